What follows belongs to an exercise in optimizing a design on an open flow for small area, a short achievable clock period and few clock cycles; a production flow would make more cautious choices.
Only simulation tests tie the RTL to the original design; equivalence was not proved.
The runs stand in the order in which they began. Some may have run side by side, so a run need not build on the results above it, and the first need not be the original design.
The series may have gaps, and a smaller design here may also do less where the tests do not look.
Power figures rest on the tool's default switching activity, not on a simulated workload.

$ cat config.mk
export PLATFORM = sky130hd
export DESIGN_NAME = dphy_tc
export DESIGN_NICKNAME = dphy_tc
export VERILOG_FILES = /design/flow/design.v
export SDC_FILE = /design/flow/constraint.sdc
export NUM_CORES = 4
export LEC_CHECK = 0
export CAP_MARGIN = 20
export CORE_MARGIN = 2
export CORE_UTILIZATION = 40
export PLACE_DENSITY = 0.6
export SLEW_MARGIN = 20
$ cat run.sh
#!/bin/bash
# synth_recipe.tcl (not shown) runs the flow's synth.tcl, then flattens the netlist and writes it again
# the make line also repeats each setting of config.mk as NAME=value (left out here)
make -C /OpenROAD-flow-scripts/flow DESIGN_CONFIG=/design/flow/config.mk WORK_HOME=/design/flow/orfs CLKGATE_MAP_FILE= SYNTH_SCRIPT=/design/flow/synth_recipe.tcl finish
$ cat constraint.sdc
create_clock -name core_clock -period 10.0 [get_ports {clk}]
set_input_delay 2.0000 -clock core_clock [delete_from_list [all_inputs] [get_ports {clk}]]
set_output_delay 2.0000 -clock core_clock [all_outputs]
set_load 0.01 [all_outputs]
$ cat design.v
module dphy_tc (
    input  wire        clk,
    input  wire        rst,           
    input  wire        cmd_valid,
    output wire        cmd_ready,
    input  wire [31:0] cmd_data,
    output reg  [31:0] result,
    output reg         mmio_valid,
    output reg  [15:0] mmio_addr,
    output reg  [31:0] mmio_data,
    output reg         rpt_valid,
    output reg  [31:0] rpt_raw,
    output reg  [31:0] rpt_rounded
);
    localparam [15:0] REF_MHZ  = 16'd48;
    localparam [11:0] DDR_MAX  = 12'd3996;
    localparam [15:0] OFF_DPHY_PARAM      = 16'h0040;
    localparam [15:0] OFF_CLK_LANE_TIMING = 16'h0044;
    localparam [15:0] OFF_LP_BYTECLK      = 16'h0048;
    localparam [15:0] OFF_CLK_LANE_SWT    = 16'h004C;
    localparam [7:0] OP_NOP     = 8'h00;
    localparam [7:0] OP_SETMODE = 8'h01;
    localparam [7:0] OP_COMPUTE = 8'h02;
    localparam [7:0] OP_CALCDDR = 8'h03;
    localparam [7:0] OP_SETOVR  = 8'h04;
    localparam [7:0] OP_CLROVR  = 8'h05;
    localparam [7:0] OP_PACK    = 8'h06;
    localparam [7:0] OP_WRITE   = 8'h07;
    localparam [7:0] OP_SETFLD  = 8'h08;
    localparam [7:0] OP_CLRSTG  = 8'h09;
    localparam [7:0] OP_WRSTG   = 8'h0A;
    localparam [7:0] OP_RDRES   = 8'h0B;
    localparam [7:0] OP_RDSTAT  = 8'h0C;
    localparam [7:0] OP_CLRSTAT = 8'h0D;
    localparam Q_HS_PREP   = 0;
    localparam Q_HS_ZERO   = 1;
    localparam Q_HS_TRAIL  = 2;
    localparam Q_HS_EXIT   = 3;
    localparam Q_CLK_PREP  = 4;
    localparam Q_CLK_ZERO  = 5;
    localparam Q_CLK_TRAIL = 6;
    localparam Q_CLK_EXIT  = 7;
    localparam Q_LP_DIV    = 8;
    localparam Q_CLK_HS2LP = 9;
    localparam Q_CLK_LP2HS = 10;
    localparam [1:0] ST_IDLE = 2'd0;
    localparam [1:0] ST_CALC = 2'd1;
    localparam [1:0] ST_WR   = 2'd2;
    localparam [3:0] CS_PCLK  = 4'd0;    
    localparam [3:0] CS_ROUND = 4'd1;    
    localparam [3:0] CS_BP    = 4'd2;    
    localparam [3:0] CS_U2    = 4'd3;    
    localparam [3:0] CS_U5    = 4'd4;    
    localparam [3:0] CS_U4    = 4'd5;    
    localparam [3:0] CS_TICK  = 4'd6;    
    localparam [3:0] CS_LPDIV = 4'd7;    
    reg        mode_valid;
    reg [7:0]  mode_div;
    reg [1:0]  mode_fmt;
    reg        mode_cls;
    reg        mode_l;            
    reg        plan_valid;
    reg        plan_ovr_used;
    reg [15:0] plan_pclk;
    reg [16:0] plan_raw;
    reg [11:0] plan_ddr;
    reg [11:0] plan_bp;
    reg [15:0] plan_t     [0:7];
    reg [15:0] plan_cnt   [0:10];
    reg [10:0] ovr_en;
    reg [7:0]  ovr_val    [0:10];
    reg [31:0] img        [0:3];
    reg        img_valid;
    reg [31:0] stg;
    reg [7:0]  status;
    reg [1:0]  state;
    reg [3:0]  cstep;
    reg [2:0]  tq;                
    reg [1:0]  wr_idx;
    reg [11:0] u2;
    reg [11:0] u5;
    reg        div_busy;
    reg [4:0]  div_cnt;
    reg [16:0] div_q;             
    reg [12:0] div_r;
    reg [11:0] div_d;
    wire [12:0] div_trial = {div_r[11:0], div_q[16]} - {1'b0, div_d};
    wire        div_ge    = ({div_r[11:0], div_q[16]} >= {1'b0, div_d});
    assign cmd_ready = (state == ST_IDLE);
    wire [7:0]  op  = cmd_data[31:24];
    wire [7:0]  sel = cmd_data[23:16];
    wire [15:0] imm = cmd_data[15:0];
    reg legal;
    always @(*) begin
        case (op)
            OP_NOP, OP_COMPUTE, OP_PACK, OP_WRITE, OP_CLRSTG, OP_RDSTAT:
                legal = (sel == 8'd0) && (imm == 16'd0);
            OP_SETMODE:
                legal = (sel == 8'd0) && (imm[15:12] == 4'd0) && (imm[9:8] != 2'd3);
            OP_CALCDDR, OP_WRSTG:
                legal = (sel == 8'd0);
            OP_SETOVR:
                legal = (sel >= 8'h03) && (sel <= 8'h0D) && (imm[15:8] == 8'd0);
            OP_CLROVR:
                legal = ((sel >= 8'h03) && (sel <= 8'h0D) || (sel == 8'hFF)) && (imm == 16'd0);
            OP_SETFLD:
                legal = (sel <= 8'd3) && (imm[15:8] == 8'd0);
            OP_RDRES:
                legal = (sel <= 8'h1C) && (imm == 16'd0);
            OP_CLRSTAT:
                legal = (sel == 8'd0) && (imm[15:8] == 8'd0);
            default:
                legal = 1'b0;
        endcase
    end
    wire accept = cmd_valid && cmd_ready;
    wire [3:0] ovr_idx = sel[3:0] - 4'd3;    
    reg [5:0] bpp_mult;
    always @(*) begin
        case (mode_fmt)
            2'd0:    bpp_mult = 6'd16;
            2'd1:    bpp_mult = 6'd18;
            default: bpp_mult = 6'd24;
        endcase
        if (mode_cls)
            bpp_mult = bpp_mult << 1;
    end
    wire [21:0] pix_prod = div_q[15:0] * bpp_mult;
    wire [21:0] raw_calc = mode_l ? (pix_prod >> 2) : (pix_prod >> 1);
    wire [20:0] rounded_calc = div_q * 5'd12;
    wire        clamp_calc   = (rounded_calc > {9'd0, DDR_MAX});
    wire [11:0] ddr_calc     = clamp_calc ? DDR_MAX : rounded_calc[11:0];
    function [1:0] bias_of(input [2:0] k);
        case (k)
            3'd1, 3'd5: bias_of = 2'd2;
            default:    bias_of = 2'd1;
        endcase
    endfunction
    function nearest_of(input [2:0] k);
        nearest_of = (k == 3'd0) || (k == 3'd4);
    endfunction
    function [16:0] tick_dividend(input [15:0] t, input [11:0] bp, input [2:0] k);
        if (nearest_of(k))
            tick_dividend = {1'b0, t} + {6'd0, bp[11:1]};
        else
            tick_dividend = {1'b0, t} + {5'd0, bp} - 17'd1;
    endfunction
    wire [16:0] tick_biased = div_q - {15'd0, bias_of(tq)};
    wire [15:0] tick_count  = (div_q <= {15'd0, bias_of(tq)}) ? 16'd0 : tick_biased[15:0];
    wire [15:0] lp_div_final   = ovr_en[Q_LP_DIV] ? {8'd0, ovr_val[Q_LP_DIV]} : div_q[15:0];
    wire [15:0] hs2lp_formula  = plan_cnt[Q_CLK_TRAIL] + plan_cnt[Q_CLK_EXIT] + lp_div_final + 16'd2;
    wire [15:0] lp2hs_formula  = (lp_div_final << 2) + plan_cnt[Q_CLK_PREP] + plan_cnt[Q_CLK_ZERO] + 16'd2;
    wire [15:0] t_hs_prep  = 16'd60 + {4'd0, u2};
    wire [15:0] t_hs_zsum  = 16'd170 + {4'd0, u5};
    wire [15:0] t_hs_zero  = (t_hs_zsum > t_hs_prep) ? (t_hs_zsum - t_hs_prep) : 16'd0;
    wire [15:0] t_trail_a  = {4'd0, div_q[11:0]};           
    wire [15:0] t_hs_trail = ((t_trail_a > t_hs_prep) ? t_trail_a : t_hs_prep) + 16'd30;
    function [7:0] fld(input [15:0] v);
        fld = v[7:0];
    endfunction
    wire any_ovf = (plan_cnt[0] > 16'd255) || (plan_cnt[1] > 16'd255) ||
                   (plan_cnt[2] > 16'd255) || (plan_cnt[3] > 16'd255) ||
                   (plan_cnt[4] > 16'd255) || (plan_cnt[5] > 16'd255) ||
                   (plan_cnt[6] > 16'd255) || (plan_cnt[7] > 16'd255) ||
                   (plan_cnt[8] > 16'd255) || (plan_cnt[9] > 16'd255) ||
                   (plan_cnt[10] > 16'd255);
    reg [31:0] rd_value;
    always @(*) begin
        case (sel[4:0])
            5'h00: rd_value = {16'd0, plan_pclk};
            5'h01: rd_value = {15'd0, plan_raw};
            5'h02: rd_value = {20'd0, plan_ddr};
            5'h03: rd_value = {16'd0, plan_cnt[0]};
            5'h04: rd_value = {16'd0, plan_cnt[1]};
            5'h05: rd_value = {16'd0, plan_cnt[2]};
            5'h06: rd_value = {16'd0, plan_cnt[3]};
            5'h07: rd_value = {16'd0, plan_cnt[4]};
            5'h08: rd_value = {16'd0, plan_cnt[5]};
            5'h09: rd_value = {16'd0, plan_cnt[6]};
            5'h0A: rd_value = {16'd0, plan_cnt[7]};
            5'h0B: rd_value = {16'd0, plan_cnt[8]};
            5'h0C: rd_value = {16'd0, plan_cnt[9]};
            5'h0D: rd_value = {16'd0, plan_cnt[10]};
            5'h0E: rd_value = img[0];
            5'h0F: rd_value = img[1];
            5'h10: rd_value = img[2];
            5'h11: rd_value = img[3];
            5'h12: rd_value = stg;
            5'h13: rd_value = {20'd0, plan_bp};
            5'h14: rd_value = {16'd0, plan_t[0]};
            5'h15: rd_value = {16'd0, plan_t[1]};
            5'h16: rd_value = {16'd0, plan_t[2]};
            5'h17: rd_value = {16'd0, plan_t[3]};
            5'h18: rd_value = {16'd0, plan_t[4]};
            5'h19: rd_value = {16'd0, plan_t[5]};
            5'h1A: rd_value = {16'd0, plan_t[6]};
            5'h1B: rd_value = {16'd0, plan_t[7]};
            default: rd_value = {21'd0, ovr_en};
        endcase
    end
    wire [31:0] status_word = {20'd0, plan_ovr_used, img_valid, plan_valid, mode_valid, status};
    function [15:0] wr_offset(input [1:0] i);
        case (i)
            2'd0:    wr_offset = OFF_DPHY_PARAM;
            2'd1:    wr_offset = OFF_CLK_LANE_TIMING;
            2'd2:    wr_offset = OFF_LP_BYTECLK;
            default: wr_offset = OFF_CLK_LANE_SWT;
        endcase
    endfunction
    integer i;
    always @(posedge clk) begin
        if (rst) begin
            mode_valid    <= 1'b0;
            mode_div      <= 8'd0;
            mode_fmt      <= 2'd0;
            mode_cls      <= 1'b0;
            mode_l        <= 1'b0;
            plan_valid    <= 1'b0;
            plan_ovr_used <= 1'b0;
            plan_pclk     <= 16'd0;
            plan_raw      <= 17'd0;
            plan_ddr      <= 12'd0;
            plan_bp       <= 12'd0;
            for (i = 0; i < 8; i = i + 1)
                plan_t[i] <= 16'd0;
            for (i = 0; i < 11; i = i + 1) begin
                plan_cnt[i] <= 16'd0;
                ovr_val[i]  <= 8'd0;
            end
            ovr_en        <= 11'd0;
            for (i = 0; i < 4; i = i + 1)
                img[i] <= 32'd0;
            img_valid     <= 1'b0;
            stg           <= 32'd0;
            status        <= 8'd0;
            result        <= 32'd0;
            state         <= ST_IDLE;
            cstep         <= CS_PCLK;
            tq            <= 3'd0;
            wr_idx        <= 2'd0;
            u2            <= 12'd0;
            u5            <= 12'd0;
            div_busy      <= 1'b0;
            div_cnt       <= 5'd0;
            div_q         <= 17'd0;
            div_r         <= 13'd0;
            div_d         <= 12'd0;
            mmio_valid    <= 1'b0;
            mmio_addr     <= 16'd0;
            mmio_data     <= 32'd0;
            rpt_valid     <= 1'b0;
            rpt_raw       <= 32'd0;
            rpt_rounded   <= 32'd0;
        end else begin
            mmio_valid <= 1'b0;
            rpt_valid  <= 1'b0;
            case (state)
            ST_IDLE: if (accept) begin
                if (!legal) begin
                    status[1] <= 1'b1;
                end else begin
                    case (op)
                    OP_SETMODE: begin
                        mode_div   <= imm[7:0];
                        mode_fmt   <= imm[9:8];
                        mode_cls   <= imm[10];
                        mode_l     <= imm[11];
                        mode_valid <= 1'b1;
                    end
                    OP_COMPUTE: begin
                        if (!mode_valid) begin
                            status[2] <= 1'b1;
                        end else begin
                            state    <= ST_CALC;
                            cstep    <= CS_PCLK;
                            div_busy <= 1'b1;
                            div_cnt  <= 5'd17;
                            div_q    <= {1'b0, REF_MHZ};
                            div_r    <= 13'd0;
                            div_d    <= {4'd0, mode_div} + 12'd1;
                        end
                    end
                    OP_CALCDDR: begin
                        if (imm == 16'd0) begin
                            status[3] <= 1'b1;
                        end else begin
                            plan_pclk <= 16'd0;
                            plan_raw  <= {1'b0, imm};
                            state     <= ST_CALC;
                            cstep     <= CS_ROUND;
                            div_busy  <= 1'b1;
                            div_cnt   <= 5'd17;
                            div_q     <= {1'b0, imm} + 17'd11;
                            div_r     <= 13'd0;
                            div_d     <= 12'd12;
                        end
                    end
                    OP_SETOVR: begin
                        ovr_en[ovr_idx]  <= 1'b1;
                        ovr_val[ovr_idx] <= imm[7:0];
                    end
                    OP_CLROVR: begin
                        if (sel == 8'hFF) begin
                            ovr_en <= 11'd0;
                            for (i = 0; i < 11; i = i + 1)
                                ovr_val[i] <= 8'd0;
                        end else begin
                            ovr_en[ovr_idx]  <= 1'b0;
                            ovr_val[ovr_idx] <= 8'd0;
                        end
                    end
                    OP_PACK: begin
                        if (!plan_valid) begin
                            status[4] <= 1'b1;
                        end else begin
                            img[0] <= {fld(plan_cnt[Q_HS_EXIT]), fld(plan_cnt[Q_HS_TRAIL]),
                                       fld(plan_cnt[Q_HS_ZERO]), fld(plan_cnt[Q_HS_PREP])};
                            img[1] <= {fld(plan_cnt[Q_CLK_EXIT]), fld(plan_cnt[Q_CLK_TRAIL]),
                                       fld(plan_cnt[Q_CLK_ZERO]), fld(plan_cnt[Q_CLK_PREP])};
                            img[2] <= {24'd0, fld(plan_cnt[Q_LP_DIV])};
                            img[3] <= {16'd0, fld(plan_cnt[Q_CLK_LP2HS]), fld(plan_cnt[Q_CLK_HS2LP])};
                            if (any_ovf)
                                status[6] <= 1'b1;
                            img_valid <= 1'b1;
                        end
                    end
                    OP_WRITE: begin
                        if (!img_valid) begin
                            status[5] <= 1'b1;
                        end else begin
                            mmio_valid <= 1'b1;
                            mmio_addr  <= OFF_DPHY_PARAM;
                            mmio_data  <= img[0];
                            wr_idx     <= 2'd1;
                            state      <= ST_WR;
                        end
                    end
                    OP_SETFLD: begin
                        case (sel[1:0])
                            2'd0: stg[7:0]   <= imm[7:0];
                            2'd1: stg[15:8]  <= imm[7:0];
                            2'd2: stg[23:16] <= imm[7:0];
                            2'd3: stg[31:24] <= imm[7:0];
                        endcase
                    end
                    OP_CLRSTG: stg <= 32'd0;
                    OP_WRSTG: begin
                        if (imm[1:0] != 2'd0) begin
                            status[7] <= 1'b1;
                        end else begin
                            mmio_valid <= 1'b1;
                            mmio_addr  <= imm;
                            mmio_data  <= stg;
                        end
                    end
                    OP_RDRES:   result <= rd_value;
                    OP_RDSTAT:  result <= status_word;
                    OP_CLRSTAT: status <= status & ~imm[7:0];
                    default: ;   
                    endcase
                end
            end
            ST_WR: begin
                mmio_valid <= 1'b1;
                mmio_addr  <= wr_offset(wr_idx);
                mmio_data  <= img[wr_idx];
                wr_idx     <= wr_idx + 2'd1;
                if (wr_idx == 2'd3)
                    state <= ST_IDLE;
            end
            ST_CALC: begin
                if (div_busy) begin
                    if (div_ge) begin
                        div_r <= div_trial;
                        div_q <= {div_q[15:0], 1'b1};
                    end else begin
                        div_r <= {div_r[11:0], div_q[16]};
                        div_q <= {div_q[15:0], 1'b0};
                    end
                    div_cnt <= div_cnt - 5'd1;
                    if (div_cnt == 5'd1)
                        div_busy <= 1'b0;
                end else begin
                    div_busy <= 1'b1;
                    div_cnt  <= 5'd17;
                    div_r    <= 13'd0;
                    case (cstep)
                    CS_PCLK: begin
                        if (raw_calc == 22'd0) begin
                            status[3] <= 1'b1;
                            div_busy  <= 1'b0;
                            state     <= ST_IDLE;
                        end else begin
                            plan_pclk <= div_q[15:0];
                            plan_raw  <= raw_calc[16:0];
                            cstep     <= CS_ROUND;
                            div_q     <= raw_calc[16:0] + 17'd11;
                            div_d     <= 12'd12;
                        end
                    end
                    CS_ROUND: begin
                        if (clamp_calc) begin
                            status[0]   <= 1'b1;
                            rpt_valid   <= 1'b1;
                            rpt_raw     <= {15'd0, plan_raw};
                            rpt_rounded <= {11'd0, rounded_calc};
                        end
                        plan_ddr <= ddr_calc;
                        cstep    <= CS_BP;
                        div_q    <= 17'd4000;
                        div_d    <= ddr_calc;
                    end
                    CS_BP: begin
                        plan_bp <= div_q[11:0];
                        cstep   <= CS_U2;
                        div_q   <= 17'd2000 + {5'd0, plan_ddr} - 17'd1;
                        div_d   <= plan_ddr;
                    end
                    CS_U2: begin
                        u2    <= div_q[11:0];
                        cstep <= CS_U5;
                        div_q <= 17'd5000 + {5'd0, plan_ddr} - 17'd1;
                    end
                    CS_U5: begin
                        u5    <= div_q[11:0];
                        cstep <= CS_U4;
                        div_q <= 17'd4000 + {5'd0, plan_ddr} - 17'd1;
                    end
                    CS_U4: begin
                        plan_t[0] <= t_hs_prep;
                        plan_t[1] <= t_hs_zero;
                        plan_t[2] <= t_hs_trail;
                        plan_t[3] <= 16'd130;
                        plan_t[4] <= 16'd60;
                        plan_t[5] <= 16'd270;
                        plan_t[6] <= 16'd90;
                        plan_t[7] <= 16'd130;
                        tq    <= 3'd0;
                        cstep <= CS_TICK;
                        div_q <= tick_dividend(t_hs_prep, plan_bp, 3'd0);
                        div_d <= plan_bp;
                    end
                    CS_TICK: begin
                        plan_cnt[tq] <= ovr_en[tq] ? {8'd0, ovr_val[tq]} : tick_count;
                        if (tq == 3'd7) begin
                            cstep <= CS_LPDIV;
                            div_q <= {5'd0, plan_ddr} + 17'd47;
                            div_d <= 12'd48;
                        end else begin
                            tq    <= tq + 3'd1;
                            div_q <= tick_dividend(plan_t[tq + 3'd1], plan_bp, tq + 3'd1);
                        end
                    end
                    default: begin   
                        plan_cnt[Q_LP_DIV]    <= lp_div_final;
                        plan_cnt[Q_CLK_HS2LP] <= ovr_en[Q_CLK_HS2LP] ? {8'd0, ovr_val[Q_CLK_HS2LP]}
                                                                     : hs2lp_formula;
                        plan_cnt[Q_CLK_LP2HS] <= ovr_en[Q_CLK_LP2HS] ? {8'd0, ovr_val[Q_CLK_LP2HS]}
                                                                     : lp2hs_formula;
                        plan_ovr_used <= |ovr_en;
                        plan_valid    <= 1'b1;
                        img_valid     <= 1'b0;
                        div_busy      <= 1'b0;
                        state         <= ST_IDLE;
                    end
                    endcase
                end
            end
            default: state <= ST_IDLE;
            endcase
        end
    end
endmodule
==> impl_results.md, run 1 <==
* Status: no timing/DRC/antenna violations
* GRT Overall Usage at roughly a third
* Final setup fails at 0
* Vias in the first global route at 39900
* Yosys Warn Count at 3
* Period utilization at 75.3%
* EDFF count, synth at 264
* Final instance area at approximately 51000 um^2
* # rows at 122
* Max Clock Freq at 133 MHz
* Non-Filler Instances at between 6000 and 7000
* Height of the chip at 339 um
* Top_reg_cell synth: dfxtp_1
* Power Density at about 130 nW/um^2
* First-pass GRT wire length at 295000 um
* Cells after Synth at about 5300
* Flop and latch count out of synthesis at 718
* Pre-antenna DRT Iters at 8
* IO Pins at 182
* Layout Nets at roughly 5600
* Hold Vio Cnt, Final at 0
* Critical path type: flip-flop to flip-flop
* CP Data Required Time at 10.53 ns
* Slew @ Worst Pin at 1.23 ns
* Mapped cell area at 44900 um^2
* DR vias at 44000
* HP Class: flip-flop to flip-flop
* Root buffer cell: clkbuf_16
* Synth cell types at 98
* Critical-path maximum fanout at 18
* Most frequent cells in the layout: nand2_1 (660), nor2_1 (613), dfxtp_1 (453)
* Routed wire per std cell at 30.7 um
* Cts-stage hold buffer count at 0
* Post-place instance area at 47900 um^2
* CTS Buf Count at 84
* CTS tree: done
* H-Tree Level Count at 3
* Postcts setup bufs at 0
* Drt drc at 0
* GRT overflow at 0
* Startpoint types: flip-flop
* Total Die Area at ~110000 um^2
* Area of the core at 111000 um^2
* CTS resizes at 0
* Max-slew violations at 0
* Maxcap violations at 0
* Pin count of the biggest net entering global routing at 157
* Syn Area/Cell at 8.51 um^2
* WP data arrival at approximately 8 ns
* Clock Skew at 0.0329 ns
* Fin crit period at 7.53 ns
* Commonest non-fill, non-tap cell in the layout: nand2_1
* Initial antenna violation count at 18
* Relative slew slack at 18.0%
* Final ANT Viol Nets at 0
* Reg clk slew, reported paths at around 0.070 ns
* RSZ-0062 raised after global routing: no
* # placed instances at 6691
* Area Overhead vs Synth at 13.2%
* Placer Congestion at 1.08
* Initial core utilization at 40.4%
* Async SR Flop Fraction at 0%
* I/O Buffers at 153
* Setup tns final at 0 ns
* Clock Path Buffers at 3
* Seq/Total Area, Yosys at 37.9%
* Share of layout cells above drive strength 1 at 7.15%
* Post-DP HPWL at 157000 um
* Lkg Pwr at 18.5 nW
* Worst-Skew Late Latency at 0.70 ns
* Post-Route WL at between 200000 and 250000 um
* CP Capture Type: flip-flop
* Sink Count at between 700 and 800
* Initial DRC count at 6646
* Via/cell ratio at 6.41
* Die Span X at around 340 um
* Core Util, Final at a little under half
* Maximum VDD drop at 0.119 mV
* Total Power at 6.67 mW
[kinds of logic (layout without fill, tap and decap cells)]
group           Yosys count  after routing  share of synthesized area, %
compound gates         1363           1363                          20.5
xor+xnor                156            156                          3.04
fa+ha+maj               300            300                          9.69
buf+inv                 623            681                          5.57
flops                   718            718                          37.9
mux                      89             89                          2.49
other cells               1             38                       0.00836
simple gates           2025           2025                          20.8
[Yosys cell counts, types with 15 or more instances]
master	n	area, um^2
buf_2	36	180
a311oi_1	18	158
a22o_1	70	613
nor2b_1	55	344
mux2i_1	69	691
o22ai_1	15	93.8
fa_1	79	1580
inv_1	240	901
a21oi_1	410	2050
nor2_1	632	2370
mux4_2	18	405
o21a_1	23	173
and3_1	72	450
nor3b_1	18	135
nor3_1	151	756
nand4_1	60	375
a221oi_1	78	683
o211ai_1	30	225
edfxtp_1	264	7930
xor2_1	59	517
nand2_1	662	2480
buf_4	31	233
a222oi_1	50	500
clkbuf_1	294	1100
or3_1	33	206
xnor2_1	97	850
o2111ai_1	17	149
o21ai_0	199	996
a31oi_1	31	194
nand2b_1	35	219
and2_1	75	469
or2_2	23	144
a21o_1	44	330
nor4_1	61	382
a211oi_1	116	871
dfxtp_1	454	9090
a22oi_1	96	721
ha_1	221	2770
buf_1	17	63.8
nand3_1	99	495
[through the flow]
stage	setup slack, ns	hold slack, ns
finish	2.47	0.449
global route	2.14	0.465
CTS	2.76	0.451
detailed placement	2.71	0.443
global placement	2.80	0.438
floorplan	4.46	0.427
[worst paths after layout]
check | from | to | slack [ns] | depth (start not counted)
hold / removal | result[3]$_SDFFE_PP0P_ | result[3]$_SDFFE_PP0P_ | 0.45 | 2
hold reg to reg | result[3]$_SDFFE_PP0P_ | result[3]$_SDFFE_PP0P_ | 0.45 | 2
setup / recovery | mode_fmt[0]$_SDFFE_PP0P_ | div_q[12]$_SDFFE_PP0P_ | 2.47 | 18
setup reg to reg | mode_fmt[0]$_SDFFE_PP0P_ | div_q[12]$_SDFFE_PP0P_ | 2.47 | 18
[cell type report]
class,instances,area [um^2]
clock buffers,123,2450
fillers,10900,60200
repair buffers,281,2530
diodes,10,25.0
well taps,1488,1860
clock inverters,33,379
multi-input cells,3961,25600
flip-flops and latches,718,17000
inverters,244,916
[flip-flops by register name, summed over array words and instances, names as in the netlist, 19 cells and up, named ones only]
register	flops
stg	32
plan_cnt	176
plan_t	42
result	32
img	88
ovr_val	88
mmio_data	32
rpt_rounded	19
[worst max-delay path: stages, from the launching register on]
cell and delay [ns]:
dfxtp_1 0.70, nor3b_2 0.91, and2_1 0.24, ha_1 0.23, inv_1 0.07, fa_1 0.43
fa_1 0.54, inv_1 0.07, ha_1 0.32, a211oi_1 0.51, nor2_1 0.16, o32ai_1 0.96
o211ai_1 0.47, nor4_1 0.57, nand2_1 0.12, xor2_1 0.36, o221ai_1 0.21, o21ai_0 0.35
a221oi_1 0.13
[power by group]
| group | total [mW] | switching [mW] | leakage, nW | internal (mW) |
|---|---|---|---|---|
| Clock | 3.20 | 1.36 | 1.38 | 1.85 |
| Combinational | 0.346 | 0.257 | 10.8 | 0.0887 |
| Sequential | 3.12 | 0.0550 | 6.38 | 3.07 |
[layer usage]
metal	vias to the layer above	track usage (%)	wire [um]
li1	19000	-	-
met2	2946	49.1	84800
met3	586	12.8	29100
met5	-	0	89
met1	21400	47.6	85100
met4	14	17.3	11900
Testbench counts, summed over its fixed seeds: cycles 64,126.
==> run 2, diff against run 1 <==
==> design.v (replaced) <==
module dphy_tc (
    input  wire        clk,
    input  wire        rst,           
    input  wire        cmd_valid,
    output wire        cmd_ready,
    input  wire [31:0] cmd_data,
    output reg  [31:0] result,
    output reg         mmio_valid,
    output wire [15:0] mmio_addr,
    output reg  [31:0] mmio_data,
    output reg         rpt_valid,
    output wire [31:0] rpt_raw,
    output wire [31:0] rpt_rounded
);
    reg        mode_valid;
    reg        mode_big;          
    reg [5:0]  mode_div;
    reg [1:0]  mode_fmt;
    reg        mode_cls;
    reg        mode_l;            
    reg        plan_valid;
    reg        plan_ovr_used;
    reg [5:0]  plan_pclk;
    reg [15:0] plan_raw;
    reg [16:0] plan_rnd;          
    reg [7:0]  c0, c1, c2, c3, c4, c6, c7, c8;
    reg [8:0]  c5;
    reg        s9_en, s10_en;     
    reg [7:0]  s9_val, s10_val;
    reg [10:0] ovr_en;
    reg [7:0]  ovr_val [0:10];
    reg [31:0] img0, img1;
    reg [7:0]  img2;
    reg [15:0] img3;
    reg        img_valid;
    reg [31:0] stg;
    reg [7:0]  status;
    reg        busy;              
    reg [1:0]  wr_idx;            
    reg [13:0] addr_q;
    wire        clamp   = (plan_raw > 16'd3996);
    wire [11:0] raw_eff = plan_raw[11:0] | {12{|plan_raw[15:12]}};
    wire [99:0] pt_0 = raw_eff[0] ? 100'd902965501974299904866554806272 : 100'd0;
    wire [99:0] pt_1 = raw_eff[1] ? 100'd902965501974299904866554806272 : pt_0;
    wire [99:0] pt_2 = raw_eff[2] ? 100'd902965501974299904866554806272 : pt_1;
    wire [99:0] pt_3 = raw_eff[0] ? 100'd488887491956290745121693040640 : 100'd902965501974299904866554806272;
    wire [99:0] pt_4 = raw_eff[1] ? 100'd488887491956290745121693040640 : pt_3;
    wire [99:0] pt_5 = raw_eff[2] ? pt_4 : 100'd902965501974299904866554806272;
    wire [99:0] pt_6 = raw_eff[3] ? pt_5 : pt_2;
    wire [99:0] pt_7 = raw_eff[0] ? 100'd362413977477442886159921381376 : 100'd488887491956290745121693040640;
    wire [99:0] pt_8 = raw_eff[1] ? 100'd362413977477442886159921381376 : pt_7;
    wire [99:0] pt_9 = raw_eff[2] ? 100'd362413977477442886159921381376 : pt_8;
    wire [99:0] pt_10 = raw_eff[3] ? pt_9 : 100'd488887491956290745121693040640;
    wire [99:0] pt_11 = raw_eff[4] ? pt_10 : pt_6;
    wire [99:0] pt_12 = raw_eff[0] ? 100'd327654676826342923350367600896 : 100'd362413977477442886159921381376;
    wire [99:0] pt_13 = raw_eff[1] ? 100'd327654676826342923350367600896 : pt_12;
    wire [99:0] pt_14 = raw_eff[2] ? pt_13 : 100'd362413977477442886159921381376;
    wire [99:0] pt_15 = raw_eff[3] ? 100'd327654676826342923350367600896 : pt_14;
    wire [99:0] pt_16 = raw_eff[0] ? 100'd307784620312240128999636926720 : 100'd327654676826342923350367600896;
    wire [99:0] pt_17 = raw_eff[1] ? 100'd307784620312240128999636926720 : pt_16;
    wire [99:0] pt_18 = raw_eff[2] ? 100'd307784620312240128999636926720 : pt_17;
    wire [99:0] pt_19 = raw_eff[0] ? 100'd292890540472108054262254272769 : 100'd307784620312240128999636926720;
    wire [99:0] pt_20 = raw_eff[1] ? 100'd292890540472108054262254272769 : pt_19;
    wire [99:0] pt_21 = raw_eff[2] ? pt_20 : 100'd307784620312240128999636926720;
    wire [99:0] pt_22 = raw_eff[3] ? pt_21 : pt_18;
    wire [99:0] pt_23 = raw_eff[4] ? pt_22 : pt_15;
    wire [99:0] pt_24 = raw_eff[5] ? pt_23 : pt_11;
    wire [99:0] pt_25 = raw_eff[0] ? 100'd282957930085142630968703713793 : 100'd292890540472108054262254272769;
    wire [99:0] pt_26 = raw_eff[1] ? 100'd282957930085142630968703713793 : pt_25;
    wire [99:0] pt_27 = raw_eff[2] ? 100'd282957930085142630968703713793 : pt_26;
    wire [99:0] pt_28 = raw_eff[3] ? pt_27 : 100'd292890540472108054262254272769;
    wire [99:0] pt_29 = raw_eff[0] ? 100'd275510890146702471169814168065 : 100'd282957930085142630968703713793;
    wire [99:0] pt_30 = raw_eff[1] ? 100'd275510890146702471169814168065 : pt_29;
    wire [99:0] pt_31 = raw_eff[2] ? pt_30 : 100'd282957930085142630968703713793;
    wire [99:0] pt_32 = raw_eff[3] ? 100'd275510890146702471169814168065 : pt_31;
    wire [99:0] pt_33 = raw_eff[4] ? pt_32 : pt_28;
    wire [99:0] pt_34 = raw_eff[0] ? 100'd270539749249941301560390844929 : 100'd275510890146702471169814168065;
    wire [99:0] pt_35 = raw_eff[1] ? 100'd270539749249941301560390844929 : pt_34;
    wire [99:0] pt_36 = raw_eff[2] ? 100'd270539749249941301560390844929 : pt_35;
    wire [99:0] pt_37 = raw_eff[0] ? 100'd265573444056458590463371444993 : 100'd270539749249941301560390844929;
    wire [99:0] pt_38 = raw_eff[1] ? 100'd265573444056458590463371444993 : pt_37;
    wire [99:0] pt_39 = raw_eff[2] ? pt_38 : 100'd270539749249941301560390844929;
    wire [99:0] pt_40 = raw_eff[3] ? pt_39 : pt_36;
    wire [99:0] pt_41 = raw_eff[0] ? 100'd263083037868050173630731191042 : 100'd265573444056458590463371444993;
    wire [99:0] pt_42 = raw_eff[1] ? 100'd263083037868050173630731191042 : pt_41;
    wire [99:0] pt_43 = raw_eff[2] ? 100'd263083037868050173630731191042 : pt_42;
    wire [99:0] pt_44 = raw_eff[3] ? pt_43 : 100'd265573444056458590463371444993;
    wire [99:0] pt_45 = raw_eff[4] ? pt_44 : pt_40;
    wire [99:0] pt_46 = raw_eff[5] ? pt_45 : pt_33;
    wire [99:0] pt_47 = raw_eff[6] ? pt_46 : pt_24;
    wire [99:0] pt_48 = raw_eff[0] ? 100'd258126404118018430664481899266 : 100'd263083037868050173630731191042;
    wire [99:0] pt_49 = raw_eff[1] ? 100'd258126404118018430664481899266 : pt_48;
    wire [99:0] pt_50 = raw_eff[2] ? pt_49 : 100'd263083037868050173630731191042;
    wire [99:0] pt_51 = raw_eff[3] ? 100'd258126404118018430664481899266 : pt_50;
    wire [99:0] pt_52 = raw_eff[0] ? 100'd255645669373060420112170091522 : 100'd258126404118018430664481899266;
    wire [99:0] pt_53 = raw_eff[1] ? 100'd255645669373060420112170091522 : pt_52;
    wire [99:0] pt_54 = raw_eff[2] ? 100'd255645669373060420112170091522 : pt_53;
    wire [99:0] pt_55 = raw_eff[0] ? 100'd253160098924679835859361727490 : 100'd255645669373060420112170091522;
    wire [99:0] pt_56 = raw_eff[1] ? 100'd253160098924679835859361727490 : pt_55;
    wire [99:0] pt_57 = raw_eff[2] ? pt_56 : 100'd255645669373060420112170091522;
    wire [99:0] pt_58 = raw_eff[3] ? pt_57 : pt_54;
    wire [99:0] pt_59 = raw_eff[4] ? pt_58 : pt_51;
    wire [99:0] pt_60 = raw_eff[0] ? 100'd253150427481229994728010023938 : 100'd253160098924679835859361727490;
    wire [99:0] pt_61 = raw_eff[1] ? 100'd253150427481229994728010023938 : pt_60;
    wire [99:0] pt_62 = raw_eff[2] ? 100'd253150427481229994728010023938 : pt_61;
    wire [99:0] pt_63 = raw_eff[3] ? pt_62 : 100'd253160098924679835859361727490;
    wire [99:0] pt_64 = raw_eff[0] ? 100'd250674528439550442692397040899 : 100'd253150427481229994728010023938;
    wire [99:0] pt_65 = raw_eff[1] ? 100'd250674528439550442692397040899 : pt_64;
    wire [99:0] pt_66 = raw_eff[2] ? pt_65 : 100'd253150427481229994728010023938;
    wire [99:0] pt_67 = raw_eff[3] ? 100'd250674528439550442692397040899 : pt_66;
    wire [99:0] pt_68 = raw_eff[4] ? pt_67 : pt_63;
    wire [99:0] pt_69 = raw_eff[5] ? pt_68 : pt_59;
    wire [99:0] pt_70 = raw_eff[0] ? 100'd248193793731341805099411637507 : 100'd250674528439550442692397040899;
    wire [99:0] pt_71 = raw_eff[1] ? 100'd248193793731341805099411637507 : pt_70;
    wire [99:0] pt_72 = raw_eff[2] ? 100'd248193793731341805099411637507 : pt_71;
    wire [99:0] pt_73 = raw_eff[0] ? 100'd248188957991313973623386342659 : 100'd248193793731341805099411637507;
    wire [99:0] pt_74 = raw_eff[1] ? 100'd248188957991313973623386342659 : pt_73;
    wire [99:0] pt_75 = raw_eff[2] ? pt_74 : 100'd248193793731341805099411637507;
    wire [99:0] pt_76 = raw_eff[3] ? pt_75 : pt_72;
    wire [99:0] pt_77 = raw_eff[0] ? 100'd245708223283105898984649328131 : 100'd248188957991313973623386342659;
    wire [99:0] pt_78 = raw_eff[1] ? 100'd245708223283105898984649328131 : pt_77;
    wire [99:0] pt_79 = raw_eff[2] ? 100'd245708223283105898984649328131 : pt_78;
    wire [99:0] pt_80 = raw_eff[3] ? pt_79 : 100'd248188957991313973623386342659;
    wire [99:0] pt_81 = raw_eff[4] ? pt_80 : pt_76;
    wire [99:0] pt_82 = raw_eff[0] ? 100'd245703387543078068608135726595 : 100'd245708223283105898984649328131;
    wire [99:0] pt_83 = raw_eff[1] ? 100'd245703387543078068608135726595 : pt_82;
    wire [99:0] pt_84 = raw_eff[2] ? pt_83 : 100'd245708223283105898984649328131;
    wire [99:0] pt_85 = raw_eff[3] ? 100'd245703387543078068608135726595 : pt_84;
    wire [99:0] pt_86 = raw_eff[0] ? 100'd243227488538147889531849148164 : 100'd245703387543078068608135726595;
    wire [99:0] pt_87 = raw_eff[1] ? 100'd243227488538147889531849148164 : pt_86;
    wire [99:0] pt_88 = raw_eff[2] ? 100'd243227488538147889531849148164 : pt_87;
    wire [99:0] pt_89 = raw_eff[0] ? 100'd243222652834869431015150323460 : 100'd243227488538147889531849148164;
    wire [99:0] pt_90 = raw_eff[1] ? 100'd243222652834869431015150323460 : pt_89;
    wire [99:0] pt_91 = raw_eff[2] ? pt_90 : 100'd243227488538147889531849148164;
    wire [99:0] pt_92 = raw_eff[3] ? pt_91 : pt_88;
    wire [99:0] pt_93 = raw_eff[4] ? pt_92 : pt_85;
    wire [99:0] pt_94 = raw_eff[5] ? pt_93 : pt_81;
    wire [99:0] pt_95 = raw_eff[6] ? pt_94 : pt_69;
    wire [99:0] pt_96 = raw_eff[7] ? pt_95 : pt_47;
    wire [99:0] pt_97 = raw_eff[0] ? 100'd243222652798120623204800530180 : 100'd243222652834869431015150323460;
    wire [99:0] pt_98 = raw_eff[1] ? 100'd243222652798120623204800530180 : pt_97;
    wire [99:0] pt_99 = raw_eff[2] ? 100'd243222652798120623204800530180 : pt_98;
    wire [99:0] pt_100 = raw_eff[3] ? pt_99 : 100'd243222652834869431015150323460;
    wire [99:0] pt_101 = raw_eff[0] ? 100'd240746753793190444132808984580 : 100'd243222652798120623204800530180;
    wire [99:0] pt_102 = raw_eff[1] ? 100'd240746753793190444132808984580 : pt_101;
    wire [99:0] pt_103 = raw_eff[2] ? pt_102 : 100'd243222652798120623204800530180;
    wire [99:0] pt_104 = raw_eff[3] ? 100'd240746753793190444132808984580 : pt_103;
    wire [99:0] pt_105 = raw_eff[4] ? pt_104 : pt_100;
    wire [99:0] pt_106 = raw_eff[0] ? 100'd240741918089911985616110159876 : 100'd240746753793190444132808984580;
    wire [99:0] pt_107 = raw_eff[1] ? 100'd240741918089911985616110159876 : pt_106;
    wire [99:0] pt_108 = raw_eff[2] ? 100'd240741918089911985616110159876 : pt_107;
    wire [99:0] pt_109 = raw_eff[0] ? 100'd240741918053163177805760432133 : 100'd240741918089911985616110159876;
    wire [99:0] pt_110 = raw_eff[1] ? 100'd240741918053163177805760432133 : pt_109;
    wire [99:0] pt_111 = raw_eff[2] ? pt_110 : 100'd240741918089911985616110159876;
    wire [99:0] pt_112 = raw_eff[3] ? pt_111 : pt_108;
    wire [99:0] pt_113 = raw_eff[0] ? 100'd240737082349884719289061607429 : 100'd240741918053163177805760432133;
    wire [99:0] pt_114 = raw_eff[1] ? 100'd240737082349884719289061607429 : pt_113;
    wire [99:0] pt_115 = raw_eff[2] ? 100'd240737082349884719289061607429 : pt_114;
    wire [99:0] pt_116 = raw_eff[3] ? pt_115 : 100'd240741918053163177805760432133;
    wire [99:0] pt_117 = raw_eff[4] ? pt_116 : pt_112;
    wire [99:0] pt_118 = raw_eff[5] ? pt_117 : pt_105;
    wire [99:0] pt_119 = raw_eff[0] ? 100'd238261183345099219450332711173 : 100'd240737082349884719289061607429;
    wire [99:0] pt_120 = raw_eff[1] ? 100'd238261183345099219450332711173 : pt_119;
    wire [99:0] pt_121 = raw_eff[2] ? pt_120 : 100'd240737082349884719289061607429;
    wire [99:0] pt_122 = raw_eff[3] ? 100'd238261183345099219450332711173 : pt_121;
    wire [99:0] pt_123 = raw_eff[0] ? 100'd238256347641820760933633886469 : 100'd238261183345099219450332711173;
    wire [99:0] pt_124 = raw_eff[1] ? 100'd238256347641820760933633886469 : pt_123;
    wire [99:0] pt_125 = raw_eff[2] ? pt_124 : 100'd238261183345099219450332711173;
    wire [99:0] pt_126 = raw_eff[3] ? pt_125 : 100'd238261183345099219450332711173;
    wire [99:0] pt_127 = raw_eff[4] ? pt_126 : pt_122;
    wire [99:0] pt_128 = raw_eff[0] ? 100'd238256347605071390177625704966 : 100'd238256347641820760933633886469;
    wire [99:0] pt_129 = raw_eff[1] ? 100'd238256347605071390177625704966 : pt_128;
    wire [99:0] pt_130 = raw_eff[2] ? 100'd238256347605071390177625704966 : pt_129;
    wire [99:0] pt_131 = raw_eff[3] ? pt_130 : 100'd238256347641820760933633886469;
    wire [99:0] pt_132 = raw_eff[4] ? 100'd238256347605071390177625704966 : pt_131;
    wire [99:0] pt_133 = raw_eff[5] ? pt_132 : pt_127;
    wire [99:0] pt_134 = raw_eff[6] ? pt_133 : pt_118;
    wire [99:0] pt_135 = raw_eff[0] ? 100'd238251511901792931660926880262 : 100'd238256347605071390177625704966;
    wire [99:0] pt_136 = raw_eff[1] ? 100'd238251511901792931660926880262 : pt_135;
    wire [99:0] pt_137 = raw_eff[2] ? 100'd238251511901792931660926880262 : pt_136;
    wire [99:0] pt_138 = raw_eff[0] ? 100'd235780448600430006630796102662 : 100'd238251511901792931660926880262;
    wire [99:0] pt_139 = raw_eff[1] ? 100'd235780448600430006630796102662 : pt_138;
    wire [99:0] pt_140 = raw_eff[2] ? pt_139 : 100'd238251511901792931660926880262;
    wire [99:0] pt_141 = raw_eff[3] ? pt_140 : pt_137;
    wire [99:0] pt_142 = raw_eff[0] ? 100'd235775612897151548114097277702 : 100'd235780448600430006630796102662;
    wire [99:0] pt_143 = raw_eff[1] ? 100'd235775612897151548114097277702 : pt_142;
    wire [99:0] pt_144 = raw_eff[2] ? 100'd235775612897151548114097277702 : pt_143;
    wire [99:0] pt_145 = raw_eff[3] ? pt_144 : 100'd235780448600430006630796102662;
    wire [99:0] pt_146 = raw_eff[4] ? pt_145 : pt_141;
    wire [99:0] pt_147 = raw_eff[0] ? 100'd235770777157268962128413003015 : 100'd235775612897151548114097277702;
    wire [99:0] pt_148 = raw_eff[1] ? 100'd235770777157268962128413003015 : pt_147;
    wire [99:0] pt_149 = raw_eff[2] ? pt_148 : 100'd235775612897151548114097277702;
    wire [99:0] pt_150 = raw_eff[3] ? pt_149 : 100'd235775612897151548114097277702;
    wire [99:0] pt_151 = raw_eff[4] ? pt_150 : 100'd235775612897151548114097277702;
    wire [99:0] pt_152 = raw_eff[5] ? pt_151 : pt_146;
    wire [99:0] pt_153 = raw_eff[0] ? 100'd233294878152627580780606721800 : 100'd235770777157268962128413003015;
    wire [99:0] pt_154 = raw_eff[1] ? 100'd233294878152627580780606721800 : pt_153;
    wire [99:0] pt_155 = raw_eff[2] ? pt_154 : 100'd235770777157268962128413003015;
    wire [99:0] pt_156 = raw_eff[3] ? pt_155 : 100'd235770777157268962128413003015;
    wire [99:0] pt_157 = raw_eff[4] ? 100'd233294878152627580780606721800 : pt_156;
    wire [99:0] pt_158 = raw_eff[5] ? pt_157 : 100'd235770777157268962128413003015;
    wire [99:0] pt_159 = raw_eff[6] ? pt_158 : pt_152;
    wire [99:0] pt_160 = raw_eff[7] ? pt_159 : pt_134;
    wire [99:0] pt_161 = raw_eff[8] ? pt_160 : pt_96;
    wire [99:0] pt_162 = raw_eff[0] ? 100'd233290042449349122263907897096 : 100'd233294878152627580780606721800;
    wire [99:0] pt_163 = raw_eff[1] ? 100'd233290042449349122263907897096 : pt_162;
    wire [99:0] pt_164 = raw_eff[2] ? 100'd233290042449349122263907897096 : pt_163;
    wire [99:0] pt_165 = raw_eff[3] ? pt_164 : 100'd233294878152627580780606721800;
    wire [99:0] pt_166 = raw_eff[0] ? 100'd233290042412889112182038401546 : 100'd233290042449349122263907897096;
    wire [99:0] pt_167 = raw_eff[1] ? 100'd233290042412889112182038401546 : pt_166;
    wire [99:0] pt_168 = raw_eff[2] ? pt_167 : 100'd233290042449349122263907897096;
    wire [99:0] pt_169 = raw_eff[3] ? 100'd233290042412889112182038401546 : pt_168;
    wire [99:0] pt_170 = raw_eff[4] ? pt_169 : pt_165;
    wire [99:0] pt_171 = raw_eff[5] ? pt_170 : 100'd233294878152627580780606721800;
    wire [99:0] pt_172 = raw_eff[0] ? 100'd233285206709610653665339576586 : 100'd233290042412889112182038401546;
    wire [99:0] pt_173 = raw_eff[1] ? 100'd233285206709610653665339576586 : pt_172;
    wire [99:0] pt_174 = raw_eff[2] ? 100'd233285206709610653665339576586 : pt_173;
    wire [99:0] pt_175 = raw_eff[3] ? 100'd233285206709610653665339576586 : pt_174;
    wire [99:0] pt_176 = raw_eff[4] ? pt_175 : 100'd233290042412889112182038401546;
    wire [99:0] pt_177 = raw_eff[5] ? pt_176 : 100'd233290042412889112182038401546;
    wire [99:0] pt_178 = raw_eff[6] ? pt_177 : pt_171;
    wire [99:0] pt_179 = raw_eff[0] ? 100'd230814143408537091512665773324 : 100'd233285206709610653665339576586;
    wire [99:0] pt_180 = raw_eff[1] ? 100'd230814143408537091512665773324 : pt_179;
    wire [99:0] pt_181 = raw_eff[2] ? pt_180 : 100'd233285206709610653665339576586;
    wire [99:0] pt_182 = raw_eff[3] ? 100'd230814143408537091512665773324 : pt_181;
    wire [99:0] pt_183 = raw_eff[4] ? pt_182 : 100'd233285206709610653665339576586;
    wire [99:0] pt_184 = raw_eff[5] ? 100'd230814143408537091512665773324 : pt_183;
    wire [99:0] pt_185 = raw_eff[0] ? 100'd230809307705258632995966948620 : 100'd230814143408537091512665773324;
    wire [99:0] pt_186 = raw_eff[1] ? 100'd230809307705258632995966948620 : pt_185;
    wire [99:0] pt_187 = raw_eff[2] ? pt_186 : 100'd230814143408537091512665773324;
    wire [99:0] pt_188 = raw_eff[3] ? 100'd230809307705258632995966948620 : pt_187;
    wire [99:0] pt_189 = raw_eff[4] ? 100'd230809307705258632995966948620 : pt_188;
    wire [99:0] pt_190 = raw_eff[5] ? 100'd230809307705258632995966948620 : pt_189;
    wire [99:0] pt_191 = raw_eff[6] ? pt_190 : pt_184;
    wire [99:0] pt_192 = raw_eff[7] ? pt_191 : pt_178;
    wire [99:0] pt_193 = raw_eff[0] ? 100'd230809307669376781321011403535 : 100'd230809307705258632995966948620;
    wire [99:0] pt_194 = raw_eff[1] ? 100'd230809307669376781321011403535 : pt_193;
    wire [99:0] pt_195 = raw_eff[2] ? 100'd230809307669376781321011403535 : pt_194;
    wire [99:0] pt_196 = raw_eff[3] ? pt_195 : 100'd230809307705258632995966948620;
    wire [99:0] pt_197 = raw_eff[4] ? pt_196 : 100'd230809307705258632995966948620;
    wire [99:0] pt_198 = raw_eff[0] ? 100'd230804471966098322804312578831 : 100'd230809307669376781321011403535;
    wire [99:0] pt_199 = raw_eff[1] ? 100'd230804471966098322804312578831 : pt_198;
    wire [99:0] pt_200 = raw_eff[2] ? pt_199 : 100'd230809307669376781321011403535;
    wire [99:0] pt_201 = raw_eff[3] ? pt_200 : 100'd230809307669376781321011403535;
    wire [99:0] pt_202 = raw_eff[4] ? pt_201 : 100'd230809307669376781321011403535;
    wire [99:0] pt_203 = raw_eff[5] ? pt_202 : pt_197;
    wire [99:0] pt_204 = raw_eff[6] ? 100'd230804471966098322804312578831 : pt_203;
    wire [99:0] pt_205 = raw_eff[0] ? 100'd228328572962757374557938394132 : 100'd230804471966098322804312578831;
    wire [99:0] pt_206 = raw_eff[1] ? 100'd228328572962757374557938394132 : pt_205;
    wire [99:0] pt_207 = raw_eff[2] ? pt_206 : 100'd230804471966098322804312578831;
    wire [99:0] pt_208 = raw_eff[3] ? 100'd228328572962757374557938394132 : pt_207;
    wire [99:0] pt_209 = raw_eff[4] ? 100'd228328572962757374557938394132 : pt_208;
    wire [99:0] pt_210 = raw_eff[5] ? pt_209 : 100'd230804471966098322804312578831;
    wire [99:0] pt_211 = raw_eff[6] ? pt_210 : 100'd230804471966098322804312578831;
    wire [99:0] pt_212 = raw_eff[7] ? pt_211 : pt_204;
    wire [99:0] pt_213 = raw_eff[8] ? pt_212 : pt_192;
    wire [99:0] pt_214 = raw_eff[9] ? pt_213 : pt_161;
    wire [99:0] pt_215 = raw_eff[0] ? 100'd228323737259478916041239569428 : 100'd228328572962757374557938394132;
    wire [99:0] pt_216 = raw_eff[1] ? 100'd228323737259478916041239569428 : pt_215;
    wire [99:0] pt_217 = raw_eff[2] ? 100'd228323737259478916041239569428 : pt_216;
    wire [99:0] pt_218 = raw_eff[3] ? 100'd228323737259478916041239569428 : pt_217;
    wire [99:0] pt_219 = raw_eff[4] ? 100'd228323737259478916041239569428 : pt_218;
    wire [99:0] pt_220 = raw_eff[5] ? pt_219 : 100'd228328572962757374557938394132;
    wire [99:0] pt_221 = raw_eff[6] ? pt_220 : 100'd228328572962757374557938394132;
    wire [99:0] pt_222 = raw_eff[7] ? pt_221 : 100'd228328572962757374557938394132;
    wire [99:0] pt_223 = raw_eff[0] ? 100'd228323737225620340614040991262 : 100'd228323737259478916041239569428;
    wire [99:0] pt_224 = raw_eff[1] ? 100'd228323737225620340614040991262 : pt_223;
    wire [99:0] pt_225 = raw_eff[2] ? pt_224 : 100'd228323737259478916041239569428;
    wire [99:0] pt_226 = raw_eff[3] ? 100'd228323737225620340614040991262 : pt_225;
    wire [99:0] pt_227 = raw_eff[4] ? pt_226 : 100'd228323737259478916041239569428;
    wire [99:0] pt_228 = raw_eff[5] ? pt_227 : 100'd228323737259478916041239569428;
    wire [99:0] pt_229 = raw_eff[6] ? 100'd228323737225620340614040991262 : pt_228;
    wire [99:0] pt_230 = raw_eff[7] ? 100'd228323737225620340614040991262 : pt_229;
    wire [99:0] pt_231 = raw_eff[8] ? pt_230 : pt_222;
    wire [99:0] pt_232 = raw_eff[0] ? 100'd228318901522341882097342166558 : 100'd228323737225620340614040991262;
    wire [99:0] pt_233 = raw_eff[1] ? 100'd228318901522341882097342166558 : pt_232;
    wire [99:0] pt_234 = raw_eff[2] ? 100'd228318901522341882097342166558 : pt_233;
    wire [99:0] pt_235 = raw_eff[3] ? pt_234 : 100'd228323737225620340614040991262;
    wire [99:0] pt_236 = raw_eff[4] ? pt_235 : 100'd228323737225620340614040991262;
    wire [99:0] pt_237 = raw_eff[5] ? pt_236 : 100'd228323737225620340614040991262;
    wire [99:0] pt_238 = raw_eff[6] ? pt_237 : 100'd228323737225620340614040991262;
    wire [99:0] pt_239 = raw_eff[7] ? 100'd228318901522341882097342166558 : pt_238;
    wire [99:0] pt_240 = raw_eff[0] ? 100'd225847838230083128975089626684 : 100'd228318901522341882097342166558;
    wire [99:0] pt_241 = raw_eff[1] ? 100'd225847838230083128975089626684 : pt_240;
    wire [99:0] pt_242 = raw_eff[2] ? 100'd225847838230083128975089626684 : pt_241;
    wire [99:0] pt_243 = raw_eff[3] ? pt_242 : 100'd228318901522341882097342166558;
    wire [99:0] pt_244 = raw_eff[4] ? 100'd225847838230083128975089626684 : pt_243;
    wire [99:0] pt_245 = raw_eff[5] ? 100'd225847838230083128975089626684 : pt_244;
    wire [99:0] pt_246 = raw_eff[6] ? pt_245 : 100'd228318901522341882097342166558;
    wire [99:0] pt_247 = raw_eff[7] ? pt_246 : 100'd228318901522341882097342166558;
    wire [99:0] pt_248 = raw_eff[8] ? pt_247 : pt_239;
    wire [99:0] pt_249 = raw_eff[9] ? pt_248 : pt_231;
    wire [99:0] pt_250 = raw_eff[10] ? pt_249 : pt_214;
    wire [99:0] pt_251 = raw_eff[0] ? 100'd225843002526804670458390801724 : 100'd225847838230083128975089626684;
    wire [99:0] pt_252 = raw_eff[1] ? 100'd225843002526804670458390801724 : pt_251;
    wire [99:0] pt_253 = raw_eff[2] ? 100'd225843002526804670458390801724 : pt_252;
    wire [99:0] pt_254 = raw_eff[3] ? 100'd225843002526804670458390801724 : pt_253;
    wire [99:0] pt_255 = raw_eff[4] ? 100'd225843002526804670458390801724 : pt_254;
    wire [99:0] pt_256 = raw_eff[5] ? 100'd225843002526804670458390801724 : pt_255;
    wire [99:0] pt_257 = raw_eff[6] ? pt_256 : 100'd225847838230083128975089626684;
    wire [99:0] pt_258 = raw_eff[7] ? pt_257 : 100'd225847838230083128975089626684;
    wire [99:0] pt_259 = raw_eff[8] ? pt_258 : 100'd225847838230083128975089626684;
    wire [99:0] pt_260 = raw_eff[9] ? 100'd225843002526804670458390801724 : pt_259;
    wire [99:0] pt_261 = raw_eff[10] ? 100'd225843002526804670458390801724 : pt_260;
    wire [99:0] pt_262 = raw_eff[11] ? pt_261 : pt_250;
    wire [99:0] pt = pt_262;
    wire [6:0] lt_0 = raw_eff[0] ? 7'd1 : 7'd0;
    wire [6:0] lt_1 = raw_eff[1] ? 7'd1 : lt_0;
    wire [6:0] lt_2 = raw_eff[2] ? 7'd1 : lt_1;
    wire [6:0] lt_3 = raw_eff[3] ? 7'd1 : lt_2;
    wire [6:0] lt_4 = raw_eff[4] ? 7'd1 : lt_3;
    wire [6:0] lt_5 = raw_eff[0] ? 7'd2 : 7'd1;
    wire [6:0] lt_6 = raw_eff[1] ? 7'd2 : lt_5;
    wire [6:0] lt_7 = raw_eff[2] ? 7'd2 : lt_6;
    wire [6:0] lt_8 = raw_eff[3] ? 7'd2 : lt_7;
    wire [6:0] lt_9 = raw_eff[4] ? lt_8 : 7'd1;
    wire [6:0] lt_10 = raw_eff[5] ? lt_9 : lt_4;
    wire [6:0] lt_11 = raw_eff[0] ? 7'd3 : 7'd2;
    wire [6:0] lt_12 = raw_eff[1] ? 7'd3 : lt_11;
    wire [6:0] lt_13 = raw_eff[2] ? 7'd3 : lt_12;
    wire [6:0] lt_14 = raw_eff[3] ? 7'd3 : lt_13;
    wire [6:0] lt_15 = raw_eff[4] ? 7'd3 : lt_14;
    wire [6:0] lt_16 = raw_eff[5] ? lt_15 : 7'd2;
    wire [6:0] lt_17 = raw_eff[6] ? lt_16 : lt_10;
    wire [6:0] lt_18 = raw_eff[0] ? 7'd4 : 7'd3;
    wire [6:0] lt_19 = raw_eff[1] ? 7'd4 : lt_18;
    wire [6:0] lt_20 = raw_eff[2] ? 7'd4 : lt_19;
    wire [6:0] lt_21 = raw_eff[3] ? 7'd4 : lt_20;
    wire [6:0] lt_22 = raw_eff[4] ? lt_21 : 7'd3;
    wire [6:0] lt_23 = raw_eff[5] ? 7'd4 : lt_22;
    wire [6:0] lt_24 = raw_eff[0] ? 7'd5 : 7'd4;
    wire [6:0] lt_25 = raw_eff[1] ? 7'd5 : lt_24;
    wire [6:0] lt_26 = raw_eff[2] ? 7'd5 : lt_25;
    wire [6:0] lt_27 = raw_eff[3] ? 7'd5 : lt_26;
    wire [6:0] lt_28 = raw_eff[4] ? 7'd5 : lt_27;
    wire [6:0] lt_29 = raw_eff[0] ? 7'd6 : 7'd5;
    wire [6:0] lt_30 = raw_eff[1] ? 7'd6 : lt_29;
    wire [6:0] lt_31 = raw_eff[2] ? 7'd6 : lt_30;
    wire [6:0] lt_32 = raw_eff[3] ? 7'd6 : lt_31;
    wire [6:0] lt_33 = raw_eff[4] ? lt_32 : 7'd5;
    wire [6:0] lt_34 = raw_eff[5] ? lt_33 : lt_28;
    wire [6:0] lt_35 = raw_eff[6] ? lt_34 : lt_23;
    wire [6:0] lt_36 = raw_eff[7] ? lt_35 : lt_17;
    wire [6:0] lt_37 = raw_eff[0] ? 7'd7 : 7'd6;
    wire [6:0] lt_38 = raw_eff[1] ? 7'd7 : lt_37;
    wire [6:0] lt_39 = raw_eff[2] ? 7'd7 : lt_38;
    wire [6:0] lt_40 = raw_eff[3] ? 7'd7 : lt_39;
    wire [6:0] lt_41 = raw_eff[4] ? 7'd7 : lt_40;
    wire [6:0] lt_42 = raw_eff[5] ? lt_41 : 7'd6;
    wire [6:0] lt_43 = raw_eff[0] ? 7'd8 : 7'd7;
    wire [6:0] lt_44 = raw_eff[1] ? 7'd8 : lt_43;
    wire [6:0] lt_45 = raw_eff[2] ? 7'd8 : lt_44;
    wire [6:0] lt_46 = raw_eff[3] ? 7'd8 : lt_45;
    wire [6:0] lt_47 = raw_eff[4] ? lt_46 : 7'd7;
    wire [6:0] lt_48 = raw_eff[5] ? 7'd8 : lt_47;
    wire [6:0] lt_49 = raw_eff[6] ? lt_48 : lt_42;
    wire [6:0] lt_50 = raw_eff[0] ? 7'd9 : 7'd8;
    wire [6:0] lt_51 = raw_eff[1] ? 7'd9 : lt_50;
    wire [6:0] lt_52 = raw_eff[2] ? 7'd9 : lt_51;
    wire [6:0] lt_53 = raw_eff[3] ? 7'd9 : lt_52;
    wire [6:0] lt_54 = raw_eff[4] ? 7'd9 : lt_53;
    wire [6:0] lt_55 = raw_eff[0] ? 7'd10 : 7'd9;
    wire [6:0] lt_56 = raw_eff[1] ? 7'd10 : lt_55;
    wire [6:0] lt_57 = raw_eff[2] ? 7'd10 : lt_56;
    wire [6:0] lt_58 = raw_eff[3] ? 7'd10 : lt_57;
    wire [6:0] lt_59 = raw_eff[4] ? lt_58 : 7'd9;
    wire [6:0] lt_60 = raw_eff[5] ? lt_59 : lt_54;
    wire [6:0] lt_61 = raw_eff[0] ? 7'd11 : 7'd10;
    wire [6:0] lt_62 = raw_eff[1] ? 7'd11 : lt_61;
    wire [6:0] lt_63 = raw_eff[2] ? 7'd11 : lt_62;
    wire [6:0] lt_64 = raw_eff[3] ? 7'd11 : lt_63;
    wire [6:0] lt_65 = raw_eff[4] ? 7'd11 : lt_64;
    wire [6:0] lt_66 = raw_eff[5] ? lt_65 : 7'd10;
    wire [6:0] lt_67 = raw_eff[6] ? lt_66 : lt_60;
    wire [6:0] lt_68 = raw_eff[7] ? lt_67 : lt_49;
    wire [6:0] lt_69 = raw_eff[8] ? lt_68 : lt_36;
    wire [6:0] lt_70 = raw_eff[0] ? 7'd12 : 7'd11;
    wire [6:0] lt_71 = raw_eff[1] ? 7'd12 : lt_70;
    wire [6:0] lt_72 = raw_eff[2] ? 7'd12 : lt_71;
    wire [6:0] lt_73 = raw_eff[3] ? 7'd12 : lt_72;
    wire [6:0] lt_74 = raw_eff[4] ? lt_73 : 7'd11;
    wire [6:0] lt_75 = raw_eff[5] ? 7'd12 : lt_74;
    wire [6:0] lt_76 = raw_eff[0] ? 7'd13 : 7'd12;
    wire [6:0] lt_77 = raw_eff[1] ? 7'd13 : lt_76;
    wire [6:0] lt_78 = raw_eff[2] ? 7'd13 : lt_77;
    wire [6:0] lt_79 = raw_eff[3] ? 7'd13 : lt_78;
    wire [6:0] lt_80 = raw_eff[4] ? 7'd13 : lt_79;
    wire [6:0] lt_81 = raw_eff[0] ? 7'd14 : 7'd13;
    wire [6:0] lt_82 = raw_eff[1] ? 7'd14 : lt_81;
    wire [6:0] lt_83 = raw_eff[2] ? 7'd14 : lt_82;
    wire [6:0] lt_84 = raw_eff[3] ? 7'd14 : lt_83;
    wire [6:0] lt_85 = raw_eff[4] ? lt_84 : 7'd13;
    wire [6:0] lt_86 = raw_eff[5] ? lt_85 : lt_80;
    wire [6:0] lt_87 = raw_eff[6] ? lt_86 : lt_75;
    wire [6:0] lt_88 = raw_eff[0] ? 7'd15 : 7'd14;
    wire [6:0] lt_89 = raw_eff[1] ? 7'd15 : lt_88;
    wire [6:0] lt_90 = raw_eff[2] ? 7'd15 : lt_89;
    wire [6:0] lt_91 = raw_eff[3] ? 7'd15 : lt_90;
    wire [6:0] lt_92 = raw_eff[4] ? 7'd15 : lt_91;
    wire [6:0] lt_93 = raw_eff[5] ? lt_92 : 7'd14;
    wire [6:0] lt_94 = raw_eff[0] ? 7'd16 : 7'd15;
    wire [6:0] lt_95 = raw_eff[1] ? 7'd16 : lt_94;
    wire [6:0] lt_96 = raw_eff[2] ? 7'd16 : lt_95;
    wire [6:0] lt_97 = raw_eff[3] ? 7'd16 : lt_96;
    wire [6:0] lt_98 = raw_eff[4] ? lt_97 : 7'd15;
    wire [6:0] lt_99 = raw_eff[5] ? 7'd16 : lt_98;
    wire [6:0] lt_100 = raw_eff[6] ? lt_99 : lt_93;
    wire [6:0] lt_101 = raw_eff[7] ? lt_100 : lt_87;
    wire [6:0] lt_102 = raw_eff[0] ? 7'd17 : 7'd16;
    wire [6:0] lt_103 = raw_eff[1] ? 7'd17 : lt_102;
    wire [6:0] lt_104 = raw_eff[2] ? 7'd17 : lt_103;
    wire [6:0] lt_105 = raw_eff[3] ? 7'd17 : lt_104;
    wire [6:0] lt_106 = raw_eff[4] ? 7'd17 : lt_105;
    wire [6:0] lt_107 = raw_eff[0] ? 7'd18 : 7'd17;
    wire [6:0] lt_108 = raw_eff[1] ? 7'd18 : lt_107;
    wire [6:0] lt_109 = raw_eff[2] ? 7'd18 : lt_108;
    wire [6:0] lt_110 = raw_eff[3] ? 7'd18 : lt_109;
    wire [6:0] lt_111 = raw_eff[4] ? lt_110 : 7'd17;
    wire [6:0] lt_112 = raw_eff[5] ? lt_111 : lt_106;
    wire [6:0] lt_113 = raw_eff[0] ? 7'd19 : 7'd18;
    wire [6:0] lt_114 = raw_eff[1] ? 7'd19 : lt_113;
    wire [6:0] lt_115 = raw_eff[2] ? 7'd19 : lt_114;
    wire [6:0] lt_116 = raw_eff[3] ? 7'd19 : lt_115;
    wire [6:0] lt_117 = raw_eff[4] ? 7'd19 : lt_116;
    wire [6:0] lt_118 = raw_eff[5] ? lt_117 : 7'd18;
    wire [6:0] lt_119 = raw_eff[6] ? lt_118 : lt_112;
    wire [6:0] lt_120 = raw_eff[0] ? 7'd20 : 7'd19;
    wire [6:0] lt_121 = raw_eff[1] ? 7'd20 : lt_120;
    wire [6:0] lt_122 = raw_eff[2] ? 7'd20 : lt_121;
    wire [6:0] lt_123 = raw_eff[3] ? 7'd20 : lt_122;
    wire [6:0] lt_124 = raw_eff[4] ? lt_123 : 7'd19;
    wire [6:0] lt_125 = raw_eff[5] ? 7'd20 : lt_124;
    wire [6:0] lt_126 = raw_eff[0] ? 7'd21 : 7'd20;
    wire [6:0] lt_127 = raw_eff[1] ? 7'd21 : lt_126;
    wire [6:0] lt_128 = raw_eff[2] ? 7'd21 : lt_127;
    wire [6:0] lt_129 = raw_eff[3] ? 7'd21 : lt_128;
    wire [6:0] lt_130 = raw_eff[4] ? 7'd21 : lt_129;
    wire [6:0] lt_131 = raw_eff[0] ? 7'd22 : 7'd21;
    wire [6:0] lt_132 = raw_eff[1] ? 7'd22 : lt_131;
    wire [6:0] lt_133 = raw_eff[2] ? 7'd22 : lt_132;
    wire [6:0] lt_134 = raw_eff[3] ? 7'd22 : lt_133;
    wire [6:0] lt_135 = raw_eff[4] ? lt_134 : 7'd21;
    wire [6:0] lt_136 = raw_eff[5] ? lt_135 : lt_130;
    wire [6:0] lt_137 = raw_eff[6] ? lt_136 : lt_125;
    wire [6:0] lt_138 = raw_eff[7] ? lt_137 : lt_119;
    wire [6:0] lt_139 = raw_eff[8] ? lt_138 : lt_101;
    wire [6:0] lt_140 = raw_eff[9] ? lt_139 : lt_69;
    wire [6:0] lt_141 = raw_eff[0] ? 7'd23 : 7'd22;
    wire [6:0] lt_142 = raw_eff[1] ? 7'd23 : lt_141;
    wire [6:0] lt_143 = raw_eff[2] ? 7'd23 : lt_142;
    wire [6:0] lt_144 = raw_eff[3] ? 7'd23 : lt_143;
    wire [6:0] lt_145 = raw_eff[4] ? 7'd23 : lt_144;
    wire [6:0] lt_146 = raw_eff[5] ? lt_145 : 7'd22;
    wire [6:0] lt_147 = raw_eff[0] ? 7'd24 : 7'd23;
    wire [6:0] lt_148 = raw_eff[1] ? 7'd24 : lt_147;
    wire [6:0] lt_149 = raw_eff[2] ? 7'd24 : lt_148;
    wire [6:0] lt_150 = raw_eff[3] ? 7'd24 : lt_149;
    wire [6:0] lt_151 = raw_eff[4] ? lt_150 : 7'd23;
    wire [6:0] lt_152 = raw_eff[5] ? 7'd24 : lt_151;
    wire [6:0] lt_153 = raw_eff[6] ? lt_152 : lt_146;
    wire [6:0] lt_154 = raw_eff[0] ? 7'd25 : 7'd24;
    wire [6:0] lt_155 = raw_eff[1] ? 7'd25 : lt_154;
    wire [6:0] lt_156 = raw_eff[2] ? 7'd25 : lt_155;
    wire [6:0] lt_157 = raw_eff[3] ? 7'd25 : lt_156;
    wire [6:0] lt_158 = raw_eff[4] ? 7'd25 : lt_157;
    wire [6:0] lt_159 = raw_eff[0] ? 7'd26 : 7'd25;
    wire [6:0] lt_160 = raw_eff[1] ? 7'd26 : lt_159;
    wire [6:0] lt_161 = raw_eff[2] ? 7'd26 : lt_160;
    wire [6:0] lt_162 = raw_eff[3] ? 7'd26 : lt_161;
    wire [6:0] lt_163 = raw_eff[4] ? lt_162 : 7'd25;
    wire [6:0] lt_164 = raw_eff[5] ? lt_163 : lt_158;
    wire [6:0] lt_165 = raw_eff[0] ? 7'd27 : 7'd26;
    wire [6:0] lt_166 = raw_eff[1] ? 7'd27 : lt_165;
    wire [6:0] lt_167 = raw_eff[2] ? 7'd27 : lt_166;
    wire [6:0] lt_168 = raw_eff[3] ? 7'd27 : lt_167;
    wire [6:0] lt_169 = raw_eff[4] ? 7'd27 : lt_168;
    wire [6:0] lt_170 = raw_eff[5] ? lt_169 : 7'd26;
    wire [6:0] lt_171 = raw_eff[6] ? lt_170 : lt_164;
    wire [6:0] lt_172 = raw_eff[7] ? lt_171 : lt_153;
    wire [6:0] lt_173 = raw_eff[0] ? 7'd28 : 7'd27;
    wire [6:0] lt_174 = raw_eff[1] ? 7'd28 : lt_173;
    wire [6:0] lt_175 = raw_eff[2] ? 7'd28 : lt_174;
    wire [6:0] lt_176 = raw_eff[3] ? 7'd28 : lt_175;
    wire [6:0] lt_177 = raw_eff[4] ? lt_176 : 7'd27;
    wire [6:0] lt_178 = raw_eff[5] ? 7'd28 : lt_177;
    wire [6:0] lt_179 = raw_eff[0] ? 7'd29 : 7'd28;
    wire [6:0] lt_180 = raw_eff[1] ? 7'd29 : lt_179;
    wire [6:0] lt_181 = raw_eff[2] ? 7'd29 : lt_180;
    wire [6:0] lt_182 = raw_eff[3] ? 7'd29 : lt_181;
    wire [6:0] lt_183 = raw_eff[4] ? 7'd29 : lt_182;
    wire [6:0] lt_184 = raw_eff[0] ? 7'd30 : 7'd29;
    wire [6:0] lt_185 = raw_eff[1] ? 7'd30 : lt_184;
    wire [6:0] lt_186 = raw_eff[2] ? 7'd30 : lt_185;
    wire [6:0] lt_187 = raw_eff[3] ? 7'd30 : lt_186;
    wire [6:0] lt_188 = raw_eff[4] ? lt_187 : 7'd29;
    wire [6:0] lt_189 = raw_eff[5] ? lt_188 : lt_183;
    wire [6:0] lt_190 = raw_eff[6] ? lt_189 : lt_178;
    wire [6:0] lt_191 = raw_eff[0] ? 7'd31 : 7'd30;
    wire [6:0] lt_192 = raw_eff[1] ? 7'd31 : lt_191;
    wire [6:0] lt_193 = raw_eff[2] ? 7'd31 : lt_192;
    wire [6:0] lt_194 = raw_eff[3] ? 7'd31 : lt_193;
    wire [6:0] lt_195 = raw_eff[4] ? 7'd31 : lt_194;
    wire [6:0] lt_196 = raw_eff[5] ? lt_195 : 7'd30;
    wire [6:0] lt_197 = raw_eff[0] ? 7'd32 : 7'd31;
    wire [6:0] lt_198 = raw_eff[1] ? 7'd32 : lt_197;
    wire [6:0] lt_199 = raw_eff[2] ? 7'd32 : lt_198;
    wire [6:0] lt_200 = raw_eff[3] ? 7'd32 : lt_199;
    wire [6:0] lt_201 = raw_eff[4] ? lt_200 : 7'd31;
    wire [6:0] lt_202 = raw_eff[5] ? 7'd32 : lt_201;
    wire [6:0] lt_203 = raw_eff[6] ? lt_202 : lt_196;
    wire [6:0] lt_204 = raw_eff[7] ? lt_203 : lt_190;
    wire [6:0] lt_205 = raw_eff[8] ? lt_204 : lt_172;
    wire [6:0] lt_206 = raw_eff[0] ? 7'd33 : 7'd32;
    wire [6:0] lt_207 = raw_eff[1] ? 7'd33 : lt_206;
    wire [6:0] lt_208 = raw_eff[2] ? 7'd33 : lt_207;
    wire [6:0] lt_209 = raw_eff[3] ? 7'd33 : lt_208;
    wire [6:0] lt_210 = raw_eff[4] ? 7'd33 : lt_209;
    wire [6:0] lt_211 = raw_eff[0] ? 7'd34 : 7'd33;
    wire [6:0] lt_212 = raw_eff[1] ? 7'd34 : lt_211;
    wire [6:0] lt_213 = raw_eff[2] ? 7'd34 : lt_212;
    wire [6:0] lt_214 = raw_eff[3] ? 7'd34 : lt_213;
    wire [6:0] lt_215 = raw_eff[4] ? lt_214 : 7'd33;
    wire [6:0] lt_216 = raw_eff[5] ? lt_215 : lt_210;
    wire [6:0] lt_217 = raw_eff[0] ? 7'd35 : 7'd34;
    wire [6:0] lt_218 = raw_eff[1] ? 7'd35 : lt_217;
    wire [6:0] lt_219 = raw_eff[2] ? 7'd35 : lt_218;
    wire [6:0] lt_220 = raw_eff[3] ? 7'd35 : lt_219;
    wire [6:0] lt_221 = raw_eff[4] ? 7'd35 : lt_220;
    wire [6:0] lt_222 = raw_eff[5] ? lt_221 : 7'd34;
    wire [6:0] lt_223 = raw_eff[6] ? lt_222 : lt_216;
    wire [6:0] lt_224 = raw_eff[0] ? 7'd36 : 7'd35;
    wire [6:0] lt_225 = raw_eff[1] ? 7'd36 : lt_224;
    wire [6:0] lt_226 = raw_eff[2] ? 7'd36 : lt_225;
    wire [6:0] lt_227 = raw_eff[3] ? 7'd36 : lt_226;
    wire [6:0] lt_228 = raw_eff[4] ? lt_227 : 7'd35;
    wire [6:0] lt_229 = raw_eff[5] ? 7'd36 : lt_228;
    wire [6:0] lt_230 = raw_eff[0] ? 7'd37 : 7'd36;
    wire [6:0] lt_231 = raw_eff[1] ? 7'd37 : lt_230;
    wire [6:0] lt_232 = raw_eff[2] ? 7'd37 : lt_231;
    wire [6:0] lt_233 = raw_eff[3] ? 7'd37 : lt_232;
    wire [6:0] lt_234 = raw_eff[4] ? 7'd37 : lt_233;
    wire [6:0] lt_235 = raw_eff[0] ? 7'd38 : 7'd37;
    wire [6:0] lt_236 = raw_eff[1] ? 7'd38 : lt_235;
    wire [6:0] lt_237 = raw_eff[2] ? 7'd38 : lt_236;
    wire [6:0] lt_238 = raw_eff[3] ? 7'd38 : lt_237;
    wire [6:0] lt_239 = raw_eff[4] ? lt_238 : 7'd37;
    wire [6:0] lt_240 = raw_eff[5] ? lt_239 : lt_234;
    wire [6:0] lt_241 = raw_eff[6] ? lt_240 : lt_229;
    wire [6:0] lt_242 = raw_eff[7] ? lt_241 : lt_223;
    wire [6:0] lt_243 = raw_eff[0] ? 7'd39 : 7'd38;
    wire [6:0] lt_244 = raw_eff[1] ? 7'd39 : lt_243;
    wire [6:0] lt_245 = raw_eff[2] ? 7'd39 : lt_244;
    wire [6:0] lt_246 = raw_eff[3] ? 7'd39 : lt_245;
    wire [6:0] lt_247 = raw_eff[4] ? 7'd39 : lt_246;
    wire [6:0] lt_248 = raw_eff[5] ? lt_247 : 7'd38;
    wire [6:0] lt_249 = raw_eff[0] ? 7'd40 : 7'd39;
    wire [6:0] lt_250 = raw_eff[1] ? 7'd40 : lt_249;
    wire [6:0] lt_251 = raw_eff[2] ? 7'd40 : lt_250;
    wire [6:0] lt_252 = raw_eff[3] ? 7'd40 : lt_251;
    wire [6:0] lt_253 = raw_eff[4] ? lt_252 : 7'd39;
    wire [6:0] lt_254 = raw_eff[5] ? 7'd40 : lt_253;
    wire [6:0] lt_255 = raw_eff[6] ? lt_254 : lt_248;
    wire [6:0] lt_256 = raw_eff[0] ? 7'd41 : 7'd40;
    wire [6:0] lt_257 = raw_eff[1] ? 7'd41 : lt_256;
    wire [6:0] lt_258 = raw_eff[2] ? 7'd41 : lt_257;
    wire [6:0] lt_259 = raw_eff[3] ? 7'd41 : lt_258;
    wire [6:0] lt_260 = raw_eff[4] ? 7'd41 : lt_259;
    wire [6:0] lt_261 = raw_eff[0] ? 7'd42 : 7'd41;
    wire [6:0] lt_262 = raw_eff[1] ? 7'd42 : lt_261;
    wire [6:0] lt_263 = raw_eff[2] ? 7'd42 : lt_262;
    wire [6:0] lt_264 = raw_eff[3] ? 7'd42 : lt_263;
    wire [6:0] lt_265 = raw_eff[4] ? lt_264 : 7'd41;
    wire [6:0] lt_266 = raw_eff[5] ? lt_265 : lt_260;
    wire [6:0] lt_267 = raw_eff[0] ? 7'd43 : 7'd42;
    wire [6:0] lt_268 = raw_eff[1] ? 7'd43 : lt_267;
    wire [6:0] lt_269 = raw_eff[2] ? 7'd43 : lt_268;
    wire [6:0] lt_270 = raw_eff[3] ? 7'd43 : lt_269;
    wire [6:0] lt_271 = raw_eff[4] ? 7'd43 : lt_270;
    wire [6:0] lt_272 = raw_eff[5] ? lt_271 : 7'd42;
    wire [6:0] lt_273 = raw_eff[6] ? lt_272 : lt_266;
    wire [6:0] lt_274 = raw_eff[7] ? lt_273 : lt_255;
    wire [6:0] lt_275 = raw_eff[8] ? lt_274 : lt_242;
    wire [6:0] lt_276 = raw_eff[9] ? lt_275 : lt_205;
    wire [6:0] lt_277 = raw_eff[10] ? lt_276 : lt_140;
    wire [6:0] lt_278 = raw_eff[0] ? 7'd44 : 7'd43;
    wire [6:0] lt_279 = raw_eff[1] ? 7'd44 : lt_278;
    wire [6:0] lt_280 = raw_eff[2] ? 7'd44 : lt_279;
    wire [6:0] lt_281 = raw_eff[3] ? 7'd44 : lt_280;
    wire [6:0] lt_282 = raw_eff[4] ? lt_281 : 7'd43;
    wire [6:0] lt_283 = raw_eff[5] ? 7'd44 : lt_282;
    wire [6:0] lt_284 = raw_eff[0] ? 7'd45 : 7'd44;
    wire [6:0] lt_285 = raw_eff[1] ? 7'd45 : lt_284;
    wire [6:0] lt_286 = raw_eff[2] ? 7'd45 : lt_285;
    wire [6:0] lt_287 = raw_eff[3] ? 7'd45 : lt_286;
    wire [6:0] lt_288 = raw_eff[4] ? 7'd45 : lt_287;
    wire [6:0] lt_289 = raw_eff[0] ? 7'd46 : 7'd45;
    wire [6:0] lt_290 = raw_eff[1] ? 7'd46 : lt_289;
    wire [6:0] lt_291 = raw_eff[2] ? 7'd46 : lt_290;
    wire [6:0] lt_292 = raw_eff[3] ? 7'd46 : lt_291;
    wire [6:0] lt_293 = raw_eff[4] ? lt_292 : 7'd45;
    wire [6:0] lt_294 = raw_eff[5] ? lt_293 : lt_288;
    wire [6:0] lt_295 = raw_eff[6] ? lt_294 : lt_283;
    wire [6:0] lt_296 = raw_eff[0] ? 7'd47 : 7'd46;
    wire [6:0] lt_297 = raw_eff[1] ? 7'd47 : lt_296;
    wire [6:0] lt_298 = raw_eff[2] ? 7'd47 : lt_297;
    wire [6:0] lt_299 = raw_eff[3] ? 7'd47 : lt_298;
    wire [6:0] lt_300 = raw_eff[4] ? 7'd47 : lt_299;
    wire [6:0] lt_301 = raw_eff[5] ? lt_300 : 7'd46;
    wire [6:0] lt_302 = raw_eff[0] ? 7'd48 : 7'd47;
    wire [6:0] lt_303 = raw_eff[1] ? 7'd48 : lt_302;
    wire [6:0] lt_304 = raw_eff[2] ? 7'd48 : lt_303;
    wire [6:0] lt_305 = raw_eff[3] ? 7'd48 : lt_304;
    wire [6:0] lt_306 = raw_eff[4] ? lt_305 : 7'd47;
    wire [6:0] lt_307 = raw_eff[5] ? 7'd48 : lt_306;
    wire [6:0] lt_308 = raw_eff[6] ? lt_307 : lt_301;
    wire [6:0] lt_309 = raw_eff[7] ? lt_308 : lt_295;
    wire [6:0] lt_310 = raw_eff[0] ? 7'd49 : 7'd48;
    wire [6:0] lt_311 = raw_eff[1] ? 7'd49 : lt_310;
    wire [6:0] lt_312 = raw_eff[2] ? 7'd49 : lt_311;
    wire [6:0] lt_313 = raw_eff[3] ? 7'd49 : lt_312;
    wire [6:0] lt_314 = raw_eff[4] ? 7'd49 : lt_313;
    wire [6:0] lt_315 = raw_eff[0] ? 7'd50 : 7'd49;
    wire [6:0] lt_316 = raw_eff[1] ? 7'd50 : lt_315;
    wire [6:0] lt_317 = raw_eff[2] ? 7'd50 : lt_316;
    wire [6:0] lt_318 = raw_eff[3] ? 7'd50 : lt_317;
    wire [6:0] lt_319 = raw_eff[4] ? lt_318 : 7'd49;
    wire [6:0] lt_320 = raw_eff[5] ? lt_319 : lt_314;
    wire [6:0] lt_321 = raw_eff[0] ? 7'd51 : 7'd50;
    wire [6:0] lt_322 = raw_eff[1] ? 7'd51 : lt_321;
    wire [6:0] lt_323 = raw_eff[2] ? 7'd51 : lt_322;
    wire [6:0] lt_324 = raw_eff[3] ? 7'd51 : lt_323;
    wire [6:0] lt_325 = raw_eff[4] ? 7'd51 : lt_324;
    wire [6:0] lt_326 = raw_eff[5] ? lt_325 : 7'd50;
    wire [6:0] lt_327 = raw_eff[6] ? lt_326 : lt_320;
    wire [6:0] lt_328 = raw_eff[0] ? 7'd52 : 7'd51;
    wire [6:0] lt_329 = raw_eff[1] ? 7'd52 : lt_328;
    wire [6:0] lt_330 = raw_eff[2] ? 7'd52 : lt_329;
    wire [6:0] lt_331 = raw_eff[3] ? 7'd52 : lt_330;
    wire [6:0] lt_332 = raw_eff[4] ? lt_331 : 7'd51;
    wire [6:0] lt_333 = raw_eff[5] ? 7'd52 : lt_332;
    wire [6:0] lt_334 = raw_eff[0] ? 7'd53 : 7'd52;
    wire [6:0] lt_335 = raw_eff[1] ? 7'd53 : lt_334;
    wire [6:0] lt_336 = raw_eff[2] ? 7'd53 : lt_335;
    wire [6:0] lt_337 = raw_eff[3] ? 7'd53 : lt_336;
    wire [6:0] lt_338 = raw_eff[4] ? 7'd53 : lt_337;
    wire [6:0] lt_339 = raw_eff[0] ? 7'd54 : 7'd53;
    wire [6:0] lt_340 = raw_eff[1] ? 7'd54 : lt_339;
    wire [6:0] lt_341 = raw_eff[2] ? 7'd54 : lt_340;
    wire [6:0] lt_342 = raw_eff[3] ? 7'd54 : lt_341;
    wire [6:0] lt_343 = raw_eff[4] ? lt_342 : 7'd53;
    wire [6:0] lt_344 = raw_eff[5] ? lt_343 : lt_338;
    wire [6:0] lt_345 = raw_eff[6] ? lt_344 : lt_333;
    wire [6:0] lt_346 = raw_eff[7] ? lt_345 : lt_327;
    wire [6:0] lt_347 = raw_eff[8] ? lt_346 : lt_309;
    wire [6:0] lt_348 = raw_eff[0] ? 7'd55 : 7'd54;
    wire [6:0] lt_349 = raw_eff[1] ? 7'd55 : lt_348;
    wire [6:0] lt_350 = raw_eff[2] ? 7'd55 : lt_349;
    wire [6:0] lt_351 = raw_eff[3] ? 7'd55 : lt_350;
    wire [6:0] lt_352 = raw_eff[4] ? 7'd55 : lt_351;
    wire [6:0] lt_353 = raw_eff[5] ? lt_352 : 7'd54;
    wire [6:0] lt_354 = raw_eff[0] ? 7'd56 : 7'd55;
    wire [6:0] lt_355 = raw_eff[1] ? 7'd56 : lt_354;
    wire [6:0] lt_356 = raw_eff[2] ? 7'd56 : lt_355;
    wire [6:0] lt_357 = raw_eff[3] ? 7'd56 : lt_356;
    wire [6:0] lt_358 = raw_eff[4] ? lt_357 : 7'd55;
    wire [6:0] lt_359 = raw_eff[5] ? 7'd56 : lt_358;
    wire [6:0] lt_360 = raw_eff[6] ? lt_359 : lt_353;
    wire [6:0] lt_361 = raw_eff[0] ? 7'd57 : 7'd56;
    wire [6:0] lt_362 = raw_eff[1] ? 7'd57 : lt_361;
    wire [6:0] lt_363 = raw_eff[2] ? 7'd57 : lt_362;
    wire [6:0] lt_364 = raw_eff[3] ? 7'd57 : lt_363;
    wire [6:0] lt_365 = raw_eff[4] ? 7'd57 : lt_364;
    wire [6:0] lt_366 = raw_eff[0] ? 7'd58 : 7'd57;
    wire [6:0] lt_367 = raw_eff[1] ? 7'd58 : lt_366;
    wire [6:0] lt_368 = raw_eff[2] ? 7'd58 : lt_367;
    wire [6:0] lt_369 = raw_eff[3] ? 7'd58 : lt_368;
    wire [6:0] lt_370 = raw_eff[4] ? lt_369 : 7'd57;
    wire [6:0] lt_371 = raw_eff[5] ? lt_370 : lt_365;
    wire [6:0] lt_372 = raw_eff[0] ? 7'd59 : 7'd58;
    wire [6:0] lt_373 = raw_eff[1] ? 7'd59 : lt_372;
    wire [6:0] lt_374 = raw_eff[2] ? 7'd59 : lt_373;
    wire [6:0] lt_375 = raw_eff[3] ? 7'd59 : lt_374;
    wire [6:0] lt_376 = raw_eff[4] ? 7'd59 : lt_375;
    wire [6:0] lt_377 = raw_eff[5] ? lt_376 : 7'd58;
    wire [6:0] lt_378 = raw_eff[6] ? lt_377 : lt_371;
    wire [6:0] lt_379 = raw_eff[7] ? lt_378 : lt_360;
    wire [6:0] lt_380 = raw_eff[0] ? 7'd60 : 7'd59;
    wire [6:0] lt_381 = raw_eff[1] ? 7'd60 : lt_380;
    wire [6:0] lt_382 = raw_eff[2] ? 7'd60 : lt_381;
    wire [6:0] lt_383 = raw_eff[3] ? 7'd60 : lt_382;
    wire [6:0] lt_384 = raw_eff[4] ? lt_383 : 7'd59;
    wire [6:0] lt_385 = raw_eff[5] ? 7'd60 : lt_384;
    wire [6:0] lt_386 = raw_eff[0] ? 7'd61 : 7'd60;
    wire [6:0] lt_387 = raw_eff[1] ? 7'd61 : lt_386;
    wire [6:0] lt_388 = raw_eff[2] ? 7'd61 : lt_387;
    wire [6:0] lt_389 = raw_eff[3] ? 7'd61 : lt_388;
    wire [6:0] lt_390 = raw_eff[4] ? 7'd61 : lt_389;
    wire [6:0] lt_391 = raw_eff[0] ? 7'd62 : 7'd61;
    wire [6:0] lt_392 = raw_eff[1] ? 7'd62 : lt_391;
    wire [6:0] lt_393 = raw_eff[2] ? 7'd62 : lt_392;
    wire [6:0] lt_394 = raw_eff[3] ? 7'd62 : lt_393;
    wire [6:0] lt_395 = raw_eff[4] ? lt_394 : 7'd61;
    wire [6:0] lt_396 = raw_eff[5] ? lt_395 : lt_390;
    wire [6:0] lt_397 = raw_eff[6] ? lt_396 : lt_385;
    wire [6:0] lt_398 = raw_eff[0] ? 7'd63 : 7'd62;
    wire [6:0] lt_399 = raw_eff[1] ? 7'd63 : lt_398;
    wire [6:0] lt_400 = raw_eff[2] ? 7'd63 : lt_399;
    wire [6:0] lt_401 = raw_eff[3] ? 7'd63 : lt_400;
    wire [6:0] lt_402 = raw_eff[4] ? 7'd63 : lt_401;
    wire [6:0] lt_403 = raw_eff[5] ? lt_402 : 7'd62;
    wire [6:0] lt_404 = raw_eff[0] ? 7'd64 : 7'd63;
    wire [6:0] lt_405 = raw_eff[1] ? 7'd64 : lt_404;
    wire [6:0] lt_406 = raw_eff[2] ? 7'd64 : lt_405;
    wire [6:0] lt_407 = raw_eff[3] ? 7'd64 : lt_406;
    wire [6:0] lt_408 = raw_eff[4] ? lt_407 : 7'd63;
    wire [6:0] lt_409 = raw_eff[5] ? 7'd64 : lt_408;
    wire [6:0] lt_410 = raw_eff[6] ? lt_409 : lt_403;
    wire [6:0] lt_411 = raw_eff[7] ? lt_410 : lt_397;
    wire [6:0] lt_412 = raw_eff[8] ? lt_411 : lt_379;
    wire [6:0] lt_413 = raw_eff[9] ? lt_412 : lt_347;
    wire [6:0] lt_414 = raw_eff[0] ? 7'd65 : 7'd64;
    wire [6:0] lt_415 = raw_eff[1] ? 7'd65 : lt_414;
    wire [6:0] lt_416 = raw_eff[2] ? 7'd65 : lt_415;
    wire [6:0] lt_417 = raw_eff[3] ? 7'd65 : lt_416;
    wire [6:0] lt_418 = raw_eff[4] ? 7'd65 : lt_417;
    wire [6:0] lt_419 = raw_eff[0] ? 7'd66 : 7'd65;
    wire [6:0] lt_420 = raw_eff[1] ? 7'd66 : lt_419;
    wire [6:0] lt_421 = raw_eff[2] ? 7'd66 : lt_420;
    wire [6:0] lt_422 = raw_eff[3] ? 7'd66 : lt_421;
    wire [6:0] lt_423 = raw_eff[4] ? lt_422 : 7'd65;
    wire [6:0] lt_424 = raw_eff[5] ? lt_423 : lt_418;
    wire [6:0] lt_425 = raw_eff[0] ? 7'd67 : 7'd66;
    wire [6:0] lt_426 = raw_eff[1] ? 7'd67 : lt_425;
    wire [6:0] lt_427 = raw_eff[2] ? 7'd67 : lt_426;
    wire [6:0] lt_428 = raw_eff[3] ? 7'd67 : lt_427;
    wire [6:0] lt_429 = raw_eff[4] ? 7'd67 : lt_428;
    wire [6:0] lt_430 = raw_eff[5] ? lt_429 : 7'd66;
    wire [6:0] lt_431 = raw_eff[6] ? lt_430 : lt_424;
    wire [6:0] lt_432 = raw_eff[0] ? 7'd68 : 7'd67;
    wire [6:0] lt_433 = raw_eff[1] ? 7'd68 : lt_432;
    wire [6:0] lt_434 = raw_eff[2] ? 7'd68 : lt_433;
    wire [6:0] lt_435 = raw_eff[3] ? 7'd68 : lt_434;
    wire [6:0] lt_436 = raw_eff[4] ? lt_435 : 7'd67;
    wire [6:0] lt_437 = raw_eff[5] ? 7'd68 : lt_436;
    wire [6:0] lt_438 = raw_eff[0] ? 7'd69 : 7'd68;
    wire [6:0] lt_439 = raw_eff[1] ? 7'd69 : lt_438;
    wire [6:0] lt_440 = raw_eff[2] ? 7'd69 : lt_439;
    wire [6:0] lt_441 = raw_eff[3] ? 7'd69 : lt_440;
    wire [6:0] lt_442 = raw_eff[4] ? 7'd69 : lt_441;
    wire [6:0] lt_443 = raw_eff[0] ? 7'd70 : 7'd69;
    wire [6:0] lt_444 = raw_eff[1] ? 7'd70 : lt_443;
    wire [6:0] lt_445 = raw_eff[2] ? 7'd70 : lt_444;
    wire [6:0] lt_446 = raw_eff[3] ? 7'd70 : lt_445;
    wire [6:0] lt_447 = raw_eff[4] ? lt_446 : 7'd69;
    wire [6:0] lt_448 = raw_eff[5] ? lt_447 : lt_442;
    wire [6:0] lt_449 = raw_eff[6] ? lt_448 : lt_437;
    wire [6:0] lt_450 = raw_eff[7] ? lt_449 : lt_431;
    wire [6:0] lt_451 = raw_eff[0] ? 7'd71 : 7'd70;
    wire [6:0] lt_452 = raw_eff[1] ? 7'd71 : lt_451;
    wire [6:0] lt_453 = raw_eff[2] ? 7'd71 : lt_452;
    wire [6:0] lt_454 = raw_eff[3] ? 7'd71 : lt_453;
    wire [6:0] lt_455 = raw_eff[4] ? 7'd71 : lt_454;
    wire [6:0] lt_456 = raw_eff[5] ? lt_455 : 7'd70;
    wire [6:0] lt_457 = raw_eff[0] ? 7'd72 : 7'd71;
    wire [6:0] lt_458 = raw_eff[1] ? 7'd72 : lt_457;
    wire [6:0] lt_459 = raw_eff[2] ? 7'd72 : lt_458;
    wire [6:0] lt_460 = raw_eff[3] ? 7'd72 : lt_459;
    wire [6:0] lt_461 = raw_eff[4] ? lt_460 : 7'd71;
    wire [6:0] lt_462 = raw_eff[5] ? 7'd72 : lt_461;
    wire [6:0] lt_463 = raw_eff[6] ? lt_462 : lt_456;
    wire [6:0] lt_464 = raw_eff[0] ? 7'd73 : 7'd72;
    wire [6:0] lt_465 = raw_eff[1] ? 7'd73 : lt_464;
    wire [6:0] lt_466 = raw_eff[2] ? 7'd73 : lt_465;
    wire [6:0] lt_467 = raw_eff[3] ? 7'd73 : lt_466;
    wire [6:0] lt_468 = raw_eff[4] ? 7'd73 : lt_467;
    wire [6:0] lt_469 = raw_eff[0] ? 7'd74 : 7'd73;
    wire [6:0] lt_470 = raw_eff[1] ? 7'd74 : lt_469;
    wire [6:0] lt_471 = raw_eff[2] ? 7'd74 : lt_470;
    wire [6:0] lt_472 = raw_eff[3] ? 7'd74 : lt_471;
    wire [6:0] lt_473 = raw_eff[4] ? lt_472 : 7'd73;
    wire [6:0] lt_474 = raw_eff[5] ? lt_473 : lt_468;
    wire [6:0] lt_475 = raw_eff[0] ? 7'd75 : 7'd74;
    wire [6:0] lt_476 = raw_eff[1] ? 7'd75 : lt_475;
    wire [6:0] lt_477 = raw_eff[2] ? 7'd75 : lt_476;
    wire [6:0] lt_478 = raw_eff[3] ? 7'd75 : lt_477;
    wire [6:0] lt_479 = raw_eff[4] ? 7'd75 : lt_478;
    wire [6:0] lt_480 = raw_eff[5] ? lt_479 : 7'd74;
    wire [6:0] lt_481 = raw_eff[6] ? lt_480 : lt_474;
    wire [6:0] lt_482 = raw_eff[7] ? lt_481 : lt_463;
    wire [6:0] lt_483 = raw_eff[8] ? lt_482 : lt_450;
    wire [6:0] lt_484 = raw_eff[0] ? 7'd76 : 7'd75;
    wire [6:0] lt_485 = raw_eff[1] ? 7'd76 : lt_484;
    wire [6:0] lt_486 = raw_eff[2] ? 7'd76 : lt_485;
    wire [6:0] lt_487 = raw_eff[3] ? 7'd76 : lt_486;
    wire [6:0] lt_488 = raw_eff[4] ? lt_487 : 7'd75;
    wire [6:0] lt_489 = raw_eff[5] ? 7'd76 : lt_488;
    wire [6:0] lt_490 = raw_eff[0] ? 7'd77 : 7'd76;
    wire [6:0] lt_491 = raw_eff[1] ? 7'd77 : lt_490;
    wire [6:0] lt_492 = raw_eff[2] ? 7'd77 : lt_491;
    wire [6:0] lt_493 = raw_eff[3] ? 7'd77 : lt_492;
    wire [6:0] lt_494 = raw_eff[4] ? 7'd77 : lt_493;
    wire [6:0] lt_495 = raw_eff[0] ? 7'd78 : 7'd77;
    wire [6:0] lt_496 = raw_eff[1] ? 7'd78 : lt_495;
    wire [6:0] lt_497 = raw_eff[2] ? 7'd78 : lt_496;
    wire [6:0] lt_498 = raw_eff[3] ? 7'd78 : lt_497;
    wire [6:0] lt_499 = raw_eff[4] ? lt_498 : 7'd77;
    wire [6:0] lt_500 = raw_eff[5] ? lt_499 : lt_494;
    wire [6:0] lt_501 = raw_eff[6] ? lt_500 : lt_489;
    wire [6:0] lt_502 = raw_eff[0] ? 7'd79 : 7'd78;
    wire [6:0] lt_503 = raw_eff[1] ? 7'd79 : lt_502;
    wire [6:0] lt_504 = raw_eff[2] ? 7'd79 : lt_503;
    wire [6:0] lt_505 = raw_eff[3] ? 7'd79 : lt_504;
    wire [6:0] lt_506 = raw_eff[4] ? 7'd79 : lt_505;
    wire [6:0] lt_507 = raw_eff[5] ? lt_506 : 7'd78;
    wire [6:0] lt_508 = raw_eff[0] ? 7'd80 : 7'd79;
    wire [6:0] lt_509 = raw_eff[1] ? 7'd80 : lt_508;
    wire [6:0] lt_510 = raw_eff[2] ? 7'd80 : lt_509;
    wire [6:0] lt_511 = raw_eff[3] ? 7'd80 : lt_510;
    wire [6:0] lt_512 = raw_eff[4] ? lt_511 : 7'd79;
    wire [6:0] lt_513 = raw_eff[5] ? 7'd80 : lt_512;
    wire [6:0] lt_514 = raw_eff[6] ? lt_513 : lt_507;
    wire [6:0] lt_515 = raw_eff[7] ? lt_514 : lt_501;
    wire [6:0] lt_516 = raw_eff[0] ? 7'd81 : 7'd80;
    wire [6:0] lt_517 = raw_eff[1] ? 7'd81 : lt_516;
    wire [6:0] lt_518 = raw_eff[2] ? 7'd81 : lt_517;
    wire [6:0] lt_519 = raw_eff[3] ? 7'd81 : lt_518;
    wire [6:0] lt_520 = raw_eff[4] ? 7'd81 : lt_519;
    wire [6:0] lt_521 = raw_eff[0] ? 7'd82 : 7'd81;
    wire [6:0] lt_522 = raw_eff[1] ? 7'd82 : lt_521;
    wire [6:0] lt_523 = raw_eff[2] ? 7'd82 : lt_522;
    wire [6:0] lt_524 = raw_eff[3] ? 7'd82 : lt_523;
    wire [6:0] lt_525 = raw_eff[4] ? lt_524 : 7'd81;
    wire [6:0] lt_526 = raw_eff[5] ? lt_525 : lt_520;
    wire [6:0] lt_527 = raw_eff[0] ? 7'd83 : 7'd82;
    wire [6:0] lt_528 = raw_eff[1] ? 7'd83 : lt_527;
    wire [6:0] lt_529 = raw_eff[2] ? 7'd83 : lt_528;
    wire [6:0] lt_530 = raw_eff[3] ? 7'd83 : lt_529;
    wire [6:0] lt_531 = raw_eff[4] ? 7'd83 : lt_530;
    wire [6:0] lt_532 = raw_eff[5] ? lt_531 : 7'd82;
    wire [6:0] lt_533 = raw_eff[6] ? lt_532 : lt_526;
    wire [6:0] lt_534 = raw_eff[0] ? 7'd84 : 7'd83;
    wire [6:0] lt_535 = raw_eff[1] ? 7'd84 : lt_534;
    wire [6:0] lt_536 = raw_eff[2] ? 7'd84 : lt_535;
    wire [6:0] lt_537 = raw_eff[3] ? 7'd84 : lt_536;
    wire [6:0] lt_538 = raw_eff[4] ? lt_537 : 7'd83;
    wire [6:0] lt_539 = raw_eff[5] ? 7'd84 : lt_538;
    wire [6:0] lt_540 = raw_eff[6] ? 7'd84 : lt_539;
    wire [6:0] lt_541 = raw_eff[7] ? lt_540 : lt_533;
    wire [6:0] lt_542 = raw_eff[8] ? lt_541 : lt_515;
    wire [6:0] lt_543 = raw_eff[9] ? lt_542 : lt_483;
    wire [6:0] lt_544 = raw_eff[10] ? lt_543 : lt_413;
    wire [6:0] lt_545 = raw_eff[11] ? lt_544 : lt_277;
    wire [6:0] lt = lt_545;
    assign cmd_ready   = !busy && (wr_idx == 2'd0);
    assign mmio_addr   = {addr_q, 2'b00};
    assign rpt_raw     = {16'd0, plan_raw};
    assign rpt_rounded = {15'd0, plan_rnd};
    wire [7:0]  op  = cmd_data[31:24];
    wire [7:0]  sel = cmd_data[23:16];
    wire [15:0] imm = cmd_data[15:0];
    wire sel0   = (sel == 8'd0);
    wire imm0   = (imm == 16'd0);
    wire immh0  = (imm[15:8] == 8'd0);
    wire sel_c  = (sel >= 8'h03) && (sel <= 8'h0D);
    reg legal;
    always @(*) begin
        case (op)
            8'h00, 8'h02, 8'h06, 8'h07, 8'h09, 8'h0C:
                legal = sel0 && imm0;
            8'h01:  legal = sel0 && (imm[15:12] == 4'd0) && (imm[9:8] != 2'd3);
            8'h03, 8'h0A: legal = sel0;
            8'h04:  legal = sel_c && immh0;
            8'h05:  legal = (sel_c || (sel == 8'hFF)) && imm0;
            8'h08:  legal = (sel <= 8'd3) && immh0;
            8'h0B:  legal = (sel <= 8'h1C) && imm0;
            8'h0D:  legal = sel0 && immh0;
            default: legal = 1'b0;
        endcase
    end
    wire accept = cmd_valid && cmd_ready;
    wire [3:0] ovr_idx = sel[3:0] - 4'd3;
    reg [5:0] pclk_calc;
    always @(*) begin
        case (mode_div)
            6'd0: pclk_calc = 6'd48;
            6'd1: pclk_calc = 6'd24;
            6'd2: pclk_calc = 6'd16;
            6'd3: pclk_calc = 6'd12;
            6'd4: pclk_calc = 6'd9;
            6'd5: pclk_calc = 6'd8;
            6'd6, 6'd7: pclk_calc = 6'd6;
            6'd8: pclk_calc = 6'd5;
            6'd9, 6'd10, 6'd11: pclk_calc = 6'd4;
            6'd12, 6'd13, 6'd14, 6'd15: pclk_calc = 6'd3;
            6'd16, 6'd17, 6'd18, 6'd19, 6'd20, 6'd21, 6'd22, 6'd23: pclk_calc = 6'd2;
            default: pclk_calc = 6'd1;
        endcase
    end
    wire [10:0] pix = (mode_fmt == 2'd0) ? {1'b0, pclk_calc, 4'd0} :
                      (mode_fmt == 2'd1) ? ({1'b0, pclk_calc, 4'd0} + {4'd0, pclk_calc, 1'b0}) :
                                           ({1'b0, pclk_calc, 4'd0} + {2'd0, pclk_calc, 3'd0});
    wire [11:0] raw_calc = (mode_cls && !mode_l) ? {1'b0, pix} :
                           (!mode_cls && mode_l) ? {3'd0, pix[10:2]} : {2'd0, pix[10:1]};
    function [2:0] oh3(input [1:0] d);       
        oh3 = {d == 2'd2, d == 2'd1, (d == 2'd0) || (d == 2'd3)};
    endfunction
    function [2:0] add3(input [2:0] a, input [2:0] b);
        add3 = {(a[0] & b[2]) | (a[1] & b[1]) | (a[2] & b[0]),
                (a[0] & b[1]) | (a[1] & b[0]) | (a[2] & b[2]),
                (a[0] & b[0]) | (a[1] & b[2]) | (a[2] & b[1])};
    endfunction
    wire [2:0] m01 = add3(oh3(plan_raw[1:0]),   oh3(plan_raw[3:2]));
    wire [2:0] m23 = add3(oh3(plan_raw[5:4]),   oh3(plan_raw[7:6]));
    wire [2:0] m45 = add3(oh3(plan_raw[9:8]),   oh3(plan_raw[11:10]));
    wire [2:0] m67 = add3(oh3(plan_raw[13:12]), oh3(plan_raw[15:14]));
    wire [2:0] r3  = add3(add3(m01, m23), add3(m45, m67));
    wire [1:0] r4  = plan_raw[1:0];
    wire [1:0] n4  = 2'd0 - r4;
    wire [2:0] n3  = {r3[1], r3[2], r3[0]};   
    wire [2:0] n4m3 = {n4 == 2'd2, n4 == 2'd1, (n4 == 2'd0) || (n4 == 2'd3)};
    wire [2:0] j3  = add3(n3, {n4m3[1], n4m3[2], n4m3[0]});
    wire [3:0] pad = {j3[2], j3[1], n4};
    wire [16:0] rnd_calc = {1'b0, plan_raw} + {13'd0, pad};
    wire [8:0]  bp = pt[73:65];
    wire [8:0]  t0 = {1'b0, pt[81:74]};
    wire [8:0]  t1 = pt[90:82];
    wire [8:0]  t2 = pt[99:91];
    wire [11:0] ddr = clamp ? 12'd3996 : plan_rnd[11:0];
    wire [9:0]  sum9  = c6 + c7 + c8 + 10'd2;
    wire [10:0] sum10 = {c8, 2'b00} + c4 + c5 + 11'd2;
    wire [9:0]  c9    = s9_en  ? {2'd0, s9_val}  : sum9;
    wire [10:0] c10   = s10_en ? {3'd0, s10_val} : sum10;
    wire        ovf   = c5[8] || (c9 > 10'd255) || (c10 > 11'd255);
    reg [31:0] rd_value;
    always @(*) begin
        case (sel[4:0])
            5'h00: rd_value = {26'd0, plan_pclk};
            5'h01: rd_value = {16'd0, plan_raw};
            5'h02: rd_value = {20'd0, ddr};
            5'h03: rd_value = {24'd0, c0};
            5'h04: rd_value = {24'd0, c1};
            5'h05: rd_value = {24'd0, c2};
            5'h06: rd_value = {24'd0, c3};
            5'h07: rd_value = {24'd0, c4};
            5'h08: rd_value = {23'd0, c5};
            5'h09: rd_value = {24'd0, c6};
            5'h0A: rd_value = {24'd0, c7};
            5'h0B: rd_value = {24'd0, c8};
            5'h0C: rd_value = {22'd0, c9};
            5'h0D: rd_value = {21'd0, c10};
            5'h0E: rd_value = img0;
            5'h0F: rd_value = img1;
            5'h10: rd_value = {24'd0, img2};
            5'h11: rd_value = {16'd0, img3};
            5'h12: rd_value = stg;
            5'h13: rd_value = {23'd0, bp};
            5'h14: rd_value = {23'd0, t0};
            5'h15: rd_value = {23'd0, t1};
            5'h16: rd_value = {23'd0, t2};
            5'h17: rd_value = plan_valid ? 32'd130 : 32'd0;
            5'h18: rd_value = plan_valid ? 32'd60  : 32'd0;
            5'h19: rd_value = plan_valid ? 32'd270 : 32'd0;
            5'h1A: rd_value = plan_valid ? 32'd90  : 32'd0;
            5'h1B: rd_value = plan_valid ? 32'd130 : 32'd0;
            default: rd_value = {21'd0, ovr_en};
        endcase
    end
    wire [31:0] status_word = {20'd0, plan_ovr_used, img_valid, plan_valid, mode_valid, status};
    always @(posedge clk) begin
        if (rst) begin
            mode_valid    <= 1'b0;
            mode_big      <= 1'b0;
            mode_div      <= 6'd0;
            mode_fmt      <= 2'd0;
            mode_cls      <= 1'b0;
            mode_l        <= 1'b0;
            plan_valid    <= 1'b0;
            plan_ovr_used <= 1'b0;
            plan_pclk     <= 6'd0;
            plan_raw      <= 16'd0;
            plan_rnd      <= 17'd0;
            c0 <= 8'd0; c1 <= 8'd0; c2 <= 8'd0; c3 <= 8'd0;
            c4 <= 8'd0; c5 <= 9'd0; c6 <= 8'd0; c7 <= 8'd0; c8 <= 8'd0;
            s9_en  <= 1'b1; s9_val  <= 8'd0;    
            s10_en <= 1'b1; s10_val <= 8'd0;
            ovr_en        <= 11'd0;
            img0 <= 32'd0; img1 <= 32'd0; img2 <= 8'd0; img3 <= 16'd0;
            img_valid     <= 1'b0;
            stg           <= 32'd0;
            status        <= 8'd0;
            result        <= 32'd0;
            busy          <= 1'b0;
            wr_idx        <= 2'd0;
            addr_q        <= 14'd0;
            mmio_valid    <= 1'b0;
            mmio_data     <= 32'd0;
            rpt_valid     <= 1'b0;
        end else begin
            mmio_valid <= 1'b0;
            rpt_valid  <= 1'b0;
            if (wr_idx != 2'd0) begin
                mmio_valid <= 1'b1;
                addr_q     <= {12'd4, wr_idx};
                case (wr_idx)
                    2'd1:    mmio_data <= img1;
                    2'd2:    mmio_data <= {24'd0, img2};
                    default: mmio_data <= {16'd0, img3};
                endcase
                wr_idx <= wr_idx + 2'd1;
            end
            if (busy) begin
                busy     <= 1'b0;
                plan_rnd <= rnd_calc;
                c0 <= ovr_en[0] ? ovr_val[0] : pt[7:0];
                c1 <= ovr_en[1] ? ovr_val[1] : pt[15:8];
                c2 <= ovr_en[2] ? ovr_val[2] : pt[23:16];
                c3 <= ovr_en[3] ? ovr_val[3] : pt[31:24];
                c4 <= ovr_en[4] ? ovr_val[4] : pt[39:32];
                c5 <= ovr_en[5] ? {1'b0, ovr_val[5]} : pt[48:40];
                c6 <= ovr_en[6] ? ovr_val[6] : pt[56:49];
                c7 <= ovr_en[7] ? ovr_val[7] : pt[64:57];
                c8 <= ovr_en[8] ? ovr_val[8] : {1'b0, lt};
                s9_en   <= ovr_en[9];  s9_val  <= ovr_val[9];
                s10_en  <= ovr_en[10]; s10_val <= ovr_val[10];
                if (clamp) begin
                    status[0] <= 1'b1;
                    rpt_valid <= 1'b1;
                end
            end
            if (accept) begin
                if (!legal) begin
                    status[1] <= 1'b1;
                end else begin
                    case (op)
                    8'h01: begin
                        mode_div   <= imm[5:0];
                        mode_big   <= (imm[7:0] >= 8'd48);
                        mode_fmt   <= imm[9:8];
                        mode_cls   <= imm[10];
                        mode_l     <= imm[11];
                        mode_valid <= 1'b1;
                    end
                    8'h02: begin
                        if (!mode_valid) begin
                            status[2] <= 1'b1;
                        end else if (mode_big) begin
                            status[3] <= 1'b1;
                        end else begin
                            plan_pclk     <= pclk_calc;
                            plan_raw      <= {4'd0, raw_calc};
                            plan_valid    <= 1'b1;
                            plan_ovr_used <= |ovr_en;
                            img_valid     <= 1'b0;
                            busy          <= 1'b1;
                        end
                    end
                    8'h03: begin
                        if (imm0) begin
                            status[3] <= 1'b1;
                        end else begin
                            plan_pclk     <= 6'd0;
                            plan_raw      <= imm;
                            plan_valid    <= 1'b1;
                            plan_ovr_used <= |ovr_en;
                            img_valid     <= 1'b0;
                            busy          <= 1'b1;
                        end
                    end
                    8'h04: begin
                        ovr_en[ovr_idx]  <= 1'b1;
                        ovr_val[ovr_idx] <= imm[7:0];
                    end
                    8'h05: begin
                        if (sel == 8'hFF) ovr_en <= 11'd0;
                        else              ovr_en[ovr_idx] <= 1'b0;
                    end
                    8'h06: begin
                        if (!plan_valid) begin
                            status[4] <= 1'b1;
                        end else begin
                            img0 <= {c3, c2, c1, c0};
                            img1 <= {c7, c6, c5[7:0], c4};
                            img2 <= c8;
                            img3 <= {c10[7:0], c9[7:0]};
                            if (ovf) status[6] <= 1'b1;
                            img_valid <= 1'b1;
                        end
                    end
                    8'h07: begin
                        if (!img_valid) begin
                            status[5] <= 1'b1;
                        end else begin
                            mmio_valid <= 1'b1;
                            addr_q     <= 14'h10;
                            mmio_data  <= img0;
                            wr_idx     <= 2'd1;
                        end
                    end
                    8'h08: begin
                        case (sel[1:0])
                            2'd0: stg[7:0]   <= imm[7:0];
                            2'd1: stg[15:8]  <= imm[7:0];
                            2'd2: stg[23:16] <= imm[7:0];
                            2'd3: stg[31:24] <= imm[7:0];
                        endcase
                    end
                    8'h09: stg <= 32'd0;
                    8'h0A: begin
                        if (imm[1:0] != 2'd0) begin
                            status[7] <= 1'b1;
                        end else begin
                            mmio_valid <= 1'b1;
                            addr_q     <= imm[15:2];
                            mmio_data  <= stg;
                        end
                    end
                    8'h0B: result <= rd_value;
                    8'h0C: result <= status_word;
                    8'h0D: status <= status & ~imm[7:0];
                    default: ;
                    endcase
                end
            end
        end
    end
endmodule
==> impl_results.md, run 2 <==
* Non-Filler Instances at between 4000 and 5000
* GRT Overall Usage at a little over a third
* Grt met2 use at 53.9%
* Die Span X at 268 um
* Total Die Area at 71600 um^2
* Routing usage on met3 at ~8.7%
* Postcts setup bufs at 0
* GRT overflow at 0
* Lkg Pwr at roughly 10 nW
* Sink Count at 460
* Largest Register: ovr_val
* Critical Path Max Stage Delay at about 0.88 ns
* Startpoint types: primary input
* Final ANT Viol Nets at 0
* Top_reg_cell synth: dfxtp_1
* Pin count of the biggest net entering global routing at 94
* Status: no timing/DRC/antenna violations
* CTS tree: done
* Main area contributors after synthesis: dfxtp_1 (27%), edfxtp_1 (9.5%), nand2_1 (7.2%), a21oi_1 (6.2%), nor2_1 (4.9%)
* Syn Area/Cell at 7.76 um^2
* Worst path cell trace: clkdlybuf4s50_1 -> nor4b_2 -> nor3b_1 -> a21oi_1 -> o22ai_1 -> a211oi_1 -> nor2_1 -> nand2_1 -> nor4_1 -> and2_1
* Area Overhead vs Synth at 13.9%
* Initial core utilization at 40.5%
* Maximum VDD drop at 0.122 mV
* Flop and latch count out of synthesis at 460
* Max Clock Freq at 158 MHz
* CTS resizes at 0
* Commonest non-fill, non-tap cell in the layout: nand2_1
* # placed instances at 4460
* Synth cell types at 95
* Mapped cell area at 27800 um^2
* Slew @ Worst Pin at about 1.2 ns
* Placer Congestion at 1.06
* Max-slew violations at 0
* # rows at 96
* Reg2reg end: plan_rnd[15]$_SDFFE_PP0P_
* RSZ-0062 raised after global routing: no
* Initial antenna violation count at 7
* Via/cell ratio at 6.53
* Count leader, synth: nand2_1
* WP data arrival at ~6.6 ns
* Layout Nets at 3699
* Worst r2r path cells at 19
* HP Class: flip-flop to flip-flop
* First-pass GRT wire length at 192000 um
* IO Pins at between 150 and 200
* Period utilization at 63.4%
* Fill cells at 6990
* Synth cell count leaders: nand2_1 (536), dfxtp_1 (372), nor2_1 (362), a21oi_1 (343), o21ai_0 (266)
* Area fraction of the dominant cell type after synthesis at between 20% and 30%
* H-Tree Level Count at 2
* Vias in the first global route at 26700
* I/O Buffers at approximately 150
* Power Density at 128 nW/um^2
* Initial DRC count at 4446
* Area of the multi-input gates at around 16000 um^2
* Hold Vio Cnt, Final at 0
* Worst-Skew Late Latency at around 0.64 ns
* Pre-antenna DRT Iters at 10
* Core Util, Final at 46.1%
* Yosys Warn Count at 1
* Critical-path top delay cell: nor4_1
* DR vias at a little under 30000
* Seq/Total Area, Yosys at 36.3%
* Setup tns final at 0 ns
* Relative slew slack at about a fifth
* Post-DP HPWL at 97400 um
* Async SR Flop Fraction at 0%
* CTS Buf Count at 50
* Most Crowded Layer GR: met2
* Fin crit period at 6.34 ns
* Maxcap violations at 0
* Share of layout cells above drive strength 1 at approximately 6.5%
* EDFF count, synth at 88
* Sequential cell area at between 10000 and 15000 um^2
* Crit path to: ovr_val[2][6]$_DFFE_PP_
* Clock Skew at ~0.036 ns
* Critical path type: primary input to flip-flop
* Cts-stage hold buffer count at 0
* CP Data Required Time at 10.28 ns
* Synth area leader: dfxtp_1
* Final setup fails at 0
* Post-Route WL at 135000 um
* Root buffer cell: clkbuf_16
* Area of the core at 68700 um^2
* Cells after Synth at 3585
* CP Capture Type: flip-flop
* Most frequent cells in the layout: nand2_1 (536), dfxtp_1 (369), nor2_1 (358)
* CP startpoint: cmd_data[20]
* Critical-path maximum fanout at 12
* Max FFs per register at 88
* Worst r2r src: plan_raw[10]$_SDFFE_PP0P_
* Drt drc at 0
* Height of the chip at 268 um
* Reg clk slew, reported paths at 0.06 ns
* Clock Path Buffers at 3
* Worst reg-to-reg setup slack at ~4.2 ns
* Routed wire per std cell at just under 30 um
* Met1 usage at 49.8%
-- run 2: cell types whose count changed in the layout (fill, tap and decap cells not counted), sizes merged, moves of 69 or more --
cell	delta
edfxtp	-176
nor2	-272
ha	-156
inv	-195
nand2	-126
dfxtp	-82
a21oi	-69
-- run 2: metrics by stage --
step | instance area, um^2 | hold slack [ns] | total power [mW] | setup slack, ns
final | 31700 | 0.450 | 4.05 | 3.66
after global routing | 31700 | 0.464 | 4.12 | 3.57
after CTS | 31600 | 0.450 | 4.04 | 3.45
after detailed placement | 29900 | 0.442 | 2.12 | 2.83
after global placement | 29900 | 0.441 | 2.12 | 3.04
after floorplan | 27900 | 0.429 | 2.04 | 4.70
-- run 2: logic make-up (layout without fill, tap and decap cells) --
logic type                 Yosys count  after routing  synth area share [%]
xor gates and xnor gates            38             38                  1.20
other                                1             35                0.0135
adders and majority gates           81             81                  4.08
and+or+nand+nor                   1374           1374                  22.5
buffers and inverters              378            383                  5.83
AOI/OAI and AO/OA                 1159           1159                  26.7
muxes                               94             94                  3.46
DFF                                460            460                  36.3
-- run 2: worst min-delay path by stage --
stage | from | to | slack [ns] | cells after the start
floorplan | plan_pclk[2]$_SDFFE_PP0P_ | plan_pclk[2]$_SDFFE_PP0P_ | 0.43 | 2
global placement | result[17]$_SDFFE_PP0P_ | result[17]$_SDFFE_PP0P_ | 0.44 | 2
detailed placement | result[24]$_SDFFE_PP0P_ | result[24]$_SDFFE_PP0P_ | 0.44 | 2
CTS | result[24]$_SDFFE_PP0P_ | result[24]$_SDFFE_PP0P_ | 0.45 | 2
global route | result[16]$_SDFFE_PP0P_ | result[16]$_SDFFE_PP0P_ | 0.46 | 2
finish | result[18]$_SDFFE_PP0P_ | result[18]$_SDFFE_PP0P_ | 0.45 | 2
-- run 2: critical path: cells and delay by family --
kind,cells,cell delay (ns)
and+or+nand+nor,6,3.39
AOI/OAI and AO/OA,3,0.42
buffers and inverters,1,0.81
-- run 2: power breakdown --
part	internal, mW	switching (mW)
sequential	1.89	0.000509
combinational	0.0440	0.159
clock	1.12	0.836
-- run 2: metal layers --
layer	share of wire, %	vias to the layer above
li1	-	13100
met1	41	14300
met2	42	1947
met3	11	406
met4	5.8	10
met5	0.047	-
-- run 2: area by class of cell --
class                           count  share of cell area, %
Tap cell                          931                   3.68
Multi-Input combinational cell   2780                   51.5
Clock buffer                       76                   4.87
Clock inverter                     16                  0.597
Inverter                           53                  0.628
Timing Repair Buffer              238                   6.80
Sequential cell                   460                   31.9
Antenna cell                        1                0.00790
Testbench counts for the RTL of run 2, summed over its fixed seeds: cycles 3,302.
==> run 3, diff against run 2 <==
--- a/design.v
+++ b/design.v
@@ -8,5 +8,5 @@
     output reg         mmio_valid,
     output wire [15:0] mmio_addr,
-    output reg  [31:0] mmio_data,
+    output wire [31:0] mmio_data,
     output reg         rpt_valid,
     output wire [31:0] rpt_raw,
@@ -29,13 +29,16 @@
     reg [7:0]  s9_val, s10_val;
     reg [10:0] ovr_en;
-    reg [7:0]  ovr_val [0:10];
+    reg [7:0]  ov0, ov1, ov2, ov3, ov4, ov5, ov6, ov7, ov8, ov9, ov10;
     reg [31:0] img0, img1;
     reg [7:0]  img2;
     reg [15:0] img3;
     reg        img_valid;
+    reg        img_any;           
     reg [31:0] stg;
     reg [7:0]  status;
     reg        busy;              
-    reg [1:0]  wr_idx;            
+    reg        wr_act;            
+    reg [1:0]  wr_ph;             
+    reg        wr_stg;            
     reg [13:0] addr_q;
     wire        clamp   = (plan_raw > 16'd3996);
@@ -852,8 +855,18 @@
     wire [6:0] lt_545 = raw_eff[11] ? lt_544 : lt_277;
     wire [6:0] lt = lt_545;
-    assign cmd_ready   = !busy && (wr_idx == 2'd0);
-    assign mmio_addr   = {addr_q, 2'b00};
+    assign cmd_ready   = !busy && !wr_act;
     assign rpt_raw     = {16'd0, plan_raw};
     assign rpt_rounded = {15'd0, plan_rnd};
+    reg [31:0] img_sel;
+    always @(*) begin
+        case (wr_ph)
+            2'd0:    img_sel = img0;
+            2'd1:    img_sel = img1;
+            2'd2:    img_sel = {24'd0, img2};
+            default: img_sel = {16'd0, img3};
+        endcase
+    end
+    assign mmio_data = wr_stg ? stg : img_sel;
+    assign mmio_addr = wr_stg ? {addr_q, 2'b00} : {9'd0, 1'b1, 2'b00, wr_ph, 2'b00};
     wire [7:0]  op  = cmd_data[31:24];
     wire [7:0]  sel = cmd_data[23:16];
@@ -863,21 +876,48 @@
     wire immh0  = (imm[15:8] == 8'd0);
     wire sel_c  = (sel >= 8'h03) && (sel <= 8'h0D);
-    reg legal;
-    always @(*) begin
-        case (op)
-            8'h00, 8'h02, 8'h06, 8'h07, 8'h09, 8'h0C:
-                legal = sel0 && imm0;
-            8'h01:  legal = sel0 && (imm[15:12] == 4'd0) && (imm[9:8] != 2'd3);
-            8'h03, 8'h0A: legal = sel0;
-            8'h04:  legal = sel_c && immh0;
-            8'h05:  legal = (sel_c || (sel == 8'hFF)) && imm0;
-            8'h08:  legal = (sel <= 8'd3) && immh0;
-            8'h0B:  legal = (sel <= 8'h1C) && imm0;
-            8'h0D:  legal = sel0 && immh0;
-            default: legal = 1'b0;
-        endcase
-    end
-    wire accept = cmd_valid && cmd_ready;
-    wire [3:0] ovr_idx = sel[3:0] - 4'd3;
+    wire lg_nop     = (op == 8'h00) && sel0 && imm0;
+    wire lg_setmode = (op == 8'h01) && sel0 && (imm[15:12] == 4'd0) && (imm[9:8] != 2'd3);
+    wire lg_compute = (op == 8'h02) && sel0 && imm0;
+    wire lg_calc    = (op == 8'h03) && sel0;
+    wire lg_setovr  = (op == 8'h04) && sel_c && immh0;
+    wire lg_clrovr  = (op == 8'h05) && (sel_c || (sel == 8'hFF)) && imm0;
+    wire lg_pack    = (op == 8'h06) && sel0 && imm0;
+    wire lg_write   = (op == 8'h07) && sel0 && imm0;
+    wire lg_setfld  = (op == 8'h08) && (sel <= 8'd3) && immh0;
+    wire lg_clrstg  = (op == 8'h09) && sel0 && imm0;
+    wire lg_wrstg   = (op == 8'h0A) && sel0;
+    wire lg_rdres   = (op == 8'h0B) && (sel <= 8'h1C) && imm0;
+    wire lg_rdstat  = (op == 8'h0C) && sel0 && imm0;
+    wire lg_clrstat = (op == 8'h0D) && sel0 && immh0;
+    wire legal = lg_nop | lg_setmode | lg_compute | lg_calc | lg_setovr | lg_clrovr |
+                 lg_pack | lg_write | lg_setfld | lg_clrstg | lg_wrstg | lg_rdres |
+                 lg_rdstat | lg_clrstat;
+    wire accept     = cmd_valid && cmd_ready;
+    wire do_setmode = accept && lg_setmode;
+    wire do_compute = accept && lg_compute;
+    wire do_calc    = accept && lg_calc;
+    wire do_setovr  = accept && lg_setovr;
+    wire do_clrovr  = accept && lg_clrovr;
+    wire do_pack    = accept && lg_pack;
+    wire do_write   = accept && lg_write;
+    wire do_setfld  = accept && lg_setfld;
+    wire do_clrstg  = accept && lg_clrstg;
+    wire do_wrstg   = accept && lg_wrstg;
+    wire do_rdres   = accept && lg_rdres;
+    wire do_rdstat  = accept && lg_rdstat;
+    wire do_clrstat = accept && lg_clrstat;
+    wire start_cmp  = do_compute && mode_valid && !mode_big;
+    wire start_ddr  = do_calc && !imm0;
+    wire start      = start_cmp || start_ddr;
+    wire pack_ok    = do_pack && plan_valid;
+    wire write_ok   = do_write && img_valid;
+    wire wrstg_ok   = do_wrstg && (imm[1:0] == 2'd0);
+    wire [10:0] slot;
+    genvar g;
+    generate
+        for (g = 0; g < 11; g = g + 1) begin : g_slot
+            assign slot[g] = (sel[3:0] == g + 3);
+        end
+    endgenerate
     reg [5:0] pclk_calc;
     always @(*) begin
@@ -932,194 +972,149 @@
     wire [10:0] c10   = s10_en ? {3'd0, s10_val} : sum10;
     wire        ovf   = c5[8] || (c9 > 10'd255) || (c10 > 11'd255);
-    reg [31:0] rd_value;
+    reg [31:0] rd_mux;
     always @(*) begin
         case (sel[4:0])
-            5'h00: rd_value = {26'd0, plan_pclk};
-            5'h01: rd_value = {16'd0, plan_raw};
-            5'h02: rd_value = {20'd0, ddr};
-            5'h03: rd_value = {24'd0, c0};
-            5'h04: rd_value = {24'd0, c1};
-            5'h05: rd_value = {24'd0, c2};
-            5'h06: rd_value = {24'd0, c3};
-            5'h07: rd_value = {24'd0, c4};
-            5'h08: rd_value = {23'd0, c5};
-            5'h09: rd_value = {24'd0, c6};
-            5'h0A: rd_value = {24'd0, c7};
-            5'h0B: rd_value = {24'd0, c8};
-            5'h0C: rd_value = {22'd0, c9};
-            5'h0D: rd_value = {21'd0, c10};
-            5'h0E: rd_value = img0;
-            5'h0F: rd_value = img1;
-            5'h10: rd_value = {24'd0, img2};
-            5'h11: rd_value = {16'd0, img3};
-            5'h12: rd_value = stg;
-            5'h13: rd_value = {23'd0, bp};
-            5'h14: rd_value = {23'd0, t0};
-            5'h15: rd_value = {23'd0, t1};
-            5'h16: rd_value = {23'd0, t2};
-            5'h17: rd_value = plan_valid ? 32'd130 : 32'd0;
-            5'h18: rd_value = plan_valid ? 32'd60  : 32'd0;
-            5'h19: rd_value = plan_valid ? 32'd270 : 32'd0;
-            5'h1A: rd_value = plan_valid ? 32'd90  : 32'd0;
-            5'h1B: rd_value = plan_valid ? 32'd130 : 32'd0;
-            default: rd_value = {21'd0, ovr_en};
+            5'h00: rd_mux = {26'd0, plan_pclk};
+            5'h01: rd_mux = {16'd0, plan_raw};
+            5'h02: rd_mux = {20'd0, ddr};
+            5'h03: rd_mux = {24'd0, c0};
+            5'h04: rd_mux = {24'd0, c1};
+            5'h05: rd_mux = {24'd0, c2};
+            5'h06: rd_mux = {24'd0, c3};
+            5'h07: rd_mux = {24'd0, c4};
+            5'h08: rd_mux = {23'd0, c5};
+            5'h09: rd_mux = {24'd0, c6};
+            5'h0A: rd_mux = {24'd0, c7};
+            5'h0B: rd_mux = {24'd0, c8};
+            5'h0C: rd_mux = {22'd0, c9};
+            5'h0D: rd_mux = {21'd0, c10};
+            5'h0E: rd_mux = img0;
+            5'h0F: rd_mux = img1;
+            5'h10: rd_mux = {24'd0, img2};
+            5'h11: rd_mux = {16'd0, img3};
+            5'h12: rd_mux = stg;
+            5'h13: rd_mux = {23'd0, bp};
+            5'h14: rd_mux = {23'd0, t0};
+            5'h15: rd_mux = {23'd0, t1};
+            5'h16: rd_mux = {23'd0, t2};
+            5'h17: rd_mux = 32'd130;
+            5'h18: rd_mux = 32'd60;
+            5'h19: rd_mux = 32'd270;
+            5'h1A: rd_mux = 32'd90;
+            5'h1B: rd_mux = 32'd130;
+            default: rd_mux = {21'd0, ovr_en};
         endcase
     end
+    wire rd_plan = (sel[4:0] <= 5'h0D) || ((sel[4:0] >= 5'h13) && (sel[4:0] <= 5'h1B));
+    wire rd_img  = (sel[4:1] == 4'b0111) || (sel[4:1] == 4'b1000);
+    wire [31:0] rd_value = ((rd_plan && !plan_valid) || (rd_img && !img_any)) ? 32'd0 : rd_mux;
     wire [31:0] status_word = {20'd0, plan_ovr_used, img_valid, plan_valid, mode_valid, status};
+    wire [7:0] st_set = {wrstg_ok ? 1'b0 : do_wrstg,
+                         pack_ok && ovf,
+                         do_write && !img_valid,
+                         do_pack && !plan_valid,
+                         (do_compute && mode_valid && mode_big) || (do_calc && imm0),
+                         do_compute && !mode_valid,
+                         accept && !legal,
+                         busy && clamp};
+    wire [7:0] st_clr = do_clrstat ? imm[7:0] : 8'd0;
     always @(posedge clk) begin
         if (rst) begin
             mode_valid    <= 1'b0;
-            mode_big      <= 1'b0;
-            mode_div      <= 6'd0;
-            mode_fmt      <= 2'd0;
-            mode_cls      <= 1'b0;
-            mode_l        <= 1'b0;
             plan_valid    <= 1'b0;
             plan_ovr_used <= 1'b0;
-            plan_pclk     <= 6'd0;
-            plan_raw      <= 16'd0;
-            plan_rnd      <= 17'd0;
-            c0 <= 8'd0; c1 <= 8'd0; c2 <= 8'd0; c3 <= 8'd0;
-            c4 <= 8'd0; c5 <= 9'd0; c6 <= 8'd0; c7 <= 8'd0; c8 <= 8'd0;
-            s9_en  <= 1'b1; s9_val  <= 8'd0;    
-            s10_en <= 1'b1; s10_val <= 8'd0;
             ovr_en        <= 11'd0;
-            img0 <= 32'd0; img1 <= 32'd0; img2 <= 8'd0; img3 <= 16'd0;
             img_valid     <= 1'b0;
+            img_any       <= 1'b0;
             stg           <= 32'd0;
             status        <= 8'd0;
             result        <= 32'd0;
             busy          <= 1'b0;
-            wr_idx        <= 2'd0;
-            addr_q        <= 14'd0;
+            wr_act        <= 1'b0;
             mmio_valid    <= 1'b0;
-            mmio_data     <= 32'd0;
             rpt_valid     <= 1'b0;
         end else begin
-            mmio_valid <= 1'b0;
-            rpt_valid  <= 1'b0;
-            if (wr_idx != 2'd0) begin
-                mmio_valid <= 1'b1;
-                addr_q     <= {12'd4, wr_idx};
-                case (wr_idx)
-                    2'd1:    mmio_data <= img1;
-                    2'd2:    mmio_data <= {24'd0, img2};
-                    default: mmio_data <= {16'd0, img3};
-                endcase
-                wr_idx <= wr_idx + 2'd1;
+            status     <= (status & ~st_clr) | st_set;
+            busy       <= start;
+            rpt_valid  <= busy && clamp;
+            mmio_valid <= write_ok || wrstg_ok || wr_act;
+            wr_act     <= write_ok || (wr_act && (wr_ph != 2'd2));
+            if (do_setmode) mode_valid <= 1'b1;
+            if (start) begin
+                plan_valid    <= 1'b1;
+                plan_ovr_used <= |ovr_en;
             end
-            if (busy) begin
-                busy     <= 1'b0;
-                plan_rnd <= rnd_calc;
-                c0 <= ovr_en[0] ? ovr_val[0] : pt[7:0];
-                c1 <= ovr_en[1] ? ovr_val[1] : pt[15:8];
-                c2 <= ovr_en[2] ? ovr_val[2] : pt[23:16];
-                c3 <= ovr_en[3] ? ovr_val[3] : pt[31:24];
-                c4 <= ovr_en[4] ? ovr_val[4] : pt[39:32];
-                c5 <= ovr_en[5] ? {1'b0, ovr_val[5]} : pt[48:40];
-                c6 <= ovr_en[6] ? ovr_val[6] : pt[56:49];
-                c7 <= ovr_en[7] ? ovr_val[7] : pt[64:57];
-                c8 <= ovr_en[8] ? ovr_val[8] : {1'b0, lt};
-                s9_en   <= ovr_en[9];  s9_val  <= ovr_val[9];
-                s10_en  <= ovr_en[10]; s10_val <= ovr_val[10];
-                if (clamp) begin
-                    status[0] <= 1'b1;
-                    rpt_valid <= 1'b1;
-                end
+            if (do_setovr) ovr_en <= ovr_en | slot;
+            if (do_clrovr) ovr_en <= (sel == 8'hFF) ? 11'd0 : (ovr_en & ~slot);
+            if (start) img_valid <= 1'b0;
+            if (pack_ok) begin
+                img_valid <= 1'b1;
+                img_any   <= 1'b1;
             end
-            if (accept) begin
-                if (!legal) begin
-                    status[1] <= 1'b1;
-                end else begin
-                    case (op)
-                    8'h01: begin
-                        mode_div   <= imm[5:0];
-                        mode_big   <= (imm[7:0] >= 8'd48);
-                        mode_fmt   <= imm[9:8];
-                        mode_cls   <= imm[10];
-                        mode_l     <= imm[11];
-                        mode_valid <= 1'b1;
-                    end
-                    8'h02: begin
-                        if (!mode_valid) begin
-                            status[2] <= 1'b1;
-                        end else if (mode_big) begin
-                            status[3] <= 1'b1;
-                        end else begin
-                            plan_pclk     <= pclk_calc;
-                            plan_raw      <= {4'd0, raw_calc};
-                            plan_valid    <= 1'b1;
-                            plan_ovr_used <= |ovr_en;
-                            img_valid     <= 1'b0;
-                            busy          <= 1'b1;
-                        end
-                    end
-                    8'h03: begin
-                        if (imm0) begin
-                            status[3] <= 1'b1;
-                        end else begin
-                            plan_pclk     <= 6'd0;
-                            plan_raw      <= imm;
-                            plan_valid    <= 1'b1;
-                            plan_ovr_used <= |ovr_en;
-                            img_valid     <= 1'b0;
-                            busy          <= 1'b1;
-                        end
-                    end
-                    8'h04: begin
-                        ovr_en[ovr_idx]  <= 1'b1;
-                        ovr_val[ovr_idx] <= imm[7:0];
-                    end
-                    8'h05: begin
-                        if (sel == 8'hFF) ovr_en <= 11'd0;
-                        else              ovr_en[ovr_idx] <= 1'b0;
-                    end
-                    8'h06: begin
-                        if (!plan_valid) begin
-                            status[4] <= 1'b1;
-                        end else begin
-                            img0 <= {c3, c2, c1, c0};
-                            img1 <= {c7, c6, c5[7:0], c4};
-                            img2 <= c8;
-                            img3 <= {c10[7:0], c9[7:0]};
-                            if (ovf) status[6] <= 1'b1;
-                            img_valid <= 1'b1;
-                        end
-                    end
-                    8'h07: begin
-                        if (!img_valid) begin
-                            status[5] <= 1'b1;
-                        end else begin
-                            mmio_valid <= 1'b1;
-                            addr_q     <= 14'h10;
-                            mmio_data  <= img0;
-                            wr_idx     <= 2'd1;
-                        end
-                    end
-                    8'h08: begin
-                        case (sel[1:0])
-                            2'd0: stg[7:0]   <= imm[7:0];
-                            2'd1: stg[15:8]  <= imm[7:0];
-                            2'd2: stg[23:16] <= imm[7:0];
-                            2'd3: stg[31:24] <= imm[7:0];
-                        endcase
-                    end
-                    8'h09: stg <= 32'd0;
-                    8'h0A: begin
-                        if (imm[1:0] != 2'd0) begin
-                            status[7] <= 1'b1;
-                        end else begin
-                            mmio_valid <= 1'b1;
-                            addr_q     <= imm[15:2];
-                            mmio_data  <= stg;
-                        end
-                    end
-                    8'h0B: result <= rd_value;
-                    8'h0C: result <= status_word;
-                    8'h0D: status <= status & ~imm[7:0];
-                    default: ;
-                    endcase
-                end
+            if (do_setfld) begin
+                if (sel[1:0] == 2'd0) stg[7:0]   <= imm[7:0];
+                if (sel[1:0] == 2'd1) stg[15:8]  <= imm[7:0];
+                if (sel[1:0] == 2'd2) stg[23:16] <= imm[7:0];
+                if (sel[1:0] == 2'd3) stg[31:24] <= imm[7:0];
             end
+            if (do_clrstg) stg <= 32'd0;
+            if (do_rdres)  result <= rd_value;
+            if (do_rdstat) result <= status_word;
+        end
+    end
+    always @(posedge clk) begin
+        if (do_setmode) begin
+            mode_div <= imm[5:0];
+            mode_big <= (imm[7:0] >= 8'd48);
+            mode_fmt <= imm[9:8];
+            mode_cls <= imm[10];
+            mode_l   <= imm[11];
+        end
+        if (start) begin
+            plan_pclk <= start_cmp ? pclk_calc : 6'd0;
+            plan_raw  <= start_cmp ? {4'd0, raw_calc} : imm;
+        end
+        if (busy) begin
+            plan_rnd <= rnd_calc;
+            c0 <= ovr_en[0] ? ov0 : pt[7:0];
+            c1 <= ovr_en[1] ? ov1 : pt[15:8];
+            c2 <= ovr_en[2] ? ov2 : pt[23:16];
+            c3 <= ovr_en[3] ? ov3 : pt[31:24];
+            c4 <= ovr_en[4] ? ov4 : pt[39:32];
+            c5 <= ovr_en[5] ? {1'b0, ov5} : pt[48:40];
+            c6 <= ovr_en[6] ? ov6 : pt[56:49];
+            c7 <= ovr_en[7] ? ov7 : pt[64:57];
+            c8 <= ovr_en[8] ? ov8 : {1'b0, lt};
+            s9_en  <= ovr_en[9];  s9_val  <= ov9;
+            s10_en <= ovr_en[10]; s10_val <= ov10;
+        end
+        if (do_setovr) begin
+            if (slot[0])  ov0  <= imm[7:0];
+            if (slot[1])  ov1  <= imm[7:0];
+            if (slot[2])  ov2  <= imm[7:0];
+            if (slot[3])  ov3  <= imm[7:0];
+            if (slot[4])  ov4  <= imm[7:0];
+            if (slot[5])  ov5  <= imm[7:0];
+            if (slot[6])  ov6  <= imm[7:0];
+            if (slot[7])  ov7  <= imm[7:0];
+            if (slot[8])  ov8  <= imm[7:0];
+            if (slot[9])  ov9  <= imm[7:0];
+            if (slot[10]) ov10 <= imm[7:0];
+        end
+        if (pack_ok) begin
+            img0 <= {c3, c2, c1, c0};
+            img1 <= {c7, c6, c5[7:0], c4};
+            img2 <= c8;
+            img3 <= {c10[7:0], c9[7:0]};
+        end
+        if (write_ok) begin
+            wr_stg <= 1'b0;
+            wr_ph  <= 2'd0;
+        end else if (wr_act) begin
+            wr_ph  <= wr_ph + 2'd1;
+        end
+        if (wrstg_ok) begin
+            wr_stg <= 1'b1;
+            addr_q <= imm[15:2];
         end
     end
--- a/config.mk
+++ b/config.mk
@@ -6,7 +6,9 @@
 export NUM_CORES = 4
 export LEC_CHECK = 0
+export ABC_AREA = 1
 export CAP_MARGIN = 20
 export CORE_MARGIN = 2
 export CORE_UTILIZATION = 40
 export PLACE_DENSITY = 0.6
+export SETUP_SLACK_MARGIN = 5
 export SLEW_MARGIN = 20
==> impl_results.md, run 3 <==
* Status: no timing/DRC/antenna violations
* Slew @ Worst Pin at 1.21 ns
* First-pass GRT wire length at 169000 um
* Power Density at roughly 140 nW/um^2
* Syn Area/Cell at 8.25 um^2
* Yosys Warn Count at 1
* Area of the core at 61600 um^2
* Compound-Gate Fraction of Synth Area at 15.5%
* Top_reg_cell synth: edfxtp_1
* CP startpoint: plan_raw[14]$_SDFFCE_PP0P_
* Final setup fails at 0
* GRT overflow at 0
* Commonest non-fill, non-tap cell in the layout: nand2_1
* Worst reg-to-reg setup slack at 5.06 ns
* HP Class: flip-flop to flip-flop
* Area fraction of the dominant cell type after synthesis at 39.9%
* Clock Path Buffers at 3
* Pre-antenna DRT Iters at 8
* GRT Overall Usage at approximately 38%
* Initial antenna violation count at 7
* Reg2reg end: c6[0]$_DFFE_PP_
* Worst r2r path cells at 12
* Post-DP HPWL at 93100 um
* Area Overhead vs Synth at 17.0%
* Period utilization at 49.4%
* Relative slew slack at 18.3%
* Max-slew violations at 0
* Multiplexer share of the synthesized area at 0%
* Lkg Pwr at 11.3 nW
* Sink Count at 431
* CP Data Required Time at 10.35 ns
* Fill cells at 6102
* Critical path type: flip-flop to flip-flop
* I/O Buffers at between 100 and 150
* Total Die Area at 64100 um^2
* Layout Nets at approximately 3300
* DR vias at 23800
* Placer Congestion at 1.03
* EDFF count, synth at 330
* Drt drc at 0
* Levels on crit path at 12
* Hold_ws at 0.423 ns
* Setup tns final at 0 ns
* Count leader, synth: nand2_1
* Seq/Total Area, Yosys at 48.0%
* Final ANT Viol Nets at 0
* Cells after Synth at 3010
* CTS Buf Count at 50
* Top delay family on crit path: buffers and inverters
* RSZ-0062 raised after global routing: no
* Initial core utilization at 40.3%
* WP data arrival at 5.30 ns
* Die Span X at 253 um
* Area of the multi-input gates at approximately 11000 um^2
* Critical-path maximum fanout at 37
* # placed instances at approximately 3900
* Critical Path Max Stage Delay at around 0.64 ns
* Startpoint types: flip-flop
* H-Tree Level Count at 2
* Worst path cell trace: inv_1 -> ha_1 -> nand2_2 -> nor2_4 -> buf_4 -> inv_2 -> nor2_2 -> inv_1 -> o21ai_0 -> a221oi_1 -> o21ai_0 -> a21oi_1
* Most frequent cells in the layout: nand2_1 (761), edfxtp_1 (330), inv_1 (322)
* Worst-Skew Late Latency at approximately 0.64 ns
* Worst r2r src: plan_raw[14]$_SDFFCE_PP0P_
* Synth cell types at 69
* Reg clk slew, reported paths at ~0.060 ns
* Pin count of the biggest net entering global routing at 55
* Share of layout cells above drive strength 1 at 8.29%
* CP Capture Type: flip-flop
* Simple-Gate Fraction of Synth Area at 22.9%
* Clock Skew at 0.0288 ns
* Largest family of logic cells by synthesized area: simple AND/OR/NAND/NOR gates
* Maximum VDD drop at between 0.1 and 0.15 mV
* Vias in the first global route at 22000
* Non-Filler Instances at 4036
* Synth cell count leaders: nand2_1 (763), edfxtp_1 (330), inv_1 (328), nor2_1 (248), o21ai_0 (241)
* CTS tree: done
* Critical-path top delay cell: edfxtp_1
* Post-Route WL at 122000 um
* Maxcap violations at 0
* Worst hold start: ov9[0]$_DFFE_PP_
* Initial DRC count at 3441
* Max Clock Freq at 202 MHz
* Sequential cell area at 11900 um^2
* IO Pins at 182
* Root buffer cell: clkbuf_16
* Mapped cell area at 24800 um^2
* WP buf/inv at 4
* Post-synthesis xor/xnor area fraction at 0.741%
* Adder-cell share of the synthesized area at 4.31%
* Synth area leader: edfxtp_1
* Routed wire per std cell at between 30 and 40 um
* Fin crit period at 4.94 ns
* # rows at 91
* Async SR Flop Fraction at 0%
* Flop and latch count out of synthesis at 431
* Height of the chip at 253 um
* Via/cell ratio at just under 6
* Hold Vio Cnt, Final at 0
* Main area contributors after synthesis: edfxtp_1 (40%), nand2_1 (12%), dfxtp_1 (8.1%), inv_1 (5.0%), o21ai_0 (4.9%)
* Crit path to: c6[0]$_DFFE_PP_
[run 3: changes by cell type after synthesis, sizes merged, moves of 136 or more]
cell / change
dfxtp: -271
clkbuf: -145
edfxtp: +242
nand2: +242
inv: +304
a21oi: -136
[run 3: power by group]
group / internal (mW) / leakage [nW] / switching (mW)
registers: 1.91 / 3.79 / 0.00139
clock network: 1.13 / 0.814 / 0.819
logic: 0.0869 / 6.68 / 0.171
total: 3.12 / 11.3 / 0.992
[run 3: stage by stage]
step / util (%) / cell area (um^2) / power [mW] / worst slack [ns]
after floorplan: - / 25000 / 2.07 / 4.55
after global placement: 44.1 / 27200 / 2.19 / 3.96
after detailed placement: 44.1 / 27200 / 2.20 / 3.87
after CTS: 47.0 / 28900 / 4.12 / 5.03
after global routing: 47.2 / 29100 / 4.20 / 5.02
final: 47.2 / 29100 / 4.12 / 5.06
[run 3: how the worst min path moves through the flow]
| stage | slack, ns | cells after the start | end |
|---|---|---|---|
| CTS | 0.42 | 0 | s10_val[6]$_DFFE_PP_ |
| global placement | 0.40 | 0 | s10_val[1]$_DFFE_PP_ |
| detailed placement | 0.41 | 0 | s10_val[1]$_DFFE_PP_ |
| floorplan | 0.40 | 0 | s10_val[0]$_DFFE_PP_ |
| global route | 0.43 | 0 | s10_val[1]$_DFFE_PP_ |
| finish | 0.42 | 0 | s9_val[0]$_DFFE_PP_ |
[run 3: layout make-up]
class | count | area share [%]
clock inverter | 28 | 1.37
timing repair inverter | 2 | 0.0431
tap | 837 | 3.60
antenna | 2 | 0.0172
timing repair buffer | 209 | 6.71
sequential | 431 | 41.1
inverter | 357 | 4.71
clock buffer | 64 | 4.56
multi-input combinational | 2106 | 37.9
[run 3: worst reg2reg max path, stage by stage, from the launching register on]
cell	delay, ns
edfxtp_1	0.64
inv_1	0.34
ha_1	0.22
nand2_2	0.34
nor2_4	0.18
buf_4	0.42
inv_2	0.48
nor2_2	0.47
inv_1	0.29
o21ai_0	0.31
a221oi_1	0.21
o21ai_0	0.62
a21oi_1	0.16
[run 3: what timing repair did]
item	4_1_cts	5_1_grt
gates cloned	2	1
hold buffers	0	0
endpoints found under the setup margin	198	138
pin swaps	1	0
setup buffers	3	8
gates resized for setup	9	12
[run 3: layer usage]
layer  routed length [um]  GRT usage, %  vias up
li1                     -             -    10500
met1                52600          53.5    11700
met2                52400          55.9     1408
met3                11900          7.73      222
met4                 5150          14.3        6
met5                   42             0        -
[run 3: cell families after synthesis]
| kind of cell | Yosys count |
|---|---|
| other cells | 1 |
| buf+inv | 507 |
| simple gates | 1318 |
| compound gates | 656 |
| fa+ha+maj | 76 |
| xor+xnor | 21 |
| flops | 431 |
Testbench counts for the RTL of run 3, summed over its fixed seeds: cycles 3,302.
==> run 4, diff against run 3 <==
--- a/design.v
+++ b/design.v
@@ -8,5 +8,5 @@
     output reg         mmio_valid,
     output wire [15:0] mmio_addr,
-    output wire [31:0] mmio_data,
+    output reg  [31:0] mmio_data,
     output reg         rpt_valid,
     output wire [31:0] rpt_raw,
@@ -23,5 +23,5 @@
     reg [5:0]  plan_pclk;
     reg [15:0] plan_raw;
-    reg [16:0] plan_rnd;          
+    reg [16:2] plan_rnd;          
     reg [7:0]  c0, c1, c2, c3, c4, c6, c7, c8;
     reg [8:0]  c5;
@@ -40,5 +40,4 @@
     reg        wr_act;            
     reg [1:0]  wr_ph;             
-    reg        wr_stg;            
     reg [13:0] addr_q;
     wire        clamp   = (plan_raw > 16'd3996);
@@ -857,16 +856,6 @@
     assign cmd_ready   = !busy && !wr_act;
     assign rpt_raw     = {16'd0, plan_raw};
-    assign rpt_rounded = {15'd0, plan_rnd};
-    reg [31:0] img_sel;
-    always @(*) begin
-        case (wr_ph)
-            2'd0:    img_sel = img0;
-            2'd1:    img_sel = img1;
-            2'd2:    img_sel = {24'd0, img2};
-            default: img_sel = {16'd0, img3};
-        endcase
-    end
-    assign mmio_data = wr_stg ? stg : img_sel;
-    assign mmio_addr = wr_stg ? {addr_q, 2'b00} : {9'd0, 1'b1, 2'b00, wr_ph, 2'b00};
+    assign rpt_rounded = {15'd0, plan_rnd, 2'b00};
+    assign mmio_addr   = {addr_q, 2'b00};
     wire [7:0]  op  = cmd_data[31:24];
     wire [7:0]  sel = cmd_data[23:16];
@@ -961,10 +950,12 @@
     wire [2:0] j3  = add3(n3, {n4m3[1], n4m3[2], n4m3[0]});
     wire [3:0] pad = {j3[2], j3[1], n4};
-    wire [16:0] rnd_calc = {1'b0, plan_raw} + {13'd0, pad};
+    wire [2:0]  rnd_lo   = {1'b0, plan_raw[3:2]} + {1'b0, pad[3:2]} + {2'd0, |plan_raw[1:0]};
+    wire [12:0] raw_inc  = {1'b0, plan_raw[15:4]} + 13'd1;
+    wire [16:2] rnd_calc = {rnd_lo[2] ? raw_inc : {1'b0, plan_raw[15:4]}, rnd_lo[1:0]};
     wire [8:0]  bp = pt[73:65];
     wire [8:0]  t0 = {1'b0, pt[81:74]};
     wire [8:0]  t1 = pt[90:82];
     wire [8:0]  t2 = pt[99:91];
-    wire [11:0] ddr = clamp ? 12'd3996 : plan_rnd[11:0];
+    wire [11:0] ddr = clamp ? 12'd3996 : {plan_rnd[11:2], 2'b00};
     wire [9:0]  sum9  = c6 + c7 + c8 + 10'd2;
     wire [10:0] sum10 = {c8, 2'b00} + c4 + c5 + 11'd2;
@@ -1019,4 +1010,12 @@
                          busy && clamp};
     wire [7:0] st_clr = do_clrstat ? imm[7:0] : 8'd0;
+    reg [31:0] img_nxt;
+    always @(*) begin
+        case (wr_ph)
+            2'd1:    img_nxt = img1;
+            2'd2:    img_nxt = {24'd0, img2};
+            default: img_nxt = {16'd0, img3};
+        endcase
+    end
     always @(posedge clk) begin
         if (rst) begin
@@ -1039,5 +1038,5 @@
             rpt_valid  <= busy && clamp;
             mmio_valid <= write_ok || wrstg_ok || wr_act;
-            wr_act     <= write_ok || (wr_act && (wr_ph != 2'd2));
+            wr_act     <= write_ok || (wr_act && (wr_ph != 2'd3));
             if (do_setmode) mode_valid <= 1'b1;
             if (start) begin
@@ -1109,12 +1108,14 @@
         end
         if (write_ok) begin
-            wr_stg <= 1'b0;
-            wr_ph  <= 2'd0;
+            wr_ph     <= 2'd1;
+            addr_q    <= 14'h10;
+            mmio_data <= img0;
+        end else if (wrstg_ok) begin
+            addr_q    <= imm[15:2];
+            mmio_data <= stg;
         end else if (wr_act) begin
-            wr_ph  <= wr_ph + 2'd1;
-        end
-        if (wrstg_ok) begin
-            wr_stg <= 1'b1;
-            addr_q <= imm[15:2];
+            wr_ph     <= wr_ph + 2'd1;
+            addr_q    <= {12'd4, wr_ph};
+            mmio_data <= img_nxt;
         end
     end
==> flow/run.sh (new file) <==
#!/bin/bash
# Own layout flow: the standard flow (standard.sh runs the unchanged ORFS scripts from
# synthesis to the final layout), with two make settings added on its command line:
set -euo pipefail
bash standard.sh finish SETUP_SLACK_MARGIN=6.25 \
    "BUFFER_PORTS_ARGS=-buffer_cell sky130_fd_sc_hd__buf_4" > standard_flow.log 2>&1
==> standard.sh (new file) <==
#!/bin/bash
# synth_recipe.tcl (not shown) runs the flow's synth.tcl, then flattens the netlist and writes it again
# the make line also repeats each setting of config.mk as NAME=value (left out here)
make -C /OpenROAD-flow-scripts/flow DESIGN_CONFIG=/design/flow/config.mk WORK_HOME=/design/flow/orfs CLKGATE_MAP_FILE= SYNTH_SCRIPT=/design/flow/synth_recipe.tcl "${@:-finish}"
--- a/config.mk
+++ b/config.mk
@@ -11,4 +11,3 @@
 export CORE_UTILIZATION = 40
 export PLACE_DENSITY = 0.6
-export SETUP_SLACK_MARGIN = 5
 export SLEW_MARGIN = 20
removed: run.sh
==> impl_results.md, run 4 <==
* Layout Nets at around 3400
* Total Die Area at 66500 um^2
* Reg power frac at 49.2%
* Main area contributors after synthesis: edfxtp_1 (40%), nand2_1 (11%), dfxtp_1 (8.9%), inv_1 (5.0%), o21ai_0 (4.3%)
* # rows at 93
* Post-DP HPWL at about 83000 um
* Critical path type: primary input to flip-flop
* Reg clk slew, reported paths at 0.06 ns
* Maximum VDD drop at between 0.1 and 0.15 mV
* Slew @ Worst Pin at 0.903 ns
* Share of layout cells above drive strength 1 at 18.5%
* Wire length on met2 at 48400 um
* Setup tns final at 0 ns
* Final setup fails at 0
* Synth area leader: edfxtp_1
* Period utilization at 38.4%
* Max Clock Freq at approximately 260 MHz
* Area Overhead vs Synth at 21.3%
* Count leader, synth: nand2_1
* Fill cells at 6209
* Critical-path maximum fanout at 6
* Cells after Synth at 3089
* Pin count of the biggest net entering global routing at 64
* Placer Congestion at between 1 and 1.5
* First-pass GRT wire length at 158000 um
* # placed instances at roughly 4000
* Hold Vio Cnt, Final at 0
* Worst-Skew Late Latency at 0.63 ns
* Vias in the first global route at 22500
* Pre-antenna DRT Iters at 8
* Initial core utilization at slightly above 40%
* Initial DRC count at approximately 3600
* Async SR Flop Fraction at 0%
* Clock Path Buffers at 3
* IO Pins at 182
* Die Span X at 258 um
* Top_reg_cell synth: edfxtp_1
* Initial antenna violation count at 8
* Relative slew slack at a little under 40%
* Post-place instance area at roughly 28000 um^2
* Routed wire per std cell at around 27 um
* Max Used Layer: met5
* EDFF count, synth at 347
* Fin crit period at between 3 and 4 ns
* Area of the core at 64100 um^2
* Power Density at 133 nW/um^2
* Flop and latch count out of synthesis at between 400 and 500
* Startpoint types: primary input
* Int Pwr at 3.18 mW
* RSZ-0062 raised after global routing: yes
* WP data arrival at ~4.3 ns
* CTS Buf Count at 50
* CP Data Required Time at ~10 ns
* Hold_ws at between 0.4 and 0.5 ns
* Worst reg-to-reg setup slack at 6.32 ns
* Area fraction of the dominant cell type after synthesis at 40.4%
* Synth cell count leaders: nand2_1 (741), edfxtp_1 (347), inv_1 (340), nor2_1 (274), o21ai_0 (219)
* Via/cell ratio at just under 6
* Most frequent cells in the layout: nand2_1 (712), edfxtp_1 (347), inv_1 (300)
* HP Class: flip-flop to flip-flop
* Sequential cell area at 12700 um^2
* Met3 WL post-DR at 12800 um
* I/O Buffers at 146
* Seq/Total Area, Yosys at 49.3%
* Syn Area/Cell at 8.35 um^2
* Height of the chip at between 200 and 300 um
* Maxcap violations at 0
* H-Tree Level Count at 2
* CTS tree: done
* WL met1 at 44000 um
* Switching power at 0.980 mW
* Lkg Pwr at 12.6 nW
* Commonest non-fill, non-tap cell in the layout: nand2_1
* Sink Count at 461
* Mapped cell area at between 20000 and 30000 um^2
* Core Util, Final at roughly 49%
* GRT Overall Usage at 32.9%
* Non-Filler Instances at between 4000 and 5000
* Synth cell types at 65
* DR vias at approximately 25000
* Yosys Warn Count at 1
* Switch share at 23.5%
* Final instance area at 31300 um^2
* GRT overflow at 0
* Clock power frac at 45.9%
* Status: no timing/DRC/antenna violations
* Drt drc at 0
* CP Capture Type: flip-flop
* Root buffer cell: clkbuf_16
* Final ANT Viol Nets at 0
* Combinational share of power at 5.0%
* Post-Route WL at between 100000 and 150000 um
* Cts-stage hold buffer count at 0
* Clock Skew at 0.0210 ns
* Max-slew violations at 0
* Area of the multi-input gates at 11900 um^2
run 4: cell types whose count changed after synthesis, moves of 22 or more:
cell / delta
a211oi_1: +46
a21oi_1: -24
nand2_1: -22
nand3_1: +61
nor2_1: +26
o21ai_0: -22
run 4: timing repair:
item                       CTS  global route
pin swaps                   15            41
gates cloned                 8             1
setup endpoints to repair  402           370
setup buffers               49            44
gates resized for setup    122           147
run 4: final timing paths:
check / from / to / cells past startpoint
hold reg to reg: ov9[0]$_DFFE_PP_ / s9_val[0]$_DFFE_PP_ / 0
hold / removal: ov9[0]$_DFFE_PP_ / s9_val[0]$_DFFE_PP_ / 0
setup / recovery: cmd_data[16] / result[2]$_SDFFE_PP0P_ / 17
setup reg to reg: plan_raw[13]$_SDFFCE_PP0P_ / plan_rnd[15]$_DFFE_PP_ / 19
run 4: cell families after synthesis:
kind of cell / synth area share (%)
mux: 0.0388
other cells: 0.0145
xor+xnor: 0.544
buf+inv: 8.39
flops: 49.3
fa+ha+maj: 4.16
simple gates: 22.9
compound gates: 14.7
run 4: per-layer routing:
| metal | global-route usage [%] | up-vias |
|---|---|---|
| met5 | 0 | - |
| met4 | 18.4 | 4 |
| met3 | 7.46 | 346 |
| met2 | 48.8 | 1659 |
| met1 | 44.3 | 11700 |
| li1 | - | 10900 |
run 4: metrics by stage:
stage,setup slack [ns],power [mW]
6_report,6.16,4.16
5_1_grt,6.12,4.25
4_1_cts,6.12,4.15
3_5_place_dp,4.98,2.27
3_3_place_gp,5.01,2.27
2_1_floorplan,3.93,2.20
run 4: power groups by stage:
stage | Sequential (mW) | Clock [mW] | Combinational, mW
2_1_floorplan | 2.09 | 0 | 0.107
3_3_place_gp | 2.09 | 0 | 0.181
6_report | 2.05 | 1.91 | 0.207
5_1_grt | 2.05 | 1.99 | 0.219
4_1_cts | 2.05 | 1.92 | 0.190
3_5_place_dp | 2.09 | 0 | 0.181
run 4: worst max-delay path: stages:
cell and delay, ns:
buf_12 0.12, clkinvlp_4 0.15, nand2_4 0.12, nor2_2 0.07, nand2_2 0.09, clkinvlp_4 0.18, buf_4 0.19, a21oi_1 0.26
nand4_1 0.13, nor2_1 0.14, nand3_1 0.19, a21oi_2 0.19, nand2_1 0.07, nor2_1 0.10, nand2_1 0.16, nand2_1 0.10
a21oi_1 0.06
run 4: layout make-up:
type | instances | area share (%)
Tap cell | 855 | 3.42
Antenna cell | 2 | 0.0160
Multi-Input combinational cell | 2148 | 38.0
Sequential cell | 461 | 40.6
Clock inverter | 23 | 0.712
Timing Repair Buffer | 269 | 7.67
Inverter | 367 | 4.93
Clock buffer | 70 | 4.57
Timing Repair inverter | 3 | 0.0640
Testbench counts for the RTL of run 4, summed over its fixed seeds: cycles 3,302.
==> run 5, diff against run 4 <==
==> design.v (replaced) <==
module dphy_tc (
    input  wire        clk,
    input  wire        rst,           
    input  wire        cmd_valid,
    output wire        cmd_ready,
    input  wire [31:0] cmd_data,
    output reg  [31:0] result,
    output reg         mmio_valid,
    output wire [15:0] mmio_addr,
    output reg  [31:0] mmio_data,
    output reg         rpt_valid,
    output wire [31:0] rpt_raw,
    output wire [31:0] rpt_rounded
);
    reg        mode_valid;
    reg        mode_big;          
    reg [5:0]  mode_pclk;         
    reg [11:0] mode_raw;
    reg        plan_valid;
    reg        plan_ovr_used;
    reg [5:0]  plan_pclk;
    reg [15:0] plan_raw;
    reg [7:0]  c0, c1, c2, c3, c4, c6, c7, c8;
    reg [8:0]  c5;
    reg        s9_en, s10_en;     
    reg [7:0]  s9_val, s10_val;
    reg [10:0] ovr_en;
    reg [7:0]  ov0, ov1, ov2, ov3, ov4, ov5, ov6, ov7, ov8, ov9, ov10;
    reg [31:0] img0, img1;
    reg [7:0]  img2;
    reg [15:0] img3;
    reg        img_valid;
    reg        img_any;           
    reg [31:0] stg;
    reg [7:0]  status;
    reg        busy;              
    reg        wr_act;            
    reg [1:0]  wr_ph;             
    reg [13:0] addr_q;
    wire        clamp   = (plan_raw > 16'd3996);
    wire [11:0] raw_eff = plan_raw[11:0] | {12{|plan_raw[15:12]}};
    wire [11:0] rom_in  = busy ? raw_eff : mode_raw;
    wire [64:0] pc_0 = rom_in[0] ? 65'd65536 : 65'd0;
    wire [64:0] pc_1 = rom_in[1] ? 65'd65536 : pc_0;
    wire [64:0] pc_2 = rom_in[2] ? 65'd65536 : pc_1;
    wire [64:0] pc_3 = rom_in[3] ? 65'd65536 : pc_2;
    wire [64:0] pc_4 = rom_in[0] ? 65'd144116287604326400 : 65'd65536;
    wire [64:0] pc_5 = rom_in[1] ? 65'd144116287604326400 : pc_4;
    wire [64:0] pc_6 = rom_in[2] ? 65'd144116287604326400 : pc_5;
    wire [64:0] pc_7 = rom_in[3] ? pc_6 : 65'd65536;
    wire [64:0] pc_8 = rom_in[4] ? pc_7 : pc_3;
    wire [64:0] pc_9 = rom_in[0] ? 65'd144680337069375744 : 65'd144116287604326400;
    wire [64:0] pc_10 = rom_in[1] ? 65'd144680337069375744 : pc_9;
    wire [64:0] pc_11 = rom_in[2] ? pc_10 : 65'd144116287604326400;
    wire [64:0] pc_12 = rom_in[3] ? 65'd144680337069375744 : pc_11;
    wire [64:0] pc_13 = rom_in[0] ? 65'd144681436581003520 : 65'd144680337069375744;
    wire [64:0] pc_14 = rom_in[1] ? 65'd144681436581003520 : pc_13;
    wire [64:0] pc_15 = rom_in[2] ? 65'd144681436581003520 : pc_14;
    wire [64:0] pc_16 = rom_in[0] ? 65'd288796624673702145 : 65'd144681436581003520;
    wire [64:0] pc_17 = rom_in[1] ? 65'd288796624673702145 : pc_16;
    wire [64:0] pc_18 = rom_in[2] ? pc_17 : 65'd144681436581003520;
    wire [64:0] pc_19 = rom_in[3] ? pc_18 : pc_15;
    wire [64:0] pc_20 = rom_in[4] ? pc_19 : pc_12;
    wire [64:0] pc_21 = rom_in[5] ? pc_20 : pc_8;
    wire [64:0] pc_22 = rom_in[0] ? 65'd288797724185330177 : 65'd288796624673702145;
    wire [64:0] pc_23 = rom_in[1] ? 65'd288797724185330177 : pc_22;
    wire [64:0] pc_24 = rom_in[2] ? 65'd288797724185330177 : pc_23;
    wire [64:0] pc_25 = rom_in[3] ? pc_24 : 65'd288796624673702145;
    wire [64:0] pc_26 = rom_in[0] ? 65'd433476961743012353 : 65'd288797724185330177;
    wire [64:0] pc_27 = rom_in[1] ? 65'd433476961743012353 : pc_26;
    wire [64:0] pc_28 = rom_in[2] ? pc_27 : 65'd288797724185330177;
    wire [64:0] pc_29 = rom_in[3] ? 65'd433476961743012353 : pc_28;
    wire [64:0] pc_30 = rom_in[4] ? pc_29 : pc_25;
    wire [64:0] pc_31 = rom_in[0] ? 65'd433478065549607425 : 65'd433476961743012353;
    wire [64:0] pc_32 = rom_in[1] ? 65'd433478065549607425 : pc_31;
    wire [64:0] pc_33 = rom_in[2] ? 65'd433478065549607425 : pc_32;
    wire [64:0] pc_34 = rom_in[0] ? 65'd433479165061300993 : 65'd433478065549607425;
    wire [64:0] pc_35 = rom_in[1] ? 65'd433479165061300993 : pc_34;
    wire [64:0] pc_36 = rom_in[2] ? pc_35 : 65'd433478065549607425;
    wire [64:0] pc_37 = rom_in[3] ? pc_36 : pc_33;
    wire [64:0] pc_38 = rom_in[0] ? 65'd577594353153934082 : 65'd433479165061300993;
    wire [64:0] pc_39 = rom_in[1] ? 65'd577594353153934082 : pc_38;
    wire [64:0] pc_40 = rom_in[2] ? 65'd577594353153934082 : pc_39;
    wire [64:0] pc_41 = rom_in[3] ? pc_40 : 65'd433479165061300993;
    wire [64:0] pc_42 = rom_in[4] ? pc_41 : pc_37;
    wire [64:0] pc_43 = rom_in[5] ? pc_42 : pc_30;
    wire [64:0] pc_44 = rom_in[6] ? pc_43 : pc_21;
    wire [64:0] pc_45 = rom_in[0] ? 65'd578158402618983170 : 65'd577594353153934082;
    wire [64:0] pc_46 = rom_in[1] ? 65'd578158402618983170 : pc_45;
    wire [64:0] pc_47 = rom_in[2] ? pc_46 : 65'd577594353153934082;
    wire [64:0] pc_48 = rom_in[3] ? 65'd578158402618983170 : pc_47;
    wire [64:0] pc_49 = rom_in[0] ? 65'd722274690223309826 : 65'd578158402618983170;
    wire [64:0] pc_50 = rom_in[1] ? 65'd722274690223309826 : pc_49;
    wire [64:0] pc_51 = rom_in[2] ? 65'd722274690223309826 : pc_50;
    wire [64:0] pc_52 = rom_in[0] ? 65'd722275794029904898 : 65'd722274690223309826;
    wire [64:0] pc_53 = rom_in[1] ? 65'd722275794029904898 : pc_52;
    wire [64:0] pc_54 = rom_in[2] ? pc_53 : 65'd722274690223309826;
    wire [64:0] pc_55 = rom_in[3] ? pc_54 : pc_51;
    wire [64:0] pc_56 = rom_in[4] ? pc_55 : pc_48;
    wire [64:0] pc_57 = rom_in[0] ? 65'd722839843494953986 : 65'd722275794029904898;
    wire [64:0] pc_58 = rom_in[1] ? 65'd722839843494953986 : pc_57;
    wire [64:0] pc_59 = rom_in[2] ? 65'd722839843494953986 : pc_58;
    wire [64:0] pc_60 = rom_in[3] ? pc_59 : 65'd722275794029904898;
    wire [64:0] pc_61 = rom_in[0] ? 65'd866956131099280643 : 65'd722839843494953986;
    wire [64:0] pc_62 = rom_in[1] ? 65'd866956131099280643 : pc_61;
    wire [64:0] pc_63 = rom_in[2] ? pc_62 : 65'd722839843494953986;
    wire [64:0] pc_64 = rom_in[3] ? 65'd866956131099280643 : pc_63;
    wire [64:0] pc_65 = rom_in[4] ? pc_64 : pc_60;
    wire [64:0] pc_66 = rom_in[5] ? pc_65 : pc_56;
    wire [64:0] pc_67 = rom_in[0] ? 65'd866957230610908419 : 65'd866956131099280643;
    wire [64:0] pc_68 = rom_in[1] ? 65'd866957230610908419 : pc_67;
    wire [64:0] pc_69 = rom_in[2] ? 65'd866957230610908419 : pc_68;
    wire [64:0] pc_70 = rom_in[0] ? 65'd1011072418703541507 : 65'd866957230610908419;
    wire [64:0] pc_71 = rom_in[1] ? 65'd1011072418703541507 : pc_70;
    wire [64:0] pc_72 = rom_in[2] ? pc_71 : 65'd866957230610908419;
    wire [64:0] pc_73 = rom_in[3] ? pc_72 : pc_69;
    wire [64:0] pc_74 = rom_in[0] ? 65'd1011636472463558147 : 65'd1011072418703541507;
    wire [64:0] pc_75 = rom_in[1] ? 65'd1011636472463558147 : pc_74;
    wire [64:0] pc_76 = rom_in[2] ? 65'd1011636472463558147 : pc_75;
    wire [64:0] pc_77 = rom_in[3] ? pc_76 : 65'd1011072418703541507;
    wire [64:0] pc_78 = rom_in[4] ? pc_77 : pc_73;
    wire [64:0] pc_79 = rom_in[0] ? 65'd1155752760067884547 : 65'd1011636472463558147;
    wire [64:0] pc_80 = rom_in[1] ? 65'd1155752760067884547 : pc_79;
    wire [64:0] pc_81 = rom_in[2] ? pc_80 : 65'd1011636472463558147;
    wire [64:0] pc_82 = rom_in[3] ? 65'd1155752760067884547 : pc_81;
    wire [64:0] pc_83 = rom_in[0] ? 65'd1155753859579512580 : 65'd1155752760067884547;
    wire [64:0] pc_84 = rom_in[1] ? 65'd1155753859579512580 : pc_83;
    wire [64:0] pc_85 = rom_in[2] ? 65'd1155753859579512580 : pc_84;
    wire [64:0] pc_86 = rom_in[3] ? 65'd1155753859579512580 : pc_85;
    wire [64:0] pc_87 = rom_in[4] ? pc_86 : pc_82;
    wire [64:0] pc_88 = rom_in[5] ? pc_87 : pc_78;
    wire [64:0] pc_89 = rom_in[6] ? pc_88 : pc_66;
    wire [64:0] pc_90 = rom_in[7] ? pc_89 : pc_44;
    wire [64:0] pc_91 = rom_in[0] ? 65'd1300434196648822532 : 65'd1155753859579512580;
    wire [64:0] pc_92 = rom_in[1] ? 65'd1300434196648822532 : pc_91;
    wire [64:0] pc_93 = rom_in[2] ? 65'd1300434196648822532 : pc_92;
    wire [64:0] pc_94 = rom_in[3] ? pc_93 : 65'd1155753859579512580;
    wire [64:0] pc_95 = rom_in[0] ? 65'd1300435300455483396 : 65'd1300434196648822532;
    wire [64:0] pc_96 = rom_in[1] ? 65'd1300435300455483396 : pc_95;
    wire [64:0] pc_97 = rom_in[2] ? pc_96 : 65'd1300434196648822532;
    wire [64:0] pc_98 = rom_in[3] ? 65'd1300435300455483396 : pc_97;
    wire [64:0] pc_99 = rom_in[4] ? pc_98 : pc_94;
    wire [64:0] pc_100 = rom_in[0] ? 65'd1445115637524858885 : 65'd1300435300455483396;
    wire [64:0] pc_101 = rom_in[1] ? 65'd1445115637524858885 : pc_100;
    wire [64:0] pc_102 = rom_in[2] ? pc_101 : 65'd1300435300455483396;
    wire [64:0] pc_103 = rom_in[3] ? pc_102 : 65'd1300435300455483396;
    wire [64:0] pc_104 = rom_in[4] ? 65'd1445115637524858885 : pc_103;
    wire [64:0] pc_105 = rom_in[5] ? pc_104 : pc_99;
    wire [64:0] pc_106 = rom_in[0] ? 65'd1589795974594169093 : 65'd1445115637524858885;
    wire [64:0] pc_107 = rom_in[1] ? 65'd1589795974594169093 : pc_106;
    wire [64:0] pc_108 = rom_in[2] ? pc_107 : 65'd1445115637524858885;
    wire [64:0] pc_109 = rom_in[3] ? 65'd1589795974594169093 : pc_108;
    wire [64:0] pc_110 = rom_in[4] ? 65'd1589795974594169093 : pc_109;
    wire [64:0] pc_111 = rom_in[0] ? 65'd1733913366005090822 : 65'd1589795974594169093;
    wire [64:0] pc_112 = rom_in[1] ? 65'd1733913366005090822 : pc_111;
    wire [64:0] pc_113 = rom_in[2] ? 65'd1733913366005090822 : pc_112;
    wire [64:0] pc_114 = rom_in[3] ? pc_113 : 65'd1589795974594169093;
    wire [64:0] pc_115 = rom_in[4] ? 65'd1733913366005090822 : pc_114;
    wire [64:0] pc_116 = rom_in[5] ? pc_115 : pc_110;
    wire [64:0] pc_117 = rom_in[6] ? pc_116 : pc_105;
    wire [64:0] pc_118 = rom_in[0] ? 65'd2022709994973694982 : 65'd1733913366005090822;
    wire [64:0] pc_119 = rom_in[1] ? 65'd2022709994973694982 : pc_118;
    wire [64:0] pc_120 = rom_in[2] ? pc_119 : 65'd1733913366005090822;
    wire [64:0] pc_121 = rom_in[3] ? pc_120 : 65'd1733913366005090822;
    wire [64:0] pc_122 = rom_in[0] ? 65'd2022709994973694726 : 65'd2022709994973694982;
    wire [64:0] pc_123 = rom_in[1] ? 65'd2022709994973694726 : pc_122;
    wire [64:0] pc_124 = rom_in[2] ? 65'd2022709994973694726 : pc_123;
    wire [64:0] pc_125 = rom_in[3] ? pc_124 : 65'd2022709994973694982;
    wire [64:0] pc_126 = rom_in[4] ? pc_125 : pc_121;
    wire [64:0] pc_127 = rom_in[0] ? 65'd2312070673407347975 : 65'd2022709994973694726;
    wire [64:0] pc_128 = rom_in[1] ? 65'd2312070673407347975 : pc_127;
    wire [64:0] pc_129 = rom_in[2] ? pc_128 : 65'd2022709994973694726;
    wire [64:0] pc_130 = rom_in[3] ? pc_129 : 65'd2022709994973694726;
    wire [64:0] pc_131 = rom_in[4] ? pc_130 : 65'd2022709994973694726;
    wire [64:0] pc_132 = rom_in[5] ? pc_131 : pc_126;
    wire [64:0] pc_133 = rom_in[0] ? 65'd2600869501399273224 : 65'd2312070673407347975;
    wire [64:0] pc_134 = rom_in[1] ? 65'd2600869501399273224 : pc_133;
    wire [64:0] pc_135 = rom_in[2] ? pc_134 : 65'd2312070673407347975;
    wire [64:0] pc_136 = rom_in[3] ? pc_135 : 65'd2312070673407347975;
    wire [64:0] pc_137 = rom_in[4] ? 65'd2600869501399273224 : pc_136;
    wire [64:0] pc_138 = rom_in[5] ? pc_137 : 65'd2312070673407347975;
    wire [64:0] pc_139 = rom_in[6] ? pc_138 : pc_132;
    wire [64:0] pc_140 = rom_in[7] ? pc_139 : pc_117;
    wire [64:0] pc_141 = rom_in[8] ? pc_140 : pc_90;
    wire [64:0] pc_142 = rom_in[0] ? 65'd3034347566948880906 : 65'd2600869501399273224;
    wire [64:0] pc_143 = rom_in[1] ? 65'd3034347566948880906 : pc_142;
    wire [64:0] pc_144 = rom_in[2] ? pc_143 : 65'd2600869501399273224;
    wire [64:0] pc_145 = rom_in[3] ? 65'd3034347566948880906 : pc_144;
    wire [64:0] pc_146 = rom_in[4] ? pc_145 : 65'd2600869501399273224;
    wire [64:0] pc_147 = rom_in[5] ? pc_146 : 65'd2600869501399273224;
    wire [64:0] pc_148 = rom_in[0] ? 65'd3034347566948880650 : 65'd3034347566948880906;
    wire [64:0] pc_149 = rom_in[1] ? 65'd3034347566948880650 : pc_148;
    wire [64:0] pc_150 = rom_in[2] ? 65'd3034347566948880650 : pc_149;
    wire [64:0] pc_151 = rom_in[3] ? 65'd3034347566948880650 : pc_150;
    wire [64:0] pc_152 = rom_in[4] ? pc_151 : 65'd3034347566948880906;
    wire [64:0] pc_153 = rom_in[5] ? pc_152 : 65'd3034347566948880906;
    wire [64:0] pc_154 = rom_in[6] ? pc_153 : pc_147;
    wire [64:0] pc_155 = rom_in[0] ? 65'd3612507073374459148 : 65'd3034347566948880650;
    wire [64:0] pc_156 = rom_in[1] ? 65'd3612507073374459148 : pc_155;
    wire [64:0] pc_157 = rom_in[2] ? pc_156 : 65'd3034347566948880650;
    wire [64:0] pc_158 = rom_in[3] ? 65'd3612507073374459148 : pc_157;
    wire [64:0] pc_159 = rom_in[4] ? pc_158 : 65'd3034347566948880650;
    wire [64:0] pc_160 = rom_in[5] ? 65'd3612507073374459148 : pc_159;
    wire [64:0] pc_161 = rom_in[6] ? 65'd3612507073374459148 : pc_160;
    wire [64:0] pc_162 = rom_in[7] ? pc_161 : pc_154;
    wire [64:0] pc_163 = rom_in[0] ? 65'd4624143545838017295 : 65'd3612507073374459148;
    wire [64:0] pc_164 = rom_in[1] ? 65'd4624143545838017295 : pc_163;
    wire [64:0] pc_165 = rom_in[2] ? 65'd4624143545838017295 : pc_164;
    wire [64:0] pc_166 = rom_in[3] ? pc_165 : 65'd3612507073374459148;
    wire [64:0] pc_167 = rom_in[4] ? pc_166 : 65'd3612507073374459148;
    wire [64:0] pc_168 = rom_in[5] ? 65'd4624143545838017295 : pc_167;
    wire [64:0] pc_169 = rom_in[6] ? 65'd4624143545838017295 : pc_168;
    wire [64:0] pc_170 = rom_in[0] ? 65'd6213375475262039060 : 65'd4624143545838017295;
    wire [64:0] pc_171 = rom_in[1] ? 65'd6213375475262039060 : pc_170;
    wire [64:0] pc_172 = rom_in[2] ? pc_171 : 65'd4624143545838017295;
    wire [64:0] pc_173 = rom_in[3] ? 65'd6213375475262039060 : pc_172;
    wire [64:0] pc_174 = rom_in[4] ? 65'd6213375475262039060 : pc_173;
    wire [64:0] pc_175 = rom_in[5] ? pc_174 : 65'd4624143545838017295;
    wire [64:0] pc_176 = rom_in[6] ? pc_175 : 65'd4624143545838017295;
    wire [64:0] pc_177 = rom_in[7] ? pc_176 : pc_169;
    wire [64:0] pc_178 = rom_in[8] ? pc_177 : pc_162;
    wire [64:0] pc_179 = rom_in[9] ? pc_178 : pc_141;
    wire [64:0] pc_180 = rom_in[0] ? 65'd9248288195482564126 : 65'd6213375475262039060;
    wire [64:0] pc_181 = rom_in[1] ? 65'd9248288195482564126 : pc_180;
    wire [64:0] pc_182 = rom_in[2] ? pc_181 : 65'd6213375475262039060;
    wire [64:0] pc_183 = rom_in[3] ? 65'd9248288195482564126 : pc_182;
    wire [64:0] pc_184 = rom_in[4] ? pc_183 : 65'd6213375475262039060;
    wire [64:0] pc_185 = rom_in[5] ? pc_184 : 65'd6213375475262039060;
    wire [64:0] pc_186 = rom_in[6] ? 65'd9248288195482564126 : pc_185;
    wire [64:0] pc_187 = rom_in[7] ? 65'd9248288195482564126 : pc_186;
    wire [64:0] pc_188 = rom_in[8] ? pc_187 : 65'd6213375475262039060;
    wire [64:0] pc_189 = rom_in[0] ? 65'd18641256732329406012 : 65'd9248288195482564126;
    wire [64:0] pc_190 = rom_in[1] ? 65'd18641256732329406012 : pc_189;
    wire [64:0] pc_191 = rom_in[2] ? 65'd18641256732329406012 : pc_190;
    wire [64:0] pc_192 = rom_in[3] ? pc_191 : 65'd9248288195482564126;
    wire [64:0] pc_193 = rom_in[4] ? 65'd18641256732329406012 : pc_192;
    wire [64:0] pc_194 = rom_in[5] ? 65'd18641256732329406012 : pc_193;
    wire [64:0] pc_195 = rom_in[6] ? pc_194 : 65'd9248288195482564126;
    wire [64:0] pc_196 = rom_in[7] ? pc_195 : 65'd9248288195482564126;
    wire [64:0] pc_197 = rom_in[8] ? pc_196 : 65'd9248288195482564126;
    wire [64:0] pc_198 = rom_in[9] ? pc_197 : pc_188;
    wire [64:0] pc_199 = rom_in[10] ? pc_198 : pc_179;
    wire [64:0] pc_200 = rom_in[0] ? 65'd18641256732329405756 : 65'd18641256732329406012;
    wire [64:0] pc_201 = rom_in[1] ? 65'd18641256732329405756 : pc_200;
    wire [64:0] pc_202 = rom_in[2] ? 65'd18641256732329405756 : pc_201;
    wire [64:0] pc_203 = rom_in[3] ? 65'd18641256732329405756 : pc_202;
    wire [64:0] pc_204 = rom_in[4] ? 65'd18641256732329405756 : pc_203;
    wire [64:0] pc_205 = rom_in[5] ? 65'd18641256732329405756 : pc_204;
    wire [64:0] pc_206 = rom_in[6] ? pc_205 : 65'd18641256732329406012;
    wire [64:0] pc_207 = rom_in[7] ? pc_206 : 65'd18641256732329406012;
    wire [64:0] pc_208 = rom_in[8] ? pc_207 : 65'd18641256732329406012;
    wire [64:0] pc_209 = rom_in[9] ? 65'd18641256732329405756 : pc_208;
    wire [64:0] pc_210 = rom_in[10] ? 65'd18641256732329405756 : pc_209;
    wire [64:0] pc_211 = rom_in[11] ? pc_210 : pc_199;
    wire [64:0] pc = pc_211;
    wire [6:0] lt_0 = rom_in[0] ? 7'd1 : 7'd0;
    wire [6:0] lt_1 = rom_in[1] ? 7'd1 : lt_0;
    wire [6:0] lt_2 = rom_in[2] ? 7'd1 : lt_1;
    wire [6:0] lt_3 = rom_in[3] ? 7'd1 : lt_2;
    wire [6:0] lt_4 = rom_in[4] ? 7'd1 : lt_3;
    wire [6:0] lt_5 = rom_in[0] ? 7'd2 : 7'd1;
    wire [6:0] lt_6 = rom_in[1] ? 7'd2 : lt_5;
    wire [6:0] lt_7 = rom_in[2] ? 7'd2 : lt_6;
    wire [6:0] lt_8 = rom_in[3] ? 7'd2 : lt_7;
    wire [6:0] lt_9 = rom_in[4] ? lt_8 : 7'd1;
    wire [6:0] lt_10 = rom_in[5] ? lt_9 : lt_4;
    wire [6:0] lt_11 = rom_in[0] ? 7'd3 : 7'd2;
    wire [6:0] lt_12 = rom_in[1] ? 7'd3 : lt_11;
    wire [6:0] lt_13 = rom_in[2] ? 7'd3 : lt_12;
    wire [6:0] lt_14 = rom_in[3] ? 7'd3 : lt_13;
    wire [6:0] lt_15 = rom_in[4] ? 7'd3 : lt_14;
    wire [6:0] lt_16 = rom_in[5] ? lt_15 : 7'd2;
    wire [6:0] lt_17 = rom_in[6] ? lt_16 : lt_10;
    wire [6:0] lt_18 = rom_in[0] ? 7'd4 : 7'd3;
    wire [6:0] lt_19 = rom_in[1] ? 7'd4 : lt_18;
    wire [6:0] lt_20 = rom_in[2] ? 7'd4 : lt_19;
    wire [6:0] lt_21 = rom_in[3] ? 7'd4 : lt_20;
    wire [6:0] lt_22 = rom_in[4] ? lt_21 : 7'd3;
    wire [6:0] lt_23 = rom_in[5] ? 7'd4 : lt_22;
    wire [6:0] lt_24 = rom_in[0] ? 7'd5 : 7'd4;
    wire [6:0] lt_25 = rom_in[1] ? 7'd5 : lt_24;
    wire [6:0] lt_26 = rom_in[2] ? 7'd5 : lt_25;
    wire [6:0] lt_27 = rom_in[3] ? 7'd5 : lt_26;
    wire [6:0] lt_28 = rom_in[4] ? 7'd5 : lt_27;
    wire [6:0] lt_29 = rom_in[0] ? 7'd6 : 7'd5;
    wire [6:0] lt_30 = rom_in[1] ? 7'd6 : lt_29;
    wire [6:0] lt_31 = rom_in[2] ? 7'd6 : lt_30;
    wire [6:0] lt_32 = rom_in[3] ? 7'd6 : lt_31;
    wire [6:0] lt_33 = rom_in[4] ? lt_32 : 7'd5;
    wire [6:0] lt_34 = rom_in[5] ? lt_33 : lt_28;
    wire [6:0] lt_35 = rom_in[6] ? lt_34 : lt_23;
    wire [6:0] lt_36 = rom_in[7] ? lt_35 : lt_17;
    wire [6:0] lt_37 = rom_in[0] ? 7'd7 : 7'd6;
    wire [6:0] lt_38 = rom_in[1] ? 7'd7 : lt_37;
    wire [6:0] lt_39 = rom_in[2] ? 7'd7 : lt_38;
    wire [6:0] lt_40 = rom_in[3] ? 7'd7 : lt_39;
    wire [6:0] lt_41 = rom_in[4] ? 7'd7 : lt_40;
    wire [6:0] lt_42 = rom_in[5] ? lt_41 : 7'd6;
    wire [6:0] lt_43 = rom_in[0] ? 7'd8 : 7'd7;
    wire [6:0] lt_44 = rom_in[1] ? 7'd8 : lt_43;
    wire [6:0] lt_45 = rom_in[2] ? 7'd8 : lt_44;
    wire [6:0] lt_46 = rom_in[3] ? 7'd8 : lt_45;
    wire [6:0] lt_47 = rom_in[4] ? lt_46 : 7'd7;
    wire [6:0] lt_48 = rom_in[5] ? 7'd8 : lt_47;
    wire [6:0] lt_49 = rom_in[6] ? lt_48 : lt_42;
    wire [6:0] lt_50 = rom_in[0] ? 7'd9 : 7'd8;
    wire [6:0] lt_51 = rom_in[1] ? 7'd9 : lt_50;
    wire [6:0] lt_52 = rom_in[2] ? 7'd9 : lt_51;
    wire [6:0] lt_53 = rom_in[3] ? 7'd9 : lt_52;
    wire [6:0] lt_54 = rom_in[4] ? 7'd9 : lt_53;
    wire [6:0] lt_55 = rom_in[0] ? 7'd10 : 7'd9;
    wire [6:0] lt_56 = rom_in[1] ? 7'd10 : lt_55;
    wire [6:0] lt_57 = rom_in[2] ? 7'd10 : lt_56;
    wire [6:0] lt_58 = rom_in[3] ? 7'd10 : lt_57;
    wire [6:0] lt_59 = rom_in[4] ? lt_58 : 7'd9;
    wire [6:0] lt_60 = rom_in[5] ? lt_59 : lt_54;
    wire [6:0] lt_61 = rom_in[0] ? 7'd11 : 7'd10;
    wire [6:0] lt_62 = rom_in[1] ? 7'd11 : lt_61;
    wire [6:0] lt_63 = rom_in[2] ? 7'd11 : lt_62;
    wire [6:0] lt_64 = rom_in[3] ? 7'd11 : lt_63;
    wire [6:0] lt_65 = rom_in[4] ? 7'd11 : lt_64;
    wire [6:0] lt_66 = rom_in[5] ? lt_65 : 7'd10;
    wire [6:0] lt_67 = rom_in[6] ? lt_66 : lt_60;
    wire [6:0] lt_68 = rom_in[7] ? lt_67 : lt_49;
    wire [6:0] lt_69 = rom_in[8] ? lt_68 : lt_36;
    wire [6:0] lt_70 = rom_in[0] ? 7'd12 : 7'd11;
    wire [6:0] lt_71 = rom_in[1] ? 7'd12 : lt_70;
    wire [6:0] lt_72 = rom_in[2] ? 7'd12 : lt_71;
    wire [6:0] lt_73 = rom_in[3] ? 7'd12 : lt_72;
    wire [6:0] lt_74 = rom_in[4] ? lt_73 : 7'd11;
    wire [6:0] lt_75 = rom_in[5] ? 7'd12 : lt_74;
    wire [6:0] lt_76 = rom_in[0] ? 7'd13 : 7'd12;
    wire [6:0] lt_77 = rom_in[1] ? 7'd13 : lt_76;
    wire [6:0] lt_78 = rom_in[2] ? 7'd13 : lt_77;
    wire [6:0] lt_79 = rom_in[3] ? 7'd13 : lt_78;
    wire [6:0] lt_80 = rom_in[4] ? 7'd13 : lt_79;
    wire [6:0] lt_81 = rom_in[0] ? 7'd14 : 7'd13;
    wire [6:0] lt_82 = rom_in[1] ? 7'd14 : lt_81;
    wire [6:0] lt_83 = rom_in[2] ? 7'd14 : lt_82;
    wire [6:0] lt_84 = rom_in[3] ? 7'd14 : lt_83;
    wire [6:0] lt_85 = rom_in[4] ? lt_84 : 7'd13;
    wire [6:0] lt_86 = rom_in[5] ? lt_85 : lt_80;
    wire [6:0] lt_87 = rom_in[6] ? lt_86 : lt_75;
    wire [6:0] lt_88 = rom_in[0] ? 7'd15 : 7'd14;
    wire [6:0] lt_89 = rom_in[1] ? 7'd15 : lt_88;
    wire [6:0] lt_90 = rom_in[2] ? 7'd15 : lt_89;
    wire [6:0] lt_91 = rom_in[3] ? 7'd15 : lt_90;
    wire [6:0] lt_92 = rom_in[4] ? 7'd15 : lt_91;
    wire [6:0] lt_93 = rom_in[5] ? lt_92 : 7'd14;
    wire [6:0] lt_94 = rom_in[0] ? 7'd16 : 7'd15;
    wire [6:0] lt_95 = rom_in[1] ? 7'd16 : lt_94;
    wire [6:0] lt_96 = rom_in[2] ? 7'd16 : lt_95;
    wire [6:0] lt_97 = rom_in[3] ? 7'd16 : lt_96;
    wire [6:0] lt_98 = rom_in[4] ? lt_97 : 7'd15;
    wire [6:0] lt_99 = rom_in[5] ? 7'd16 : lt_98;
    wire [6:0] lt_100 = rom_in[6] ? lt_99 : lt_93;
    wire [6:0] lt_101 = rom_in[7] ? lt_100 : lt_87;
    wire [6:0] lt_102 = rom_in[0] ? 7'd17 : 7'd16;
    wire [6:0] lt_103 = rom_in[1] ? 7'd17 : lt_102;
    wire [6:0] lt_104 = rom_in[2] ? 7'd17 : lt_103;
    wire [6:0] lt_105 = rom_in[3] ? 7'd17 : lt_104;
    wire [6:0] lt_106 = rom_in[4] ? 7'd17 : lt_105;
    wire [6:0] lt_107 = rom_in[0] ? 7'd18 : 7'd17;
    wire [6:0] lt_108 = rom_in[1] ? 7'd18 : lt_107;
    wire [6:0] lt_109 = rom_in[2] ? 7'd18 : lt_108;
    wire [6:0] lt_110 = rom_in[3] ? 7'd18 : lt_109;
    wire [6:0] lt_111 = rom_in[4] ? lt_110 : 7'd17;
    wire [6:0] lt_112 = rom_in[5] ? lt_111 : lt_106;
    wire [6:0] lt_113 = rom_in[0] ? 7'd19 : 7'd18;
    wire [6:0] lt_114 = rom_in[1] ? 7'd19 : lt_113;
    wire [6:0] lt_115 = rom_in[2] ? 7'd19 : lt_114;
    wire [6:0] lt_116 = rom_in[3] ? 7'd19 : lt_115;
    wire [6:0] lt_117 = rom_in[4] ? 7'd19 : lt_116;
    wire [6:0] lt_118 = rom_in[5] ? lt_117 : 7'd18;
    wire [6:0] lt_119 = rom_in[6] ? lt_118 : lt_112;
    wire [6:0] lt_120 = rom_in[0] ? 7'd20 : 7'd19;
    wire [6:0] lt_121 = rom_in[1] ? 7'd20 : lt_120;
    wire [6:0] lt_122 = rom_in[2] ? 7'd20 : lt_121;
    wire [6:0] lt_123 = rom_in[3] ? 7'd20 : lt_122;
    wire [6:0] lt_124 = rom_in[4] ? lt_123 : 7'd19;
    wire [6:0] lt_125 = rom_in[5] ? 7'd20 : lt_124;
    wire [6:0] lt_126 = rom_in[0] ? 7'd21 : 7'd20;
    wire [6:0] lt_127 = rom_in[1] ? 7'd21 : lt_126;
    wire [6:0] lt_128 = rom_in[2] ? 7'd21 : lt_127;
    wire [6:0] lt_129 = rom_in[3] ? 7'd21 : lt_128;
    wire [6:0] lt_130 = rom_in[4] ? 7'd21 : lt_129;
    wire [6:0] lt_131 = rom_in[0] ? 7'd22 : 7'd21;
    wire [6:0] lt_132 = rom_in[1] ? 7'd22 : lt_131;
    wire [6:0] lt_133 = rom_in[2] ? 7'd22 : lt_132;
    wire [6:0] lt_134 = rom_in[3] ? 7'd22 : lt_133;
    wire [6:0] lt_135 = rom_in[4] ? lt_134 : 7'd21;
    wire [6:0] lt_136 = rom_in[5] ? lt_135 : lt_130;
    wire [6:0] lt_137 = rom_in[6] ? lt_136 : lt_125;
    wire [6:0] lt_138 = rom_in[7] ? lt_137 : lt_119;
    wire [6:0] lt_139 = rom_in[8] ? lt_138 : lt_101;
    wire [6:0] lt_140 = rom_in[9] ? lt_139 : lt_69;
    wire [6:0] lt_141 = rom_in[0] ? 7'd23 : 7'd22;
    wire [6:0] lt_142 = rom_in[1] ? 7'd23 : lt_141;
    wire [6:0] lt_143 = rom_in[2] ? 7'd23 : lt_142;
    wire [6:0] lt_144 = rom_in[3] ? 7'd23 : lt_143;
    wire [6:0] lt_145 = rom_in[4] ? 7'd23 : lt_144;
    wire [6:0] lt_146 = rom_in[5] ? lt_145 : 7'd22;
    wire [6:0] lt_147 = rom_in[0] ? 7'd24 : 7'd23;
    wire [6:0] lt_148 = rom_in[1] ? 7'd24 : lt_147;
    wire [6:0] lt_149 = rom_in[2] ? 7'd24 : lt_148;
    wire [6:0] lt_150 = rom_in[3] ? 7'd24 : lt_149;
    wire [6:0] lt_151 = rom_in[4] ? lt_150 : 7'd23;
    wire [6:0] lt_152 = rom_in[5] ? 7'd24 : lt_151;
    wire [6:0] lt_153 = rom_in[6] ? lt_152 : lt_146;
    wire [6:0] lt_154 = rom_in[0] ? 7'd25 : 7'd24;
    wire [6:0] lt_155 = rom_in[1] ? 7'd25 : lt_154;
    wire [6:0] lt_156 = rom_in[2] ? 7'd25 : lt_155;
    wire [6:0] lt_157 = rom_in[3] ? 7'd25 : lt_156;
    wire [6:0] lt_158 = rom_in[4] ? 7'd25 : lt_157;
    wire [6:0] lt_159 = rom_in[0] ? 7'd26 : 7'd25;
    wire [6:0] lt_160 = rom_in[1] ? 7'd26 : lt_159;
    wire [6:0] lt_161 = rom_in[2] ? 7'd26 : lt_160;
    wire [6:0] lt_162 = rom_in[3] ? 7'd26 : lt_161;
    wire [6:0] lt_163 = rom_in[4] ? lt_162 : 7'd25;
    wire [6:0] lt_164 = rom_in[5] ? lt_163 : lt_158;
    wire [6:0] lt_165 = rom_in[0] ? 7'd27 : 7'd26;
    wire [6:0] lt_166 = rom_in[1] ? 7'd27 : lt_165;
    wire [6:0] lt_167 = rom_in[2] ? 7'd27 : lt_166;
    wire [6:0] lt_168 = rom_in[3] ? 7'd27 : lt_167;
    wire [6:0] lt_169 = rom_in[4] ? 7'd27 : lt_168;
    wire [6:0] lt_170 = rom_in[5] ? lt_169 : 7'd26;
    wire [6:0] lt_171 = rom_in[6] ? lt_170 : lt_164;
    wire [6:0] lt_172 = rom_in[7] ? lt_171 : lt_153;
    wire [6:0] lt_173 = rom_in[0] ? 7'd28 : 7'd27;
    wire [6:0] lt_174 = rom_in[1] ? 7'd28 : lt_173;
    wire [6:0] lt_175 = rom_in[2] ? 7'd28 : lt_174;
    wire [6:0] lt_176 = rom_in[3] ? 7'd28 : lt_175;
    wire [6:0] lt_177 = rom_in[4] ? lt_176 : 7'd27;
    wire [6:0] lt_178 = rom_in[5] ? 7'd28 : lt_177;
    wire [6:0] lt_179 = rom_in[0] ? 7'd29 : 7'd28;
    wire [6:0] lt_180 = rom_in[1] ? 7'd29 : lt_179;
    wire [6:0] lt_181 = rom_in[2] ? 7'd29 : lt_180;
    wire [6:0] lt_182 = rom_in[3] ? 7'd29 : lt_181;
    wire [6:0] lt_183 = rom_in[4] ? 7'd29 : lt_182;
    wire [6:0] lt_184 = rom_in[0] ? 7'd30 : 7'd29;
    wire [6:0] lt_185 = rom_in[1] ? 7'd30 : lt_184;
    wire [6:0] lt_186 = rom_in[2] ? 7'd30 : lt_185;
    wire [6:0] lt_187 = rom_in[3] ? 7'd30 : lt_186;
    wire [6:0] lt_188 = rom_in[4] ? lt_187 : 7'd29;
    wire [6:0] lt_189 = rom_in[5] ? lt_188 : lt_183;
    wire [6:0] lt_190 = rom_in[6] ? lt_189 : lt_178;
    wire [6:0] lt_191 = rom_in[0] ? 7'd31 : 7'd30;
    wire [6:0] lt_192 = rom_in[1] ? 7'd31 : lt_191;
    wire [6:0] lt_193 = rom_in[2] ? 7'd31 : lt_192;
    wire [6:0] lt_194 = rom_in[3] ? 7'd31 : lt_193;
    wire [6:0] lt_195 = rom_in[4] ? 7'd31 : lt_194;
    wire [6:0] lt_196 = rom_in[5] ? lt_195 : 7'd30;
    wire [6:0] lt_197 = rom_in[0] ? 7'd32 : 7'd31;
    wire [6:0] lt_198 = rom_in[1] ? 7'd32 : lt_197;
    wire [6:0] lt_199 = rom_in[2] ? 7'd32 : lt_198;
    wire [6:0] lt_200 = rom_in[3] ? 7'd32 : lt_199;
    wire [6:0] lt_201 = rom_in[4] ? lt_200 : 7'd31;
    wire [6:0] lt_202 = rom_in[5] ? 7'd32 : lt_201;
    wire [6:0] lt_203 = rom_in[6] ? lt_202 : lt_196;
    wire [6:0] lt_204 = rom_in[7] ? lt_203 : lt_190;
    wire [6:0] lt_205 = rom_in[8] ? lt_204 : lt_172;
    wire [6:0] lt_206 = rom_in[0] ? 7'd33 : 7'd32;
    wire [6:0] lt_207 = rom_in[1] ? 7'd33 : lt_206;
    wire [6:0] lt_208 = rom_in[2] ? 7'd33 : lt_207;
    wire [6:0] lt_209 = rom_in[3] ? 7'd33 : lt_208;
    wire [6:0] lt_210 = rom_in[4] ? 7'd33 : lt_209;
    wire [6:0] lt_211 = rom_in[0] ? 7'd34 : 7'd33;
    wire [6:0] lt_212 = rom_in[1] ? 7'd34 : lt_211;
    wire [6:0] lt_213 = rom_in[2] ? 7'd34 : lt_212;
    wire [6:0] lt_214 = rom_in[3] ? 7'd34 : lt_213;
    wire [6:0] lt_215 = rom_in[4] ? lt_214 : 7'd33;
    wire [6:0] lt_216 = rom_in[5] ? lt_215 : lt_210;
    wire [6:0] lt_217 = rom_in[0] ? 7'd35 : 7'd34;
    wire [6:0] lt_218 = rom_in[1] ? 7'd35 : lt_217;
    wire [6:0] lt_219 = rom_in[2] ? 7'd35 : lt_218;
    wire [6:0] lt_220 = rom_in[3] ? 7'd35 : lt_219;
    wire [6:0] lt_221 = rom_in[4] ? 7'd35 : lt_220;
    wire [6:0] lt_222 = rom_in[5] ? lt_221 : 7'd34;
    wire [6:0] lt_223 = rom_in[6] ? lt_222 : lt_216;
    wire [6:0] lt_224 = rom_in[0] ? 7'd36 : 7'd35;
    wire [6:0] lt_225 = rom_in[1] ? 7'd36 : lt_224;
    wire [6:0] lt_226 = rom_in[2] ? 7'd36 : lt_225;
    wire [6:0] lt_227 = rom_in[3] ? 7'd36 : lt_226;
    wire [6:0] lt_228 = rom_in[4] ? lt_227 : 7'd35;
    wire [6:0] lt_229 = rom_in[5] ? 7'd36 : lt_228;
    wire [6:0] lt_230 = rom_in[0] ? 7'd37 : 7'd36;
    wire [6:0] lt_231 = rom_in[1] ? 7'd37 : lt_230;
    wire [6:0] lt_232 = rom_in[2] ? 7'd37 : lt_231;
    wire [6:0] lt_233 = rom_in[3] ? 7'd37 : lt_232;
    wire [6:0] lt_234 = rom_in[4] ? 7'd37 : lt_233;
    wire [6:0] lt_235 = rom_in[0] ? 7'd38 : 7'd37;
    wire [6:0] lt_236 = rom_in[1] ? 7'd38 : lt_235;
    wire [6:0] lt_237 = rom_in[2] ? 7'd38 : lt_236;
    wire [6:0] lt_238 = rom_in[3] ? 7'd38 : lt_237;
    wire [6:0] lt_239 = rom_in[4] ? lt_238 : 7'd37;
    wire [6:0] lt_240 = rom_in[5] ? lt_239 : lt_234;
    wire [6:0] lt_241 = rom_in[6] ? lt_240 : lt_229;
    wire [6:0] lt_242 = rom_in[7] ? lt_241 : lt_223;
    wire [6:0] lt_243 = rom_in[0] ? 7'd39 : 7'd38;
    wire [6:0] lt_244 = rom_in[1] ? 7'd39 : lt_243;
    wire [6:0] lt_245 = rom_in[2] ? 7'd39 : lt_244;
    wire [6:0] lt_246 = rom_in[3] ? 7'd39 : lt_245;
    wire [6:0] lt_247 = rom_in[4] ? 7'd39 : lt_246;
    wire [6:0] lt_248 = rom_in[5] ? lt_247 : 7'd38;
    wire [6:0] lt_249 = rom_in[0] ? 7'd40 : 7'd39;
    wire [6:0] lt_250 = rom_in[1] ? 7'd40 : lt_249;
    wire [6:0] lt_251 = rom_in[2] ? 7'd40 : lt_250;
    wire [6:0] lt_252 = rom_in[3] ? 7'd40 : lt_251;
    wire [6:0] lt_253 = rom_in[4] ? lt_252 : 7'd39;
    wire [6:0] lt_254 = rom_in[5] ? 7'd40 : lt_253;
    wire [6:0] lt_255 = rom_in[6] ? lt_254 : lt_248;
    wire [6:0] lt_256 = rom_in[0] ? 7'd41 : 7'd40;
    wire [6:0] lt_257 = rom_in[1] ? 7'd41 : lt_256;
    wire [6:0] lt_258 = rom_in[2] ? 7'd41 : lt_257;
    wire [6:0] lt_259 = rom_in[3] ? 7'd41 : lt_258;
    wire [6:0] lt_260 = rom_in[4] ? 7'd41 : lt_259;
    wire [6:0] lt_261 = rom_in[0] ? 7'd42 : 7'd41;
    wire [6:0] lt_262 = rom_in[1] ? 7'd42 : lt_261;
    wire [6:0] lt_263 = rom_in[2] ? 7'd42 : lt_262;
    wire [6:0] lt_264 = rom_in[3] ? 7'd42 : lt_263;
    wire [6:0] lt_265 = rom_in[4] ? lt_264 : 7'd41;
    wire [6:0] lt_266 = rom_in[5] ? lt_265 : lt_260;
    wire [6:0] lt_267 = rom_in[0] ? 7'd43 : 7'd42;
    wire [6:0] lt_268 = rom_in[1] ? 7'd43 : lt_267;
    wire [6:0] lt_269 = rom_in[2] ? 7'd43 : lt_268;
    wire [6:0] lt_270 = rom_in[3] ? 7'd43 : lt_269;
    wire [6:0] lt_271 = rom_in[4] ? 7'd43 : lt_270;
    wire [6:0] lt_272 = rom_in[5] ? lt_271 : 7'd42;
    wire [6:0] lt_273 = rom_in[6] ? lt_272 : lt_266;
    wire [6:0] lt_274 = rom_in[7] ? lt_273 : lt_255;
    wire [6:0] lt_275 = rom_in[8] ? lt_274 : lt_242;
    wire [6:0] lt_276 = rom_in[9] ? lt_275 : lt_205;
    wire [6:0] lt_277 = rom_in[10] ? lt_276 : lt_140;
    wire [6:0] lt_278 = rom_in[0] ? 7'd44 : 7'd43;
    wire [6:0] lt_279 = rom_in[1] ? 7'd44 : lt_278;
    wire [6:0] lt_280 = rom_in[2] ? 7'd44 : lt_279;
    wire [6:0] lt_281 = rom_in[3] ? 7'd44 : lt_280;
    wire [6:0] lt_282 = rom_in[4] ? lt_281 : 7'd43;
    wire [6:0] lt_283 = rom_in[5] ? 7'd44 : lt_282;
    wire [6:0] lt_284 = rom_in[0] ? 7'd45 : 7'd44;
    wire [6:0] lt_285 = rom_in[1] ? 7'd45 : lt_284;
    wire [6:0] lt_286 = rom_in[2] ? 7'd45 : lt_285;
    wire [6:0] lt_287 = rom_in[3] ? 7'd45 : lt_286;
    wire [6:0] lt_288 = rom_in[4] ? 7'd45 : lt_287;
    wire [6:0] lt_289 = rom_in[0] ? 7'd46 : 7'd45;
    wire [6:0] lt_290 = rom_in[1] ? 7'd46 : lt_289;
    wire [6:0] lt_291 = rom_in[2] ? 7'd46 : lt_290;
    wire [6:0] lt_292 = rom_in[3] ? 7'd46 : lt_291;
    wire [6:0] lt_293 = rom_in[4] ? lt_292 : 7'd45;
    wire [6:0] lt_294 = rom_in[5] ? lt_293 : lt_288;
    wire [6:0] lt_295 = rom_in[6] ? lt_294 : lt_283;
    wire [6:0] lt_296 = rom_in[0] ? 7'd47 : 7'd46;
    wire [6:0] lt_297 = rom_in[1] ? 7'd47 : lt_296;
    wire [6:0] lt_298 = rom_in[2] ? 7'd47 : lt_297;
    wire [6:0] lt_299 = rom_in[3] ? 7'd47 : lt_298;
    wire [6:0] lt_300 = rom_in[4] ? 7'd47 : lt_299;
    wire [6:0] lt_301 = rom_in[5] ? lt_300 : 7'd46;
    wire [6:0] lt_302 = rom_in[0] ? 7'd48 : 7'd47;
    wire [6:0] lt_303 = rom_in[1] ? 7'd48 : lt_302;
    wire [6:0] lt_304 = rom_in[2] ? 7'd48 : lt_303;
    wire [6:0] lt_305 = rom_in[3] ? 7'd48 : lt_304;
    wire [6:0] lt_306 = rom_in[4] ? lt_305 : 7'd47;
    wire [6:0] lt_307 = rom_in[5] ? 7'd48 : lt_306;
    wire [6:0] lt_308 = rom_in[6] ? lt_307 : lt_301;
    wire [6:0] lt_309 = rom_in[7] ? lt_308 : lt_295;
    wire [6:0] lt_310 = rom_in[0] ? 7'd49 : 7'd48;
    wire [6:0] lt_311 = rom_in[1] ? 7'd49 : lt_310;
    wire [6:0] lt_312 = rom_in[2] ? 7'd49 : lt_311;
    wire [6:0] lt_313 = rom_in[3] ? 7'd49 : lt_312;
    wire [6:0] lt_314 = rom_in[4] ? 7'd49 : lt_313;
    wire [6:0] lt_315 = rom_in[0] ? 7'd50 : 7'd49;
    wire [6:0] lt_316 = rom_in[1] ? 7'd50 : lt_315;
    wire [6:0] lt_317 = rom_in[2] ? 7'd50 : lt_316;
    wire [6:0] lt_318 = rom_in[3] ? 7'd50 : lt_317;
    wire [6:0] lt_319 = rom_in[4] ? lt_318 : 7'd49;
    wire [6:0] lt_320 = rom_in[5] ? lt_319 : lt_314;
    wire [6:0] lt_321 = rom_in[0] ? 7'd51 : 7'd50;
    wire [6:0] lt_322 = rom_in[1] ? 7'd51 : lt_321;
    wire [6:0] lt_323 = rom_in[2] ? 7'd51 : lt_322;
    wire [6:0] lt_324 = rom_in[3] ? 7'd51 : lt_323;
    wire [6:0] lt_325 = rom_in[4] ? 7'd51 : lt_324;
    wire [6:0] lt_326 = rom_in[5] ? lt_325 : 7'd50;
    wire [6:0] lt_327 = rom_in[6] ? lt_326 : lt_320;
    wire [6:0] lt_328 = rom_in[0] ? 7'd52 : 7'd51;
    wire [6:0] lt_329 = rom_in[1] ? 7'd52 : lt_328;
    wire [6:0] lt_330 = rom_in[2] ? 7'd52 : lt_329;
    wire [6:0] lt_331 = rom_in[3] ? 7'd52 : lt_330;
    wire [6:0] lt_332 = rom_in[4] ? lt_331 : 7'd51;
    wire [6:0] lt_333 = rom_in[5] ? 7'd52 : lt_332;
    wire [6:0] lt_334 = rom_in[0] ? 7'd53 : 7'd52;
    wire [6:0] lt_335 = rom_in[1] ? 7'd53 : lt_334;
    wire [6:0] lt_336 = rom_in[2] ? 7'd53 : lt_335;
    wire [6:0] lt_337 = rom_in[3] ? 7'd53 : lt_336;
    wire [6:0] lt_338 = rom_in[4] ? 7'd53 : lt_337;
    wire [6:0] lt_339 = rom_in[0] ? 7'd54 : 7'd53;
    wire [6:0] lt_340 = rom_in[1] ? 7'd54 : lt_339;
    wire [6:0] lt_341 = rom_in[2] ? 7'd54 : lt_340;
    wire [6:0] lt_342 = rom_in[3] ? 7'd54 : lt_341;
    wire [6:0] lt_343 = rom_in[4] ? lt_342 : 7'd53;
    wire [6:0] lt_344 = rom_in[5] ? lt_343 : lt_338;
    wire [6:0] lt_345 = rom_in[6] ? lt_344 : lt_333;
    wire [6:0] lt_346 = rom_in[7] ? lt_345 : lt_327;
    wire [6:0] lt_347 = rom_in[8] ? lt_346 : lt_309;
    wire [6:0] lt_348 = rom_in[0] ? 7'd55 : 7'd54;
    wire [6:0] lt_349 = rom_in[1] ? 7'd55 : lt_348;
    wire [6:0] lt_350 = rom_in[2] ? 7'd55 : lt_349;
    wire [6:0] lt_351 = rom_in[3] ? 7'd55 : lt_350;
    wire [6:0] lt_352 = rom_in[4] ? 7'd55 : lt_351;
    wire [6:0] lt_353 = rom_in[5] ? lt_352 : 7'd54;
    wire [6:0] lt_354 = rom_in[0] ? 7'd56 : 7'd55;
    wire [6:0] lt_355 = rom_in[1] ? 7'd56 : lt_354;
    wire [6:0] lt_356 = rom_in[2] ? 7'd56 : lt_355;
    wire [6:0] lt_357 = rom_in[3] ? 7'd56 : lt_356;
    wire [6:0] lt_358 = rom_in[4] ? lt_357 : 7'd55;
    wire [6:0] lt_359 = rom_in[5] ? 7'd56 : lt_358;
    wire [6:0] lt_360 = rom_in[6] ? lt_359 : lt_353;
    wire [6:0] lt_361 = rom_in[0] ? 7'd57 : 7'd56;
    wire [6:0] lt_362 = rom_in[1] ? 7'd57 : lt_361;
    wire [6:0] lt_363 = rom_in[2] ? 7'd57 : lt_362;
    wire [6:0] lt_364 = rom_in[3] ? 7'd57 : lt_363;
    wire [6:0] lt_365 = rom_in[4] ? 7'd57 : lt_364;
    wire [6:0] lt_366 = rom_in[0] ? 7'd58 : 7'd57;
    wire [6:0] lt_367 = rom_in[1] ? 7'd58 : lt_366;
    wire [6:0] lt_368 = rom_in[2] ? 7'd58 : lt_367;
    wire [6:0] lt_369 = rom_in[3] ? 7'd58 : lt_368;
    wire [6:0] lt_370 = rom_in[4] ? lt_369 : 7'd57;
    wire [6:0] lt_371 = rom_in[5] ? lt_370 : lt_365;
    wire [6:0] lt_372 = rom_in[0] ? 7'd59 : 7'd58;
    wire [6:0] lt_373 = rom_in[1] ? 7'd59 : lt_372;
    wire [6:0] lt_374 = rom_in[2] ? 7'd59 : lt_373;
    wire [6:0] lt_375 = rom_in[3] ? 7'd59 : lt_374;
    wire [6:0] lt_376 = rom_in[4] ? 7'd59 : lt_375;
    wire [6:0] lt_377 = rom_in[5] ? lt_376 : 7'd58;
    wire [6:0] lt_378 = rom_in[6] ? lt_377 : lt_371;
    wire [6:0] lt_379 = rom_in[7] ? lt_378 : lt_360;
    wire [6:0] lt_380 = rom_in[0] ? 7'd60 : 7'd59;
    wire [6:0] lt_381 = rom_in[1] ? 7'd60 : lt_380;
    wire [6:0] lt_382 = rom_in[2] ? 7'd60 : lt_381;
    wire [6:0] lt_383 = rom_in[3] ? 7'd60 : lt_382;
    wire [6:0] lt_384 = rom_in[4] ? lt_383 : 7'd59;
    wire [6:0] lt_385 = rom_in[5] ? 7'd60 : lt_384;
    wire [6:0] lt_386 = rom_in[0] ? 7'd61 : 7'd60;
    wire [6:0] lt_387 = rom_in[1] ? 7'd61 : lt_386;
    wire [6:0] lt_388 = rom_in[2] ? 7'd61 : lt_387;
    wire [6:0] lt_389 = rom_in[3] ? 7'd61 : lt_388;
    wire [6:0] lt_390 = rom_in[4] ? 7'd61 : lt_389;
    wire [6:0] lt_391 = rom_in[0] ? 7'd62 : 7'd61;
    wire [6:0] lt_392 = rom_in[1] ? 7'd62 : lt_391;
    wire [6:0] lt_393 = rom_in[2] ? 7'd62 : lt_392;
    wire [6:0] lt_394 = rom_in[3] ? 7'd62 : lt_393;
    wire [6:0] lt_395 = rom_in[4] ? lt_394 : 7'd61;
    wire [6:0] lt_396 = rom_in[5] ? lt_395 : lt_390;
    wire [6:0] lt_397 = rom_in[6] ? lt_396 : lt_385;
    wire [6:0] lt_398 = rom_in[0] ? 7'd63 : 7'd62;
    wire [6:0] lt_399 = rom_in[1] ? 7'd63 : lt_398;
    wire [6:0] lt_400 = rom_in[2] ? 7'd63 : lt_399;
    wire [6:0] lt_401 = rom_in[3] ? 7'd63 : lt_400;
    wire [6:0] lt_402 = rom_in[4] ? 7'd63 : lt_401;
    wire [6:0] lt_403 = rom_in[5] ? lt_402 : 7'd62;
    wire [6:0] lt_404 = rom_in[0] ? 7'd64 : 7'd63;
    wire [6:0] lt_405 = rom_in[1] ? 7'd64 : lt_404;
    wire [6:0] lt_406 = rom_in[2] ? 7'd64 : lt_405;
    wire [6:0] lt_407 = rom_in[3] ? 7'd64 : lt_406;
    wire [6:0] lt_408 = rom_in[4] ? lt_407 : 7'd63;
    wire [6:0] lt_409 = rom_in[5] ? 7'd64 : lt_408;
    wire [6:0] lt_410 = rom_in[6] ? lt_409 : lt_403;
    wire [6:0] lt_411 = rom_in[7] ? lt_410 : lt_397;
    wire [6:0] lt_412 = rom_in[8] ? lt_411 : lt_379;
    wire [6:0] lt_413 = rom_in[9] ? lt_412 : lt_347;
    wire [6:0] lt_414 = rom_in[0] ? 7'd65 : 7'd64;
    wire [6:0] lt_415 = rom_in[1] ? 7'd65 : lt_414;
    wire [6:0] lt_416 = rom_in[2] ? 7'd65 : lt_415;
    wire [6:0] lt_417 = rom_in[3] ? 7'd65 : lt_416;
    wire [6:0] lt_418 = rom_in[4] ? 7'd65 : lt_417;
    wire [6:0] lt_419 = rom_in[0] ? 7'd66 : 7'd65;
    wire [6:0] lt_420 = rom_in[1] ? 7'd66 : lt_419;
    wire [6:0] lt_421 = rom_in[2] ? 7'd66 : lt_420;
    wire [6:0] lt_422 = rom_in[3] ? 7'd66 : lt_421;
    wire [6:0] lt_423 = rom_in[4] ? lt_422 : 7'd65;
    wire [6:0] lt_424 = rom_in[5] ? lt_423 : lt_418;
    wire [6:0] lt_425 = rom_in[0] ? 7'd67 : 7'd66;
    wire [6:0] lt_426 = rom_in[1] ? 7'd67 : lt_425;
    wire [6:0] lt_427 = rom_in[2] ? 7'd67 : lt_426;
    wire [6:0] lt_428 = rom_in[3] ? 7'd67 : lt_427;
    wire [6:0] lt_429 = rom_in[4] ? 7'd67 : lt_428;
    wire [6:0] lt_430 = rom_in[5] ? lt_429 : 7'd66;
    wire [6:0] lt_431 = rom_in[6] ? lt_430 : lt_424;
    wire [6:0] lt_432 = rom_in[0] ? 7'd68 : 7'd67;
    wire [6:0] lt_433 = rom_in[1] ? 7'd68 : lt_432;
    wire [6:0] lt_434 = rom_in[2] ? 7'd68 : lt_433;
    wire [6:0] lt_435 = rom_in[3] ? 7'd68 : lt_434;
    wire [6:0] lt_436 = rom_in[4] ? lt_435 : 7'd67;
    wire [6:0] lt_437 = rom_in[5] ? 7'd68 : lt_436;
    wire [6:0] lt_438 = rom_in[0] ? 7'd69 : 7'd68;
    wire [6:0] lt_439 = rom_in[1] ? 7'd69 : lt_438;
    wire [6:0] lt_440 = rom_in[2] ? 7'd69 : lt_439;
    wire [6:0] lt_441 = rom_in[3] ? 7'd69 : lt_440;
    wire [6:0] lt_442 = rom_in[4] ? 7'd69 : lt_441;
    wire [6:0] lt_443 = rom_in[0] ? 7'd70 : 7'd69;
    wire [6:0] lt_444 = rom_in[1] ? 7'd70 : lt_443;
    wire [6:0] lt_445 = rom_in[2] ? 7'd70 : lt_444;
    wire [6:0] lt_446 = rom_in[3] ? 7'd70 : lt_445;
    wire [6:0] lt_447 = rom_in[4] ? lt_446 : 7'd69;
    wire [6:0] lt_448 = rom_in[5] ? lt_447 : lt_442;
    wire [6:0] lt_449 = rom_in[6] ? lt_448 : lt_437;
    wire [6:0] lt_450 = rom_in[7] ? lt_449 : lt_431;
    wire [6:0] lt_451 = rom_in[0] ? 7'd71 : 7'd70;
    wire [6:0] lt_452 = rom_in[1] ? 7'd71 : lt_451;
    wire [6:0] lt_453 = rom_in[2] ? 7'd71 : lt_452;
    wire [6:0] lt_454 = rom_in[3] ? 7'd71 : lt_453;
    wire [6:0] lt_455 = rom_in[4] ? 7'd71 : lt_454;
    wire [6:0] lt_456 = rom_in[5] ? lt_455 : 7'd70;
    wire [6:0] lt_457 = rom_in[0] ? 7'd72 : 7'd71;
    wire [6:0] lt_458 = rom_in[1] ? 7'd72 : lt_457;
    wire [6:0] lt_459 = rom_in[2] ? 7'd72 : lt_458;
    wire [6:0] lt_460 = rom_in[3] ? 7'd72 : lt_459;
    wire [6:0] lt_461 = rom_in[4] ? lt_460 : 7'd71;
    wire [6:0] lt_462 = rom_in[5] ? 7'd72 : lt_461;
    wire [6:0] lt_463 = rom_in[6] ? lt_462 : lt_456;
    wire [6:0] lt_464 = rom_in[0] ? 7'd73 : 7'd72;
    wire [6:0] lt_465 = rom_in[1] ? 7'd73 : lt_464;
    wire [6:0] lt_466 = rom_in[2] ? 7'd73 : lt_465;
    wire [6:0] lt_467 = rom_in[3] ? 7'd73 : lt_466;
    wire [6:0] lt_468 = rom_in[4] ? 7'd73 : lt_467;
    wire [6:0] lt_469 = rom_in[0] ? 7'd74 : 7'd73;
    wire [6:0] lt_470 = rom_in[1] ? 7'd74 : lt_469;
    wire [6:0] lt_471 = rom_in[2] ? 7'd74 : lt_470;
    wire [6:0] lt_472 = rom_in[3] ? 7'd74 : lt_471;
    wire [6:0] lt_473 = rom_in[4] ? lt_472 : 7'd73;
    wire [6:0] lt_474 = rom_in[5] ? lt_473 : lt_468;
    wire [6:0] lt_475 = rom_in[0] ? 7'd75 : 7'd74;
    wire [6:0] lt_476 = rom_in[1] ? 7'd75 : lt_475;
    wire [6:0] lt_477 = rom_in[2] ? 7'd75 : lt_476;
    wire [6:0] lt_478 = rom_in[3] ? 7'd75 : lt_477;
    wire [6:0] lt_479 = rom_in[4] ? 7'd75 : lt_478;
    wire [6:0] lt_480 = rom_in[5] ? lt_479 : 7'd74;
    wire [6:0] lt_481 = rom_in[6] ? lt_480 : lt_474;
    wire [6:0] lt_482 = rom_in[7] ? lt_481 : lt_463;
    wire [6:0] lt_483 = rom_in[8] ? lt_482 : lt_450;
    wire [6:0] lt_484 = rom_in[0] ? 7'd76 : 7'd75;
    wire [6:0] lt_485 = rom_in[1] ? 7'd76 : lt_484;
    wire [6:0] lt_486 = rom_in[2] ? 7'd76 : lt_485;
    wire [6:0] lt_487 = rom_in[3] ? 7'd76 : lt_486;
    wire [6:0] lt_488 = rom_in[4] ? lt_487 : 7'd75;
    wire [6:0] lt_489 = rom_in[5] ? 7'd76 : lt_488;
    wire [6:0] lt_490 = rom_in[0] ? 7'd77 : 7'd76;
    wire [6:0] lt_491 = rom_in[1] ? 7'd77 : lt_490;
    wire [6:0] lt_492 = rom_in[2] ? 7'd77 : lt_491;
    wire [6:0] lt_493 = rom_in[3] ? 7'd77 : lt_492;
    wire [6:0] lt_494 = rom_in[4] ? 7'd77 : lt_493;
    wire [6:0] lt_495 = rom_in[0] ? 7'd78 : 7'd77;
    wire [6:0] lt_496 = rom_in[1] ? 7'd78 : lt_495;
    wire [6:0] lt_497 = rom_in[2] ? 7'd78 : lt_496;
    wire [6:0] lt_498 = rom_in[3] ? 7'd78 : lt_497;
    wire [6:0] lt_499 = rom_in[4] ? lt_498 : 7'd77;
    wire [6:0] lt_500 = rom_in[5] ? lt_499 : lt_494;
    wire [6:0] lt_501 = rom_in[6] ? lt_500 : lt_489;
    wire [6:0] lt_502 = rom_in[0] ? 7'd79 : 7'd78;
    wire [6:0] lt_503 = rom_in[1] ? 7'd79 : lt_502;
    wire [6:0] lt_504 = rom_in[2] ? 7'd79 : lt_503;
    wire [6:0] lt_505 = rom_in[3] ? 7'd79 : lt_504;
    wire [6:0] lt_506 = rom_in[4] ? 7'd79 : lt_505;
    wire [6:0] lt_507 = rom_in[5] ? lt_506 : 7'd78;
    wire [6:0] lt_508 = rom_in[0] ? 7'd80 : 7'd79;
    wire [6:0] lt_509 = rom_in[1] ? 7'd80 : lt_508;
    wire [6:0] lt_510 = rom_in[2] ? 7'd80 : lt_509;
    wire [6:0] lt_511 = rom_in[3] ? 7'd80 : lt_510;
    wire [6:0] lt_512 = rom_in[4] ? lt_511 : 7'd79;
    wire [6:0] lt_513 = rom_in[5] ? 7'd80 : lt_512;
    wire [6:0] lt_514 = rom_in[6] ? lt_513 : lt_507;
    wire [6:0] lt_515 = rom_in[7] ? lt_514 : lt_501;
    wire [6:0] lt_516 = rom_in[0] ? 7'd81 : 7'd80;
    wire [6:0] lt_517 = rom_in[1] ? 7'd81 : lt_516;
    wire [6:0] lt_518 = rom_in[2] ? 7'd81 : lt_517;
    wire [6:0] lt_519 = rom_in[3] ? 7'd81 : lt_518;
    wire [6:0] lt_520 = rom_in[4] ? 7'd81 : lt_519;
    wire [6:0] lt_521 = rom_in[0] ? 7'd82 : 7'd81;
    wire [6:0] lt_522 = rom_in[1] ? 7'd82 : lt_521;
    wire [6:0] lt_523 = rom_in[2] ? 7'd82 : lt_522;
    wire [6:0] lt_524 = rom_in[3] ? 7'd82 : lt_523;
    wire [6:0] lt_525 = rom_in[4] ? lt_524 : 7'd81;
    wire [6:0] lt_526 = rom_in[5] ? lt_525 : lt_520;
    wire [6:0] lt_527 = rom_in[0] ? 7'd83 : 7'd82;
    wire [6:0] lt_528 = rom_in[1] ? 7'd83 : lt_527;
    wire [6:0] lt_529 = rom_in[2] ? 7'd83 : lt_528;
    wire [6:0] lt_530 = rom_in[3] ? 7'd83 : lt_529;
    wire [6:0] lt_531 = rom_in[4] ? 7'd83 : lt_530;
    wire [6:0] lt_532 = rom_in[5] ? lt_531 : 7'd82;
    wire [6:0] lt_533 = rom_in[6] ? lt_532 : lt_526;
    wire [6:0] lt_534 = rom_in[0] ? 7'd84 : 7'd83;
    wire [6:0] lt_535 = rom_in[1] ? 7'd84 : lt_534;
    wire [6:0] lt_536 = rom_in[2] ? 7'd84 : lt_535;
    wire [6:0] lt_537 = rom_in[3] ? 7'd84 : lt_536;
    wire [6:0] lt_538 = rom_in[4] ? lt_537 : 7'd83;
    wire [6:0] lt_539 = rom_in[5] ? 7'd84 : lt_538;
    wire [6:0] lt_540 = rom_in[6] ? 7'd84 : lt_539;
    wire [6:0] lt_541 = rom_in[7] ? lt_540 : lt_533;
    wire [6:0] lt_542 = rom_in[8] ? lt_541 : lt_515;
    wire [6:0] lt_543 = rom_in[9] ? lt_542 : lt_483;
    wire [6:0] lt_544 = rom_in[10] ? lt_543 : lt_413;
    wire [6:0] lt_545 = rom_in[11] ? lt_544 : lt_277;
    wire [6:0] lt = lt_545;
    wire [34:0] pb_0 = raw_eff[0] ? 35'd24474928973 : 35'd0;
    wire [34:0] pb_1 = raw_eff[1] ? 35'd24474928973 : pb_0;
    wire [34:0] pb_2 = raw_eff[2] ? 35'd24474928973 : pb_1;
    wire [34:0] pb_3 = raw_eff[0] ? 35'd13251322022 : 35'd24474928973;
    wire [34:0] pb_4 = raw_eff[1] ? 35'd13251322022 : pb_3;
    wire [34:0] pb_5 = raw_eff[2] ? pb_4 : 35'd24474928973;
    wire [34:0] pb_6 = raw_eff[3] ? pb_5 : pb_2;
    wire [34:0] pb_7 = raw_eff[0] ? 35'd9823250543 : 35'd13251322022;
    wire [34:0] pb_8 = raw_eff[1] ? 35'd9823250543 : pb_7;
    wire [34:0] pb_9 = raw_eff[2] ? 35'd9823250543 : pb_8;
    wire [34:0] pb_10 = raw_eff[3] ? pb_9 : 35'd13251322022;
    wire [34:0] pb_11 = raw_eff[4] ? pb_10 : pb_6;
    wire [34:0] pb_12 = raw_eff[0] ? 35'd8881097811 : 35'd9823250543;
    wire [34:0] pb_13 = raw_eff[1] ? 35'd8881097811 : pb_12;
    wire [34:0] pb_14 = raw_eff[2] ? pb_13 : 35'd9823250543;
    wire [34:0] pb_15 = raw_eff[3] ? 35'd8881097811 : pb_14;
    wire [34:0] pb_16 = raw_eff[0] ? 35'd8342518850 : 35'd8881097811;
    wire [34:0] pb_17 = raw_eff[1] ? 35'd8342518850 : pb_16;
    wire [34:0] pb_18 = raw_eff[2] ? 35'd8342518850 : pb_17;
    wire [34:0] pb_19 = raw_eff[0] ? 35'd7938814007 : 35'd8342518850;
    wire [34:0] pb_20 = raw_eff[1] ? 35'd7938814007 : pb_19;
    wire [34:0] pb_21 = raw_eff[2] ? pb_20 : 35'd8342518850;
    wire [34:0] pb_22 = raw_eff[3] ? pb_21 : pb_18;
    wire [34:0] pb_23 = raw_eff[4] ? pb_22 : pb_15;
    wire [34:0] pb_24 = raw_eff[5] ? pb_23 : pb_11;
    wire [34:0] pb_25 = raw_eff[0] ? 35'd7669590063 : 35'd7938814007;
    wire [34:0] pb_26 = raw_eff[1] ? 35'd7669590063 : pb_25;
    wire [34:0] pb_27 = raw_eff[2] ? 35'd7669590063 : pb_26;
    wire [34:0] pb_28 = raw_eff[3] ? pb_27 : 35'd7938814007;
    wire [34:0] pb_29 = raw_eff[0] ? 35'd7467737641 : 35'd7669590063;
    wire [34:0] pb_30 = raw_eff[1] ? 35'd7467737641 : pb_29;
    wire [34:0] pb_31 = raw_eff[2] ? pb_30 : 35'd7669590063;
    wire [34:0] pb_32 = raw_eff[3] ? 35'd7467737641 : pb_31;
    wire [34:0] pb_33 = raw_eff[4] ? pb_32 : pb_28;
    wire [34:0] pb_34 = raw_eff[0] ? 35'd7332994597 : 35'd7467737641;
    wire [34:0] pb_35 = raw_eff[1] ? 35'd7332994597 : pb_34;
    wire [34:0] pb_36 = raw_eff[2] ? 35'd7332994597 : pb_35;
    wire [34:0] pb_37 = raw_eff[0] ? 35'd7198382625 : 35'd7332994597;
    wire [34:0] pb_38 = raw_eff[1] ? 35'd7198382625 : pb_37;
    wire [34:0] pb_39 = raw_eff[2] ? pb_38 : 35'd7332994597;
    wire [34:0] pb_40 = raw_eff[3] ? pb_39 : pb_36;
    wire [34:0] pb_41 = raw_eff[0] ? 35'd7130880030 : 35'd7198382625;
    wire [34:0] pb_42 = raw_eff[1] ? 35'd7130880030 : pb_41;
    wire [34:0] pb_43 = raw_eff[2] ? 35'd7130880030 : pb_42;
    wire [34:0] pb_44 = raw_eff[3] ? pb_43 : 35'd7198382625;
    wire [34:0] pb_45 = raw_eff[4] ? pb_44 : pb_40;
    wire [34:0] pb_46 = raw_eff[5] ? pb_45 : pb_33;
    wire [34:0] pb_47 = raw_eff[6] ? pb_46 : pb_24;
    wire [34:0] pb_48 = raw_eff[0] ? 35'd6996530203 : 35'd7130880030;
    wire [34:0] pb_49 = raw_eff[1] ? 35'd6996530203 : pb_48;
    wire [34:0] pb_50 = raw_eff[2] ? pb_49 : 35'd7130880030;
    wire [34:0] pb_51 = raw_eff[3] ? 35'd6996530203 : pb_50;
    wire [34:0] pb_52 = raw_eff[0] ? 35'd6929289753 : 35'd6996530203;
    wire [34:0] pb_53 = raw_eff[1] ? 35'd6929289753 : pb_52;
    wire [34:0] pb_54 = raw_eff[2] ? 35'd6929289753 : pb_53;
    wire [34:0] pb_55 = raw_eff[0] ? 35'd6861918231 : 35'd6929289753;
    wire [34:0] pb_56 = raw_eff[1] ? 35'd6861918231 : pb_55;
    wire [34:0] pb_57 = raw_eff[2] ? pb_56 : 35'd6929289753;
    wire [34:0] pb_58 = raw_eff[3] ? pb_57 : pb_54;
    wire [34:0] pb_59 = raw_eff[4] ? pb_58 : pb_51;
    wire [34:0] pb_60 = raw_eff[0] ? 35'd6861656086 : 35'd6861918231;
    wire [34:0] pb_61 = raw_eff[1] ? 35'd6861656086 : pb_60;
    wire [34:0] pb_62 = raw_eff[2] ? 35'd6861656086 : pb_61;
    wire [34:0] pb_63 = raw_eff[3] ? pb_62 : 35'd6861918231;
    wire [34:0] pb_64 = raw_eff[0] ? 35'd6794546708 : 35'd6861656086;
    wire [34:0] pb_65 = raw_eff[1] ? 35'd6794546708 : pb_64;
    wire [34:0] pb_66 = raw_eff[2] ? pb_65 : 35'd6861656086;
    wire [34:0] pb_67 = raw_eff[3] ? 35'd6794546708 : pb_66;
    wire [34:0] pb_68 = raw_eff[4] ? pb_67 : pb_63;
    wire [34:0] pb_69 = raw_eff[5] ? pb_68 : pb_59;
    wire [34:0] pb_70 = raw_eff[0] ? 35'd6727306259 : 35'd6794546708;
    wire [34:0] pb_71 = raw_eff[1] ? 35'd6727306259 : pb_70;
    wire [34:0] pb_72 = raw_eff[2] ? 35'd6727306259 : pb_71;
    wire [34:0] pb_73 = raw_eff[0] ? 35'd6727175186 : 35'd6727306259;
    wire [34:0] pb_74 = raw_eff[1] ? 35'd6727175186 : pb_73;
    wire [34:0] pb_75 = raw_eff[2] ? pb_74 : 35'd6727306259;
    wire [34:0] pb_76 = raw_eff[3] ? pb_75 : pb_72;
    wire [34:0] pb_77 = raw_eff[0] ? 35'd6659934737 : 35'd6727175186;
    wire [34:0] pb_78 = raw_eff[1] ? 35'd6659934737 : pb_77;
    wire [34:0] pb_79 = raw_eff[2] ? 35'd6659934737 : pb_78;
    wire [34:0] pb_80 = raw_eff[3] ? pb_79 : 35'd6727175186;
    wire [34:0] pb_81 = raw_eff[4] ? pb_80 : pb_76;
    wire [34:0] pb_82 = raw_eff[0] ? 35'd6659803664 : 35'd6659934737;
    wire [34:0] pb_83 = raw_eff[1] ? 35'd6659803664 : pb_82;
    wire [34:0] pb_84 = raw_eff[2] ? pb_83 : 35'd6659934737;
    wire [34:0] pb_85 = raw_eff[3] ? 35'd6659803664 : pb_84;
    wire [34:0] pb_86 = raw_eff[0] ? 35'd6592694287 : 35'd6659803664;
    wire [34:0] pb_87 = raw_eff[1] ? 35'd6592694287 : pb_86;
    wire [34:0] pb_88 = raw_eff[2] ? 35'd6592694287 : pb_87;
    wire [34:0] pb_89 = raw_eff[0] ? 35'd6592563215 : 35'd6592694287;
    wire [34:0] pb_90 = raw_eff[1] ? 35'd6592563215 : pb_89;
    wire [34:0] pb_91 = raw_eff[2] ? pb_90 : 35'd6592694287;
    wire [34:0] pb_92 = raw_eff[3] ? pb_91 : pb_88;
    wire [34:0] pb_93 = raw_eff[4] ? pb_92 : pb_85;
    wire [34:0] pb_94 = raw_eff[5] ? pb_93 : pb_81;
    wire [34:0] pb_95 = raw_eff[6] ? pb_94 : pb_69;
    wire [34:0] pb_96 = raw_eff[7] ? pb_95 : pb_47;
    wire [34:0] pb_97 = raw_eff[0] ? 35'd6592563214 : 35'd6592563215;
    wire [34:0] pb_98 = raw_eff[1] ? 35'd6592563214 : pb_97;
    wire [34:0] pb_99 = raw_eff[2] ? 35'd6592563214 : pb_98;
    wire [34:0] pb_100 = raw_eff[3] ? pb_99 : 35'd6592563215;
    wire [34:0] pb_101 = raw_eff[0] ? 35'd6525453837 : 35'd6592563214;
    wire [34:0] pb_102 = raw_eff[1] ? 35'd6525453837 : pb_101;
    wire [34:0] pb_103 = raw_eff[2] ? pb_102 : 35'd6592563214;
    wire [34:0] pb_104 = raw_eff[3] ? 35'd6525453837 : pb_103;
    wire [34:0] pb_105 = raw_eff[4] ? pb_104 : pb_100;
    wire [34:0] pb_106 = raw_eff[0] ? 35'd6525322765 : 35'd6525453837;
    wire [34:0] pb_107 = raw_eff[1] ? 35'd6525322765 : pb_106;
    wire [34:0] pb_108 = raw_eff[2] ? 35'd6525322765 : pb_107;
    wire [34:0] pb_109 = raw_eff[0] ? 35'd6525322764 : 35'd6525322765;
    wire [34:0] pb_110 = raw_eff[1] ? 35'd6525322764 : pb_109;
    wire [34:0] pb_111 = raw_eff[2] ? pb_110 : 35'd6525322765;
    wire [34:0] pb_112 = raw_eff[3] ? pb_111 : pb_108;
    wire [34:0] pb_113 = raw_eff[0] ? 35'd6525191692 : 35'd6525322764;
    wire [34:0] pb_114 = raw_eff[1] ? 35'd6525191692 : pb_113;
    wire [34:0] pb_115 = raw_eff[2] ? 35'd6525191692 : pb_114;
    wire [34:0] pb_116 = raw_eff[3] ? pb_115 : 35'd6525322764;
    wire [34:0] pb_117 = raw_eff[4] ? pb_116 : pb_112;
    wire [34:0] pb_118 = raw_eff[5] ? pb_117 : pb_105;
    wire [34:0] pb_119 = raw_eff[0] ? 35'd6458082315 : 35'd6525191692;
    wire [34:0] pb_120 = raw_eff[1] ? 35'd6458082315 : pb_119;
    wire [34:0] pb_121 = raw_eff[2] ? pb_120 : 35'd6525191692;
    wire [34:0] pb_122 = raw_eff[3] ? 35'd6458082315 : pb_121;
    wire [34:0] pb_123 = raw_eff[0] ? 35'd6457951243 : 35'd6458082315;
    wire [34:0] pb_124 = raw_eff[1] ? 35'd6457951243 : pb_123;
    wire [34:0] pb_125 = raw_eff[2] ? pb_124 : 35'd6458082315;
    wire [34:0] pb_126 = raw_eff[3] ? pb_125 : 35'd6458082315;
    wire [34:0] pb_127 = raw_eff[4] ? pb_126 : pb_122;
    wire [34:0] pb_128 = raw_eff[0] ? 35'd6457951242 : 35'd6457951243;
    wire [34:0] pb_129 = raw_eff[1] ? 35'd6457951242 : pb_128;
    wire [34:0] pb_130 = raw_eff[2] ? 35'd6457951242 : pb_129;
    wire [34:0] pb_131 = raw_eff[3] ? pb_130 : 35'd6457951243;
    wire [34:0] pb_132 = raw_eff[4] ? 35'd6457951242 : pb_131;
    wire [34:0] pb_133 = raw_eff[5] ? pb_132 : pb_127;
    wire [34:0] pb_134 = raw_eff[6] ? pb_133 : pb_118;
    wire [34:0] pb_135 = raw_eff[0] ? 35'd6457820170 : 35'd6457951242;
    wire [34:0] pb_136 = raw_eff[1] ? 35'd6457820170 : pb_135;
    wire [34:0] pb_137 = raw_eff[2] ? 35'd6457820170 : pb_136;
    wire [34:0] pb_138 = raw_eff[0] ? 35'd6390841865 : 35'd6457820170;
    wire [34:0] pb_139 = raw_eff[1] ? 35'd6390841865 : pb_138;
    wire [34:0] pb_140 = raw_eff[2] ? pb_139 : 35'd6457820170;
    wire [34:0] pb_141 = raw_eff[3] ? pb_140 : pb_137;
    wire [34:0] pb_142 = raw_eff[0] ? 35'd6390710793 : 35'd6390841865;
    wire [34:0] pb_143 = raw_eff[1] ? 35'd6390710793 : pb_142;
    wire [34:0] pb_144 = raw_eff[2] ? 35'd6390710793 : pb_143;
    wire [34:0] pb_145 = raw_eff[3] ? pb_144 : 35'd6390841865;
    wire [34:0] pb_146 = raw_eff[4] ? pb_145 : pb_141;
    wire [34:0] pb_147 = raw_eff[0] ? 35'd6390579720 : 35'd6390710793;
    wire [34:0] pb_148 = raw_eff[1] ? 35'd6390579720 : pb_147;
    wire [34:0] pb_149 = raw_eff[2] ? pb_148 : 35'd6390710793;
    wire [34:0] pb_150 = raw_eff[3] ? pb_149 : 35'd6390710793;
    wire [34:0] pb_151 = raw_eff[4] ? pb_150 : 35'd6390710793;
    wire [34:0] pb_152 = raw_eff[5] ? pb_151 : pb_146;
    wire [34:0] pb_153 = raw_eff[0] ? 35'd6323470343 : 35'd6390579720;
    wire [34:0] pb_154 = raw_eff[1] ? 35'd6323470343 : pb_153;
    wire [34:0] pb_155 = raw_eff[2] ? pb_154 : 35'd6390579720;
    wire [34:0] pb_156 = raw_eff[3] ? pb_155 : 35'd6390579720;
    wire [34:0] pb_157 = raw_eff[4] ? 35'd6323470343 : pb_156;
    wire [34:0] pb_158 = raw_eff[5] ? pb_157 : 35'd6390579720;
    wire [34:0] pb_159 = raw_eff[6] ? pb_158 : pb_152;
    wire [34:0] pb_160 = raw_eff[7] ? pb_159 : pb_134;
    wire [34:0] pb_161 = raw_eff[8] ? pb_160 : pb_96;
    wire [34:0] pb_162 = raw_eff[0] ? 35'd6323339271 : 35'd6323470343;
    wire [34:0] pb_163 = raw_eff[1] ? 35'd6323339271 : pb_162;
    wire [34:0] pb_164 = raw_eff[2] ? 35'd6323339271 : pb_163;
    wire [34:0] pb_165 = raw_eff[3] ? pb_164 : 35'd6323470343;
    wire [34:0] pb_166 = raw_eff[0] ? 35'd6323339270 : 35'd6323339271;
    wire [34:0] pb_167 = raw_eff[1] ? 35'd6323339270 : pb_166;
    wire [34:0] pb_168 = raw_eff[2] ? pb_167 : 35'd6323339271;
    wire [34:0] pb_169 = raw_eff[3] ? 35'd6323339270 : pb_168;
    wire [34:0] pb_170 = raw_eff[4] ? pb_169 : pb_165;
    wire [34:0] pb_171 = raw_eff[5] ? pb_170 : 35'd6323470343;
    wire [34:0] pb_172 = raw_eff[0] ? 35'd6323208198 : 35'd6323339270;
    wire [34:0] pb_173 = raw_eff[1] ? 35'd6323208198 : pb_172;
    wire [34:0] pb_174 = raw_eff[2] ? 35'd6323208198 : pb_173;
    wire [34:0] pb_175 = raw_eff[3] ? 35'd6323208198 : pb_174;
    wire [34:0] pb_176 = raw_eff[4] ? pb_175 : 35'd6323339270;
    wire [34:0] pb_177 = raw_eff[5] ? pb_176 : 35'd6323339270;
    wire [34:0] pb_178 = raw_eff[6] ? pb_177 : pb_171;
    wire [34:0] pb_179 = raw_eff[0] ? 35'd6256229893 : 35'd6323208198;
    wire [34:0] pb_180 = raw_eff[1] ? 35'd6256229893 : pb_179;
    wire [34:0] pb_181 = raw_eff[2] ? pb_180 : 35'd6323208198;
    wire [34:0] pb_182 = raw_eff[3] ? 35'd6256229893 : pb_181;
    wire [34:0] pb_183 = raw_eff[4] ? pb_182 : 35'd6323208198;
    wire [34:0] pb_184 = raw_eff[5] ? 35'd6256229893 : pb_183;
    wire [34:0] pb_185 = raw_eff[0] ? 35'd6256098821 : 35'd6256229893;
    wire [34:0] pb_186 = raw_eff[1] ? 35'd6256098821 : pb_185;
    wire [34:0] pb_187 = raw_eff[2] ? pb_186 : 35'd6256229893;
    wire [34:0] pb_188 = raw_eff[3] ? 35'd6256098821 : pb_187;
    wire [34:0] pb_189 = raw_eff[4] ? 35'd6256098821 : pb_188;
    wire [34:0] pb_190 = raw_eff[5] ? 35'd6256098821 : pb_189;
    wire [34:0] pb_191 = raw_eff[6] ? pb_190 : pb_184;
    wire [34:0] pb_192 = raw_eff[7] ? pb_191 : pb_178;
    wire [34:0] pb_193 = raw_eff[0] ? 35'd6256098820 : 35'd6256098821;
    wire [34:0] pb_194 = raw_eff[1] ? 35'd6256098820 : pb_193;
    wire [34:0] pb_195 = raw_eff[2] ? 35'd6256098820 : pb_194;
    wire [34:0] pb_196 = raw_eff[3] ? pb_195 : 35'd6256098821;
    wire [34:0] pb_197 = raw_eff[4] ? pb_196 : 35'd6256098821;
    wire [34:0] pb_198 = raw_eff[0] ? 35'd6255967748 : 35'd6256098820;
    wire [34:0] pb_199 = raw_eff[1] ? 35'd6255967748 : pb_198;
    wire [34:0] pb_200 = raw_eff[2] ? pb_199 : 35'd6256098820;
    wire [34:0] pb_201 = raw_eff[3] ? pb_200 : 35'd6256098820;
    wire [34:0] pb_202 = raw_eff[4] ? pb_201 : 35'd6256098820;
    wire [34:0] pb_203 = raw_eff[5] ? pb_202 : pb_197;
    wire [34:0] pb_204 = raw_eff[6] ? 35'd6255967748 : pb_203;
    wire [34:0] pb_205 = raw_eff[0] ? 35'd6188858371 : 35'd6255967748;
    wire [34:0] pb_206 = raw_eff[1] ? 35'd6188858371 : pb_205;
    wire [34:0] pb_207 = raw_eff[2] ? pb_206 : 35'd6255967748;
    wire [34:0] pb_208 = raw_eff[3] ? 35'd6188858371 : pb_207;
    wire [34:0] pb_209 = raw_eff[4] ? 35'd6188858371 : pb_208;
    wire [34:0] pb_210 = raw_eff[5] ? pb_209 : 35'd6255967748;
    wire [34:0] pb_211 = raw_eff[6] ? pb_210 : 35'd6255967748;
    wire [34:0] pb_212 = raw_eff[7] ? pb_211 : pb_204;
    wire [34:0] pb_213 = raw_eff[8] ? pb_212 : pb_192;
    wire [34:0] pb_214 = raw_eff[9] ? pb_213 : pb_161;
    wire [34:0] pb_215 = raw_eff[0] ? 35'd6188727299 : 35'd6188858371;
    wire [34:0] pb_216 = raw_eff[1] ? 35'd6188727299 : pb_215;
    wire [34:0] pb_217 = raw_eff[2] ? 35'd6188727299 : pb_216;
    wire [34:0] pb_218 = raw_eff[3] ? 35'd6188727299 : pb_217;
    wire [34:0] pb_219 = raw_eff[4] ? 35'd6188727299 : pb_218;
    wire [34:0] pb_220 = raw_eff[5] ? pb_219 : 35'd6188858371;
    wire [34:0] pb_221 = raw_eff[6] ? pb_220 : 35'd6188858371;
    wire [34:0] pb_222 = raw_eff[7] ? pb_221 : 35'd6188858371;
    wire [34:0] pb_223 = raw_eff[0] ? 35'd6188727298 : 35'd6188727299;
    wire [34:0] pb_224 = raw_eff[1] ? 35'd6188727298 : pb_223;
    wire [34:0] pb_225 = raw_eff[2] ? pb_224 : 35'd6188727299;
    wire [34:0] pb_226 = raw_eff[3] ? 35'd6188727298 : pb_225;
    wire [34:0] pb_227 = raw_eff[4] ? pb_226 : 35'd6188727299;
    wire [34:0] pb_228 = raw_eff[5] ? pb_227 : 35'd6188727299;
    wire [34:0] pb_229 = raw_eff[6] ? 35'd6188727298 : pb_228;
    wire [34:0] pb_230 = raw_eff[7] ? 35'd6188727298 : pb_229;
    wire [34:0] pb_231 = raw_eff[8] ? pb_230 : pb_222;
    wire [34:0] pb_232 = raw_eff[0] ? 35'd6188596226 : 35'd6188727298;
    wire [34:0] pb_233 = raw_eff[1] ? 35'd6188596226 : pb_232;
    wire [34:0] pb_234 = raw_eff[2] ? 35'd6188596226 : pb_233;
    wire [34:0] pb_235 = raw_eff[3] ? pb_234 : 35'd6188727298;
    wire [34:0] pb_236 = raw_eff[4] ? pb_235 : 35'd6188727298;
    wire [34:0] pb_237 = raw_eff[5] ? pb_236 : 35'd6188727298;
    wire [34:0] pb_238 = raw_eff[6] ? pb_237 : 35'd6188727298;
    wire [34:0] pb_239 = raw_eff[7] ? 35'd6188596226 : pb_238;
    wire [34:0] pb_240 = raw_eff[0] ? 35'd6121617921 : 35'd6188596226;
    wire [34:0] pb_241 = raw_eff[1] ? 35'd6121617921 : pb_240;
    wire [34:0] pb_242 = raw_eff[2] ? 35'd6121617921 : pb_241;
    wire [34:0] pb_243 = raw_eff[3] ? pb_242 : 35'd6188596226;
    wire [34:0] pb_244 = raw_eff[4] ? 35'd6121617921 : pb_243;
    wire [34:0] pb_245 = raw_eff[5] ? 35'd6121617921 : pb_244;
    wire [34:0] pb_246 = raw_eff[6] ? pb_245 : 35'd6188596226;
    wire [34:0] pb_247 = raw_eff[7] ? pb_246 : 35'd6188596226;
    wire [34:0] pb_248 = raw_eff[8] ? pb_247 : pb_239;
    wire [34:0] pb_249 = raw_eff[9] ? pb_248 : pb_231;
    wire [34:0] pb_250 = raw_eff[10] ? pb_249 : pb_214;
    wire [34:0] pb_251 = raw_eff[0] ? 35'd6121486849 : 35'd6121617921;
    wire [34:0] pb_252 = raw_eff[1] ? 35'd6121486849 : pb_251;
    wire [34:0] pb_253 = raw_eff[2] ? 35'd6121486849 : pb_252;
    wire [34:0] pb_254 = raw_eff[3] ? 35'd6121486849 : pb_253;
    wire [34:0] pb_255 = raw_eff[4] ? 35'd6121486849 : pb_254;
    wire [34:0] pb_256 = raw_eff[5] ? 35'd6121486849 : pb_255;
    wire [34:0] pb_257 = raw_eff[6] ? pb_256 : 35'd6121617921;
    wire [34:0] pb_258 = raw_eff[7] ? pb_257 : 35'd6121617921;
    wire [34:0] pb_259 = raw_eff[8] ? pb_258 : 35'd6121617921;
    wire [34:0] pb_260 = raw_eff[9] ? 35'd6121486849 : pb_259;
    wire [34:0] pb_261 = raw_eff[10] ? 35'd6121486849 : pb_260;
    wire [34:0] pb_262 = raw_eff[11] ? pb_261 : pb_250;
    wire [34:0] pb = pb_262;
    localparam [191:0] LO_TAB = 192'h0000000000009ac76351a2d1b358ec6a345ad63b1a8d1688;
    assign cmd_ready   = !busy && !wr_act;
    assign rpt_raw     = {16'd0, plan_raw};
    assign rpt_rounded = {15'd0, mmio_data[16:0]};
    assign mmio_addr   = {addr_q, 2'b00};
    wire [7:0]  op  = cmd_data[31:24];
    wire [7:0]  sel = cmd_data[23:16];
    wire [15:0] imm = cmd_data[15:0];
    wire sel0   = (sel == 8'd0);
    wire imm0   = (imm == 16'd0);
    wire immh0  = (imm[15:8] == 8'd0);
    wire sel_c  = (sel >= 8'h03) && (sel <= 8'h0D);
    wire lg_nop     = (op == 8'h00) && sel0 && imm0;
    wire lg_setmode = (op == 8'h01) && sel0 && (imm[15:12] == 4'd0) && (imm[9:8] != 2'd3);
    wire lg_compute = (op == 8'h02) && sel0 && imm0;
    wire lg_calc    = (op == 8'h03) && sel0;
    wire lg_setovr  = (op == 8'h04) && sel_c && immh0;
    wire lg_clrovr  = (op == 8'h05) && (sel_c || (sel == 8'hFF)) && imm0;
    wire lg_pack    = (op == 8'h06) && sel0 && imm0;
    wire lg_write   = (op == 8'h07) && sel0 && imm0;
    wire lg_setfld  = (op == 8'h08) && (sel <= 8'd3) && immh0;
    wire lg_clrstg  = (op == 8'h09) && sel0 && imm0;
    wire lg_wrstg   = (op == 8'h0A) && sel0;
    wire lg_rdres   = (op == 8'h0B) && (sel <= 8'h1C) && imm0;
    wire lg_rdstat  = (op == 8'h0C) && sel0 && imm0;
    wire lg_clrstat = (op == 8'h0D) && sel0 && immh0;
    wire legal = lg_nop | lg_setmode | lg_compute | lg_calc | lg_setovr | lg_clrovr |
                 lg_pack | lg_write | lg_setfld | lg_clrstg | lg_wrstg | lg_rdres |
                 lg_rdstat | lg_clrstat;
    wire accept     = cmd_valid && cmd_ready;
    wire do_setmode = accept && lg_setmode;
    wire do_compute = accept && lg_compute;
    wire do_calc    = accept && lg_calc;
    wire do_setovr  = accept && lg_setovr;
    wire do_clrovr  = accept && lg_clrovr;
    wire do_pack    = accept && lg_pack;
    wire do_write   = accept && lg_write;
    wire do_setfld  = accept && lg_setfld;
    wire do_clrstg  = accept && lg_clrstg;
    wire do_wrstg   = accept && lg_wrstg;
    wire do_rdres   = accept && lg_rdres;
    wire do_rdstat  = accept && lg_rdstat;
    wire do_clrstat = accept && lg_clrstat;
    wire start_cmp  = do_compute && mode_valid && !mode_big;
    wire start_ddr  = do_calc && !imm0;
    wire start      = start_cmp || start_ddr;
    wire resolve    = start_cmp || busy;        
    wire pack_ok    = do_pack && plan_valid;
    wire write_ok   = do_write && img_valid;
    wire wrstg_ok   = do_wrstg && (imm[1:0] == 2'd0);
    wire [10:0] slot;
    genvar g;
    generate
        for (g = 0; g < 11; g = g + 1) begin : g_slot
            assign slot[g] = (sel[3:0] == g + 3);
        end
    endgenerate
    wire [5:0] d6 = imm[5:0];
    wire [5:0] pclk_calc = (d6 == 6'd0)  ? 6'd48 :
                           (d6 == 6'd1)  ? 6'd24 :
                           (d6 == 6'd2)  ? 6'd16 :
                           (d6 == 6'd3)  ? 6'd12 :
                           (d6 == 6'd4)  ? 6'd9  :
                           (d6 == 6'd5)  ? 6'd8  :
                           (d6 <= 6'd7)  ? 6'd6  :
                           (d6 == 6'd8)  ? 6'd5  :
                           (d6 <= 6'd11) ? 6'd4  :
                           (d6 <= 6'd15) ? 6'd3  :
                           (d6 <= 6'd23) ? 6'd2  : 6'd1;
    wire [1:0]  m_fmt = imm[9:8];
    wire        m_cls = imm[10];
    wire        m_l   = imm[11];
    wire [10:0] pix = (m_fmt == 2'd0) ? {1'b0, pclk_calc, 4'd0} :
                      (m_fmt == 2'd1) ? ({1'b0, pclk_calc, 4'd0} + {4'd0, pclk_calc, 1'b0}) :
                                        ({1'b0, pclk_calc, 4'd0} + {2'd0, pclk_calc, 3'd0});
    wire [11:0] raw_calc = (m_cls && !m_l) ? {1'b0, pix} :
                           (!m_cls && m_l) ? {3'd0, pix[10:2]} : {2'd0, pix[10:1]};
    function [2:0] oh3(input [1:0] d);       
        oh3 = {d == 2'd2, d == 2'd1, (d == 2'd0) || (d == 2'd3)};
    endfunction
    function [2:0] add3(input [2:0] a, input [2:0] b);
        add3 = {(a[0] & b[2]) | (a[1] & b[1]) | (a[2] & b[0]),
                (a[0] & b[1]) | (a[1] & b[0]) | (a[2] & b[2]),
                (a[0] & b[0]) | (a[1] & b[2]) | (a[2] & b[1])};
    endfunction
    wire [15:0] pad_in = plan_raw;
    wire [2:0] m01 = add3(oh3(pad_in[1:0]),   oh3(pad_in[3:2]));
    wire [2:0] m23 = add3(oh3(pad_in[5:4]),   oh3(pad_in[7:6]));
    wire [2:0] m45 = add3(oh3(pad_in[9:8]),   oh3(pad_in[11:10]));
    wire [2:0] m67 = add3(oh3(pad_in[13:12]), oh3(pad_in[15:14]));
    wire [2:0] r3  = add3(add3(m01, m23), add3(m45, m67));
    wire [2:0]  rnd_lo   = LO_TAB[{r3[2], r3[1], pad_in[3:0]} * 3 +: 3];
    wire [12:0] raw_inc  = {1'b0, plan_raw[15:4]} + 13'd1;
    wire [16:2] rnd_calc = {rnd_lo[2] ? raw_inc : {1'b0, plan_raw[15:4]}, rnd_lo[1:0]};
    wire [8:0]  bp = pb[8:0];
    wire [8:0]  t0 = {1'b0, pb[16:9]};
    wire [8:0]  t1 = pb[25:17];
    wire [8:0]  t2 = pb[34:26];
    wire [11:0] ddr = clamp ? 12'd3996 : {rnd_calc[11:2], 2'b00};
    wire [9:0]  sum9  = c6 + c7 + c8 + 10'd2;
    wire [10:0] sum10 = {c8, 2'b00} + c4 + c5 + 11'd2;
    wire [9:0]  c9    = s9_en  ? {2'd0, s9_val}  : sum9;
    wire [10:0] c10   = s10_en ? {3'd0, s10_val} : sum10;
    wire        ovf   = c5[8] || (c9 > 10'd255) || (c10 > 11'd255);
    reg [31:0] rd_mux;
    always @(*) begin
        case (sel[4:0])
            5'h00: rd_mux = {26'd0, plan_pclk};
            5'h01: rd_mux = {16'd0, plan_raw};
            5'h02: rd_mux = {20'd0, ddr};
            5'h03: rd_mux = {24'd0, c0};
            5'h04: rd_mux = {24'd0, c1};
            5'h05: rd_mux = {24'd0, c2};
            5'h06: rd_mux = {24'd0, c3};
            5'h07: rd_mux = {24'd0, c4};
            5'h08: rd_mux = {23'd0, c5};
            5'h09: rd_mux = {24'd0, c6};
            5'h0A: rd_mux = {24'd0, c7};
            5'h0B: rd_mux = {24'd0, c8};
            5'h0C: rd_mux = {22'd0, c9};
            5'h0D: rd_mux = {21'd0, c10};
            5'h0E: rd_mux = img0;
            5'h0F: rd_mux = img1;
            5'h10: rd_mux = {24'd0, img2};
            5'h11: rd_mux = {16'd0, img3};
            5'h12: rd_mux = stg;
            5'h13: rd_mux = {23'd0, bp};
            5'h14: rd_mux = {23'd0, t0};
            5'h15: rd_mux = {23'd0, t1};
            5'h16: rd_mux = {23'd0, t2};
            5'h17: rd_mux = 32'd130;
            5'h18: rd_mux = 32'd60;
            5'h19: rd_mux = 32'd270;
            5'h1A: rd_mux = 32'd90;
            5'h1B: rd_mux = 32'd130;
            default: rd_mux = {21'd0, ovr_en};
        endcase
    end
    wire rd_plan = (sel[4:0] <= 5'h0D) || ((sel[4:0] >= 5'h13) && (sel[4:0] <= 5'h1B));
    wire rd_img  = (sel[4:1] == 4'b0111) || (sel[4:1] == 4'b1000);
    wire [31:0] rd_value = ((rd_plan && !plan_valid) || (rd_img && !img_any)) ? 32'd0 : rd_mux;
    wire [31:0] status_word = {20'd0, plan_ovr_used, img_valid, plan_valid, mode_valid, status};
    wire [7:0] st_set = {wrstg_ok ? 1'b0 : do_wrstg,
                         pack_ok && ovf,
                         do_write && !img_valid,
                         do_pack && !plan_valid,
                         (do_compute && mode_valid && mode_big) || (do_calc && imm0),
                         do_compute && !mode_valid,
                         accept && !legal,
                         busy && clamp};
    wire [7:0] st_clr = do_clrstat ? imm[7:0] : 8'd0;
    reg [31:0] img_nxt;
    always @(*) begin
        case (wr_ph)
            2'd1:    img_nxt = img1;
            2'd2:    img_nxt = {24'd0, img2};
            default: img_nxt = {16'd0, img3};
        endcase
    end
    always @(posedge clk) begin
        if (rst) begin
            mode_valid    <= 1'b0;
            plan_valid    <= 1'b0;
            plan_ovr_used <= 1'b0;
            ovr_en        <= 11'd0;
            img_valid     <= 1'b0;
            img_any       <= 1'b0;
            stg           <= 32'd0;
            status        <= 8'd0;
            result        <= 32'd0;
            busy          <= 1'b0;
            wr_act        <= 1'b0;
            mmio_valid    <= 1'b0;
            rpt_valid     <= 1'b0;
        end else begin
            status     <= (status & ~st_clr) | st_set;
            busy       <= start_ddr;
            rpt_valid  <= busy && clamp;
            mmio_valid <= write_ok || wrstg_ok || wr_act;
            wr_act     <= write_ok || (wr_act && (wr_ph != 2'd3));
            if (do_setmode) mode_valid <= 1'b1;
            if (start) begin
                plan_valid    <= 1'b1;
                plan_ovr_used <= |ovr_en;
            end
            if (do_setovr) ovr_en <= ovr_en | slot;
            if (do_clrovr) ovr_en <= (sel == 8'hFF) ? 11'd0 : (ovr_en & ~slot);
            if (start) img_valid <= 1'b0;
            if (pack_ok) begin
                img_valid <= 1'b1;
                img_any   <= 1'b1;
            end
            if (do_setfld) begin
                if (sel[1:0] == 2'd0) stg[7:0]   <= imm[7:0];
                if (sel[1:0] == 2'd1) stg[15:8]  <= imm[7:0];
                if (sel[1:0] == 2'd2) stg[23:16] <= imm[7:0];
                if (sel[1:0] == 2'd3) stg[31:24] <= imm[7:0];
            end
            if (do_clrstg) stg <= 32'd0;
            if (do_rdres)  result <= rd_value;
            if (do_rdstat) result <= status_word;
        end
    end
    always @(posedge clk) begin
        if (do_setmode) begin
            mode_big  <= (imm[7:0] >= 8'd48);
            mode_pclk <= pclk_calc;
            mode_raw  <= raw_calc;
        end
        if (start) begin
            plan_pclk <= start_cmp ? mode_pclk : 6'd0;
            plan_raw  <= start_cmp ? {4'd0, mode_raw} : imm;
        end
        if (resolve) begin
            c0 <= ovr_en[0] ? ov0 : pc[7:0];
            c1 <= ovr_en[1] ? ov1 : pc[15:8];
            c2 <= ovr_en[2] ? ov2 : pc[23:16];
            c3 <= ovr_en[3] ? ov3 : pc[31:24];
            c4 <= ovr_en[4] ? ov4 : pc[39:32];
            c5 <= ovr_en[5] ? {1'b0, ov5} : pc[48:40];
            c6 <= ovr_en[6] ? ov6 : pc[56:49];
            c7 <= ovr_en[7] ? ov7 : pc[64:57];
            c8 <= ovr_en[8] ? ov8 : {1'b0, lt};
            s9_en  <= ovr_en[9];  s9_val  <= ov9;
            s10_en <= ovr_en[10]; s10_val <= ov10;
        end
        if (do_setovr) begin
            if (slot[0])  ov0  <= imm[7:0];
            if (slot[1])  ov1  <= imm[7:0];
            if (slot[2])  ov2  <= imm[7:0];
            if (slot[3])  ov3  <= imm[7:0];
            if (slot[4])  ov4  <= imm[7:0];
            if (slot[5])  ov5  <= imm[7:0];
            if (slot[6])  ov6  <= imm[7:0];
            if (slot[7])  ov7  <= imm[7:0];
            if (slot[8])  ov8  <= imm[7:0];
            if (slot[9])  ov9  <= imm[7:0];
            if (slot[10]) ov10 <= imm[7:0];
        end
        if (pack_ok) begin
            img0 <= {c3, c2, c1, c0};
            img1 <= {c7, c6, c5[7:0], c4};
            img2 <= c8;
            img3 <= {c10[7:0], c9[7:0]};
        end
        if (write_ok) begin
            wr_ph     <= 2'd1;
        end else if (wr_act) begin
            wr_ph     <= wr_ph + 2'd1;
        end
        if (write_ok) begin
            addr_q    <= 14'h10;
            mmio_data <= img0;
        end else if (wrstg_ok) begin
            addr_q    <= imm[15:2];
            mmio_data <= stg;
        end else if (busy) begin
            addr_q    <= imm[15:2];
            mmio_data <= {15'd0, rnd_calc, 2'b00};    
        end else begin
            addr_q    <= {12'd4, wr_ph};
            mmio_data <= img_nxt;
        end
    end
endmodule
--- a/flow/run.sh
+++ b/flow/run.sh
@@ -4,3 +4,3 @@
 set -euo pipefail
 bash standard.sh finish SETUP_SLACK_MARGIN=6.25 \
-    "BUFFER_PORTS_ARGS=-buffer_cell sky130_fd_sc_hd__buf_4" > standard_flow.log 2>&1
+    "BUFFER_PORTS_ARGS=-buffer_cell sky130_fd_sc_hd__buf_2" > standard_flow.log 2>&1
--- a/config.mk
+++ b/config.mk
@@ -9,5 +9,6 @@
 export CAP_MARGIN = 20
 export CORE_MARGIN = 2
-export CORE_UTILIZATION = 40
-export PLACE_DENSITY = 0.6
+export CORE_UTILIZATION = 50
+export CTS_BUF_LIST = sky130_fd_sc_hd__clkbuf_8
+export PLACE_DENSITY = 0.65
 export SLEW_MARGIN = 20
==> impl_results.md, run 5 <==
* WL met1 at 43700 um
* Placer Congestion at around 1.0
* Post-Route WL at 120000 um
* Startpoint types: primary input
* Via/cell ratio at around 6.3
* Flop and latch count out of synthesis at 447
* Maxcap violations at 0
* Lkg Pwr at between 10 and 15 nW
* DR vias at about 27000
* Period utilization at approximately two fifths
* Main area contributors after synthesis: edfxtp_1 (36%), nand2_1 (13%), dfxtp_1 (11%), inv_1 (4.8%), o21ai_0 (4.5%)
* Most frequent cells in the layout: nand2_1 (891), inv_1 (324), edfxtp_1 (307)
* HP Class: flip-flop to flip-flop
* Routed wire per std cell at 27.9 um
* Fill cells at about 4500
* Pre-antenna DRT Iters at 7
* Initial antenna violation count at 12
* Count leader, synth: nand2_1
* Max-slew violations at 0
* Area of the multi-input gates at 12800 um^2
* Async SR Flop Fraction at 0%
* Max Used Layer: met5
* Area fraction of the dominant cell type after synthesis at 35.5%
* Synth cell types at 67
* Drt drc at 0
* Top_reg_cell synth: edfxtp_1
* Root buffer cell: clkbuf_8
* Seq/Total Area, Yosys at 46.3%
* Setup tns final at 0 ns
* Vias in the first global route at roughly 25000
* Hold Vio Cnt, Final at 0
* Sequential cell area at around 12000 um^2
* Commonest non-fill, non-tap cell in the layout: nand2_1
* Max Clock Freq at between 200 and 250 MHz
* Final setup fails at 0
* First-pass GRT wire length at approximately 170000 um
* Clock Skew at 0.0527 ns
* Yosys Warn Count at 1
* Post-DP HPWL at 85600 um
* Sink Count at 447
* CTS Buf Count at between 70 and 80
* Total Die Area at 53700 um^2
* I/O Buffers at 148
* EDFF count, synth at just over 300
* CP Data Required Time at between 10 and 15 ns
* CP Capture Type: flip-flop
* Synth area leader: edfxtp_1
* Reg clk slew, reported paths at 0.07 ns
* Die Span X at 232 um
* Cells after Synth at 3290
* Critical path type: primary input to flip-flop
* Clock Path Buffers at 3
* RSZ-0062 raised after global routing: yes
* Worst-Skew Late Latency at 0.72 ns
* Area Overhead vs Synth at 20.3%
* Wire length on met2 at 50500 um
* Layout Nets at 3675
* Synth cell count leaders: nand2_1 (921), inv_1 (331), edfxtp_1 (307), nor2_1 (263), o21ai_0 (235)
* GRT Overall Usage at 43.5%
* Hold_ws at 0.410 ns
* H-Tree Level Count at 3
* Area of the core at 51300 um^2
* CTS tree: done
* Critical-path maximum fanout at 4
* # rows at 83
* WP data arrival at between 4 and 5 ns
* Slew @ Worst Pin at 1.07 ns
* Status: no timing/DRC/antenna violations
* Initial core utilization at between 50 and 60%
* Syn Area/Cell at 7.89 um^2
* Initial DRC count at 4827
* Met3 WL post-DR at 17000 um
* Final ANT Viol Nets at 0
* Maximum VDD drop at 0.125 mV
* Height of the chip at ~230 um
* Mapped cell area at 26000 um^2
* IO Pins at 182
* Pin count of the biggest net entering global routing at 47
* Fin crit period at 4.05 ns
* Share of layout cells above drive strength 1 at 18.9%
* Relative slew slack at between 20 and 30%
* GRT overflow at 0
* Power Density at 133 nW/um^2
-- run 5: cell types whose count changed after synthesis, moves of 9 or more --
cell | previous run | this run
nand2_1 | 741 | 921
a21oi_1 | 180 | 210
buf_4 | 40 | 53
buf_2 | 43 | 31
nor2_1 | 274 | 263
inv_1 | 340 | 331
nand4_1 | 31 | 40
o211ai_1 | 24 | 42
edfxtp_1 | 347 | 307
o22ai_1 | 27 | 15
a211oi_1 | 55 | 13
clkbuf_1 | 56 | 76
o21ai_0 | 219 | 235
dfxtp_1 | 114 | 140
-- run 5: final timing paths --
| check | startpoint | end | slack, ns | cells after the start |
|---|---|---|---|---|
| worst max-delay path | cmd_data[5] | mode_raw[7]$_DFFE_PP_ | 5.95 | 22 |
| worst min-delay path | ov10[5]$_DFFE_PP_ | s10_val[5]$_DFFE_PP_ | 0.41 | 0 |
| worst max register to register | plan_raw[15]$_SDFFCE_PP0P_ | c2[2]$_DFFE_PP_ | 6.22 | 14 |
| worst min register to register | ov10[5]$_DFFE_PP_ | s10_val[5]$_DFFE_PP_ | 0.41 | 0 |
-- run 5: metrics by stage --
| step | util [%] | setup slack, ns | power (mW) | instances | instance area, um^2 |
|---|---|---|---|---|---|
| 3_3_place_gp | 53.1 | 4.43 | 2.32 | 4018 | 27300 |
| 6_report | 60.9 | 5.95 | 4.14 | 4314 | 31200 |
| 5_1_grt | 60.9 | 5.81 | 4.22 | 4309 | 31200 |
| 2_1_floorplan | - | 3.63 | 2.22 | 3322 | 26300 |
| 4_1_cts | 58.8 | 6.08 | 4.09 | 4250 | 30200 |
| 3_5_place_dp | 53.2 | 4.28 | 2.33 | 4019 | 27300 |
-- run 5: repair_timing --
item                                    in CTS  in global routing
hold buffers                                 0                  0
cloned                                      12                 10
setup buffers                               76                 49
gates resized for setup                    142                125
pin swaps                                   34                 34
endpoints found under the setup margin     445                289
-- run 5: layout make-up --
cell class                 instances  share of cell area (%)
antenna                            5                  0.0401
clock buffer                      85                    3.75
clock inverter                    58                    1.48
inverter                         359                    4.58
multi-input combinational       2356                    41.0
sequential                       447                    38.5
tap                              680                    2.72
timing repair buffer             319                    7.81
timing repair inverter             5                   0.112
-- run 5: cells by family (layout without fill, tap and decap cells) --
| group | Yosys count | count (layout) | share of synthesized area (%) |
|---|---|---|---|
| compound gates | 670 | 672 | 15.2 |
| xor+xnor | 15 | 15 | 0.506 |
| fa+ha+maj | 75 | 75 | 4.08 |
| buf+inv | 528 | 826 | 8.60 |
| flops | 447 | 447 | 46.3 |
| other cells | 1 | 38 | 0.0144 |
| simple gates | 1554 | 1561 | 25.3 |
-- run 5: layer usage --
layer	vias to the layer above	GRT usage [%]
met4	8	24.1
li1	11700	-
met2	2289	64.9
met3	513	12.3
met1	12700	56.9
met5	-	0
-- run 5: worst max-delay path: stages --
cell      delay, ns
buf_6          0.10
buf_12         0.13
nor2_4         0.13
inv_2          0.08
nor2_4         0.16
nand2_4        0.11
o21ai_2        0.15
buf_6          0.14
buf_4          0.11
nand2_1        0.04
o21ai_1        0.10
ha_1           0.28
inv_1          0.07
nor2_1         0.04
nor2_1         0.11
nor2_1         0.07
o21ai_1        0.18
nand2_1        0.09
nand2_2        0.08
xor2_2         0.20
nand2_1        0.09
o221ai_2       0.08
-- run 5: power by group --
| group | leakage (nW) | total [mW] | internal, mW | switching [mW] |
|---|---|---|---|---|
| clock network | 0.921 | 1.79 | 0.954 | 0.832 |
| registers | 3.88 | 2.01 | 1.98 | 0.0214 |
| logic | 8.24 | 0.347 | 0.113 | 0.234 |
| total | 13.0 | 4.14 | 3.05 | 1.09 |
Testbench counts for the RTL of run 5, summed over its fixed seeds: cycles 3,182.
==> run 6, diff against run 5 <==
--- a/config.mk
+++ b/config.mk
@@ -9,6 +9,6 @@
 export CAP_MARGIN = 20
 export CORE_MARGIN = 2
-export CORE_UTILIZATION = 50
+export CORE_UTILIZATION = 40
 export CTS_BUF_LIST = sky130_fd_sc_hd__clkbuf_8
-export PLACE_DENSITY = 0.65
+export PLACE_DENSITY = 0.6
 export SLEW_MARGIN = 20
==> impl_results.md, run 6 <==
* Status: no timing/DRC/antenna violations
* WP data arrival at between 4 and 5 ns
* Maximum VDD drop at ~0.087 mV
* Fill cells at 6383
* Reg2reg end: c6[3]$_DFFE_PP_
* H-Tree Level Count at 3
* Startpoint types: primary input
* Yosys Warn Count at 1
* CP Capture Type: flip-flop
* Largest family of logic cells by synthesized area: simple AND/OR/NAND/NOR gates
* CP startpoint: cmd_data[4]
* Worst-Skew Late Latency at 0.69 ns
* Period utilization at 40.7%
* CP Data Required Time at roughly 10 ns
* Combinational share of power at roughly 8.3%
* Share of layout cells above drive strength 1 at 18.9%
* Initial core utilization at between 40 and 50%
* Adder-cell share of the synthesized area at 4.08%
* Syn Area/Cell at 7.89 um^2
* Most frequent cells in the layout: nand2_1 (891), inv_1 (327), edfxtp_1 (307)
* IO Pins at 182
* Placer Congestion at 1.02
* HP Class: flip-flop to flip-flop
* Hold_ws at 0.408 ns
* Area of the core at 64300 um^2
* Critical path type: primary input to flip-flop
* Pin count of the biggest net entering global routing at 47
* Via/cell ratio at 5.81
* Int Pwr at 3.02 mW
* Area Overhead vs Synth at 20.6%
* Root buffer cell: clkbuf_8
* Initial antenna violation count at 5
* Final setup fails at 0
* Post-Route WL at 117000 um
* Relative slew slack at 40.5%
* DR vias at 26100
* Switching power at between 1 and 1.5 mW
* Worst r2r path cells at 13
* Area fraction of the dominant cell type after synthesis at 35.5%
* Clock power frac at 42.4%
* Count leader, synth: nand2_1
* Vias in the first global route at 23900
* Compound-Gate Fraction of Synth Area at 15.2%
* Final instance area at 31300 um^2
* Max-slew violations at 0
* Height of the chip at roughly 260 um
* Post-place setup slack at 4.16 ns
* Power Density at 130 nW/um^2
* Switch share at 25.8%
* Routed wire per std cell at 26.1 um
* Worst reg-to-reg setup slack at 6.37 ns
* Die Span X at 259 um
* Mapped cell area at roughly 26000 um^2
* Hold EP: s10_val[7]$_DFFE_PP_
* Worst hold start: ov10[7]$_DFFE_PP_
* Sink Count at about 450
* Maxcap violations at 0
* CTS tree: done
* Simple-Gate Fraction of Synth Area at around 25%
* Hold path depth at 0
* Pre-antenna DRT Iters at 6
* CTS Buf Count at 80
* Critical-path maximum fanout at 5
* # rows at 93
* Initial DRC count at 3447
* Slew @ Worst Pin at around 0.89 ns
* I/O Buffers at 148
* Final ANT Viol Nets at 0
* Setup ws final at 5.93 ns
* Synth cell types at 67
* Clock Path Buffers at 3
* Synth cell count leaders: nand2_1 (921), inv_1 (331), edfxtp_1 (307), nor2_1 (263), o21ai_0 (235)
* GRT Overall Usage at 33.6%
* EDFF count, synth at 307
* Reg clk slew, reported paths at 0.06 ns
* Post-DP HPWL at 83600 um
* Seq/Total Area, Yosys at between 40 and 50%
* RSZ-0062 raised after global routing: yes
* Top_reg_cell synth: edfxtp_1
* Setup tns final at 0 ns
* Total Die Area at 66900 um^2
* Cells after Synth at 3290
* Worst r2r src: plan_raw[12]$_SDFFCE_PP0P_
* Flop and latch count out of synthesis at about 450
* Drt drc at 0
* Synth area leader: edfxtp_1
* Clock Skew at 0.0430 ns
* Post-place instance area at approximately 27000 um^2
* Multiplexer share of the synthesized area at 0%
* Max Clock Freq at 246 MHz
* GRT overflow at 0
* Hold Vio Cnt, Final at 0
* Reg power frac at 49.2%
* Commonest non-fill, non-tap cell in the layout: nand2_1
* First-pass GRT wire length at roughly 160000 um
* Async SR Flop Fraction at 0%
* Lkg Pwr at 13.0 nW
* Post-synthesis xor/xnor area fraction at less than 1%
* Fin crit period at 4.07 ns
* Total Power at 4.07 mW
* Layout Nets at between 3000 and 4000
* Main area contributors after synthesis: edfxtp_1 (36%), nand2_1 (13%), dfxtp_1 (11%), inv_1 (4.8%), o21ai_0 (4.5%)
-- run 6: cell count changes in the layout (fill, tap and decap cells not counted), moves of 4 or more --
cell	previous run	this run
nand2_8	6	10
clkbuf_8	85	89
buf_6	14	18
nor2_2	23	28
buf_12	15	8
nor2_1	224	220
nor4_2	5	1
buf_4	136	131
-- run 6: timing repair --
item | in CTS | in global routing
setup buffers | 64 | 60
setup endpoints to repair | 444 | 372
cloned | 8 | 14
resized for setup | 109 | 176
pin swaps | 31 | 44
hold buffers | 0 | 0
-- run 6: layer usage --
metal  routed length (um)  part of all wire (%)  GRT usage [%]  vias to the layer above
met2                50400                    43           50.4                     1633
met5                   24                 0.021              0                        -
met4                 5140                   4.4           13.1                        4
met1                47500                    41           46.4                    12400
met3                13900                    12           8.68                      295
li1                     -                     -              -                    11700
-- run 6: cell families (layout without fill, tap and decap cells) --
logic type               after synthesis  in the layout
AND/OR/NAND/NOR                     1554           1564
AO/OA/AOI/OAI                        670            671
buffers and inverters                528            820
flip-flops                           447            447
adder cells (fa/ha/maj)               75             75
XOR/XNOR                              15             15
other                                  1             35
-- run 6: critical path, cell delays in order --
cell and delay (ns):
buf_6 0.10, buf_12 0.13, nor2_4 0.13, inv_2 0.06, nor2_4 0.18, nand2_4 0.11
nand2_2 0.10, nor2_4 0.06, nand2_1 0.10, o21ai_2 0.07, ha_2 0.21, fa_2 0.36
a21oi_2 0.15, o21bai_1 0.10, nor2_1 0.15, a2bb2oi_2 0.31, o221ai_2 0.13
-- run 6: through the flow --
stage | utilization (%) | cells
2_1_floorplan | - | 3322
3_5_place_dp | 42.7 | 4188
4_1_cts | 46.6 | 4406
5_1_grt | 48.6 | 4481
3_3_place_gp | 42.7 | 4188
6_report | 48.6 | 4482
-- run 6: power groups by stage --
stage | registers, mW | clock network [mW] | logic (mW)
after floorplan | 2.05 | 0 | 0.177
after global placement | 2.04 | 0 | 0.285
after detailed placement | 2.04 | 0 | 0.284
after CTS | 2.00 | 1.74 | 0.306
after global routing | 2.00 | 1.82 | 0.360
final | 2.00 | 1.73 | 0.339
-- run 6: worst max path at each step --
stage / endpoint / slack, ns / cells after the start
after floorplan: status[6]$_SDFF_PP0_ / 3.63 / 11
after global placement: mmio_data[2]$_DFF_P_ / 4.25 / 17
after detailed placement: mmio_data[6]$_DFF_P_ / 4.16 / 16
after CTS: result[2]$_SDFFE_PP0P_ / 6.03 / 14
after global routing: mode_raw[7]$_DFFE_PP_ / 5.81 / 22
final: mode_raw[6]$_DFFE_PP_ / 5.93 / 17
-- run 6: area by class of cell --
class,count,area (um^2),share of cell area (%)
Inverter,359,1440,4.60
Tap cell,855,1070,3.42
Multi-Input combinational cell,2358,12800,41.0
Clock buffer,89,1220,3.91
Sequential cell,447,12000,38.4
Clock inverter,57,362,1.16
Timing Repair inverter,6,42.5,0.136
Antenna cell,2,5.00,0.0160
Timing Repair Buffer,309,2290,7.33
==> run 7, diff against run 6 <==
--- a/design.v
+++ b/design.v
@@ -41,4 +41,5 @@
     wire [11:0] raw_eff = plan_raw[11:0] | {12{|plan_raw[15:12]}};
     wire [11:0] rom_in  = busy ? raw_eff : mode_raw;
+    wire [5:0]  d6      = cmd_data[5:0];       
     wire [64:0] pc_0 = rom_in[0] ? 65'd65536 : 65'd0;
     wire [64:0] pc_1 = rom_in[1] ? 65'd65536 : pc_0;
@@ -1065,4 +1066,19 @@
     wire [34:0] pb_262 = raw_eff[11] ? pb_261 : pb_250;
     wire [34:0] pb = pb_262;
+    wire [27:0] mp_0 = d6[0] ? 28'd75525144 : 28'd151050288;
+    wire [27:0] mp_1 = d6[0] ? 28'd37762572 : 28'd50350096;
+    wire [27:0] mp_2 = d6[1] ? mp_1 : mp_0;
+    wire [27:0] mp_3 = d6[0] ? 28'd25175048 : 28'd28321929;
+    wire [27:0] mp_4 = d6[1] ? 28'd18881286 : mp_3;
+    wire [27:0] mp_5 = d6[2] ? mp_4 : mp_2;
+    wire [27:0] mp_6 = d6[0] ? 28'd12587524 : 28'd15734405;
+    wire [27:0] mp_7 = d6[1] ? 28'd12587524 : mp_6;
+    wire [27:0] mp_8 = d6[2] ? 28'd9440643 : mp_7;
+    wire [27:0] mp_9 = d6[3] ? mp_8 : mp_5;
+    wire [27:0] mp_10 = d6[3] ? 28'd3146881 : 28'd6293762;
+    wire [27:0] mp_11 = d6[4] ? mp_10 : mp_9;
+    wire [27:0] mp_12 = d6[4] ? 28'd0 : 28'd3146881;
+    wire [27:0] mp_13 = d6[5] ? mp_12 : mp_11;
+    wire [27:0] mp = mp_13;
     localparam [191:0] LO_TAB = 192'h0000000000009ac76351a2d1b358ec6a345ad63b1a8d1688;
     assign cmd_ready   = !busy && !wr_act;
@@ -1122,22 +1138,10 @@
         end
     endgenerate
-    wire [5:0] d6 = imm[5:0];
-    wire [5:0] pclk_calc = (d6 == 6'd0)  ? 6'd48 :
-                           (d6 == 6'd1)  ? 6'd24 :
-                           (d6 == 6'd2)  ? 6'd16 :
-                           (d6 == 6'd3)  ? 6'd12 :
-                           (d6 == 6'd4)  ? 6'd9  :
-                           (d6 == 6'd5)  ? 6'd8  :
-                           (d6 <= 6'd7)  ? 6'd6  :
-                           (d6 == 6'd8)  ? 6'd5  :
-                           (d6 <= 6'd11) ? 6'd4  :
-                           (d6 <= 6'd15) ? 6'd3  :
-                           (d6 <= 6'd23) ? 6'd2  : 6'd1;
+    wire [5:0]  pclk_calc = mp[5:0];
     wire [1:0]  m_fmt = imm[9:8];
     wire        m_cls = imm[10];
     wire        m_l   = imm[11];
     wire [10:0] pix = (m_fmt == 2'd0) ? {1'b0, pclk_calc, 4'd0} :
-                      (m_fmt == 2'd1) ? ({1'b0, pclk_calc, 4'd0} + {4'd0, pclk_calc, 1'b0}) :
-                                        ({1'b0, pclk_calc, 4'd0} + {2'd0, pclk_calc, 3'd0});
+                      (m_fmt == 2'd1) ? mp[16:6] : mp[27:17];
     wire [11:0] raw_calc = (m_cls && !m_l) ? {1'b0, pix} :
                            (!m_cls && m_l) ? {3'd0, pix[10:2]} : {2'd0, pix[10:1]};
==> impl_results.md, run 7 <==
* Status: no timing/DRC/antenna violations
* Critical-path top delay cell: nand4_1
* Pre-antenna DRT Iters at 10
* Worst hold start: ov9[2]$_DFFE_PP_
* Critical Path Max Stage Delay at 0.28 ns
* Clock Path Buffers at 3
* Seq/Total Area, Yosys at 46.7%
* Fin crit period at approximately 3.8 ns
* IO Pins at 182
* Root buffer cell: clkbuf_8
* CP Capture Type: flip-flop
* Yosys Warn Count at 1
* Die Span X at 258 um
* Post-Route WL at 115000 um
* DR vias at ~26000
* CP Data Required Time at between 10 and 15 ns
* Area of the multi-input gates at around 12000 um^2
* Hold Vio Cnt, Final at 0
* Area fraction of the dominant cell type after synthesis at about 36%
* Critical path type: primary input to flip-flop
* Cts-stage hold buffer count at 0
* Relative slew slack at 23.6%
* Placer Congestion at 1.01
* Power Density at ~130 nW/um^2
* Mapped cell area at 25800 um^2
* RSZ-0062 raised after global routing: yes
* Synth cell count leaders: nand2_1 (841), inv_1 (368), edfxtp_1 (307), nor2_1 (280), o21ai_0 (240)
* First-pass GRT wire length at about 160000 um
* Share of layout cells above drive strength 1 at ~18%
* Sequential cell area at about 12000 um^2
* Flop and latch count out of synthesis at 447
* Total Die Area at 66500 um^2
* Final setup fails at 0
* CP startpoint: cmd_data[16]
* Post-DP HPWL at 84200 um
* Sink Count at 447
* Layout Nets at 3611
* Area Overhead vs Synth at 19.2%
* Fill cells at 6412
* # rows at 93
* Height of the chip at about 260 um
* Pin count of the biggest net entering global routing at 78
* Count leader, synth: nand2_1
* HP Class: flip-flop to flip-flop
* Worst path cell trace: buf_4 -> clkinvlp_4 -> buf_4 -> nand2_4 -> nor2_2 -> nand2_2 -> inv_2 -> a22o_1 -> a21oi_2 -> nand4_1 -> nor2_2 -> nand3_2 -> a21oi_2 -> nand2_2 -> a21oi_1 -> nor2_1
* Initial core utilization at 40.2%
* Ant diodes at 0
* Total Power at 4.08 mW
* Maxcap violations at 0
* Synth area leader: edfxtp_1
* Startpoint types: primary input
* Commonest non-fill, non-tap cell in the layout: nand2_1
* Hold_ws at 0.389 ns
* Via/cell ratio at between 5 and 6
* Setup tns final at 0 ns
* Lkg Pwr at approximately 13 nW
* Routed wire per std cell at 26.1 um
* EDFF count, synth at just over 300
* CTS tree: done
* Syn Area/Cell at 7.92 um^2
* Worst-Skew Late Latency at approximately 0.69 ns
* Setup ws final at 6.19 ns
* Maximum VDD drop at 0.0938 mV
* Most frequent cells in the layout: nand2_1 (818), inv_1 (351), edfxtp_1 (307)
* Initial DRC count at between 3000 and 4000
* Max Clock Freq at approximately 260 MHz
* Critical-path maximum fanout at 7
* Top_reg_cell synth: edfxtp_1
* Async SR Flop Fraction at 0%
* Worst r2r src: c8[0]$_DFFE_PP_
* Slew @ Worst Pin at ~1.1 ns
* Reg clk slew, reported paths at 0.07 ns
* Area of the core at ~64000 um^2
* # placed instances at around 4100
* Vias in the first global route at ~23000
* GRT overflow at 0
* Cells after Synth at between 3000 and 4000
* GRT Overall Usage at 33.3%
* CTS Buf Count at 76
* Clock Skew at 0.0360 ns
* Non-Filler Instances at 4418
* Final ANT Viol Nets at 0
* Max-slew violations at 0
* Main area contributors after synthesis: edfxtp_1 (36%), nand2_1 (12%), dfxtp_1 (11%), inv_1 (5.4%), o21ai_0 (4.7%)
* Initial antenna violation count at 2
* Synth cell types at between 60 and 70
* Drt drc at 0
* H-Tree Level Count at 3
* Post-place setup slack at approximately 4.2 ns
* WP data arrival at 4.35 ns
* Period utilization at 38.1%
* I/O Buffers at 148
-- run 7: changes by cell type after synthesis, sizes merged, moves of 6 or more --
cell / delta
a211oi: +7
inv: +33
o211ai: -8
nand2: -84
clkbuf: +15
a31oi: +13
nor2: +17
nor3: -6
a21oi: -14
buf: -13
o22ai: +9
-- run 7: layer usage --
metal  part of all wire [%]  GRT usage (%)  vias up
met3                     10           6.41      327
met5                 0.0095              0        -
li1                       -              -    11500
met2                     44           51.9     1695
met4                    5.7           16.3        2
met1                     40           44.6    12100
-- run 7: final timing paths --
| check | endpoint | slack (ns) | cells past startpoint |
|---|---|---|---|
| worst max-delay path | result[7]$_SDFFE_PP0P_ | 6.19 | 16 |
| worst min-delay path | s9_val[2]$_DFFE_PP_ | 0.39 | 0 |
| worst max register to register | result[3]$_SDFFE_PP0P_ | 6.37 | 16 |
| worst min register to register | s9_val[2]$_DFFE_PP_ | 0.39 | 0 |
-- run 7: cell families (layout without fill, tap and decap cells) --
kind of cell               count (synthesis)  count (layout)  synth area share [%]
and+or+nand+nor                         1466            1474                  23.9
other                                      1              33                0.0146
DFF                                      447             447                  46.7
xor gates and xnor gates                  13              13                 0.442
buffers and inverters                    567             835                  9.16
AOI/OAI and AO/OA                        685             686                  15.8
adders and majority gates                 75              75                  4.08
-- run 7: power by group --
group          switching, mW  total [mW]  internal (mW)  leakage [nW]
Clock                  0.818        1.80          0.979         0.920
Sequential            0.0184        2.00           1.98          3.95
Combinational          0.199       0.288         0.0882          7.94
Total                   1.04        4.08           3.05          12.8
-- run 7: area by class of cell --
class | instances | share of cell area (%)
Multi-Input combinational cell | 2281 | 40.4
Tap cell | 855 | 3.48
Inverter | 396 | 5.12
Sequential cell | 447 | 39.1
Timing Repair inverter | 4 | 0.0652
Clock buffer | 89 | 3.99
Timing Repair Buffer | 295 | 6.49
Clock inverter | 51 | 1.34
-- run 7: per-stage QoR --
step / utilization, % / cell area, um^2
after floorplan: - / 26100
after global placement: 42.5 / 27200
after detailed placement: 42.5 / 27200
after CTS: 46.5 / 29800
after global routing: 47.9 / 30700
final: 47.9 / 30700
-- run 7: repair_timing --
item	4_1_cts	5_1_grt
setup buffers	63	52
gates cloned	9	8
hold endpoints to repair	0	0
gates resized for setup	91	136
endpoints found under the setup margin	482	357
pin swaps	21	39
-- run 7: worst max-delay path, delay by kind of cell --
| family | cells | cell delay (ns) |
|---|---|---|
| compound gates | 4 | 0.67 |
| buf+inv | 4 | 0.58 |
| simple gates | 8 | 1.09 |
Testbench counts for the RTL of run 7, summed over its fixed seeds: cycles 3,182.
==> run 8, diff against run 7 <==
==> flow/run.sh (replaced) <==
#!/bin/bash
# Own layout flow: the standard flow (standard.sh runs the unchanged ORFS scripts from
# synthesis to the final layout), with two make settings added on its command line:
set -euo pipefail
bash standard.sh finish SETUP_SLACK_MARGIN=6.0 \
    "BUFFER_PORTS_ARGS=-buffer_cell sky130_fd_sc_hd__buf_2" > standard_flow.log 2>&1
==> impl_results.md, run 8 <==
* Status: no timing/DRC/antenna violations
* Wire length on met2 at around 52000 um
* Synth area leader: edfxtp_1
* WL met1 at 46700 um
* Critical path type: primary input to flip-flop
* Synth cell types at between 60 and 70
* Slew @ Worst Pin at 1.11 ns
* Fin crit period at about 4.1 ns
* Cells after Synth at ~3300
* Area Overhead vs Synth at 14.6%
* Flop and latch count out of synthesis at around 450
* Drt drc at 0
* Hold_ws at 0.414 ns
* Cts-stage hold buffer count at 0
* Setup tns final at 0 ns
* Max Clock Freq at between 200 and 250 MHz
* Area fraction of the dominant cell type after synthesis at 35.8%
* WP data arrival at roughly 4.6 ns
* Final ANT Viol Nets at 0
* Critical-path maximum fanout at 19
* Syn Area/Cell at 7.92 um^2
* Lkg Pwr at ~12 nW
* Post-Route WL at ~120000 um
* Critical-path top delay cell: a221oi_1
* GRT overflow at 0
* CTS tree: done
* Clock Skew at 0.0262 ns
* Met3 WL post-DR at 11600 um
* Vias in the first global route at 23000
* GRT Overall Usage at about a third
* DR vias at 25300
* Clock Path Buffers at 3
* CP startpoint: cmd_data[20]
* Initial DRC count at 3532
* Yosys Warn Count at 1
* Maximum VDD drop at 0.0927 mV
* Main area contributors after synthesis: edfxtp_1 (36%), nand2_1 (12%), dfxtp_1 (11%), inv_1 (5.4%), o21ai_0 (4.7%)
* Area of the multi-input gates at ~12000 um^2
* Root buffer cell: clkbuf_8
* Critical Path Max Stage Delay at 0.69 ns
* Count leader, synth: nand2_1
* # rows at 93
* # placed instances at 4150
* Max-slew violations at 0
* Maxcap violations at 0
* Most frequent cells in the layout: nand2_1 (832), inv_1 (379), edfxtp_1 (307)
* EDFF count, synth at 307
* CP Data Required Time at 10.55 ns
* Worst path cell trace: buf_4 -> inv_2 -> nand3_1 -> buf_4 -> nor2_1 -> a221oi_1 -> nand4_1 -> nor2_1 -> nand4_1 -> a21oi_1 -> nand3_1 -> nand2_1 -> a21oi_1
* Initial antenna violation count at 6
* Fill cells at 6543
* H-Tree Level Count at 3
* CP Capture Type: flip-flop
* First-pass GRT wire length at 162000 um
* Non-Filler Instances at 4359
* Synth cell count leaders: nand2_1 (841), inv_1 (368), edfxtp_1 (307), nor2_1 (280), o21ai_0 (240)
* Period utilization at 40.5%
* Pre-antenna DRT Iters at 6
* Share of layout cells above drive strength 1 at 14.0%
* Initial core utilization at around two fifths
* Post-DP HPWL at 86200 um
* Commonest non-fill, non-tap cell in the layout: nand2_1
* Worst hold start: ov9[1]$_DFFE_PP_
* Worst-Skew Late Latency at 0.69 ns
* HP Class: flip-flop to flip-flop
* Reg clk slew, reported paths at 0.06 ns
* Mapped cell area at 25800 um^2
* CTS Buf Count at 76
* WP buf/inv at 3
* Placer Congestion at 1.07
* Sequential cell area at about 12000 um^2
* Seq/Total Area, Yosys at 46.7%
* Sink Count at 447
* Area of the core at roughly 64000 um^2
* Final setup fails at 0
* Via/cell ratio at 5.80
* Worst r2r src: plan_raw[12]$_SDFFCE_PP0P_
* Height of the chip at 258 um
* Pin count of the biggest net entering global routing at 92
* Relative slew slack at between 20% and 30%
* Die Span X at 258 um
* RSZ-0062 raised after global routing: yes
* IO Pins at around 180
* Startpoint types: primary input
* Top_reg_cell synth: edfxtp_1
* Max Used Layer: met5
* Async SR Flop Fraction at 0%
* I/O Buffers at 148
* Top delay family on crit path: simple AND/OR/NAND/NOR gates
* Routed wire per std cell at 26.6 um
* Layout Nets at 3554
* Hold Vio Cnt, Final at 0
* Total Die Area at 66500 um^2
* Power Density at ~130 nW/um^2
run 8: cell counts after synthesis:
No cell type changed its count.
run 8: logic make-up (layout without fill, tap and decap cells):
| group | after synthesis | in the layout | share of synthesized area (%) |
|---|---|---|---|
| other | 1 | 36 | 0.0146 |
| buffers and inverters | 567 | 777 | 9.16 |
| DFF | 447 | 447 | 46.7 |
| AOI/OAI and AO/OA | 685 | 685 | 15.8 |
| and+or+nand+nor | 1466 | 1471 | 23.9 |
| adders and majority gates | 75 | 75 | 4.08 |
| xor gates and xnor gates | 13 | 13 | 0.442 |
run 8: final timing paths:
path | to | slack (ns) | cells past startpoint
max | result[2]$_SDFFE_PP0P_ | 5.95 | 13
min | s9_val[1]$_DFFE_PP_ | 0.41 | 0
max reg2reg | c4[0]$_DFFE_PP_ | 6.13 | 15
min reg2reg | s9_val[1]$_DFFE_PP_ | 0.41 | 0
run 8: area by class of cell:
cell class                 count  share of cell area, %
timing repair inverter         1                 0.0170
multi-input combinational   2277                   40.4
sequential                   447                   40.7
antenna                        3                 0.0254
clock inverter                53                  0.932
inverter                     396                   5.22
timing repair buffer         245                   5.23
tap                          855                   3.62
clock buffer                  82                   3.82
run 8: power by group:
part | total [mW] | internal (mW) | switching (mW)
Clock | 1.58 | 0.788 | 0.793
Combinational | 0.270 | 0.0769 | 0.193
Sequential | 2.00 | 1.98 | 0.0190
Total | 3.85 | 2.85 | 1.01
run 8: what timing repair did:
| action | CTS | global route |
|---|---|---|
| pin swaps | 9 | 9 |
| gates resized for setup | 30 | 66 |
| setup endpoints to repair | 410 | 372 |
| cloned | 2 | 5 |
| setup buffers | 22 | 42 |
| hold endpoints to repair | 0 | 0 |
run 8: through the flow:
stage / power, mW / instance area, um^2 / utilization, % / worst slack, ns
after floorplan: 2.19 / 26000 / - / 3.71
after global placement: 2.29 / 27200 / 42.4 / 4.77
after detailed placement: 2.29 / 27200 / 42.4 / 4.70
after CTS: 3.85 / 28900 / 45.1 / 5.71
after global routing: 3.95 / 29500 / 46.0 / 5.92
final: 3.85 / 29500 / 46.0 / 5.95
run 8: routing by layer:
| layer | global-route usage [%] | up-vias |
|---|---|---|
| met5 | 0 | - |
| met4 | 15.8 | 4 |
| met3 | 6.85 | 263 |
| met2 | 52.5 | 1578 |
| met1 | 44.5 | 12100 |
| li1 | - | 11400 |
==> run 9, diff against run 8 <==
--- a/design.v
+++ b/design.v
@@ -1173,41 +1173,52 @@
     wire [10:0] c10   = s10_en ? {3'd0, s10_val} : sum10;
     wire        ovf   = c5[8] || (c9 > 10'd255) || (c10 > 11'd255);
-    reg [31:0] rd_mux;
+    wire [31:0] rd_src [0:28];
+    assign rd_src[5'h00] = {26'd0, plan_pclk};
+    assign rd_src[5'h01] = {16'd0, plan_raw};
+    assign rd_src[5'h02] = {20'd0, ddr};
+    assign rd_src[5'h03] = {24'd0, c0};
+    assign rd_src[5'h04] = {24'd0, c1};
+    assign rd_src[5'h05] = {24'd0, c2};
+    assign rd_src[5'h06] = {24'd0, c3};
+    assign rd_src[5'h07] = {24'd0, c4};
+    assign rd_src[5'h08] = {23'd0, c5};
+    assign rd_src[5'h09] = {24'd0, c6};
+    assign rd_src[5'h0A] = {24'd0, c7};
+    assign rd_src[5'h0B] = {24'd0, c8};
+    assign rd_src[5'h0C] = {22'd0, c9};
+    assign rd_src[5'h0D] = {21'd0, c10};
+    assign rd_src[5'h0E] = img0;
+    assign rd_src[5'h0F] = img1;
+    assign rd_src[5'h10] = {24'd0, img2};
+    assign rd_src[5'h11] = {16'd0, img3};
+    assign rd_src[5'h12] = stg;
+    assign rd_src[5'h13] = {23'd0, bp};
+    assign rd_src[5'h14] = {23'd0, t0};
+    assign rd_src[5'h15] = {23'd0, t1};
+    assign rd_src[5'h16] = {23'd0, t2};
+    assign rd_src[5'h17] = 32'd130;
+    assign rd_src[5'h18] = 32'd60;
+    assign rd_src[5'h19] = 32'd270;
+    assign rd_src[5'h1A] = 32'd90;
+    assign rd_src[5'h1B] = 32'd130;
+    assign rd_src[5'h1C] = {21'd0, ovr_en};
+    wire [28:0] rd_hit;
+    reg  [31:0] rd_value;
+    integer k;
+    generate
+        for (g = 0; g < 29; g = g + 1) begin : g_rd
+            if (g >= 5'h0E && g <= 5'h11)
+                assign rd_hit[g] = (sel[4:0] == g) && img_any;
+            else if (g == 5'h12 || g == 5'h1C)
+                assign rd_hit[g] = (sel[4:0] == g);
+            else
+                assign rd_hit[g] = (sel[4:0] == g) && plan_valid;
+        end
+    endgenerate
     always @(*) begin
-        case (sel[4:0])
-            5'h00: rd_mux = {26'd0, plan_pclk};
-            5'h01: rd_mux = {16'd0, plan_raw};
-            5'h02: rd_mux = {20'd0, ddr};
-            5'h03: rd_mux = {24'd0, c0};
-            5'h04: rd_mux = {24'd0, c1};
-            5'h05: rd_mux = {24'd0, c2};
-            5'h06: rd_mux = {24'd0, c3};
-            5'h07: rd_mux = {24'd0, c4};
-            5'h08: rd_mux = {23'd0, c5};
-            5'h09: rd_mux = {24'd0, c6};
-            5'h0A: rd_mux = {24'd0, c7};
-            5'h0B: rd_mux = {24'd0, c8};
-            5'h0C: rd_mux = {22'd0, c9};
-            5'h0D: rd_mux = {21'd0, c10};
-            5'h0E: rd_mux = img0;
-            5'h0F: rd_mux = img1;
-            5'h10: rd_mux = {24'd0, img2};
-            5'h11: rd_mux = {16'd0, img3};
-            5'h12: rd_mux = stg;
-            5'h13: rd_mux = {23'd0, bp};
-            5'h14: rd_mux = {23'd0, t0};
-            5'h15: rd_mux = {23'd0, t1};
-            5'h16: rd_mux = {23'd0, t2};
-            5'h17: rd_mux = 32'd130;
-            5'h18: rd_mux = 32'd60;
-            5'h19: rd_mux = 32'd270;
-            5'h1A: rd_mux = 32'd90;
-            5'h1B: rd_mux = 32'd130;
-            default: rd_mux = {21'd0, ovr_en};
-        endcase
+        rd_value = 32'd0;
+        for (k = 0; k < 29; k = k + 1)
+            rd_value = rd_value | ({32{rd_hit[k]}} & rd_src[k]);
     end
-    wire rd_plan = (sel[4:0] <= 5'h0D) || ((sel[4:0] >= 5'h13) && (sel[4:0] <= 5'h1B));
-    wire rd_img  = (sel[4:1] == 4'b0111) || (sel[4:1] == 4'b1000);
-    wire [31:0] rd_value = ((rd_plan && !plan_valid) || (rd_img && !img_any)) ? 32'd0 : rd_mux;
     wire [31:0] status_word = {20'd0, plan_ovr_used, img_valid, plan_valid, mode_valid, status};
     wire [7:0] st_set = {wrstg_ok ? 1'b0 : do_wrstg,
==> flow/run.sh (replaced) <==
#!/bin/bash
# Own layout flow: the standard flow (standard.sh runs the unchanged ORFS scripts from
# synthesis to the final layout), with two make settings added on its command line:
set -euo pipefail
bash standard.sh finish SETUP_SLACK_MARGIN=6.25 \
    "BUFFER_PORTS_ARGS=-buffer_cell sky130_fd_sc_hd__buf_2" > standard_flow.log 2>&1
==> impl_results.md, run 9 <==
* Worst reg-to-reg setup slack at 6.36 ns
* Power Density at 128 nW/um^2
* Multiplexer share of the synthesized area at less than 1%
* Height of the chip at 258 um
* Layout Nets at 3478
* Sequential cell area at 12000 um^2
* Max Clock Freq at 261 MHz
* EDFF count, synth at 307
* Most frequent cells in the layout: nand2_1 (767), edfxtp_1 (307), inv_1 (302)
* Maximum VDD drop at 0.0742 mV
* Worst r2r src: c8[0]$_DFFE_PP_
* Lkg Pwr at 12.5 nW
* DR vias at 24800
* Adder-cell share of the synthesized area at 3.98%
* First-pass GRT wire length at 156000 um
* Synth cell types at roughly 80
* Relative slew slack at 33.0%
* Clock Skew at ~0.047 ns
* Pin count of the biggest net entering global routing at 47
* RSZ-0062 raised after global routing: yes
* Critical path type: primary input to flip-flop
* Via/cell ratio at 5.78
* Reg clk slew, reported paths at 0.06 ns
* Maxcap violations at 0
* CP Capture Type: flip-flop
* Cells after Synth at roughly 3200
* Largest family of logic cells by synthesized area: simple AND/OR/NAND/NOR gates
* Final instance area at between 30000 and 40000 um^2
* Hold Vio Cnt, Final at 0
* Vias in the first global route at 22600
* Period utilization at 38.4%
* CP startpoint: cmd_data[25]
* # rows at between 90 and 100
* Initial DRC count at 3479
* Top_reg_cell synth: edfxtp_1
* Async SR Flop Fraction at 0%
* Worst-Skew Late Latency at ~0.70 ns
* Status: no timing/DRC/antenna violations
* Worst hold start: ov10[2]$_DFFE_PP_
* Critical-path maximum fanout at 18
* Main area contributors after synthesis: edfxtp_1 (36%), nand2_1 (12%), dfxtp_1 (11%), nor2_1 (4.6%), inv_1 (4.2%)
* Placer Congestion at 1.07
* Root buffer cell: clkbuf_8
* Share of layout cells above drive strength 1 at between 15 and 20%
* Setup tns final at 0 ns
* Simple-Gate Fraction of Synth Area at 24.6%
* Synth cell count leaders: nand2_1 (790), nor2_1 (314), edfxtp_1 (307), inv_1 (285), nand3_1 (193)
* Total Power at about 3.8 mW
* Initial antenna violation count at 7
* Mapped cell area at approximately 26000 um^2
* WP data arrival at ~4.5 ns
* Compound-Gate Fraction of Synth Area at 15.7%
* Fill cells at 6361
* Post-place instance area at about 27000 um^2
* Synth area leader: edfxtp_1
* Clock Path Buffers at 3
* Area Overhead vs Synth at 16.8%
* Slew @ Worst Pin at ~1 ns
* Top delay family on crit path: simple AND/OR/NAND/NOR gates
* Flop and latch count out of synthesis at 447
* Routed wire per std cell at around 26 um
* Cts-stage hold buffer count at 0
* Yosys Warn Count at 1
* Post-Route WL at around 110000 um
* Critical-path top delay cell: nor4_2
* Area of the multi-input gates at 12300 um^2
* Startpoint types: primary input
* Sink Count at 447
* Syn Area/Cell at 8.16 um^2
* Commonest non-fill, non-tap cell in the layout: nand2_1
* Pre-antenna DRT Iters at 7
* Max-slew violations at 0
* Final ANT Viol Nets at 0
* WP buf/inv at 4
* Post-DP HPWL at 81400 um
* HP Class: flip-flop to flip-flop
* Hold_ws at 0.413 ns
* Initial core utilization at 40.2%
* Seq/Total Area, Yosys at 46.7%
* GRT Overall Usage at 32.0%
* CTS tree: done
* Critical Path Max Stage Delay at 0.41 ns
* Drt drc at 0
* CP Data Required Time at 10.63 ns
* Total Die Area at 66400 um^2
* IO Pins at between 150 and 200
* Area fraction of the dominant cell type after synthesis at 35.8%
* Fin crit period at 3.84 ns
* Post-synthesis xor/xnor area fraction at less than 1%
* Count leader, synth: nand2_1
* CTS Buf Count at 77
* GRT overflow at 0
* H-Tree Level Count at 3
* Area of the core at between 60000 and 70000 um^2
* Worst path cell trace: buf_2 -> inv_1 -> nor2_1 -> inv_1 -> nor4_2 -> nand3_2 -> inv_4 -> a21oi_1 -> o21ai_1 -> nand2_1 -> nand2_1
* Die Span X at 258 um
* I/O Buffers at roughly 150
* Final setup fails at 0
==> run 9: cell count changes after synthesis, moves of 26 or more <==
| cell | before | now |
|---|---|---|
| nand3_1 | 220 | 193 |
| nand2_1 | 841 | 790 |
| a211oi_1 | 20 | 65 |
| nor2_1 | 280 | 314 |
| o21ai_0 | 240 | 181 |
| inv_1 | 368 | 285 |
| a221oi_1 | 17 | 43 |
| a21oi_1 | 197 | 149 |
| clkbuf_1 | 91 | 62 |
==> run 9: cell type report <==
| cell class | count | area share (%) |
|---|---|---|
| antenna | 4 | 0.0333 |
| clock buffer | 83 | 3.80 |
| clock inverter | 53 | 1.02 |
| inverter | 344 | 4.67 |
| multi-input combinational | 2240 | 40.8 |
| sequential | 447 | 40.0 |
| tap | 855 | 3.56 |
| timing repair buffer | 259 | 6.15 |
| timing repair inverter | 1 | 0.0166 |
==> run 9: per-layer routing <==
metal / part of all wire (%) / global-route usage [%] / wire length [um] / vias to the layer above
met5: 0.040 / 0 / 44 / -
met3: 11 / 6.94 / 12100 / 259
met4: 4.0 / 12.0 / 4340 / 6
li1: - / - / - / 11200
met2: 43 / 47.7 / 47400 / 1526
met1: 42 / 45.4 / 45500 / 11700
==> run 9: cells by family after synthesis <==
| logic type | Yosys count |
|---|---|
| and+or+nand+nor | 1471 |
| DFF | 447 |
| buffers and inverters | 506 |
| AOI/OAI and AO/OA | 644 |
| xor gates and xnor gates | 13 |
| other | 1 |
| adders and majority gates | 73 |
| muxes | 1 |
==> run 9: timing repair <==
action | 4_1_cts | 5_1_grt
gates resized for setup | 73 | 90
endpoints found under the setup margin | 518 | 405
gates cloned | 7 | 2
setup buffers | 31 | 54
pin swaps | 15 | 12
==> run 9: through the flow <==
stage / utilization [%] / instances / setup slack [ns]
floorplan: - / 3188 / 5.14
global placement: 42.4 / 4052 / 4.59
detailed placement: 42.4 / 4052 / 4.42
CTS: 45.7 / 4226 / 6.25
global route: 47.0 / 4285 / 6.16
finish: 47.0 / 4286 / 6.16
==> run 9: worst paths after layout <==
| kind | endpoint | cells after the start |
|---|---|---|
| max reg2reg | status[6]$_SDFF_PP0_ | 14 |
| min reg2reg | s10_val[2]$_DFFE_PP_ | 0 |
| min | s10_val[2]$_DFFE_PP_ | 0 |
| max | mmio_data[12]$_DFF_P_ | 11 |
==> run 9: worst register-to-register path, cell delays in order (launching register included) <==
cell and delay, ns:
edfxtp_1 0.57, fa_1 0.50, fa_1 0.46, nand3_1 0.09
nand3_1 0.12, nand2_1 0.08, nand2_1 0.05, a21oi_1 0.20
inv_1 0.07, a21oi_1 0.12, o21ai_0 0.11, o21ai_0 0.60
nand3_1 0.18, o21ai_0 0.25, a21oi_1 0.09
==> run 9: report_power, final <==
group          switching, mW  internal (mW)
logic                  0.163         0.0752
clock network          0.788          0.822
registers             0.0126           1.98
Testbench counts for the RTL of run 9, summed over its fixed seeds: cycles 3,182.
==> run 10, diff against run 9 <==
==> flow/run.sh (replaced) <==
#!/bin/bash
# Own layout flow: the standard flow (standard.sh runs the unchanged ORFS scripts from
# synthesis to the final layout), with two make settings added on its command line:
set -euo pipefail
bash standard.sh finish SETUP_SLACK_MARGIN=6.5 \
    "BUFFER_PORTS_ARGS=-buffer_cell sky130_fd_sc_hd__buf_2" > standard_flow.log 2>&1
==> impl_results.md, run 10 <==
* Met1 usage at 44.6%
* Count leader, synth: nand2_1
* Fill cells at 6231
* Initial DRC count at 3460
* Initial antenna violation count at 11
* CTS Buf Count at just under 80
* Root buffer cell: clkbuf_8
* Final ANT Viol Nets at 0
* Startpoint types: flip-flop
* H-Tree Level Count at 3
* Cts-stage hold buffer count at 0
* Relative slew slack at about a third
* Total Die Area at ~66000 um^2
* Power Density at 124 nW/um^2
* Fin crit period at 3.52 ns
* Drt drc at 0
* Layout Nets at around 3600
* Post-Route WL at 112000 um
* Share of layout cells above drive strength 1 at 22.0%
* Cells after Synth at 3156
* I/O Buffers at 148
* CP Data Required Time at ~8 ns
* Area Overhead vs Synth at 23.3%
* Slew @ Worst Pin at 0.990 ns
* Seq/Total Area, Yosys at 46.7%
* Pre-antenna DRT Iters at 8
* Worst hold start: ov10[2]$_DFFE_PP_
* Flop and latch count out of synthesis at 447
* Vias in the first global route at 23300
* WP data arrival at 1.52 ns
* Worst-Skew Late Latency at ~0.71 ns
* Clock Skew at 0.0596 ns
* GRT Overall Usage at 32.7%
* GRT overflow at 0
* Area fraction of the dominant cell type after synthesis at 35.8%
* Syn Area/Cell at roughly 8.2 um^2
* Most Crowded Layer GR: met2
* Setup tns final at 0 ns
* Synth cell count leaders: nand2_1 (790), nor2_1 (314), edfxtp_1 (307), inv_1 (285), nand3_1 (193)
* IO Pins at 182
* RSZ-0062 raised after global routing: yes
* Worst r2r src: plan_raw[12]$_SDFFCE_PP0P_
* Placer Congestion at 1.06
* First-pass GRT wire length at 159000 um
* Status: no timing/DRC/antenna violations
* Height of the chip at 258 um
* Routing usage on met3 at 8.62%
* # placed instances at about 4100
* Maxcap violations at 0
* Top_reg_cell synth: edfxtp_1
* Routed wire per std cell at between 20 and 30 um
* Main area contributors after synthesis: edfxtp_1 (36%), nand2_1 (12%), dfxtp_1 (11%), nor2_1 (4.6%), inv_1 (4.2%)
* Max Clock Freq at 284 MHz
* Lkg Pwr at 13.3 nW
* Mapped cell area at 25800 um^2
* Area of the core at 64000 um^2
* Max-slew violations at 0
* Reg clk slew, reported paths at 0.06 ns
* Die Span X at 258 um
* Async SR Flop Fraction at 0%
* Initial core utilization at 40.2%
* Synth area leader: edfxtp_1
* DR vias at ~26000
* Critical path type: flip-flop to output port
* Pin count of the biggest net entering global routing at 40
* Hold Vio Cnt, Final at 0
* CTS tree: done
* Most frequent cells in the layout: nand2_1 (751), edfxtp_1 (307), inv_1 (289)
* Synth cell types at 79
* Post-place setup slack at between 4 and 5 ns
* Via/cell ratio at approximately 5.8
* Grt met2 use at 48.4%
* Period utilization at 35.2%
* EDFF count, synth at 307
* Final setup fails at 0
* Commonest non-fill, non-tap cell in the layout: nand2_1
* Maximum VDD drop at 0.104 mV
* Setup ws final at 6.48 ns
* HP Class: flip-flop to flip-flop
* Critical-path maximum fanout at 2
* Non-Filler Instances at 4389
* Sink Count at 447
* CP Capture Type: output port
* CP startpoint: busy$_SDFF_PP0_
* Post-DP HPWL at 81600 um
* Yosys Warn Count at 1
* # rows at between 90 and 100
* Clock Path Buffers at 3
==> run 10: layout make-up <==
cell class                      count  area [um^2]  share of cell area [%]
Multi-Input combinational cell   2242        12800                    40.2
Clock buffer                       85         1170                    3.68
Inverter                          344         1470                    4.63
Antenna cell                        5         12.5                  0.0394
Timing Repair inverter              3         16.3                  0.0512
Tap cell                          855         1070                    3.37
Sequential cell                   447        12000                    37.9
Clock inverter                     59          384                    1.21
Timing Repair Buffer              349         2840                    8.94
==> run 10: path summary, 6_finish.rpt <==
check / slack (ns) / end / cells past startpoint
max reg2reg: 6.64 / c2[2]$_DFFE_PP_ / 18
min reg2reg: 0.37 / s10_val[2]$_DFFE_PP_ / 0
min: 0.37 / s10_val[2]$_DFFE_PP_ / 0
max: 6.48 / cmd_ready / 3
==> run 10: per-stage QoR <==
stage / area [um^2] / power (mW) / hold WS [ns] / util [%]
2_1_floorplan: 26200 / 2.19 / 0.400 / -
6_report: 31800 / 3.95 / 0.369 / 49.6
3_5_place_dp: 27200 / 2.27 / 0.405 / 42.5
5_1_grt: 31800 / 4.06 / 0.406 / 49.6
4_1_cts: 30400 / 3.93 / 0.377 / 47.4
3_3_place_gp: 27200 / 2.26 / 0.401 / 42.5
==> run 10: report_power, final <==
part / internal, mW / total, mW / switching (mW)
registers: 1.98 / 2.00 / 0.0166
logic: 0.0884 / 0.260 / 0.172
clock network: 0.874 / 1.69 / 0.813
total: 2.94 / 3.95 / 1.00
==> run 10: kinds of logic (layout without fill, tap and decap cells) <==
| group | count (synthesis) | count (layout) | synth area share, % |
|---|---|---|---|
| fa+ha+maj | 73 | 73 | 3.98 |
| flops | 447 | 447 | 46.7 |
| buf+inv | 506 | 840 | 8.57 |
| mux | 1 | 1 | 0.0389 |
| simple gates | 1471 | 1478 | 24.6 |
| xor+xnor | 13 | 13 | 0.442 |
| other cells | 1 | 38 | 0.0146 |
| compound gates | 644 | 644 | 15.7 |
==> run 10: repair_timing <==
action	4_1_cts	5_1_grt
endpoints found under the setup margin	530	433
pin swaps	33	54
resized for setup	143	198
gates cloned	12	3
setup buffers	87	84
==> run 10: per-layer routing <==
metal / routed length [um] / share of wire, % / up-vias
met1: 44700 / 40 / 12000
met5: 60 / 0.054 / -
met2: 47800 / 43 / 1709
met3: 13500 / 12 / 311
li1: - / - / 11400
met4: 5840 / 5.2 / 10
==> run 10: critical path, cell delays in order, from the launching register on <==
cell and delay (ns):
dfxtp_4 0.35, buf_12 0.14, nor2_4 0.23, buf_6 0.15
==> run 11, diff against run 10 <==
==> flow/run.sh (replaced) <==
#!/bin/bash
# Own layout flow: the standard flow (standard.sh runs the unchanged ORFS scripts from
# synthesis to the final layout), with two make settings added on its command line:
set -euo pipefail
bash standard.sh finish SETUP_SLACK_MARGIN=6.75 \
    "BUFFER_PORTS_ARGS=-buffer_cell sky130_fd_sc_hd__buf_2" > standard_flow.log 2>&1
==> impl_results.md, run 11 <==
* Status: no timing/DRC/antenna violations
* Combinational share of power at 7.4%
* Initial DRC count at 3798
* Most frequent cells in the layout: nand2_1 (724), edfxtp_1 (307), inv_1 (278)
* Final ANT Viol Nets at 0
* Area of the core at 64000 um^2
* Total Power at 3.99 mW
* Layout Nets at approximately 3800
* Commonest non-fill, non-tap cell in the layout: nand2_1
* Placer Congestion at just over 1
* Area fraction of the dominant cell type after synthesis at 35.8%
* Synth cell count leaders: nand2_1 (790), nor2_1 (314), edfxtp_1 (307), inv_1 (285), nand3_1 (193)
* Clock power frac at 42.6%
* Most Crowded Layer GR: met2
* Lkg Pwr at 14.9 nW
* Routing usage on met3 at 7.09%
* Initial antenna violation count at 11
* First-pass GRT wire length at approximately 170000 um
* Yosys Warn Count at 1
* Switching power at roughly 1.0 mW
* GRT overflow at 0
* Total Die Area at 66400 um^2
* Worst reg-to-reg setup slack at roughly 6.7 ns
* Max-slew violations at 0
* Setup tns final at 0 ns
* Initial core utilization at 40.2%
* IO Pins at 182
* Sink Count at 447
* Maximum VDD drop at 0.0816 mV
* Die Span X at 258 um
* Pre-antenna DRT Iters at 6
* RSZ-0062 raised after global routing: yes
* Hold Vio Cnt, Final at 0
* Fin crit period at 3.65 ns
* Post-Route WL at 123000 um
* Synth cell types at 79
* CP Data Required Time at 10.51 ns
* Count leader, synth: nand2_1
* Seq/Total Area, Yosys at 46.7%
* CP startpoint: cmd_data[15]
* Clock Skew at 0.0441 ns
* Share of layout cells above drive strength 1 at between 30% and 40%
* Post-DP HPWL at 83300 um
* EDFF count, synth at between 300 and 400
* DR vias at 27200
* Int Pwr at between 2 and 3 mW
* Post-place instance area at 27300 um^2
* Reg power frac at 50.0%
* Critical path type: primary input to flip-flop
* Height of the chip at 258 um
* CTS tree: done
* Slew @ Worst Pin at ~1.1 ns
* Met1 usage at 47.6%
* Worst-Skew Late Latency at 0.70 ns
* Top_reg_cell synth: edfxtp_1
* Root buffer cell: clkbuf_8
* Syn Area/Cell at 8.16 um^2
* Drt drc at 0
* Period utilization at between 30% and 40%
* # rows at 93
* Maxcap violations at 0
* Via/cell ratio at 5.95
* Pin count of the biggest net entering global routing at 33
* H-Tree Level Count at 3
* Main area contributors after synthesis: edfxtp_1 (36%), nand2_1 (12%), dfxtp_1 (11%), nor2_1 (4.6%), inv_1 (4.2%)
* CTS Buf Count at between 70 and 80
* CP Capture Type: flip-flop
* Reg clk slew, reported paths at 0.06 ns
* HP Class: flip-flop to flip-flop
* GRT Overall Usage at about a third
* Startpoint types: primary input
* Worst r2r src: plan_raw[0]$_DFFE_PP_
* WP data arrival at 4.17 ns
* Clock Path Buffers at 3
* Final instance area at about 36000 um^2
* Async SR Flop Fraction at 0%
* Mapped cell area at 25800 um^2
* Worst r2r path cells at 18
* Core Util, Final at 56.0%
* Cts-stage hold buffer count at 0
* Synth area leader: edfxtp_1
* Flop and latch count out of synthesis at 447
* Max Clock Freq at 274 MHz
* Grt met2 use at 52.0%
* Routed wire per std cell at 26.9 um
* Critical-path maximum fanout at 7
* Area Overhead vs Synth at 39.2%
* Worst hold start: ov9[4]$_DFFE_PP_
* Reg2reg end: result[9]$_SDFFE_PP0P_
* Power Density at roughly 110 nW/um^2
* Final setup fails at 0
* I/O Buffers at 148
* Vias in the first global route at 24600
* Hold EP: s9_val[4]$_DFFE_PP_
* Hold path depth at 0
* Switch share at between 20% and 30%
* Relative slew slack at 23.4%
* Cells after Synth at 3156
-- run 11: cell counts after synthesis --
No cell type changed its count.
-- run 11: through the flow --
stage          hold slack, ns  setup slack [ns]  instances
2_1_floorplan           0.400              5.14       3188
3_3_place_gp            0.401              4.41       4054
3_5_place_dp            0.405              4.34       4054
4_1_cts                 0.419              6.43       4444
5_1_grt                 0.422              6.27       4564
6_report                0.418              6.35       4564
-- run 11: cells by family (layout without fill, tap and decap cells) --
group,after synthesis,after routing,synth area share [%]
multiplexers,1,1,0.0389
adder cells (fa/ha/maj),73,73,3.98
AND/OR/NAND/NOR,1471,1494,24.6
buffers and inverters,506,1001,8.57
flip-flops,447,447,46.7
XOR/XNOR,13,13,0.442
AO/OA/AOI/OAI,644,644,15.7
other,1,36,0.0146
-- run 11: critical path, stage by stage --
cell and delay (ns):
buf_6 0.10, inv_2 0.05, nand4_1 0.13, buf_6 0.17, nor4_4 0.12, buf_4 0.17, buf_6 0.10, nand3_4 0.09
buf_6 0.16, buf_6 0.12, nor3_4 0.29, nand3_4 0.25, buf_6 0.21, a21oi_2 0.14, nor3_2 0.07
-- run 11: worst max path at each step --
stage                                   to  depth (start not counted)
global placement      status[6]$_SDFF_PP0_                         11
global route        ovr_en[1]$_SDFFE_PP0P_                         15
floorplan             status[6]$_SDFF_PP0_                          9
detailed placement    status[6]$_SDFF_PP0_                         11
CTS                     img1[23]$_DFFE_PP_                         15
finish              ovr_en[1]$_SDFFE_PP0P_                         15
-- run 11: layer usage --
metal  vias up  part of all wire, %  wire, um
met5         -                0.044        54
met4         8                  6.2      7570
met3       440                   11     14000
met2      1908                   43     52900
met1     13000                   39     48400
li1      11800                    -         -
-- run 11: power groups by stage --
stage	combinational [mW]	clock (mW)	sequential (mW)
6_report	0.297	1.70	2.00
4_1_cts	0.264	1.69	2.00
3_5_place_dp	0.226	0	2.04
5_1_grt	0.315	1.78	2.00
3_3_place_gp	0.225	0	2.04
2_1_floorplan	0.148	0	2.04
-- run 11: repair_timing --
item	4_1_cts	5_1_grt
setup buffers	214	101
pin swaps	79	169
resized for setup	431	391
cloned	35	16
setup endpoints to repair	555	511
-- run 11: area by class of cell --
class | count | area, um^2
diodes | 3 | 7.51
clock buffers | 89 | 1220
flip-flops and latches | 447 | 12000
repair inverters | 7 | 96.3
inverters | 344 | 1570
well taps | 855 | 1070
multi-input cells | 2258 | 14400
repair buffers | 509 | 5130
fillers | 5697 | 28200
clock inverters | 52 | 319

-- separate check: timing with driven ports --
In the flow no input, the clock included, has a driving cell. The finished layouts below were timed again as built, in two steps. Step 1 (the two cells are an assumption about what drives the block):
set clk [get_ports {clk}]
set_driving_cell -lib_cell sky130_fd_sc_hd__clkbuf_16 $clk
set_driving_cell -lib_cell sky130_fd_sc_hd__buf_2 [delete_from_list [all_inputs] $clk]
Step 2 also shifts input and output timing later by t, the mid clock arrival at the registers, as if the neighbouring blocks saw the same clock. Three values: no drivers, after step 1, after step 2; two values: the first two.
run	t, ns	slack for setup (ns)	worst hold slack (ns)	latest minus earliest clock arrival (ns)	worst slew at a driven data input, ns
run 1	0.750	2.470 / 2.470 / 2.463	0.449 / 0.449 / 0.449	0.035 / 0.035	0.10
run 2	0.688	3.658 / 3.706 / 3.018	0.450 / 0.450 / 0.450	0.037 / 0.037	0.07
run 3	0.688	5.055 / 4.997 / 4.429	0.423 / 0.423 / 0.423	0.029 / 0.030	0.07
run 4	0.687	6.160 / 6.159 / 5.472	0.418 / 0.418 / 0.418	0.025 / 0.024	0.08
run 5	0.760	5.950 / 5.985 / 5.226	0.410 / 0.410 / 0.410	0.055 / 0.055	0.12
run 6	0.726	5.932 / 5.960 / 5.234	0.408 / 0.408 / 0.408	0.043 / 0.044	0.14
run 7	0.726	6.193 / 6.208 / 5.482	0.389 / 0.389 / 0.389	0.038 / 0.038	0.05
run 8	0.738	5.950 / 5.961 / 5.223	0.414 / 0.414 / 0.414	0.028 / 0.028	0.12
run 9	0.740	6.165 / 6.156 / 5.415	0.413 / 0.413 / 0.413	0.048 / 0.049	0.15
run 10	0.740	6.480 / 6.420 / 5.759	0.369 / 0.369 / 0.369	0.062 / 0.061	0.10
run 11	0.747	6.346 / 6.376 / 5.629	0.418 / 0.418 / 0.418	0.047 / 0.046	0.09
After both steps setup and hold are still met in every run listed. The setup slack of run 9, which loses most, moves by -0.009 ns with the drivers and by -0.750 ns with both steps.
